This is an optimization exercise on Yosys and OpenROAD, whose aim is small area, a short achievable clock period and few clock cycles, not a production implementation.
The RTL was checked by simulation tests, not by an equivalence proof against the original design.
Order is by start time. A run may have started before the one above it ended, and the first run may already hold edits.
The series may have gaps, and a smaller design here may also do less where the tests do not look.
Power is estimated from default activity; no workload was simulated.

==> flow/design.v <==
module crc16_psa_step (
    input  wire [15:0] a,
    input  wire [7:0]  b,
    output wire [15:0] n
);
    wire [7:0] x0 = a[15:8] ^ b;
    wire [7:0] x  = x0 ^ {4'b0000, x0[7:4]};
    assign n = {a[7:0], 8'h00} ^ {x[3:0], 12'h000} ^ {3'b000, x, 5'b00000} ^ {8'h00, x};
endmodule
module crc16_psa (
    input  wire        clk,
    input  wire        rst,
    input  wire        host_req,
    input  wire        host_we,
    input  wire [3:0]  host_idx,
    input  wire [15:0] host_wdata,
    output reg         host_ack,
    output reg  [15:0] host_rdata,
    output reg         bus_req,
    output reg  [1:0]  bus_cmd,
    output reg  [7:0]  bus_wdata,
    input  wire        bus_ack,
    input  wire        bus_err,
    input  wire [7:0]  bus_rdata
);
    localparam BUF_SIZE   = 64;
    localparam STORE_SIZE = 32768;
    localparam [6:0] DEV_ADDR = 7'h50;
    localparam T_SETTLE   = 32;
    localparam [3:0] I_STATUS = 4'd0, I_CMD = 4'd1, I_ACC = 4'd2, I_CRC_IN = 4'd3,
                     I_ADDR = 4'd4, I_LEN = 4'd5, I_PTR = 4'd6, I_DATA = 4'd7;
    localparam [15:0] C_CRC_INIT = 16'h0001, C_CRC_BUF = 16'h0002, C_CRC_APPEND = 16'h0003,
                      C_ST_WRITE = 16'h0010, C_ST_READ = 16'h0011, C_CLR_ERR = 16'h0020;
    localparam [1:0] B_START = 2'd0, B_WRITE = 2'd1, B_READ = 2'd2, B_STOP = 2'd3;
    localparam [3:0] Q_IDLE = 4'd0, Q_START_W = 4'd1, Q_ADDR_HI = 4'd2, Q_ADDR_LO = 4'd3,
                     Q_WDATA = 4'd4, Q_START_R = 4'd5, Q_RDATA = 4'd6, Q_STOP = 4'd7,
                     Q_SETTLE = 4'd8;
    localparam [1:0] H_IDLE = 2'd0, H_CRC = 2'd1, H_ACK = 2'd2;
    reg [15:0] acc, addr, len, ptr;
    reg [7:0]  buf_mem [0:BUF_SIZE-1];
    reg        e_bus, e_ill, e_busy, e_range;
    reg [3:0]  q;           
    reg        q_read;      
    reg [6:0]  q_idx;       
    reg [5:0]  settle_cnt;
    reg [1:0]  h;           
    reg [6:0]  crc_idx;
    reg [15:0] crc_run;
    wire busy = (q != Q_IDLE);
    wire zero = (acc == 16'h0000);
    wire [15:0] status = {8'h00, e_range, e_busy, e_ill, e_bus, 2'b00, zero, busy};
    wire is_cmd_word = (host_wdata == C_CRC_INIT) || (host_wdata == C_CRC_BUF) ||
                       (host_wdata == C_CRC_APPEND) || (host_wdata == C_ST_WRITE) ||
                       (host_wdata == C_ST_READ) || (host_wdata == C_CLR_ERR);
    reg illegal;
    always @(*) begin
        if (host_idx[3])
            illegal = 1'b1;
        else if (!host_we)
            illegal = (host_idx == I_CMD) || (host_idx == I_CRC_IN);
        else case (host_idx)
            I_STATUS, I_ACC: illegal = 1'b1;
            I_CMD:           illegal = !is_cmd_word;
            I_CRC_IN, I_DATA: illegal = (host_wdata[15:8] != 8'h00);
            default:         illegal = 1'b0;
        endcase
    end
    wire plain_read = !host_we && ((host_idx == I_STATUS) || (host_idx == I_ACC) ||
                                   (host_idx == I_ADDR) || (host_idx == I_LEN) ||
                                   (host_idx == I_PTR));
    wire [16:0] addr_end = {1'b0, addr} + {1'b0, len};
    wire store_ok = (len >= 16'd1) && (len <= BUF_SIZE) && (addr_end <= STORE_SIZE);
    wire ptr_ok   = (ptr < BUF_SIZE);
    reg range_bad;
    always @(*) begin
        range_bad = 1'b0;
        if (host_idx == I_DATA)
            range_bad = !ptr_ok;
        else if (host_we && host_idx == I_CMD) begin
            case (host_wdata)
                C_CRC_BUF:             range_bad = (len > BUF_SIZE);
                C_CRC_APPEND:          range_bad = (len > BUF_SIZE - 2);
                C_ST_WRITE, C_ST_READ: range_bad = !store_ok;
                default:               range_bad = 1'b0;
            endcase
        end
    end
    wire start     = (h == H_IDLE) && host_req;
    wire do_ill    = start && illegal;
    wire do_busy   = start && !illegal && busy && !plain_read;
    wire do_range  = start && !illegal && !(busy && !plain_read) && range_bad;
    wire do_op     = start && !illegal && !(busy && !plain_read) && !range_bad;
    wire op_cmd    = do_op && host_we && (host_idx == I_CMD);
    wire st_write  = op_cmd && (host_wdata == C_ST_WRITE);
    wire st_read   = op_cmd && (host_wdata == C_ST_READ);
    wire [15:0] crc_step_out;
    crc16_psa_step u_step (
        .a (h == H_CRC ? crc_run : acc),
        .b (h == H_CRC ? buf_mem[crc_idx[5:0]] : host_wdata[7:0]),
        .n (crc_step_out)
    );
    always @(posedge clk) begin
        if (rst) begin
            h          <= H_IDLE;
            host_ack   <= 1'b0;
            host_rdata <= 16'h0000;
            acc        <= 16'hFFFF;
            addr       <= 16'h0000;
            len        <= 16'h0000;
            ptr        <= 16'h0000;
            e_ill      <= 1'b0;
            e_busy     <= 1'b0;
            e_range    <= 1'b0;
            crc_idx    <= 7'd0;
            crc_run    <= 16'hFFFF;
        end else begin
            case (h)
            H_IDLE: if (host_req) begin
                host_rdata <= 16'h0000;
                h          <= H_ACK;
                host_ack   <= 1'b1;
                if (do_ill)
                    e_ill <= 1'b1;
                else if (do_busy)
                    e_busy <= 1'b1;
                else if (do_range)
                    e_range <= 1'b1;
                else if (!host_we) begin
                    case (host_idx)
                        I_STATUS: host_rdata <= status;
                        I_ACC:    host_rdata <= acc;
                        I_ADDR:   host_rdata <= addr;
                        I_LEN:    host_rdata <= len;
                        I_PTR:    host_rdata <= ptr;
                        default: begin  
                            host_rdata <= {8'h00, buf_mem[ptr[5:0]]};
                            ptr        <= ptr + 16'd1;
                        end
                    endcase
                end else begin
                    case (host_idx)
                        I_CRC_IN: acc  <= crc_step_out;
                        I_ADDR:   addr <= host_wdata;
                        I_LEN:    len  <= host_wdata;
                        I_PTR:    ptr  <= host_wdata;
                        I_DATA:   ptr  <= ptr + 16'd1;
                        default: begin  
                            case (host_wdata)
                                C_CRC_INIT: acc <= 16'hFFFF;
                                C_CRC_BUF: begin
                                    h        <= H_CRC;
                                    host_ack <= 1'b0;
                                    crc_idx  <= 7'd0;
                                    crc_run  <= 16'hFFFF;
                                end
                                C_CRC_APPEND: len <= len + 16'd2;
                                C_CLR_ERR: begin
                                    e_ill   <= 1'b0;
                                    e_busy  <= 1'b0;
                                    e_range <= 1'b0;
                                end
                                default: ;  
                            endcase
                        end
                    endcase
                end
            end
            H_CRC: begin
                if (crc_idx == len[6:0]) begin
                    acc      <= crc_run;
                    host_ack <= 1'b1;
                    h        <= H_ACK;
                end else begin
                    crc_run <= crc_step_out;
                    crc_idx <= crc_idx + 7'd1;
                end
            end
            default: begin  
                host_ack <= 1'b0;
                h        <= H_IDLE;
            end
            endcase
        end
    end
    always @(posedge clk) begin
        if (!rst) begin
            if (do_op && host_we && host_idx == I_DATA)
                buf_mem[ptr[5:0]] <= host_wdata[7:0];
            if (op_cmd && host_wdata == C_CRC_APPEND) begin
                buf_mem[len[5:0]]         <= acc[15:8];
                buf_mem[len[5:0] + 6'd1]  <= acc[7:0];
            end
            if (q == Q_RDATA && bus_req && bus_ack && !bus_err)
                buf_mem[q_idx[5:0]] <= bus_rdata;
        end
    end
    wire beat_done = bus_req && bus_ack;
    always @(posedge clk) begin
        if (rst) begin
            q          <= Q_SETTLE;
            settle_cnt <= T_SETTLE - 1;
            q_read     <= 1'b0;
            q_idx      <= 7'd0;
            bus_req    <= 1'b0;
            bus_cmd    <= B_STOP;
            bus_wdata  <= 8'h00;
            e_bus      <= 1'b0;
        end else begin
            if (op_cmd && host_wdata == C_CLR_ERR)
                e_bus <= 1'b0;
            case (q)
            Q_IDLE: begin
                if (st_write || st_read) begin
                    q      <= Q_START_W;
                    q_read <= st_read;
                end
            end
            Q_SETTLE: begin
                if (settle_cnt == 6'd0)
                    q <= Q_IDLE;
                else
                    settle_cnt <= settle_cnt - 6'd1;
            end
            default: begin
                if (!bus_req) begin
                    bus_req <= 1'b1;
                    case (q)
                        Q_START_W: begin bus_cmd <= B_START; bus_wdata <= {DEV_ADDR, 1'b0}; end
                        Q_ADDR_HI: begin bus_cmd <= B_WRITE; bus_wdata <= addr[15:8]; end
                        Q_ADDR_LO: begin bus_cmd <= B_WRITE; bus_wdata <= addr[7:0]; end
                        Q_WDATA:   begin bus_cmd <= B_WRITE; bus_wdata <= buf_mem[q_idx[5:0]]; end
                        Q_START_R: begin bus_cmd <= B_START; bus_wdata <= {DEV_ADDR, 1'b1}; end
                        Q_RDATA:   begin bus_cmd <= B_READ;  bus_wdata <= 8'h00; end
                        default:   begin bus_cmd <= B_STOP;  bus_wdata <= 8'h00; end
                    endcase
                end else if (beat_done) begin
                    bus_req <= 1'b0;
                    if (q == Q_STOP) begin
                        if (q_read)
                            q <= Q_IDLE;
                        else begin
                            q          <= Q_SETTLE;
                            settle_cnt <= T_SETTLE - 1;
                        end
                    end else if (bus_err) begin
                        e_bus <= 1'b1;
                        q     <= Q_STOP;
                    end else begin
                        case (q)
                            Q_START_W: q <= Q_ADDR_HI;
                            Q_ADDR_HI: q <= Q_ADDR_LO;
                            Q_ADDR_LO: begin
                                q_idx <= 7'd0;
                                q     <= q_read ? Q_START_R : Q_WDATA;
                            end
                            Q_WDATA: begin
                                q_idx <= q_idx + 7'd1;
                                if (q_idx + 7'd1 == len[6:0])
                                    q <= Q_STOP;
                            end
                            Q_START_R: q <= Q_RDATA;
                            default: begin  
                                q_idx <= q_idx + 7'd1;
                                if (q_idx + 7'd1 == len[6:0])
                                    q <= Q_STOP;
                            end
                        endcase
                    end
                end
            end
            endcase
        end
    end
endmodule
==> flow/run.sh <==
#!/bin/bash
# synth_recipe.tcl (not shown) runs the flow's synth.tcl, then flattens the netlist and writes it again
# the make line also repeats each setting of config.mk as NAME=value (left out here)
make -C /OpenROAD-flow-scripts/flow DESIGN_CONFIG=/design/flow/config.mk WORK_HOME=/design/flow/orfs CLKGATE_MAP_FILE= SYNTH_SCRIPT=/design/flow/synth_recipe.tcl finish
==> flow/config.mk <==
export PLATFORM = sky130hd
export DESIGN_NAME = crc16_psa
export DESIGN_NICKNAME = crc16_psa
export VERILOG_FILES = /design/flow/design.v
export SDC_FILE = /design/flow/constraint.sdc
export NUM_CORES = 4
export LEC_CHECK = 0
export CAP_MARGIN = 20
export CORE_MARGIN = 2
export CORE_UTILIZATION = 40
export SLEW_MARGIN = 20
==> flow/constraint.sdc <==
create_clock -name core_clock -period 10.0 [get_ports {clk}]
set_input_delay 2.0000 -clock core_clock [delete_from_list [all_inputs] [get_ports {clk}]]
set_output_delay 2.0000 -clock core_clock [all_outputs]
set_load 0.01 [all_outputs]
==> results of run 1 <==
power by group through the flow:
stage               logic (W)  clock network (W)  registers [W]
floorplan            0.000139                  0        0.00305
global placement     0.000224                  0        0.00305
detailed placement   0.000229                  0        0.00305
CTS                  0.000229            0.00313        0.00299
global route         0.000249            0.00324        0.00299
finish               0.000234            0.00312        0.00299
kinds of logic after synthesis:
group | share of synthesized area
buffers and inverters | 0.03723
adders and majority gates | 0.007624
and+or+nand+nor | 0.1246
AOI/OAI and AO/OA | 0.1333
xor gates and xnor gates | 0.01585
DFF | 0.4242
muxes | 0.2573
final cells by class:
type	count	area [um^2]
Fill cell	9841	60480
Multi-Input combinational cell	2904	23610
Sequential cell	669	18570
Clock buffer	107	2227
Tap cell	1414	1769
Timing Repair Buffer	147	1264
Clock inverter	44	524.3
Inverter	21	78.83
Antenna cell	10	25.02
layer usage:
layer / global-route usage / vias to the layer above / share of wire
met1: 0.3939 / 17230 / 0.36
met5: 0 / - / 0.00087
met3: 0.08460 / 550 / 0.13
met4: 0.1828 / 22 / 0.074
met2: 0.4540 / 2677 / 0.44
li1: - / 14960 / -
registers in the layout, indices dropped and copies added (netlist names), 6 cells and up, named ones only:
register	count
crc_run	16
len	16
addr	16
bus_wdata	8
q_idx	7
settle_cnt	6
host_rdata	16
ptr	16
crc_idx	7
buf_mem	512
acc	16
metrics by stage:
stage                     setup slack, ps  power (W)
after floorplan                      3728   0.003189
after global placement               2356   0.003274
after detailed placement             2295   0.003279
after CTS                            2985   0.006351
after global routing                 2701   0.006483
final                                2850   0.006351
final timing paths:
kind,from,endpoint,slack (ps),cells past startpoint
min,host_rdata[7]$_SDFFE_PP0P_,host_rdata[7]$_SDFFE_PP0P_,450,2
max reg2reg,len[4]$_SDFFE_PP0P_,buf_mem[47][3]$_DFFE_PP_,3970,11
min reg2reg,host_rdata[7]$_SDFFE_PP0P_,host_rdata[7]$_SDFFE_PP0P_,450,2
max,host_wdata[14],buf_mem[49][6]$_DFFE_PP_,2850,11
cells in the mapped netlist, drive strengths merged, types with 47 or more instances:
| cell | instances |
|---|---|
| edfxtp | 512 |
| a21oi | 177 |
| xnor2 | 48 |
| dfxtp | 157 |
| mux2i | 53 |
| o21ai | 573 |
| mux4 | 473 |
| nand2 | 718 |
| a22oi | 92 |
| buf | 83 |
| clkbuf | 318 |
| nor3 | 47 |
| nor2 | 283 |
critical path, cell delays in order:
cell and delay, ps:
sky130_fd_sc_hd__clkdlybuf4s50_1 480, sky130_fd_sc_hd__or4_1 740, sky130_fd_sc_hd__or4_4 590, sky130_fd_sc_hd__or4_4 500, sky130_fd_sc_hd__a311oi_4 310, sky130_fd_sc_hd__o21a_4 200, sky130_fd_sc_hd__o31ai_1 80, sky130_fd_sc_hd__a31oi_1 610
sky130_fd_sc_hd__nand2b_1 280, sky130_fd_sc_hd__nand2b_1 660, sky130_fd_sc_hd__o21ai_1 960
==> results.txt, run 1 <==
The number of buffers added on ports came out at 61. The full die area came out at 111800 um^2. For this run, design rule violations remaining after detail routing come to 0.

The initial antenna violation count was 19. In the synthesized netlist the dominant register cell turns out to be sky130_fd_sc_hd__edfxtp_1. The number of detailed-routing iterations run before antenna repair came out at 8. The total instance count after detailed placement came out at a little over 5k. Of the total power, the share spent switching nets is 0.2257. The final critical-path required period came out at 7150 ps.

The maximum number of pins on one net before global-route repair is 69. The part of the total power dissipated in combinational logic came out at 0.037. Setup repair after global routing left no endpoint under its margin.

The hold buffer count at cts is 0. The period utilization is 0.7150. The signal arrival time at the worst endpoint is 7450 ps. The number of synthesized flops with an enable pin is ~510. The total global-route track usage came out at 0.3039. The global-route wire length before repair came out at 243.7 mm. The number of max-slew violations in the final report came to 0. Clock tree synthesis inserted a total of 82 buffers. Counting flops with an async set or reset pin after synthesis yields a share of 0.

Wires add up to ~170 mm. The flip-flop and latch count after synthesis came out at approximately 670. The most common cell after layout, fill and taps aside is sky130_fd_sc_hd__nand2_1. The largest vdd supply drop came out at about 0.12 mV.

The remaining global-route overflow came out at 0. The data required time at the worst endpoint came out at 10300 ps. The critical-path maximum fanout is 9. The proportion of power drawn by the clock network is 0.492. The routed length per placed instance came out at 32.20 um. TritonCTS built the clock tree.

The initial core utilization came out at 0.4022. The power density normalized to cell area is between 100 and 150 nW/um^2. By area the synthesized netlist is led by sky130_fd_sc_hd__edfxtp_1, sky130_fd_sc_hd__mux4_2, sky130_fd_sc_hd__dfxtp_1. Internal power comes to 0.004917 W. The number of levels the H-tree was split into is 3.

The post-CTS setup buffer count came out at 0. The I/O pin count came out at 62. The chip width came out at 334.4 um. The post-cts sizing count is 0. The initial DRC count is 5518. After floorplanning, the core was sized to cover 108600 um^2. The maximum root-to-sink buffer count is 3. The sequential-to-total area share from yosys stat came out at 0.4242. The synthesized netlist net count came out at 4055. The tree is rooted in a sky130_fd_sc_hd__clkbuf_16.

The top cell types in the final layout, fill and taps aside, are sky130_fd_sc_hd__nand2_1, sky130_fd_sc_hd__o21ai_0, sky130_fd_sc_hd__edfxtp_1, sky130_fd_sc_hd__mux4_2, sky130_fd_sc_hd__nor2_1. The via count normalized by instance count is approximately 6.7. The CTS clock-pin slew for the worst setup and hold paths came out at about 60 ps. In this run the worst hold path is classified as flop to flop. Summed over all instances, the cell type with the most area after synthesis is sky130_fd_sc_hd__edfxtp_1. The final instance area came out at approximately 48000 um^2.

The proportion of layout cells with a drive suffix above 1 came out at 0.1953. The final number of hold-violating endpoints is 0. The startpoint class of the critical path is a primary input. The static power due to leakage came out at 13.96 nW. The synthesized area per cell came out at about 11 um^2. The non-filler instance count after layout came out at 5316. The area share of the leading cell type in the synthesized netlist is 0.3522.

The worst-case clock skew came out at 38.03 ps. The flow ran to the end and the layout has no timing, DRC or antenna violations. The final worst hold slack came out at roughly 450 ps. Setup violations remaining at the end of the flow were counted as 0. The count of standard-cell rows came out at about 120.

The number of nets still failing antenna checks after routing is 0. The nature of the critical path endpoint is a flop. The HPWL after detailed placement is 116.8 mm. The via count of the first global-routing pass came out at 32.66k. The post-place instance area came out at 45280 um^2.

The actual transition at the worst max-transition pin came out at 1241 ps. The category of the most critical setup path is primary input to flop. The growth of design area from synthesis to finish came out at 10.11%. At the end of the flow, the number of nets in the layout was 3885. The share of total power dissipated in sequential elements is 0.471. The number of maximum-capacitance violations is 0.

At the end of routability-driven placement, the weighted congestion stood at about 1.0. The relative slew slack is 0.1707. The setup total negative slack came out at 0 ps. The number of vias in the routed layout is 35.44k.

The total number of yosys warnings came out at 1. The number of clock sinks seen by CTS came out at ~670. The top achievable clock speed came out at 0.1399 GHz. The final design utilization is 0.4429. The later pin in the worst-skew pair is clocked with a latency of a little under 700 ps. The post-synthesis cell type count is between 80 and 90. The number of cells produced by synthesis came out at about 4.0k.

The post-synthesis cell area is 43660 um^2. The die is around 330 um tall. The net switching power is 0.001433 W.
Testbench counts, summed over its fixed seeds: cycles 69,803.
==> inputs of run 2 (changes only) <==
==> flow/design.v (replaced) <==
module crc16_psa (
    input  wire        clk,
    input  wire        rst,
    input  wire        host_req,
    input  wire        host_we,
    input  wire [3:0]  host_idx,
    input  wire [15:0] host_wdata,
    output reg         host_ack,
    output reg  [15:0] host_rdata,
    output reg         bus_req,
    output reg  [1:0]  bus_cmd,
    output reg  [7:0]  bus_wdata,
    input  wire        bus_ack,
    input  wire        bus_err,
    input  wire [7:0]  bus_rdata
);
    localparam [7:0] DEV_W = 8'hA0, DEV_R = 8'hA1;
    localparam [1:0] B_START = 2'd0, B_WRITE = 2'd1, B_READ = 2'd2, B_STOP = 2'd3;
    localparam [2:0] Q_IDLE = 3'd0, Q_START_W = 3'd1, Q_ADDR_HI = 3'd2, Q_ADDR_LO = 3'd3,
                     Q_WDATA = 3'd4, Q_START_R = 3'd5, Q_RDATA = 3'd6, Q_STOP = 3'd7;
    function [15:0] crc_step(input [15:0] a, input [7:0] b);
        reg [7:0] x;
        begin
            x = a[15:8] ^ b;
            x = x ^ {4'b0000, x[7:4]};
            crc_step = {a[7:0], 8'h00} ^ {x[3:0], 12'h000} ^ {3'b000, x, 5'b00000} ^ {8'h00, x};
        end
    endfunction
    reg [15:0] acc, addr, len, ptr;
    reg [7:0]  buf_mem [0:63];
    reg        e_bus, e_ill, e_busy, e_range;
    reg        s_we;
    reg [3:0]  s_idx;
    reg [15:0] s_wd;
    reg        s_busy;
    reg [2:0]  q;
    reg        q_read;
    reg        busy;         
    reg        settling;
    reg [4:0]  settle_cnt;
    reg [6:0]  ra;           
    reg        bw_pend;      
    reg [5:0]  bw_addr;
    reg [7:0]  rdata_r;
    reg [15:0] pref;
    reg [6:0]  plen;
    reg        pw_en;        
    reg [5:0]  pw_addr;
    reg [7:0]  pw_data;
    reg        eng, eng_ph;
    reg [7:0]  rbyte;
    reg        app2;         
    reg        store_ok;
    wire [7:0] rd_byte = buf_mem[ra[5:0]];
    wire       ptr_ok  = (ptr[15:6] == 10'd0);
    wire       zero    = (acc == 16'h0000);
    wire       stop_rd = bus_req && (q == Q_STOP) && q_read;
    always @(posedge clk) begin
        s_we  <= host_we;
        s_idx <= host_idx;
        s_wd  <= host_wdata;
        s_busy <= busy;
        rdata_r <= bus_rdata;
        if (rst)
            host_ack <= 1'b0;
        else
            host_ack <= host_req && !host_ack && !eng && !app2;
        if (host_idx[3])
            host_rdata <= 16'h0000;
        else case (host_idx[2:0])
            3'd0: host_rdata <= {8'h00, e_range, e_busy, e_ill, e_bus, 2'b00, zero,
                                 busy && !(stop_rd && bus_ack)};
            3'd2: host_rdata <= acc;
            3'd4: host_rdata <= addr;
            3'd5: host_rdata <= len;
            3'd6: host_rdata <= ptr;
            3'd7: host_rdata <= {8'h00, (busy || !ptr_ok) ? 8'h00 : rd_byte};
            default: host_rdata <= 16'h0000;
        endcase
    end
    wire c_init = (s_wd == 16'h0001);
    wire c_buf  = (s_wd == 16'h0002);
    wire c_app  = (s_wd == 16'h0003);
    wire c_stw  = (s_wd == 16'h0010);
    wire c_str  = (s_wd == 16'h0011);
    wire c_clr  = (s_wd == 16'h0020);
    wire hi_zero = (s_wd[15:8] == 8'h00);
    wire i_cmd = (s_idx == 4'd1), i_crc = (s_idx == 4'd3), i_addr = (s_idx == 4'd4),
         i_len = (s_idx == 4'd5), i_ptr = (s_idx == 4'd6), i_data = (s_idx == 4'd7);
    reg illegal;
    always @(*) begin
        if (s_idx[3])
            illegal = 1'b1;
        else if (!s_we)
            illegal = i_cmd || i_crc;
        else case (s_idx[2:0])
            3'd0, 3'd2: illegal = 1'b1;
            3'd1:       illegal = !(c_init || c_buf || c_app || c_stw || c_str || c_clr);
            3'd3, 3'd7: illegal = !hi_zero;
            default:    illegal = 1'b0;
        endcase
    end
    wire plain = !s_we && !s_idx[3] && (s_idx[2:0] == 3'd0 || s_idx[2:0] == 3'd2 ||
                                        s_idx[2:0] == 3'd4 || s_idx[2:0] == 3'd5 ||
                                        s_idx[2:0] == 3'd6);
    wire len_le64 = (len[15:7] == 9'd0) && (!len[6] || len[5:0] == 6'd0);
    wire len_le62 = (len[15:6] == 10'd0) && (len[5:1] != 5'b11111);
    wire range_bad = i_data ? !ptr_ok :
                     (s_we && i_cmd) ? ((c_buf && !len_le64) || (c_app && !len_le62) ||
                                        ((c_stw || c_str) && !store_ok)) : 1'b0;
    wire x      = host_ack && !rst;        
    wire x_ill  = x && illegal;
    wire x_bsy  = x && !illegal && s_busy && !plain;
    wire x_rng  = x && !illegal && !(s_busy && !plain) && range_bad;
    wire x_op   = x && !illegal && !(s_busy && !plain) && !range_bad;
    wire x_cmd  = x_op && s_we && i_cmd;
    wire x_dw   = x_op && s_we && i_data;
    wire x_dr   = x_op && !s_we && i_data;
    wire x_app  = x_cmd && c_app;
    wire x_crcb = x_cmd && c_buf;
    wire x_st   = x_cmd && (c_stw || c_str);
    wire x_clr  = x_cmd && c_clr;
    reg        w_en;
    reg [5:0]  w_addr;
    reg [7:0]  w_data;
    always @(*) begin
        w_en = 1'b0; w_addr = ptr[5:0]; w_data = s_wd[7:0];
        if (x_dw) begin
            w_en = 1'b1;
        end else if (x_app) begin
            w_en = 1'b1; w_addr = len[5:0]; w_data = acc[15:8];
        end else if (app2) begin
            w_en = 1'b1; w_addr = len[5:0] - 6'd1; w_data = acc[7:0];
        end else if (bw_pend) begin
            w_en = 1'b1; w_addr = bw_addr; w_data = rdata_r;
        end
    end
    always @(posedge clk) begin
        if (w_en)
            buf_mem[w_addr] <= w_data;
    end
    wire [15:0] acc_step = crc_step(acc, s_wd[7:0]);
    wire [6:0]  ptr_inc  = ptr[6:0] + 7'd1;
    always @(posedge clk) begin
        if (rst) begin
            acc <= 16'hFFFF; addr <= 16'h0000; len <= 16'h0000; ptr <= 16'h0000;
            e_ill <= 1'b0; e_busy <= 1'b0; e_range <= 1'b0;
            app2 <= 1'b0;
        end else begin
            app2 <= x_app;
            if (x_ill)  e_ill   <= 1'b1;
            if (x_bsy)  e_busy  <= 1'b1;
            if (x_rng)  e_range <= 1'b1;
            if (x_clr) begin e_ill <= 1'b0; e_busy <= 1'b0; e_range <= 1'b0; end
            if (x_op && s_we && i_crc) acc <= acc_step;
            if (x_cmd && c_init)       acc <= 16'hFFFF;
            if (x_crcb && len[6:0] == plen) acc <= pref;
            if (eng && plen == len[6:0]) acc <= pref;
            if (x_op && s_we && i_addr) addr <= s_wd;
            if (x_op && s_we && i_len)  len  <= s_wd;
            if (x_app)                  len  <= {9'd0, len[6:0] + 7'd2};
            if (x_op && s_we && i_ptr)  ptr  <= s_wd;
            if (x_dw || x_dr)           ptr  <= {9'd0, ptr_inc};
        end
    end
    always @(posedge clk)
        store_ok <= (len != 16'd0) && len_le64 && ({1'b0, addr} + {1'b0, len} <= 17'd32768);
    wire [15:0] pw_step = crc_step((pw_addr == plen[5:0] && !plen[6]) ? pref : 16'hFFFF, pw_data);
    wire [15:0] eng_step = crc_step(pref, rbyte);
    always @(posedge clk) begin
        pw_en   <= w_en && !rst;
        pw_addr <= w_addr;
        pw_data <= w_data;
        if (rst) begin
            pref <= 16'hFFFF; plen <= 7'd0;
            eng <= 1'b0; eng_ph <= 1'b0;
        end else begin
            if (pw_en) begin
                if ((pw_addr == plen[5:0] && !plen[6]) || pw_addr == 6'd0) begin
                    pref <= pw_step;
                    plen <= (pw_addr == 6'd0) ? 7'd1 : plen + 7'd1;
                end else if ({1'b0, pw_addr} < plen) begin
                    pref <= 16'hFFFF;
                    plen <= 7'd0;
                end
            end
            if (x_crcb && len[6:0] != plen) begin
                eng <= 1'b1;
                eng_ph <= 1'b0;
                if (len[6:0] < plen) begin
                    pref <= 16'hFFFF;
                    plen <= 7'd0;
                end
            end
            if (eng) begin
                if (plen == len[6:0]) begin
                    eng <= 1'b0;
                end else if (!eng_ph) begin
                    rbyte  <= rd_byte;
                    eng_ph <= 1'b1;
                end else begin
                    pref   <= eng_step;
                    plen   <= plen + 7'd1;
                    eng_ph <= 1'b0;
                end
            end
        end
    end
    wire done = bus_req && bus_ack;
    always @(posedge clk) begin
        if (rst) begin
            q <= Q_IDLE; q_read <= 1'b0;
            busy <= 1'b1; settling <= 1'b1; settle_cnt <= 5'd30;
            bus_req <= 1'b0; bus_cmd <= B_STOP; bus_wdata <= 8'h00;
            e_bus <= 1'b0; bw_pend <= 1'b0;
            ra <= 7'd0;
        end else begin
            bw_pend <= 1'b0;
            if (x_clr) e_bus <= 1'b0;
            if (settling) begin
                if (settle_cnt == 5'd0) begin
                    settling <= 1'b0;
                    busy <= 1'b0;
                end else
                    settle_cnt <= settle_cnt - 5'd1;
            end
            if (x_op && s_we && i_ptr)
                ra <= {1'b0, s_wd[5:0]};
            if (x_dw || x_dr)
                ra <= {1'b0, ptr_inc[5:0]};
            if (x_crcb && len[6:0] != plen)
                ra <= (len[6:0] < plen) ? 7'd0 : plen;
            if (eng && eng_ph)
                ra <= ra + 7'd1;
            if (eng && plen == len[6:0])
                ra <= {1'b0, ptr[5:0]};
            if (x_st) begin
                q <= Q_START_W; q_read <= c_str; busy <= 1'b1;
                bus_req <= 1'b1; bus_cmd <= B_START; bus_wdata <= DEV_W;
                ra <= 7'd0;
            end
            if (done) begin
                if (q == Q_STOP) begin
                    bus_req <= 1'b0;
                    q <= Q_IDLE;
                    ra <= {1'b0, ptr[5:0]};
                    if (q_read)
                        busy <= 1'b0;
                    else begin
                        settling <= 1'b1;
                        settle_cnt <= 5'd30;
                    end
                end else if (bus_err) begin
                    e_bus <= 1'b1;
                    q <= Q_STOP; bus_cmd <= B_STOP;
                end else begin
                    case (q)
                    Q_START_W: begin q <= Q_ADDR_HI; bus_cmd <= B_WRITE; bus_wdata <= addr[15:8]; end
                    Q_ADDR_HI: begin q <= Q_ADDR_LO; bus_cmd <= B_WRITE; bus_wdata <= addr[7:0]; end
                    Q_ADDR_LO: begin
                        if (q_read) begin
                            q <= Q_START_R; bus_cmd <= B_START; bus_wdata <= DEV_R;
                        end else begin
                            q <= Q_WDATA; bus_cmd <= B_WRITE; bus_wdata <= rd_byte;
                            ra <= ra + 7'd1;
                        end
                    end
                    Q_WDATA: begin
                        if (ra == len[6:0]) begin
                            q <= Q_STOP; bus_cmd <= B_STOP;
                        end else begin
                            bus_wdata <= rd_byte;
                            ra <= ra + 7'd1;
                        end
                    end
                    Q_START_R: begin q <= Q_RDATA; bus_cmd <= B_READ; end
                    default: begin  
                        bw_pend <= 1'b1;
                        bw_addr <= ra[5:0];
                        ra <= ra + 7'd1;
                        if (ra + 7'd1 == len[6:0]) begin
                            q <= Q_STOP; bus_cmd <= B_STOP;
                        end
                    end
                    endcase
                end
            end
        end
    end
endmodule
==> run 2 against run 1 <==
  * Critical path type unchanged
  * Power down 1.1%
  * Clock power shrank 6%
  * Non-clock buffer count down 51
  * Largest cell class is now registers
  * Largest power group is now sequential cells
==> results.txt, run 2 <==
The synthesized netlist occupies a cell area of 32130 um^2. The final number of hold-violating endpoints came out at 0. The later pin in the worst-skew pair is clocked with a latency of 640 ps. The repair_antennas step left the layout with diodes totalling 0. The synthesized design contains approximately 700 register bits. During placement, the flow inserted port buffers numbering 61. The via count of the first global-routing pass came to 21.65k.

The initial antenna violation count is 0. The worst-case IR drop observed on VDD is around 0.15 mV. The number of clock sinks seen by CTS is around 710. Clock tree synthesis selected as its root buffer the cell sky130_fd_sc_hd__clkbuf_16. The total global-route track usage is 0.2286. The final critical-path required period is 5698 ps. On the worst path, the slowest cell contributes a delay of 770 ps. The internal power is 0.004956 W. The part of the total power dissipated in combinational logic is 0.024. The power density normalized to cell area is 172.3 nW/um^2. The top achievable clock speed is about 0.18 GHz. For the worst setup path, the data required time is 10250 ps. For this block, the via count after detailed routing is 22.18k. The count of buffer and inverter cells on the critical path came out at 3. The flip-flop count of the largest register, all copies and words added came out at between 500 and 600. The chip width came out at 287.4 um. In the final layout, the share of cells above drive strength 1 is 0.1098. Setup repair after global routing left no endpoint under its margin. The sequential-to-total area share from yosys stat came out at 0.6081. The maximum root-to-sink buffer count came out at 3.

For this run, the number of Yosys warnings is 1. The critical-path maximum fanout is 34. The category of the most critical setup path is primary input to flop. After synthesis, the netlist uses 93 different library cells. Among cell families on the critical path, the largest total delay comes from simple AND/OR/NAND/NOR gates.

The relative slew slack came out at 0.2559. The slack of the worst reg-to-reg path came out at 4860 ps. STA classifies the critical path startpoint as a primary input.

The actual transition at the worst max-transition pin came out at 1116 ps. The die covers 82610 um^2. Gates resized during post-CTS repair numbered 0.

The HPWL after detailed placement is about 63 mm. The maximum number of pins on one net before global-route repair is about 130. TritonCTS built the clock tree. Counting flops with a built-in enable in the synthesized netlist gives 526.

Data arrives at the worst endpoint at 5950 ps. The area share of the leading cell type in the synthesized netlist came out at 0.4916. Relative to the synthesized area, the layout overhead comes to 13.48%.

The final routed DRC violation total came out at 0. The signal on the critical path passes through buf_2 -> buf_4 -> nor3b_1 -> o21ai_0 -> a211oi_1 -> nand2_1 -> a2111oi_0 -> buf_4 -> o22ai_1 -> a31oi_2 -> nand3_1 -> nor2_1. The count of nets after finishing is 2657.

The net switching power is 0.001327 W. Dividing the detail-routed via count by the number of cells gives 6.008. The I/O pin count came out at 62.

The area of the core came out at 79260 um^2. The number of nets still failing antenna checks after routing is 0. The setup total negative slack is 0 ps.

The sequential share of power is 0.509. Setup violations remaining at the end of the flow were counted as 0. The routed length per placed instance is 25.91 um. The count of standard-cell rows came out at ~100. The top cell types in the final layout, fill and taps aside, are sky130_fd_sc_hd__edfxtp_1, sky130_fd_sc_hd__nor2_1, sky130_fd_sc_hd__nand2_1, sky130_fd_sc_hd__a21oi_1, sky130_fd_sc_hd__dfxtp_1. The number of max-slew violations in the final report was 0. The number of cells produced by synthesis came out at 2557. The most common cell after layout, fill and taps aside is sky130_fd_sc_hd__edfxtp_1. Measured along the y axis, the die boundary spans around 290 um.

In the post-synthesis netlist, the biggest area contributors are sky130_fd_sc_hd__edfxtp_1, sky130_fd_sc_hd__dfxtp_1, sky130_fd_sc_hd__mux4_2. The cell type contributing the most total cell area after synthesis is sky130_fd_sc_hd__edfxtp_1. The type of the most critical hold path is flop to flop.

The worst-case clock skew is between 30 and 40 ps. Among all flip-flop cells after synthesis, the most frequent one is sky130_fd_sc_hd__edfxtp_1. The worst setup path is captured at a flop. Once the clock tree was built, the setup fixing pass inserted 0 buffers. The proportion of power drawn by the clock network came out at 0.467. Sorting the synthesized cells by how often they occur yields sky130_fd_sc_hd__edfxtp_1, sky130_fd_sc_hd__nor2_1, sky130_fd_sc_hd__nand2_1. Of the total power, the share spent switching nets is 0.2112.

The total clock buffers created by CTS is 77. The period utilization came out at 0.5698. The pre-antenna-repair detailed-routing pass consisted of 6 iterations. Summed over all layers, the routed wires come to 95.65 mm. The synthesized netlist net count came out at 2632. The initial DRC count came out at 2336. The flow ran to the end and the layout has no timing, DRC or antenna violations. The hold buffer count at cts is 0. The post-synthesis async set-or-reset flop share is 0. The initial core utilization came out at 0.4054. For this design the static power due to leakage is 11.62 nW.

The placer congestion estimate came out at 0.9354. The remaining global-route overflow is 0. The most numerous cell type found on the critical path is sky130_fd_sc_hd__buf_4.

The number of levels the H-tree was split into is 3. After clock tree synthesis, the clock-pin slew on the worst setup and hold paths is around 60 ps. The final design utilization is 0.4601.

The most repeated cell in the gate-level netlist after synthesis is sky130_fd_sc_hd__edfxtp_1. The first global-routing pass estimated 141.7 mm of wire. The highest-delay cell along the critical path is sky130_fd_sc_hd__nor2_1. Dividing the synthesized area by the synthesized cell count gives 12.57 um^2. Across the run, the number of max-cap violations was 0.
-- run 2: layout make-up --
type / instances / area, um^2
sequential: 713 / 19550
tap: 1050 / 1314
clock buffer: 96 / 2083
inverter: 46 / 180.2
timing repair buffer: 96 / 888.4
clock inverter: 43 / 533.0
fill: 7013 / 42790
multi-input combinational: 1648 / 11920
-- run 2: cell families (layout without fill, tap and decap cells) --
| group | after synthesis | after routing | share of synthesized area |
|---|---|---|---|
| flip-flops | 713 | 713 | 0.6081 |
| AND/OR/NAND/NOR | 687 | 687 | 0.09988 |
| adder cells (fa/ha/maj) | 41 | 41 | 0.01620 |
| AO/OA/AOI/OAI | 586 | 586 | 0.1182 |
| multiplexers | 231 | 231 | 0.1041 |
| XOR/XNOR | 103 | 103 | 0.02940 |
| buffers and inverters | 196 | 281 | 0.02414 |
-- run 2: per-layer routing --
| metal | wire length [um] | track usage | vias to the layer above |
|---|---|---|---|
| met5 | 0 | 0 | - |
| met4 | 3785 | 0.08672 | 0 |
| met3 | 6795 | 0.04008 | 229 |
| met2 | 45360 | 0.3729 | 1064 |
| met1 | 39710 | 0.3047 | 11090 |
| li1 | - | - | 9795 |
-- run 2: worst paths after layout --
check / start / end / cells after the start
setup / recovery: rst / buf_mem[8][4]$_DFFE_PP_ / 12
setup reg to reg: len[1]$_SDFFE_PP0P_ / buf_mem[8][4]$_DFFE_PP_ / 12
hold reg to reg: e_bus$_SDFF_PP0_ / e_bus$_SDFF_PP0_ / 2
hold / removal: e_bus$_SDFF_PP0_ / e_bus$_SDFF_PP0_ / 2
-- run 2: power by group through the flow --
stage,Clock (W),Combinational (W),Sequential (W)
finish,0.00293,0.000150,0.00320
global route,0.00309,0.000161,0.00320
CTS,0.00298,0.000151,0.00320
detailed placement,0,0.000149,0.00326
global placement,0,0.000148,0.00326
floorplan,0,0.0000808,0.00325
-- run 2: worst reg2reg max path, cell delays in order (launching register included) --
cell	delay, ps
sky130_fd_sc_hd__dfxtp_1	290
sky130_fd_sc_hd__buf_4	200
sky130_fd_sc_hd__inv_1	380
sky130_fd_sc_hd__ha_1	250
sky130_fd_sc_hd__nand3_1	250
sky130_fd_sc_hd__a21oi_1	460
sky130_fd_sc_hd__o211ai_1	240
sky130_fd_sc_hd__a2111oi_0	490
sky130_fd_sc_hd__buf_4	220
sky130_fd_sc_hd__o22ai_1	80
sky130_fd_sc_hd__a31oi_2	520
sky130_fd_sc_hd__nand3_1	620
sky130_fd_sc_hd__nor2_1	770
-- run 2: per-stage QoR --
| step | instances | instance area [um^2] | setup slack (ps) | total power, W | hold slack, ps |
|---|---|---|---|---|---|
| after floorplan | 2557 | 32130 | 3874 | 0.003335 | 360.6 |
| after global placement | 3552 | 33820 | 3944 | 0.003408 | 441.6 |
| after detailed placement | 3552 | 33830 | 3713 | 0.003409 | 448.9 |
| after CTS | 3691 | 36450 | 4321 | 0.006330 | 458.2 |
| after global routing | 3692 | 36460 | 4191 | 0.006446 | 485.4 |
| final | 3692 | 36460 | 4302 | 0.006282 | 461.6 |
Testbench counts for the RTL of run 2, summed over its fixed seeds: cycles 53,607.
==> inputs of run 3 (changes only) <==
--- a/flow/config.mk
+++ b/flow/config.mk
@@ -5,7 +5,9 @@
 export SDC_FILE = /design/flow/constraint.sdc
 export NUM_CORES = 4
 export LEC_CHECK = 0
+export ABC_CLOCK_PERIOD_IN_PS = 2500
 export CAP_MARGIN = 20
 export CORE_MARGIN = 2
 export CORE_UTILIZATION = 40
+export SETUP_SLACK_MARGIN = 5
 export SLEW_MARGIN = 20
==> run 3 against run 2 <==
  * Global-route usage grew 0.43 points
  * Largest power group unchanged
  * Sequential cell count is the same
  * Clock-buffer cell count is the same
  * Combinational power is essentially flat
  * Power shrank 2.3%
  * Sequential share of layout area shrank 0.95 points
  * Still clean
  * Setup slack gained 830 ps
==> results.txt, run 3 <==
Setup repair after global routing could not meet its margin everywhere. For this run, global-route usage on met2 was measured as 0.3796. The full die area came out at approximately 83000 um^2.

Compared with the post-synthesis result, the final layout area differs by 15.53%. The final number of hold-violating endpoints came out at 0. The synthesized area per cell is 12.57 um^2. STA puts the critical path data required time at 10320 ps. The first detailed-routing pass ran for 7 iterations. The routed length per placed instance came out at 26.19 um. The static power due to leakage is 11.62 nW.

The slack of the critical path came out at 5134 ps. The number of maximum-capacitance violations came out at 0. The global-route wire length before repair is ~140 mm.

The total power came out at a little over 0.006 W. The critical path is of the primary input to flop type. Data arrives at the worst endpoint at 5190 ps. The die span in y came out at 287.4 um. The sequential-to-total area share from yosys stat came out at 0.6081. Setup total negative slack on the finished layout was measured at 0 ps. In the synthesized netlist, the cells that appear most often are sky130_fd_sc_hd__edfxtp_1, sky130_fd_sc_hd__nor2_1, sky130_fd_sc_hd__nand2_1. CTS placed an instance of sky130_fd_sc_hd__clkbuf_16 at the clock tree root.

The power density normalized to cell area came out at 165.4 nW/um^2. The initial DRC count is 2625. Entering global routing, the biggest net connects 140 pins. The maximum root-to-sink buffer count is 3. Along the worst hold path, the cell count comes to 0. The CTS clock-pin slew for the worst setup and hold paths came out at 70 ps. The placer congestion estimate came out at 0.9072.

In the synthesized netlist the async set-or-reset flop fraction comes to 0. The initial core utilization came out at 0.4054. The number of clock sinks seen by CTS is 713. The post-synthesis cell area is 32130 um^2. The final critical-path required period came out at approximately 5000 ps. The wire length after detailed routing is ~97 mm. The worst register-to-register path has a depth of 12. The number of levels the H-tree was split into came out at 3. The post-synthesis cell type count is 93. The routing usage on met3 came out at 0.04468.

The largest incremental delay on the critical path came out at ~380 ps. The synthesized netlist net count is 2632. The final setup violation count came out at 0. The worst pin sits at a relative slew slack of 0.2490. The via count normalized by instance count came out at ~6. The total number of yosys warnings is 1. By area the synthesized netlist is led by sky130_fd_sc_hd__edfxtp_1, sky130_fd_sc_hd__dfxtp_1, sky130_fd_sc_hd__mux4_2. The synthesized design contains around 530 enable-type register cells.

The count of buffer and inverter cells on the critical path came out at 3. At the pin with the least slew margin, the transition time is 1126 ps. The flip-flop count of the largest register, all copies and words added came out at 512.

The via count of the first global-routing pass came out at 21.86k. The library cell used most frequently in the layout, excluding fill and tap cells, is sky130_fd_sc_hd__edfxtp_1. The peak-usage layer in the global routing report is met2. Traced cell by cell, the critical path runs through buf_2 -> buf_4 -> nor3b_1 -> o21ai_0 -> a211oi_2 -> and2_2 -> o2111ai_4 -> mux2i_1 -> a21o_2 -> clkinvlp_4 -> nand3_2 -> nor2_4.

The area share of the leading cell type in the synthesized netlist is 0.4916. The highest-delay cell along the critical path is sky130_fd_sc_hd__a21o_2. The final-layout fill cell count came out at about 6.9k. The type of the most critical hold path is flop to flop. The total global-route track usage is 0.2329.

Once placement completed, the tool counted placed cells totaling ~3.6k. The largest vdd supply drop came out at 0.1742 mV. The number of vias in the routed layout is 22.18k. The worst setup path is captured at a flop. The core region is 79260 um^2. The net count of the finished layout is approximately 2.7k. The flow ran to the end and the layout has no timing, DRC or antenna violations. In the synthesized netlist the dominant register cell turns out to be sky130_fd_sc_hd__edfxtp_1. The number of max-slew violations in the final report is 0. The family with the most delay on the worst path is simple AND/OR/NAND/NOR gates. The critical path crosses 12 cells after its start point. The critical-path maximum fanout came out at 39. Dividing the final minimum period by the clock period gives 0.4866. The number of buffers added on ports is 61. Counting every instance in the synthesized netlist gives between 2k and 3k. The worst-case clock skew is between 20 and 30 ps.

The worst setup path is launched from a primary input. The HPWL after detailed placement came out at 63.59 mm. The floorplan step set the die width to 287.4 um.

The synthesized design spends more area on one cell type than any other, namely sky130_fd_sc_hd__edfxtp_1. In the layout the commonest cells are sky130_fd_sc_hd__edfxtp_1, sky130_fd_sc_hd__nand2_1, sky130_fd_sc_hd__a21oi_1, sky130_fd_sc_hd__nor2_1, sky130_fd_sc_hd__dfxtp_1. The most common cell in the synthesized netlist is sky130_fd_sc_hd__edfxtp_1.

The later pin in the worst-skew pair is clocked with a latency of 660 ps. The top achievable clock speed is ~0.21 GHz. The hold buffer count at cts came out at 0. The initial antenna violation count came to 2. The non-filler instance count after layout came out at 3700. After detailed routing, the number of remaining DRC violations is 0. The TritonCTS clock tree is built.

In the final layout, the share of cells above drive strength 1 is 0.1419. For this run, global-route usage on met1 was measured as 0.3016. The total clock buffers created by CTS came out at 75. Once detail routing completed, the nets flagged for antenna violations numbered 0. Prior to clock tree synthesis, the placed netlist has a worst setup slack of between 3000 and 4000 ps. The I/O pin count is 62. Summed over all layers, the global routing overflow is 0. The floorplan has between 100 and 150 rows.

The flip-flop and latch count after synthesis came out at 713.
[run 3: cell counts after synthesis]
No cell type changed its count.
[run 3: cell families after synthesis]
group / share of synthesized area
AO/OA/AOI/OAI: 0.1182
XOR/XNOR: 0.02940
adder cells (fa/ha/maj): 0.01620
buffers and inverters: 0.02414
flip-flops: 0.6081
multiplexers: 0.1041
AND/OR/NAND/NOR: 0.09988
[run 3: path summary, 6_finish.rpt]
check,startpoint,endpoint,slack (ps)
min reg2reg,busy$_SDFF_PP1_,s_busy$_DFF_P_,440
min,busy$_SDFF_PP1_,s_busy$_DFF_P_,440
max reg2reg,len[0]$_SDFFE_PP0P_,buf_mem[51][2]$_DFFE_PP_,5450
max,rst,buf_mem[53][4]$_DFFE_PP_,5130
[run 3: final cells by class]
type / count / area, um^2 / area share
sequential: 713 / 19550 / 0.5266
timing repair buffer: 105 / 1003 / 0.02703
antenna: 1 / 2.502 / 0.00006741
multi-input combinational: 1648 / 12610 / 0.3398
tap: 1050 / 1314 / 0.03539
clock inverter: 40 / 440.4 / 0.01186
inverter: 46 / 187.7 / 0.005056
timing repair inverter: 1 / 5.005 / 0.0001348
clock buffer: 96 / 2006 / 0.05403
[run 3: routing by layer]
layer | wire length, um | vias to the layer above
met2 | 46240 | 1022
li1 | - | 9842
met1 | 38910 | 11050
met5 | 30 | -
met4 | 4365 | 4
met3 | 7371 | 265
[run 3: power breakdown]
| group | internal (W) | switching (W) |
|---|---|---|
| Sequential | 0.00318 | 0.0000174 |
| Combinational | 0.0000461 | 0.000104 |
| Clock | 0.00159 | 0.00120 |
[run 3: worst reg2reg max path, stage by stage (launching register included)]
cell                        delay, ps
sky130_fd_sc_hd__dfxtp_1          630
sky130_fd_sc_hd__inv_1            230
sky130_fd_sc_hd__ha_1             250
sky130_fd_sc_hd__nand3_1          230
sky130_fd_sc_hd__a21oi_1          230
sky130_fd_sc_hd__o211a_2          400
sky130_fd_sc_hd__o2111ai_4        450
sky130_fd_sc_hd__clkinv_4         230
sky130_fd_sc_hd__a2bb2oi_1        400
sky130_fd_sc_hd__nand2_1          330
sky130_fd_sc_hd__inv_2            260
sky130_fd_sc_hd__nand3_2          270
sky130_fd_sc_hd__nor2_4           320
[run 3: per-stage QoR]
| step | area (um^2) | hold slack (ps) | utilization |
|---|---|---|---|
| after floorplan | 32160 | 360.6 | - |
| after global placement | 33820 | 438.2 | 0.4267 |
| after detailed placement | 33830 | 443.0 | 0.4268 |
| after CTS | 36840 | 451.3 | 0.4648 |
| after global routing | 37120 | 468.0 | 0.4683 |
| final | 37120 | 439.4 | 0.4684 |
[run 3: repair_timing]
action,in CTS,in global routing
hold endpoints to repair,0,0
setup endpoints to repair,512,881
gates resized for setup,143,28
pin swaps,0,9
cloned,0,1
setup buffers,0,9
==> inputs of run 4 (changes only) <==
==> flow/design.v (replaced) <==
module crc16_psa (
    input  wire        clk,
    input  wire        rst,
    input  wire        host_req,
    input  wire        host_we,
    input  wire [3:0]  host_idx,
    input  wire [15:0] host_wdata,
    output reg         host_ack,
    output reg  [15:0] host_rdata,
    output reg         bus_req,
    output reg  [1:0]  bus_cmd,
    output reg  [7:0]  bus_wdata,
    input  wire        bus_ack,
    input  wire        bus_err,
    input  wire [7:0]  bus_rdata
);
    localparam [7:0] DEV_W = 8'hA0, DEV_R = 8'hA1;
    localparam [1:0] B_START = 2'd0, B_WRITE = 2'd1, B_READ = 2'd2, B_STOP = 2'd3;
    localparam [2:0] Q_IDLE = 3'd0, Q_START_W = 3'd1, Q_ADDR_HI = 3'd2, Q_ADDR_LO = 3'd3,
                     Q_WDATA = 3'd4, Q_START_R = 3'd5, Q_RDATA = 3'd6, Q_STOP = 3'd7;
    function [15:0] crc_step(input [15:0] a, input [7:0] b);
        reg [7:0] x;
        begin
            x = a[15:8] ^ b;
            x = x ^ {4'b0000, x[7:4]};
            crc_step = {a[7:0], 8'h00} ^ {x[3:0], 12'h000} ^ {3'b000, x, 5'b00000} ^ {8'h00, x};
        end
    endfunction
    reg        rst_q;
    reg [15:0] acc, addr, len, ptr;
    reg [7:0]  buf_mem [0:63];
    reg        e_bus, e_ill, e_busy, e_range;
    reg        s_we;
    reg [3:0]  s_idx;
    reg [15:0] s_wd;
    reg        s_busy;
    reg        s_c1, s_c2, s_c3, s_c10, s_c11, s_c20, s_hz;
    reg [2:0]  q;
    reg        q_read;
    reg        busy;         
    reg        settling;
    reg [4:0]  settle_cnt;
    reg [6:0]  ra;           
    reg        w_en;
    reg [5:0]  w_addr;
    reg [7:0]  w_data;
    reg [15:0] pref;
    reg [6:0]  plen;
    reg        eng, eng_ph;
    reg        app2, app3;   
    reg        store_ok, len_le64, len_le62;
    wire [7:0] rd_byte = buf_mem[ra[5:0]];
    wire       ptr_ok  = (ptr[15:6] == 10'd0);
    wire       zero    = (acc == 16'h0000);
    wire       stop_rd = bus_req && (q == Q_STOP) && q_read;
    always @(posedge clk) begin
        rst_q  <= rst;
        s_we   <= host_we;
        s_idx  <= host_idx;
        s_wd   <= host_wdata;
        s_busy <= busy;
        s_hz   <= (host_wdata[15:8] == 8'h00);
        s_c1   <= (host_wdata == 16'h0001);
        s_c2   <= (host_wdata == 16'h0002);
        s_c3   <= (host_wdata == 16'h0003);
        s_c10  <= (host_wdata == 16'h0010);
        s_c11  <= (host_wdata == 16'h0011);
        s_c20  <= (host_wdata == 16'h0020);
        if (rst)
            host_ack <= 1'b0;
        else
            host_ack <= host_req && !host_ack && !rst_q && !eng && !app2 && !app3;
        if (host_idx[3])
            host_rdata <= 16'h0000;
        else case (host_idx[2:0])
            3'd0: host_rdata <= {8'h00, e_range, e_busy, e_ill, e_bus, 2'b00, zero,
                                 busy && !(stop_rd && bus_ack)};
            3'd2: host_rdata <= acc;
            3'd4: host_rdata <= addr;
            3'd5: host_rdata <= len;
            3'd6: host_rdata <= ptr;
            3'd7: host_rdata <= {8'h00, (busy || !ptr_ok) ? 8'h00 : rd_byte};
            default: host_rdata <= 16'h0000;
        endcase
    end
    wire i_cmd = (s_idx == 4'd1), i_crc = (s_idx == 4'd3), i_addr = (s_idx == 4'd4),
         i_len = (s_idx == 4'd5), i_ptr = (s_idx == 4'd6), i_data = (s_idx == 4'd7);
    reg illegal;
    always @(*) begin
        if (s_idx[3])
            illegal = 1'b1;
        else if (!s_we)
            illegal = i_cmd || i_crc;
        else case (s_idx[2:0])
            3'd0, 3'd2: illegal = 1'b1;
            3'd1:       illegal = !(s_c1 || s_c2 || s_c3 || s_c10 || s_c11 || s_c20);
            3'd3, 3'd7: illegal = !s_hz;
            default:    illegal = 1'b0;
        endcase
    end
    wire plain = !s_we && !s_idx[3] && (s_idx[2:0] == 3'd0 || s_idx[2:0] == 3'd2 ||
                                        s_idx[2:0] == 3'd4 || s_idx[2:0] == 3'd5 ||
                                        s_idx[2:0] == 3'd6);
    wire range_bad = i_data ? !ptr_ok :
                     (s_we && i_cmd) ? ((s_c2 && !len_le64) || (s_c3 && !len_le62) ||
                                        ((s_c10 || s_c11) && !store_ok)) : 1'b0;
    wire x      = host_ack && !rst_q;      
    wire x_ill  = x && illegal;
    wire x_bsy  = x && !illegal && s_busy && !plain;
    wire x_rng  = x && !illegal && !(s_busy && !plain) && range_bad;
    wire x_op   = x && !illegal && !(s_busy && !plain) && !range_bad;
    wire x_cmd  = x_op && s_we && i_cmd;
    wire x_dw   = x_op && s_we && i_data;
    wire x_dr   = x_op && !s_we && i_data;
    wire x_app  = x_cmd && s_c3;
    wire x_crcb = x_cmd && s_c2;
    wire x_st   = x_cmd && (s_c10 || s_c11);
    wire x_clr  = x_cmd && s_c20;
    wire done    = bus_req && bus_ack;
    wire bus_wr  = done && (q == Q_RDATA) && !bus_err;
    wire eng_fin = eng && !eng_ph && (plen == len[6:0]);
    wire eng_wr  = eng && !eng_ph && (plen != len[6:0]);
    always @(posedge clk) begin
        if (w_en)
            buf_mem[w_addr] <= w_data;
    end
    always @(posedge clk) begin
        w_en <= !rst_q && (x_dw || x_app || app2 || eng_wr || bus_wr);
        if (x_dw)
            w_addr <= ptr[5:0];
        else if (x_app)
            w_addr <= len[5:0];
        else if (app2)
            w_addr <= len[5:0] - 6'd1;
        else
            w_addr <= ra[5:0];
        if (busy)
            w_data <= bus_rdata;
        else if (x_dw)
            w_data <= s_wd[7:0];
        else if (x_app)
            w_data <= acc[15:8];
        else if (app2)
            w_data <= acc[7:0];
        else
            w_data <= rd_byte;
    end
    wire [15:0] acc_step = crc_step(acc, s_wd[7:0]);
    wire [6:0]  ptr_inc  = ptr[6:0] + 7'd1;
    always @(posedge clk) begin
        if (rst_q) begin
            acc <= 16'hFFFF; addr <= 16'h0000; len <= 16'h0000; ptr <= 16'h0000;
            e_ill <= 1'b0; e_busy <= 1'b0; e_range <= 1'b0;
            app2 <= 1'b0; app3 <= 1'b0;
        end else begin
            app2 <= x_app;
            app3 <= app2;
            if (x_ill)  e_ill   <= 1'b1;
            if (x_bsy)  e_busy  <= 1'b1;
            if (x_rng)  e_range <= 1'b1;
            if (x_clr) begin e_ill <= 1'b0; e_busy <= 1'b0; e_range <= 1'b0; end
            if (x_op && s_we && i_crc) acc <= acc_step;
            if (x_cmd && s_c1)         acc <= 16'hFFFF;
            if (x_crcb && len[6:0] == plen) acc <= pref;
            if (eng_fin)               acc <= pref;
            if (x_op && s_we && i_addr) addr <= s_wd;
            if (x_op && s_we && i_len)  len  <= s_wd;
            if (x_app)                  len  <= {9'd0, len[6:0] + 7'd2};
            if (x_op && s_we && i_ptr)  ptr  <= s_wd;
            if (x_dw || x_dr)           ptr  <= {9'd0, ptr_inc};
        end
    end
    always @(posedge clk) begin
        len_le64 <= (len[15:7] == 9'd0) && (!len[6] || len[5:0] == 6'd0);
        store_ok <= (len[15:7] == 9'd0) && (len[6:0] != 7'd0) && (!len[6] || len[5:0] == 6'd0) &&
                    ({1'b0, addr} + {10'd0, len[6:0]} <= 17'd32768);
        len_le62 <= (len[15:6] == 10'd0) && (len[5:1] != 5'b11111);
    end
    wire        w_ext   = (w_addr == plen[5:0]) && !plen[6];
    wire [15:0] w_step  = crc_step(w_ext ? pref : 16'hFFFF, w_data);
    always @(posedge clk) begin
        if (rst_q) begin
            pref <= 16'hFFFF; plen <= 7'd0;
            eng <= 1'b0; eng_ph <= 1'b0;
        end else begin
            if (w_en) begin
                if (w_ext || w_addr == 6'd0) begin
                    pref <= w_step;
                    plen <= w_ext ? plen + 7'd1 : 7'd1;
                end else if ({1'b0, w_addr} < plen) begin
                    pref <= 16'hFFFF;
                    plen <= 7'd0;
                end
            end
            if (x_crcb && len[6:0] != plen) begin
                eng <= 1'b1;
                eng_ph <= 1'b0;
                if (len[6:0] < plen) begin
                    pref <= 16'hFFFF;
                    plen <= 7'd0;
                end
            end
            if (eng_fin)
                eng <= 1'b0;
            if (eng_wr)
                eng_ph <= 1'b1;
            if (eng && eng_ph)
                eng_ph <= 1'b0;
        end
    end
    always @(posedge clk) begin
        if (rst || rst_q)
            bus_req <= 1'b0;
        else if (x_st)
            bus_req <= 1'b1;
        else if (done && q == Q_STOP)
            bus_req <= 1'b0;
    end
    always @(posedge clk) begin
        if (rst_q) begin
            q <= Q_IDLE; q_read <= 1'b0;
            busy <= 1'b1; settling <= 1'b1; settle_cnt <= 5'd30;
            bus_cmd <= B_STOP; bus_wdata <= 8'h00;
            e_bus <= 1'b0;
            ra <= 7'd0;
        end else begin
            if (x_clr) e_bus <= 1'b0;
            if (settling) begin
                if (settle_cnt == 5'd0) begin
                    settling <= 1'b0;
                    busy <= 1'b0;
                end else
                    settle_cnt <= settle_cnt - 5'd1;
            end
            if (x_op && s_we && i_ptr)
                ra <= {1'b0, s_wd[5:0]};
            if (x_dw || x_dr)
                ra <= {1'b0, ptr_inc[5:0]};
            if (x_crcb && len[6:0] != plen)
                ra <= (len[6:0] < plen) ? 7'd0 : plen;
            if (eng_wr)
                ra <= ra + 7'd1;
            if (eng_fin)
                ra <= {1'b0, ptr[5:0]};
            if (x_st) begin
                q <= Q_START_W; q_read <= s_c11; busy <= 1'b1;
                bus_cmd <= B_START; bus_wdata <= DEV_W;
                ra <= 7'd0;
            end
            if (done) begin
                if (q == Q_STOP) begin
                    q <= Q_IDLE;
                    ra <= {1'b0, ptr[5:0]};
                    if (q_read)
                        busy <= 1'b0;
                    else begin
                        settling <= 1'b1;
                        settle_cnt <= 5'd30;
                    end
                end else if (bus_err) begin
                    e_bus <= 1'b1;
                    q <= Q_STOP; bus_cmd <= B_STOP;
                end else begin
                    case (q)
                    Q_START_W: begin q <= Q_ADDR_HI; bus_cmd <= B_WRITE; bus_wdata <= addr[15:8]; end
                    Q_ADDR_HI: begin q <= Q_ADDR_LO; bus_cmd <= B_WRITE; bus_wdata <= addr[7:0]; end
                    Q_ADDR_LO: begin
                        if (q_read) begin
                            q <= Q_START_R; bus_cmd <= B_START; bus_wdata <= DEV_R;
                        end else begin
                            q <= Q_WDATA; bus_cmd <= B_WRITE; bus_wdata <= rd_byte;
                            ra <= ra + 7'd1;
                        end
                    end
                    Q_WDATA: begin
                        if (ra == len[6:0]) begin
                            q <= Q_STOP; bus_cmd <= B_STOP;
                        end else begin
                            bus_wdata <= rd_byte;
                            ra <= ra + 7'd1;
                        end
                    end
                    Q_START_R: begin q <= Q_RDATA; bus_cmd <= B_READ; end
                    default: begin  
                        ra <= ra + 7'd1;
                        if (ra + 7'd1 == len[6:0]) begin
                            q <= Q_STOP; bus_cmd <= B_STOP;
                        end
                    end
                    endcase
                end
            end
        end
    end
endmodule
==> run 4 against run 3 <==
  * Sequential power fell by 2%
  * First-iteration DRC count decreased by 22%
  * Power decreased by 0.54%
  * Final area decreased by 7.4%
  * Non-clock buffer count shrank 8
  * Sequential share of layout area increased by 3.1 points
  * Still clean on timing, DRC and antenna
  * Global-route usage is 1.3 points lower
  * Synthesized cell count shrank 14%
  * Setup slack gained 550 ps
  * Via count shrank 12%
  * Clock-buffer cell count down 6
==> results.txt, run 4 <==
The run finished with no timing, DRC or antenna violations. Relative to the synthesized area, the layout overhead comes to 13.59%. Setup repair after global routing left no endpoint under its margin. The final number of hold-violating endpoints came out at 0. The initial antenna violation count is 0. Across all setup checks in the final design, the least slack found is 5683 ps. The slack of the worst reg-to-reg path is 5680 ps.

The via count normalized by instance count came out at slightly below 6. After global routing the overflow that remains totals 0. Sorting the synthesized cells by how often they occur yields sky130_fd_sc_hd__edfxtp_1, sky130_fd_sc_hd__nor2_1, sky130_fd_sc_hd__dfxtp_1. The top achievable clock speed came out at 0.2316 GHz. The count of buffer and inverter cells on the critical path is 1.

The total number of yosys warnings is 1. The full die area came out at 77900 um^2. The post-synthesis cell type count is 78.

The first routing iteration left 2038 violations. TritonCTS built the clock tree. The worst setup path is launched from a flop. Among all stages on the critical path, the largest delay is contributed by sky130_fd_sc_hd__dfxtp_4.

Ranked by total cell area, the synthesized netlist is headed by sky130_fd_sc_hd__edfxtp_1, sky130_fd_sc_hd__dfxtp_1, sky130_fd_sc_hd__mux4_2. Synthesis produced around 2.2k cells. VDD sags by at most 0.1362 mV. The I/O pin count is 62. The die span in y came out at 279.1 um. The placer congestion estimate is 0.9142. The actual transition at the worst max-transition pin is 1129 ps.

The chip width is 279.1 um. The number of synthesized flops with an enable pin is 512. The top cell types in the final layout, fill and taps aside, are sky130_fd_sc_hd__edfxtp_1, sky130_fd_sc_hd__nor2_1, sky130_fd_sc_hd__dfxtp_1, sky130_fd_sc_hd__nand2_1, sky130_fd_sc_hd__mux4_2.

Once detail routing completed, the nets flagged for antenna violations numbered 0. Clock tree synthesis selected as its root buffer the cell sky130_fd_sc_hd__clkbuf_16. Of the synthesized area, sequential elements account for 0.6328.

The synthesized area per cell came out at around 14 um^2. Entering global routing, the biggest net connects 73 pins. Setup violations remaining at the end of the flow were counted as 0. The setup total negative slack came out at 0 ps. At the worst endpoint, the required time is roughly 11000 ps. The post-synthesis async set-or-reset flop share came out at 0.

In this run the worst path has a maximum fanout of 41. The initial utilization of the core area, before any placement, comes to 0.4053. The routing usage on met3 came out at 0.03146.

The min-delay analysis places its worst path in the category flop to flop. In the synthesized netlist the dominant register cell turns out to be sky130_fd_sc_hd__edfxtp_1. The area of the core came out at about 75000 um^2. The final routed DRC violation total came out at 0. Of the cells placed in the final design, the portion with a size suffix greater than 1 is 0.1431. The post-place instance area is 31840 um^2.

The routing usage on met2 is 0.3579. For this run, the total global-route usage over all layers was measured as 0.2199. STA puts the critical path data arrival time at 4820 ps.

The most common cell after layout, fill and taps aside is sky130_fd_sc_hd__edfxtp_1. The sequential cell area is 19180 um^2. The worst-case clock skew came out at 32.40 ps. The pre-CTS setup slack came out at 5379 ps. Detailed placement ended at an HPWL of 55.74 mm. Input and output buffers added on the ports amount to 61. Summing over every cut layer, the via total after detailed routing is about 20k. The synthesized netlist net count is 2277.

The area share of the leading cell type in the synthesized netlist came out at 0.5079. The number of clock sinks seen by CTS is approximately 700. The post-synthesis cell area came out at 30270 um^2. The CTS clock-pin slew for the worst setup and hold paths is about 60 ps.

The total clock buffers created by CTS came out at 77. CTS built an H-tree with a depth of 3. The final-layout fill cell count is between 6k and 7k. The number of max-slew violations in the final report came out at 0.

The synthesized design spends more area on one cell type than any other, namely sky130_fd_sc_hd__edfxtp_1. The final instance area is roughly 34000 um^2. The final critical-path required period came out at 4317 ps. The post-cts sizing count came out at 0. The global-route wire length before repair came out at around 130 mm.

The count of standard-cell rows is 100. The fraction of met1 tracks used by global routing is 0.2914. The relative slew slack came out at 0.2446.

The net count of the finished layout is 2325. Broken down by cell family, the worst path's largest delay share belongs to compound AO/OA/AOI/OAI gates. The peak-usage layer in the global routing report is met2. The largest incremental delay on the critical path came out at 780 ps. The period utilization is 0.4317. The routed length per placed instance is between 20 and 30 um. The via count of the first global-routing pass is between 15k and 20k. The category of the most critical setup path is flop to flop.

Once layout is complete, the cells apart from fillers number 3290. The flip-flop count of the largest register, all copies and words added came out at 512. The final worst hold slack came out at roughly 470 ps. The maximum root-to-sink buffer count is 3. Max-cap violations in this run came to 0. The static power due to leakage is 10.93 nW.

Dividing total power by cell area gives a power density of 177.6 nW/um^2. The most repeated cell in the gate-level netlist after synthesis is sky130_fd_sc_hd__edfxtp_1. The post-CTS setup buffer count is 0. The hold buffer count at cts is 0. The number of detailed-routing iterations run before antenna repair came out at 5. For this block, the routed nets add up to 85.28 mm of wire. The flip-flop and latch count after synthesis is 701.

The clock latency on the worst-skew pair came out at 640 ps. Walking the worst path, the cells encountered are buf_4 -> mux4_2 -> a22o_1 -> a221oi_1 -> o22ai_1 -> or3_1 -> a221o_1. The worst setup path is captured at a flop. Summing all multi-input logic gate instances after layout gives approximately 10000 um^2. The total instance count after detailed placement came out at 3149.
## run 4: changes by cell type in the layout (fill, tap and decap cells not counted), sizes merged, moves of 17 or more
cell | before | now
nand2 | 229 | 146
nor2 | 251 | 224
o221ai | 54 | 15
a221oi | 5 | 22
a21oi | 202 | 119
xnor2 | 62 | 44
mux4 | 82 | 133
o22ai | 54 | 34
nor3 | 31 | 51
mux2i | 144 | 48
## run 4: final timing paths
path,start,endpoint,depth (start not counted)
worst max-delay path,ra[0]$_SDFF_PP0_,bus_wdata[1]$_SDFF_PP0_,7
worst min-delay path,settle_cnt[4]$_SDFF_PP1_,settle_cnt[4]$_SDFF_PP1_,2
worst max register to register,ra[0]$_SDFF_PP0_,bus_wdata[1]$_SDFF_PP0_,7
worst min register to register,settle_cnt[4]$_SDFF_PP1_,settle_cnt[4]$_SDFF_PP1_,2
## run 4: layer usage
layer	wire length [um]	vias up	part of all wire
li1	-	8666	-
met5	0	-	0
met3	4917	190	0.058
met4	3876	0	0.045
met2	40940	728	0.48
met1	35550	9981	0.42
## run 4: area by class of cell
type,instances,share of cell area
Tap cell,969,0.03526
Multi-Input combinational cell,1340,0.3025
Antenna cell,1,0.00007277
Clock inverter,50,0.01572
Clock buffer,90,0.05832
Inverter,42,0.004584
Timing Repair Buffer,97,0.02583
Sequential cell,701,0.5577
## run 4: power breakdown
part / internal [W] / switching (W) / total, W
Clock: 0.00164 / 0.00120 / 0.00283
Sequential: 0.00312 / 0.0000158 / 0.00314
Combinational: 0.0000428 / 0.0000894 / 0.000132
Total: 0.00480 / 0.00130 / 0.00611
## run 4: logic make-up after synthesis
family,Yosys count,share of synthesized area
AO/OA/AOI/OAI,445,0.09535
XOR/XNOR,76,0.02199
adder cells (fa/ha/maj),32,0.01347
buffers and inverters,170,0.02459
flip-flops,701,0.6328
multiplexers,185,0.1163
AND/OR/NAND/NOR,602,0.09547
## run 4: through the flow
stage / util / power, W
after CTS: 0.4604 / 0.006154
after detailed placement: 0.4263 / 0.003334
after global routing: 0.4604 / 0.006276
after global placement: 0.4260 / 0.003331
after floorplan: - / 0.003270
final: 0.4604 / 0.006108
## run 4: worst register-to-register path, cell delays in order, from the launching register on
cell and delay, ps:
sky130_fd_sc_hd__dfxtp_4 780, sky130_fd_sc_hd__buf_4 800, sky130_fd_sc_hd__mux4_2 620, sky130_fd_sc_hd__a22o_1 250, sky130_fd_sc_hd__a221oi_1 520, sky130_fd_sc_hd__o22ai_1 270
sky130_fd_sc_hd__or3_1 600, sky130_fd_sc_hd__a221o_1 370
Testbench counts for the RTL of run 4, summed over its fixed seeds: cycles 53,738.
==> inputs of run 5 (changes only) <==
==> flow/flow/run.sh (new file) <==
#!/bin/bash
set -euo pipefail
bash standard.sh SETUP_SLACK_MARGIN=7 finish > flow_make.log 2>&1
==> flow/standard.sh (new file) <==
#!/bin/bash
# synth_recipe.tcl (not shown) runs the flow's synth.tcl, then flattens the netlist and writes it again
# the make line also repeats each setting of config.mk as NAME=value (left out here)
make -C /OpenROAD-flow-scripts/flow DESIGN_CONFIG=/design/flow/config.mk WORK_HOME=/design/flow/orfs CLKGATE_MAP_FILE= SYNTH_SCRIPT=/design/flow/synth_recipe.tcl "${@:-finish}"
--- a/flow/config.mk
+++ b/flow/config.mk
@@ -5,9 +5,7 @@
 export SDC_FILE = /design/flow/constraint.sdc
 export NUM_CORES = 4
 export LEC_CHECK = 0
-export ABC_CLOCK_PERIOD_IN_PS = 2500
 export CAP_MARGIN = 20
 export CORE_MARGIN = 2
 export CORE_UTILIZATION = 40
-export SETUP_SLACK_MARGIN = 5
 export SLEW_MARGIN = 20
removed: flow/run.sh
==> run 5 against run 4 <==
  * Combinational power grew 11%
  * Sequential power is essentially flat
  * Maximum frequency up 39%
  * Hold slack got worse by 4.8 ps
  * Largest cell class unchanged
  * Register-to-register slack improved by 1300 ps
  * Critical path type is now flop to primary output
  * Routed wire length is 4.5% higher
  * Clock-buffer cell count rose by 16
  * Sequential share of layout area decreased by 2.0 points
  * Clock power about the same
  * Final area grew 4.0%
  * Synthesized cell count unchanged
==> results.txt, run 5 <==
The total global-route track usage is 0.2268. After routing, the total negative slack on setup checks comes to 0 ps. The via count normalized by instance count is 5.985.

The area share of the leading cell type in the synthesized netlist is 0.5079. The xor and xnor area share after synthesis is 0.02199. The total number of yosys warnings came out at 1. The initial DRC count is 1957. The number of cells on the worst hold path came out at 2. Setup repair after global routing could not meet its margin everywhere. The routed length per placed instance is 26.50 um. The most repeated cell in the gate-level netlist after synthesis is sky130_fd_sc_hd__edfxtp_1. The largest incremental delay on the critical path came out at 360 ps.

The fraction of the mapped netlist area in simple logic gates is 0.09547. The pre-CTS setup slack is 5370 ps. In this run the number of cells on the critical path is 1.

The commonest cells after synthesis are sky130_fd_sc_hd__edfxtp_1, sky130_fd_sc_hd__nor2_1, sky130_fd_sc_hd__dfxtp_1. The final setup violation count came out at 0. The most used flip-flop cell after synthesis is sky130_fd_sc_hd__edfxtp_1. The count of standard-cell rows is 100. After synthesis, the largest family of logic cells by area is multiplexers. The clock reaches the later pin of the worst-skew pair after 630 ps. The cell at the root of the clock tree is sky130_fd_sc_hd__clkbuf_16.

For the worst flop-to-flop path, the logic depth is 9. The sequential-to-total area share from yosys stat came out at 0.6328. The flow ran to the end and the layout has no timing, DRC or antenna violations. The HPWL after detailed placement came out at 56.58 mm. The number of synthesized flops with an enable pin is between 500 and 600. The slack of the worst reg-to-reg path is 7020 ps. The hold buffer count at cts is 0. After synthesis, the share of flip-flops with an asynchronous set or reset is 0. The maximum root-to-sink buffer count is 3. Measured along the x axis, the die boundary spans 279.1 um. The top cell types in the final layout, fill and taps aside, are sky130_fd_sc_hd__edfxtp_1, sky130_fd_sc_hd__nor2_1, sky130_fd_sc_hd__dfxtp_1, sky130_fd_sc_hd__nand2_1, sky130_fd_sc_hd__mux4_2.

On the final layout, the worst clock skew is 30.88 ps. The flip-flop and latch count after synthesis is 701. The kind of cell with the highest combined delay along the critical path is flip-flops. The total clock buffers created by CTS is 75. The count of nets after finishing is 2398. Counting every instance in the synthesized netlist gives around 2.2k. Counting I/O delays and the setup requirement, the final critical path takes 3116 ps. The I/O pin count is 62. Measured against its own limit, the worst slew margin works out to 0.3166. The via count of the first global-routing pass came out at 20.02k. The final number of hold-violating endpoints came out at 0. The final worst hold slack is 462.0 ps. The number of antenna repair diodes came out at 0. Clock-pin slew was measured on the worst setup and hold paths at ~60 ps. The static power due to leakage is around 12 nW. The growth of design area from synthesis to finish is 18.19%. The critical path is of the flop to primary output type. The post-synthesis cell type count is 78. The placer congestion estimate is just over 0.9.

The post-synthesis cell area came out at slightly above 30000 um^2. Of all nets on the critical path, the largest fanout is 1. The flip-flop count of the largest register, all copies and words added came out at 512. The number of buffers added on ports came out at 61. The actual transition at the worst max-transition pin is a little over 1000 ps. The wire length after detailed routing came out at 89.08 mm. The type of the most critical hold path is flop to flop. The signal arrival time at the worst endpoint is roughly 1100 ps. The end of the worst register-to-register path is bus_wdata[4]$_SDFF_PP0_. The power density normalized to cell area came out at 171.5 nW/um^2. The hold path endpoint is settle_cnt[4]$_SDFF_PP1_. Entering global routing, the biggest net connects 68 pins. The synthesized netlist net count is around 2.3k.

The worst setup path is captured at a primary output. Of the total synthesized cell area, the portion taken by full adders, half adders and majority gates is 0.01347. The pre-antenna-repair detailed-routing pass consisted of 7 iterations.

The number of max-slew violations in the final report was 0. The data required time at the worst endpoint came out at 8000 ps. The number of levels the H-tree was split into came out at 3. TritonCTS built the clock tree.

The synthesized area per cell came out at 13.69 um^2. Cell internal power was estimated by the tool at between 0.004 and 0.005 W. In this run the vertical extent of the chip is ~280 um. The total power is 0.006137 W.

STA classifies the critical path startpoint as a flop. Once routing completed, OpenROAD measured the worst setup slack at 6884 ps. The slowest stage of the critical path belongs to the cell sky130_fd_sc_hd__dfxtp_4.

The full die area came out at 77900 um^2. The count of buffer and inverter cells on the critical path came out at 1. IR analysis of the VDD net gives a maximum drop of 0.1239 mV. The switching power as a share of total power came out at 0.2091. Once detail routing completed, the nets flagged for antenna violations numbered 0.

After synthesis, the share of cell area in mux cells is 0.1163. The startpoint identified for the worst hold timing path is settle_cnt[4]$_SDFF_PP1_. The initial core utilization is 0.4053. The initial antenna violation count came out at 1. The period utilization is 0.3116.

The proportion of layout cells with a drive suffix above 1 is 0.2294. The proportion of power drawn by the clock network came out at 0.465. Traced cell by cell, the critical path runs through buf_6.

The number of vias in the routed layout came out at 20.12k. Leaving out fill and tap cells, the most frequent cell in the layout is sky130_fd_sc_hd__edfxtp_1. The area fraction in compound gates after synthesis came out at 0.09535. The worst register-to-register path begins at ra[0]$_SDFF_PP0_. After synthesis, the cell types taking the most area are sky130_fd_sc_hd__edfxtp_1, sky130_fd_sc_hd__dfxtp_1, sky130_fd_sc_hd__mux4_2. The net switching power is 0.001283 W. The area of the core is 74700 um^2. The top achievable clock speed came out at 0.3209 GHz. Max-cap violations in this run came to 0. The sequential share of power came out at 0.511. The final routed DRC violation total came out at 0. The share of total power dissipated in combinational logic is 0.024. The global-route wire length before repair came out at 132.0 mm.

The largest total area in the synthesized netlist belongs to sky130_fd_sc_hd__edfxtp_1. Clock tree synthesis found a total of 701 sinks. For this run the aggregate overflow at the end of global routing stands at 0.
## run 5: cell count changes in the layout (fill, tap and decap cells not counted), moves of 8 or more
cell,previous run,this run
sky130_fd_sc_hd__dfxtp_4,2,12
sky130_fd_sc_hd__buf_4,35,89
sky130_fd_sc_hd__dfxtp_1,177,142
sky130_fd_sc_hd__clkinv_2,13,4
sky130_fd_sc_hd__nor2_2,2,30
sky130_fd_sc_hd__clkdlybuf4s50_1,61,28
sky130_fd_sc_hd__nor2_1,222,190
sky130_fd_sc_hd__nor4_1,28,20
sky130_fd_sc_hd__buf_6,0,29
sky130_fd_sc_hd__o21ai_0,84,75
sky130_fd_sc_hd__dfxtp_2,10,35
sky130_fd_sc_hd__clkbuf_1,10,22
## run 5: what timing repair did
item,CTS,global route
gates cloned,5,2
setup buffers,43,22
endpoints found under the setup margin,217,326
pin swaps,17,9
resized for setup,281,54
## run 5: cell families (layout without fill, tap and decap cells)
group,Yosys count,in the layout
compound gates,445,445
xor+xnor,76,76
fa+ha+maj,32,32
buf+inv,170,352
flops,701,701
mux,185,185
simple gates,602,602
## run 5: final cells by class
class | count | area, um^2
Inverter | 42 | 161.4
Tap cell | 969 | 1212
Sequential cell | 701 | 19250
Multi-Input combinational cell | 1340 | 10840
Fill cell | 6383 | 38920
Clock inverter | 32 | 446.7
Clock buffer | 106 | 2095
Timing Repair Buffer | 172 | 1783
## run 5: how the worst max path moves through the flow
stage                          endpoint                startpoint  slack (ps)
5_1_grt                   host_rdata[2]  host_rdata[2]$_SDFF_PP0_        6870
4_1_cts                   host_rdata[3]  host_rdata[3]$_SDFF_PP0_        6860
3_5_place_dp   host_rdata[0]$_SDFF_PP0_               host_idx[2]        5370
3_3_place_gp   host_rdata[0]$_SDFF_PP0_               host_idx[2]        5450
6_report                  host_rdata[3]  host_rdata[3]$_SDFF_PP0_        6880
2_1_floorplan          ra[2]$_SDFF_PP0_                   bus_err        6640
## run 5: routing by layer
metal	wire, um	vias up	track usage	share of wire
met5	0	-	0	0
met4	4276	0	0.1077	0.048
met3	6149	213	0.03991	0.069
met2	43660	889	0.3787	0.49
met1	34990	10180	0.2869	0.39
li1	-	8841	-	-
## run 5: stage by stage
stage	utilization	instances	cell area (um^2)
finish	0.4790	3362	35780
global route	0.4790	3362	35780
CTS	0.4737	3338	35390
detailed placement	0.4266	3152	31860
global placement	0.4266	3152	31860
floorplan	-	2211	30370
## run 5: power groups by stage
stage / logic [W] / clock network [W] / registers, W
floorplan: 0.0000608 / 0 / 0.00321
global placement: 0.000132 / 0 / 0.00320
detailed placement: 0.000137 / 0 / 0.00320
CTS: 0.000146 / 0.00289 / 0.00314
global route: 0.000158 / 0.00301 / 0.00314
finish: 0.000147 / 0.00285 / 0.00314
==> inputs of run 6 (changes only) <==
==> flow/run.sh (new file) <==
#!/bin/bash
# synth_recipe.tcl (not shown) runs the flow's synth.tcl, then flattens the netlist and writes it again
# the make line also repeats each setting of config.mk as NAME=value (left out here)
make -C /OpenROAD-flow-scripts/flow DESIGN_CONFIG=/design/flow/config.mk WORK_HOME=/design/flow/orfs CLKGATE_MAP_FILE= SYNTH_SCRIPT=/design/flow/synth_recipe.tcl finish
--- a/flow/config.mk
+++ b/flow/config.mk
@@ -5,7 +5,8 @@
 export SDC_FILE = /design/flow/constraint.sdc
 export NUM_CORES = 4
 export LEC_CHECK = 0
-export CAP_MARGIN = 20
+export CAP_MARGIN = 60
 export CORE_MARGIN = 2
 export CORE_UTILIZATION = 40
-export SLEW_MARGIN = 20
+export SETUP_SLACK_MARGIN = 5
+export SLEW_MARGIN = 60
removed: flow/flow/run.sh
removed: flow/standard.sh
==> run 6 against run 5 <==
  * Critical endpoint is now bus_wdata[1]$_SDFF_PP0_
  * Non-clock buffer count is 57 lower
  * Via count is 1.7% lower
  * Highest routed layer unchanged
  * Still clean on timing, DRC and antenna
  * Die area stayed put
==> results.txt, run 6 <==
The startpoint class of the critical path is a flop. The post-synthesis cell type count is 78. The die span in y came out at 279.1 um.

The clock latency on the worst-skew pair is 660 ps. The number of cells on the worst reg-to-reg path came out at 8. The nature of the critical path endpoint is a flop.

For this run, the number of Yosys warnings is 1. The most frequently used flop master after synthesis is sky130_fd_sc_hd__edfxtp_1. The actual transition at the worst max-transition pin came out at 581.4 ps. In this run the static leakage power is about 11 nW.

The total clock buffers created by CTS is 76. The initial DRC count came out at roughly 2k. The signal arrival time at the worst endpoint came out at about 4200 ps.

In this run the power density over the cells is 174.4 nW/um^2. The initial antenna violation count is 0. The number of cells on the worst hold path is 1.

Row generation in the floorplan step produced 100 rows. The HPWL after detailed placement is 56.21 mm. The routed length per placed instance came out at 25.97 um. The final number of hold-violating endpoints is 0. The most common cell after layout, fill and taps aside is sky130_fd_sc_hd__edfxtp_1. The number of nets still failing antenna checks after routing came out at 0. The count of nets after finishing came out at between 2k and 2.5k. The area of the core is 74700 um^2.

For this configuration, the core starts out at a cell density of 0.4053. The final critical-path required period came out at approximately 3800 ps. The number of max-slew violations in the final report came to 0.

The setup total negative slack is 0 ps. The cell type contributing the most total cell area after synthesis is sky130_fd_sc_hd__edfxtp_1. After synthesis, the mean cell area works out to 13.69 um^2. By count the netlist is led by sky130_fd_sc_hd__edfxtp_1, sky130_fd_sc_hd__nor2_1, sky130_fd_sc_hd__dfxtp_1.

The wire length after detailed routing is 85.82 mm. The total global-route track usage came out at 0.2202. The number of maximum-capacitance violations came out at 0. The placer congestion estimate is 0.9142. Headroom to the max-slew limit came out at 0.6100. In this run the critical register-to-register path is captured at bus_wdata[1]$_SDFF_PP0_.

The remaining global-route overflow is 0. The worst-case clock skew came out at 71.81 ps. Setup violations remaining at the end of the flow were counted as 0.

The kind of cell with the highest combined delay along the critical path is compound AO/OA/AOI/OAI gates. After synthesis the netlist holds a flip-flop and latch count of 701. Leaving out fill and tap cells, the most frequent cells in the layout are sky130_fd_sc_hd__edfxtp_1, sky130_fd_sc_hd__dfxtp_1, sky130_fd_sc_hd__nor2_1, sky130_fd_sc_hd__nand2_1, sky130_fd_sc_hd__mux4_2. The area of combinational cells with multiple inputs came out at 10840 um^2. The global-route wire length before repair is 129.0 mm. The sequential-to-total area share from yosys stat is 0.6328. The critical path goes through buf_8 -> buf_12 -> mux4_2 -> a22o_1 -> a221oi_1 -> o22ai_1 -> or3_1 -> a221o_1. The flow ran to the end and the layout has no timing, DRC or antenna violations. CTS saw 701 sinks. The slack of the worst reg-to-reg path is 6230 ps. The final instance area is 35100 um^2.

Sorting the synthesized cells by area gives the leading types as sky130_fd_sc_hd__edfxtp_1, sky130_fd_sc_hd__dfxtp_1, sky130_fd_sc_hd__mux4_2. The I/O pin count is 62. The start of the worst register-to-register path is ra[0]$_SDFF_PP0_.

The post-CTS setup buffer count is 0. Of the post-synthesis cell area, the dominant cell type holds 0.5079. The count of buffers added on input and output ports is between 60 and 70. After clock tree synthesis, the repair step resized 0 gates. The final-layout fill cell count is ~6.4k.

The synthesized netlist net count is between 2k and 2.5k. The data required time at the worst endpoint is around 10000 ps. In the routed layout, each cell is associated on average with a via count of 5.984. The synthesized design contains slightly above 500 enable-type register cells. The proportion of layout cells with a drive suffix above 1 is 0.1862. The number of levels the H-tree was split into is 3.

The final design utilization is 0.4700. The chip width is 279.1 um. The cell at the root of the clock tree is sky130_fd_sc_hd__clkbuf_16. The first TritonRoute pass finished after 7 iterations.

The worst hold path terminates at e_ill$_SDFFE_PP0P_. Hold repair after CTS inserted 0 buffers. Together, buffers and inverters on the worst path number 2.

0 antenna diodes ended up in the layout. Registers take between 15000 and 20000 um^2. The number of cells produced by synthesis is 2211. TritonCTS built the clock tree. The flip-flop count of the largest register, all copies and words added came out at 512. The critical-path maximum fanout came out at 25. The via count of the first global-routing pass is roughly 20k.

Relative to the synthesized area, the layout overhead comes to 15.95%. The CTS clock-pin slew for the worst setup and hold paths came out at 60 ps. The total power came out at 0.006121 W.

The hold path startpoint is e_ill$_SDFFE_PP0P_. The type of the most critical hold path is flop to flop. The largest individual stage delay along the critical path comes from the cell sky130_fd_sc_hd__or3_1. The number of vias in the routed layout is just under 20k.

The final routed DRC violation total is 0. Based on the critical path, the design can be clocked at up to 0.2653 GHz. The full die area came out at slightly below 80000 um^2. Setup repair after global routing left no endpoint under its margin. The maximum number of pins on one net before global-route repair came out at 73. The maximum root-to-sink buffer count is 3. Across the VDD grid, the largest voltage drop is 0.1291 mV.

The critical path in this run is classified as flop to flop. The largest incremental delay on the critical path came out at slightly above 600 ps. Of all flip-flops after synthesis, the portion carrying an async set or reset was 0. The post-place instance area is 32320 um^2. The most repeated cell in the gate-level netlist after synthesis is sky130_fd_sc_hd__edfxtp_1. In this run the cell area of the synthesized design comes to 30270 um^2. In the finished design, the share of the clock period the worst path needs comes to 0.3769.
[run 6: cell counts after synthesis]
No cell type changed its count.
[run 6: layout make-up]
type	instances	share of cell area
flip-flops and latches	701	0.5466
multi-input cells	1340	0.3089
clock buffers	106	0.05967
well taps	969	0.03454
repair buffers	115	0.03247
clock inverters	32	0.01333
inverters	42	0.004491
[run 6: per-layer routing]
layer | vias up | track usage | routed length, um
met5 | - | 0 | 0
met4 | 0 | 0.08147 | 3080
met3 | 190 | 0.02937 | 5380
met2 | 810 | 0.3664 | 41430
met1 | 10070 | 0.2951 | 35940
li1 | 8707 | - | -
[run 6: cells by family after synthesis]
group | synth area share
flops | 0.6328
simple gates | 0.09547
compound gates | 0.09535
mux | 0.1163
buf+inv | 0.02459
xor+xnor | 0.02199
fa+ha+maj | 0.01347
[run 6: power by group]
part / total [W] / internal [W] / leakage, nW / switching, W
Sequential: 0.00314 / 0.00312 / 6.14 / 0.0000168
Combinational: 0.000138 / 0.0000473 / 3.76 / 0.0000910
Clock: 0.00284 / 0.00165 / 1.23 / 0.00120
[run 6: worst max-delay path by stage]
stage,from,endpoint,slack [ps],depth (start not counted)
2_1_floorplan,bus_err,ra[2]$_SDFF_PP0_,6440,8
5_1_grt,ra[0]$_SDFF_PP0_,bus_wdata[0]$_SDFF_PP0_,6070,8
3_5_place_dp,host_idx[2],host_rdata[6]$_SDFF_PP0_,5600,6
3_3_place_gp,host_idx[2],host_rdata[6]$_SDFF_PP0_,5450,6
4_1_cts,ra[0]$_SDFF_PP0_,bus_wdata[0]$_SDFF_PP0_,6280,7
6_report,ra[0]$_SDFF_PP0_,bus_wdata[1]$_SDFF_PP0_,6230,8
[run 6: metrics by stage]
step / hold slack, ps / cells / worst slack (ps)
floorplan: 349.2 / 2211 / 6444
global placement: 450.5 / 3148 / 5452
detailed placement: 457.6 / 3160 / 5596
CTS: 472.8 / 3298 / 6280
global route: 495.7 / 3305 / 6072
finish: 470.5 / 3305 / 6231
==> inputs of run 7 (changes only) <==
--- a/flow/design.v
+++ b/flow/design.v
@@ -46,13 +46,22 @@
     reg [7:0]  w_data;
     reg [15:0] pref;
     reg [6:0]  plen;
-    reg        eng, eng_ph;
+    reg [7:0]  nxt;
+    reg        eng;
+    reg [1:0]  eng_ph;       
     reg        app2, app3;   
     reg        store_ok, len_le64, len_le62;
     wire [7:0] rd_byte = buf_mem[ra[5:0]];
     wire       ptr_ok  = (ptr[15:6] == 10'd0);
     wire       zero    = (acc == 16'h0000);
     wire       stop_rd = bus_req && (q == Q_STOP) && q_read;
+    wire       ready   = !rst_q && !eng && !app2 && !app3;
+    wire       ack_set = host_req && !host_ack && ready;
+    wire       store_ok_now = (len[15:7] == 9'd0) && (len[6:0] != 7'd0) &&
+                              (!len[6] || len[5:0] == 6'd0) &&
+                              ({1'b0, addr} + {10'd0, len[6:0]} <= 17'd32768);
+    wire       st_go   = ack_set && host_we && (host_idx == 4'd1) &&
+                         (host_wdata[15:1] == 15'h0008) && !busy && store_ok_now;
     always @(posedge clk) begin
         rst_q  <= rst;
         s_we   <= host_we;
@@ -69,7 +78,7 @@
         if (rst)
             host_ack <= 1'b0;
         else
-            host_ack <= host_req && !host_ack && !rst_q && !eng && !app2 && !app3;
+            host_ack <= ack_set;
         if (host_idx[3])
             host_rdata <= 16'h0000;
         else case (host_idx[2:0])
@@ -118,8 +127,8 @@
     wire x_clr  = x_cmd && s_c20;
     wire done    = bus_req && bus_ack;
     wire bus_wr  = done && (q == Q_RDATA) && !bus_err;
-    wire eng_fin = eng && !eng_ph && (plen == len[6:0]);
-    wire eng_wr  = eng && !eng_ph && (plen != len[6:0]);
+    wire eng_fin = eng && (eng_ph == 2'd0) && (plen == len[6:0]);
+    wire eng_wr  = eng && (eng_ph == 2'd1);
     always @(posedge clk) begin
         if (w_en)
             buf_mem[w_addr] <= w_data;
@@ -143,7 +152,7 @@
         else if (app2)
             w_data <= acc[7:0];
         else
-            w_data <= rd_byte;
+            w_data <= nxt;
     end
     wire [15:0] acc_step = crc_step(acc, s_wd[7:0]);
     wire [6:0]  ptr_inc  = ptr[6:0] + 7'd1;
@@ -172,8 +181,7 @@
     end
     always @(posedge clk) begin
         len_le64 <= (len[15:7] == 9'd0) && (!len[6] || len[5:0] == 6'd0);
-        store_ok <= (len[15:7] == 9'd0) && (len[6:0] != 7'd0) && (!len[6] || len[5:0] == 6'd0) &&
-                    ({1'b0, addr} + {10'd0, len[6:0]} <= 17'd32768);
+        store_ok <= store_ok_now;
         len_le62 <= (len[15:6] == 10'd0) && (len[5:1] != 5'b11111);
     end
     wire        w_ext   = (w_addr == plen[5:0]) && !plen[6];
@@ -181,7 +189,7 @@
     always @(posedge clk) begin
         if (rst_q) begin
             pref <= 16'hFFFF; plen <= 7'd0;
-            eng <= 1'b0; eng_ph <= 1'b0;
+            eng <= 1'b0; eng_ph <= 2'd0;
         end else begin
             if (w_en) begin
                 if (w_ext || w_addr == 6'd0) begin
@@ -194,7 +202,7 @@
             end
             if (x_crcb && len[6:0] != plen) begin
                 eng <= 1'b1;
-                eng_ph <= 1'b0;
+                eng_ph <= 2'd0;
                 if (len[6:0] < plen) begin
                     pref <= 16'hFFFF;
                     plen <= 7'd0;
@@ -202,16 +210,14 @@
             end
             if (eng_fin)
                 eng <= 1'b0;
-            if (eng_wr)
-                eng_ph <= 1'b1;
-            if (eng && eng_ph)
-                eng_ph <= 1'b0;
+            else if (eng)
+                eng_ph <= (eng_ph == 2'd2) ? 2'd0 : eng_ph + 2'd1;
         end
     end
     always @(posedge clk) begin
         if (rst || rst_q)
             bus_req <= 1'b0;
-        else if (x_st)
+        else if (st_go)
             bus_req <= 1'b1;
         else if (done && q == Q_STOP)
             bus_req <= 1'b0;
@@ -220,7 +226,7 @@
         if (rst_q) begin
             q <= Q_IDLE; q_read <= 1'b0;
             busy <= 1'b1; settling <= 1'b1; settle_cnt <= 5'd30;
-            bus_cmd <= B_STOP; bus_wdata <= 8'h00;
+            bus_cmd <= B_START; bus_wdata <= DEV_W;
             e_bus <= 1'b0;
             ra <= 7'd0;
         end else begin
@@ -244,12 +250,19 @@
                 ra <= {1'b0, ptr[5:0]};
             if (x_st) begin
                 q <= Q_START_W; q_read <= s_c11; busy <= 1'b1;
-                bus_cmd <= B_START; bus_wdata <= DEV_W;
                 ra <= 7'd0;
             end
+            case (q)
+                Q_IDLE:    nxt <= eng ? rd_byte : addr[15:8];
+                Q_START_W: nxt <= addr[15:8];
+                Q_ADDR_HI: nxt <= addr[7:0];
+                Q_ADDR_LO: nxt <= q_read ? DEV_R : rd_byte;
+                default:   nxt <= rd_byte;
+            endcase
             if (done) begin
                 if (q == Q_STOP) begin
                     q <= Q_IDLE;
+                    bus_cmd <= B_START; bus_wdata <= DEV_W;
                     ra <= {1'b0, ptr[5:0]};
                     if (q_read)
                         busy <= 1'b0;
@@ -262,13 +275,14 @@
                     q <= Q_STOP; bus_cmd <= B_STOP;
                 end else begin
                     case (q)
-                    Q_START_W: begin q <= Q_ADDR_HI; bus_cmd <= B_WRITE; bus_wdata <= addr[15:8]; end
-                    Q_ADDR_HI: begin q <= Q_ADDR_LO; bus_cmd <= B_WRITE; bus_wdata <= addr[7:0]; end
+                    Q_START_W: begin q <= Q_ADDR_HI; bus_cmd <= B_WRITE; bus_wdata <= nxt; end
+                    Q_ADDR_HI: begin q <= Q_ADDR_LO; bus_cmd <= B_WRITE; bus_wdata <= nxt; end
                     Q_ADDR_LO: begin
+                        bus_wdata <= nxt;
                         if (q_read) begin
-                            q <= Q_START_R; bus_cmd <= B_START; bus_wdata <= DEV_R;
+                            q <= Q_START_R; bus_cmd <= B_START;
                         end else begin
-                            q <= Q_WDATA; bus_cmd <= B_WRITE; bus_wdata <= rd_byte;
+                            q <= Q_WDATA; bus_cmd <= B_WRITE;
                             ra <= ra + 7'd1;
                         end
                     end
@@ -276,7 +290,7 @@
                         if (ra == len[6:0]) begin
                             q <= Q_STOP; bus_cmd <= B_STOP;
                         end else begin
-                            bus_wdata <= rd_byte;
+                            bus_wdata <= nxt;
                             ra <= ra + 7'd1;
                         end
                     end
==> flow/flow/run.sh (new file) <==
#!/bin/bash
set -euo pipefail
bash standard.sh SETUP_SLACK_MARGIN=7 finish > flow_make.log 2>&1
==> flow/standard.sh (new file) <==
#!/bin/bash
# synth_recipe.tcl (not shown) runs the flow's synth.tcl, then flattens the netlist and writes it again
# the make line also repeats each setting of config.mk as NAME=value (left out here)
make -C /OpenROAD-flow-scripts/flow DESIGN_CONFIG=/design/flow/config.mk WORK_HOME=/design/flow/orfs CLKGATE_MAP_FILE= SYNTH_SCRIPT=/design/flow/synth_recipe.tcl "${@:-finish}"
==> flow/config.mk (replaced) <==
export PLATFORM = sky130hd
export DESIGN_NAME = crc16_psa
export DESIGN_NICKNAME = crc16_psa
export VERILOG_FILES = /design/flow/design.v
export SDC_FILE = /design/flow/constraint.sdc
export NUM_CORES = 4
export LEC_CHECK = 0
export CAP_MARGIN = 20
export CORE_MARGIN = 2
export CORE_UTILIZATION = 40
export SLEW_MARGIN = 20
removed: flow/run.sh
==> run 7 against run 6 <==
  * Clock-buffer cell count decreased by 10
  * Hold slack improved by 1.3 ps
  * Still clean
  * Clock skew fell by 26 ps
  * Power fell by 0.71%
  * Largest cell class unchanged
  * Critical path depth down 7
  * Sequential share of layout area shrank 0.66 points
  * Routed wire length grew 5.2%
  * Sequential power increased by 1%
  * Sequential cell count grew 9
  * Clock power decreased by 3%
  * Final area up 2.8%
  * Register-to-register slack improved by 780 ps
==> results.txt, run 7 <==
The flow ran to the end and the layout has no timing, DRC or antenna violations. The final number of hold-violating endpoints came to 0. The number of cells produced by synthesis came out at ~2.5k.

In the routed layout, each cell is associated on average with a via count of 5.880. Setup repair after global routing could not meet its margin everywhere. OpenSTA, run right after detailed placement, puts the worst setup slack at 5389 ps. The total clock buffers created by CTS came out at 74. The flip-flop and latch count after synthesis came out at 710. The slowest stage of the critical path is the sky130_fd_sc_hd__dfxtp_4 cell. The core region is 77080 um^2. The library cells used most frequently in the layout, excluding fill and tap cells, are sky130_fd_sc_hd__edfxtp_1, sky130_fd_sc_hd__nor2_1, sky130_fd_sc_hd__nand2_1, sky130_fd_sc_hd__a21oi_1, sky130_fd_sc_hd__mux2i_1.

The HPWL after detailed placement came out at ~57 mm. The initial utilization of the core area, before any placement, comes to 0.4026. Counting instances in the post-synthesis netlist gives the leading cell types as sky130_fd_sc_hd__edfxtp_1, sky130_fd_sc_hd__nor2_1, sky130_fd_sc_hd__nand2_1. The total number of yosys warnings came out at 1. The synthesized area per cell is 12.59 um^2.

The remaining global-route overflow came out at 0. The tool flagged a number of max-cap violations equal to 0. The area of combinational cells with multiple inputs is 11270 um^2.

The die covers 79840 um^2. The placer congestion estimate is between 0.9 and 1. The signal on the critical path passes through buf_6. The worst register-to-register path begins at ra[2]$_SDFF_PP0_. The area share of the leading cell type in the synthesized netlist came out at 0.5031. The post-synthesis async set-or-reset flop share came out at 0.

The synthesized netlist net count is 2532. The I/O pin count came out at 62. The number of buffers added on ports is between 60 and 70.

The die span in y came out at 282.6 um. The post-synthesis cell area is 31040 um^2. The critical path is of the flop to primary output type. Sorting the synthesized cells by area gives the leading types as sky130_fd_sc_hd__edfxtp_1, sky130_fd_sc_hd__dfxtp_1, sky130_fd_sc_hd__mux2i_1. The power density normalized to cell area came out at 168.4 nW/um^2.

Adding up every negative setup slack in the final design gives 0 ps. The critical-path maximum fanout is 1. In the routed design, unresolved DRC markers number 0. The final layout contains routed wiring with a total length of 90.31 mm. The number of antenna diodes in the final layout is 0.

The number of cells on the worst reg-to-reg path is 8. The top achievable clock speed came out at about 0.32 GHz. The final-layout fill cell count came out at 6900. The data required time at the worst endpoint came out at 8000 ps. The period utilization is 0.3125. The worst register-to-register path has a setup slack of about 7000 ps. In the final layout, the share of cells above drive strength 1 is 0.1591. STA classifies the critical path endpoint as a primary output. For the pin with the worst max-slew slack, the measured transition is 965.5 ps. The final critical-path required period is about 3100 ps.

The static power due to leakage came out at 11.46 nW. The worst register-to-register path ends at nxt[5]$_DFFE_PN_. The number of cells on the worst hold path is 2. The worst hold path begins at len[10]$_SDFFE_PP0P_. The total power came out at 0.006077 W. The count of nets after finishing is 2599. The type of the most critical hold path is flop to flop.

The area growth from synthesis to layout is 16.31%. Row generation in the floorplan step produced 102 rows. The chip width is approximately 280 um.

The number of detailed-routing iterations run before antenna repair is 6. The first global-routing pass estimated 133.1 mm of wire. In the synthesized netlist the dominant register cell turns out to be sky130_fd_sc_hd__edfxtp_1. The CTS clock-pin slew for the worst setup and hold paths is 60 ps. The count of buffer and inverter cells on the critical path is 1.

The tree is rooted in a sky130_fd_sc_hd__clkbuf_16. IR analysis of the VDD net gives a maximum drop of 0.1938 mV. The worst-case clock skew came out at 46.10 ps.

The clock latency on the worst-skew pair came out at 650 ps. The final setup violation count came out at 0. The largest incremental delay on the critical path came out at 360 ps. The number of max-slew violations in the final report came out at 0. The number of synthesized flops with an enable pin is 520. The routed length per placed instance came out at 24.89 um. The number of nets still failing antenna checks after routing came out at 0. In this design, the largest share of critical-path delay is due to flip-flops. The via count of the first global-routing pass came out at 20.83k. Of the synthesized area, sequential elements account for 0.6257.

The maximum root-to-sink buffer count is 3. The flip-flop count of the largest register, all copies and words added is between 500 and 600. The initial antenna violation count came to 1.

The number of clock sinks seen by CTS came out at just over 700. The maximum number of pins on one net before global-route repair came out at 68. The signal arrival time at the worst endpoint is 1130 ps.

The post-synthesis cell type count is slightly below 80. TritonCTS built the clock tree. In the post-synthesis netlist, the cell with the most instances is sky130_fd_sc_hd__edfxtp_1. In this run the number of H-tree levels came out at 3.

In the final layout, flip-flops and latches occupy slightly below 20000 um^2. The worst setup path is launched from a flop. The number of vias in the routed layout is 21.34k. Summed over all instances, the cell type with the most area after synthesis is sky130_fd_sc_hd__edfxtp_1.

Across all setup checks in the final design, the least slack found is 6875 ps. Headroom to the max-slew limit came out at 0.3495. Leaving out fill and tap cells, the most frequent cell in the layout is sky130_fd_sc_hd__edfxtp_1. The initial DRC count is between 2k and 2.5k. The path with the worst hold slack has its endpoint at len[10]$_SDFFE_PP0P_. The total global-route track usage came out at 0.2230.
## run 7: cell types whose count changed after synthesis, moves of 14 or more
cell / change
sky130_fd_sc_hd__a21oi_1: +50
sky130_fd_sc_hd__a221oi_1: -16
sky130_fd_sc_hd__a22oi_1: -22
sky130_fd_sc_hd__buf_1: +15
sky130_fd_sc_hd__buf_2: -14
sky130_fd_sc_hd__clkbuf_1: +28
sky130_fd_sc_hd__mux2i_1: +108
sky130_fd_sc_hd__mux4_2: -66
sky130_fd_sc_hd__nand2_1: +48
sky130_fd_sc_hd__nand3_1: +15
sky130_fd_sc_hd__nor3_1: +16
sky130_fd_sc_hd__o221ai_1: +50
sky130_fd_sc_hd__o22ai_1: +16
sky130_fd_sc_hd__o2bb2ai_1: +17
## run 7: cell type report
type	instances	area share
Sequential cell	710	0.5400
Inverter	45	0.004922
Tap cell	1040	0.03605
Timing Repair Buffer	133	0.03931
Multi-Input combinational cell	1568	0.3122
Clock buffer	96	0.05570
Clock inverter	37	0.01182
## run 7: kinds of logic after synthesis
logic type      count (synthesis)  synth area share
fa+ha+maj                      33           0.01355
simple gates                  699            0.1053
xor+xnor                       73           0.02060
buf+inv                       192           0.02399
compound gates                534            0.1117
flops                         710            0.6257
mux                           224           0.09929
## run 7: worst max-delay path by stage
stage | startpoint | end | slack (ps) | cells past startpoint
6_report | host_rdata[1]$_SDFF_PP0_ | host_rdata[1] | 6870 | 1
5_1_grt | host_rdata[1]$_SDFF_PP0_ | host_rdata[1] | 6850 | 1
4_1_cts | host_rdata[1]$_SDFF_PP0_ | host_rdata[1] | 6860 | 1
3_5_place_dp | host_idx[2] | host_rdata[0]$_SDFF_PP0_ | 5390 | 6
3_3_place_gp | host_idx[2] | host_rdata[0]$_SDFF_PP0_ | 5480 | 6
2_1_floorplan | host_wdata[12] | s_c1$_DFF_P_ | 6940 | 6
## run 7: metal layers
layer,GRT usage,vias to the layer above,part of all wire,routed length [um]
met5,0,-,0,0
met4,0.1036,0,0.051,4642
met3,0.03230,228,0.069,6263
met2,0.3638,918,0.47,42410
met1,0.2942,10600,0.41,37000
li1,-,9588,-,-
## run 7: timing repair
action / 4_1_cts / 5_1_grt
gates resized for setup: 229 / 37
pin swaps: 8 / 12
setup endpoints to repair: 138 / 117
hold buffers: 0 / 0
hold endpoints to repair: 0 / 0
setup buffers: 11 / 27
gates cloned: 5 / 3
## run 7: power by group
group	switching [W]	total [W]	internal, W
sequential	0.0000192	0.00318	0.00317
combinational	0.0000902	0.000136	0.0000459
clock	0.00119	0.00276	0.00157
total	0.00129	0.00608	0.00478
## run 7: stage by stage
step,area (um^2),hold WS (ps),cells,utilization
2_1_floorplan,31230,329.0,2465,-
3_3_place_gp,32780,457.9,3450,0.4253
3_5_place_dp,32790,465.4,3450,0.4254
4_1_cts,35680,472.7,3599,0.4629
5_1_grt,36100,502.7,3629,0.4683
6_report,36100,471.8,3629,0.4683
Testbench counts for the RTL of run 7, summed over its fixed seeds: cycles 53,392.
==> inputs of run 8 (changes only) <==
==> flow/flow/run.sh (replaced) <==
#!/bin/bash
set -euo pipefail
bash standard.sh SETUP_SLACK_MARGIN=8 finish > flow_make.log 2>&1
--- a/flow/config.mk
+++ b/flow/config.mk
@@ -5,7 +5,7 @@
 export SDC_FILE = /design/flow/constraint.sdc
 export NUM_CORES = 4
 export LEC_CHECK = 0
-export CAP_MARGIN = 20
+export CAP_MARGIN = 40
 export CORE_MARGIN = 2
 export CORE_UTILIZATION = 40
-export SLEW_MARGIN = 20
+export SLEW_MARGIN = 40
==> run 8 against run 7 <==
  * Power is 2.5% higher
  * Global-route usage grew 2.8 points
  * Via count up 9.1%
  * Combinational power increased by 38%
  * Highest routed layer unchanged
==> results.txt, run 8 <==
The flow ran to the end and the layout has no timing, DRC or antenna violations. The netlist uses 79 different library cells. The maximum number of pins on one net before global-route repair is 73. The placer congestion estimate is about 0.94.

Signal routing reaches up to met4. The initial antenna violation count is 0. IR analysis of the VDD net gives a maximum drop of 0.1552 mV. The largest incremental delay on the critical path is 360 ps.

The global-route wire length before repair is 148.4 mm. The full die area came out at 79840 um^2. The cell sitting at the root of the clock tree is a sky130_fd_sc_hd__clkbuf_16. Sorting the synthesized cells by area gives the leading types as sky130_fd_sc_hd__edfxtp_1, sky130_fd_sc_hd__dfxtp_1, sky130_fd_sc_hd__mux2i_1.

The sequential cell area is 19600 um^2. The area of the core came out at between 70000 and 80000 um^2. The synthesized design contains 710 register bits. The synthesized netlist net count is around 2.5k. Following the worst setup path forward leads to its endpoint at host_rdata[0]. For this run, the number of Yosys warnings is 1. The min-delay analysis places its worst path in the category flop to flop. The routed length on met2 came out at 49.55 mm. Of the available clock period, the critical path in the final layout requires 0.3141.

The count of standard-cell rows came out at 102. Summing all multi-input logic gate instances after layout gives roughly 14000 um^2. The power density normalized to cell area came out at 146.4 nW/um^2. TritonCTS built the clock tree.

The flip-flop count of the largest register, all copies and words added came out at 512. Traced cell by cell, the critical path runs through buf_6. In this design, the largest share of critical-path delay is due to flip-flops.

After technology mapping, the gate count stands at roughly 2.5k. The chip width came out at 282.6 um. Setup repair after global routing could not meet its margin everywhere.

Summing all non-filler instances in the final layout gives an area of approximately 43000 um^2. The maximum root-to-sink buffer count came out at 3. The growth of design area from synthesis to finish is 37.03%. The number of cells on the worst reg-to-reg path came out at 8. Once detailed placement completed, the half-perimeter wirelength came to 57.35 mm. 62 I/O pins were placed. The worst register-to-register path ends at len[6]$_SDFFE_PP0P_. The number of maximum-capacitance violations is 0. Timing would allow up to 0.3183 GHz. The static power due to leakage came out at 13.62 nW. For this design, the sink count on the clock tree is between 700 and 800. The startpoint class of the critical path is a flop. The remaining global-route overflow came out at 0. The slowest stage of the critical path is the sky130_fd_sc_hd__dfxtp_2 cell. The worst pin sits at a relative slew slack of 0.3834. The commonest cells after synthesis are sky130_fd_sc_hd__edfxtp_1, sky130_fd_sc_hd__nor2_1, sky130_fd_sc_hd__nand2_1. Setup violations remaining at the end of the flow were counted as 0.

The initial core utilization came out at 0.4026. Once placement finished, the instance area stood at around 33000 um^2. The final number of hold-violating endpoints came out at 0. The slack of the worst reg-to-reg path is 7290 ps. The number of synthesized flops with an enable pin came out at 520.

The count of nets after finishing came out at 2828. The largest total area in the synthesized netlist belongs to sky130_fd_sc_hd__edfxtp_1. Summed over all layers, the routed wires come to ~100 mm. The total clock buffers created by CTS came out at 76. The depth of the critical timing path with buffers and inverters included came out at 1. The actual transition at the worst max-transition pin came out at 924.9 ps. The number of levels the H-tree was split into came out at 3. The CTS clock-pin slew for the worst setup and hold paths came out at 70 ps. In the synthesized netlist the dominant register cell turns out to be sky130_fd_sc_hd__edfxtp_1. The most repeated cell in the gate-level netlist after synthesis is sky130_fd_sc_hd__edfxtp_1.

The routed design could run at a clock period as short as 3141 ps. The detailed router placed 23.28k vias in this run. The number of nets still failing antenna checks after routing is 0. Buffers placed on the I/O ports in this run total between 60 and 70. Averaged over all synthesized cells, the footprint is 12.59 um^2. The number of antenna repair diodes is 0.

Of the cells placed in the final design, the portion with a size suffix greater than 1 is 0.4146. Wire segments on met3 add up to 7.403 mm in the final route. In the routed layout, each cell is associated on average with a via count of 6.029. The total global-route track usage is 0.2508. The post-synthesis async set-or-reset flop share came out at 0. The number of max-slew violations in the final report came out at 0. The routed metal-1 wirelength came out at 40.27 mm.

In the routed design, unresolved DRC markers number 0. The most common cell after layout, fill and taps aside is sky130_fd_sc_hd__edfxtp_1. Dividing the detail-routed wire length by the instance count gives 26.60 um.

The worst setup path is captured at a primary output. After the first detailed-routing iteration, the DRC count stood at approximately 2.4k. Fill cells in the final layout number 6124.

The library cells used most frequently in the layout, excluding fill and tap cells, are sky130_fd_sc_hd__edfxtp_1, sky130_fd_sc_hd__buf_4, sky130_fd_sc_hd__mux2i_1, sky130_fd_sc_hd__nand2_1, sky130_fd_sc_hd__dfxtp_1. The die span in y is 282.6 um. The synthesized netlist occupies a cell area of 31040 um^2.

The data required time at the worst endpoint is 8000 ps. For this run, the register share of the synthesized area comes to 0.6257. The critical path is of the flop to primary output type. The setup total negative slack came out at 0 ps.

The count of buffer and inverter cells on the critical path came out at 1. Clock skew on the completed layout was measured at between 60 and 70 ps. The via count of the first global-routing pass is 22.52k.

The critical-path maximum fanout is 1. The number of detailed-routing iterations run before antenna repair is 6. The startpoint identified for the worst register-to-register timing path is s_busy$_DFF_P_. The hold buffer count at cts is 0. The share of synthesized area in the top cell type comes to 0.5031. The clock latency on the worst-skew pair is 670 ps.

Data arrives at the worst endpoint at 1140 ps. The critical path starts at host_rdata[0]$_SDFF_PP0_.
-- run 8: timing repair --
action,4_1_cts,5_1_grt
setup buffers,173,69
pin swaps,144,148
setup endpoints to repair,678,451
gates resized for setup,766,258
gates cloned,31,2
-- run 8: layout make-up --
class                      count  area share
sequential                   710      0.4608
clock buffer                  94     0.04728
inverter                      45    0.004737
timing repair buffer         358      0.1045
multi-input combinational   1570      0.3390
clock inverter                45     0.01303
tap                         1040     0.03060
-- run 8: worst register-to-register path: cells and delay by family, from the launching register on --
family | cells | cell delay, ps
compound gates | 4 | 1010
buf+inv | 1 | 180
flops | 1 | 370
simple gates | 3 | 1070
-- run 8: cell families (layout without fill, tap and decap cells) --
kind of cell,Yosys count,count (layout),share of synthesized area
flops,710,710,0.6257
simple gates,699,706,0.1053
compound gates,534,534,0.1117
mux,224,224,0.09929
buf+inv,192,542,0.02399
xor+xnor,73,73,0.02060
fa+ha+maj,33,33,0.01355
-- run 8: stage by stage --
step                utilization  cells  hold WS, ps  total power [W]  setup slack (ps)
CTS                      0.5292   3790        473.3         0.006242              6838
floorplan                     -   2465        329.0         0.003320              6944
global route             0.5517   3862        479.6         0.006392              6825
detailed placement       0.4343   3447        462.5         0.003384              5396
global placement         0.4333   3445        457.3         0.003381              5472
finish                   0.5517   3862        469.1         0.006228              6859
-- run 8: where the power goes --
part	switching, W	total [W]	internal [W]
Clock	0.00125	0.00286	0.00162
Sequential	0.0000178	0.00318	0.00316
Combinational	0.000114	0.000188	0.0000743
-- run 8: layer usage --
metal,vias up,GRT usage
met5,-,0
met4,0,0.1122
met3,317,0.04320
met2,1127,0.4161
met1,11760,0.3223
li1,10080,-
-- run 8: worst min path at each step --
stage               depth (start not counted)                 startpoint                         to  slack [ps]
detailed placement                          2  bus_wdata[3]$_SDFFE_PP0P_  bus_wdata[3]$_SDFFE_PP0P_         460
finish                                      2  bus_wdata[3]$_SDFFE_PP0P_  bus_wdata[3]$_SDFFE_PP0P_         470
floorplan                                   0            busy$_SDFF_PP1_             s_busy$_DFF_P_         330
CTS                                         2  bus_wdata[2]$_SDFFE_PP0P_  bus_wdata[2]$_SDFFE_PP0P_         470
global route                                2  bus_wdata[0]$_SDFFE_PP0P_  bus_wdata[0]$_SDFFE_PP0P_         480
global placement                            2  bus_wdata[6]$_SDFFE_PP0P_  bus_wdata[6]$_SDFFE_PP0P_         460
==> inputs of run 9 (changes only) <==
--- a/flow/design.v
+++ b/flow/design.v
@@ -55,11 +55,12 @@
     wire       ptr_ok  = (ptr[15:6] == 10'd0);
     wire       zero    = (acc == 16'h0000);
     wire       stop_rd = bus_req && (q == Q_STOP) && q_read;
-    wire       ready   = !rst_q && !eng && !app2 && !app3;
-    wire       ack_set = host_req && !host_ack && ready;
+    wire       ack_set = host_req && !host_ack && !rst_q && !eng &&
+                         !((app2 || app3) && (host_idx == 4'd7 || host_idx == 4'd1));
+    wire [6:0] end_lo = {1'b0, addr[5:0]} + len[6:0];
     wire       store_ok_now = (len[15:7] == 9'd0) && (len[6:0] != 7'd0) &&
-                              (!len[6] || len[5:0] == 6'd0) &&
-                              ({1'b0, addr} + {10'd0, len[6:0]} <= 17'd32768);
+                              (!len[6] || len[5:0] == 6'd0) && !addr[15] &&
+                              (addr[14:6] != 9'h1FF || !end_lo[6] || end_lo[5:0] == 6'd0);
     wire       st_go   = ack_set && host_we && (host_idx == 4'd1) &&
                          (host_wdata[15:1] == 15'h0008) && !busy && store_ok_now;
     always @(posedge clk) begin
@@ -182,7 +183,7 @@
     always @(posedge clk) begin
         len_le64 <= (len[15:7] == 9'd0) && (!len[6] || len[5:0] == 6'd0);
         store_ok <= store_ok_now;
-        len_le62 <= (len[15:6] == 10'd0) && (len[5:1] != 5'b11111);
+        len_le62 <= (len[15:6] == 10'd0) && (len[5:0] != 6'b111111);
     end
     wire        w_ext   = (w_addr == plen[5:0]) && !plen[6];
     wire [15:0] w_step  = crc_step(w_ext ? pref : 16'hFFFF, w_data);
@@ -195,7 +196,7 @@
                 if (w_ext || w_addr == 6'd0) begin
                     pref <= w_step;
                     plen <= w_ext ? plen + 7'd1 : 7'd1;
-                end else if ({1'b0, w_addr} < plen) begin
+                end else begin
                     pref <= 16'hFFFF;
                     plen <= 7'd0;
                 end
@@ -203,10 +204,8 @@
             if (x_crcb && len[6:0] != plen) begin
                 eng <= 1'b1;
                 eng_ph <= 2'd0;
-                if (len[6:0] < plen) begin
-                    pref <= 16'hFFFF;
-                    plen <= 7'd0;
-                end
+                pref <= 16'hFFFF;
+                plen <= 7'd0;
             end
             if (eng_fin)
                 eng <= 1'b0;
@@ -243,7 +242,7 @@
             if (x_dw || x_dr)
                 ra <= {1'b0, ptr_inc[5:0]};
             if (x_crcb && len[6:0] != plen)
-                ra <= (len[6:0] < plen) ? 7'd0 : plen;
+                ra <= 7'd0;
             if (eng_wr)
                 ra <= ra + 7'd1;
             if (eng_fin)
==> flow/flow/run.sh (replaced) <==
#!/bin/bash
set -euo pipefail
bash standard.sh SETUP_SLACK_MARGIN=7 finish > flow_make.log 2>&1
--- a/flow/config.mk
+++ b/flow/config.mk
@@ -5,7 +5,7 @@
 export SDC_FILE = /design/flow/constraint.sdc
 export NUM_CORES = 4
 export LEC_CHECK = 0
-export CAP_MARGIN = 40
+export CAP_MARGIN = 20
 export CORE_MARGIN = 2
 export CORE_UTILIZATION = 40
-export SLEW_MARGIN = 40
+export SLEW_MARGIN = 20
==> run 9 against run 8 <==
  * Clock power barely moved
  * Register-to-register slack got worse by 240 ps
  * Combinational power fell by 22%
  * Critical endpoint is now host_rdata[4]
  * Largest power group unchanged
==> results.txt, run 9 <==
The flow ran to the end and the layout has no timing, DRC or antenna violations. The top achievable clock speed came out at 0.3209 GHz. The most repeated cell in the gate-level netlist after synthesis is sky130_fd_sc_hd__edfxtp_1. Leaving out fill and tap cells, the most frequent cells in the layout are sky130_fd_sc_hd__edfxtp_1, sky130_fd_sc_hd__nor2_1, sky130_fd_sc_hd__dfxtp_1, sky130_fd_sc_hd__mux4_2, sky130_fd_sc_hd__nand2_1. The number of levels the H-tree was split into is 3. The highest layer touched by signal routing is met5. The initial antenna violation count came out at 2. The number of clock sinks seen by CTS came out at 710. The post-synthesis cell type count is 89. The via count of the first global-routing pass came out at roughly 20k. The static power due to leakage came out at 11.68 nW. The routed length on met2 is about 42 mm. The path class of the tightest hold or removal check is flop to flop. The final number of hold-violating endpoints is 0. For this run, the number of standard cells in the final layout without fillers is 3303.

The number of synthesized flops with an enable pin is 520. The count of buffer and inverter cells on the critical path came out at 1. The synthesized design contains between 700 and 800 register bits. The total number of yosys warnings came out at 1. Traced cell by cell, the critical path runs through buf_6. VDD sags by at most 0.1452 mV. The most frequently used flop master after synthesis is sky130_fd_sc_hd__edfxtp_1.

The number of detailed-routing iterations run before antenna repair came out at 7. The maximum root-to-sink buffer count is 3. The detailed route wirelength on metal3 came out at between 5 and 6 mm.

The final layout contains routed wiring with a total length of 87.07 mm. The number of maximum-capacitance violations is 0. The via count normalized by instance count came out at 5.926.

TritonCTS built the clock tree. The number of buffers added on ports came out at 61. The number of antenna repair diodes is 0.

The initial core utilization is 0.4038. The global-route wire length before repair is 129.2 mm. The synthesized area per cell came out at 13.97 um^2. The area share of the leading cell type in the synthesized netlist is 0.5100.

The number of clock buffers added by TritonCTS is 77. After routing the design area is 35590 um^2. The number of vias in the routed layout is between 15k and 20k. Among cell families on the critical path, the largest total delay comes from flip-flops. STA puts the critical path data required time at around 8000 ps. The clock latency on the worst-skew pair came out at 630 ps. Including well taps, the total number of placed cells is between 3k and 4k. The worst setup path is of the flop to primary output kind. The post-place instance area is 32240 um^2.

The I/O pin count is 62. By area the synthesized netlist is led by sky130_fd_sc_hd__edfxtp_1, sky130_fd_sc_hd__dfxtp_1, sky130_fd_sc_hd__mux4_2. The worst-case clock skew came out at between 20 and 25 ps.

The filler cells instantiated in the layout total between 6k and 7k. The floorplan step set the die height to 280.7 um. In this run the power density over the cells is between 150 and 200 nW/um^2. The proportion of layout cells with a drive suffix above 1 came out at 0.2237. STA classifies the critical path startpoint as a flop. After layout, the minimum clock period comes to 3116 ps. The post-synthesis async set-or-reset flop share came out at 0. Of the synthesized area, sequential elements account for 0.6342. Leaving out fill and tap cells, the most frequent cell in the layout is sky130_fd_sc_hd__edfxtp_1. The final setup violation count is 0. The critical-path maximum fanout is 1. The full die area is about 79000 um^2.

After clock tree synthesis, the clock-pin slew on the worst setup and hold paths is 70 ps. After synthesis, the most frequently instantiated cells are sky130_fd_sc_hd__edfxtp_1, sky130_fd_sc_hd__nor2_1, sky130_fd_sc_hd__dfxtp_1. The cell type contributing the most total cell area after synthesis is sky130_fd_sc_hd__edfxtp_1. The number of cells produced by synthesis is 2191. The post-synthesis cell area is 30620 um^2. The count of standard-cell rows came out at 101. Setup repair after global routing could not meet its margin everywhere. The total global-route track usage is 0.2219.

At the end of routability-driven placement, the weighted congestion stood at around 0.93. The relative slew slack is 0.3107. Clock tree synthesis selected as its root buffer the cell sky130_fd_sc_hd__clkbuf_16.

After detailed routing, the wire length on met1 is 35.66 mm. From synthesis to final layout, the design area changed by 16.24%. The largest incremental delay on the critical path is 370 ps. The number of max-slew violations in the final report came to 0. The setup total negative slack came out at 0 ps. The worst setup path is captured at a primary output.

The actual transition at the worst max-transition pin came out at 1030 ps. The routed length per placed instance came out at between 20 and 30 um. For this run, design rule violations remaining after detail routing come to 0.

The count of nets after finishing is 2317. The initial DRC count came out at roughly 2.3k. Detailed placement finished with a half-perimeter wire length of roughly 55 mm. The period utilization is 0.3116. The area of the core came out at 75820 um^2. The synthesized netlist net count is roughly 2.2k. The signal arrival time at the worst endpoint came out at 1120 ps.

The remaining global-route overflow came out at 0. The floorplan step set the die width to 280.7 um. The register with the most flip-flops in the layout has 512 of them. The count of nets left with antenna violations once routing finished came out at 0.

The slowest stage of the critical path belongs to the cell sky130_fd_sc_hd__dfxtp_4. The maximum number of pins on one net before global-route repair came out at 69.
run 9: cells by family (layout without fill, tap and decap cells):
kind of cell               Yosys count  after routing  synth area share
AOI/OAI and AO/OA                  396            396           0.08361
xor gates and xnor gates            92             92           0.02632
adders and majority gates           19             19          0.008010
buffers and inverters              169            302           0.02284
DFF                                710            710            0.6342
muxes                              229            229            0.1351
and+or+nand+nor                    576            577           0.08991
run 9: area by class of cell:
cell class              count  area, um^2  share of cell area
clock buffers              98        2088             0.05868
flip-flops and latches    710       19490              0.5477
multi-input cells        1313       10850              0.3048
inverters                  36       137.6            0.003867
well taps                 978        1224             0.03438
repair buffers            126        1388             0.03899
clock inverters            42       412.9             0.01160
run 9: final timing paths:
path | startpoint | end | slack (ps) | cells after the start
worst max-delay path | host_rdata[4]$_SDFF_PP0_ | host_rdata[4] | 6880 | 1
worst min-delay path | rst_q$_DFF_P_ | q_read$_SDFFE_PP0P_ | 450 | 1
worst max register to register | ra[0]$_SDFF_PP0_ | nxt[7]$_DFFE_PN_ | 7050 | 7
worst min register to register | rst_q$_DFF_P_ | q_read$_SDFFE_PP0P_ | 450 | 1
run 9: power by group:
part | total (W) | switching [W] | internal [W]
clock | 0.00284 | 0.00118 | 0.00166
combinational | 0.000147 | 0.0000965 | 0.0000501
sequential | 0.00318 | 0.0000177 | 0.00316
run 9: metrics by stage:
stage	util	hold WS [ps]	total power, W	setup WS, ps
finish	0.4694	445.4	0.006168	6884
global route	0.4694	480.0	0.006334	6856
CTS	0.4660	448.7	0.006207	6727
detailed placement	0.4252	440.2	0.003383	5377
global placement	0.4252	434.9	0.003380	5345
floorplan	-	349.9	0.003317	6909
run 9: routing by layer:
metal | GRT usage | vias to the layer above
met4 | 0.09790 | 4
met1 | 0.2905 | 9960
met2 | 0.3650 | 783
met5 | 0 | -
li1 | - | 8621
met3 | 0.03591 | 204
run 9: timing repair:
action                                  in CTS  in global routing
hold buffers                                 0                  0
pin swaps                                   10                  8
setup buffers                               10                 12
cloned                                       7                  1
endpoints found under the setup margin     318                284
gates resized for setup                    253                 46
Testbench counts for the RTL of run 9, summed over its fixed seeds: cycles 53,130.
==> inputs of run 10 (changes only) <==
--- a/flow/config.mk
+++ b/flow/config.mk
@@ -8,4 +8,6 @@
 export CAP_MARGIN = 20
 export CORE_MARGIN = 2
 export CORE_UTILIZATION = 40
+export CTS_BUF_LIST = sky130_fd_sc_hd__clkbuf_8 sky130_fd_sc_hd__clkbuf_4
+export CTS_CLUSTER_SIZE = 30
 export SLEW_MARGIN = 20
==> run 10 against run 9 <==
  * Largest power group unchanged
  * Largest cell class unchanged
  * Final cell count is 1.9% higher
  * Critical endpoint is now host_ack
  * Non-clock buffer count decreased by 4
  * Combinational power decreased by 3%
  * Clock power is 11% lower
  * Setup slack lost 140 ps
  * Routed wire length up 0.21%
  * Utilization down 0.31 points
  * Final area fell by 0.66%
  * Maximum frequency decreased by 4.3%
  * Via count grew 0.74%
==> results.txt, run 10 <==
The run finished with no timing, DRC or antenna violations. The total clock buffers created by CTS is 114. The power density normalized to cell area came out at approximately 170 nW/um^2.

The total number of yosys warnings came out at 1. The number of vias in the routed layout is 19.72k. The number of cells produced by synthesis came out at 2191. Leaving out fill and tap cells, the most frequent cell in the layout is sky130_fd_sc_hd__edfxtp_1. Of the total power, combinational logic draws 0.024. The die span in y is 280.7 um. The count of buffer and inverter cells on the critical path is 1. By count the netlist is led by sky130_fd_sc_hd__edfxtp_1, sky130_fd_sc_hd__nor2_1, sky130_fd_sc_hd__dfxtp_1.

The most common cell in the synthesized netlist is sky130_fd_sc_hd__edfxtp_1. The maximum number of pins on one net before global-route repair came out at 69. The area share of the leading cell type in the synthesized netlist is 0.5100. The placer congestion estimate is 0.9337.

The total power is 0.005845 W. The full die area is 78770 um^2. The TritonCTS clock tree is built. The tree is rooted in a sky130_fd_sc_hd__clkbuf_8.

The detailed router finished its first iteration with 2131 violations. Of the total power, the share spent switching nets is 0.2236. The CTS clock-pin slew for the worst setup and hold paths came out at 70 ps. The critical path is of the flop to primary output type. sky130_fd_sc_hd__edfxtp_1 takes more of the synthesized area than any other cell.

The proportion of power drawn by the clock network came out at 0.431. The highest-delay cell along the critical path is sky130_fd_sc_hd__dfxtp_4. The synthesized area per cell came out at 13.97 um^2.

The flip-flop count of the largest register, all copies and words added came out at 512. The relative slew slack came out at 0.3023. The top cell types in the final layout, fill and taps aside, are sky130_fd_sc_hd__edfxtp_1, sky130_fd_sc_hd__nor2_1, sky130_fd_sc_hd__dfxtp_1, sky130_fd_sc_hd__mux4_2, sky130_fd_sc_hd__nand2_1.

The net switching power came out at 0.001307 W. Using the TritonRoute via totals, the vias-per-cell ratio works out to 5.858. The critical path goes through buf_6. The post-synthesis cell area is between 30000 and 40000 um^2. The number of maximum-capacitance violations is 0. The number of clock sinks seen by CTS came out at between 700 and 800. STA classifies the critical path endpoint as a primary output. The sequential-to-total area share from yosys stat is 0.6342. Yosys mapped a number of flops with a built-in enable equal to 520. Among all flip-flop cells after synthesis, the most frequent one is sky130_fd_sc_hd__edfxtp_1. The total overflow left after global routing is 0.

The worst-case clock skew is 68.70 ps. The number of levels the H-tree was split into is 3. The number of max-slew violations in the final report came to 0. The number of buffers added on ports came out at slightly above 60.

The top achievable clock speed came out at 0.3072 GHz. The floorplan has 101 rows. The first detailed-routing pass ran for 9 iterations. The HPWL after detailed placement is 54.67 mm. The routed length per placed instance came out at 25.92 um. The actual transition at the worst max-transition pin is between 1000 and 1500 ps. The final-layout fill cell count came out at between 6k and 7k. The startpoint class of the critical path is a flop. The critical-path maximum fanout is 2.

The number of nets still failing antenna checks after routing is 0. The period utilization is 0.3255. The largest incremental delay on the critical path came out at 360 ps. Relative to the synthesized area, the layout overhead comes to 15.47%. The flip-flop and latch count after synthesis is 710. The routed design could run at a clock period as short as around 3300 ps. In the global route stage, overall resource usage came out at 0.2217. In this run the worst hold path is classified as flop to flop. The final number of hold-violating endpoints came out at 0. After routing, the total negative slack on setup checks comes to 0 ps.

VDD sags by at most ~0.11 mV. The via count of the first global-routing pass was 19.79k. The internal power came out at 0.004538 W. The data required time at the worst endpoint came out at 8000 ps. The maximum root-to-sink buffer count came out at 3.

The clock latency on the worst-skew pair came out at 780 ps. Yosys attributes the largest share of cell area to sky130_fd_sc_hd__edfxtp_1, sky130_fd_sc_hd__dfxtp_1, sky130_fd_sc_hd__mux4_2. Synthesis produced a netlist with a net count of around 2.2k. The post-synthesis cell type count came out at just under 90. The static power due to leakage is 11.65 nW. The post-synthesis async set-or-reset flop share is 0. The signal arrival time at the worst endpoint came out at 1260 ps. Setup violations remaining at the end of the flow were counted as 0.

The initial core utilization is 0.4038. The wire length after detailed routing is 87.25 mm. The final routed DRC violation total came out at 0. On the critical path the largest part of the delay comes from flip-flops. The area of the core is 75820 um^2.

The global-route wire length before repair came out at 129.1 mm. The sequential share of power came out at 0.544. The floorplan step set the die width to roughly 280 um. The initial antenna violation count is 2. Setup repair after global routing could not meet its margin everywhere. The count of nets after finishing came out at around 2.4k. The proportion of layout cells with a drive suffix above 1 came out at 0.2384. The I/O pin count is slightly above 60.
## run 10: metal layers
layer  vias up  share of wire  track usage
li1       8702              -            -
met2       807           0.48       0.3649
met4         2          0.041      0.09269
met1     10010           0.41       0.2885
met5         -        0.00050            0
met3       195          0.062      0.04182
## run 10: final timing paths
kind | from | to | slack, ps | cells past startpoint
hold / removal | rst_q$_DFF_P_ | q_read$_SDFFE_PP0P_ | 450 | 1
setup / recovery | host_ack$_SDFF_PP0_ | host_ack | 6740 | 1
setup reg to reg | ra[1]$_SDFF_PP0_ | nxt[4]$_DFFE_PN_ | 7050 | 8
hold reg to reg | rst_q$_DFF_P_ | q_read$_SDFFE_PP0P_ | 450 | 1
## run 10: layout make-up
class | count | area [um^2] | area share
sequential | 710 | 19490 | 0.5514
multi-input combinational | 1313 | 10820 | 0.3062
clock buffer | 154 | 1944 | 0.05500
timing repair buffer | 122 | 1374 | 0.03886
tap | 978 | 1224 | 0.03461
clock inverter | 52 | 356.6 | 0.01009
inverter | 36 | 135.1 | 0.003822
antenna | 1 | 2.502 | 0.00007078
## run 10: repair_timing
action	in CTS	in global routing
setup endpoints to repair	311	290
pin swaps	8	8
hold buffers	0	0
gates cloned	6	1
setup buffers	10	9
resized for setup	238	45
## run 10: cells by family (layout without fill, tap and decap cells)
group                    count (synthesis)  count (layout)  synth area share
XOR/XNOR                                92              92           0.02632
flip-flops                             710             710            0.6342
multiplexers                           229             229            0.1351
AO/OA/AOI/OAI                          396             396           0.08361
AND/OR/NAND/NOR                        576             577           0.08991
adder cells (fa/ha/maj)                 19              19          0.008010
other                                    0               1                 0
buffers and inverters                  169             364           0.02284
## run 10: power by group through the flow
stage	clock network, W	registers (W)	logic, W
6_report	0.00252	0.00318	0.000143
5_1_grt	0.00269	0.00318	0.000155
4_1_cts	0.00256	0.00318	0.000141
3_5_place_dp	0	0.00325	0.000138
3_3_place_gp	0	0.00325	0.000135
2_1_floorplan	0	0.00325	0.0000636
## run 10: metrics by stage
stage                       util  setup WS, ps  hold slack [ps]  instance area (um^2)  cells
after floorplan                -          6909            349.9                 30700   2191
final                     0.4663          6745            446.6                 35350   3366
after CTS                 0.4628          6684            449.3                 35090   3355
after detailed placement  0.4252          5377            440.2                 32240   3133
after global routing      0.4663          6694            480.1                 35350   3366
after global placement    0.4252          5345            434.9                 32240   3133
==> inputs of run 11 (changes only) <==
--- a/flow/design.v
+++ b/flow/design.v
@@ -43,10 +43,9 @@
     reg [6:0]  ra;           
     reg        w_en;
     reg [5:0]  w_addr;
-    reg [7:0]  w_data;
+    reg [7:0]  wb;
     reg [15:0] pref;
     reg [6:0]  plen;
-    reg [7:0]  nxt;
     reg        eng;
     reg [1:0]  eng_ph;       
     reg        app2, app3;   
@@ -132,7 +131,7 @@
     wire eng_wr  = eng && (eng_ph == 2'd1);
     always @(posedge clk) begin
         if (w_en)
-            buf_mem[w_addr] <= w_data;
+            buf_mem[w_addr] <= wb;
     end
     always @(posedge clk) begin
         w_en <= !rst_q && (x_dw || x_app || app2 || eng_wr || bus_wr);
@@ -144,16 +143,24 @@
             w_addr <= len[5:0] - 6'd1;
         else
             w_addr <= ra[5:0];
-        if (busy)
-            w_data <= bus_rdata;
-        else if (x_dw)
-            w_data <= s_wd[7:0];
+        if (busy) begin
+            case (q)
+                Q_ADDR_HI: wb <= addr[7:0];
+                Q_ADDR_LO: wb <= q_read ? DEV_R : rd_byte;
+                Q_WDATA:   wb <= rd_byte;
+                Q_RDATA:   wb <= bus_rdata;
+                default:   wb <= addr[15:8];
+            endcase
+        end else if (x_dw)
+            wb <= s_wd[7:0];
         else if (x_app)
-            w_data <= acc[15:8];
+            wb <= acc[15:8];
         else if (app2)
-            w_data <= acc[7:0];
+            wb <= acc[7:0];
+        else if (eng)
+            wb <= rd_byte;
         else
-            w_data <= nxt;
+            wb <= addr[15:8];
     end
     wire [15:0] acc_step = crc_step(acc, s_wd[7:0]);
     wire [6:0]  ptr_inc  = ptr[6:0] + 7'd1;
@@ -186,7 +193,7 @@
         len_le62 <= (len[15:6] == 10'd0) && (len[5:0] != 6'b111111);
     end
     wire        w_ext   = (w_addr == plen[5:0]) && !plen[6];
-    wire [15:0] w_step  = crc_step(w_ext ? pref : 16'hFFFF, w_data);
+    wire [15:0] w_step  = crc_step(w_ext ? pref : 16'hFFFF, wb);
     always @(posedge clk) begin
         if (rst_q) begin
             pref <= 16'hFFFF; plen <= 7'd0;
@@ -251,13 +258,6 @@
                 q <= Q_START_W; q_read <= s_c11; busy <= 1'b1;
                 ra <= 7'd0;
             end
-            case (q)
-                Q_IDLE:    nxt <= eng ? rd_byte : addr[15:8];
-                Q_START_W: nxt <= addr[15:8];
-                Q_ADDR_HI: nxt <= addr[7:0];
-                Q_ADDR_LO: nxt <= q_read ? DEV_R : rd_byte;
-                default:   nxt <= rd_byte;
-            endcase
             if (done) begin
                 if (q == Q_STOP) begin
                     q <= Q_IDLE;
@@ -274,10 +274,10 @@
                     q <= Q_STOP; bus_cmd <= B_STOP;
                 end else begin
                     case (q)
-                    Q_START_W: begin q <= Q_ADDR_HI; bus_cmd <= B_WRITE; bus_wdata <= nxt; end
-                    Q_ADDR_HI: begin q <= Q_ADDR_LO; bus_cmd <= B_WRITE; bus_wdata <= nxt; end
+                    Q_START_W: begin q <= Q_ADDR_HI; bus_cmd <= B_WRITE; bus_wdata <= wb; end
+                    Q_ADDR_HI: begin q <= Q_ADDR_LO; bus_cmd <= B_WRITE; bus_wdata <= wb; end
                     Q_ADDR_LO: begin
-                        bus_wdata <= nxt;
+                        bus_wdata <= wb;
                         if (q_read) begin
                             q <= Q_START_R; bus_cmd <= B_START;
                         end else begin
@@ -289,7 +289,7 @@
                         if (ra == len[6:0]) begin
                             q <= Q_STOP; bus_cmd <= B_STOP;
                         end else begin
-                            bus_wdata <= nxt;
+                            bus_wdata <= wb;
                             ra <= ra + 7'd1;
                         end
                     end
==> flow/flow/run.sh (replaced) <==
#!/bin/bash
set -euo pipefail
bash standard.sh SETUP_SLACK_MARGIN=6.85 finish > flow_make.log 2>&1
--- a/flow/config.mk
+++ b/flow/config.mk
@@ -8,6 +8,6 @@
 export CAP_MARGIN = 20
 export CORE_MARGIN = 2
 export CORE_UTILIZATION = 40
-export CTS_BUF_LIST = sky130_fd_sc_hd__clkbuf_8 sky130_fd_sc_hd__clkbuf_4
-export CTS_CLUSTER_SIZE = 30
+export CTS_CLUSTER_DIAMETER = 60
+export CTS_CLUSTER_SIZE = 50
 export SLEW_MARGIN = 20
==> run 11 against run 10 <==
  * Critical path depth grew 3
  * First-iteration DRC count grew 0.42%
  * Maximum frequency grew 1.8%
  * Still clean on timing, DRC and antenna
  * Synthesized cell count grew 4.7%
  * Highest routed layer is now met4
  * Final area shrank 3.0%
  * Sequential share of layout area grew 0.94 points
  * Combinational power shrank 36%
  * Via count grew 1.6%
  * Register-to-register slack lost 250 ps
==> results.txt, run 11 <==
The run finished with no timing, DRC or antenna violations. The final number of hold-violating endpoints is 0. The area of the core is 75820 um^2. The area of combinational cells with multiple inputs came out at 10740 um^2.

The end of the worst register-to-register path is buf_mem[26][3]$_DFFE_PP_. The largest single stage delay on the critical path is 920 ps. Power spread over the standard cell area amounts to 156.6 nW/um^2. The maximum number of pins on one net before global-route repair came out at 68.

The final critical-path required period is roughly 3200 ps. In the synthesized netlist, the cells that appear most often are sky130_fd_sc_hd__edfxtp_1, sky130_fd_sc_hd__nor2_1, sky130_fd_sc_hd__dfxtp_1. Among all cell types in the netlist, the one instantiated most often is sky130_fd_sc_hd__edfxtp_1. CTS placed an instance of sky130_fd_sc_hd__clkbuf_16 at the clock tree root. The number of antenna repair diodes came out at 0. The growth of design area from synthesis to finish came out at 12.25%.

For this run, the top clock speed supported by timing is 0.3127 GHz. The nature of the critical path endpoint is a flop. The relative slew slack came out at 0.2863. The total number of yosys warnings is 1. When the netlist entered floorplanning its net count stood at 2346. The detailed router placed about 20k vias in this run. The sequential cell area came out at 19230 um^2. Buffers inserted to repair hold after CTS numbered 0. Dividing the detail-routed wire length by the instance count gives 27.90 um.

For this run the aggregate overflow at the end of global routing stands at 0. Fill cells in the final layout number a little under 7k. The pre-CTS setup slack is 5736 ps.

The post-synthesis cell type count is 83. The library cell used most frequently in the layout, excluding fill and tap cells, is sky130_fd_sc_hd__edfxtp_1. In the layout the commonest cells are sky130_fd_sc_hd__edfxtp_1, sky130_fd_sc_hd__nor2_1, sky130_fd_sc_hd__nand2_1, sky130_fd_sc_hd__dfxtp_1, sky130_fd_sc_hd__mux4_2. The initial core utilization is 0.4030. The startpoint identified for the worst register-to-register timing path is w_en$_DFF_P_. Clock skew on the completed layout was measured at 36.36 ps. The chip width is around 280 um. The clock latency on the worst-skew pair came out at 640 ps. The highest-delay cell along the critical path is sky130_fd_sc_hd__nor2_1. For this run, the post-layout net count is 2368. Walking the worst path, the cells encountered are buf_4 -> nor2b_1 -> nand2_1 -> nor2_1. For this design, the sink count on the clock tree is 702. The register with the most flip-flops in the layout has 512 of them. Setup repair after global routing could not meet its margin everywhere. Across all setup checks in the final design, the least slack found is 6802 ps.

After synthesis, the share of flip-flops with an asynchronous set or reset is 0. The number of levels the H-tree was split into came out at 2. The final design utilization is 0.4523.

The setup total negative slack came out at 0 ps. The global-route wire length before repair came out at 136.2 mm. The number of maximum-capacitance violations is 0.

The number of max-slew violations in the final report is 0. After detailed routing, the number of remaining DRC violations is 0. The number of buffers added on ports is between 60 and 70.

The placer congestion estimate came out at between 0.9 and 1. In the finished design, the share of the clock period the worst path needs comes to 0.3198. The count of standard-cell rows came out at 101. The final worst hold slack came out at 462.9 ps. The number of synthesized flops with an enable pin came out at 512. The CTS clock-pin slew for the worst setup and hold paths came out at 100 ps. The synthesized area per cell came out at around 13 um^2.

The die span in y came out at between 200 and 300 um. The adder and majority gate portion of the synthesized area came out at 0.007207. The post-synthesis cell area came out at approximately 31000 um^2.

By area the synthesized netlist is led by sky130_fd_sc_hd__edfxtp_1, sky130_fd_sc_hd__dfxtp_1, sky130_fd_sc_hd__mux4_2. The number of cells produced by synthesis came out at about 2.3k. The startpoint class of the critical path is a flop. The category of the most critical setup path is flop to flop. The initial antenna violation count is 0. The number of detailed-routing iterations run before antenna repair came out at 8. Of the post-synthesis cell area, the dominant cell type holds 0.5032. Of the total synthesized cell area, the portion taken by XOR and XNOR cells is 0.02592. At the worst endpoint, the required time is between 10000 and 15000 ps. The biggest area contributor in the post-synthesis netlist is sky130_fd_sc_hd__edfxtp_1. The largest vdd supply drop is 0.1851 mV.

The full die area is 78610 um^2. The total global-route track usage is 0.2361. For this block, the routed nets add up to roughly 93 mm of wire. The signal arrival time at the worst endpoint is 3460 ps. The maximum root-to-sink buffer count is 3. Along the worst path, the maximum fanout reaches 33.

After synthesis the netlist holds a flip-flop and latch count of 702. The slack of the worst reg-to-reg path is 6800 ps. The I/O pin count is 62.

The capturing instance or port of the critical path is buf_mem[26][3]$_DFFE_PP_. The total power is 0.005373 W. The via count normalized by instance count is 6.011.

The fraction of the mapped netlist area in simple logic gates came out at 0.09603. The actual transition at the worst max-transition pin is 1067 ps. The final setup violation count came out at 0. The most critical setup path has its startpoint at w_en$_DFF_P_.

The type of the most critical hold path is flop to flop. The HPWL after detailed placement came out at between 60 and 70 mm. The most frequently used flop master after synthesis is sky130_fd_sc_hd__edfxtp_1. After synthesis, the largest family of logic cells by area is multiplexers. Summed over all cells, the static leakage comes to between 10 and 15 nW. The TritonCTS clock tree is built. The total clock buffers created by CTS is 47.

The count of nets left with antenna violations once routing finished came out at 0. The proportion of layout cells with a drive suffix above 1 is 0.1715. The number of cells on the worst reg-to-reg path is 4. The initial DRC count is approximately 2.1k. The via count of the first global-routing pass came out at 19.74k. Of the post-synthesis cell area, the part taken by muxes is 0.1220. The sequential-to-total area share from yosys stat came out at 0.6277. The area fraction in compound gates after synthesis is 0.09427.
[run 11: per-stage QoR]
| stage | area [um^2] | cells |
|---|---|---|
| finish | 34300 | 3334 |
| global route | 34300 | 3334 |
| CTS | 34070 | 3324 |
| detailed placement | 32070 | 3220 |
| global placement | 32070 | 3220 |
| floorplan | 30580 | 2295 |
[run 11: worst min-delay path by stage]
stage	from	endpoint	slack (ps)	cells past startpoint
6_report	bus_cmd[1]$_SDFFE_PP0P_	bus_cmd[1]$_SDFFE_PP0P_	460	2
5_1_grt	bus_cmd[1]$_SDFFE_PP0P_	bus_cmd[1]$_SDFFE_PP0P_	480	2
4_1_cts	bus_wdata[1]$_SDFFE_PP0P_	bus_wdata[1]$_SDFFE_PP0P_	470	2
3_5_place_dp	ptr[10]$_SDFFE_PP0P_	ptr[10]$_SDFFE_PP0P_	460	2
3_3_place_gp	settle_cnt[4]$_SDFF_PP1_	settle_cnt[4]$_SDFF_PP1_	450	2
2_1_floorplan	busy$_SDFF_PP1_	s_busy$_DFF_P_	380	0
[run 11: worst max-delay path, delay by kind of cell (launching register included)]
| kind | cells | cell delay (ps) |
|---|---|---|
| buffers and inverters | 1 | 340 |
| and+or+nand+nor | 3 | 2070 |
| DFF | 1 | 410 |
[run 11: routing by layer]
metal	share of wire	global-route usage	up-vias
met5	0	0	-
met4	0.043	0.09461	0
met3	0.056	0.03264	189
met2	0.49	0.4003	782
met1	0.41	0.3059	10240
li1	-	-	8828
[run 11: kinds of logic (layout without fill, tap and decap cells)]
group	after synthesis	after routing
simple gates	618	619
flops	702	702
buf+inv	198	258
compound gates	449	449
fa+ha+maj	17	17
xor+xnor	84	84
mux	227	227
[run 11: what timing repair did]
item / 4_1_cts / 5_1_grt
setup buffers: 14 / 8
pin swaps: 5 / 6
gates resized for setup: 178 / 55
cloned: 2 / 1
endpoints found under the setup margin: 177 / 156
[run 11: power breakdown]
| group | switching [W] | leakage [nW] | internal (W) | total (W) |
|---|---|---|---|---|
| Combinational | 0.0000537 | 4.23 | 0.0000382 | 0.0000920 |
| Clock | 0.00119 | 0.825 | 0.000995 | 0.00218 |
| Sequential | 0.0000164 | 6.25 | 0.00308 | 0.00310 |
[run 11: layout make-up]
type	count	share of cell area
multi-input combinational	1396	0.3131
clock buffer	49	0.03513
clock inverter	39	0.01496
inverter	45	0.005253
tap	978	0.03568
timing repair buffer	125	0.03502
sequential	702	0.5608
Testbench counts for the RTL of run 11, summed over its fixed seeds: cycles 53,130.
==> inputs of run 12 (changes only) <==
--- a/flow/config.mk
+++ b/flow/config.mk
@@ -5,6 +5,7 @@
 export SDC_FILE = /design/flow/constraint.sdc
 export NUM_CORES = 4
 export LEC_CHECK = 0
+export ABC_AREA = 1
 export CAP_MARGIN = 20
 export CORE_MARGIN = 2
 export CORE_UTILIZATION = 40
==> run 12 against run 11 <==
  * Still clean
  * Synthesized cell count is 41% higher
  * Area after synthesis rose by 1.6%
  * Combinational power fell by 19%
  * Non-clock buffer count decreased by 21
  * Clock skew is 12 ps higher
  * Global-route usage fell by 1.2 points
  * Sequential share of layout area decreased by 0.21 points
  * Utilization decreased by 0.67 points
  * Final cell count increased by 29%
  * Critical path depth is 3 lower
  * Critical endpoint is now host_rdata[5]
==> results.txt, run 12 <==
The flow ran to the end and the layout has no timing, DRC or antenna violations. The cell type contributing the most total cell area after synthesis is sky130_fd_sc_hd__edfxtp_1. The area share of the leading cell type in the synthesized netlist came out at 0.4951.

The full die area is approximately 80000 um^2. For this design the top-level I/O count stands at 62. The number of synthesized flops with an enable pin is 512. The largest vdd supply drop came out at between 0.1 and 0.15 mV. The proportion of layout cells with a drive suffix above 1 came out at 0.08132. The synthesized area per cell is 9.565 um^2. After synthesis, the share of cell area in mux cells is 0. At the pin with the least slew margin, the transition time is 1201 ps.

The chip width is about 280 um. The xor and xnor area share after synthesis came out at 0.01636. The number of antenna repair diodes came out at 0. The initial DRC count is 2801. The area fraction in compound gates after synthesis is 0.1071. The most frequently used flop master after synthesis is sky130_fd_sc_hd__edfxtp_1. The final critical-path required period is 3127 ps.

Setup repair after global routing could not meet its margin everywhere. The startpoint class of the critical path is a flop. The slack of the worst reg-to-reg path is approximately 7000 ps.

The mapped netlist covers 31060 um^2. The number of cells on the worst reg-to-reg path is 16. The wire length after detailed routing came out at 91.42 mm.

For the final routed database, the setup TNS stands at 0 ps. The number of cells produced by synthesis is approximately 3.2k. The final routed DRC violation total came out at 0. The area of the core is 77210 um^2.

The fraction of met1 tracks used by global routing came out at 0.3299. Buffers inserted to repair hold after CTS numbered 0. Counting every sink on the clock net gives 702. The initial antenna violation count came out at 0. The number of buffers added on ports came out at 61. The routing usage on met2 came out at 0.3536. Dividing the final minimum period by the clock period gives 0.3127. TritonCTS built the clock tree. The total number of yosys warnings came out at 1.

The growth of design area from synthesis to finish came out at 10.80%. The top cell types in the final layout, fill and taps aside, are sky130_fd_sc_hd__nand2_1, sky130_fd_sc_hd__edfxtp_1, sky130_fd_sc_hd__nor2_1, sky130_fd_sc_hd__nand3_1, sky130_fd_sc_hd__o21ai_0. The number of levels the H-tree was split into is 2. Between clock sinks in the finished design, the worst skew comes to between 40 and 50 ps.

The critical-path maximum fanout came out at 1. The number of detailed-routing iterations run before antenna repair is 5. The largest incremental delay on the critical path is 360 ps.

In the synthesized netlist the async set-or-reset flop fraction comes to 0. The count of standard-cell rows came out at approximately 100. The count of nets after finishing came out at 3285.

The post-synthesis cell type count came out at 52. The path class of the tightest hold or removal check is flop to flop. The final-layout fill cell count came out at 7326. The signal arrival time at the worst endpoint came out at 1130 ps. For this design the static power due to leakage is between 10 and 15 nW. Synthesis produced a netlist with a net count of 3298. The initial core utilization came out at 0.4022. The total instance count after detailed placement came out at 4213. The number of cells on the worst hold path came out at 0. The flip-flop count of the largest register, all copies and words added came out at 512. STA classifies the critical path endpoint as a primary output. The critical path goes through buf_2. Setup violations remaining at the end of the flow were counted as 0. The number of vias in the routed layout is 23.70k. The cell at the root of the clock tree is sky130_fd_sc_hd__clkbuf_16. The most common cell in the synthesized netlist is sky130_fd_sc_hd__nand2_1. The clock latency on the worst-skew pair is 630 ps. The top achievable clock speed came out at 0.3198 GHz. The via count of the first global-routing pass came out at 21.83k. For met3 alone, demand over resource in global routing was 0.02808.

For this run, the register share of the synthesized area comes to 0.6175. The count of buffer and inverter cells on the critical path came out at 1. The category of the most critical setup path is flop to primary output. For this run, the total global-route usage over all layers was measured as 0.2244. STA puts the critical path data required time at 8000 ps.

Once detail routing completed, the nets flagged for antenna violations numbered 0. The flip-flop and latch count after synthesis is 702. The routed length per placed instance came out at 21.21 um.

The maximum number of pins on one net before global-route repair came out at 93. The maximum root-to-sink buffer count is 3. The die span in y came out at ~280 um. The final number of hold-violating endpoints came to 0. The highest-delay cell along the critical path is sky130_fd_sc_hd__dfxtp_2. The fraction of the mapped netlist area in simple logic gates is 0.1983.

The total clock buffers created by CTS is 47. The via count normalized by instance count came out at between 5 and 6. The number of max-slew violations in the final report came out at 0. The CTS clock-pin slew for the worst setup and hold paths is 90 ps. The relative slew slack is 0.1993. In this run the power density over the cells is 154.6 nW/um^2.

Of the total synthesized cell area, the portion taken by full adders, half adders and majority gates is 0.007091. The family with the most delay on the worst path is flip-flops. The global-route wire length before repair came out at 136.3 mm.

The layer flagged by global routing as most heavily used is met2. In the post-synthesis netlist, the biggest area contributors are sky130_fd_sc_hd__edfxtp_1, sky130_fd_sc_hd__dfxtp_1, sky130_fd_sc_hd__nand2_1. The remaining global-route overflow is 0.

The HPWL after detailed placement came out at ~57 mm. The number of maximum-capacitance violations came out at 0. The library cell used most frequently in the layout, excluding fill and tap cells, is sky130_fd_sc_hd__nand2_1. The main combinational cell family by area after synthesis is simple AND/OR/NAND/NOR gates. The non-filler instance count after layout is 4311. Counting instances in the post-synthesis netlist gives the leading cell types as sky130_fd_sc_hd__nand2_1, sky130_fd_sc_hd__edfxtp_1, sky130_fd_sc_hd__nor2_1. The placer congestion estimate is 0.8912. In this run the number of cells on the critical path is 1.
==> run 12: changes by cell type in the layout (fill, tap and decap cells not counted), sizes merged, moves of 29 or more <==
cell   delta
a21oi    +86
a22oi    -31
a31oi    -29
inv     +201
mux2i   -108
mux4    -116
nand2   +595
nand3   +245
nor2    +107
o21ai   +165
o22ai    +58
xnor2    -29
==> run 12: layer usage <==
metal | wire length, um | vias up
met1 | 41070 | 11500
li1 | - | 11170
met4 | 1863 | 0
met3 | 6903 | 124
met5 | 0 | -
met2 | 41580 | 898
==> run 12: cell families (layout without fill, tap and decap cells) <==
| family | count (synthesis) | count (layout) |
|---|---|---|
| adders and majority gates | 17 | 17 |
| AOI/OAI and AO/OA | 606 | 606 |
| and+or+nand+nor | 1451 | 1451 |
| xor gates and xnor gates | 58 | 58 |
| buffers and inverters | 413 | 437 |
| DFF | 702 | 702 |
==> run 12: final cells by class <==
type                            count  area [um^2]  area share
Clock inverter                     37        486.7     0.01414
Timing Repair Buffer              104        959.7     0.02789
Sequential cell                   702        19230      0.5588
Clock buffer                       49         1184     0.03440
Inverter                          247        960.9     0.02793
Tap cell                         1040         1301     0.03782
Multi-Input combinational cell   2132        10290      0.2991
==> run 12: what timing repair did <==
action,4_1_cts,5_1_grt
endpoints found under the setup margin,72,42
cloned,0,1
pin swaps,0,3
resized for setup,163,37
setup buffers,5,6
==> run 12: worst paths after layout <==
path | start | to
hold / removal | busy$_SDFF_PP1_ | s_busy$_DFF_P_
hold reg to reg | busy$_SDFF_PP1_ | s_busy$_DFF_P_
setup / recovery | host_rdata[5]$_SDFF_PP0_ | host_rdata[5]
setup reg to reg | ra[1]$_SDFF_PP0_ | wb[0]$_DFF_P_
==> run 12: metrics by stage <==
step	util	hold slack (ps)	power (W)	setup slack, ps	instance area [um^2]
finish	0.4457	425.8	0.005321	6873	34410
global route	0.4457	431.1	0.005454	6780	34410
CTS	0.4431	421.4	0.005354	6836	34210
detailed placement	0.4209	403.6	0.003235	5767	32500
global placement	0.4207	410.9	0.003235	5817	32490
floorplan	-	364.5	0.003197	6886	31060
==> run 12: report_power, final <==
part	leakage (nW)	total (W)	switching, W	internal (W)
registers	6.30	0.00310	0.0000119	0.00308
clock network	0.813	0.00215	0.00117	0.000980
logic	5.46	0.0000743	0.0000453	0.0000289
==> inputs of run 13 (changes only) <==
--- a/flow/design.v
+++ b/flow/design.v
@@ -54,13 +54,19 @@
     wire       ptr_ok  = (ptr[15:6] == 10'd0);
     wire       zero    = (acc == 16'h0000);
     wire       stop_rd = bus_req && (q == Q_STOP) && q_read;
-    wire       ack_set = host_req && !host_ack && !rst_q && !eng &&
-                         !((app2 || app3) && (host_idx == 4'd7 || host_idx == 4'd1));
+    wire       ack_ok  = host_req && !host_ack && !rst_q && !eng &&
+                         !((app2 || app3) && (host_idx == 4'd7 || host_idx == 4'd1)) &&
+                         !(w_en && host_idx == 4'd1);
+    wire       len_le64_now = (len[15:7] == 9'd0) && (!len[6] || len[5:0] == 6'd0);
+    wire       crcb_slow = host_we && (host_idx == 4'd1) && (host_wdata == 16'h0002) &&
+                           !busy && len_le64_now && (len[6:0] != plen);
+    wire       ack_set = ack_ok && !crcb_slow;
+    wire       eng_start = ack_ok && crcb_slow;
     wire [6:0] end_lo = {1'b0, addr[5:0]} + len[6:0];
     wire       store_ok_now = (len[15:7] == 9'd0) && (len[6:0] != 7'd0) &&
                               (!len[6] || len[5:0] == 6'd0) && !addr[15] &&
                               (addr[14:6] != 9'h1FF || !end_lo[6] || end_lo[5:0] == 6'd0);
-    wire       st_go   = ack_set && host_we && (host_idx == 4'd1) &&
+    wire       st_go   = ack_ok && host_we && (host_idx == 4'd1) &&
                          (host_wdata[15:1] == 15'h0008) && !busy && store_ok_now;
     always @(posedge clk) begin
         rst_q  <= rst;
@@ -178,7 +184,7 @@
             if (x_clr) begin e_ill <= 1'b0; e_busy <= 1'b0; e_range <= 1'b0; end
             if (x_op && s_we && i_crc) acc <= acc_step;
             if (x_cmd && s_c1)         acc <= 16'hFFFF;
-            if (x_crcb && len[6:0] == plen) acc <= pref;
+            if (x_crcb)                acc <= pref;
             if (eng_fin)               acc <= pref;
             if (x_op && s_we && i_addr) addr <= s_wd;
             if (x_op && s_we && i_len)  len  <= s_wd;
@@ -208,7 +214,7 @@
                     plen <= 7'd0;
                 end
             end
-            if (x_crcb && len[6:0] != plen) begin
+            if (eng_start) begin
                 eng <= 1'b1;
                 eng_ph <= 2'd0;
                 pref <= 16'hFFFF;
@@ -248,7 +254,7 @@
                 ra <= {1'b0, s_wd[5:0]};
             if (x_dw || x_dr)
                 ra <= {1'b0, ptr_inc[5:0]};
-            if (x_crcb && len[6:0] != plen)
+            if (eng_start)
                 ra <= 7'd0;
             if (eng_wr)
                 ra <= ra + 7'd1;
--- a/flow/config.mk
+++ b/flow/config.mk
@@ -9,6 +9,6 @@
 export CAP_MARGIN = 20
 export CORE_MARGIN = 2
 export CORE_UTILIZATION = 40
-export CTS_CLUSTER_DIAMETER = 60
+export CTS_CLUSTER_DIAMETER = 55
 export CTS_CLUSTER_SIZE = 50
 export SLEW_MARGIN = 20
==> run 13 against run 12 <==
  * Synthesized cell count is essentially flat
  * Setup slack gained 4.9 ps
  * Sequential share of layout area shrank 1.5 points
  * Register-to-register slack lost 80 ps
  * Still clean
  * Area after synthesis grew 0.19%
  * Critical path depth is the same
==> results.txt, run 13 <==
The sequential-to-total area share from yosys stat came out at 0.6164. The final number of hold-violating endpoints came to 0. The final-layout fill cell count came out at 7185. The tree is rooted in a sky130_fd_sc_hd__clkbuf_16. The routed layout has about 24k vias. The sequential share of power is 0.530. The full die area came out at 80030 um^2. Setup repair after global routing could not meet its margin everywhere. STA classifies the critical path endpoint as a primary output. The non-filler instance count after layout is about 4.4k. The final critical-path required period came out at 3122 ps.

The region available for standard cell placement spans just under 80000 um^2. The final routed DRC violation total is 0. The critical path is of the flop to primary output type. The top achievable clock speed is between 0.3 and 0.4 GHz. The via count of the first global-routing pass came out at 21.98k.

The depth of the critical timing path with buffers and inverters included is 1. sky130_fd_sc_hd__nand2_1 is the most common cell in the netlist. Counting flops with an async set or reset pin after synthesis yields a share of 0. On the worst path, the slowest cell contributes a delay of 360 ps. Clock tree synthesis found a total of 702 sinks.

The count of nets after finishing is 3317. The actual transition at the worst max-transition pin is 1039 ps. The most common cell after layout, fill and taps aside is sky130_fd_sc_hd__nand2_1. The relative slew slack came out at 0.3059. The remaining global-route overflow came out at 0.

Counting distinct cell types in the post-synthesis netlist gives 55. The chip width is 282.9 um. The total instance count after detailed placement is 4210. The cell type contributing the most total cell area after synthesis is sky130_fd_sc_hd__edfxtp_1. The power density normalized to cell area is 165.5 nW/um^2. The largest vdd supply drop came out at 0.1075 mV. The number of levels the H-tree was split into is 3. The internal power came out at 0.004497 W. Of the total power, the share spent switching nets is 0.2312. Pin placement for this block handled 62 I/O pins. The worst hold path passes through 2 cells. TritonCTS created 68 clock buffers.

The maximum root-to-sink buffer count came out at 3. The number of max-slew violations in the final report came out at 0. The die span in y is 282.9 um.

The total number of yosys warnings came out at 1. The number of synthesized flops with an enable pin is about 510. The critical-path maximum fanout is 1. After synthesis, the cell types taking the most area are sky130_fd_sc_hd__edfxtp_1, sky130_fd_sc_hd__dfxtp_1, sky130_fd_sc_hd__nand2_1. The run finished with no timing, DRC or antenna violations. The static power due to leakage came out at 13.08 nW. Row generation in the floorplan step produced 102 rows.

The worst-case clock skew is 37.29 ps. The growth of design area from synthesis to finish came out at 13.62%. The flip-flop and latch count after synthesis came out at between 700 and 800.

By count the netlist is led by sky130_fd_sc_hd__nand2_1, sky130_fd_sc_hd__edfxtp_1, sky130_fd_sc_hd__nor2_1. In this run, the number of DRC markers left after iteration 0 of detailed routing was between 2k and 3k. Setup violations remaining at the end of the flow were counted as 0. The first global-routing pass estimated 135.3 mm of wire. The critical path goes through buf_2. The HPWL after detailed placement is 55.12 mm. Entering global routing, the biggest net connects 95 pins. The synthesized netlist net count is 3295. The share of total power dissipated in combinational logic is 0.014.

The number of maximum-capacitance violations is 0. In the layout the commonest cells are sky130_fd_sc_hd__nand2_1, sky130_fd_sc_hd__edfxtp_1, sky130_fd_sc_hd__nor2_1, sky130_fd_sc_hd__nand3_1, sky130_fd_sc_hd__o21ai_0. The number of cells produced by synthesis came out at 3244. The later pin in the worst-skew pair is clocked with a latency of 650 ps. The proportion of power drawn by the clock network is 0.457. The proportion of layout cells with a drive suffix above 1 is 0.1036. The routed length per placed instance came out at about 21 um. The data required time at the worst endpoint is around 8000 ps.

The most frequently used flop master after synthesis is sky130_fd_sc_hd__edfxtp_1. The initial antenna violation count came out at 2. The via count normalized by instance count came out at ~5.5. The net switching power came out at about 0.0014 W. After routing, the total negative slack on setup checks comes to 0 ps. The worst setup path is launched from a flop. The total global-route track usage is 0.2235. In this run the worst hold path is classified as flop to flop. Grouping stages by cell kind, the critical path spends the most delay in flip-flops. TritonCTS built the clock tree. In the finished design, the share of the clock period the worst path needs comes to 0.3122.

The number of nets still failing antenna checks after routing came out at 0. The initial core utilization came out at 0.4030. The placer congestion estimate is 0.9138. The number of detailed-routing iterations run before antenna repair came out at 7. The synthesized netlist occupies a cell area of 31110 um^2. On the critical path, the stage with the largest delay is an instance of sky130_fd_sc_hd__dfxtp_2.

The number of cells on the worst reg-to-reg path came out at 11. The synthesized area per cell came out at between 9 and 10 um^2. The wire length after detailed routing came out at 91.19 mm.

Data on the critical path arrives at its endpoint at 1120 ps. Buffers placed on the I/O ports in this run total 61. The count of buffer and inverter cells on the critical path came out at 1. The area share of the leading cell type in the synthesized netlist is 0.4941. The flip-flop count of the largest register, all copies and words added is 512. The CTS clock-pin slew for the worst setup and hold paths is 70 ps.
==> run 13: repair_timing <==
item | 4_1_cts | 5_1_grt
setup buffers | 11 | 12
pin swaps | 15 | 17
hold buffers | 0 | 0
setup endpoints to repair | 100 | 58
resized for setup | 197 | 76
gates cloned | 1 | 2
==> run 13: cells by family (layout without fill, tap and decap cells) <==
kind of cell | after synthesis | in the layout | share of synthesized area
adder cells (fa/ha/maj) | 17 | 17 | 0.007078
XOR/XNOR | 66 | 66 | 0.01906
other | 0 | 1 | 0
AND/OR/NAND/NOR | 1446 | 1447 | 0.1966
flip-flops | 702 | 702 | 0.6164
AO/OA/AOI/OAI | 606 | 606 | 0.1077
buffers and inverters | 407 | 484 | 0.05312
==> run 13: final cells by class <==
| type | instances | area (um^2) | area share |
|---|---|---|---|
| Tap cell | 1040 | 1301 | 0.03681 |
| Sequential cell | 702 | 19220 | 0.5437 |
| Timing Repair Buffer | 114 | 1028 | 0.02909 |
| Multi-Input combinational cell | 2136 | 10490 | 0.2968 |
| Clock buffer | 73 | 1740 | 0.04923 |
| Antenna cell | 1 | 2.502 | 0.00007079 |
| Inverter | 244 | 984.7 | 0.02786 |
| Clock inverter | 53 | 580.6 | 0.01642 |
==> run 13: through the flow <==
step                worst slack, ps    util  hold slack, ps  cell area, um^2  power [W]
floorplan                      6619       -           377.0            31140   0.003204
finish                         6878  0.4578           454.0            35350   0.005849
global route                   6840  0.4578           474.4            35350   0.006008
CTS                            6851  0.4540           458.6            35050   0.005889
global placement               5030  0.4218           444.3            32570   0.003242
detailed placement             4991  0.4219           451.6            32580   0.003242
==> run 13: routing by layer <==
layer  GRT usage  wire length [um]  up-vias
li1            -                 -    11250
met1      0.3114             39260    11420
met2      0.3490             41490      997
met3     0.03606              7167      194
met4     0.08927              3264        0
met5           0                 0        -
==> run 13: worst paths after layout <==
kind | startpoint | end | slack [ps]
worst max-delay path | host_rdata[3]$_SDFF_PP0_ | host_rdata[3] | 6880
worst min register to register | bus_wdata[7]$_SDFFE_PP1P_ | bus_wdata[7]$_SDFFE_PP1P_ | 450
worst max register to register | ra[0]$_SDFF_PP0_ | wb[5]$_DFF_P_ | 6960
worst min-delay path | bus_wdata[7]$_SDFFE_PP1P_ | bus_wdata[7]$_SDFFE_PP1P_ | 450
==> run 13: power by group through the flow <==
stage,combinational [W],sequential [W],clock [W]
finish,0.0000812,0.00310,0.00267
global route,0.0000884,0.00310,0.00282
CTS,0.0000781,0.00310,0.00271
detailed placement,0.0000794,0.00316,0
global placement,0.0000783,0.00316,0
floorplan,0.0000454,0.00316,0
Testbench counts for the RTL of run 13, summed over its fixed seeds: cycles 53,130.
==> inputs of run 14 (changes only) <==
==> flow/flow/run.sh (replaced) <==
#!/bin/bash
set -euo pipefail
bash standard.sh SETUP_SLACK_MARGIN=7 finish > flow_make.log 2>&1
==> run 14 against run 13 <==
  * Final cell count is 0.92% higher
  * Final area rose by 2.2%
  * Largest power group unchanged
  * Clock power increased by 7.5%
  * Die area unchanged
  * Sequential share of layout area down 1.1 points
  * Critical path depth rose by 12
  * Setup slack lost 41 ps
  * Routed wire length increased by 2.5%
  * Critical endpoint is now s_c3$_DFF_P_
  * First-iteration DRC count down 1.3%
  * Power grew 3.6%
==> results.txt, run 14 <==
The number of buffers and inverters on the critical path is 9. The family with the most delay on the worst path is buffers and inverters. The nature of the critical path endpoint is a flop. The total instance count after detailed placement is 4211. The die is 282.9 um tall. The post-synthesis async set-or-reset flop share came out at 0. The final critical-path required period is ~3200 ps. The maximum root-to-sink buffer count is 3. By area, the combinational part of the netlist is dominated by simple AND/OR/NAND/NOR gates. The flip-flop count of the largest register, all copies and words added is 512. The worst hold path terminates at bus_wdata[7]$_SDFFE_PP1P_. The end of the worst register-to-register path is pref[9]$_SDFFE_PP1P_. The hold buffer count at cts came out at 0. The synthesized design spends more area on one cell type than any other, namely sky130_fd_sc_hd__edfxtp_1. Headroom to the max-slew limit came out at 0.2070.

The critical path launch point is host_wdata[6]. The top achievable clock speed is 0.3161 GHz. The actual transition at the worst max-transition pin came out at 1190 ps.

The initial DRC count came out at 2534. The sequential-to-total area share from yosys stat is 0.6164. The CTS clock-pin slew for the worst setup and hold paths is 70 ps. The proportion of layout cells with a drive suffix above 1 came out at 0.1216. The initial antenna violation count came out at 0. The I/O pin count is 62. The number of vias in the routed layout is around 24k. Dividing the detail-routed via count by the number of cells gives around 5.5. The critical-path maximum fanout is 2.

The HPWL after detailed placement came out at approximately 56 mm. The number of max-slew violations in the final report came out at 0. The routed length per placed instance is 21.23 um. The number of antenna repair diodes is 0. The area fraction in compound gates after synthesis is 0.1077. By count the netlist is led by sky130_fd_sc_hd__nand2_1, sky130_fd_sc_hd__edfxtp_1, sky130_fd_sc_hd__nor2_1. The startpoint identified for the worst register-to-register timing path is len[0]$_SDFFE_PP0P_. The data required time at the worst endpoint came out at 10560 ps. Buffers inserted during clock tree synthesis total 71.

Leaving out fill and tap cells, the most frequent cell in the layout is sky130_fd_sc_hd__nand2_1. The flow ran to the end and the layout has no timing, DRC or antenna violations. The count of nets left with antenna violations once routing finished came out at 0.

The number of cells produced by synthesis is between 3k and 4k. After global routing the overflow that remains totals 0. The number of cells on the worst reg-to-reg path came out at 13. The largest vdd supply drop is 0.1802 mV.

The maximum number of pins on one net before global-route repair is 93. The clock latency on the worst-skew pair came out at 630 ps. Yosys instantiated no cell more often than sky130_fd_sc_hd__nand2_1.

After the flow finishes, the layout carries non-filler instances totaling 4403. After detailed routing, the total wire length is 93.49 mm. After floorplanning, the core was divided into around 100 placement rows. The slack of the worst reg-to-reg path came out at 6990 ps. CTS built an H-tree with a depth of 3. On the final layout, the worst clock skew is 28.12 ps. The synthesized area per cell is 9.591 um^2. The library cell appearing most often on the critical path is sky130_fd_sc_hd__buf_4. The critical path in this run is classified as primary input to flop. The synthesized netlist net count came out at 3295. The area share of the leading cell type in the synthesized netlist came out at 0.4941. The via count of the first global-routing pass came to ~22k.

After synthesis, the cell types taking the most area are sky130_fd_sc_hd__edfxtp_1, sky130_fd_sc_hd__dfxtp_1, sky130_fd_sc_hd__nand2_1. In the layout the commonest cells are sky130_fd_sc_hd__nand2_1, sky130_fd_sc_hd__edfxtp_1, sky130_fd_sc_hd__nor2_1, sky130_fd_sc_hd__nand3_1, sky130_fd_sc_hd__o21ai_0. For this run, the number of Yosys warnings is 1. The post-synthesis cell area is roughly 31000 um^2. The region available for standard cell placement spans 77210 um^2. For this design, the slowest cell found on the critical path is sky130_fd_sc_hd__or2_4.

Setup repair after global routing could not meet its margin everywhere. The final number of hold-violating endpoints is 0. The first global-routing pass estimated ~140 mm of wire. The min-delay analysis places its worst path in the category flop to flop. The post-synthesis cell type count came out at 55. The number of synthesized flops with an enable pin is about 500. The power density normalized to cell area came out at 167.7 nW/um^2.

The final routed DRC violation total came out at 0. The clock drives 702 sinks. For the worst setup path, the data arrival time is 3720 ps. The static power due to leakage is 13.38 nW. The growth of design area from synthesis to finish came out at 16.13%. The setup total negative slack came out at 0 ps. The placer congestion estimate is 0.9370. The TritonCTS clock tree is built. Walking the worst path, the cells encountered are buf_6 -> or2_4 -> nor3_4 -> nand2_2 -> buf_4 -> buf_4 -> buf_4 -> buf_4 -> buf_4 -> buf_4 -> buf_4 -> buf_4 -> nor2_1.

The flip-flop and latch count after synthesis came out at about 700. The fraction of the mapped netlist area in simple logic gates is 0.1966. Of the total synthesized cell area, the portion taken by XOR and XNOR cells is 0.01906. In the synthesized netlist the dominant register cell turns out to be sky130_fd_sc_hd__edfxtp_1. The cell at the root of the clock tree is sky130_fd_sc_hd__clkbuf_16.

The chip width is 282.9 um. The number of detailed-routing iterations run before antenna repair is 6. The critical path runs through a total of 13 cells. The startpoint identified for the worst hold timing path is bus_wdata[7]$_SDFFE_PP1P_.

Along the worst hold path, the cell count comes to 2. The final setup violation count is 0. The initial utilization of the core area, before any placement, comes to 0.4030. After synthesis, the share of cell area in mux cells is 0. The largest incremental delay on the critical path came out at between 200 and 300 ps. The die covers 80030 um^2. Of the available clock period, the critical path in the final layout requires 0.3163. The number of buffers added on ports is 61. The adder and majority gate portion of the synthesized area is 0.007078. The number of maximum-capacitance violations came out at 0. The total global-route track usage came out at 0.2279. STA classifies the critical path startpoint as a primary input.

The count of nets after finishing came out at 3355.
==> run 14: cell types whose count changed in the layout (fill, tap and decap cells not counted), moves of 6 or more <==
cell | previous run | this run
sky130_fd_sc_hd__dfxtp_2 | 28 | 39
sky130_fd_sc_hd__buf_4 | 35 | 65
sky130_fd_sc_hd__clkinvlp_4 | 6 | 13
sky130_fd_sc_hd__clkdlybuf4s15_1 | 8 | 0
sky130_fd_sc_hd__clkbuf_16 | 69 | 75
sky130_fd_sc_hd__dfxtp_1 | 160 | 149
sky130_fd_sc_hd__buf_6 | 7 | 33
sky130_fd_sc_hd__buf_2 | 30 | 14
==> run 14: cell type report <==
cell class | instances | area, um^2
repair buffers | 149 | 1524
flip-flops and latches | 702 | 19230
inverters | 244 | 997.2
fillers | 7186 | 41080
well taps | 1040 | 1301
clock buffers | 76 | 1838
multi-input cells | 2136 | 10520
clock inverters | 56 | 711.9
==> run 14: repair_timing <==
action | in CTS | in global routing
resized for setup | 280 | 60
setup endpoints to repair | 100 | 110
setup buffers | 34 | 20
gates cloned | 2 | 3
pin swaps | 20 | 14
==> run 14: where the power goes <==
| group | total [W] | internal [W] | switching, W |
|---|---|---|---|
| registers | 0.00310 | 0.00309 | 0.0000134 |
| logic | 0.0000877 | 0.0000371 | 0.0000506 |
| clock network | 0.00287 | 0.00157 | 0.00130 |
| total | 0.00606 | 0.00469 | 0.00136 |
==> run 14: kinds of logic after synthesis <==
kind of cell	count (synthesis)
adders and majority gates	17
xor gates and xnor gates	66
and+or+nand+nor	1446
buffers and inverters	407
AOI/OAI and AO/OA	606
DFF	702
==> run 14: worst max-delay path by stage <==
stage / to / slack, ps
global placement: plen[3]$_SDFFE_PP0P_ / 5050
finish: s_c3$_DFF_P_ / 6840
CTS: host_rdata[2] / 6870
detailed placement: plen[4]$_SDFFE_PP0P_ / 5030
global route: ra[4]$_SDFF_PP0_ / 6790
floorplan: pref[13]$_SDFFE_PP1P_ / 6620
==> run 14: worst register-to-register path, stage by stage (launching register included) <==
cell and delay (ps):
sky130_fd_sc_hd__dfxtp_1 640, sky130_fd_sc_hd__inv_1 230, sky130_fd_sc_hd__ha_1 250, sky130_fd_sc_hd__nand4_1 180
sky130_fd_sc_hd__inv_1 60, sky130_fd_sc_hd__o21ai_0 460, sky130_fd_sc_hd__inv_1 210, sky130_fd_sc_hd__nand4_1 170
sky130_fd_sc_hd__buf_6 130, sky130_fd_sc_hd__buf_4 140, sky130_fd_sc_hd__nand2_8 80, sky130_fd_sc_hd__inv_6 110
sky130_fd_sc_hd__buf_12 130, sky130_fd_sc_hd__o211ai_1 100
==> run 14: layer usage <==
layer / part of all wire / track usage / up-vias
met4: 0.036 / 0.07747 / 0
li1: - / - / 11330
met3: 0.074 / 0.03557 / 191
met1: 0.43 / 0.3180 / 11530
met2: 0.46 / 0.3626 / 992
met5: 0 / 0 / -
==> run 14: through the flow <==
stage	hold slack [ps]	utilization	setup WS (ps)	cell area, um^2	total power, W
2_1_floorplan	386.8	-	6619	31170	0.003204
3_3_place_gp	444.0	0.4223	5049	32610	0.003243
3_5_place_dp	446.1	0.4223	5031	32610	0.003243
4_1_cts	465.8	0.4623	6875	35690	0.006087
5_1_grt	484.5	0.4679	6788	36130	0.006205
6_report	466.0	0.4679	6837	36130	0.006057
==> inputs of run 15 (changes only) <==
--- a/flow/design.v
+++ b/flow/design.v
@@ -32,7 +32,6 @@
     reg        e_bus, e_ill, e_busy, e_range;
     reg        s_we;
     reg [3:0]  s_idx;
-    reg [15:0] s_wd;
     reg        s_busy;
     reg        s_c1, s_c2, s_c3, s_c10, s_c11, s_c20, s_hz;
     reg [2:0]  q;
@@ -72,7 +71,6 @@
         rst_q  <= rst;
         s_we   <= host_we;
         s_idx  <= host_idx;
-        s_wd   <= host_wdata;
         s_busy <= busy;
         s_hz   <= (host_wdata[15:8] == 8'h00);
         s_c1   <= (host_wdata == 16'h0001);
@@ -158,7 +156,7 @@
                 default:   wb <= addr[15:8];
             endcase
         end else if (x_dw)
-            wb <= s_wd[7:0];
+            wb <= host_wdata[7:0];
         else if (x_app)
             wb <= acc[15:8];
         else if (app2)
@@ -168,7 +166,7 @@
         else
             wb <= addr[15:8];
     end
-    wire [15:0] acc_step = crc_step(acc, s_wd[7:0]);
+    wire [15:0] acc_step = crc_step(acc, host_wdata[7:0]);
     wire [6:0]  ptr_inc  = ptr[6:0] + 7'd1;
     always @(posedge clk) begin
         if (rst_q) begin
@@ -186,10 +184,10 @@
             if (x_cmd && s_c1)         acc <= 16'hFFFF;
             if (x_crcb)                acc <= pref;
             if (eng_fin)               acc <= pref;
-            if (x_op && s_we && i_addr) addr <= s_wd;
-            if (x_op && s_we && i_len)  len  <= s_wd;
+            if (x_op && s_we && i_addr) addr <= host_wdata;
+            if (x_op && s_we && i_len)  len  <= host_wdata;
             if (x_app)                  len  <= {9'd0, len[6:0] + 7'd2};
-            if (x_op && s_we && i_ptr)  ptr  <= s_wd;
+            if (x_op && s_we && i_ptr)  ptr  <= host_wdata;
             if (x_dw || x_dr)           ptr  <= {9'd0, ptr_inc};
         end
     end
@@ -251,7 +249,7 @@
                     settle_cnt <= settle_cnt - 5'd1;
             end
             if (x_op && s_we && i_ptr)
-                ra <= {1'b0, s_wd[5:0]};
+                ra <= {1'b0, host_wdata[5:0]};
             if (x_dw || x_dr)
                 ra <= {1'b0, ptr_inc[5:0]};
             if (eng_start)
==> flow/flow/run.sh (replaced) <==
#!/bin/bash
set -euo pipefail
bash standard.sh SETUP_SLACK_MARGIN=6.85 finish > flow_make.log 2>&1
==> run 15 against run 14 <==
  * Global-route usage is 0.61 points lower
  * Setup slack worse by 36 ps
  * Die area down 0.79%
  * Register-to-register slack about the same
  * Critical path depth is 3 lower
  * Synthesized cell count shrank 0.43%
  * Critical path type unchanged
  * Via count fell by 2.4%
  * Final cell count down 2.1%
  * Largest cell class unchanged
  * Non-clock buffer count shrank 35
==> results.txt, run 15 <==
The post-synthesis cell type count came out at 55. The number of levels the H-tree was split into is 2. The routing usage on met2 came out at 0.3585.

Setup repair after global routing could not meet its margin everywhere. The hold buffer count at cts is 0. The flip-flop count of the largest register, all copies and words added is 512. The worst setup path is captured at a flop. The die covers 79400 um^2. Synthesis produced a netlist with a net count of 3281. The wire length after detailed routing is 90.40 mm. Counting stages on the worst path, the most repeated cell is sky130_fd_sc_hd__buf_4.

The largest incremental delay on the critical path came out at 540 ps. The fraction of met1 tracks used by global routing came out at 0.3111. Dividing the detail-routed wire length by the instance count gives between 20 and 25 um.

In this run the critical register-to-register path is launched from w_addr[0]$_DFF_P_. The number of cells produced by synthesis is 3230. Summing all non-filler instances in the final layout gives an area of 34700 um^2.

Summed over all cells, the static leakage comes to 12.18 nW. The clock latency on the worst-skew pair is ~660 ps. The remaining global-route overflow is 0.

The flip-flop and latch count after synthesis came out at 686. The final setup violation count is 0. The final number of hold-violating endpoints is 0. The share of total power dissipated in sequential elements is 0.546. The number of buffers added on ports is roughly 60. The total number of yosys warnings is 1. After detailed routing, the number of remaining DRC violations is 0. The count of nets after finishing came out at 3283.

The worst register-to-register path has a setup slack of ~7000 ps. Before antenna repair, the detailed router went through 5 iterations. In the final layout, the share of cells above drive strength 1 is 0.1009. The switching power as a share of total power is 0.2258.

The post-synthesis cell area is a little over 30000 um^2. The initial DRC count is roughly 2.5k. On the critical path the largest part of the delay comes from buffers and inverters.

The number of synthesized flops with an enable pin came out at 512. Of all flip-flops after synthesis, the portion carrying an async set or reset was 0. The global-route wire length before repair came out at 134.4 mm. The HPWL after detailed placement is 54.82 mm. The share of synthesized area in the top cell type comes to 0.4981. The number of max-slew violations in the final report came out at 0. The routed design could run at a clock period as short as 3199 ps. The net switching power is 0.001249 W. Leaving out fill and tap cells, the most frequent cells in the layout are sky130_fd_sc_hd__nand2_1, sky130_fd_sc_hd__edfxtp_1, sky130_fd_sc_hd__nor2_1, sky130_fd_sc_hd__nand3_1, sky130_fd_sc_hd__o21ai_0. The capturing instance or port of the critical path is host_ack$_SDFF_PP0_. The most common cell in the synthesized netlist is sky130_fd_sc_hd__nand2_1. Clock tree synthesis found a total of 686 sinks.

The top achievable clock speed is ~0.31 GHz. The share of the Yosys chip area taken by registers is 0.6110. The final design utilization came out at 0.4554. Yosys attributes the largest share of cell area to sky130_fd_sc_hd__edfxtp_1, sky130_fd_sc_hd__dfxtp_1, sky130_fd_sc_hd__nand2_1. The startpoint class of the critical path is a primary input. The detailed router placed 23.47k vias in this run. The count of buffer and inverter cells on the critical path is 6. The setup total negative slack is 0 ps.

The peak-usage layer in the global routing report is met2. The critical path goes through dlygate4sd2_1 -> nor3_4 -> nand4_1 -> nor3_2 -> buf_4 -> buf_4 -> buf_4 -> buf_4 -> buf_4 -> a211oi_1. STA puts the critical path data required time at 10520 ps. The signal arrival time at the worst endpoint is ~3700 ps. The total global-route track usage came out at 0.2218. The period utilization is 0.3199. The critical-path maximum fanout came out at 6. The largest individual stage delay along the critical path comes from the cell sky130_fd_sc_hd__dlygate4sd2_1. The maximum number of pins on one net before global-route repair came out at 133. The internal portion of the total power is roughly 0.0043 W. The run finished with no timing, DRC or antenna violations. The clock passes through at most 3 buffers. In this run the standard cell core region covers 76200 um^2. In the synthesized netlist, the cells that appear most often are sky130_fd_sc_hd__nand2_1, sky130_fd_sc_hd__edfxtp_1, sky130_fd_sc_hd__nor2_1.

The growth of design area from synthesis to finish is 12.42%. In this run the critical register-to-register path is captured at buf_mem[55][3]$_DFFE_PP_. The initial antenna violation count is 0. The via count normalized by instance count came out at 5.447. The I/O pin count came out at 62.

For this run, the leading register cell type out of synthesis is sky130_fd_sc_hd__edfxtp_1. The largest vdd supply drop is 0.1260 mV. The tool flagged a number of max-cap violations equal to 0. The via count of the first global-routing pass is 21.98k. In this run the tightest slew margin relative to its limit is 0.3622. The path class of the tightest hold or removal check is flop to flop. The chip width came out at approximately 280 um. The congestion estimate from routability-driven global placement came to 0.9394. The number of cells on the worst reg-to-reg path is 4.

The die span in y came out at 281.8 um. The library cell used most frequently in the layout, excluding fill and tap cells, is sky130_fd_sc_hd__nand2_1. The proportion of power drawn by the clock network came out at 0.438.

The TritonCTS clock tree is built. The routing usage on met3 is 0.03000. The count of standard-cell rows is 101. The power density normalized to cell area is 159.5 nW/um^2.

The part of the total power dissipated in combinational logic came out at 0.016. The actual transition at the worst max-transition pin came out at 953.1 ps. The clock arrives with 24.32 ps of skew. The critical path launch point is host_wdata[5]. After clock tree synthesis, the clock-pin slew on the worst setup and hold paths is 80 ps. The depth of the critical timing path with buffers and inverters included came out at 10. The number of antenna repair diodes came out at 0. Counting the buffers created by CTS gives 57. Averaged over all synthesized cells, the footprint is 9.556 um^2. The critical path is of the primary input to flop type. The post-place instance area came out at between 30000 and 40000 um^2. In this run the remaining antenna-violating nets after routing total 0.

The cell type contributing the most total cell area after synthesis is sky130_fd_sc_hd__edfxtp_1. For this configuration, the core starts out at a cell density of 0.4050. The cell at the root of the clock tree is sky130_fd_sc_hd__clkbuf_16.
run 15: cell count changes in the layout (fill, tap and decap cells not counted), sizes merged, moves of 9 or more:
cell / previous run / this run
a211oi: 7 / 17
a21oi: 179 / 191
buf: 126 / 81
clkinvlp: 13 / 4
dfxtp: 190 / 174
nand4: 24 / 33
run 15: worst min path at each step:
stage | from | endpoint | slack (ps) | cells past startpoint
floorplan | busy$_SDFF_PP1_ | s_busy$_DFF_P_ | 410 | 0
global placement | settle_cnt[4]$_SDFF_PP1_ | settle_cnt[4]$_SDFF_PP1_ | 450 | 2
detailed placement | settle_cnt[4]$_SDFF_PP1_ | settle_cnt[4]$_SDFF_PP1_ | 460 | 2
CTS | settle_cnt[4]$_SDFF_PP1_ | settle_cnt[4]$_SDFF_PP1_ | 470 | 2
global route | bus_wdata[4]$_SDFFE_PP0P_ | bus_wdata[4]$_SDFFE_PP0P_ | 510 | 2
finish | settle_cnt[4]$_SDFF_PP1_ | settle_cnt[4]$_SDFF_PP1_ | 470 | 2
run 15: cell type report:
cell class / count / area (um^2)
Timing Repair Buffer: 114 / 1087
Sequential cell: 686 / 18910
Fill cell: 7148 / 41500
Inverter: 236 / 912.1
Clock buffer: 63 / 1469
Clock inverter: 43 / 555.5
Multi-Input combinational cell: 2137 / 10480
Tap cell: 1030 / 1289
run 15: metal layers:
layer | wire [um] | part of all wire | vias to the layer above
met5 | 0 | 0 | -
met4 | 2484 | 0.027 | 0
met1 | 39750 | 0.44 | 11330
met2 | 42100 | 0.47 | 801
li1 | - | - | 11180
met3 | 6064 | 0.067 | 154
run 15: what timing repair did:
item | CTS | global route
endpoints found under the setup margin | 110 | 71
gates resized for setup | 218 | 59
setup buffers | 16 | 2
gates cloned | 0 | 5
pin swaps | 12 | 14
run 15: cell families (layout without fill, tap and decap cells):
logic type,after synthesis,in the layout,share of synthesized area
xor gates and xnor gates,58,58,0.01694
AOI/OAI and AO/OA,615,615,0.1098
DFF,686,686,0.6110
adders and majority gates,17,17,0.007135
and+or+nand+nor,1447,1447,0.1999
buffers and inverters,407,456,0.05517
run 15: worst reg2reg max path, delay by kind of cell, from the launching register on:
| family | cells | cell delay (ps) |
|---|---|---|
| and+or+nand+nor | 3 | 1920 |
| DFF | 1 | 500 |
| buffers and inverters | 1 | 210 |
run 15: power groups by stage:
stage               Combinational [W]  Clock [W]  Sequential (W)
floorplan                   0.0000456          0         0.00309
global placement            0.0000842          0         0.00309
detailed placement          0.0000844          0         0.00309
CTS                         0.0000846    0.00246         0.00302
global route                0.0000956    0.00256         0.00302
finish                      0.0000891    0.00242         0.00302
run 15: per-stage QoR:
step           hold WS, ps  setup slack [ps]  power [W]  std cells
3_5_place_dp         456.3              5283   0.003171       4180
3_3_place_gp         449.9              5345   0.003171       4180
5_1_grt              510.4              6798   0.005680       4309
4_1_cts              469.1              6812   0.005564       4302
6_report             472.0              6801   0.005533       4309
2_1_floorplan        409.9              6738   0.003133       3230
Testbench counts for the RTL of run 15, summed over its fixed seeds: cycles 53,130.
==> inputs of run 16 (changes only) <==
--- a/flow/config.mk
+++ b/flow/config.mk
@@ -8,7 +8,7 @@
 export ABC_AREA = 1
 export CAP_MARGIN = 20
 export CORE_MARGIN = 2
-export CORE_UTILIZATION = 40
+export CORE_UTILIZATION = 55
 export CTS_CLUSTER_DIAMETER = 55
 export CTS_CLUSTER_SIZE = 50
 export SLEW_MARGIN = 20
==> run 16 against run 15 <==
  * Via count increased by 1.9%
  * Routed wire length increased by 1.2%
  * Still clean on timing, DRC and antenna
  * Sequential share of layout area up 1.1 points
  * Non-clock buffer count did not move
  * Critical endpoint is now host_rdata[4]
  * Final area fell by 2.0%
  * Global-route usage rose by 8.9 points
  * First-iteration DRC count grew 5.0%
  * Maximum frequency rose by 2.4%
  * Area after synthesis did not move
  * Critical path depth decreased by 9
  * Hold slack worse by 12 ps
  * Clock-buffer cell count is 11 lower
==> results.txt, run 16 <==
The flow ran to the end and the layout has no timing, DRC or antenna violations. For this configuration, the core starts out at a cell density of 0.5580. The flip-flop and latch count after synthesis is between 600 and 700. The maximum number of pins on one net before global-route repair is approximately 140. In the layout the commonest cells are sky130_fd_sc_hd__nand2_1, sky130_fd_sc_hd__edfxtp_1, sky130_fd_sc_hd__nor2_1, sky130_fd_sc_hd__nand3_1, sky130_fd_sc_hd__o21ai_0. When the netlist entered floorplanning its net count stood at 3281. The most common cell after layout, fill and taps aside is sky130_fd_sc_hd__nand2_1. The count of nets after finishing came out at 3279.

The maximum root-to-sink buffer count is 3. The number of levels the H-tree was split into came out at 2. The final-layout fill cell count is 4699. The routed length per placed instance is 22.77 um. Synthesis produced between 3k and 4k cells. The area share of the leading cell type in the synthesized netlist is 0.4981.

The number of antenna repair diodes came out at 0. The period utilization is 0.3125. The count of standard-cell rows is 86. Walking the worst path, the cells encountered are buf_2. Setup repair after global routing could not meet its margin everywhere.

For the pin with the worst max-slew slack, the measured transition is 1090 ps. After clock tree synthesis, the clock-pin slew on the worst setup and hold paths is 80 ps. The post-synthesis async set-or-reset flop share came out at 0. The remaining global-route overflow is 0. After clock tree synthesis, the flow added hold-fix buffers numbering 0. The startpoint identified for the worst register-to-register timing path is ra[1]$_SDFF_PP0_. Of the synthesized area, sequential elements account for 0.6110. For this run, the number of Yosys warnings is 1.

The worst-case clock skew came out at 39.65 ps. The die span in y came out at roughly 240 um. The largest incremental delay on the critical path came out at 380 ps. The most frequently used flop master after synthesis is sky130_fd_sc_hd__edfxtp_1.

Ranked by total cell area, the synthesized netlist is headed by sky130_fd_sc_hd__edfxtp_1, sky130_fd_sc_hd__dfxtp_1, sky130_fd_sc_hd__nand2_1. The number of detailed-routing iterations run before antenna repair is 8. The cell type contributing the most total cell area after synthesis is sky130_fd_sc_hd__edfxtp_1. Across all register-to-register paths, the minimum setup slack is 6940 ps. TritonCTS built the clock tree.

The count of buffer and inverter cells on the critical path came out at 1. Using the TritonRoute via totals, the vias-per-cell ratio works out to slightly below 6. For this design the static power due to leakage is 12.03 nW. The initial DRC count came out at 2670. Of the cells placed in the final design, the portion with a size suffix greater than 1 is 0.1046. The data required time at the worst endpoint came out at ~8000 ps. The signal arrival time at the worst endpoint came out at 1130 ps. The clock latency on the worst-skew pair came out at ~640 ps.

The first global-routing pass estimated 135.1 mm of wire. For hold timing, the worst endpoint is bus_wdata[7]$_SDFFE_PP1P_. The worst path needs 3125 ps of the cycle, external delays included.

The tightest min-delay check is of the flop to flop type. The setup total negative slack came out at 0 ps. The worst setup path is of the flop to primary output kind. The final number of hold-violating endpoints came to 0. The relative slew slack is 0.2703. The highest-delay cell along the critical path is sky130_fd_sc_hd__dfxtp_4. The tree is rooted in a sky130_fd_sc_hd__clkbuf_16. The worst register-to-register path ends at wb[0]$_DFF_P_.

Counting every sink on the clock net gives around 690. Derived from the worst setup path, the maximum achievable clock frequency is 0.3200 GHz. The worst hold path begins at bus_wdata[7]$_SDFFE_PP1P_. Clock tree synthesis inserted a total of 51 buffers.

Setup violations remaining at the end of the flow were counted as 0. The number of cells on the worst hold path came out at 2. The total global-route track usage came out at 0.3112. The number of nets still failing antenna checks after routing is 0. The synthesized design contains 512 enable-type register cells. At the end of routability-driven placement, the weighted congestion stood at 0.9533. The power density normalized to cell area is ~160 nW/um^2. The die covers 58030 um^2. The initial antenna violation count is 2. The post-synthesis cell area is about 31000 um^2.

The post-place instance area came out at 31900 um^2. The via count of the first global-routing pass came to roughly 22k. The number of maximum-capacitance violations is 0. The number of buffers added on ports came out at between 60 and 70. The number of cells on the worst reg-to-reg path is 15. The worst-case IR drop observed on VDD is around 0.18 mV. The HPWL after detailed placement is 56.42 mm. By count the netlist is led by sky130_fd_sc_hd__nand2_1, sky130_fd_sc_hd__edfxtp_1, sky130_fd_sc_hd__nor2_1.

The number of max-slew violations in the final report came to 0. The register with the most flip-flops in the layout has 512 of them. The startpoint class of the critical path is a flop.

The floorplan step set the die width to 240.9 um. The number of vias in the routed layout came out at 23.91k. Once layout is done, the placed cells without fillers occupy ~34000 um^2. Yosys mapped the design onto 55 distinct sky130hd cell types.

The nature of the critical path endpoint is a primary output. The wire length after detailed routing came out at ~90 mm. The average instance in the mapped netlist occupies 9.556 um^2. The most common cell in the synthesized netlist is sky130_fd_sc_hd__nand2_1. In this run the count of I/O pins placed on the die edge is 62. The area of the core is approximately 55000 um^2. The cell family contributing the most delay on the critical path is flip-flops.

The critical-path maximum fanout came out at 1. Compared with the post-synthesis result, the final layout area differs by 10.20%. In the routed design, unresolved DRC markers number 0.
## run 16: cell families after synthesis
family | synth area share
AOI/OAI and AO/OA | 0.1098
xor gates and xnor gates | 0.01694
adders and majority gates | 0.007135
buffers and inverters | 0.05517
DFF | 0.6110
and+or+nand+nor | 0.1999
## run 16: area by class of cell
cell class	count	area (um^2)	share of cell area
inverters	236	924.6	0.02719
multi-input cells	2138	10520	0.3092
clock buffers	52	1280	0.03763
repair buffers	114	930.9	0.02737
repair inverters	1	11.26	0.0003311
flip-flops and latches	686	18910	0.5560
well taps	748	935.9	0.02752
clock inverters	42	501.7	0.01475
## run 16: worst register-to-register path, delay by kind of cell, from the launching register on
family,cells,cell delay (ps)
and+or+nand+nor,12,1500
DFF,1,610
AOI/OAI and AO/OA,2,450
buffers and inverters,1,430
## run 16: what timing repair did
action,4_1_cts,5_1_grt
setup endpoints to repair,111,66
setup buffers,14,12
gates cloned,1,2
gates resized for setup,208,68
pin swaps,15,20
## run 16: how the worst max path moves through the flow
stage,startpoint,to,cells past startpoint
2_1_floorplan,host_idx[3],plen[1]$_SDFFE_PP0P_,11
3_3_place_gp,host_idx[3],plen[1]$_SDFFE_PP0P_,11
3_5_place_dp,host_idx[3],plen[2]$_SDFFE_PP0P_,11
4_1_cts,ra[0]$_SDFF_PP0_,wb[2]$_DFF_P_,12
5_1_grt,ra[1]$_SDFF_PP0_,wb[0]$_DFF_P_,15
6_report,host_rdata[4]$_SDFF_PP0_,host_rdata[4],1
## run 16: per-layer routing
layer / track usage / vias up / wire, um
met1: 0.4572 / 11500 / 39470
li1: - / 11170 / -
met4: 0.1006 / 0 / 2840
met2: 0.4784 / 1076 / 41310
met5: 0 / - / 0
met3: 0.04575 / 172 / 7832
## run 16: report_power, final
group / leakage (nW) / switching (W) / internal [W]
clock: 0.863 / 0.00118 / 0.00102
combinational: 5.76 / 0.0000540 / 0.0000327
sequential: 5.41 / 0.00000821 / 0.00302
## run 16: stage by stage
| step | util | setup WS (ps) | hold slack, ps | cells | total power, W |
|---|---|---|---|---|---|
| detailed placement | 0.5768 | 5307 | 460.1 | 3894 | 0.003172 |
| floorplan | - | 6738 | 409.9 | 3230 | 0.003133 |
| global route | 0.6149 | 6830 | 484.1 | 4017 | 0.005435 |
| finish | 0.6149 | 6875 | 459.8 | 4017 | 0.005313 |
| CTS | 0.6116 | 6837 | 462.4 | 4003 | 0.005336 |
| global placement | 0.5767 | 5343 | 453.4 | 3894 | 0.003170 |
==> inputs of run 17 (changes only) <==
--- a/flow/design.v
+++ b/flow/design.v
@@ -57,7 +57,7 @@
                          !((app2 || app3) && (host_idx == 4'd7 || host_idx == 4'd1)) &&
                          !(w_en && host_idx == 4'd1);
     wire       len_le64_now = (len[15:7] == 9'd0) && (!len[6] || len[5:0] == 6'd0);
-    wire       crcb_slow = host_we && (host_idx == 4'd1) && (host_wdata == 16'h0002) &&
+    wire       crcb_slow = host_we && (host_idx == 4'd1) && host_wdata[1] && !host_wdata[0] &&
                            !busy && len_le64_now && (len[6:0] != plen);
     wire       ack_set = ack_ok && !crcb_slow;
     wire       eng_start = ack_ok && crcb_slow;
@@ -183,7 +183,6 @@
             if (x_op && s_we && i_crc) acc <= acc_step;
             if (x_cmd && s_c1)         acc <= 16'hFFFF;
             if (x_crcb)                acc <= pref;
-            if (eng_fin)               acc <= pref;
             if (x_op && s_we && i_addr) addr <= host_wdata;
             if (x_op && s_we && i_len)  len  <= host_wdata;
             if (x_app)                  len  <= {9'd0, len[6:0] + 7'd2};
==> flow/flow/run.sh (replaced) <==
#!/bin/bash
set -euo pipefail
bash standard.sh SETUP_SLACK_MARGIN=6.85 \
  "BUFFER_PORTS_ARGS=-buffer_cell sky130_fd_sc_hd__buf_2" \
  "CTS_ARGS=-sink_clustering_enable -repair_clock_nets -sink_clustering_size 50 -sink_clustering_max_diameter 55 -dont_use_dummy_load" \
  finish > flow_make.log 2>&1
--- a/flow/config.mk
+++ b/flow/config.mk
@@ -8,7 +8,5 @@
 export ABC_AREA = 1
 export CAP_MARGIN = 20
 export CORE_MARGIN = 2
-export CORE_UTILIZATION = 55
-export CTS_CLUSTER_DIAMETER = 55
-export CTS_CLUSTER_SIZE = 50
+export CORE_UTILIZATION = 40
 export SLEW_MARGIN = 20
==> run 17 against run 16 <==
  * Die area grew 36%
  * Setup slack improved by 19 ps
  * Via count decreased by 2.4%
  * Final cell count is 4.7% higher
  * Final area decreased by 1.4%
  * Largest power group unchanged
  * Highest routed layer unchanged
==> results.txt, run 17 <==
The count of standard-cell rows is roughly 100. The worst setup path is launched from a flop. The clock net in this run drives a total of 686 sinks. The HPWL after detailed placement came out at 54.31 mm. The main combinational cell family by area after synthesis is simple AND/OR/NAND/NOR gates. The full die area came out at 79080 um^2. Leaving out fill and tap cells, the most frequent cells in the layout are sky130_fd_sc_hd__nand2_1, sky130_fd_sc_hd__edfxtp_1, sky130_fd_sc_hd__nand3_1, sky130_fd_sc_hd__nor2_1, sky130_fd_sc_hd__o21ai_0. In the final layout, the share of cells above drive strength 1 is 0.07840. The synthesized netlist net count is ~3.2k. The number of cells produced by synthesis came out at roughly 3.2k.

The number of vias in the routed layout came out at approximately 23k. The final number of hold-violating endpoints came out at 0. The number of cells on the worst reg-to-reg path is 13. The I/O pin count is 62. The most common cell after layout, fill and taps aside is sky130_fd_sc_hd__nand2_1. Timing analysis after detailed placement gives a worst setup slack of roughly 5700 ps. The synthesized design contains between 500 and 600 enable-type register cells. The initial core utilization is 0.4047.

The initial antenna violation count is 0. In this run the number of cells on the critical path is 1. The area of the core came out at 75950 um^2. The placer congestion estimate is just over 0.9. Across the routed clock network, the largest skew measured is between 50 and 60 ps. The adder and majority gate portion of the synthesized area is 0.007164. The critical path goes through buf_2. The area fraction in compound gates after synthesis was 0.1096. The signal arrival time at the worst endpoint came out at between 1000 and 1500 ps. The growth of design area from synthesis to finish is 9.114%. Among all stages on the critical path, the largest delay is contributed by sky130_fd_sc_hd__dfxtp_1. The type of the most critical hold path is flop to flop.

Before antenna repair, the detailed router went through 6 iterations. The power density normalized to cell area came out at 148.3 nW/um^2. The chip width came out at ~280 um. Measured along the y axis, the die boundary spans approximately 280 um. The final design utilization is 0.4416. After synthesis, the cell types taking the most area are sky130_fd_sc_hd__edfxtp_1, sky130_fd_sc_hd__dfxtp_1, sky130_fd_sc_hd__nand2_1. For this run, the number of Yosys warnings is 1. The detailed router finished its first iteration with 2576 violations.

For the pin with the worst max-slew slack, the measured transition is 1056 ps. The remaining global-route overflow came out at 0. The number of nets still failing antenna checks after routing is 0. The via count normalized by instance count is 5.546. Grouping stages by cell kind, the critical path spends the most delay in flip-flops. The cell at the root of the clock tree is sky130_fd_sc_hd__clkbuf_16. After detailed routing, the number of remaining DRC violations is 0. The CTS clock-pin slew for the worst setup and hold paths came out at 70 ps. The global-route wire length before repair is 134.3 mm. By instance count, the leading cell after synthesis is sky130_fd_sc_hd__nand2_1. The flip-flop and latch count after synthesis is between 600 and 700. In the synthesized netlist the dominant register cell turns out to be sky130_fd_sc_hd__edfxtp_1. Setup repair after global routing could not meet its margin everywhere.

Together, buffers and inverters on the worst path number 1. The clock passes through at most 3 buffers. The area share of the leading cell type in the synthesized netlist came out at 0.5002. The run finished with no timing, DRC or antenna violations.

The count of nets after finishing is between 3k and 4k. The critical-path maximum fanout is 1. The tightest hold path in the finished design has a slack of 459.2 ps.

Once routing completed, OpenROAD measured the worst setup slack at about 7000 ps. The analysis attributes to cell leakage a power of approximately 12 nW. The post-synthesis cell area is 30740 um^2. The routed length per placed instance is 21.42 um. The via count of the first global-routing pass came out at 21.48k. Input and output buffers added on the ports amount to 61. The final setup violation count is 0. The period utilization is 0.3106. The hold buffer count at cts came out at 0. The worst setup path is of the flop to primary output kind.

The relative slew slack is 0.2961. TritonCTS built the clock tree. The worst hold path passes through 2 cells.

Timing would allow up to 0.3219 GHz. The fraction of the mapped netlist area in simple logic gates is 0.1978. The commonest cells after synthesis are sky130_fd_sc_hd__nand2_1, sky130_fd_sc_hd__edfxtp_1, sky130_fd_sc_hd__nand3_1. Of the synthesized area, sequential elements account for 0.6135. The post-synthesis async set-or-reset flop share came out at 0. The repair_antennas step left the layout with diodes totalling 0.

The number of maximum-capacitance violations came out at 0. The flip-flop count of the largest register, all copies and words added came out at 512. The largest incremental delay on the critical path is 340 ps.

The wire length after detailed routing is around 90 mm. Across every metal layer, demand over resource in global routing totals 0.2229. The worst path needs 3106 ps of the cycle, external delays included. The maximum number of pins on one net before global-route repair is 112.

At the worst endpoint, the required time is 8000 ps. For the worst-skew pair, the clock arrives at the later sink with an insertion delay of 640 ps. A synthesized cell averages 9.645 um^2.

The setup total negative slack came out at 0 ps. The xor and xnor area share after synthesis came out at 0.01592. The total clock buffers created by CTS came out at 53. The post-synthesis cell type count came out at 51. The worst setup path is captured at a primary output. The multiplexer fraction of the synthesized cell area is 0. The number of max-slew violations in the final report came out at 0. Across the VDD grid, the largest voltage drop is 0.1260 mV. The cell type contributing the most total cell area after synthesis is sky130_fd_sc_hd__edfxtp_1. The number of levels the H-tree was split into came out at 2.
==> run 17: changes by cell type after synthesis, moves of 7 or more <==
cell and delta:
sky130_fd_sc_hd__nand2_1 -18, sky130_fd_sc_hd__a21oi_1 -51, sky130_fd_sc_hd__nor2_1 -9, sky130_fd_sc_hd__nand3_1 +11
sky130_fd_sc_hd__o22ai_1 +7, sky130_fd_sc_hd__o21ai_1 -18, sky130_fd_sc_hd__o211ai_1 +16, sky130_fd_sc_hd__buf_2 -8
sky130_fd_sc_hd__clkbuf_1 +10, sky130_fd_sc_hd__o21ai_0 +13, sky130_fd_sc_hd__nor3_1 -8, sky130_fd_sc_hd__nor4_1 +9
==> run 17: kinds of logic (layout without fill, tap and decap cells) <==
kind of cell	after synthesis	in the layout
and+or+nand+nor	1425	1425
buffers and inverters	411	400
adders and majority gates	17	17
AOI/OAI and AO/OA	593	593
DFF	686	686
xor gates and xnor gates	55	55
==> run 17: layer usage <==
metal | global-route usage | up-vias | share of wire
met4 | 0.07147 | 0 | 0.031
met5 | 0 | - | 0
met3 | 0.03117 | 169 | 0.078
met1 | 0.3224 | 11240 | 0.44
li1 | - | 11010 | -
met2 | 0.3454 | 904 | 0.45
==> run 17: worst paths after layout <==
path	from	endpoint	slack, ps
setup / recovery	host_rdata[3]$_SDFF_PP0_	host_rdata[3]	6890
hold / removal	s_c11$_DFF_P_	q_read$_SDFFE_PP0P_	460
setup reg to reg	ptr[9]$_SDFFE_PP0P_	acc[7]$_SDFFE_PP1P_	6990
hold reg to reg	s_c11$_DFF_P_	q_read$_SDFFE_PP0P_	460
==> run 17: area by class of cell <==
class	instances	area, um^2
Sequential cell	686	18880
Tap cell	1030	1289
Fill cell	7243	42410
Timing Repair Buffer	109	827.0
Inverter	238	914.6
Clock buffer	53	1326
Multi-Input combinational cell	2090	10300
==> run 17: report_power, final <==
part / internal (W) / switching [W]
sequential: 0.00302 / 0.00000380
clock: 0.000929 / 0.000947
combinational: 0.0000227 / 0.0000520
total: 0.00397 / 0.00100
==> run 17: tightest hold or removal path, stage by stage, from the launching register on <==
cell and delay [ps]:
sky130_fd_sc_hd__dfxtp_1 300, sky130_fd_sc_hd__nand2_1 60, sky130_fd_sc_hd__a21oi_1 50
==> run 17: metrics by stage <==
step	cell area [um^2]	total power, W	std cells
2_1_floorplan	30790	0.003127	3187
3_3_place_gp	31840	0.003157	4136
3_5_place_dp	31850	0.003156	4136
4_1_cts	33320	0.004994	4192
5_1_grt	33540	0.005098	4206
6_report	33540	0.004973	4206
==> run 17: repair_timing <==
action | in CTS | in global routing
pin swaps | 1 | 4
setup buffers | 2 | 13
resized for setup | 22 | 17
gates cloned | 1 | 1
setup endpoints to repair | 64 | 37
Testbench counts for the RTL of run 17, summed over its fixed seeds: cycles 53,130.
==> inputs of run 18 (changes only) <==
==> flow/flow/run.sh (replaced) <==
#!/bin/bash
set -euo pipefail
bash standard.sh SETUP_SLACK_MARGIN=6.85 \
  "CTS_ARGS=-sink_clustering_enable -repair_clock_nets -sink_clustering_size 50 -sink_clustering_max_diameter 55 -dont_use_dummy_load" \
  finish > flow_make.log 2>&1
==> run 18 against run 17 <==
  * Sequential power barely moved
  * Non-clock buffer count rose by 3
  * Global-route usage rose by 0.071 points
  * Final cell count rose by 0.17%
  * Setup slack got worse by 47 ps
  * Largest cell class unchanged
==> results.txt, run 18 <==
The non-filler instance count after layout is 4213. The number of clock buffers added by TritonCTS is 57. Setup repair after global routing could not meet its margin everywhere. The maximum number of pins on one net before global-route repair came out at 94. The relative slew slack came out at 0.3504. The switching power as a share of total power came out at 0.2005. The hold buffer count at cts is 0. The number of max-slew violations in the final report is 0. The total power came out at 0.005059 W. Of the post-synthesis cell area, the dominant cell type holds 0.5002. Among the stages of the critical path, the cell type that occurs most often is sky130_fd_sc_hd__nand2_1. The nature of the critical path endpoint is a flop. Of all nets on the critical path, the largest fanout is 6.

In the routed design, unresolved DRC markers number 0. For this design the top-level I/O count stands at 62. The data required time at the worst endpoint is 10470 ps. For this design, the slowest cell found on the critical path is sky130_fd_sc_hd__dlygate4sd2_1.

Measured along the x axis, the die boundary spans about 280 um. The global-route wire length before repair came out at 134.7 mm. In this run the mean area of a mapped cell was 9.645 um^2. In this run the clock root is driven by a sky130_fd_sc_hd__clkbuf_16. The proportion of power drawn by the clock network is 0.386. Tracing the worst setup path back leads to its startpoint at host_wdata[1].

The count of buffer and inverter cells on the critical path came out at 2. The net count of the finished layout is 3236. The remaining global-route overflow is 0. The final setup violation count is 0.

The static power due to leakage is 12.40 nW. The most repeated cell in the gate-level netlist after synthesis is sky130_fd_sc_hd__nand2_1. Fill cells in the final layout number between 7k and 8k. The internal power is between 0.004 and 0.005 W. The total number of yosys warnings came out at 1. The routed length per placed instance came out at between 20 and 25 um. The number of vias in the routed layout is 23.40k.

Counting along the longest clock path gives a buffer depth of 3. After detailed placement, the design holds a cell count of 4138. The number of detailed-routing iterations run before antenna repair is 5. The placer congestion estimate is 0.9078.

The startpoint class of the critical path is a primary input. The flip-flop and latch count after synthesis came out at 686. The synthesized netlist net count is 3238. The most used flip-flop cell after synthesis is sky130_fd_sc_hd__edfxtp_1. TritonCTS built the clock tree. The number of levels the H-tree was split into is 2. The count of standard-cell rows is 101. The setup total negative slack is 0 ps. The signal arrival time at the worst endpoint came out at 3630 ps. The number of synthesized flops with an enable pin is just over 500. The number of cells produced by synthesis came out at 3187. The proportion of layout cells with a drive suffix above 1 is 0.07854. The analysis attributes to net switching a power of 0.001014 W. The commonest cells after synthesis are sky130_fd_sc_hd__nand2_1, sky130_fd_sc_hd__edfxtp_1, sky130_fd_sc_hd__nand3_1. The number of antenna repair diodes came out at 0.

The clock latency on the worst-skew pair is 640 ps. Walking the worst path, the cells encountered are dlygate4sd2_1 -> nand2_1 -> nor2_4 -> nand3_2 -> nor2_4 -> nor2_2 -> o21ai_1 -> inv_1 -> nand2_1 -> nand2_1 -> nand2_1 -> a21oi_1. The run finished with no timing, DRC or antenna violations.

Across the routed clock network, the largest skew measured is 42.10 ps. In the finished design, the share of the clock period the worst path needs comes to 0.3153. The final number of hold-violating endpoints came out at 0. Yosys attributes the largest share of cell area to sky130_fd_sc_hd__edfxtp_1, sky130_fd_sc_hd__dfxtp_1, sky130_fd_sc_hd__nand2_1. The sequential share of power is 0.598. The initial antenna violation count came to 0. The total global-route track usage came out at 0.2236. The initial core utilization came out at 0.4047. The largest vdd supply drop came out at 0.1257 mV. The final critical-path required period came out at 3153 ps. The synthesized design spends more area on one cell type than any other, namely sky130_fd_sc_hd__edfxtp_1. The top achievable clock speed came out at 0.3171 GHz. At the pin with the least slew margin, the transition time is 970.8 ps.

The critical path is of the primary input to flop type. The area of the core came out at about 76000 um^2. The via count of the first global-routing pass came out at roughly 22k.

The die span in y came out at 281.2 um. On the critical path the largest part of the delay comes from simple AND/OR/NAND/NOR gates. The via count normalized by instance count is 5.554. The CTS clock-pin slew for the worst setup and hold paths is 70 ps. The first routing iteration left 2515 violations.

The number of nets still failing antenna checks after routing is 0. The sequential-to-total area share from yosys stat is 0.6135. The power density normalized to cell area came out at 149.0 nW/um^2. The worst hold path begins at busy$_SDFF_PP1_. The library cell used most frequently in the layout, excluding fill and tap cells, is sky130_fd_sc_hd__nand2_1. The post-synthesis cell type count is 51. Of all flip-flops after synthesis, the portion carrying an async set or reset was 0.

In the layout the commonest cells are sky130_fd_sc_hd__nand2_1, sky130_fd_sc_hd__edfxtp_1, sky130_fd_sc_hd__nand3_1, sky130_fd_sc_hd__nor2_1, sky130_fd_sc_hd__o21ai_0. The largest incremental delay on the critical path came out at 550 ps. During placement, the flow inserted port buffers numbering roughly 60.

The die covers 79080 um^2. The post-synthesis cell area is 30740 um^2. After legalization and detailed placement, the total HPWL measured 54.64 mm. The type of the most critical hold path is flop to flop. The start of the worst register-to-register path is ra[2]$_SDFF_PP0_. The growth of design area from synthesis to finish is 10.43%. After detailed routing, the total wire length is 90.15 mm. The number of maximum-capacitance violations is 0. The part of the total power dissipated in combinational logic is 0.016.

The flip-flop count of the largest register, all copies and words added came out at 512. The number of clock sinks seen by CTS came out at 686.
## run 18: cell counts after synthesis
No cell type changed its count.
## run 18: cell type report
class	count	area [um^2]	share of cell area
tap	1030	1289	0.03797
inverter	238	933.4	0.02750
multi-input combinational	2090	10390	0.3061
clock buffer	57	1426	0.04202
sequential	686	18880	0.5563
timing repair buffer	112	1022	0.03011
## run 18: stage by stage
step | hold slack, ps | instance area (um^2) | worst slack [ps] | utilization
2_1_floorplan | 364.5 | 30790 | 6747 | -
3_3_place_gp | 429.0 | 32160 | 5044 | 0.4234
3_5_place_dp | 433.9 | 32160 | 5014 | 0.4235
4_1_cts | 447.7 | 33680 | 6801 | 0.4434
5_1_grt | 455.5 | 33950 | 6769 | 0.4469
6_report | 448.8 | 33950 | 6847 | 0.4469
## run 18: kinds of logic after synthesis
family	count (synthesis)	share of synthesized area
flops	686	0.6135
fa+ha+maj	17	0.007164
compound gates	593	0.1096
simple gates	1425	0.1978
buf+inv	411	0.05601
xor+xnor	55	0.01592
## run 18: power groups by stage
stage               clock network (W)  registers, W   logic, W
floorplan                           0       0.00309  0.0000399
global placement                    0       0.00309  0.0000785
detailed placement                  0       0.00309  0.0000789
CTS                           0.00198       0.00302  0.0000780
global route                  0.00208       0.00302  0.0000884
finish                        0.00195       0.00302  0.0000833
## run 18: layer usage
layer / track usage / routed length, um / vias up
met1: 0.3133 / 38980 / 11310
met4: 0.07761 / 2598 / 0
li1: - / - / 11020
met2: 0.3502 / 41500 / 921
met3: 0.03841 / 7081 / 146
met5: 0 / 0 / -
## run 18: final timing paths
path | cells past startpoint | endpoint | slack [ps]
hold / removal | 0 | s_busy$_DFF_P_ | 450
hold reg to reg | 0 | s_busy$_DFF_P_ | 450
setup / recovery | 12 | ra[1]$_SDFF_PP0_ | 6850
setup reg to reg | 13 | wb[0]$_DFF_P_ | 6940
## run 18: what timing repair did
action | 4_1_cts | 5_1_grt
gates resized for setup | 178 | 49
setup endpoints to repair | 118 | 55
setup buffers | 7 | 8
pin swaps | 6 | 8
gates cloned | 0 | 3
## run 18: worst reg2reg max path: stages (launching register included)
cell	delay, ps
sky130_fd_sc_hd__dfxtp_2	620
sky130_fd_sc_hd__buf_4	750
sky130_fd_sc_hd__nand3_1	320
sky130_fd_sc_hd__nand2_1	210
sky130_fd_sc_hd__a21oi_1	110
sky130_fd_sc_hd__o21ai_0	160
sky130_fd_sc_hd__nand3_1	150
sky130_fd_sc_hd__nand2_1	290
sky130_fd_sc_hd__nand2_1	90
sky130_fd_sc_hd__nand3_1	80
sky130_fd_sc_hd__nand2_1	70
sky130_fd_sc_hd__nand2_1	60
sky130_fd_sc_hd__nand2_1	40
sky130_fd_sc_hd__nand2_1	50
==> inputs of run 19 (changes only) <==
==> flow/flow/run.sh (replaced) <==
#!/bin/bash
set -euo pipefail
bash standard.sh SETUP_SLACK_MARGIN=6.85 \
  "BUFFER_PORTS_ARGS=-buffer_cell sky130_fd_sc_hd__buf_2" \
  "CTS_ARGS=-sink_clustering_enable -repair_clock_nets -sink_clustering_size 50 -sink_clustering_max_diameter 55 -dont_use_dummy_load" \
  finish > flow_make.log 2>&1
--- a/flow/config.mk
+++ b/flow/config.mk
@@ -8,5 +8,5 @@
 export ABC_AREA = 1
 export CAP_MARGIN = 20
 export CORE_MARGIN = 2
-export CORE_UTILIZATION = 40
+export CORE_UTILIZATION = 55
 export SLEW_MARGIN = 20
==> run 19 against run 18 <==
  * Hold slack improved by 8.6 ps
  * Non-clock buffer count down 9
  * Clock power decreased by 4%
  * Sequential power about the same
  * First-iteration DRC count is 11% higher
  * Routed wire length increased by 2.0%
  * Final cell count decreased by 6.9%
  * Utilization grew 15 points
  * Die area decreased by 27%
  * Synthesized cell count stayed put
  * Critical endpoint is now host_rdata[0]$_SDFF_PP0_
==> results.txt, run 19 <==
The run finished with no timing, DRC or antenna violations. The HPWL after detailed placement came out at between 50 and 60 mm. The total global-route track usage is 0.3169.

Clock latency on the worst-skew pair, taken at its later pin, is 640 ps. Data on the critical path is required at its endpoint by about 11000 ps. The startpoint class of the critical path is a primary input. The via count normalized by instance count came out at 6.072.

The post-synthesis cell type count is 51. The synthesized area per cell is 9.645 um^2. Yosys attributes the largest share of cell area to sky130_fd_sc_hd__edfxtp_1, sky130_fd_sc_hd__dfxtp_1, sky130_fd_sc_hd__nand2_1. Data arrives at the worst endpoint at 3680 ps. After detailed routing, the total wire length is 91.92 mm. The via count of the first global-routing pass is 22.05k. The TritonCTS clock tree is built. The area of the core is 55200 um^2. In this run the horizontal extent of the chip is 240.4 um. The fraction of met1 tracks used by global routing is 0.4684.

Setup repair after global routing could not meet its margin everywhere. The flip-flop count of the largest register, all copies and words added came out at 512. The tightest min-delay check is of the flop to flop type.

The remaining global-route overflow came out at 0. The area fraction in compound gates after synthesis came out at 0.1096. Summed over all failing endpoints, the final setup total negative slack is 0 ps. The largest vdd supply drop is 0.1589 mV.

The number of maximum-capacitance violations is 0. The area share of the leading cell type in the synthesized netlist is 0.5002. The final setup violation count is 0. The proportion of layout cells with a drive suffix above 1 is 0.07566. The multiplexer fraction of the synthesized cell area is 0.

The full die area is 57790 um^2. The sequential-to-total area share from yosys stat came out at 0.6135. The xor and xnor area share after synthesis is 0.01592. The first global-routing pass estimated approximately 140 mm of wire.

After global routing, the most crowded layer is met2. At the end of the flow, the number of nets in the layout was approximately 3.2k. The most frequently used flop master after synthesis is sky130_fd_sc_hd__edfxtp_1. The slack of the worst reg-to-reg path is 6950 ps.

The count of standard-cell rows is between 80 and 90. For met3 alone, demand over resource in global routing was 0.06521. Of the total synthesized cell area, the portion taken by full adders, half adders and majority gates is 0.007164. The total number of yosys warnings is 1.

The maximum number of pins on one net before global-route repair came out at roughly 140. The routed length per placed instance is 23.44 um. The initial core utilization is 0.5568.

For this run, global-route usage on met2 was measured as 0.4723. The I/O pin count came out at 62. In the finished design, the share of the clock period the worst path needs comes to 0.3165. Counting every sink on the clock net gives 686. The total clock buffers created by CTS is 53. The internal power is 0.003973 W. The sequential share of power is 0.608. The placer congestion estimate came out at 0.9395. The number of vias in the routed layout came out at 23.81k.

Yosys mapped a number of flops with a built-in enable equal to 512. Timing analysis after detailed placement gives a worst setup slack of 5969 ps. The nature of the critical path endpoint is a flop. The cell at the root of the clock tree is sky130_fd_sc_hd__clkbuf_16. The CTS clock-pin slew for the worst setup and hold paths is 60 ps. The final critical-path required period came out at 3165 ps. In this run the tightest slew margin relative to its limit is 0.2711.

The library cells used most frequently in the layout, excluding fill and tap cells, are sky130_fd_sc_hd__nand2_1, sky130_fd_sc_hd__edfxtp_1, sky130_fd_sc_hd__nand3_1, sky130_fd_sc_hd__nor2_1, sky130_fd_sc_hd__o21ai_0. The slack of the critical path came out at between 6000 and 7000 ps. For this run, the top clock speed supported by timing is about 0.32 GHz. Dividing total power by cell area gives a power density of roughly 150 nW/um^2.

The number of detailed-routing iterations run before antenna repair came out at 5. The synthesized netlist net count is 3238. The fraction of the mapped netlist area in simple logic gates came out at 0.1978. The actual transition at the worst max-transition pin is 1084 ps. CTS built an H-tree with a depth of 2. After synthesis, the largest family of logic cells by area is simple AND/OR/NAND/NOR gates.

Counting instances in the post-synthesis netlist gives the leading cell types as sky130_fd_sc_hd__nand2_1, sky130_fd_sc_hd__edfxtp_1, sky130_fd_sc_hd__nand3_1. The final number of hold-violating endpoints is 0. The initial antenna violation count came to 0. The post-synthesis cell area is approximately 31000 um^2. By instance count, the leading cell after synthesis is sky130_fd_sc_hd__nand2_1. The number of max-slew violations in the final report is 0.

Of all nets on the critical path, the largest fanout is 8. The net switching power came out at 0.001000 W. The growth of design area from synthesis to finish came out at 7.828%. The switching power as a share of total power is 0.2011. After synthesis, the share of flip-flops with an asynchronous set or reset is 0. Hold repair after CTS inserted 0 buffers. For this design the static power due to leakage is between 10 and 15 nW. The maximum root-to-sink buffer count is 3.

In this run, synthesis produced a sequential element count of 686. Counting every instance in the synthesized netlist gives 3187. In this run the remaining antenna-violating nets after routing total 0. Of the total power, combinational logic draws 0.016.

For this block, the initial DRC count from the detailed router was 2802. By startpoint and endpoint, the worst setup path is classified as primary input to flop. For the final database, setup skew stands at 65.36 ps. The number of buffers added on ports is 61.

The final routed DRC violation total came out at 0. The die span in y came out at 240.4 um. The biggest area contributor in the post-synthesis netlist is sky130_fd_sc_hd__edfxtp_1.

Leaving out fill and tap cells, the most frequent cell in the layout is sky130_fd_sc_hd__nand2_1. The proportion of power drawn by the clock network is 0.377.
-- run 19: cell types whose count changed in the layout (fill, tap and decap cells not counted), sizes merged --
| cell | delta |
|---|---|
| nor2 | +1 |
| buf | +24 |
| clkdlybuf4s50 | -13 |
| dlygate4sd2 | -10 |
| clkbuf | -10 |
| clkdlybuf4s15 | -2 |
| dlymetal6s2s | -3 |
| bufbuf | +1 |
| clkinv | +1 |
| diode | +1 |
-- run 19: stage by stage --
| stage | utilization | hold slack [ps] | instances | area, um^2 | total power [W] |
|---|---|---|---|---|---|
| detailed placement | 0.5699 | 447.4 | 3851 | 31460 | 0.003158 |
| floorplan | - | 364.5 | 3187 | 30790 | 0.003127 |
| finish | 0.6004 | 457.4 | 3921 | 33140 | 0.004974 |
| global placement | 0.5698 | 439.3 | 3851 | 31450 | 0.003157 |
| global route | 0.6004 | 465.6 | 3920 | 33140 | 0.005093 |
| CTS | 0.5967 | 458.0 | 3907 | 32940 | 0.004989 |
-- run 19: kinds of logic (layout without fill, tap and decap cells) --
group / after synthesis / in the layout
buffers and inverters: 411 / 395
other: 0 / 1
AO/OA/AOI/OAI: 593 / 593
AND/OR/NAND/NOR: 1425 / 1426
adder cells (fa/ha/maj): 17 / 17
XOR/XNOR: 55 / 55
flip-flops: 686 / 686
-- run 19: metal layers --
layer | part of all wire | routed length, um | up-vias
li1 | - | - | 11000
met4 | 0.028 | 2597 | 0
met3 | 0.092 | 8454 | 160
met5 | 0 | 0 | -
met2 | 0.44 | 40720 | 1092
met1 | 0.44 | 40160 | 11550
-- run 19: final cells by class --
type	instances	area (um^2)
Timing Repair inverter	1	11.26
Multi-Input combinational cell	2091	10290
Antenna cell	1	2.502
Tap cell	748	935.9
Fill cell	4791	22060
Inverter	238	932.1
Timing Repair Buffer	103	759.5
Sequential cell	686	18880
Clock buffer	53	1326
-- run 19: power groups by stage --
stage | clock (W) | combinational [W] | sequential, W
2_1_floorplan | 0 | 0.0000399 | 0.00309
3_3_place_gp | 0 | 0.0000703 | 0.00309
3_5_place_dp | 0 | 0.0000715 | 0.00309
4_1_cts | 0.00189 | 0.0000726 | 0.00302
5_1_grt | 0.00199 | 0.0000831 | 0.00302
6_report | 0.00187 | 0.0000780 | 0.00302
-- run 19: critical path: stages --
cell and delay (ps):
sky130_fd_sc_hd__buf_2 140, sky130_fd_sc_hd__nand3_1 120, sky130_fd_sc_hd__nor4_2 910, sky130_fd_sc_hd__nand2_1 270
sky130_fd_sc_hd__a31oi_1 220
-- run 19: path summary, 6_finish.rpt --
check / start / end / depth (start not counted)
max reg2reg: ptr[13]$_SDFFE_PP0P_ / acc[4]$_SDFFE_PP1P_ / 12
min reg2reg: bus_wdata[5]$_SDFFE_PP1P_ / bus_wdata[5]$_SDFFE_PP1P_ / 2
min: bus_wdata[5]$_SDFFE_PP1P_ / bus_wdata[5]$_SDFFE_PP1P_ / 2
max: host_idx[0] / host_rdata[0]$_SDFF_PP0_ / 5
-- run 19: what timing repair did --
action                     in CTS  in global routing
setup buffers                   2                 11
hold endpoints to repair        0                  0
pin swaps                       0                  3
resized for setup              20                 24
setup endpoints to repair      77                 39
gates cloned                    1                  2
==> inputs of run 20 (changes only) <==
--- a/flow/config.mk
+++ b/flow/config.mk
@@ -8,5 +8,5 @@
 export ABC_AREA = 1
 export CAP_MARGIN = 20
 export CORE_MARGIN = 2
-export CORE_UTILIZATION = 55
+export CORE_UTILIZATION = 65
 export SLEW_MARGIN = 20
==> run 20 against run 19 <==
  * Clock-buffer cell count is 7 lower
  * Die area decreased by 15%
  * Sequential share of layout area increased by 0.62 points
  * Utilization grew 10 points
  * Non-clock buffer count unchanged
  * Sequential cell count unchanged
  * Final cell count down 3.8%
==> results.txt, run 20 <==
The total global-route track usage came out at 0.3523. The most repeated cell in the gate-level netlist after synthesis is sky130_fd_sc_hd__nand2_1. The wire length after detailed routing is 87.70 mm. The critical path launch point is host_wdata[15]. In the layout the commonest cells are sky130_fd_sc_hd__nand2_1, sky130_fd_sc_hd__edfxtp_1, sky130_fd_sc_hd__nand3_1, sky130_fd_sc_hd__nor2_1, sky130_fd_sc_hd__o21ai_0. The share of total power dissipated in combinational logic is 0.016.

The proportion of layout cells with a drive suffix above 1 came out at 0.07206. The sequential-to-total area share from yosys stat came out at 0.6135. The via count normalized by instance count came out at between 6 and 7.

Setup repair after global routing could not meet its margin everywhere. At the pin with the least slew margin, the transition time is 995.4 ps. The number of antenna repair diodes is 0. The start of the worst register-to-register path is s_idx[2]$_DFF_P_. Once layout is complete, the utilization of the core stands at 0.7026. The area share of the leading cell type in the synthesized netlist is 0.5002. The H-tree was split into 2 levels. Leaving out fill and tap cells, the most frequent cell in the layout is sky130_fd_sc_hd__nand2_1. The analysis attributes to cell leakage a power of 12.11 nW.

Measured in cells, the most critical reg-to-reg path has a length of 13. Counting flops with an async set or reset pin after synthesis yields a share of 0. The area of the core is 46650 um^2. In the routed design, unresolved DRC markers number 0. The total number of yosys warnings came out at 1.

The global-route wire length before repair came out at 132.0 mm. The chip width is 221.5 um. The startpoint class of the critical path is a primary input. The flip-flop count of the largest register, all copies and words added came out at around 500. The final worst hold slack came out at 455.4 ps.

The post-synthesis cell area is 30740 um^2. For the worst setup path, the data required time is around 11000 ps. The number of max-slew violations in the final report is 0. Of all nets on the critical path, the largest fanout is 4. The final setup violation count is 0.

Compared with the post-synthesis result, the final layout area differs by 6.643%. The number of buffers added on ports came out at between 60 and 70. The via count of the first global-routing pass is between 20k and 25k. The worst-case clock skew came out at 69.22 ps.

The number of cells produced by synthesis is 3187. The initial antenna violation count came out at 1. The synthesized area per cell came out at about 9.6 um^2. sky130_fd_sc_hd__edfxtp_1 takes more of the synthesized area than any other cell. The net switching power came out at 0.0009517 W. The maximum number of pins on one net before global-route repair is between 100 and 150. The final route contains 24.32k vias. The capturing instance or port of the critical path is bus_req$_SDFFE_PP0P_. In this run the register-to-register setup slack is around 7000 ps. The synthesized design contains 686 register bits. The min-delay analysis places its worst path in the category flop to flop. The total clock buffers created by CTS came out at 46.

The end of the worst register-to-register path is w_en$_DFF_P_. The internal power is 0.003853 W. The largest vdd supply drop came out at 0.1969 mV. Dividing the final minimum period by the clock period gives 0.3129.

The HPWL after detailed placement came out at 53.76 mm. TritonCTS built the clock tree. The number of maximum-capacitance violations is 0. The full die area came out at 49040 um^2. The number of detailed-routing iterations run before antenna repair is 17. The most used flip-flop cell after synthesis is sky130_fd_sc_hd__edfxtp_1.

The placer congestion estimate came out at between 0.9 and 1. The initial core utilization is 0.6588. The number of nets in the synthesized netlist is 3238. The final number of hold-violating endpoints came out at 0. Based on the critical path, the design can be clocked at up to 0.3196 GHz. The setup path with the least slack is of type primary input to flop. The pre-CTS setup slack came out at 5697 ps. The total overflow left after global routing is 0. The count of standard-cell rows came out at slightly below 80.

The die span in y came out at 221.5 um. The number of nets still failing antenna checks after routing came out at 0. By count the netlist is led by sky130_fd_sc_hd__nand2_1, sky130_fd_sc_hd__edfxtp_1, sky130_fd_sc_hd__nand3_1. The cell sitting at the root of the clock tree is a sky130_fd_sc_hd__clkbuf_16. The CTS clock-pin slew for the worst setup and hold paths is 70 ps. By area the synthesized netlist is led by sky130_fd_sc_hd__edfxtp_1, sky130_fd_sc_hd__dfxtp_1, sky130_fd_sc_hd__nand2_1.

The sequential share of power came out at 0.629. Of the total power, the share spent switching nets is 0.1981. The relative slew slack came out at 0.3309. The clock latency on the worst-skew pair came out at 630 ps. The clock passes through at most 3 buffers. The number of synthesized flops with an enable pin came out at 512. The count of nets after finishing is 3217.

The number of clock sinks seen by CTS came out at roughly 700. The routed length per placed instance is 23.26 um. The worst setup path is captured at a flop.

In the final timing run, aggregate negative setup slack is 0 ps. The slack of the critical path came out at ~7000 ps. The post-synthesis cell type count is a little over 50.

The I/O pin count came out at 62. The initial DRC count is 3635. The proportion of power drawn by the clock network is 0.355.

Power spread over the standard cell area amounts to roughly 150 nW/um^2. Subtracting the final worst setup slack from the clock period gives 3129 ps. The run finished with no timing, DRC or antenna violations.

Data arrives at the worst endpoint at 3650 ps.
[run 20: cell counts after synthesis]
Identical to the previous run, type by type.
[run 20: final cells by class]
cell class | instances | area (um^2)
inverters | 238 | 934.6
repair inverters | 1 | 11.26
repair buffers | 103 | 794.5
fillers | 3480 | 13870
flip-flops and latches | 686 | 18880
well taps | 607 | 759.5
clock buffers | 46 | 1151
multi-input cells | 2090 | 10250
[run 20: timing repair]
item                       CTS  global route
setup buffers                3             5
hold buffers                 0             0
gates cloned                 2             1
setup endpoints to repair   76            80
resized for setup           19            26
hold endpoints to repair     0             0
pin swaps                    1             4
[run 20: worst min path at each step]
stage	start	endpoint	slack (ps)	cells past startpoint
after global routing	busy$_SDFF_PP1_	s_busy$_DFF_P_	470	0
after detailed placement	busy$_SDFF_PP1_	s_busy$_DFF_P_	450	0
after global placement	bus_wdata[7]$_SDFFE_PP1P_	bus_wdata[7]$_SDFFE_PP1P_	440	2
after CTS	busy$_SDFF_PP1_	s_busy$_DFF_P_	450	0
after floorplan	busy$_SDFF_PP1_	s_busy$_DFF_P_	360	0
final	bus_wdata[7]$_SDFFE_PP1P_	bus_wdata[7]$_SDFFE_PP1P_	460	2
[run 20: power by group through the flow]
stage	Combinational, W	Clock (W)	Sequential (W)
after floorplan	0.0000399	0	0.00309
after global placement	0.0000691	0	0.00309
after detailed placement	0.0000695	0	0.00309
after CTS	0.0000708	0.00171	0.00302
after global routing	0.0000788	0.00180	0.00302
final	0.0000745	0.00171	0.00302
[run 20: cell families after synthesis]
logic type | count (synthesis) | synth area share
compound gates | 593 | 0.1096
xor+xnor | 55 | 0.01592
fa+ha+maj | 17 | 0.007164
buf+inv | 411 | 0.05601
flops | 686 | 0.6135
simple gates | 1425 | 0.1978
[run 20: critical path, stage by stage]
cell                      delay, ps
sky130_fd_sc_hd__buf_2          140
sky130_fd_sc_hd__nor4_1         290
sky130_fd_sc_hd__nand2_1        160
sky130_fd_sc_hd__nor2_4         190
sky130_fd_sc_hd__nand2_1        110
sky130_fd_sc_hd__nor2_1         140
sky130_fd_sc_hd__nand4_1        160
sky130_fd_sc_hd__nor3_1         210
sky130_fd_sc_hd__nand2_1        100
sky130_fd_sc_hd__a21oi_1        140
[run 20: metal layers]
metal	share of wire	GRT usage	vias to the layer above
li1	-	-	10990
met1	0.40	0.5193	11530
met2	0.44	0.5244	1589
met3	0.13	0.07157	212
met4	0.034	0.1242	0
met5	0	0	-
[run 20: metrics by stage]
| step | total power (W) | area, um^2 | instances |
|---|---|---|---|
| floorplan | 0.003127 | 30790 | 3187 |
| global placement | 0.003155 | 31290 | 3714 |
| detailed placement | 0.003156 | 31290 | 3714 |
| CTS | 0.004803 | 32620 | 3765 |
| global route | 0.004903 | 32780 | 3771 |
| finish | 0.004804 | 32780 | 3771 |
==> inputs of run 21 (changes only) <==
--- a/flow/design.v
+++ b/flow/design.v
@@ -37,7 +37,6 @@
     reg [2:0]  q;
     reg        q_read;
     reg        busy;         
-    reg        settling;
     reg [4:0]  settle_cnt;
     reg [6:0]  ra;           
     reg        w_en;
@@ -46,9 +45,8 @@
     reg [15:0] pref;
     reg [6:0]  plen;
     reg        eng;
-    reg [1:0]  eng_ph;       
+    reg        eng_ph;       
     reg        app2, app3;   
-    reg        store_ok, len_le64, len_le62;
     wire [7:0] rd_byte = buf_mem[ra[5:0]];
     wire       ptr_ok  = (ptr[15:6] == 10'd0);
     wire       zero    = (acc == 16'h0000);
@@ -114,9 +112,10 @@
     wire plain = !s_we && !s_idx[3] && (s_idx[2:0] == 3'd0 || s_idx[2:0] == 3'd2 ||
                                         s_idx[2:0] == 3'd4 || s_idx[2:0] == 3'd5 ||
                                         s_idx[2:0] == 3'd6);
+    wire len_le62 = (len[15:6] == 10'd0) && (len[5:0] != 6'b111111);
     wire range_bad = i_data ? !ptr_ok :
-                     (s_we && i_cmd) ? ((s_c2 && !len_le64) || (s_c3 && !len_le62) ||
-                                        ((s_c10 || s_c11) && !store_ok)) : 1'b0;
+                     (s_we && i_cmd) ? ((s_c2 && !len_le64_now) || (s_c3 && !len_le62) ||
+                                        ((s_c10 || s_c11) && !store_ok_now)) : 1'b0;
     wire x      = host_ack && !rst_q;      
     wire x_ill  = x && illegal;
     wire x_bsy  = x && !illegal && s_busy && !plain;
@@ -131,8 +130,9 @@
     wire x_clr  = x_cmd && s_c20;
     wire done    = bus_req && bus_ack;
     wire bus_wr  = done && (q == Q_RDATA) && !bus_err;
-    wire eng_fin = eng && (eng_ph == 2'd0) && (plen == len[6:0]);
-    wire eng_wr  = eng && (eng_ph == 2'd1);
+    wire eng_fin = eng && !eng_ph && (plen == len[6:0]);
+    wire eng_wr  = eng && !eng_ph && (plen != len[6:0]);
+    wire settling = busy && (q == Q_IDLE);    
     always @(posedge clk) begin
         if (w_en)
             buf_mem[w_addr] <= wb;
@@ -190,17 +190,12 @@
             if (x_dw || x_dr)           ptr  <= {9'd0, ptr_inc};
         end
     end
-    always @(posedge clk) begin
-        len_le64 <= (len[15:7] == 9'd0) && (!len[6] || len[5:0] == 6'd0);
-        store_ok <= store_ok_now;
-        len_le62 <= (len[15:6] == 10'd0) && (len[5:0] != 6'b111111);
-    end
     wire        w_ext   = (w_addr == plen[5:0]) && !plen[6];
     wire [15:0] w_step  = crc_step(w_ext ? pref : 16'hFFFF, wb);
     always @(posedge clk) begin
         if (rst_q) begin
             pref <= 16'hFFFF; plen <= 7'd0;
-            eng <= 1'b0; eng_ph <= 2'd0;
+            eng <= 1'b0; eng_ph <= 1'b0;
         end else begin
             if (w_en) begin
                 if (w_ext || w_addr == 6'd0) begin
@@ -213,14 +208,14 @@
             end
             if (eng_start) begin
                 eng <= 1'b1;
-                eng_ph <= 2'd0;
+                eng_ph <= 1'b0;
                 pref <= 16'hFFFF;
                 plen <= 7'd0;
             end
             if (eng_fin)
                 eng <= 1'b0;
             else if (eng)
-                eng_ph <= (eng_ph == 2'd2) ? 2'd0 : eng_ph + 2'd1;
+                eng_ph <= !eng_ph;
         end
     end
     always @(posedge clk) begin
@@ -234,7 +229,7 @@
     always @(posedge clk) begin
         if (rst_q) begin
             q <= Q_IDLE; q_read <= 1'b0;
-            busy <= 1'b1; settling <= 1'b1; settle_cnt <= 5'd30;
+            busy <= 1'b1; settle_cnt <= 5'd30;
             bus_cmd <= B_START; bus_wdata <= DEV_W;
             e_bus <= 1'b0;
             ra <= 7'd0;
@@ -242,7 +237,6 @@
             if (x_clr) e_bus <= 1'b0;
             if (settling) begin
                 if (settle_cnt == 5'd0) begin
-                    settling <= 1'b0;
                     busy <= 1'b0;
                 end else
                     settle_cnt <= settle_cnt - 5'd1;
@@ -268,10 +262,8 @@
                     ra <= {1'b0, ptr[5:0]};
                     if (q_read)
                         busy <= 1'b0;
-                    else begin
-                        settling <= 1'b1;
+                    else
                         settle_cnt <= 5'd30;
-                    end
                 end else if (bus_err) begin
                     e_bus <= 1'b1;
                     q <= Q_STOP; bus_cmd <= B_STOP;
--- a/flow/config.mk
+++ b/flow/config.mk
@@ -8,5 +8,5 @@
 export ABC_AREA = 1
 export CAP_MARGIN = 20
 export CORE_MARGIN = 2
-export CORE_UTILIZATION = 65
+export CORE_UTILIZATION = 40
 export SLEW_MARGIN = 20
==> run 21 against run 20 <==
  * Global-route usage fell by 11 points
  * Combinational power is 8.9% higher
  * Non-clock buffer count is 40 higher
  * Clock skew shrank 2.3 ps
  * Synthesized cell count is 7.1% lower
  * Critical path depth is 2 higher
  * Clock power is 11% higher
  * Maximum frequency down 2.0%
  * Sequential share of layout area decreased by 1.8 points
  * Critical path type unchanged
  * Largest cell class unchanged
==> results.txt, run 21 <==
Of the total synthesized cell area, the portion taken by AND, OR, NAND and NOR gates is 0.1429. In this run the worst hold path is classified as flop to flop. The worst setup path is captured at a flop. Row generation in the floorplan step produced 100 rows. The initial utilization of the core area, before any placement, comes to 0.4041. The total instance count after detailed placement came out at about 3.9k.

The critical path in this run is classified as primary input to flop. Compared with the post-synthesis result, the final layout area differs by 12.17%. The number of detailed-routing iterations run before antenna repair came out at 6. The HPWL after detailed placement is 60.65 mm. The static power due to leakage came out at 12.63 nW.

The area share of the leading cell type in the synthesized netlist is 0.5111. The final routed DRC violation total is 0. The signal arrival time at the worst endpoint is between 3000 and 4000 ps. The number of cells produced by synthesis is 2962. The power density normalized to cell area is approximately 150 nW/um^2. The global-route wire length before repair came out at 143.2 mm. The final setup violation count came out at 0.

After detailed routing, the average wire length per cell comes to ~25 um. By area the synthesized netlist is led by sky130_fd_sc_hd__edfxtp_1, sky130_fd_sc_hd__dfxtp_1, sky130_fd_sc_hd__o21ai_0. The clock latency on the worst-skew pair is 650 ps.

The flip-flop and latch count after synthesis came out at 681. The number of antenna repair diodes is 0. Sorting the synthesized cells by how often they occur yields sky130_fd_sc_hd__edfxtp_1, sky130_fd_sc_hd__nor2_1, sky130_fd_sc_hd__o21ai_0.

The via count normalized by instance count is 5.935. The design draws 0.004978 W. The number of nets still failing antenna checks after routing is 0. The maximum root-to-sink buffer count is 3. The wire length after detailed routing came out at 97.86 mm. The chip width came out at 278.2 um. The critical-path maximum fanout came out at 14. The area fraction in compound gates after synthesis is 0.1537. The worst-case clock skew is 66.92 ps. The area of the core came out at between 70000 and 80000 um^2. After synthesis, the largest family of logic cells by area is compound AO/OA/AOI/OAI gates. The number of synthesized flops with an enable pin came out at 512. The actual transition at the worst max-transition pin is between 1000 and 1500 ps. The top cell types in the final layout, fill and taps aside, are sky130_fd_sc_hd__edfxtp_1, sky130_fd_sc_hd__nor2_1, sky130_fd_sc_hd__o21ai_0, sky130_fd_sc_hd__nand2_1, sky130_fd_sc_hd__inv_1.

Of the synthesized area, sequential elements account for 0.6235. The final critical-path required period is 3192 ps. The number of clock sinks seen by CTS came out at 681. For this run, the leading register cell type out of synthesis is sky130_fd_sc_hd__edfxtp_1. The final-layout fill cell count is 6846.

The placer congestion estimate is 0.9574. The TritonCTS clock tree is built. The number of max-slew violations in the final report came out at 0.

Counting distinct cell types in the post-synthesis netlist gives 65. In this run the tightest slew margin relative to its limit is 0.3041. The maximum number of pins on one net before global-route repair came out at 76. Of the post-synthesis cell area, the part taken by muxes is 0.003993. Measured on the finished design, the core utilization comes to 0.4533.

The final number of hold-violating endpoints came out at 0. In this run, the number of DRC markers left after iteration 0 of detailed routing was 2941. The cell type contributing the most total cell area after synthesis is sky130_fd_sc_hd__edfxtp_1. The data required time at the worst endpoint is 10510 ps. The H-tree was split into 2 levels.

In the final design database the tool counted approximately 3.1k nets. The post-synthesis cell area is 30080 um^2. For this run, the number of Yosys warnings is 1.

Setup repair after global routing could not meet its margin everywhere. The number of vias in the routed layout is 23.57k. The flow ran to the end and the layout has no timing, DRC or antenna violations. The number of maximum-capacitance violations came out at 0. The post-synthesis async set-or-reset flop share came out at 0.

A synthesized cell averages 10.16 um^2. For this design the top-level I/O count stands at a little over 60. In this run the vertical extent of the chip is 278.2 um. The proportion of layout cells with a drive suffix above 1 came out at 0.1219. The remaining global-route overflow is 0. The total global-route track usage is 0.2449. The setup total negative slack came out at 0 ps. The via count of the first global-routing pass came out at 22.44k. The CTS clock-pin slew for the worst setup and hold paths is 50 ps. The top achievable clock speed is 0.3133 GHz.

The cell at the root of the clock tree is sky130_fd_sc_hd__clkbuf_16. The library cell used most frequently in the layout, excluding fill and tap cells, is sky130_fd_sc_hd__edfxtp_1. The total clock buffers created by CTS came out at 54. Of the total synthesized cell area, the portion taken by XOR and XNOR cells is 0.02034. The worst setup path is launched from a primary input.

For this run, the number of standard cells in the final layout without fillers is 3971. The most repeated cell in the gate-level netlist after synthesis is sky130_fd_sc_hd__edfxtp_1. The floorplan step defined a die boundary enclosing 77420 um^2. The initial antenna violation count was 1. The synthesized netlist net count is 3013. The number of buffers added on ports came out at 61. VDD sags by at most around 0.15 mV. Of the total synthesized cell area, the portion taken by full adders, half adders and majority gates is 0.007320. The register with the most flip-flops in the layout has 512 of them.

The period utilization is 0.3192.
-- run 21: cell count changes after synthesis, sizes merged, moves of 20 or more --
cell / previous run / this run
nand2: 713 / 343
nand3: 309 / 105
nor2: 310 / 473
o21ai: 273 / 409
o22ai: 85 / 162
buf: 101 / 53
inv: 235 / 196
clkbuf: 72 / 107
a21oi: 141 / 118
nor3: 24 / 44
-- run 21: cells by family (layout without fill, tap and decap cells) --
| family | count (synthesis) | after routing |
|---|---|---|
| mux | 12 | 12 |
| fa+ha+maj | 17 | 17 |
| compound gates | 808 | 808 |
| buf+inv | 362 | 400 |
| xor+xnor | 66 | 66 |
| flops | 681 | 681 |
| simple gates | 1016 | 1018 |
-- run 21: what timing repair did --
item	4_1_cts	5_1_grt
hold buffers	0	0
setup buffers	32	20
resized for setup	91	106
cloned	3	2
endpoints found under the setup margin	142	131
pin swaps	11	28
-- run 21: per-stage QoR --
stage | setup slack, ps | area, um^2 | hold WS, ps
2_1_floorplan | 6557 | 30160 | 349.2
3_3_place_gp | 5313 | 31200 | 439.9
3_5_place_dp | 5341 | 31200 | 464.9
4_1_cts | 6824 | 33190 | 473.3
5_1_grt | 6732 | 33740 | 492.1
6_report | 6808 | 33740 | 472.5
-- run 21: cell type report --
class / count / area, um^2 / share of cell area
sequential: 681 / 18820 / 0.5577
multi-input combinational: 1921 / 10250 / 0.3039
clock buffer: 54 / 1351 / 0.04004
timing repair buffer: 143 / 1267 / 0.03756
tap: 969 / 1212 / 0.03593
inverter: 202 / 830.8 / 0.02462
timing repair inverter: 1 / 8.758 / 0.0002595
-- run 21: critical path: stages --
cell	delay (ps)
sky130_fd_sc_hd__buf_2	150
sky130_fd_sc_hd__inv_2	80
sky130_fd_sc_hd__nor3_2	210
sky130_fd_sc_hd__inv_1	60
sky130_fd_sc_hd__nor2_1	150
sky130_fd_sc_hd__o22ai_1	120
sky130_fd_sc_hd__nand3_2	140
sky130_fd_sc_hd__nor2_4	90
sky130_fd_sc_hd__nor2_4	230
sky130_fd_sc_hd__clkinv_4	200
sky130_fd_sc_hd__a21oi_1	170
sky130_fd_sc_hd__o21ai_1	90
-- run 21: final timing paths --
| kind | endpoint | startpoint | slack, ps | cells after the start |
|---|---|---|---|---|
| setup / recovery | pref[13]$_SDFFE_PP1P_ | host_idx[2] | 6810 | 12 |
| hold / removal | bus_wdata[0]$_SDFFE_PP0P_ | bus_wdata[0]$_SDFFE_PP0P_ | 470 | 2 |
| setup reg to reg | len[5]$_SDFFE_PP0P_ | addr[0]$_SDFFE_PP0P_ | 6880 | 19 |
| hold reg to reg | bus_wdata[0]$_SDFFE_PP0P_ | bus_wdata[0]$_SDFFE_PP0P_ | 470 | 2 |
-- run 21: power breakdown --
part           total [W]  switching, W  internal, W  leakage, nW
sequential       0.00300    0.00000495      0.00300         6.62
clock            0.00189      0.000950     0.000945        0.665
combinational  0.0000811     0.0000560    0.0000251         5.34
-- run 21: per-layer routing --
layer  part of all wire  GRT usage  up-vias
met2               0.45     0.3851     1072
li1                   -          -    10580
met3              0.088    0.04752      190
met1               0.42     0.3352    11730
met4              0.038    0.09453        2
met5           0.000092          0        -
Testbench counts for the RTL of run 21, summed over its fixed seeds: cycles 53,130.
==> inputs of run 22 (changes only) <==
--- a/flow/design.v
+++ b/flow/design.v
@@ -33,7 +33,13 @@
     reg        s_we;
     reg [3:0]  s_idx;
     reg        s_busy;
-    reg        s_c1, s_c2, s_c3, s_c10, s_c11, s_c20, s_hz;
+    wire       s_hz  = (host_wdata[15:8] == 8'h00);
+    wire       s_c1  = (host_wdata == 16'h0001);
+    wire       s_c2  = (host_wdata == 16'h0002);
+    wire       s_c3  = (host_wdata == 16'h0003);
+    wire       s_c10 = (host_wdata == 16'h0010);
+    wire       s_c11 = (host_wdata == 16'h0011);
+    wire       s_c20 = (host_wdata == 16'h0020);
     reg [2:0]  q;
     reg        q_read;
     reg        busy;         
@@ -70,13 +76,6 @@
         s_we   <= host_we;
         s_idx  <= host_idx;
         s_busy <= busy;
-        s_hz   <= (host_wdata[15:8] == 8'h00);
-        s_c1   <= (host_wdata == 16'h0001);
-        s_c2   <= (host_wdata == 16'h0002);
-        s_c3   <= (host_wdata == 16'h0003);
-        s_c10  <= (host_wdata == 16'h0010);
-        s_c11  <= (host_wdata == 16'h0011);
-        s_c20  <= (host_wdata == 16'h0020);
         if (rst)
             host_ack <= 1'b0;
         else
==> run 22 against run 21 <==
  * Still clean on timing, DRC and antenna
  * Clock skew shrank 8.4 ps
  * Synthesized cell count grew 1.0%
  * Routed wire length grew 3.3%
  * Register-to-register slack lost 670 ps
  * Final area grew 5.0%
  * Power shrank 0.57%
==> results.txt, run 22 <==
The number of levels the H-tree was split into is 2. Synthesis produced 2993 cells. The placer congestion estimate is 0.9448. The wire length after detailed routing is 101.1 mm. The chip width is between 200 and 300 um.

Data on the critical path is required at its endpoint by 10480 ps. The non-filler instance count after layout is 4096. The maximum number of pins on one net before global-route repair is 78.

In the synthesized netlist the async set-or-reset flop fraction comes to 0. The routed length on met2 is 45.16 mm. The post-synthesis cell type count came out at between 50 and 60.

The HPWL after detailed placement came out at slightly below 60 mm. The number of max-slew violations in the final report came out at 0. The setup check on the worst reg-to-reg path leaves a slack of a little over 6000 ps. The net switching power is slightly above 0.001 W. The flip-flop count of the largest register, all copies and words added is roughly 510.

After floorplanning, the core was sized to cover 74200 um^2. After detailed routing, the number of remaining DRC violations is 0. The period utilization is 0.4048. The part of the total power dissipated in combinational logic is 0.024. The initial antenna violation count was 1. The cell at the root of the clock tree is sky130_fd_sc_hd__clkbuf_16. The critical-path maximum fanout is 6. In this run the core area contains 100 standard-cell rows. STA classifies the critical path endpoint as a flop. After detailed routing, the wire length on met1 is around 42 mm. The largest vdd supply drop is around 0.12 mV. The flip-flop and latch count after synthesis came out at a little under 700. Dividing the synthesized area by the synthesized cell count gives 9.972 um^2. After clock tree synthesis, the clock-pin slew on the worst setup and hold paths is approximately 70 ps.

The most frequently used flop master after synthesis is sky130_fd_sc_hd__edfxtp_1. In this run the tool buffered the top-level ports with 61 buffer cells. The total number of yosys warnings is 1.

The relative slew slack came out at 0.05686. The total instance count after detailed placement came out at about 3.9k. The signal arrival time at the worst endpoint came out at roughly 4500 ps. The number of clock buffers added by TritonCTS is 52. The switching power as a share of total power came out at 0.2069. The final number of hold-violating endpoints is 0. The run finished with no timing, DRC or antenna violations. The first global-routing pass estimated 148.3 mm of wire.

The via count of the first global-routing pass is 23.18k. Setup violations remaining at the end of the flow were counted as 0. The sequential share of power came out at 0.601. The internal power came out at 0.003925 W. The library cells used most frequently in the layout, excluding fill and tap cells, are sky130_fd_sc_hd__edfxtp_1, sky130_fd_sc_hd__nor2_1, sky130_fd_sc_hd__o21ai_0, sky130_fd_sc_hd__nand2_1, sky130_fd_sc_hd__inv_1.

The total power came out at about 0.0049 W. The die covers just under 80000 um^2. The worst-case clock skew came out at 58.47 ps.

For the final routed database, the setup TNS stands at 0 ps. The proportion of power drawn by the clock network is 0.375. Across the run, the number of max-cap violations was 0. The via count normalized by instance count came out at around 6.0.

The final design utilization came out at 0.4775. The actual transition at the worst max-transition pin came out at 1404 ps. The power density normalized to cell area came out at 139.7 nW/um^2. The growth of design area from synthesis to finish is 18.71%. The category of the most critical setup path is primary input to flop.

The number of clock sinks seen by CTS came out at 674. Setup repair after global routing could not meet its margin everywhere. The clock latency on the worst-skew pair is between 600 and 700 ps. The number of antenna repair diodes is 0. The hold buffer count at cts came out at 0. The min-delay analysis places its worst path in the category flop to flop. The share of the Yosys chip area taken by registers is 0.6238. In the final design database the tool counted approximately 3.2k nets.

The first routing iteration left 2762 violations. Based on the critical path, the design can be clocked at up to 0.2471 GHz. The multi-input combinational cells in the finished layout cover a total of between 10000 and 15000 um^2. The static power due to leakage came out at 13.91 nW. The startpoint class of the critical path is a primary input. From bottom edge to top edge, the die measures 277.2 um.

The final route contains ~24k vias. In the post-synthesis netlist, the biggest area contributors are sky130_fd_sc_hd__edfxtp_1, sky130_fd_sc_hd__dfxtp_1, sky130_fd_sc_hd__o21ai_0. The commonest cells after synthesis are sky130_fd_sc_hd__edfxtp_1, sky130_fd_sc_hd__nor2_1, sky130_fd_sc_hd__o21ai_0. The I/O pin count came out at 62.

The remaining global-route overflow came out at 0. The final critical-path required period is between 4000 and 5000 ps. Of the cells placed in the final design, the portion with a size suffix greater than 1 is 0.1820. The synthesized netlist net count is 3044. The number of nets still failing antenna checks after routing came out at 0. TritonCTS built the clock tree. Summing every instance area after synthesis gives 29850 um^2. Yosys mapped a number of flops with a built-in enable equal to ~510. By instance count, the leading cell after synthesis is sky130_fd_sc_hd__edfxtp_1.

The sequential cell area is 18640 um^2. The maximum root-to-sink buffer count came out at 3. Of the post-synthesis cell area, the dominant cell type holds 0.5151. The most common cell after layout, fill and taps aside is sky130_fd_sc_hd__edfxtp_1. The final-layout fill cell count is approximately 6.6k. The routed length per placed instance is 24.67 um. Across every metal layer, demand over resource in global routing totals 0.2544. Of all cell types, the one taking the most synthesized area is sky130_fd_sc_hd__edfxtp_1. The initial core utilization is 0.4023. The number of detailed-routing iterations run before antenna repair came out at 7. The detailed route wirelength on metal3 came out at around 9.6 mm.

The top metal layer carrying routed signals is met4.
-- run 22: changes by cell type after synthesis, moves of 9 or more --
cell | before | now
sky130_fd_sc_hd__a21oi_1 | 117 | 136
sky130_fd_sc_hd__buf_2 | 39 | 17
sky130_fd_sc_hd__clkbuf_1 | 107 | 130
sky130_fd_sc_hd__inv_2 | 15 | 6
sky130_fd_sc_hd__mux2i_1 | 12 | 0
sky130_fd_sc_hd__nand2_1 | 338 | 369
sky130_fd_sc_hd__nand3_1 | 104 | 94
sky130_fd_sc_hd__nor2_1 | 465 | 489
sky130_fd_sc_hd__o211ai_1 | 44 | 35
sky130_fd_sc_hd__o21ai_0 | 358 | 415
sky130_fd_sc_hd__o21ai_1 | 50 | 5
-- run 22: path summary, 6_finish.rpt --
path / endpoint / startpoint / cells after the start
hold reg to reg: bus_wdata[3]$_SDFFE_PP0P_ / bus_wdata[3]$_SDFFE_PP0P_ / 2
setup reg to reg: acc[8]$_SDFFE_PP1P_ / len[0]$_SDFFE_PP0P_ / 24
setup / recovery: e_busy$_SDFFE_PP0P_ / host_wdata[2] / 24
hold / removal: bus_wdata[3]$_SDFFE_PP0P_ / bus_wdata[3]$_SDFFE_PP0P_ / 2
-- run 22: area by class of cell --
| cell class | instances | share of cell area |
|---|---|---|
| Multi-Input combinational cell | 1973 | 0.3134 |
| Tap cell | 969 | 0.03422 |
| Timing Repair inverter | 5 | 0.001307 |
| Sequential cell | 674 | 0.5260 |
| Timing Repair Buffer | 235 | 0.06498 |
| Clock buffer | 52 | 0.03673 |
| Inverter | 188 | 0.02334 |
-- run 22: what timing repair did --
item	4_1_cts	5_1_grt
setup buffers	92	46
hold endpoints to repair	0	0
pin swaps	73	67
gates resized for setup	330	139
endpoints found under the setup margin	141	137
gates cloned	15	4
-- run 22: cell families (layout without fill, tap and decap cells) --
group / count (synthesis) / after routing / share of synthesized area
buf+inv: 356 / 480 / 0.04687
compound gates: 821 / 821 / 0.1565
fa+ha+maj: 17 / 17 / 0.007378
simple gates: 1058 / 1068 / 0.1456
flops: 674 / 674 / 0.6238
xor+xnor: 67 / 67 / 0.01991
-- run 22: layer usage --
| layer | up-vias | track usage |
|---|---|---|
| li1 | 10860 | - |
| met1 | 12010 | 0.3600 |
| met2 | 1301 | 0.3889 |
| met3 | 250 | 0.04708 |
| met4 | 0 | 0.09588 |
| met5 | - | 0 |
-- run 22: power groups by stage --
stage | Combinational [W] | Clock [W] | Sequential, W
floorplan | 0.0000420 | 0 | 0.00304
global placement | 0.0000760 | 0 | 0.00304
detailed placement | 0.0000770 | 0 | 0.00304
CTS | 0.000104 | 0.00187 | 0.00297
global route | 0.000123 | 0.00197 | 0.00297
finish | 0.000118 | 0.00186 | 0.00297
-- run 22: metrics by stage --
step / setup WS (ps) / hold slack [ps] / instance area, um^2
6_report: 5952 / 468.4 / 35430
5_1_grt: 5855 / 490.5 / 35430
2_1_floorplan: 6044 / 400.3 / 29970
3_3_place_gp: 4716 / 444.6 / 31010
3_5_place_dp: 4692 / 458.9 / 31010
4_1_cts: 6119 / 469.4 / 34470
-- run 22: worst max-delay path: stages --
cell and delay [ps]:
sky130_fd_sc_hd__buf_6 160, sky130_fd_sc_hd__nor2_4 80, sky130_fd_sc_hd__nand2_2 110, sky130_fd_sc_hd__nor2_4 60, sky130_fd_sc_hd__nand3_4 80, sky130_fd_sc_hd__nand2_1 60, sky130_fd_sc_hd__nor2_1 90, sky130_fd_sc_hd__nand2_1 90
sky130_fd_sc_hd__nand2_2 90, sky130_fd_sc_hd__nand2_2 70, sky130_fd_sc_hd__buf_4 150, sky130_fd_sc_hd__buf_4 120, sky130_fd_sc_hd__buf_4 120, sky130_fd_sc_hd__buf_4 120, sky130_fd_sc_hd__buf_4 120, sky130_fd_sc_hd__buf_4 120
sky130_fd_sc_hd__buf_4 120, sky130_fd_sc_hd__buf_4 120, sky130_fd_sc_hd__buf_4 130, sky130_fd_sc_hd__buf_4 130, sky130_fd_sc_hd__buf_4 120, sky130_fd_sc_hd__buf_4 130, sky130_fd_sc_hd__nand3_2 70, sky130_fd_sc_hd__a21oi_2 60
Testbench counts for the RTL of run 22, summed over its fixed seeds: cycles 53,130.
==> inputs of run 23 (changes only) <==
--- a/flow/design.v
+++ b/flow/design.v
@@ -33,13 +33,7 @@
     reg        s_we;
     reg [3:0]  s_idx;
     reg        s_busy;
-    wire       s_hz  = (host_wdata[15:8] == 8'h00);
-    wire       s_c1  = (host_wdata == 16'h0001);
-    wire       s_c2  = (host_wdata == 16'h0002);
-    wire       s_c3  = (host_wdata == 16'h0003);
-    wire       s_c10 = (host_wdata == 16'h0010);
-    wire       s_c11 = (host_wdata == 16'h0011);
-    wire       s_c20 = (host_wdata == 16'h0020);
+    reg        s_c1, s_c2, s_c3, s_c10, s_c11, s_c20, s_hz;
     reg [2:0]  q;
     reg        q_read;
     reg        busy;         
@@ -53,6 +47,7 @@
     reg        eng;
     reg        eng_ph;       
     reg        app2, app3;   
+    reg        store_ok, len_le64, len_le62;
     wire [7:0] rd_byte = buf_mem[ra[5:0]];
     wire       ptr_ok  = (ptr[15:6] == 10'd0);
     wire       zero    = (acc == 16'h0000);
@@ -76,6 +71,13 @@
         s_we   <= host_we;
         s_idx  <= host_idx;
         s_busy <= busy;
+        s_hz   <= (host_wdata[15:8] == 8'h00);
+        s_c1   <= (host_wdata == 16'h0001);
+        s_c2   <= (host_wdata == 16'h0002);
+        s_c3   <= (host_wdata == 16'h0003);
+        s_c10  <= (host_wdata == 16'h0010);
+        s_c11  <= (host_wdata == 16'h0011);
+        s_c20  <= (host_wdata == 16'h0020);
         if (rst)
             host_ack <= 1'b0;
         else
@@ -111,10 +113,9 @@
     wire plain = !s_we && !s_idx[3] && (s_idx[2:0] == 3'd0 || s_idx[2:0] == 3'd2 ||
                                         s_idx[2:0] == 3'd4 || s_idx[2:0] == 3'd5 ||
                                         s_idx[2:0] == 3'd6);
-    wire len_le62 = (len[15:6] == 10'd0) && (len[5:0] != 6'b111111);
     wire range_bad = i_data ? !ptr_ok :
-                     (s_we && i_cmd) ? ((s_c2 && !len_le64_now) || (s_c3 && !len_le62) ||
-                                        ((s_c10 || s_c11) && !store_ok_now)) : 1'b0;
+                     (s_we && i_cmd) ? ((s_c2 && !len_le64) || (s_c3 && !len_le62) ||
+                                        ((s_c10 || s_c11) && !store_ok)) : 1'b0;
     wire x      = host_ack && !rst_q;      
     wire x_ill  = x && illegal;
     wire x_bsy  = x && !illegal && s_busy && !plain;
@@ -189,6 +190,11 @@
             if (x_dw || x_dr)           ptr  <= {9'd0, ptr_inc};
         end
     end
+    always @(posedge clk) begin
+        len_le64 <= (len[15:7] == 9'd0) && (!len[6] || len[5:0] == 6'd0);
+        store_ok <= store_ok_now;
+        len_le62 <= (len[15:6] == 10'd0) && (len[5:0] != 6'b111111);
+    end
     wire        w_ext   = (w_addr == plen[5:0]) && !plen[6];
     wire [15:0] w_step  = crc_step(w_ext ? pref : 16'hFFFF, wb);
     always @(posedge clk) begin
==> run 23 against run 22 <==
  * Synthesized cell count grew 4.1%
  * Clock skew grew 12 ps
  * Routed wire length shrank 10%
  * Critical path depth shrank 23
  * Final area shrank 6.8%
  * Still clean
  * Area after synthesis grew 2.0%
  * Hold slack lost 4.7 ps
  * Sequential cell count grew 10
  * Maximum frequency grew 30%
  * Sequential share of layout area grew 4.4 points
  * Combinational power shrank 36%
==> results.txt, run 23 <==
Setup repair after global routing could not meet its margin everywhere. For this run, the share of the core covered by cells in the final layout is 0.4365. The area of the core is 75700 um^2.

In the final layout, the share of cells above drive strength 1 is 0.07506. The number of antenna repair diodes came out at 0. Ranked by total cell area, the synthesized netlist is headed by sky130_fd_sc_hd__edfxtp_1, sky130_fd_sc_hd__dfxtp_1, sky130_fd_sc_hd__nand2_1. The final routed DRC violation total is 0. The setup total negative slack came out at 0 ps. The HPWL after detailed placement is 56.12 mm. The signal arrival time at the worst endpoint is between 1000 and 1500 ps. Dividing the synthesized area by the synthesized cell count gives 9.773 um^2. The area fraction in compound gates after synthesis came out at 0.1362. In this run the cell area measured after placement is 31580 um^2. The run finished with no timing, DRC or antenna violations. In the synthesized netlist the dominant register cell turns out to be sky130_fd_sc_hd__edfxtp_1. Summed over all nets, the switching power comes to between 0.0009 and 0.001 W.

The largest vdd supply drop is 0.1085 mV. The clock passes through at most 3 buffers. The number of levels the H-tree was split into came out at 2.

Leaving out fill and tap cells, the most frequent cells in the layout are sky130_fd_sc_hd__nand2_1, sky130_fd_sc_hd__edfxtp_1, sky130_fd_sc_hd__nor2_1, sky130_fd_sc_hd__o21ai_0, sky130_fd_sc_hd__a21oi_1. Synthesis inferred 684 register bits. The wire length after detailed routing is 90.97 mm.

The startpoint class of the critical path is a flop. The post-synthesis cell type count came out at 54. The internal power came out at between 0.003 and 0.004 W. The count of nets after finishing is between 3k and 4k. The period utilization came out at 0.3105. The slowest stage of the critical path is the sky130_fd_sc_hd__dfxtp_2 cell. The share of total power dissipated in sequential elements is 0.617. The routed length per placed instance came out at 22.29 um. The number of max-slew violations in the final report was 0.

The final-layout fill cell count came out at 7164. The actual transition at the worst max-transition pin came out at 989.9 ps. The hold path startpoint is bus_wdata[3]$_SDFFE_PP0P_. The critical-path maximum fanout is 2.

At the end of routability-driven placement, the weighted congestion stood at 0.9625. The switching power as a share of total power came out at 0.2019. The die is between 200 and 300 um tall. The nature of the critical path endpoint is a primary output.

Among cell families on the critical path, the largest total delay comes from flip-flops. The top achievable clock speed came out at 0.3220 GHz. The flip-flop count of the largest register, all copies and words added came out at 512. The critical path goes through buf_2. The CTS clock-pin slew for the worst setup and hold paths came out at about 70 ps. The first global-routing pass estimated between 100 and 150 mm of wire. The total number of yosys warnings is 1. The floorplan has 101 rows. TritonCTS built the clock tree. The path with the worst hold slack has its endpoint at bus_wdata[3]$_SDFFE_PP0P_. The number of nets still failing antenna checks after routing came out at 0. The initial core utilization is 0.4022. In this run, post-CTS hold repair placed 0 buffers. The area share of the leading cell type in the synthesized netlist came out at 0.5050. The number of vias in the routed layout is between 20k and 25k. The fraction of the mapped netlist area in simple logic gates is 0.1696. Together, buffers and inverters on the worst path number 1. The initial antenna violation count is 0. Leaving out fill and tap cells, the most frequent cell in the layout is sky130_fd_sc_hd__nand2_1. The number of clock sinks seen by CTS came out at ~680. The maximum number of pins on one net before global-route repair is 96. The cell area that synthesis handed to floorplanning was 30440 um^2.

The largest incremental delay on the critical path came out at 360 ps. In the global route stage, overall resource usage came out at 0.2288. In this run the tool buffered the top-level ports with 61 buffer cells. The first TritonRoute pass finished after 6 iterations. The via count normalized by instance count is approximately 5.6. The chip width is 279.9 um.

The relative slew slack is 0.3377. The worst-case clock skew came out at 70.80 ps. In the synthesized netlist, the cells that appear most often are sky130_fd_sc_hd__nand2_1, sky130_fd_sc_hd__edfxtp_1, sky130_fd_sc_hd__nor2_1. From synthesis to final layout, the design area changed by 8.520%. The category of the most critical setup path is flop to primary output. The slack of the worst reg-to-reg path is 7040 ps. The type of the most critical hold path is flop to flop. The proportion of power drawn by the clock network came out at 0.367. The number of cells on the worst reg-to-reg path is 17.

Measured against the total synthesized area, the mux share comes to 0. The final instance area came out at 33040 um^2. The number of synthesized flops with an enable pin is around 500. The share of total power dissipated in combinational logic is 0.016. By area, the combinational part of the netlist is dominated by simple AND/OR/NAND/NOR gates. The number of maximum-capacitance violations came out at 0. The clock latency on the worst-skew pair came out at 640 ps.

The number of cells produced by synthesis is 3115. The synthesized design spends more area on one cell type than any other, namely sky130_fd_sc_hd__edfxtp_1. The via count of the first global-routing pass is 21.32k. The final critical-path required period came out at 3105 ps.

In this run the critical register-to-register path is launched from ra[1]$_SDFF_PP0_. For this run, the register share of the synthesized area comes to 0.6181. The data required time at the worst endpoint is 8000 ps.

The adder and majority gate portion of the synthesized area is 0.007233. The full die area is 78330 um^2. The worst register-to-register path ends at wb[7]$_DFF_P_. Dividing total power by cell area gives a power density of between 100 and 150 nW/um^2. The initial DRC count came out at 2711.

The cell at the root of the clock tree is sky130_fd_sc_hd__clkbuf_16. The final number of hold-violating endpoints came out at 0. 62 I/O pins were placed. The final setup violation count came out at 0.

The post-synthesis async set-or-reset flop share is 0. The number of clock buffers added by TritonCTS is 49. The most repeated cell in the gate-level netlist after synthesis is sky130_fd_sc_hd__nand2_1.

Counting instances, the worst hold path has a depth of 2. The remaining global-route overflow came out at 0. The static power due to leakage came out at 12.19 nW. When the netlist entered floorplanning its net count stood at 3166. The xor and xnor area share after synthesis is 0.01841.
-- run 23: cell count changes in the layout (fill, tap and decap cells not counted), sizes merged, moves of 7 or more --
cell | previous run | this run
inv | 182 | 212
nor2 | 496 | 372
o21ai | 420 | 307
o211ai | 37 | 16
a21boi | 0 | 51
a21oi | 136 | 202
nand3 | 97 | 149
dfxtp | 162 | 172
nand2 | 386 | 638
nor3 | 39 | 32
o22ai | 154 | 92
o221ai | 20 | 11
or2 | 10 | 3
buf | 231 | 99
-- run 23: per-layer routing --
metal,up-vias,track usage,share of wire
li1,10750,-,-
met1,11110,0.3333,0.44
met2,991,0.3448,0.44
met3,169,0.03495,0.081
met4,0,0.08488,0.038
met5,-,0,0
-- run 23: cell type report --
| cell class | instances | area (um^2) | share of cell area |
|---|---|---|---|
| sequential | 684 | 18840 | 0.5703 |
| multi-input combinational | 2053 | 10170 | 0.3079 |
| clock buffer | 49 | 1226 | 0.03711 |
| tap | 978 | 1224 | 0.03704 |
| inverter | 216 | 824.5 | 0.02496 |
| timing repair buffer | 102 | 749.5 | 0.02269 |
-- run 23: worst reg2reg max path, stage by stage, from the launching register on --
cell and delay [ps]:
sky130_fd_sc_hd__dfxtp_2 320, sky130_fd_sc_hd__clkbuf_8 400, sky130_fd_sc_hd__inv_2 150, sky130_fd_sc_hd__nand2_2 80
sky130_fd_sc_hd__clkbuf_8 400, sky130_fd_sc_hd__o21ai_0 280, sky130_fd_sc_hd__nor2_1 110, sky130_fd_sc_hd__nand2_1 80
sky130_fd_sc_hd__nand3_1 140, sky130_fd_sc_hd__nand3_1 260, sky130_fd_sc_hd__nand2_1 180, sky130_fd_sc_hd__nand2_1 60
sky130_fd_sc_hd__nand2_1 80, sky130_fd_sc_hd__nand2_1 50, sky130_fd_sc_hd__nand2_1 50, sky130_fd_sc_hd__nand2_1 50
sky130_fd_sc_hd__nand2_1 60, sky130_fd_sc_hd__nand2_1 60
-- run 23: worst max-delay path by stage --
stage | startpoint | to | depth (start not counted)
6_report | bus_wdata[5]$_SDFFE_PP1P_ | bus_wdata[5] | 1
5_1_grt | ra[1]$_SDFF_PP0_ | wb[2]$_DFF_P_ | 15
4_1_cts | bus_wdata[5]$_SDFFE_PP1P_ | bus_wdata[5] | 1
3_5_place_dp | host_idx[3] | plen[4]$_SDFFE_PP0P_ | 12
3_3_place_gp | host_idx[3] | plen[4]$_SDFFE_PP0P_ | 12
2_1_floorplan | host_idx[3] | ra[1]$_SDFF_PP0_ | 15
-- run 23: cells by family (layout without fill, tap and decap cells) --
logic type,count (synthesis),after routing
AND/OR/NAND/NOR,1242,1242
XOR/XNOR,64,64
flip-flops,684,684
AO/OA/AOI/OAI,730,730
adder cells (fa/ha/maj),17,17
buffers and inverters,378,367
-- run 23: timing repair --
| item | CTS | global route |
|---|---|---|
| pin swaps | 1 | 2 |
| cloned | 0 | 1 |
| setup endpoints to repair | 44 | 46 |
| resized for setup | 15 | 25 |
| setup buffers | 5 | 2 |
-- run 23: through the flow --
step	hold WS (ps)	instances	power, W	setup slack, ps
floorplan	349.2	3115	0.003120	6770
global placement	457.0	4025	0.003149	5965
detailed placement	457.4	4025	0.003149	5876
CTS	467.9	4079	0.004903	6853
global route	501.6	4082	0.004995	6799
finish	463.7	4082	0.004884	6895
-- run 23: power by group through the flow --
stage	clock network (W)	logic, W	registers, W
4_1_cts	0.00182	0.0000721	0.00301
3_5_place_dp	0	0.0000707	0.00308
6_report	0.00179	0.0000761	0.00301
2_1_floorplan	0	0.0000409	0.00308
3_3_place_gp	0	0.0000705	0.00308
5_1_grt	0.00190	0.0000817	0.00301
Testbench counts for the RTL of run 23, summed over its fixed seeds: cycles 53,130.
==> inputs of run 24 (changes only) <==
--- a/flow/config.mk
+++ b/flow/config.mk
@@ -8,5 +8,5 @@
 export ABC_AREA = 1
 export CAP_MARGIN = 20
 export CORE_MARGIN = 2
-export CORE_UTILIZATION = 40
+export CORE_UTILIZATION = 65
 export SLEW_MARGIN = 20
==> run 24 against run 23 <==
  * Still clean on timing, DRC and antenna
  * Final cell count down 9.2%
  * Power shrank 2.0%
  * Area after synthesis did not move
  * Clock power down 5%
  * Register-to-register slack got worse by 50 ps
  * Largest power group unchanged
==> results.txt, run 24 <==
Counting flops with a built-in enable in the synthesized netlist gives 512. Using the TritonRoute via totals, the vias-per-cell ratio works out to 6.420. The cell type contributing the most total cell area after synthesis is sky130_fd_sc_hd__edfxtp_1.

The area of the core came out at 46360 um^2. Derived from the worst setup path, the maximum achievable clock frequency is 0.3260 GHz. At the later pin of the worst-skew pair, clock insertion delay measures 610 ps. The flip-flop and latch count after synthesis is 684.

The final worst hold slack came out at 468.8 ps. The number of nets still failing antenna checks after routing is 0. Sorting the synthesized cells by area gives the leading types as sky130_fd_sc_hd__edfxtp_1, sky130_fd_sc_hd__dfxtp_1, sky130_fd_sc_hd__nand2_1. The synthesized area per cell is between 9 and 10 um^2. At the placement stage, the worst setup path has a slack of 5929 ps. The HPWL after detailed placement is between 50 and 60 mm. The via count of the first global-routing pass is 21.02k.

The post-synthesis cell type count came out at 54. Measured along the x axis, the die boundary spans 220.4 um. The signal arrival time at the worst endpoint came out at 3590 ps. The CTS clock-pin slew for the worst setup and hold paths is about 70 ps.

The static power due to leakage is 12.15 nW. The type of the most critical hold path is flop to flop. Routability-driven placement finished with a final weighted congestion of 0.9897. Counting along the longest clock path gives a buffer depth of 3. The final-layout fill cell count came out at around 3.5k. The largest vdd supply drop came out at slightly below 0.2 mV. The maximum number of pins on one net before global-route repair is between 100 and 150. 0 antenna diodes ended up in the layout. The post-synthesis async set-or-reset flop share came out at 0.

The start of the worst register-to-register path is ra[0]$_SDFF_PP0_. The global-route wire length before repair is 127.2 mm. Headroom to the max-slew limit came out at 0.3117. By instance count, the leading cell after synthesis is sky130_fd_sc_hd__nand2_1.

The worst-case clock skew came out at between 50 and 60 ps. The count of standard-cell rows is a little under 80. The synthesized netlist net count is 3166. The number of clock sinks seen by CTS came out at 684.

In this run the most critical hold path is launched from bus_wdata[2]$_SDFFE_PP0P_. In the finished design, the share of the clock period the worst path needs comes to 0.3067. The sequential-to-total area share from yosys stat is 0.6181. The flip-flop count of the largest register, all copies and words added is 512. The final routed DRC violation total is 0. Setup repair after global routing left no endpoint under its margin. The number of buffers added on ports came out at 61. The number of max-slew violations in the final report was 0. The I/O pin count is 62. For this run, the leading register cell type out of synthesis is sky130_fd_sc_hd__edfxtp_1. Counting every instance in the synthesized netlist gives 3115. The actual transition at the worst max-transition pin is roughly 1000 ps. The routed design could run at a clock period as short as 3067 ps. The initial antenna violation count came to 0.

The end of the worst register-to-register path is host_rdata[6]$_SDFF_PP0_. Once placement completed, the tool counted placed cells totaling between 3k and 4k. The most common cell after layout, fill and taps aside is sky130_fd_sc_hd__nand2_1. STA classifies the critical path startpoint as a primary input. The post-synthesis cell area is 30440 um^2.

Setup violations remaining at the end of the flow were counted as 0. For this block, the initial DRC count from the detailed router was approximately 3.3k. Dividing total power by cell area gives a power density of 147.3 nW/um^2. The number of maximum-capacitance violations came out at 0. The wire length after detailed routing came out at 86.70 mm.

The area share of the leading cell type in the synthesized netlist came out at 0.5050. Of the cells placed in the final design, the portion with a size suffix greater than 1 is 0.07320. Overall power consumption after layout is estimated at 0.004789 W. The category of the most critical setup path is primary input to flop. After detailed routing, the average wire length per cell comes to 23.38 um. The data required time at the worst endpoint is 10520 ps. The slack of the worst reg-to-reg path came out at 6990 ps.

The count of nets after finishing came out at 3154. The slack of the critical path is between 6000 and 7000 ps. TritonCTS built the clock tree. The number of vias in the routed layout is between 20k and 25k. For this configuration, the core starts out at a cell density of 0.6567.

The run finished with no timing, DRC or antenna violations. The total global-route track usage is 0.3515. Counting instances in the post-synthesis netlist gives the leading cell types as sky130_fd_sc_hd__nand2_1, sky130_fd_sc_hd__edfxtp_1, sky130_fd_sc_hd__nor2_1. The growth of design area from synthesis to finish came out at 6.765%. The tree is rooted in a sky130_fd_sc_hd__clkbuf_16. The worst hold path was traced through 2 stages. The full die area came out at 48590 um^2. In this run the vertical extent of the chip is between 200 and 250 um.

For the final routed database, the setup TNS stands at 0 ps. The non-filler instance count after layout came out at 3708. The total overflow left after global routing is 0. The number of cells on the worst reg-to-reg path is 11. The critical-path maximum fanout is 19. For hold timing, the worst endpoint is bus_wdata[2]$_SDFFE_PP0P_. The critical path launch point is host_idx[3]. The number of levels the H-tree was split into came out at 2.

The final number of hold-violating endpoints is 0. The top cell types in the final layout, fill and taps aside, are sky130_fd_sc_hd__nand2_1, sky130_fd_sc_hd__edfxtp_1, sky130_fd_sc_hd__nor2_1, sky130_fd_sc_hd__o21ai_0, sky130_fd_sc_hd__a21oi_1. The total number of yosys warnings is 1. The total clock buffers created by CTS came out at 46. The number of detailed-routing iterations run before antenna repair came out at 7.

The worst setup path is captured at a flop.
-- run 24: changes by cell type in the layout (fill, tap and decap cells not counted), moves of 2 or more --
| cell | change |
|---|---|
| sky130_fd_sc_hd__dfxtp_2 | -5 |
| sky130_fd_sc_hd__nor3_1 | -2 |
| sky130_fd_sc_hd__buf_4 | +5 |
| sky130_fd_sc_hd__buf_12 | -3 |
| sky130_fd_sc_hd__nor3_2 | +2 |
| sky130_fd_sc_hd__buf_6 | -3 |
| sky130_fd_sc_hd__clkbuf_16 | -3 |
| sky130_fd_sc_hd__dfxtp_1 | +5 |
| sky130_fd_sc_hd__buf_16 | +2 |
| sky130_fd_sc_hd__nor2_1 | +2 |
| sky130_fd_sc_hd__clkbuf_8 | -2 |
-- run 24: layout make-up --
| type | instances | area (um^2) | area share |
|---|---|---|---|
| timing repair inverter | 1 | 11.26 | 0.0003464 |
| sequential | 684 | 18830 | 0.5795 |
| inverter | 216 | 847.1 | 0.02606 |
| clock buffer | 46 | 1151 | 0.03541 |
| timing repair buffer | 101 | 720.7 | 0.02217 |
| tap | 607 | 759.5 | 0.02337 |
| multi-input combinational | 2053 | 10180 | 0.3132 |
-- run 24: logic make-up after synthesis --
family | count (synthesis) | synth area share
simple gates | 1242 | 0.1696
compound gates | 730 | 0.1362
flops | 684 | 0.6181
buf+inv | 378 | 0.05039
xor+xnor | 64 | 0.01841
fa+ha+maj | 17 | 0.007233
-- run 24: per-stage QoR --
step / area [um^2] / util
floorplan: 30510 / -
global placement: 31070 / 0.6703
detailed placement: 31090 / 0.6708
CTS: 32340 / 0.6977
global route: 32500 / 0.7011
finish: 32500 / 0.7011
-- run 24: worst max path at each step --
stage / cells after the start / endpoint / slack, ps
floorplan: 15 / ra[1]$_SDFF_PP0_ / 6770
global placement: 12 / plen[4]$_SDFFE_PP0P_ / 5970
detailed placement: 12 / plen[4]$_SDFFE_PP0P_ / 5930
CTS: 15 / wb[5]$_DFF_P_ / 6890
global route: 12 / pref[8]$_SDFFE_PP1P_ / 6850
finish: 12 / pref[9]$_SDFFE_PP1P_ / 6930
-- run 24: layer usage --
| layer | vias up | track usage | share of wire |
|---|---|---|---|
| met5 | - | 0 | 0 |
| met4 | 0 | 0.1098 | 0.031 |
| met3 | 168 | 0.06392 | 0.12 |
| met2 | 1527 | 0.5074 | 0.44 |
| met1 | 11370 | 0.5430 | 0.41 |
| li1 | 10740 | - | - |
-- run 24: where the power goes --
part	leakage [nW]	internal, W	switching, W
Combinational	5.36	0.0000233	0.0000524
Clock	0.567	0.000813	0.000886
Sequential	6.22	0.00301	0.00000345
-- run 24: timing repair --
action,CTS,global route
pin swaps,2,1
resized for setup,17,15
endpoints found under the setup margin,46,41
hold buffers,0,0
setup buffers,4,6
gates cloned,0,2
-- run 24: worst max-delay path, cell delays in order --
cell	delay, ps
sky130_fd_sc_hd__buf_6	180
sky130_fd_sc_hd__nor2_1	60
sky130_fd_sc_hd__nand3_1	100
sky130_fd_sc_hd__o21ai_1	80
sky130_fd_sc_hd__o21ai_1	100
sky130_fd_sc_hd__nand3_2	120
sky130_fd_sc_hd__inv_2	90
sky130_fd_sc_hd__nand4_1	290
sky130_fd_sc_hd__nand2_4	230
sky130_fd_sc_hd__buf_12	160
sky130_fd_sc_hd__a21oi_1	50
sky130_fd_sc_hd__nand2_1	100
==> inputs of run 25 (changes only) <==
--- a/flow/design.v
+++ b/flow/design.v
@@ -45,6 +45,7 @@
     reg [15:0] pref;
     reg [6:0]  plen;
     reg        eng;
+    reg        eng_req;      
     reg        eng_ph;       
     reg        app2, app3;   
     reg        store_ok, len_le64, len_le62;
@@ -59,7 +60,7 @@
     wire       crcb_slow = host_we && (host_idx == 4'd1) && host_wdata[1] && !host_wdata[0] &&
                            !busy && len_le64_now && (len[6:0] != plen);
     wire       ack_set = ack_ok && !crcb_slow;
-    wire       eng_start = ack_ok && crcb_slow;
+    wire       eng_start = eng_req && !eng;
     wire [6:0] end_lo = {1'b0, addr[5:0]} + len[6:0];
     wire       store_ok_now = (len[15:7] == 9'd0) && (len[6:0] != 7'd0) &&
                               (!len[6] || len[5:0] == 6'd0) && !addr[15] &&
@@ -82,6 +83,7 @@
             host_ack <= 1'b0;
         else
             host_ack <= ack_set;
+        eng_req <= ack_ok && crcb_slow;
         if (host_idx[3])
             host_rdata <= 16'h0000;
         else case (host_idx[2:0])
--- a/flow/config.mk
+++ b/flow/config.mk
@@ -8,5 +8,5 @@
 export ABC_AREA = 1
 export CAP_MARGIN = 20
 export CORE_MARGIN = 2
-export CORE_UTILIZATION = 65
+export CORE_UTILIZATION = 40
 export SLEW_MARGIN = 20
==> run 25 against run 24 <==
  * Still clean on timing, DRC and antenna
  * Clock skew fell by 4.0 ps
  * Final area rose by 0.96%
  * Final cell count rose by 9.7%
  * Sequential power barely moved
  * Synthesized cell count fell by 0.16%
  * Setup slack got worse by 30 ps
  * Sequential cell count rose by 1
  * Global-route usage fell by 13 points
  * First-iteration DRC count fell by 23%
  * Register-to-register slack barely moved
  * Non-clock buffer count fell by 7
  * Hold slack got worse by 11 ps
  * Critical endpoint is now bus_wdata[5]
==> results.txt, run 25 <==
The flow ran to the end and the layout has no timing, DRC or antenna violations. Across the VDD grid, the largest voltage drop is 0.1053 mV. Once layout is complete, the cells apart from fillers number 4068. The largest incremental delay on the critical path is around 370 ps. The I/O pin count is 62. The total clock buffers created by CTS came out at 45. The number of cells produced by synthesis is between 3k and 4k.

The data required time at the worst endpoint came out at 8000 ps. The cell at the root of the clock tree is sky130_fd_sc_hd__clkbuf_16. The post-synthesis cell type count is 58. The critical-path maximum fanout came out at 2. The full die area is ~78000 um^2. In the synthesized netlist the dominant register cell turns out to be sky130_fd_sc_hd__edfxtp_1. The global-route wire length before repair is 135.1 mm. The routed length per placed instance came out at 22.31 um.

The area of the core is 75570 um^2. The remaining global-route overflow came out at 0. The maximum root-to-sink buffer count came out at 3. For the final database, setup skew stands at 53.44 ps. From synthesis to final layout, the design area changed by 7.854%. In this run the core area contains 101 standard-cell rows. The path class of the tightest hold or removal check is flop to flop. Walking the worst path, the cells encountered are buf_2. TritonCTS built the clock tree. Leaving out fill and tap cells, the most frequent cell in the layout is sky130_fd_sc_hd__nand2_1. By instance count, the leading cell after synthesis is sky130_fd_sc_hd__nand2_1.

The pre-antenna-repair detailed-routing pass consisted of 5 iterations. The initial core utilization is 0.4026. The period utilization is 0.3098. The number of antenna repair diodes is 0. The count of nets after finishing came out at approximately 3.1k. In the routed design, unresolved DRC markers number 0.

The number of maximum-capacitance violations came out at 0. The number of nets still failing antenna checks after routing is 0. Summed over all instances, the cell type with the most area after synthesis is sky130_fd_sc_hd__edfxtp_1. At the later pin of the worst-skew pair, clock insertion delay measures approximately 620 ps. Detailed placement finished with a half-perimeter wire length of 55.28 mm.

The initial antenna violation count came out at 1. The number of synthesized flops with an enable pin came out at ~510. The proportion of layout cells with a drive suffix above 1 came out at 0.06537. Ranked by total cell area, the synthesized netlist is headed by sky130_fd_sc_hd__edfxtp_1, sky130_fd_sc_hd__dfxtp_1, sky130_fd_sc_hd__nand2_1. After clock tree synthesis, the clock-pin slew on the worst setup and hold paths is roughly 50 ps. The die span in y came out at around 280 um. At the worst endpoint, the arrival time is ~1100 ps. The number of max-slew violations in the final report is 0. The filler cells instantiated in the layout total 7247. For this run, the total global-route usage over all layers was measured as 0.2262.

Setup violations remaining at the end of the flow were counted as 0. Entering global routing, the biggest net connects 101 pins. The number of buffers added on ports is 61.

The hold buffer count at cts came out at 0. The placer congestion estimate came out at 0.9273. The via count of the first global-routing pass is between 20k and 25k. For this block, the via count after detailed routing is 23.15k. The flip-flop and latch count after synthesis came out at roughly 690. The top achievable clock speed is approximately 0.32 GHz.

The wire length after detailed routing came out at 90.75 mm. STA classifies the critical path startpoint as a flop. The count of buffer and inverter cells on the critical path is 1. Setup repair after global routing could not meet its margin everywhere. The post-synthesis async set-or-reset flop share came out at 0. The total number of yosys warnings came out at 1. The commonest cells after synthesis are sky130_fd_sc_hd__nand2_1, sky130_fd_sc_hd__edfxtp_1, sky130_fd_sc_hd__nor2_1.

After detailed routing, the number of vias per cell comes to 5.691. The final number of hold-violating endpoints came out at 0. In the layout the commonest cells are sky130_fd_sc_hd__nand2_1, sky130_fd_sc_hd__edfxtp_1, sky130_fd_sc_hd__nor2_1, sky130_fd_sc_hd__o21ai_0, sky130_fd_sc_hd__a21oi_1.

The actual transition at the worst max-transition pin is ~1100 ps. The detailed router finished its first iteration with 2550 violations. The flip-flop count of the largest register, all copies and words added is 512. The sequential-to-total area share from yosys stat is 0.6191. The area share of the leading cell type in the synthesized netlist came out at 0.5053. Among all stages on the critical path, the largest delay is contributed by sky130_fd_sc_hd__dfxtp_1. The nature of the critical path endpoint is a primary output. The post-CTS setup buffer count came out at 0. By startpoint and endpoint, the worst setup path is classified as flop to primary output. The H-tree generated during clock tree synthesis spans 2 levels. For this design, the sink count on the clock tree is roughly 690. A synthesized cell averages a little under 10 um^2. After layout, the minimum clock period comes to approximately 3100 ps.

Broken down by cell family, the worst path's largest delay share belongs to flip-flops. When the netlist entered floorplanning its net count stood at 3161. The chip width is ~280 um. The power density normalized to cell area came out at 146.3 nW/um^2. Summing every instance area after synthesis gives 30430 um^2. The relative slew slack is 0.2971.

The total instance count after detailed placement came out at just over 4k. The static power due to leakage came out at around 12 nW. The setup total negative slack is 0 ps.
## run 25: final timing paths
kind / startpoint / endpoint / slack, ps / cells after the start
worst max-delay path: bus_wdata[5]$_SDFFE_PP1P_ / bus_wdata[5] / 6900 / 1
worst min-delay path: bus_cmd[0]$_SDFFE_PP0P_ / bus_cmd[0]$_SDFFE_PP0P_ / 460 / 2
worst max register to register: w_addr[2]$_DFF_P_ / buf_mem[11][6]$_DFFE_PP_ / 6980 / 3
worst min register to register: bus_cmd[0]$_SDFFE_PP0P_ / bus_cmd[0]$_SDFFE_PP0P_ / 460 / 2
## run 25: timing repair
action,CTS,global route
resized for setup,8,11
cloned,1,1
setup endpoints to repair,39,25
## run 25: power breakdown
group           total, W  switching (W)  internal (W)
Sequential       0.00302     0.00000432       0.00301
Combinational  0.0000709      0.0000502     0.0000207
Clock            0.00171       0.000914      0.000797
Total            0.00480       0.000968       0.00383
## run 25: cell type report
type	instances	area (um^2)	area share
Clock buffer	45	1126	0.03431
Sequential cell	685	18860	0.5746
Tap cell	978	1224	0.03729
Inverter	212	803.3	0.02448
Multi-Input combinational cell	2054	10150	0.3092
Timing Repair Buffer	94	660.6	0.02013
## run 25: kinds of logic after synthesis
logic type / Yosys count / share of synthesized area
AOI/OAI and AO/OA: 734 / 0.1376
xor gates and xnor gates: 59 / 0.01723
adders and majority gates: 17 / 0.007237
buffers and inverters: 371 / 0.04898
DFF: 685 / 0.6191
and+or+nand+nor: 1244 / 0.1699
## run 25: per-stage QoR
| stage | setup slack [ps] | total power, W | hold WS, ps | util | instance area, um^2 |
|---|---|---|---|---|---|
| 6_report | 6902 | 0.004801 | 457.7 | 0.4343 | 32820 |
| 5_1_grt | 6842 | 0.004913 | 499.5 | 0.4343 | 32820 |
| 4_1_cts | 6863 | 0.004818 | 459.7 | 0.4332 | 32730 |
| 3_3_place_gp | 6392 | 0.003151 | 448.4 | 0.4175 | 31550 |
| 2_1_floorplan | 6877 | 0.003120 | 329.0 | - | 30430 |
| 3_5_place_dp | 6357 | 0.003151 | 450.4 | 0.4175 | 31550 |
## run 25: metal layers
metal / vias up / share of wire / global-route usage
li1: 10730 / - / -
met1: 11280 / 0.44 / 0.3301
met2: 987 / 0.44 / 0.3426
met3: 158 / 0.084 / 0.03695
met4: 2 / 0.032 / 0.07528
met5: - / 0.00014 / 0
Testbench counts for the RTL of run 25, summed over its fixed seeds: cycles 53,130.
==> inputs of run 26 (changes only) <==
--- a/flow/config.mk
+++ b/flow/config.mk
@@ -8,5 +8,5 @@
 export ABC_AREA = 1
 export CAP_MARGIN = 20
 export CORE_MARGIN = 2
-export CORE_UTILIZATION = 40
+export CORE_UTILIZATION = 65
 export SLEW_MARGIN = 20
==> run 26 against run 25 <==
  * Still clean on timing, DRC and antenna
  * Area after synthesis unchanged
  * Sequential cell count unchanged
  * Non-clock buffer count increased by 1
  * Via count increased by 2.7%
  * Routed wire length decreased by 3.5%
  * Global-route usage increased by 13 points
  * Power increased by 0.49%
  * Register-to-register slack got worse by 30 ps
  * Utilization increased by 26 points
  * First-iteration DRC count increased by 37%
==> results.txt, run 26 <==
The pre-CTS setup slack came out at between 6000 and 7000 ps. After clock tree synthesis, the clock-pin slew on the worst setup and hold paths is 70 ps. Dividing total power by cell area gives a power density of 149.3 nW/um^2.

The flip-flop count of the largest register, all copies and words added is 512. In the synthesized netlist, the number of instances is 3110. The worst-case clock skew came out at 53.58 ps. When the netlist entered floorplanning its net count stood at 3161. The final setup violation count came out at 0. The final number of hold-violating endpoints was 0. The final-layout fill cell count came out at 3487. The initial antenna violation count was 0. For this run, the detailed router's first-pass iteration total came to 7.

The die is 220.4 um wide. Together, buffers and inverters on the worst path number 1. Adding up every negative setup slack in the final design gives 0 ps. Data arrives at the worst endpoint at 1100 ps.

The startpoint class of the critical path is a flop. Among all stages on the critical path, the largest delay is contributed by sky130_fd_sc_hd__dfxtp_1. For this run, design rule violations remaining after detail routing come to 0.

The worst path meets setup with 6896 ps of slack. The most used flip-flop cell after synthesis is sky130_fd_sc_hd__edfxtp_1. The HPWL after detailed placement came out at 55.62 mm.

In this design, the stage delay of the slowest critical-path cell is 360 ps. The largest vdd supply drop came out at 0.1396 mV. TritonCTS built the clock tree. The period utilization came out at 0.3104. At the end of routability-driven placement, the weighted congestion stood at 0.9804. The number of nets still failing antenna checks after routing is 0. The synthesized area per cell is 9.783 um^2. The number of synthesized flops with an enable pin came out at 512. For this design, the CTS-stage hold fixing added 0 buffers. The die span in y is 220.4 um. The library cell used most frequently in the layout, excluding fill and tap cells, is sky130_fd_sc_hd__nand2_1.

The growth of design area from synthesis to finish came out at 6.230%. The count of nets after finishing is 3146. The floorplan step defined a die boundary enclosing 48560 um^2. The routed length per placed instance came out at 23.68 um. The signal on the critical path passes through buf_2. The maximum number of pins on one net before global-route repair is 111.

Clock tree synthesis selected as its root buffer the cell sky130_fd_sc_hd__clkbuf_16. Yosys attributes the largest share of cell area to sky130_fd_sc_hd__edfxtp_1, sky130_fd_sc_hd__dfxtp_1, sky130_fd_sc_hd__nand2_1. The total number of yosys warnings is 1.

The first global-routing pass estimated approximately 130 mm of wire. The sequential-to-total area share from yosys stat is 0.6191. Summed over all instances, the cell type with the most area after synthesis is sky130_fd_sc_hd__edfxtp_1.

The actual transition at the worst max-transition pin came out at 1027 ps. Across the run, the number of max-cap violations was 0. Along the worst path, the maximum fanout reaches 1. Ranked by instance count, the synthesized netlist is headed by sky130_fd_sc_hd__nand2_1, sky130_fd_sc_hd__edfxtp_1, sky130_fd_sc_hd__nor2_1. The total clock buffers created by CTS came out at 47. The number of buffers added on ports is 61. By instance count, the leading cell after synthesis is sky130_fd_sc_hd__nand2_1. The via count normalized by instance count is roughly 6.4. The via count of the first global-routing pass came out at 21.49k. The count of standard-cell rows is 79. The wire length after detailed routing came out at approximately 88 mm. Counting I/O delays and the setup requirement, the final critical path takes 3104 ps.

The area share of the leading cell type in the synthesized netlist is 0.5053. The critical path in this run is classified as flop to primary output. For this run, asynchronously set or reset flops after synthesis account for 0. The number of max-slew violations in the final report came out at 0. The static power due to leakage came out at 12.31 nW.

The number of levels the H-tree was split into came out at 2. The post-synthesis cell type count is 58. The area of the core is 46360 um^2.

Setup repair after global routing left no endpoint under its margin. Headroom to the max-slew limit came out at 0.3110. In the layout the commonest cells are sky130_fd_sc_hd__nand2_1, sky130_fd_sc_hd__edfxtp_1, sky130_fd_sc_hd__nor2_1, sky130_fd_sc_hd__o21ai_0, sky130_fd_sc_hd__a21oi_1. The proportion of layout cells with a drive suffix above 1 came out at 0.06596. The maximum root-to-sink buffer count came out at 3.

The total global-route track usage came out at 0.3600. The number of antenna repair diodes came out at 0. The I/O pin count is 62. The data required time at the worst endpoint is 8000 ps.

For this block, the initial DRC count from the detailed router was 3505. Global routing finished with a remaining overflow of 0. The number of vias in the routed layout came out at 23.79k. The post-cts sizing count is 6. In this design, the largest share of critical-path delay is due to flip-flops.

The post-CTS setup buffer count is 0. The clock latency on the worst-skew pair is 630 ps. The flip-flop and latch count after synthesis is 685.

Summing every instance area after synthesis gives between 30000 and 40000 um^2. The flow ran to the end and the layout has no timing, DRC or antenna violations. The nature of the critical path endpoint is a primary output.

The top achievable clock speed is 0.3221 GHz. For this configuration, the core starts out at a cell density of 0.6563. The number of clock sinks seen by CTS came out at between 600 and 700. The path class of the tightest hold or removal check is flop to flop.
==> run 26: cell families (layout without fill, tap and decap cells) <==
group                    after synthesis  after routing  share of synthesized area
XOR/XNOR                              59             59                    0.01723
adder cells (fa/ha/maj)               17             17                   0.007237
AND/OR/NAND/NOR                     1244           1244                     0.1699
flip-flops                           685            685                     0.6191
AO/OA/AOI/OAI                        734            734                     0.1376
buffers and inverters                371            354                    0.04898
==> run 26: worst register-to-register path, delay by kind of cell, from the launching register on <==
family | cells | cell delay, ps
buf+inv | 1 | 370
simple gates | 11 | 2080
compound gates | 1 | 150
flops | 1 | 340
==> run 26: where the power goes <==
group | internal, W | switching, W
registers | 0.00301 | 0.00000415
clock network | 0.000830 | 0.000904
logic | 0.0000206 | 0.0000509
total | 0.00387 | 0.000959
==> run 26: metal layers <==
| layer | share of wire | track usage |
|---|---|---|
| met5 | 0 | 0 |
| met4 | 0.032 | 0.1103 |
| met3 | 0.12 | 0.08014 |
| met2 | 0.44 | 0.5308 |
| met1 | 0.41 | 0.5371 |
==> run 26: area by class of cell <==
cell class / count / area (um^2) / share of cell area
clock buffer: 47 / 1176 / 0.03639
multi-input combinational: 2054 / 10110 / 0.3129
tap: 607 / 759.5 / 0.02350
sequential: 685 / 18860 / 0.5834
timing repair buffer: 95 / 605.6 / 0.01874
inverter: 212 / 809.5 / 0.02505
==> run 26: path summary, 6_finish.rpt <==
path	from	to	slack [ps]	depth (start not counted)
max	host_rdata[10]$_SDFF_PP0_	host_rdata[10]	6900	1
min	bus_wdata[5]$_SDFFE_PP1P_	bus_wdata[5]$_SDFFE_PP1P_	460	2
max reg2reg	ptr[6]$_SDFFE_PP0P_	wb[5]$_DFF_P_	6950	13
min reg2reg	bus_wdata[5]$_SDFFE_PP1P_	bus_wdata[5]$_SDFFE_PP1P_	460	2
==> run 26: metrics by stage <==
stage	instance area [um^2]	power (W)	util	std cells	hold WS (ps)
finish	32320	0.004824	0.6972	3700	457.1
global route	32320	0.004925	0.6972	3700	479.5
CTS	32280	0.004821	0.6962	3700	461.0
detailed placement	31080	0.003151	0.6705	3653	447.1
global placement	31080	0.003150	0.6704	3653	438.2
floorplan	30430	0.003120	-	3110	329.0

port drivers added, routing unchanged:
In the flow no input, the clock included, has a driving cell. The finished layouts below were timed again as built, in two steps.
Step 1 sets driving cells, clkbuf_16 on the clock port and buf_2 on the other inputs (assumed; they add their load-dependent delay and slew).
Step 2, shift: input delay + t, output delay - t, t = (earliest + latest rising clock arrival at the registers) / 2. This alone moves slack from input paths to output paths.
a / b / c = ideal ports / drivers / drivers and shift; a / b = the first two.
run	shift t [ns]	slack for setup (ns)	hold WS [ns]	worst setup path at the end	latest minus earliest clock arrival (ns)
run 1	0.738	2.850 / 2.898 / 2.160	0.454 / 0.454 / 0.454	input to register	0.038 / 0.038
run 2	0.691	4.302 / 4.351 / 3.660	0.462 / 0.462 / 0.462	input to register	0.033 / 0.034
run 3	0.706	5.134 / 5.176 / 4.471	0.439 / 0.439 / 0.439	input to register	0.031 / 0.031
run 4	0.693	5.683 / 5.683 / 5.294	0.467 / 0.467 / 0.467	input to register	0.036 / 0.036
run 5	0.685	6.884 / 6.821 / 6.265	0.462 / 0.462 / 0.462	input to register	0.038 / 0.038
run 6	0.684	6.231 / 6.231 / 5.619	0.470 / 0.470 / 0.470	input to register	0.072 / 0.072
run 7	0.693	6.875 / 6.811 / 6.381	0.472 / 0.472 / 0.472	input to register	0.047 / 0.047
run 8	0.699	6.859 / 6.798 / 6.554	0.469 / 0.469 / 0.469	input to register	0.066 / 0.066
run 9	0.683	6.884 / 6.822 / 6.377	0.445 / 0.445 / 0.445	input to register	0.028 / 0.028
run 10	0.806	6.745 / 6.687 / 6.141	0.447 / 0.447 / 0.447	input to register	0.073 / 0.073
run 11	0.682	6.802 / 6.802 / 6.235	0.463 / 0.463 / 0.463	input to register	0.044 / 0.044
run 12	0.666	6.873 / 6.814 / 6.314	0.426 / 0.426 / 0.426	input to register	0.050 / 0.050
run 13	0.686	6.878 / 6.819 / 6.250	0.454 / 0.454 / 0.454	input to register	0.037 / 0.037
run 14	0.684	6.837 / 6.824 / 6.186	0.466 / 0.466 / 0.466	input to register	0.031 / 0.031
run 15	0.700	6.801 / 6.802 / 6.133	0.472 / 0.472 / 0.472	input to register	0.037 / 0.037
run 16	0.683	6.875 / 6.813 / 6.235	0.460 / 0.460 / 0.460	input to register	0.043 / 0.043
run 17	0.671	6.894 / 6.828 / 6.275	0.459 / 0.459 / 0.459	input to register	0.076 / 0.076
run 18	0.680	6.847 / 6.845 / 6.203	0.449 / 0.449 / 0.449	input to register	0.054 / 0.053
run 19	0.673	6.835 / 6.862 / 6.205	0.457 / 0.457 / 0.457	input to register	0.074 / 0.074
run 20	0.659	6.871 / 6.841 / 6.254	0.455 / 0.455 / 0.455	input to register	0.069 / 0.069
run 21	0.671	6.808 / 6.790 / 6.169	0.472 / 0.472 / 0.472	input to register	0.067 / 0.067
run 22	0.691	5.952 / 5.936 / 5.245	0.468 / 0.468 / 0.468	input to register	0.060 / 0.060
run 23	0.664	6.895 / 6.830 / 6.292	0.464 / 0.464 / 0.464	input to register	0.079 / 0.079
run 24	0.639	6.933 / 6.894 / 6.312	0.469 / 0.469 / 0.469	input to register	0.058 / 0.057
run 25	0.654	6.902 / 6.839 / 6.417	0.458 / 0.458 / 0.458	input to register	0.054 / 0.054
run 26	0.658	6.896 / 6.835 / 6.328	0.457 / 0.457 / 0.457	input to register	0.058 / 0.059
After both steps setup and hold are still met in every run listed. For run 22, which loses most, drivers alone change the setup slack by -0.016 ns; drivers and shift together by -0.707 ns.
